From an optimization exercise on the open Yosys and OpenROAD flow, aimed at small area, a short achievable clock period and few clock cycles; shortcuts taken in it are not production practice. At most, simulation tests tie the RTL to the original design; equivalence was not proved. Runs are listed by start time; runs that overlapped did not see each other's results, and the first one shown may already differ from the original design. The series may have gaps, and a smaller design here may also do less where the tests do not look. Function not checked in run 1: the RTL went through the layout flow alone.

===== constraint.sdc =====
create_clock -name core_clock -period 24.0 [get_ports {clk}]
set_input_delay 4.8000 -clock core_clock [delete_from_list [all_inputs] [get_ports {clk}]]
set_output_delay 4.8000 -clock core_clock [all_outputs]
set_load 0.01 [all_outputs]

===== run.sh =====
#!/bin/bash
# synth_recipe.tcl (not shown) runs the flow's synth.tcl, then flattens the netlist and writes it again
# the make line also repeats each setting of config.mk as NAME=value (left out here)
make -C /OpenROAD-flow-scripts/flow DESIGN_CONFIG=/design/flow/config.mk WORK_HOME=/design/flow/orfs CLKGATE_MAP_FILE= SYNTH_SCRIPT=/design/flow/synth_recipe.tcl finish

===== config.mk =====
export PLATFORM = sky130hd
export DESIGN_NAME = bq_core
export DESIGN_NICKNAME = bq_core
export VERILOG_FILES = /design/flow/design.v
export SDC_FILE = /design/flow/constraint.sdc
export NUM_CORES = 4
export LEC_CHECK = 0
export CAP_MARGIN = 20
export CORE_MARGIN = 2
export CORE_UTILIZATION = 40
export SLEW_MARGIN = 20

===== design.v =====
module bq_fp_mul (
    input  wire [31:0] a,
    input  wire [31:0] b,
    output reg  [31:0] y
);
    wire        sa = a[31];
    wire        sb = b[31];
    wire [7:0]  ea = a[30:23];
    wire [7:0]  eb = b[30:23];
    wire [22:0] fa = a[22:0];
    wire [22:0] fb = b[22:0];
    wire        sy = sa ^ sb;
    wire a_nan  = (ea == 8'hFF) && (fa != 0);
    wire b_nan  = (eb == 8'hFF) && (fb != 0);
    wire a_inf  = (ea == 8'hFF) && (fa == 0);
    wire b_inf  = (eb == 8'hFF) && (fb == 0);
    wire a_zero = (ea == 8'h00) && (fa == 0);
    wire b_zero = (eb == 8'h00) && (fb == 0);
    wire [23:0] ma = {(ea != 0), fa};
    wire [23:0] mb = {(eb != 0), fb};
    wire [9:0]  xa = (ea == 0) ? 10'd1 : {2'b00, ea};
    wire [9:0]  xb = (eb == 0) ? 10'd1 : {2'b00, eb};
    wire [47:0] prod = ma * mb;
    reg [5:0] lead;
    integer i;
    always @(*) begin
        lead = 6'd0;
        for (i = 0; i < 48; i = i + 1)
            if (prod[i]) lead = i[5:0];
    end
    wire signed [11:0] e_norm = $signed({6'b0, lead}) + $signed({2'b0, xa}) + $signed({2'b0, xb}) - 12'sd173;
    reg [47:0] pn;        
    reg [47:0] pd;        
    reg        sticky;
    reg [7:0]  e_field;
    reg [11:0] rsh;
    reg [30:0] mag;
    reg        rnd;
    integer    k;
    always @(*) begin
        pn = prod << (6'd47 - lead);
        sticky = 1'b0;
        pd = pn;
        e_field = 8'd0;
        rsh = 12'd0;
        if (e_norm >= 12'sd1) begin
            e_field = (e_norm >= 12'sd255) ? 8'hFF : e_norm[7:0];
        end else begin
            rsh = 12'd1 - e_norm;
            if (rsh > 12'd48) rsh = 12'd48;
            pd = pn >> rsh;
            for (k = 0; k < 48; k = k + 1)
                if ((k < rsh) && pn[k]) sticky = 1'b1;
        end
        rnd = pd[23] & ((|pd[22:0]) | sticky | pd[24]);
        mag = {e_field, pd[46:24]} + {30'd0, rnd};
        if (a_nan || b_nan || (a_inf && b_zero) || (b_inf && a_zero))
            y = 32'h7FC00000;
        else if (a_inf || b_inf)
            y = {sy, 8'hFF, 23'd0};
        else if (a_zero || b_zero)
            y = {sy, 31'd0};
        else if (e_norm >= 12'sd255)
            y = {sy, 8'hFF, 23'd0};
        else
            y = {sy, mag};
    end
endmodule
module bq_fp_add (
    input  wire [31:0] a,
    input  wire [31:0] b,
    input  wire        sub,
    output reg  [31:0] y
);
    wire [31:0] bb = {b[31] ^ sub, b[30:0]};
    wire a_nan = (a[30:23] == 8'hFF) && (a[22:0] != 0);
    wire b_nan = (bb[30:23] == 8'hFF) && (bb[22:0] != 0);
    wire a_inf = (a[30:23] == 8'hFF) && (a[22:0] == 0);
    wire b_inf = (bb[30:23] == 8'hFF) && (bb[22:0] == 0);
    wire        swap = bb[30:0] > a[30:0];
    wire [31:0] p = swap ? bb : a;
    wire [31:0] q = swap ? a : bb;
    wire [7:0]  ep = (p[30:23] == 0) ? 8'd1 : p[30:23];
    wire [7:0]  eq = (q[30:23] == 0) ? 8'd1 : q[30:23];
    wire [23:0] mp = {(p[30:23] != 0), p[22:0]};
    wire [23:0] mq = {(q[30:23] != 0), q[22:0]};
    wire [7:0]  d  = ep - eq;
    wire        eff_sub = p[31] ^ q[31];
    reg [53:0] qsh;
    reg [26:0] qal;
    reg [27:0] sum;
    reg [4:0]  lz;
    reg [4:0]  sh;
    reg [26:0] mn;
    reg [8:0]  en;
    reg [7:0]  e_field;
    reg        rnd;
    reg [30:0] mag;
    integer    i;
    always @(*) begin
        qsh = {mq, 3'b000, 27'd0} >> d;
        if (d >= 8'd27) begin
            qal = {26'd0, (mq != 0)};
        end else begin
            qal = qsh[53:27];
            qal[0] = qal[0] | (qsh[26:0] != 0);
        end
        if (eff_sub)
            sum = {1'b0, mp, 3'b000} - {1'b0, qal};
        else
            sum = {1'b0, mp, 3'b000} + {1'b0, qal};
        lz = 5'd27;
        for (i = 0; i < 27; i = i + 1)
            if (sum[i]) lz = 5'd26 - i[4:0];
        sh = 5'd0;
        if (sum[27]) begin
            mn = {sum[27:2], sum[1] | sum[0]};
            en = {1'b0, ep} + 9'd1;
        end else begin
            if ({3'b0, lz} > (ep - 8'd1)) sh = ep[4:0] - 5'd1;
            else sh = lz;
            mn = sum[26:0] << sh;
            en = {1'b0, ep} - {4'd0, sh};
        end
        e_field = mn[26] ? en[7:0] : 8'd0;
        rnd = mn[2] & (mn[1] | mn[0] | mn[3]);
        mag = {e_field, mn[25:3]} + {30'd0, rnd};
        if (a_nan || b_nan || (a_inf && b_inf && (a[31] != bb[31])))
            y = 32'h7FC00000;
        else if (a_inf)
            y = a;
        else if (b_inf)
            y = bb;
        else if (sum == 0)
            y = {a[31] & bb[31], 31'd0};
        else if (en >= 9'd255)
            y = {p[31], 8'hFF, 23'd0};
        else
            y = {p[31], mag};
    end
endmodule
module bq_core (
    input  wire         clk,
    input  wire         rst,
    input  wire         cmd_valid,
    output wire         cmd_ready,
    input  wire [1:0]   cmd_op,
    input  wire [31:0]  cmd_x,
    input  wire [159:0] cmd_coef,
    output reg          rsp_valid,
    output reg  [7:0]   rsp_status,
    output reg  [31:0]  rsp_y
);
    localparam OP_PROCESS = 2'd0;
    localparam OP_RESET   = 2'd1;
    localparam OP_SETCOEF = 2'd2;
    localparam ST_OK      = 8'd0;
    localparam ST_INVALID = 8'd1;
    localparam ST_ILLEGAL = 8'd4;
    reg [31:0] b0, b1, b2, a1, a2;
    reg [31:0] s1, s2;
    reg        busy;
    reg [3:0]  step;
    reg [31:0] x;
    reg [31:0] y;
    reg [31:0] t0, t1;
    assign cmd_ready = !busy;
    reg  [31:0] mul_a, mul_b;
    reg  [31:0] add_a, add_b;
    reg         add_sub;
    wire [31:0] mul_y, add_y;
    bq_fp_mul u_mul (.a(mul_a), .b(mul_b), .y(mul_y));
    bq_fp_add u_add (.a(add_a), .b(add_b), .sub(add_sub), .y(add_y));
    always @(*) begin
        mul_a   = x;
        mul_b   = b0;
        add_a   = t0;
        add_b   = s1;
        add_sub = 1'b0;
        case (step)
            4'd0: begin mul_a = x; mul_b = b0; end
            4'd1: begin add_a = t0; add_b = s1; add_sub = 1'b0; end
            4'd2: begin mul_a = x; mul_b = b1; end
            4'd3: begin mul_a = y; mul_b = a1; end
            4'd4: begin add_a = t0; add_b = t1; add_sub = 1'b1; end
            4'd5: begin add_a = t0; add_b = s2; add_sub = 1'b0; end
            4'd6: begin mul_a = x; mul_b = b2; end
            4'd7: begin mul_a = y; mul_b = a2; end
            4'd8: begin add_a = t0; add_b = t1; add_sub = 1'b1; end
            default: ;
        endcase
    end
    wire coef_ok = (cmd_coef[30:23]   != 8'hFF) && (cmd_coef[62:55]   != 8'hFF) &&
                   (cmd_coef[94:87]   != 8'hFF) && (cmd_coef[126:119] != 8'hFF) &&
                   (cmd_coef[158:151] != 8'hFF);
    always @(posedge clk) begin
        if (rst) begin
            b0 <= 32'h3F800000; b1 <= 32'd0; b2 <= 32'd0; a1 <= 32'd0; a2 <= 32'd0;
            s1 <= 32'd0; s2 <= 32'd0;
            busy <= 1'b0;
            step <= 4'd0;
            x <= 32'd0; y <= 32'd0; t0 <= 32'd0; t1 <= 32'd0;
            rsp_valid <= 1'b0;
            rsp_status <= 8'd0;
            rsp_y <= 32'd0;
        end else begin
            rsp_valid <= 1'b0;
            if (!busy) begin
                if (cmd_valid) begin
                    case (cmd_op)
                        OP_PROCESS: begin
                            x <= cmd_x;
                            busy <= 1'b1;
                            step <= 4'd0;
                        end
                        OP_RESET: begin
                            s1 <= 32'd0;
                            s2 <= 32'd0;
                            rsp_valid <= 1'b1;
                            rsp_status <= ST_OK;
                            rsp_y <= 32'd0;
                        end
                        OP_SETCOEF: begin
                            if (coef_ok) begin
                                b0 <= cmd_coef[31:0];
                                b1 <= cmd_coef[63:32];
                                b2 <= cmd_coef[95:64];
                                a1 <= cmd_coef[127:96];
                                a2 <= cmd_coef[159:128];
                                rsp_status <= ST_OK;
                            end else begin
                                rsp_status <= ST_INVALID;
                            end
                            rsp_valid <= 1'b1;
                            rsp_y <= 32'd0;
                        end
                        default: begin
                            rsp_valid <= 1'b1;
                            rsp_status <= ST_ILLEGAL;
                            rsp_y <= 32'd0;
                        end
                    endcase
                end
            end else begin
                step <= step + 4'd1;
                case (step)
                    4'd0, 4'd2, 4'd6: t0 <= mul_y;
                    4'd3, 4'd7:       t1 <= mul_y;
                    4'd1:             y  <= add_y;
                    4'd4:             t0 <= add_y;
                    4'd5:             s1 <= add_y;
                    4'd8: begin
                        s2 <= add_y;
                        busy <= 1'b0;
                        rsp_valid <= 1'b1;
                        rsp_status <= ST_OK;
                        rsp_y <= y;
                    end
                    default: ;
                endcase
            end
        end
    end
endmodule

==> results of run 1 <==
cell type report:
cell class                      count  share of cell area (%)
Clock buffer                       58                    1.80
Sequential cell                   392                    12.0
Antenna cell                        7                  0.0267
Inverter                          722                    4.14
Clock inverter                     20                   0.383
Tap cell                         1930                    3.68
Multi-Input combinational cell   6565                    71.7
Timing Repair Buffer              470                    6.29
flip-flops by register name, indices dropped and copies added, names as in the netlist:
name,flops
s2,32
y,32
b2,32
rsp_y,32
x,32
t0,32
t1,32
a1,32
busy,1
b0,32
s1,32
rsp_status,2
a2,32
b1,32
step,4
rsp_valid,1
synthesized netlist by cell type, types with 51 or more instances:
cell type  instances  area (um2)
nand2_1         1345        5050
nor2_1           743        2790
inv_1            710        2670
a21oi_1          677        3390
fa_1             487        9750
dfxtp_1          392        7850
clkbuf_1         385        1450
o21ai_0          314        1570
ha_1             312        3900
nand3_1          262        1310
nor3_1           185         926
mux2i_1          130        1300
a211oi_1         114         856
a22oi_1          104         781
xnor2_1          100         876
and2_1            97         607
o211ai_1          96         721
nand4_1           89         557
o22ai_1           86         538
a21o_1            83         623
a22o_1            82         718
a31oi_1           81         507
nor4_1            74         463
buf_2             68         340
and3_1            61         382
xor2_1            60         526
nand2b_1          53         332
o21a_1            51         383
metrics by stage:
step | hold slack, ps | utilization (%)
floorplan | 424 | -
global placement | 442 | 43.4
detailed placement | 447 | 43.4
CTS | 455 | 44.4
global route | 470 | 44.4
finish | 456 | 44.4
worst max-delay path, delay by kind of cell (launching register included):
family | cells | cell delay (ps)
AND/OR/NAND/NOR | 22 | 5340
multiplexers | 1 | 140
buffers and inverters | 10 | 2320
XOR/XNOR | 3 | 1780
flip-flops | 1 | 350
AO/OA/AOI/OAI | 35 | 9630
adder cells (fa/ha/maj) | 7 | 2160
worst paths after layout:
path / start / endpoint
worst max-delay path: step[0] / s2[17]
worst min-delay path: a1[1] / a1[1]
worst max register to register: step[0] / s2[17]
worst min register to register: a1[1] / a1[1]
routing by layer:
layer  up-vias  track usage (%)  share of wire [%]
met5         -                0             0.0036
met1     32800             55.0                 42
met4         2             17.8                5.4
li1      28900                -                  -
met2      3965             57.5                 42
met3       708             8.60                 11
cell families (layout without fill, tap and decap cells):
kind of cell             after synthesis  after routing  share of synthesized area, %
XOR/XNOR                             163            163                          2.46
multiplexers                         185            185                          3.40
AO/OA/AOI/OAI                       2307           2307                          26.4
buffers and inverters               1239           1270                          8.14
AND/OR/NAND/NOR                     3105           3105                          23.4
other                                  1             13                       0.00631
flip-flops                           392            392                          13.2
adder cells (fa/ha/maj)              799            799                          23.0
==> summary.md, run 1 <==
| Metric | Value |
|---|---|
| Vias | `roughly 66000` |
| Worst skew pair latency | `620 ps` |
| Maxcap violations | `0` |
| CTS tree | `built` |
| Crit path DAT | `roughly 22000 ps` |
| Post-synth EDFFs | `0` |
| CTS Hold Buffers Added | `0` |
| Startpoint Class | `register` |
| Syn_area_per_cell | `~7.3 um2` |
| 1st-iter DRT viols | `roughly 8700` |
| Synth cell types | `~130` |
| I/O Buffers | `approximately 230` |
| Vias in the first global route | `63000` |
| Largest net degree at the start of global routing | `94` |
| Placed Area | `roughly 64000 um2` |
| Number of synthesis warnings | `3` |
| Drt pass-1 iters | `7` |
| Buffer count from post-CTS setup fixing | `0` |
| Critical-path top delay cell | `xnor2_1` |
| Clock transition at path regs | `about 60 ps` |
| Fin cells | `10200` |
| Worst Hold Class | `register to register` |
| Dpl hpwl | `245000 um` |
| Final setup margin | `around 2100 ps` |
| Final Cycle Share | `about nine tenths` |
| Post-cts resize count | `0` |
| Clock Sinks | `slightly below 400` |
| Number of cell rows | `about 140` |
| WL per Instance | `slightly above 30 um` |
| Vias per cell | `roughly 6.5` |
| Worst-Margin Slew | `~1300 ps` |
| Hold path depth | `2` |
| Routed WL | `approximately 310000 um` |
| Antenna-violating nets left | `0` |
| FF+latch area | `a little under 8000 um2` |
| Mapped Area | `59400 um2` |
| Post-synth ARST share | `0%` |
| CP endpoint kind | `register` |
| Final TNS setup | `0 ps` |
| Starting Density | `40.2%` |
| H-tree level count | `2` |
| DRC Markers | `0` |
| Top_reg_cell synth | `dfxtp_1` |
| DIE WIDTH | `roughly 390 um` |
| Setup Skew | `between 40 and 50 ps` |
| Status | `timing/DRC/antenna clean` |
| Die area | `152000 um2` |
| Yosys reg bits | `around 390` |
| Reg2reg path depth | `slightly below 80` |
| Post-route cell area | `65600 um2` |
| Num CTS Buffers | `43` |
| Register area share after synthesis | `between 10% and 20%` |
| Post-Synthesis Cells | `roughly 8000` |
| Share of post-route cells with drive strength above 1 | `approximately 6.5%` |
| Core area | `approximately 150000 um2` |
| Flop2flop setup slack | `around 2100 ps` |
| CP max FO | `44` |
| Tot GR Track Use | `between 30% and 40%` |
| Fin nets | `between 9000 and 10000` |
| Unrepaired setup endpoints after global routing | `false` |
| Routability cong. | `a little over 1` |
| Initial antenna violation count | `10` |
| Period minus WS final | `21930 ps` |
| Max Slew Vio Count | `0` |
| Die Height | `~400 um` |
| Final Hold Vio Count | `0` |
| Pre-CTS WS | `between 2000 and 3000 ps` |
| CP max stage delay | `between 900 and 1000 ps` |
| Fillers | `15300` |
| F_max | `45.6 MHz` |
| Post-Place Cells | `between 10000 and 15000` |
| Area of the multi-input gates | `about 47000 um2` |
| Root Driver | `clkbuf_16` |
| Most frequent cells in the layout | `1343 x nand2_1, 739 x nor2_1, 710 x inv_1, 670 x a21oi_1, 487 x fa_1` |
| Max-slew headroom | `approximately 15%` |
| # setup viols final | `0` |
| Synth-to-layout area growth | `10.5%` |
| Gr ovfl total | `0` |
| I/O Pins | `approximately 240` |
| WS Path Type | `register to register` |
| Leading cell type in the layout, fill and taps excluded | `nand2_1` |
| Clock buffer depth | `3` |
| First-pass GRT wire length | `roughly 440000 um` |
| Worst Path Required | `~25000 ps` |
Power of run 1 is not shown: the default activity estimate is doubtful for this run.
==> inputs of run 2 (changes only) <==
==> design.v (replaced) <==
module bq_fp_mul (
    input  wire [31:0] a,
    input  wire [31:0] b,
    output reg  [31:0] y
);
    wire        sy = a[31] ^ b[31];
    wire [7:0]  ea = a[30:23];
    wire [7:0]  eb = b[30:23];
    wire [22:0] fa = a[22:0];
    wire [22:0] fb = b[22:0];
    wire a_e0 = (ea == 8'h00), b_e0 = (eb == 8'h00);
    wire a_e1 = (ea == 8'hFF), b_e1 = (eb == 8'hFF);
    wire a_fz = (fa == 23'd0), b_fz = (fb == 23'd0);
    wire a_nan = a_e1 & ~a_fz, b_nan = b_e1 & ~b_fz;
    wire a_inf = a_e1 & a_fz,  b_inf = b_e1 & b_fz;
    wire a_zero = a_e0 & a_fz, b_zero = b_e0 & b_fz;
    wire [23:0] ma = {~a_e0, fa};
    wire [23:0] mb = {~b_e0, fb};
    function [4:0] lzc24(input [23:0] v);
        reg [31:0] x;
        reg [15:0] v1; reg [15:0] c1;
        reg [7:0]  v2; reg [15:0] c2;
        reg [3:0]  v3; reg [11:0] c3;
        reg [1:0]  v4; reg [7:0]  c4;
        reg [4:0]  c5;
        integer i;
        begin
            x = {v, 8'hFF};
            for (i = 0; i < 16; i = i + 1) begin
                v1[i] = x[2*i+1] | x[2*i];
                c1[i] = ~x[2*i+1];
            end
            for (i = 0; i < 8; i = i + 1) begin
                v2[i] = v1[2*i+1] | v1[2*i];
                c2[2*i +: 2] = v1[2*i+1] ? {1'b0, c1[2*i+1]} : {1'b1, c1[2*i]};
            end
            for (i = 0; i < 4; i = i + 1) begin
                v3[i] = v2[2*i+1] | v2[2*i];
                c3[3*i +: 3] = v2[2*i+1] ? {1'b0, c2[2*(2*i+1) +: 2]} : {1'b1, c2[2*(2*i) +: 2]};
            end
            for (i = 0; i < 2; i = i + 1) begin
                v4[i] = v3[2*i+1] | v3[2*i];
                c4[4*i +: 4] = v3[2*i+1] ? {1'b0, c3[3*(2*i+1) +: 3]} : {1'b1, c3[3*(2*i) +: 3]};
            end
            c5 = v4[1] ? {1'b0, c4[7:4]} : {1'b1, c4[3:0]};
            lzc24 = c5;
        end
    endfunction
    wire [4:0] lza = a_e0 ? lzc24(ma) : 5'd0;
    wire [4:0] lzb = b_e0 ? lzc24(mb) : 5'd0;
    wire [5:0] lzt = {1'b0, lza} + {1'b0, lzb};           
    wire signed [10:0] e_hi = $signed({3'b0, ea | {7'd0, a_e0}}) + $signed({3'b0, eb | {7'd0, b_e0}})
                              - $signed({5'b0, lzt}) - 11'sd126;
    wire signed [10:0] k_raw = 11'sd1 - e_hi;
    wire [4:0] k = (e_hi >= 11'sd1) ? 5'd0 : ((k_raw >= 11'sd26) ? 5'd26 : k_raw[4:0]);
    wire [5:0] msh = 6'd23 - lzt + {1'b0, k};                
    wire [47:0] prod;
    bq_mul24 u_m (.a(ma), .b(mb), .p(prod));
    wire [48:0] ext  = {prod, 1'b0};
    wire [48:0] shr  = ext >> msh;
    wire [25:0] w    = shr[25:0];    
    wire [48:0] below = ({49'd0, 1'b1} << msh) - 49'd1;    
    wire s_low = |(prod[46:0] & below[47:1]);
    wire s_top = s_low | w[0];
    wire lo_ok  = (e_hi <= 11'sd1);    
    wire hi     = w[25];
    wire top    = hi | lo_ok;
    wire [23:0] m   = top ? w[25:2] : w[24:1];
    wire        r   = top ? w[1] : w[0];
    wire        s   = top ? s_top : s_low;
    wire        rnd = r & (s | m[0]);
    wire [7:0] e_h  = e_hi[7:0];
    wire [7:0] e_l  = e_hi[7:0] - 8'd1;
    wire       ge2  = (e_hi >= 11'sd2);
    wire       eq1  = (e_hi == 11'sd1);
    wire [7:0] e_field = ge2 ? (hi ? e_h : e_l) : ((eq1 & hi) ? 8'd1 : 8'd0);
    wire       ovf  = hi ? (e_hi >= 11'sd255) : (e_hi >= 11'sd256);
    wire [30:0] mag = {e_field, m[22:0]} + {30'd0, rnd};
    always @(*) begin
        if (a_nan || b_nan || (a_inf && b_zero) || (b_inf && a_zero))
            y = 32'h7FC00000;
        else if (a_inf || b_inf || ovf)
            y = {sy, 8'hFF, 23'd0};
        else if (a_zero || b_zero || (a_e0 && b_e0))
            y = {sy, 31'd0};
        else
            y = {sy, mag};
    end
endmodule
module bq_mul24 (
    input  wire [23:0] a,
    input  wire [23:0] b,
    output wire [47:0] p
);
    wire [25:0] bx = {2'b00, b};
    wire [24:0] ax = {1'b0, a};
    wire one0 = bx[0] ^ 1'b0;
    wire two0 = (bx[1] & ~bx[0] & ~1'b0) | (~bx[1] & bx[0] & 1'b0);
    wire neg0 = bx[1];
    wire [24:0] pp0;
    assign pp0[0] = ((one0 & ax[0]) | (two0 & 1'b0)) ^ neg0;
    assign pp0[1] = ((one0 & ax[1]) | (two0 & ax[0])) ^ neg0;
    assign pp0[2] = ((one0 & ax[2]) | (two0 & ax[1])) ^ neg0;
    assign pp0[3] = ((one0 & ax[3]) | (two0 & ax[2])) ^ neg0;
    assign pp0[4] = ((one0 & ax[4]) | (two0 & ax[3])) ^ neg0;
    assign pp0[5] = ((one0 & ax[5]) | (two0 & ax[4])) ^ neg0;
    assign pp0[6] = ((one0 & ax[6]) | (two0 & ax[5])) ^ neg0;
    assign pp0[7] = ((one0 & ax[7]) | (two0 & ax[6])) ^ neg0;
    assign pp0[8] = ((one0 & ax[8]) | (two0 & ax[7])) ^ neg0;
    assign pp0[9] = ((one0 & ax[9]) | (two0 & ax[8])) ^ neg0;
    assign pp0[10] = ((one0 & ax[10]) | (two0 & ax[9])) ^ neg0;
    assign pp0[11] = ((one0 & ax[11]) | (two0 & ax[10])) ^ neg0;
    assign pp0[12] = ((one0 & ax[12]) | (two0 & ax[11])) ^ neg0;
    assign pp0[13] = ((one0 & ax[13]) | (two0 & ax[12])) ^ neg0;
    assign pp0[14] = ((one0 & ax[14]) | (two0 & ax[13])) ^ neg0;
    assign pp0[15] = ((one0 & ax[15]) | (two0 & ax[14])) ^ neg0;
    assign pp0[16] = ((one0 & ax[16]) | (two0 & ax[15])) ^ neg0;
    assign pp0[17] = ((one0 & ax[17]) | (two0 & ax[16])) ^ neg0;
    assign pp0[18] = ((one0 & ax[18]) | (two0 & ax[17])) ^ neg0;
    assign pp0[19] = ((one0 & ax[19]) | (two0 & ax[18])) ^ neg0;
    assign pp0[20] = ((one0 & ax[20]) | (two0 & ax[19])) ^ neg0;
    assign pp0[21] = ((one0 & ax[21]) | (two0 & ax[20])) ^ neg0;
    assign pp0[22] = ((one0 & ax[22]) | (two0 & ax[21])) ^ neg0;
    assign pp0[23] = ((one0 & ax[23]) | (two0 & ax[22])) ^ neg0;
    assign pp0[24] = ((one0 & ax[24]) | (two0 & ax[23])) ^ neg0;
    wire one1 = bx[2] ^ bx[1];
    wire two1 = (bx[3] & ~bx[2] & ~bx[1]) | (~bx[3] & bx[2] & bx[1]);
    wire neg1 = bx[3];
    wire [24:0] pp1;
    assign pp1[0] = ((one1 & ax[0]) | (two1 & 1'b0)) ^ neg1;
    assign pp1[1] = ((one1 & ax[1]) | (two1 & ax[0])) ^ neg1;
    assign pp1[2] = ((one1 & ax[2]) | (two1 & ax[1])) ^ neg1;
    assign pp1[3] = ((one1 & ax[3]) | (two1 & ax[2])) ^ neg1;
    assign pp1[4] = ((one1 & ax[4]) | (two1 & ax[3])) ^ neg1;
    assign pp1[5] = ((one1 & ax[5]) | (two1 & ax[4])) ^ neg1;
    assign pp1[6] = ((one1 & ax[6]) | (two1 & ax[5])) ^ neg1;
    assign pp1[7] = ((one1 & ax[7]) | (two1 & ax[6])) ^ neg1;
    assign pp1[8] = ((one1 & ax[8]) | (two1 & ax[7])) ^ neg1;
    assign pp1[9] = ((one1 & ax[9]) | (two1 & ax[8])) ^ neg1;
    assign pp1[10] = ((one1 & ax[10]) | (two1 & ax[9])) ^ neg1;
    assign pp1[11] = ((one1 & ax[11]) | (two1 & ax[10])) ^ neg1;
    assign pp1[12] = ((one1 & ax[12]) | (two1 & ax[11])) ^ neg1;
    assign pp1[13] = ((one1 & ax[13]) | (two1 & ax[12])) ^ neg1;
    assign pp1[14] = ((one1 & ax[14]) | (two1 & ax[13])) ^ neg1;
    assign pp1[15] = ((one1 & ax[15]) | (two1 & ax[14])) ^ neg1;
    assign pp1[16] = ((one1 & ax[16]) | (two1 & ax[15])) ^ neg1;
    assign pp1[17] = ((one1 & ax[17]) | (two1 & ax[16])) ^ neg1;
    assign pp1[18] = ((one1 & ax[18]) | (two1 & ax[17])) ^ neg1;
    assign pp1[19] = ((one1 & ax[19]) | (two1 & ax[18])) ^ neg1;
    assign pp1[20] = ((one1 & ax[20]) | (two1 & ax[19])) ^ neg1;
    assign pp1[21] = ((one1 & ax[21]) | (two1 & ax[20])) ^ neg1;
    assign pp1[22] = ((one1 & ax[22]) | (two1 & ax[21])) ^ neg1;
    assign pp1[23] = ((one1 & ax[23]) | (two1 & ax[22])) ^ neg1;
    assign pp1[24] = ((one1 & ax[24]) | (two1 & ax[23])) ^ neg1;
    wire one2 = bx[4] ^ bx[3];
    wire two2 = (bx[5] & ~bx[4] & ~bx[3]) | (~bx[5] & bx[4] & bx[3]);
    wire neg2 = bx[5];
    wire [24:0] pp2;
    assign pp2[0] = ((one2 & ax[0]) | (two2 & 1'b0)) ^ neg2;
    assign pp2[1] = ((one2 & ax[1]) | (two2 & ax[0])) ^ neg2;
    assign pp2[2] = ((one2 & ax[2]) | (two2 & ax[1])) ^ neg2;
    assign pp2[3] = ((one2 & ax[3]) | (two2 & ax[2])) ^ neg2;
    assign pp2[4] = ((one2 & ax[4]) | (two2 & ax[3])) ^ neg2;
    assign pp2[5] = ((one2 & ax[5]) | (two2 & ax[4])) ^ neg2;
    assign pp2[6] = ((one2 & ax[6]) | (two2 & ax[5])) ^ neg2;
    assign pp2[7] = ((one2 & ax[7]) | (two2 & ax[6])) ^ neg2;
    assign pp2[8] = ((one2 & ax[8]) | (two2 & ax[7])) ^ neg2;
    assign pp2[9] = ((one2 & ax[9]) | (two2 & ax[8])) ^ neg2;
    assign pp2[10] = ((one2 & ax[10]) | (two2 & ax[9])) ^ neg2;
    assign pp2[11] = ((one2 & ax[11]) | (two2 & ax[10])) ^ neg2;
    assign pp2[12] = ((one2 & ax[12]) | (two2 & ax[11])) ^ neg2;
    assign pp2[13] = ((one2 & ax[13]) | (two2 & ax[12])) ^ neg2;
    assign pp2[14] = ((one2 & ax[14]) | (two2 & ax[13])) ^ neg2;
    assign pp2[15] = ((one2 & ax[15]) | (two2 & ax[14])) ^ neg2;
    assign pp2[16] = ((one2 & ax[16]) | (two2 & ax[15])) ^ neg2;
    assign pp2[17] = ((one2 & ax[17]) | (two2 & ax[16])) ^ neg2;
    assign pp2[18] = ((one2 & ax[18]) | (two2 & ax[17])) ^ neg2;
    assign pp2[19] = ((one2 & ax[19]) | (two2 & ax[18])) ^ neg2;
    assign pp2[20] = ((one2 & ax[20]) | (two2 & ax[19])) ^ neg2;
    assign pp2[21] = ((one2 & ax[21]) | (two2 & ax[20])) ^ neg2;
    assign pp2[22] = ((one2 & ax[22]) | (two2 & ax[21])) ^ neg2;
    assign pp2[23] = ((one2 & ax[23]) | (two2 & ax[22])) ^ neg2;
    assign pp2[24] = ((one2 & ax[24]) | (two2 & ax[23])) ^ neg2;
    wire one3 = bx[6] ^ bx[5];
    wire two3 = (bx[7] & ~bx[6] & ~bx[5]) | (~bx[7] & bx[6] & bx[5]);
    wire neg3 = bx[7];
    wire [24:0] pp3;
    assign pp3[0] = ((one3 & ax[0]) | (two3 & 1'b0)) ^ neg3;
    assign pp3[1] = ((one3 & ax[1]) | (two3 & ax[0])) ^ neg3;
    assign pp3[2] = ((one3 & ax[2]) | (two3 & ax[1])) ^ neg3;
    assign pp3[3] = ((one3 & ax[3]) | (two3 & ax[2])) ^ neg3;
    assign pp3[4] = ((one3 & ax[4]) | (two3 & ax[3])) ^ neg3;
    assign pp3[5] = ((one3 & ax[5]) | (two3 & ax[4])) ^ neg3;
    assign pp3[6] = ((one3 & ax[6]) | (two3 & ax[5])) ^ neg3;
    assign pp3[7] = ((one3 & ax[7]) | (two3 & ax[6])) ^ neg3;
    assign pp3[8] = ((one3 & ax[8]) | (two3 & ax[7])) ^ neg3;
    assign pp3[9] = ((one3 & ax[9]) | (two3 & ax[8])) ^ neg3;
    assign pp3[10] = ((one3 & ax[10]) | (two3 & ax[9])) ^ neg3;
    assign pp3[11] = ((one3 & ax[11]) | (two3 & ax[10])) ^ neg3;
    assign pp3[12] = ((one3 & ax[12]) | (two3 & ax[11])) ^ neg3;
    assign pp3[13] = ((one3 & ax[13]) | (two3 & ax[12])) ^ neg3;
    assign pp3[14] = ((one3 & ax[14]) | (two3 & ax[13])) ^ neg3;
    assign pp3[15] = ((one3 & ax[15]) | (two3 & ax[14])) ^ neg3;
    assign pp3[16] = ((one3 & ax[16]) | (two3 & ax[15])) ^ neg3;
    assign pp3[17] = ((one3 & ax[17]) | (two3 & ax[16])) ^ neg3;
    assign pp3[18] = ((one3 & ax[18]) | (two3 & ax[17])) ^ neg3;
    assign pp3[19] = ((one3 & ax[19]) | (two3 & ax[18])) ^ neg3;
    assign pp3[20] = ((one3 & ax[20]) | (two3 & ax[19])) ^ neg3;
    assign pp3[21] = ((one3 & ax[21]) | (two3 & ax[20])) ^ neg3;
    assign pp3[22] = ((one3 & ax[22]) | (two3 & ax[21])) ^ neg3;
    assign pp3[23] = ((one3 & ax[23]) | (two3 & ax[22])) ^ neg3;
    assign pp3[24] = ((one3 & ax[24]) | (two3 & ax[23])) ^ neg3;
    wire one4 = bx[8] ^ bx[7];
    wire two4 = (bx[9] & ~bx[8] & ~bx[7]) | (~bx[9] & bx[8] & bx[7]);
    wire neg4 = bx[9];
    wire [24:0] pp4;
    assign pp4[0] = ((one4 & ax[0]) | (two4 & 1'b0)) ^ neg4;
    assign pp4[1] = ((one4 & ax[1]) | (two4 & ax[0])) ^ neg4;
    assign pp4[2] = ((one4 & ax[2]) | (two4 & ax[1])) ^ neg4;
    assign pp4[3] = ((one4 & ax[3]) | (two4 & ax[2])) ^ neg4;
    assign pp4[4] = ((one4 & ax[4]) | (two4 & ax[3])) ^ neg4;
    assign pp4[5] = ((one4 & ax[5]) | (two4 & ax[4])) ^ neg4;
    assign pp4[6] = ((one4 & ax[6]) | (two4 & ax[5])) ^ neg4;
    assign pp4[7] = ((one4 & ax[7]) | (two4 & ax[6])) ^ neg4;
    assign pp4[8] = ((one4 & ax[8]) | (two4 & ax[7])) ^ neg4;
    assign pp4[9] = ((one4 & ax[9]) | (two4 & ax[8])) ^ neg4;
    assign pp4[10] = ((one4 & ax[10]) | (two4 & ax[9])) ^ neg4;
    assign pp4[11] = ((one4 & ax[11]) | (two4 & ax[10])) ^ neg4;
    assign pp4[12] = ((one4 & ax[12]) | (two4 & ax[11])) ^ neg4;
    assign pp4[13] = ((one4 & ax[13]) | (two4 & ax[12])) ^ neg4;
    assign pp4[14] = ((one4 & ax[14]) | (two4 & ax[13])) ^ neg4;
    assign pp4[15] = ((one4 & ax[15]) | (two4 & ax[14])) ^ neg4;
    assign pp4[16] = ((one4 & ax[16]) | (two4 & ax[15])) ^ neg4;
    assign pp4[17] = ((one4 & ax[17]) | (two4 & ax[16])) ^ neg4;
    assign pp4[18] = ((one4 & ax[18]) | (two4 & ax[17])) ^ neg4;
    assign pp4[19] = ((one4 & ax[19]) | (two4 & ax[18])) ^ neg4;
    assign pp4[20] = ((one4 & ax[20]) | (two4 & ax[19])) ^ neg4;
    assign pp4[21] = ((one4 & ax[21]) | (two4 & ax[20])) ^ neg4;
    assign pp4[22] = ((one4 & ax[22]) | (two4 & ax[21])) ^ neg4;
    assign pp4[23] = ((one4 & ax[23]) | (two4 & ax[22])) ^ neg4;
    assign pp4[24] = ((one4 & ax[24]) | (two4 & ax[23])) ^ neg4;
    wire one5 = bx[10] ^ bx[9];
    wire two5 = (bx[11] & ~bx[10] & ~bx[9]) | (~bx[11] & bx[10] & bx[9]);
    wire neg5 = bx[11];
    wire [24:0] pp5;
    assign pp5[0] = ((one5 & ax[0]) | (two5 & 1'b0)) ^ neg5;
    assign pp5[1] = ((one5 & ax[1]) | (two5 & ax[0])) ^ neg5;
    assign pp5[2] = ((one5 & ax[2]) | (two5 & ax[1])) ^ neg5;
    assign pp5[3] = ((one5 & ax[3]) | (two5 & ax[2])) ^ neg5;
    assign pp5[4] = ((one5 & ax[4]) | (two5 & ax[3])) ^ neg5;
    assign pp5[5] = ((one5 & ax[5]) | (two5 & ax[4])) ^ neg5;
    assign pp5[6] = ((one5 & ax[6]) | (two5 & ax[5])) ^ neg5;
    assign pp5[7] = ((one5 & ax[7]) | (two5 & ax[6])) ^ neg5;
    assign pp5[8] = ((one5 & ax[8]) | (two5 & ax[7])) ^ neg5;
    assign pp5[9] = ((one5 & ax[9]) | (two5 & ax[8])) ^ neg5;
    assign pp5[10] = ((one5 & ax[10]) | (two5 & ax[9])) ^ neg5;
    assign pp5[11] = ((one5 & ax[11]) | (two5 & ax[10])) ^ neg5;
    assign pp5[12] = ((one5 & ax[12]) | (two5 & ax[11])) ^ neg5;
    assign pp5[13] = ((one5 & ax[13]) | (two5 & ax[12])) ^ neg5;
    assign pp5[14] = ((one5 & ax[14]) | (two5 & ax[13])) ^ neg5;
    assign pp5[15] = ((one5 & ax[15]) | (two5 & ax[14])) ^ neg5;
    assign pp5[16] = ((one5 & ax[16]) | (two5 & ax[15])) ^ neg5;
    assign pp5[17] = ((one5 & ax[17]) | (two5 & ax[16])) ^ neg5;
    assign pp5[18] = ((one5 & ax[18]) | (two5 & ax[17])) ^ neg5;
    assign pp5[19] = ((one5 & ax[19]) | (two5 & ax[18])) ^ neg5;
    assign pp5[20] = ((one5 & ax[20]) | (two5 & ax[19])) ^ neg5;
    assign pp5[21] = ((one5 & ax[21]) | (two5 & ax[20])) ^ neg5;
    assign pp5[22] = ((one5 & ax[22]) | (two5 & ax[21])) ^ neg5;
    assign pp5[23] = ((one5 & ax[23]) | (two5 & ax[22])) ^ neg5;
    assign pp5[24] = ((one5 & ax[24]) | (two5 & ax[23])) ^ neg5;
    wire one6 = bx[12] ^ bx[11];
    wire two6 = (bx[13] & ~bx[12] & ~bx[11]) | (~bx[13] & bx[12] & bx[11]);
    wire neg6 = bx[13];
    wire [24:0] pp6;
    assign pp6[0] = ((one6 & ax[0]) | (two6 & 1'b0)) ^ neg6;
    assign pp6[1] = ((one6 & ax[1]) | (two6 & ax[0])) ^ neg6;
    assign pp6[2] = ((one6 & ax[2]) | (two6 & ax[1])) ^ neg6;
    assign pp6[3] = ((one6 & ax[3]) | (two6 & ax[2])) ^ neg6;
    assign pp6[4] = ((one6 & ax[4]) | (two6 & ax[3])) ^ neg6;
    assign pp6[5] = ((one6 & ax[5]) | (two6 & ax[4])) ^ neg6;
    assign pp6[6] = ((one6 & ax[6]) | (two6 & ax[5])) ^ neg6;
    assign pp6[7] = ((one6 & ax[7]) | (two6 & ax[6])) ^ neg6;
    assign pp6[8] = ((one6 & ax[8]) | (two6 & ax[7])) ^ neg6;
    assign pp6[9] = ((one6 & ax[9]) | (two6 & ax[8])) ^ neg6;
    assign pp6[10] = ((one6 & ax[10]) | (two6 & ax[9])) ^ neg6;
    assign pp6[11] = ((one6 & ax[11]) | (two6 & ax[10])) ^ neg6;
    assign pp6[12] = ((one6 & ax[12]) | (two6 & ax[11])) ^ neg6;
    assign pp6[13] = ((one6 & ax[13]) | (two6 & ax[12])) ^ neg6;
    assign pp6[14] = ((one6 & ax[14]) | (two6 & ax[13])) ^ neg6;
    assign pp6[15] = ((one6 & ax[15]) | (two6 & ax[14])) ^ neg6;
    assign pp6[16] = ((one6 & ax[16]) | (two6 & ax[15])) ^ neg6;
    assign pp6[17] = ((one6 & ax[17]) | (two6 & ax[16])) ^ neg6;
    assign pp6[18] = ((one6 & ax[18]) | (two6 & ax[17])) ^ neg6;
    assign pp6[19] = ((one6 & ax[19]) | (two6 & ax[18])) ^ neg6;
    assign pp6[20] = ((one6 & ax[20]) | (two6 & ax[19])) ^ neg6;
    assign pp6[21] = ((one6 & ax[21]) | (two6 & ax[20])) ^ neg6;
    assign pp6[22] = ((one6 & ax[22]) | (two6 & ax[21])) ^ neg6;
    assign pp6[23] = ((one6 & ax[23]) | (two6 & ax[22])) ^ neg6;
    assign pp6[24] = ((one6 & ax[24]) | (two6 & ax[23])) ^ neg6;
    wire one7 = bx[14] ^ bx[13];
    wire two7 = (bx[15] & ~bx[14] & ~bx[13]) | (~bx[15] & bx[14] & bx[13]);
    wire neg7 = bx[15];
    wire [24:0] pp7;
    assign pp7[0] = ((one7 & ax[0]) | (two7 & 1'b0)) ^ neg7;
    assign pp7[1] = ((one7 & ax[1]) | (two7 & ax[0])) ^ neg7;
    assign pp7[2] = ((one7 & ax[2]) | (two7 & ax[1])) ^ neg7;
    assign pp7[3] = ((one7 & ax[3]) | (two7 & ax[2])) ^ neg7;
    assign pp7[4] = ((one7 & ax[4]) | (two7 & ax[3])) ^ neg7;
    assign pp7[5] = ((one7 & ax[5]) | (two7 & ax[4])) ^ neg7;
    assign pp7[6] = ((one7 & ax[6]) | (two7 & ax[5])) ^ neg7;
    assign pp7[7] = ((one7 & ax[7]) | (two7 & ax[6])) ^ neg7;
    assign pp7[8] = ((one7 & ax[8]) | (two7 & ax[7])) ^ neg7;
    assign pp7[9] = ((one7 & ax[9]) | (two7 & ax[8])) ^ neg7;
    assign pp7[10] = ((one7 & ax[10]) | (two7 & ax[9])) ^ neg7;
    assign pp7[11] = ((one7 & ax[11]) | (two7 & ax[10])) ^ neg7;
    assign pp7[12] = ((one7 & ax[12]) | (two7 & ax[11])) ^ neg7;
    assign pp7[13] = ((one7 & ax[13]) | (two7 & ax[12])) ^ neg7;
    assign pp7[14] = ((one7 & ax[14]) | (two7 & ax[13])) ^ neg7;
    assign pp7[15] = ((one7 & ax[15]) | (two7 & ax[14])) ^ neg7;
    assign pp7[16] = ((one7 & ax[16]) | (two7 & ax[15])) ^ neg7;
    assign pp7[17] = ((one7 & ax[17]) | (two7 & ax[16])) ^ neg7;
    assign pp7[18] = ((one7 & ax[18]) | (two7 & ax[17])) ^ neg7;
    assign pp7[19] = ((one7 & ax[19]) | (two7 & ax[18])) ^ neg7;
    assign pp7[20] = ((one7 & ax[20]) | (two7 & ax[19])) ^ neg7;
    assign pp7[21] = ((one7 & ax[21]) | (two7 & ax[20])) ^ neg7;
    assign pp7[22] = ((one7 & ax[22]) | (two7 & ax[21])) ^ neg7;
    assign pp7[23] = ((one7 & ax[23]) | (two7 & ax[22])) ^ neg7;
    assign pp7[24] = ((one7 & ax[24]) | (two7 & ax[23])) ^ neg7;
    wire one8 = bx[16] ^ bx[15];
    wire two8 = (bx[17] & ~bx[16] & ~bx[15]) | (~bx[17] & bx[16] & bx[15]);
    wire neg8 = bx[17];
    wire [24:0] pp8;
    assign pp8[0] = ((one8 & ax[0]) | (two8 & 1'b0)) ^ neg8;
    assign pp8[1] = ((one8 & ax[1]) | (two8 & ax[0])) ^ neg8;
    assign pp8[2] = ((one8 & ax[2]) | (two8 & ax[1])) ^ neg8;
    assign pp8[3] = ((one8 & ax[3]) | (two8 & ax[2])) ^ neg8;
    assign pp8[4] = ((one8 & ax[4]) | (two8 & ax[3])) ^ neg8;
    assign pp8[5] = ((one8 & ax[5]) | (two8 & ax[4])) ^ neg8;
    assign pp8[6] = ((one8 & ax[6]) | (two8 & ax[5])) ^ neg8;
    assign pp8[7] = ((one8 & ax[7]) | (two8 & ax[6])) ^ neg8;
    assign pp8[8] = ((one8 & ax[8]) | (two8 & ax[7])) ^ neg8;
    assign pp8[9] = ((one8 & ax[9]) | (two8 & ax[8])) ^ neg8;
    assign pp8[10] = ((one8 & ax[10]) | (two8 & ax[9])) ^ neg8;
    assign pp8[11] = ((one8 & ax[11]) | (two8 & ax[10])) ^ neg8;
    assign pp8[12] = ((one8 & ax[12]) | (two8 & ax[11])) ^ neg8;
    assign pp8[13] = ((one8 & ax[13]) | (two8 & ax[12])) ^ neg8;
    assign pp8[14] = ((one8 & ax[14]) | (two8 & ax[13])) ^ neg8;
    assign pp8[15] = ((one8 & ax[15]) | (two8 & ax[14])) ^ neg8;
    assign pp8[16] = ((one8 & ax[16]) | (two8 & ax[15])) ^ neg8;
    assign pp8[17] = ((one8 & ax[17]) | (two8 & ax[16])) ^ neg8;
    assign pp8[18] = ((one8 & ax[18]) | (two8 & ax[17])) ^ neg8;
    assign pp8[19] = ((one8 & ax[19]) | (two8 & ax[18])) ^ neg8;
    assign pp8[20] = ((one8 & ax[20]) | (two8 & ax[19])) ^ neg8;
    assign pp8[21] = ((one8 & ax[21]) | (two8 & ax[20])) ^ neg8;
    assign pp8[22] = ((one8 & ax[22]) | (two8 & ax[21])) ^ neg8;
    assign pp8[23] = ((one8 & ax[23]) | (two8 & ax[22])) ^ neg8;
    assign pp8[24] = ((one8 & ax[24]) | (two8 & ax[23])) ^ neg8;
    wire one9 = bx[18] ^ bx[17];
    wire two9 = (bx[19] & ~bx[18] & ~bx[17]) | (~bx[19] & bx[18] & bx[17]);
    wire neg9 = bx[19];
    wire [24:0] pp9;
    assign pp9[0] = ((one9 & ax[0]) | (two9 & 1'b0)) ^ neg9;
    assign pp9[1] = ((one9 & ax[1]) | (two9 & ax[0])) ^ neg9;
    assign pp9[2] = ((one9 & ax[2]) | (two9 & ax[1])) ^ neg9;
    assign pp9[3] = ((one9 & ax[3]) | (two9 & ax[2])) ^ neg9;
    assign pp9[4] = ((one9 & ax[4]) | (two9 & ax[3])) ^ neg9;
    assign pp9[5] = ((one9 & ax[5]) | (two9 & ax[4])) ^ neg9;
    assign pp9[6] = ((one9 & ax[6]) | (two9 & ax[5])) ^ neg9;
    assign pp9[7] = ((one9 & ax[7]) | (two9 & ax[6])) ^ neg9;
    assign pp9[8] = ((one9 & ax[8]) | (two9 & ax[7])) ^ neg9;
    assign pp9[9] = ((one9 & ax[9]) | (two9 & ax[8])) ^ neg9;
    assign pp9[10] = ((one9 & ax[10]) | (two9 & ax[9])) ^ neg9;
    assign pp9[11] = ((one9 & ax[11]) | (two9 & ax[10])) ^ neg9;
    assign pp9[12] = ((one9 & ax[12]) | (two9 & ax[11])) ^ neg9;
    assign pp9[13] = ((one9 & ax[13]) | (two9 & ax[12])) ^ neg9;
    assign pp9[14] = ((one9 & ax[14]) | (two9 & ax[13])) ^ neg9;
    assign pp9[15] = ((one9 & ax[15]) | (two9 & ax[14])) ^ neg9;
    assign pp9[16] = ((one9 & ax[16]) | (two9 & ax[15])) ^ neg9;
    assign pp9[17] = ((one9 & ax[17]) | (two9 & ax[16])) ^ neg9;
    assign pp9[18] = ((one9 & ax[18]) | (two9 & ax[17])) ^ neg9;
    assign pp9[19] = ((one9 & ax[19]) | (two9 & ax[18])) ^ neg9;
    assign pp9[20] = ((one9 & ax[20]) | (two9 & ax[19])) ^ neg9;
    assign pp9[21] = ((one9 & ax[21]) | (two9 & ax[20])) ^ neg9;
    assign pp9[22] = ((one9 & ax[22]) | (two9 & ax[21])) ^ neg9;
    assign pp9[23] = ((one9 & ax[23]) | (two9 & ax[22])) ^ neg9;
    assign pp9[24] = ((one9 & ax[24]) | (two9 & ax[23])) ^ neg9;
    wire one10 = bx[20] ^ bx[19];
    wire two10 = (bx[21] & ~bx[20] & ~bx[19]) | (~bx[21] & bx[20] & bx[19]);
    wire neg10 = bx[21];
    wire [24:0] pp10;
    assign pp10[0] = ((one10 & ax[0]) | (two10 & 1'b0)) ^ neg10;
    assign pp10[1] = ((one10 & ax[1]) | (two10 & ax[0])) ^ neg10;
    assign pp10[2] = ((one10 & ax[2]) | (two10 & ax[1])) ^ neg10;
    assign pp10[3] = ((one10 & ax[3]) | (two10 & ax[2])) ^ neg10;
    assign pp10[4] = ((one10 & ax[4]) | (two10 & ax[3])) ^ neg10;
    assign pp10[5] = ((one10 & ax[5]) | (two10 & ax[4])) ^ neg10;
    assign pp10[6] = ((one10 & ax[6]) | (two10 & ax[5])) ^ neg10;
    assign pp10[7] = ((one10 & ax[7]) | (two10 & ax[6])) ^ neg10;
    assign pp10[8] = ((one10 & ax[8]) | (two10 & ax[7])) ^ neg10;
    assign pp10[9] = ((one10 & ax[9]) | (two10 & ax[8])) ^ neg10;
    assign pp10[10] = ((one10 & ax[10]) | (two10 & ax[9])) ^ neg10;
    assign pp10[11] = ((one10 & ax[11]) | (two10 & ax[10])) ^ neg10;
    assign pp10[12] = ((one10 & ax[12]) | (two10 & ax[11])) ^ neg10;
    assign pp10[13] = ((one10 & ax[13]) | (two10 & ax[12])) ^ neg10;
    assign pp10[14] = ((one10 & ax[14]) | (two10 & ax[13])) ^ neg10;
    assign pp10[15] = ((one10 & ax[15]) | (two10 & ax[14])) ^ neg10;
    assign pp10[16] = ((one10 & ax[16]) | (two10 & ax[15])) ^ neg10;
    assign pp10[17] = ((one10 & ax[17]) | (two10 & ax[16])) ^ neg10;
    assign pp10[18] = ((one10 & ax[18]) | (two10 & ax[17])) ^ neg10;
    assign pp10[19] = ((one10 & ax[19]) | (two10 & ax[18])) ^ neg10;
    assign pp10[20] = ((one10 & ax[20]) | (two10 & ax[19])) ^ neg10;
    assign pp10[21] = ((one10 & ax[21]) | (two10 & ax[20])) ^ neg10;
    assign pp10[22] = ((one10 & ax[22]) | (two10 & ax[21])) ^ neg10;
    assign pp10[23] = ((one10 & ax[23]) | (two10 & ax[22])) ^ neg10;
    assign pp10[24] = ((one10 & ax[24]) | (two10 & ax[23])) ^ neg10;
    wire one11 = bx[22] ^ bx[21];
    wire two11 = (bx[23] & ~bx[22] & ~bx[21]) | (~bx[23] & bx[22] & bx[21]);
    wire neg11 = bx[23];
    wire [24:0] pp11;
    assign pp11[0] = ((one11 & ax[0]) | (two11 & 1'b0)) ^ neg11;
    assign pp11[1] = ((one11 & ax[1]) | (two11 & ax[0])) ^ neg11;
    assign pp11[2] = ((one11 & ax[2]) | (two11 & ax[1])) ^ neg11;
    assign pp11[3] = ((one11 & ax[3]) | (two11 & ax[2])) ^ neg11;
    assign pp11[4] = ((one11 & ax[4]) | (two11 & ax[3])) ^ neg11;
    assign pp11[5] = ((one11 & ax[5]) | (two11 & ax[4])) ^ neg11;
    assign pp11[6] = ((one11 & ax[6]) | (two11 & ax[5])) ^ neg11;
    assign pp11[7] = ((one11 & ax[7]) | (two11 & ax[6])) ^ neg11;
    assign pp11[8] = ((one11 & ax[8]) | (two11 & ax[7])) ^ neg11;
    assign pp11[9] = ((one11 & ax[9]) | (two11 & ax[8])) ^ neg11;
    assign pp11[10] = ((one11 & ax[10]) | (two11 & ax[9])) ^ neg11;
    assign pp11[11] = ((one11 & ax[11]) | (two11 & ax[10])) ^ neg11;
    assign pp11[12] = ((one11 & ax[12]) | (two11 & ax[11])) ^ neg11;
    assign pp11[13] = ((one11 & ax[13]) | (two11 & ax[12])) ^ neg11;
    assign pp11[14] = ((one11 & ax[14]) | (two11 & ax[13])) ^ neg11;
    assign pp11[15] = ((one11 & ax[15]) | (two11 & ax[14])) ^ neg11;
    assign pp11[16] = ((one11 & ax[16]) | (two11 & ax[15])) ^ neg11;
    assign pp11[17] = ((one11 & ax[17]) | (two11 & ax[16])) ^ neg11;
    assign pp11[18] = ((one11 & ax[18]) | (two11 & ax[17])) ^ neg11;
    assign pp11[19] = ((one11 & ax[19]) | (two11 & ax[18])) ^ neg11;
    assign pp11[20] = ((one11 & ax[20]) | (two11 & ax[19])) ^ neg11;
    assign pp11[21] = ((one11 & ax[21]) | (two11 & ax[20])) ^ neg11;
    assign pp11[22] = ((one11 & ax[22]) | (two11 & ax[21])) ^ neg11;
    assign pp11[23] = ((one11 & ax[23]) | (two11 & ax[22])) ^ neg11;
    assign pp11[24] = ((one11 & ax[24]) | (two11 & ax[23])) ^ neg11;
    wire one12 = bx[24] ^ bx[23];
    wire two12 = (bx[25] & ~bx[24] & ~bx[23]) | (~bx[25] & bx[24] & bx[23]);
    wire neg12 = bx[25];
    wire [24:0] pp12;
    assign pp12[0] = ((one12 & ax[0]) | (two12 & 1'b0)) ^ neg12;
    assign pp12[1] = ((one12 & ax[1]) | (two12 & ax[0])) ^ neg12;
    assign pp12[2] = ((one12 & ax[2]) | (two12 & ax[1])) ^ neg12;
    assign pp12[3] = ((one12 & ax[3]) | (two12 & ax[2])) ^ neg12;
    assign pp12[4] = ((one12 & ax[4]) | (two12 & ax[3])) ^ neg12;
    assign pp12[5] = ((one12 & ax[5]) | (two12 & ax[4])) ^ neg12;
    assign pp12[6] = ((one12 & ax[6]) | (two12 & ax[5])) ^ neg12;
    assign pp12[7] = ((one12 & ax[7]) | (two12 & ax[6])) ^ neg12;
    assign pp12[8] = ((one12 & ax[8]) | (two12 & ax[7])) ^ neg12;
    assign pp12[9] = ((one12 & ax[9]) | (two12 & ax[8])) ^ neg12;
    assign pp12[10] = ((one12 & ax[10]) | (two12 & ax[9])) ^ neg12;
    assign pp12[11] = ((one12 & ax[11]) | (two12 & ax[10])) ^ neg12;
    assign pp12[12] = ((one12 & ax[12]) | (two12 & ax[11])) ^ neg12;
    assign pp12[13] = ((one12 & ax[13]) | (two12 & ax[12])) ^ neg12;
    assign pp12[14] = ((one12 & ax[14]) | (two12 & ax[13])) ^ neg12;
    assign pp12[15] = ((one12 & ax[15]) | (two12 & ax[14])) ^ neg12;
    assign pp12[16] = ((one12 & ax[16]) | (two12 & ax[15])) ^ neg12;
    assign pp12[17] = ((one12 & ax[17]) | (two12 & ax[16])) ^ neg12;
    assign pp12[18] = ((one12 & ax[18]) | (two12 & ax[17])) ^ neg12;
    assign pp12[19] = ((one12 & ax[19]) | (two12 & ax[18])) ^ neg12;
    assign pp12[20] = ((one12 & ax[20]) | (two12 & ax[19])) ^ neg12;
    assign pp12[21] = ((one12 & ax[21]) | (two12 & ax[20])) ^ neg12;
    assign pp12[22] = ((one12 & ax[22]) | (two12 & ax[21])) ^ neg12;
    assign pp12[23] = ((one12 & ax[23]) | (two12 & ax[22])) ^ neg12;
    assign pp12[24] = ((one12 & ax[24]) | (two12 & ax[23])) ^ neg12;
    wire r1 = pp0[24] ^ pp1[22];
    wire r2 = pp0[24] & pp1[22];
    wire r3 = ~neg0 ^ pp1[23] ^ pp2[21];
    wire r4 = (~neg0 & pp1[23]) | (~neg0 & pp2[21]) | (pp1[23] & pp2[21]);
    wire r5 = pp1[24] ^ pp2[22];
    wire r6 = pp1[24] & pp2[22];
    wire r7 = pp0[16] ^ pp1[14];
    wire r8 = pp0[16] & pp1[14];
    wire r9 = pp0[17] ^ pp1[15];
    wire r10 = pp0[17] & pp1[15];
    wire r11 = pp0[18] ^ pp1[16] ^ pp2[14];
    wire r12 = (pp0[18] & pp1[16]) | (pp0[18] & pp2[14]) | (pp1[16] & pp2[14]);
    wire r13 = pp3[12] ^ pp4[10];
    wire r14 = pp3[12] & pp4[10];
    wire r15 = pp0[19] ^ pp1[17] ^ pp2[15];
    wire r16 = (pp0[19] & pp1[17]) | (pp0[19] & pp2[15]) | (pp1[17] & pp2[15]);
    wire r17 = pp3[13] ^ pp4[11];
    wire r18 = pp3[13] & pp4[11];
    wire r19 = pp0[20] ^ pp1[18] ^ pp2[16];
    wire r20 = (pp0[20] & pp1[18]) | (pp0[20] & pp2[16]) | (pp1[18] & pp2[16]);
    wire r21 = pp3[14] ^ pp4[12] ^ pp5[10];
    wire r22 = (pp3[14] & pp4[12]) | (pp3[14] & pp5[10]) | (pp4[12] & pp5[10]);
    wire r23 = pp6[8] ^ pp7[6];
    wire r24 = pp6[8] & pp7[6];
    wire r25 = pp0[21] ^ pp1[19] ^ pp2[17];
    wire r26 = (pp0[21] & pp1[19]) | (pp0[21] & pp2[17]) | (pp1[19] & pp2[17]);
    wire r27 = pp3[15] ^ pp4[13] ^ pp5[11];
    wire r28 = (pp3[15] & pp4[13]) | (pp3[15] & pp5[11]) | (pp4[13] & pp5[11]);
    wire r29 = pp6[9] ^ pp7[7];
    wire r30 = pp6[9] & pp7[7];
    wire r31 = pp0[22] ^ pp1[20] ^ pp2[18];
    wire r32 = (pp0[22] & pp1[20]) | (pp0[22] & pp2[18]) | (pp1[20] & pp2[18]);
    wire r33 = pp3[16] ^ pp4[14] ^ pp5[12];
    wire r34 = (pp3[16] & pp4[14]) | (pp3[16] & pp5[12]) | (pp4[14] & pp5[12]);
    wire r35 = pp6[10] ^ pp7[8] ^ pp8[6];
    wire r36 = (pp6[10] & pp7[8]) | (pp6[10] & pp8[6]) | (pp7[8] & pp8[6]);
    wire r37 = pp9[4] ^ pp10[2];
    wire r38 = pp9[4] & pp10[2];
    wire r39 = pp0[23] ^ pp1[21] ^ pp2[19];
    wire r40 = (pp0[23] & pp1[21]) | (pp0[23] & pp2[19]) | (pp1[21] & pp2[19]);
    wire r41 = pp3[17] ^ pp4[15] ^ pp5[13];
    wire r42 = (pp3[17] & pp4[15]) | (pp3[17] & pp5[13]) | (pp4[15] & pp5[13]);
    wire r43 = pp6[11] ^ pp7[9] ^ pp8[7];
    wire r44 = (pp6[11] & pp7[9]) | (pp6[11] & pp8[7]) | (pp7[9] & pp8[7]);
    wire r45 = pp9[5] ^ pp10[3];
    wire r46 = pp9[5] & pp10[3];
    wire r47 = r1 ^ pp2[20] ^ pp3[18];
    wire r48 = (r1 & pp2[20]) | (r1 & pp3[18]) | (pp2[20] & pp3[18]);
    wire r49 = pp4[16] ^ pp5[14] ^ pp6[12];
    wire r50 = (pp4[16] & pp5[14]) | (pp4[16] & pp6[12]) | (pp5[14] & pp6[12]);
    wire r51 = pp7[10] ^ pp8[8] ^ pp9[6];
    wire r52 = (pp7[10] & pp8[8]) | (pp7[10] & pp9[6]) | (pp8[8] & pp9[6]);
    wire r53 = pp10[4] ^ pp11[2] ^ pp12[0];
    wire r54 = (pp10[4] & pp11[2]) | (pp10[4] & pp12[0]) | (pp11[2] & pp12[0]);
    wire r55 = r2 ^ r3 ^ pp3[19];
    wire r56 = (r2 & r3) | (r2 & pp3[19]) | (r3 & pp3[19]);
    wire r57 = pp4[17] ^ pp5[15] ^ pp6[13];
    wire r58 = (pp4[17] & pp5[15]) | (pp4[17] & pp6[13]) | (pp5[15] & pp6[13]);
    wire r59 = pp7[11] ^ pp8[9] ^ pp9[7];
    wire r60 = (pp7[11] & pp8[9]) | (pp7[11] & pp9[7]) | (pp8[9] & pp9[7]);
    wire r61 = pp10[5] ^ pp11[3] ^ pp12[1];
    wire r62 = (pp10[5] & pp11[3]) | (pp10[5] & pp12[1]) | (pp11[3] & pp12[1]);
    wire r63 = r4 ^ r5 ^ pp3[20];
    wire r64 = (r4 & r5) | (r4 & pp3[20]) | (r5 & pp3[20]);
    wire r65 = pp4[18] ^ pp5[16] ^ pp6[14];
    wire r66 = (pp4[18] & pp5[16]) | (pp4[18] & pp6[14]) | (pp5[16] & pp6[14]);
    wire r67 = pp7[12] ^ pp8[10] ^ pp9[8];
    wire r68 = (pp7[12] & pp8[10]) | (pp7[12] & pp9[8]) | (pp8[10] & pp9[8]);
    wire r69 = pp10[6] ^ pp11[4] ^ pp12[2];
    wire r70 = (pp10[6] & pp11[4]) | (pp10[6] & pp12[2]) | (pp11[4] & pp12[2]);
    wire r71 = r6 ^ ~neg1 ^ pp2[23];
    wire r72 = (r6 & ~neg1) | (r6 & pp2[23]) | (~neg1 & pp2[23]);
    wire r73 = pp3[21] ^ pp4[19] ^ pp5[17];
    wire r74 = (pp3[21] & pp4[19]) | (pp3[21] & pp5[17]) | (pp4[19] & pp5[17]);
    wire r75 = pp6[15] ^ pp7[13] ^ pp8[11];
    wire r76 = (pp6[15] & pp7[13]) | (pp6[15] & pp8[11]) | (pp7[13] & pp8[11]);
    wire r77 = pp9[9] ^ pp10[7] ^ pp11[5];
    wire r78 = (pp9[9] & pp10[7]) | (pp9[9] & pp11[5]) | (pp10[7] & pp11[5]);
    wire r79 = pp2[24] ^ pp3[22] ^ pp4[20];
    wire r80 = (pp2[24] & pp3[22]) | (pp2[24] & pp4[20]) | (pp3[22] & pp4[20]);
    wire r81 = pp5[18] ^ pp6[16] ^ pp7[14];
    wire r82 = (pp5[18] & pp6[16]) | (pp5[18] & pp7[14]) | (pp6[16] & pp7[14]);
    wire r83 = pp8[12] ^ pp9[10] ^ pp10[8];
    wire r84 = (pp8[12] & pp9[10]) | (pp8[12] & pp10[8]) | (pp9[10] & pp10[8]);
    wire r85 = pp11[6] ^ pp12[4];
    wire r86 = pp11[6] & pp12[4];
    wire r87 = ~neg2 ^ pp3[23] ^ pp4[21];
    wire r88 = (~neg2 & pp3[23]) | (~neg2 & pp4[21]) | (pp3[23] & pp4[21]);
    wire r89 = pp5[19] ^ pp6[17] ^ pp7[15];
    wire r90 = (pp5[19] & pp6[17]) | (pp5[19] & pp7[15]) | (pp6[17] & pp7[15]);
    wire r91 = pp8[13] ^ pp9[11] ^ pp10[9];
    wire r92 = (pp8[13] & pp9[11]) | (pp8[13] & pp10[9]) | (pp9[11] & pp10[9]);
    wire r93 = pp3[24] ^ pp4[22] ^ pp5[20];
    wire r94 = (pp3[24] & pp4[22]) | (pp3[24] & pp5[20]) | (pp4[22] & pp5[20]);
    wire r95 = pp6[18] ^ pp7[16] ^ pp8[14];
    wire r96 = (pp6[18] & pp7[16]) | (pp6[18] & pp8[14]) | (pp7[16] & pp8[14]);
    wire r97 = pp9[12] ^ pp10[10];
    wire r98 = pp9[12] & pp10[10];
    wire r99 = ~neg3 ^ pp4[23] ^ pp5[21];
    wire r100 = (~neg3 & pp4[23]) | (~neg3 & pp5[21]) | (pp4[23] & pp5[21]);
    wire r101 = pp6[19] ^ pp7[17] ^ pp8[15];
    wire r102 = (pp6[19] & pp7[17]) | (pp6[19] & pp8[15]) | (pp7[17] & pp8[15]);
    wire r103 = pp4[24] ^ pp5[22] ^ pp6[20];
    wire r104 = (pp4[24] & pp5[22]) | (pp4[24] & pp6[20]) | (pp5[22] & pp6[20]);
    wire r105 = pp7[18] ^ pp8[16];
    wire r106 = pp7[18] & pp8[16];
    wire r107 = ~neg4 ^ pp5[23] ^ pp6[21];
    wire r108 = (~neg4 & pp5[23]) | (~neg4 & pp6[21]) | (pp5[23] & pp6[21]);
    wire r109 = pp5[24] ^ pp6[22];
    wire r110 = pp5[24] & pp6[22];
    wire r111 = pp0[10] ^ pp1[8];
    wire r112 = pp0[10] & pp1[8];
    wire r113 = pp0[11] ^ pp1[9];
    wire r114 = pp0[11] & pp1[9];
    wire r115 = pp0[12] ^ pp1[10] ^ pp2[8];
    wire r116 = (pp0[12] & pp1[10]) | (pp0[12] & pp2[8]) | (pp1[10] & pp2[8]);
    wire r117 = pp3[6] ^ pp4[4];
    wire r118 = pp3[6] & pp4[4];
    wire r119 = pp0[13] ^ pp1[11] ^ pp2[9];
    wire r120 = (pp0[13] & pp1[11]) | (pp0[13] & pp2[9]) | (pp1[11] & pp2[9]);
    wire r121 = pp3[7] ^ pp4[5];
    wire r122 = pp3[7] & pp4[5];
    wire r123 = pp0[14] ^ pp1[12] ^ pp2[10];
    wire r124 = (pp0[14] & pp1[12]) | (pp0[14] & pp2[10]) | (pp1[12] & pp2[10]);
    wire r125 = pp3[8] ^ pp4[6] ^ pp5[4];
    wire r126 = (pp3[8] & pp4[6]) | (pp3[8] & pp5[4]) | (pp4[6] & pp5[4]);
    wire r127 = pp6[2] ^ pp7[0];
    wire r128 = pp6[2] & pp7[0];
    wire r129 = pp0[15] ^ pp1[13] ^ pp2[11];
    wire r130 = (pp0[15] & pp1[13]) | (pp0[15] & pp2[11]) | (pp1[13] & pp2[11]);
    wire r131 = pp3[9] ^ pp4[7] ^ pp5[5];
    wire r132 = (pp3[9] & pp4[7]) | (pp3[9] & pp5[5]) | (pp4[7] & pp5[5]);
    wire r133 = pp6[3] ^ pp7[1];
    wire r134 = pp6[3] & pp7[1];
    wire r135 = r7 ^ pp2[12] ^ pp3[10];
    wire r136 = (r7 & pp2[12]) | (r7 & pp3[10]) | (pp2[12] & pp3[10]);
    wire r137 = pp4[8] ^ pp5[6] ^ pp6[4];
    wire r138 = (pp4[8] & pp5[6]) | (pp4[8] & pp6[4]) | (pp5[6] & pp6[4]);
    wire r139 = pp7[2] ^ pp8[0] ^ neg8;
    wire r140 = (pp7[2] & pp8[0]) | (pp7[2] & neg8) | (pp8[0] & neg8);
    wire r141 = r8 ^ r9 ^ pp2[13];
    wire r142 = (r8 & r9) | (r8 & pp2[13]) | (r9 & pp2[13]);
    wire r143 = pp3[11] ^ pp4[9] ^ pp5[7];
    wire r144 = (pp3[11] & pp4[9]) | (pp3[11] & pp5[7]) | (pp4[9] & pp5[7]);
    wire r145 = pp6[5] ^ pp7[3] ^ pp8[1];
    wire r146 = (pp6[5] & pp7[3]) | (pp6[5] & pp8[1]) | (pp7[3] & pp8[1]);
    wire r147 = r10 ^ r11 ^ r13;
    wire r148 = (r10 & r11) | (r10 & r13) | (r11 & r13);
    wire r149 = pp5[8] ^ pp6[6] ^ pp7[4];
    wire r150 = (pp5[8] & pp6[6]) | (pp5[8] & pp7[4]) | (pp6[6] & pp7[4]);
    wire r151 = pp8[2] ^ pp9[0] ^ neg9;
    wire r152 = (pp8[2] & pp9[0]) | (pp8[2] & neg9) | (pp9[0] & neg9);
    wire r153 = r12 ^ r14 ^ r15;
    wire r154 = (r12 & r14) | (r12 & r15) | (r14 & r15);
    wire r155 = r17 ^ pp5[9] ^ pp6[7];
    wire r156 = (r17 & pp5[9]) | (r17 & pp6[7]) | (pp5[9] & pp6[7]);
    wire r157 = pp7[5] ^ pp8[3] ^ pp9[1];
    wire r158 = (pp7[5] & pp8[3]) | (pp7[5] & pp9[1]) | (pp8[3] & pp9[1]);
    wire r159 = r16 ^ r18 ^ r19;
    wire r160 = (r16 & r18) | (r16 & r19) | (r18 & r19);
    wire r161 = r21 ^ r23 ^ pp8[4];
    wire r162 = (r21 & r23) | (r21 & pp8[4]) | (r23 & pp8[4]);
    wire r163 = pp9[2] ^ pp10[0] ^ neg10;
    wire r164 = (pp9[2] & pp10[0]) | (pp9[2] & neg10) | (pp10[0] & neg10);
    wire r165 = r20 ^ r22 ^ r24;
    wire r166 = (r20 & r22) | (r20 & r24) | (r22 & r24);
    wire r167 = r25 ^ r27 ^ r29;
    wire r168 = (r25 & r27) | (r25 & r29) | (r27 & r29);
    wire r169 = pp8[5] ^ pp9[3] ^ pp10[1];
    wire r170 = (pp8[5] & pp9[3]) | (pp8[5] & pp10[1]) | (pp9[3] & pp10[1]);
    wire r171 = r26 ^ r28 ^ r30;
    wire r172 = (r26 & r28) | (r26 & r30) | (r28 & r30);
    wire r173 = r31 ^ r33 ^ r35;
    wire r174 = (r31 & r33) | (r31 & r35) | (r33 & r35);
    wire r175 = r37 ^ pp11[0] ^ neg11;
    wire r176 = (r37 & pp11[0]) | (r37 & neg11) | (pp11[0] & neg11);
    wire r177 = r32 ^ r34 ^ r36;
    wire r178 = (r32 & r34) | (r32 & r36) | (r34 & r36);
    wire r179 = r38 ^ r39 ^ r41;
    wire r180 = (r38 & r39) | (r38 & r41) | (r39 & r41);
    wire r181 = r43 ^ r45 ^ pp11[1];
    wire r182 = (r43 & r45) | (r43 & pp11[1]) | (r45 & pp11[1]);
    wire r183 = r40 ^ r42 ^ r44;
    wire r184 = (r40 & r42) | (r40 & r44) | (r42 & r44);
    wire r185 = r46 ^ r47 ^ r49;
    wire r186 = (r46 & r47) | (r46 & r49) | (r47 & r49);
    wire r187 = r51 ^ r53 ^ neg12;
    wire r188 = (r51 & r53) | (r51 & neg12) | (r53 & neg12);
    wire r189 = r48 ^ r50 ^ r52;
    wire r190 = (r48 & r50) | (r48 & r52) | (r50 & r52);
    wire r191 = r54 ^ r55 ^ r57;
    wire r192 = (r54 & r55) | (r54 & r57) | (r55 & r57);
    wire r193 = r59 ^ r61 ^ 1'b1;
    wire r194 = (r59 & r61) | (r59 & 1'b1) | (r61 & 1'b1);
    wire r195 = r56 ^ r58 ^ r60;
    wire r196 = (r56 & r58) | (r56 & r60) | (r58 & r60);
    wire r197 = r62 ^ r63 ^ r65;
    wire r198 = (r62 & r63) | (r62 & r65) | (r63 & r65);
    wire r199 = r67 ^ r69 ^ 1'b1;
    wire r200 = (r67 & r69) | (r67 & 1'b1) | (r69 & 1'b1);
    wire r201 = r64 ^ r66 ^ r68;
    wire r202 = (r64 & r66) | (r64 & r68) | (r66 & r68);
    wire r203 = r70 ^ r71 ^ r73;
    wire r204 = (r70 & r71) | (r70 & r73) | (r71 & r73);
    wire r205 = r75 ^ r77 ^ pp12[3];
    wire r206 = (r75 & r77) | (r75 & pp12[3]) | (r77 & pp12[3]);
    wire r207 = r72 ^ r74 ^ r76;
    wire r208 = (r72 & r74) | (r72 & r76) | (r74 & r76);
    wire r209 = r78 ^ r79 ^ r81;
    wire r210 = (r78 & r79) | (r78 & r81) | (r79 & r81);
    wire r211 = r83 ^ r85 ^ 1'b1;
    wire r212 = (r83 & r85) | (r83 & 1'b1) | (r85 & 1'b1);
    wire r213 = r80 ^ r82 ^ r84;
    wire r214 = (r80 & r82) | (r80 & r84) | (r82 & r84);
    wire r215 = r86 ^ r87 ^ r89;
    wire r216 = (r86 & r87) | (r86 & r89) | (r87 & r89);
    wire r217 = r91 ^ pp11[7] ^ pp12[5];
    wire r218 = (r91 & pp11[7]) | (r91 & pp12[5]) | (pp11[7] & pp12[5]);
    wire r219 = r88 ^ r90 ^ r92;
    wire r220 = (r88 & r90) | (r88 & r92) | (r90 & r92);
    wire r221 = r93 ^ r95 ^ r97;
    wire r222 = (r93 & r95) | (r93 & r97) | (r95 & r97);
    wire r223 = pp11[8] ^ pp12[6] ^ 1'b1;
    wire r224 = (pp11[8] & pp12[6]) | (pp11[8] & 1'b1) | (pp12[6] & 1'b1);
    wire r225 = r94 ^ r96 ^ r98;
    wire r226 = (r94 & r96) | (r94 & r98) | (r96 & r98);
    wire r227 = r99 ^ r101 ^ pp9[13];
    wire r228 = (r99 & r101) | (r99 & pp9[13]) | (r101 & pp9[13]);
    wire r229 = pp10[11] ^ pp11[9] ^ pp12[7];
    wire r230 = (pp10[11] & pp11[9]) | (pp10[11] & pp12[7]) | (pp11[9] & pp12[7]);
    wire r231 = r100 ^ r102 ^ r103;
    wire r232 = (r100 & r102) | (r100 & r103) | (r102 & r103);
    wire r233 = r105 ^ pp9[14] ^ pp10[12];
    wire r234 = (r105 & pp9[14]) | (r105 & pp10[12]) | (pp9[14] & pp10[12]);
    wire r235 = pp11[10] ^ pp12[8] ^ 1'b1;
    wire r236 = (pp11[10] & pp12[8]) | (pp11[10] & 1'b1) | (pp12[8] & 1'b1);
    wire r237 = r104 ^ r106 ^ r107;
    wire r238 = (r104 & r106) | (r104 & r107) | (r106 & r107);
    wire r239 = pp7[19] ^ pp8[17] ^ pp9[15];
    wire r240 = (pp7[19] & pp8[17]) | (pp7[19] & pp9[15]) | (pp8[17] & pp9[15]);
    wire r241 = pp10[13] ^ pp11[11] ^ pp12[9];
    wire r242 = (pp10[13] & pp11[11]) | (pp10[13] & pp12[9]) | (pp11[11] & pp12[9]);
    wire r243 = r108 ^ r109 ^ pp7[20];
    wire r244 = (r108 & r109) | (r108 & pp7[20]) | (r109 & pp7[20]);
    wire r245 = pp8[18] ^ pp9[16] ^ pp10[14];
    wire r246 = (pp8[18] & pp9[16]) | (pp8[18] & pp10[14]) | (pp9[16] & pp10[14]);
    wire r247 = pp11[12] ^ pp12[10] ^ 1'b1;
    wire r248 = (pp11[12] & pp12[10]) | (pp11[12] & 1'b1) | (pp12[10] & 1'b1);
    wire r249 = r110 ^ ~neg5 ^ pp6[23];
    wire r250 = (r110 & ~neg5) | (r110 & pp6[23]) | (~neg5 & pp6[23]);
    wire r251 = pp7[21] ^ pp8[19] ^ pp9[17];
    wire r252 = (pp7[21] & pp8[19]) | (pp7[21] & pp9[17]) | (pp8[19] & pp9[17]);
    wire r253 = pp10[15] ^ pp11[13] ^ pp12[11];
    wire r254 = (pp10[15] & pp11[13]) | (pp10[15] & pp12[11]) | (pp11[13] & pp12[11]);
    wire r255 = pp6[24] ^ pp7[22] ^ pp8[20];
    wire r256 = (pp6[24] & pp7[22]) | (pp6[24] & pp8[20]) | (pp7[22] & pp8[20]);
    wire r257 = pp9[18] ^ pp10[16] ^ pp11[14];
    wire r258 = (pp9[18] & pp10[16]) | (pp9[18] & pp11[14]) | (pp10[16] & pp11[14]);
    wire r259 = pp12[12] ^ 1'b1;
    wire r260 = pp12[12] & 1'b1;
    wire r261 = ~neg6 ^ pp7[23] ^ pp8[21];
    wire r262 = (~neg6 & pp7[23]) | (~neg6 & pp8[21]) | (pp7[23] & pp8[21]);
    wire r263 = pp9[19] ^ pp10[17] ^ pp11[15];
    wire r264 = (pp9[19] & pp10[17]) | (pp9[19] & pp11[15]) | (pp10[17] & pp11[15]);
    wire r265 = pp7[24] ^ pp8[22] ^ pp9[20];
    wire r266 = (pp7[24] & pp8[22]) | (pp7[24] & pp9[20]) | (pp8[22] & pp9[20]);
    wire r267 = pp10[18] ^ pp11[16];
    wire r268 = pp10[18] & pp11[16];
    wire r269 = ~neg7 ^ pp8[23] ^ pp9[21];
    wire r270 = (~neg7 & pp8[23]) | (~neg7 & pp9[21]) | (pp8[23] & pp9[21]);
    wire r271 = pp8[24] ^ pp9[22];
    wire r272 = pp8[24] & pp9[22];
    wire r273 = pp0[6] ^ pp1[4];
    wire r274 = pp0[6] & pp1[4];
    wire r275 = pp0[7] ^ pp1[5];
    wire r276 = pp0[7] & pp1[5];
    wire r277 = pp0[8] ^ pp1[6] ^ pp2[4];
    wire r278 = (pp0[8] & pp1[6]) | (pp0[8] & pp2[4]) | (pp1[6] & pp2[4]);
    wire r279 = pp3[2] ^ pp4[0];
    wire r280 = pp3[2] & pp4[0];
    wire r281 = pp0[9] ^ pp1[7] ^ pp2[5];
    wire r282 = (pp0[9] & pp1[7]) | (pp0[9] & pp2[5]) | (pp1[7] & pp2[5]);
    wire r283 = pp3[3] ^ pp4[1];
    wire r284 = pp3[3] & pp4[1];
    wire r285 = r111 ^ pp2[6] ^ pp3[4];
    wire r286 = (r111 & pp2[6]) | (r111 & pp3[4]) | (pp2[6] & pp3[4]);
    wire r287 = pp4[2] ^ pp5[0] ^ neg5;
    wire r288 = (pp4[2] & pp5[0]) | (pp4[2] & neg5) | (pp5[0] & neg5);
    wire r289 = r112 ^ r113 ^ pp2[7];
    wire r290 = (r112 & r113) | (r112 & pp2[7]) | (r113 & pp2[7]);
    wire r291 = pp3[5] ^ pp4[3] ^ pp5[1];
    wire r292 = (pp3[5] & pp4[3]) | (pp3[5] & pp5[1]) | (pp4[3] & pp5[1]);
    wire r293 = r114 ^ r115 ^ r117;
    wire r294 = (r114 & r115) | (r114 & r117) | (r115 & r117);
    wire r295 = pp5[2] ^ pp6[0] ^ neg6;
    wire r296 = (pp5[2] & pp6[0]) | (pp5[2] & neg6) | (pp6[0] & neg6);
    wire r297 = r116 ^ r118 ^ r119;
    wire r298 = (r116 & r118) | (r116 & r119) | (r118 & r119);
    wire r299 = r121 ^ pp5[3] ^ pp6[1];
    wire r300 = (r121 & pp5[3]) | (r121 & pp6[1]) | (pp5[3] & pp6[1]);
    wire r301 = r120 ^ r122 ^ r123;
    wire r302 = (r120 & r122) | (r120 & r123) | (r122 & r123);
    wire r303 = r125 ^ r127 ^ neg7;
    wire r304 = (r125 & r127) | (r125 & neg7) | (r127 & neg7);
    wire r305 = r124 ^ r126 ^ r128;
    wire r306 = (r124 & r126) | (r124 & r128) | (r126 & r128);
    wire r307 = r129 ^ r131 ^ r133;
    wire r308 = (r129 & r131) | (r129 & r133) | (r131 & r133);
    wire r309 = r130 ^ r132 ^ r134;
    wire r310 = (r130 & r132) | (r130 & r134) | (r132 & r134);
    wire r311 = r135 ^ r137 ^ r139;
    wire r312 = (r135 & r137) | (r135 & r139) | (r137 & r139);
    wire r313 = r136 ^ r138 ^ r140;
    wire r314 = (r136 & r138) | (r136 & r140) | (r138 & r140);
    wire r315 = r141 ^ r143 ^ r145;
    wire r316 = (r141 & r143) | (r141 & r145) | (r143 & r145);
    wire r317 = r142 ^ r144 ^ r146;
    wire r318 = (r142 & r144) | (r142 & r146) | (r144 & r146);
    wire r319 = r147 ^ r149 ^ r151;
    wire r320 = (r147 & r149) | (r147 & r151) | (r149 & r151);
    wire r321 = r148 ^ r150 ^ r152;
    wire r322 = (r148 & r150) | (r148 & r152) | (r150 & r152);
    wire r323 = r153 ^ r155 ^ r157;
    wire r324 = (r153 & r155) | (r153 & r157) | (r155 & r157);
    wire r325 = r154 ^ r156 ^ r158;
    wire r326 = (r154 & r156) | (r154 & r158) | (r156 & r158);
    wire r327 = r159 ^ r161 ^ r163;
    wire r328 = (r159 & r161) | (r159 & r163) | (r161 & r163);
    wire r329 = r160 ^ r162 ^ r164;
    wire r330 = (r160 & r162) | (r160 & r164) | (r162 & r164);
    wire r331 = r165 ^ r167 ^ r169;
    wire r332 = (r165 & r167) | (r165 & r169) | (r167 & r169);
    wire r333 = r166 ^ r168 ^ r170;
    wire r334 = (r166 & r168) | (r166 & r170) | (r168 & r170);
    wire r335 = r171 ^ r173 ^ r175;
    wire r336 = (r171 & r173) | (r171 & r175) | (r173 & r175);
    wire r337 = r172 ^ r174 ^ r176;
    wire r338 = (r172 & r174) | (r172 & r176) | (r174 & r176);
    wire r339 = r177 ^ r179 ^ r181;
    wire r340 = (r177 & r179) | (r177 & r181) | (r179 & r181);
    wire r341 = r178 ^ r180 ^ r182;
    wire r342 = (r178 & r180) | (r178 & r182) | (r180 & r182);
    wire r343 = r183 ^ r185 ^ r187;
    wire r344 = (r183 & r185) | (r183 & r187) | (r185 & r187);
    wire r345 = r184 ^ r186 ^ r188;
    wire r346 = (r184 & r186) | (r184 & r188) | (r186 & r188);
    wire r347 = r189 ^ r191 ^ r193;
    wire r348 = (r189 & r191) | (r189 & r193) | (r191 & r193);
    wire r349 = r190 ^ r192 ^ r194;
    wire r350 = (r190 & r192) | (r190 & r194) | (r192 & r194);
    wire r351 = r195 ^ r197 ^ r199;
    wire r352 = (r195 & r197) | (r195 & r199) | (r197 & r199);
    wire r353 = r196 ^ r198 ^ r200;
    wire r354 = (r196 & r198) | (r196 & r200) | (r198 & r200);
    wire r355 = r201 ^ r203 ^ r205;
    wire r356 = (r201 & r203) | (r201 & r205) | (r203 & r205);
    wire r357 = r202 ^ r204 ^ r206;
    wire r358 = (r202 & r204) | (r202 & r206) | (r204 & r206);
    wire r359 = r207 ^ r209 ^ r211;
    wire r360 = (r207 & r209) | (r207 & r211) | (r209 & r211);
    wire r361 = r208 ^ r210 ^ r212;
    wire r362 = (r208 & r210) | (r208 & r212) | (r210 & r212);
    wire r363 = r213 ^ r215 ^ r217;
    wire r364 = (r213 & r215) | (r213 & r217) | (r215 & r217);
    wire r365 = r214 ^ r216 ^ r218;
    wire r366 = (r214 & r216) | (r214 & r218) | (r216 & r218);
    wire r367 = r219 ^ r221 ^ r223;
    wire r368 = (r219 & r221) | (r219 & r223) | (r221 & r223);
    wire r369 = r220 ^ r222 ^ r224;
    wire r370 = (r220 & r222) | (r220 & r224) | (r222 & r224);
    wire r371 = r225 ^ r227 ^ r229;
    wire r372 = (r225 & r227) | (r225 & r229) | (r227 & r229);
    wire r373 = r226 ^ r228 ^ r230;
    wire r374 = (r226 & r228) | (r226 & r230) | (r228 & r230);
    wire r375 = r231 ^ r233 ^ r235;
    wire r376 = (r231 & r233) | (r231 & r235) | (r233 & r235);
    wire r377 = r232 ^ r234 ^ r236;
    wire r378 = (r232 & r234) | (r232 & r236) | (r234 & r236);
    wire r379 = r237 ^ r239 ^ r241;
    wire r380 = (r237 & r239) | (r237 & r241) | (r239 & r241);
    wire r381 = r238 ^ r240 ^ r242;
    wire r382 = (r238 & r240) | (r238 & r242) | (r240 & r242);
    wire r383 = r243 ^ r245 ^ r247;
    wire r384 = (r243 & r245) | (r243 & r247) | (r245 & r247);
    wire r385 = r244 ^ r246 ^ r248;
    wire r386 = (r244 & r246) | (r244 & r248) | (r246 & r248);
    wire r387 = r249 ^ r251 ^ r253;
    wire r388 = (r249 & r251) | (r249 & r253) | (r251 & r253);
    wire r389 = r250 ^ r252 ^ r254;
    wire r390 = (r250 & r252) | (r250 & r254) | (r252 & r254);
    wire r391 = r255 ^ r257 ^ r259;
    wire r392 = (r255 & r257) | (r255 & r259) | (r257 & r259);
    wire r393 = r256 ^ r258 ^ r260;
    wire r394 = (r256 & r258) | (r256 & r260) | (r258 & r260);
    wire r395 = r261 ^ r263 ^ pp12[13];
    wire r396 = (r261 & r263) | (r261 & pp12[13]) | (r263 & pp12[13]);
    wire r397 = r262 ^ r264 ^ r265;
    wire r398 = (r262 & r264) | (r262 & r265) | (r264 & r265);
    wire r399 = r267 ^ pp12[14] ^ 1'b1;
    wire r400 = (r267 & pp12[14]) | (r267 & 1'b1) | (pp12[14] & 1'b1);
    wire r401 = r266 ^ r268 ^ r269;
    wire r402 = (r266 & r268) | (r266 & r269) | (r268 & r269);
    wire r403 = pp10[19] ^ pp11[17] ^ pp12[15];
    wire r404 = (pp10[19] & pp11[17]) | (pp10[19] & pp12[15]) | (pp11[17] & pp12[15]);
    wire r405 = r270 ^ r271 ^ pp10[20];
    wire r406 = (r270 & r271) | (r270 & pp10[20]) | (r271 & pp10[20]);
    wire r407 = pp11[18] ^ pp12[16] ^ 1'b1;
    wire r408 = (pp11[18] & pp12[16]) | (pp11[18] & 1'b1) | (pp12[16] & 1'b1);
    wire r409 = r272 ^ ~neg8 ^ pp9[23];
    wire r410 = (r272 & ~neg8) | (r272 & pp9[23]) | (~neg8 & pp9[23]);
    wire r411 = pp10[21] ^ pp11[19] ^ pp12[17];
    wire r412 = (pp10[21] & pp11[19]) | (pp10[21] & pp12[17]) | (pp11[19] & pp12[17]);
    wire r413 = pp9[24] ^ pp10[22] ^ pp11[20];
    wire r414 = (pp9[24] & pp10[22]) | (pp9[24] & pp11[20]) | (pp10[22] & pp11[20]);
    wire r415 = pp12[18] ^ 1'b1;
    wire r416 = pp12[18] & 1'b1;
    wire r417 = ~neg9 ^ pp10[23] ^ pp11[21];
    wire r418 = (~neg9 & pp10[23]) | (~neg9 & pp11[21]) | (pp10[23] & pp11[21]);
    wire r419 = pp10[24] ^ pp11[22];
    wire r420 = pp10[24] & pp11[22];
    wire r421 = pp0[4] ^ pp1[2];
    wire r422 = pp0[4] & pp1[2];
    wire r423 = pp0[5] ^ pp1[3];
    wire r424 = pp0[5] & pp1[3];
    wire r425 = r273 ^ pp2[2] ^ pp3[0];
    wire r426 = (r273 & pp2[2]) | (r273 & pp3[0]) | (pp2[2] & pp3[0]);
    wire r427 = r274 ^ r275 ^ pp2[3];
    wire r428 = (r274 & r275) | (r274 & pp2[3]) | (r275 & pp2[3]);
    wire r429 = r276 ^ r277 ^ r279;
    wire r430 = (r276 & r277) | (r276 & r279) | (r277 & r279);
    wire r431 = r278 ^ r280 ^ r281;
    wire r432 = (r278 & r280) | (r278 & r281) | (r280 & r281);
    wire r433 = r282 ^ r284 ^ r285;
    wire r434 = (r282 & r284) | (r282 & r285) | (r284 & r285);
    wire r435 = r286 ^ r288 ^ r289;
    wire r436 = (r286 & r288) | (r286 & r289) | (r288 & r289);
    wire r437 = r290 ^ r292 ^ r293;
    wire r438 = (r290 & r292) | (r290 & r293) | (r292 & r293);
    wire r439 = r294 ^ r296 ^ r297;
    wire r440 = (r294 & r296) | (r294 & r297) | (r296 & r297);
    wire r441 = r298 ^ r300 ^ r301;
    wire r442 = (r298 & r300) | (r298 & r301) | (r300 & r301);
    wire r443 = r302 ^ r304 ^ r305;
    wire r444 = (r302 & r304) | (r302 & r305) | (r304 & r305);
    wire r445 = r306 ^ r308 ^ r309;
    wire r446 = (r306 & r308) | (r306 & r309) | (r308 & r309);
    wire r447 = r310 ^ r312 ^ r313;
    wire r448 = (r310 & r312) | (r310 & r313) | (r312 & r313);
    wire r449 = r314 ^ r316 ^ r317;
    wire r450 = (r314 & r316) | (r314 & r317) | (r316 & r317);
    wire r451 = r318 ^ r320 ^ r321;
    wire r452 = (r318 & r320) | (r318 & r321) | (r320 & r321);
    wire r453 = r322 ^ r324 ^ r325;
    wire r454 = (r322 & r324) | (r322 & r325) | (r324 & r325);
    wire r455 = r326 ^ r328 ^ r329;
    wire r456 = (r326 & r328) | (r326 & r329) | (r328 & r329);
    wire r457 = r330 ^ r332 ^ r333;
    wire r458 = (r330 & r332) | (r330 & r333) | (r332 & r333);
    wire r459 = r334 ^ r336 ^ r337;
    wire r460 = (r334 & r336) | (r334 & r337) | (r336 & r337);
    wire r461 = r338 ^ r340 ^ r341;
    wire r462 = (r338 & r340) | (r338 & r341) | (r340 & r341);
    wire r463 = r342 ^ r344 ^ r345;
    wire r464 = (r342 & r344) | (r342 & r345) | (r344 & r345);
    wire r465 = r346 ^ r348 ^ r349;
    wire r466 = (r346 & r348) | (r346 & r349) | (r348 & r349);
    wire r467 = r350 ^ r352 ^ r353;
    wire r468 = (r350 & r352) | (r350 & r353) | (r352 & r353);
    wire r469 = r354 ^ r356 ^ r357;
    wire r470 = (r354 & r356) | (r354 & r357) | (r356 & r357);
    wire r471 = r358 ^ r360 ^ r361;
    wire r472 = (r358 & r360) | (r358 & r361) | (r360 & r361);
    wire r473 = r362 ^ r364 ^ r365;
    wire r474 = (r362 & r364) | (r362 & r365) | (r364 & r365);
    wire r475 = r366 ^ r368 ^ r369;
    wire r476 = (r366 & r368) | (r366 & r369) | (r368 & r369);
    wire r477 = r370 ^ r372 ^ r373;
    wire r478 = (r370 & r372) | (r370 & r373) | (r372 & r373);
    wire r479 = r374 ^ r376 ^ r377;
    wire r480 = (r374 & r376) | (r374 & r377) | (r376 & r377);
    wire r481 = r378 ^ r380 ^ r381;
    wire r482 = (r378 & r380) | (r378 & r381) | (r380 & r381);
    wire r483 = r382 ^ r384 ^ r385;
    wire r484 = (r382 & r384) | (r382 & r385) | (r384 & r385);
    wire r485 = r386 ^ r388 ^ r389;
    wire r486 = (r386 & r388) | (r386 & r389) | (r388 & r389);
    wire r487 = r390 ^ r392 ^ r393;
    wire r488 = (r390 & r392) | (r390 & r393) | (r392 & r393);
    wire r489 = r394 ^ r396 ^ r397;
    wire r490 = (r394 & r396) | (r394 & r397) | (r396 & r397);
    wire r491 = r398 ^ r400 ^ r401;
    wire r492 = (r398 & r400) | (r398 & r401) | (r400 & r401);
    wire r493 = r402 ^ r404 ^ r405;
    wire r494 = (r402 & r404) | (r402 & r405) | (r404 & r405);
    wire r495 = r406 ^ r408 ^ r409;
    wire r496 = (r406 & r408) | (r406 & r409) | (r408 & r409);
    wire r497 = r410 ^ r412 ^ r413;
    wire r498 = (r410 & r412) | (r410 & r413) | (r412 & r413);
    wire r499 = r414 ^ r416 ^ r417;
    wire r500 = (r414 & r416) | (r414 & r417) | (r416 & r417);
    wire r501 = r418 ^ r419 ^ pp12[20];
    wire r502 = (r418 & r419) | (r418 & pp12[20]) | (r419 & pp12[20]);
    wire r503 = r420 ^ ~neg10 ^ pp11[23];
    wire r504 = (r420 & ~neg10) | (r420 & pp11[23]) | (~neg10 & pp11[23]);
    wire r505 = pp11[24] ^ pp12[22];
    wire r506 = pp11[24] & pp12[22];
    wire r507 = pp0[2] ^ pp1[0];
    wire r508 = pp0[2] & pp1[0];
    wire r509 = pp0[3] ^ pp1[1];
    wire r510 = pp0[3] & pp1[1];
    wire r511 = r421 ^ pp2[0] ^ neg2;
    wire r512 = (r421 & pp2[0]) | (r421 & neg2) | (pp2[0] & neg2);
    wire r513 = r422 ^ r423 ^ pp2[1];
    wire r514 = (r422 & r423) | (r422 & pp2[1]) | (r423 & pp2[1]);
    wire r515 = r424 ^ r425 ^ neg3;
    wire r516 = (r424 & r425) | (r424 & neg3) | (r425 & neg3);
    wire r517 = r426 ^ r427 ^ pp3[1];
    wire r518 = (r426 & r427) | (r426 & pp3[1]) | (r427 & pp3[1]);
    wire r519 = r428 ^ r429 ^ neg4;
    wire r520 = (r428 & r429) | (r428 & neg4) | (r429 & neg4);
    wire r521 = r430 ^ r431 ^ r283;
    wire r522 = (r430 & r431) | (r430 & r283) | (r431 & r283);
    wire r523 = r432 ^ r433 ^ r287;
    wire r524 = (r432 & r433) | (r432 & r287) | (r433 & r287);
    wire r525 = r434 ^ r435 ^ r291;
    wire r526 = (r434 & r435) | (r434 & r291) | (r435 & r291);
    wire r527 = r436 ^ r437 ^ r295;
    wire r528 = (r436 & r437) | (r436 & r295) | (r437 & r295);
    wire r529 = r438 ^ r439 ^ r299;
    wire r530 = (r438 & r439) | (r438 & r299) | (r439 & r299);
    wire r531 = r440 ^ r441 ^ r303;
    wire r532 = (r440 & r441) | (r440 & r303) | (r441 & r303);
    wire r533 = r442 ^ r443 ^ r307;
    wire r534 = (r442 & r443) | (r442 & r307) | (r443 & r307);
    wire r535 = r444 ^ r445 ^ r311;
    wire r536 = (r444 & r445) | (r444 & r311) | (r445 & r311);
    wire r537 = r446 ^ r447 ^ r315;
    wire r538 = (r446 & r447) | (r446 & r315) | (r447 & r315);
    wire r539 = r448 ^ r449 ^ r319;
    wire r540 = (r448 & r449) | (r448 & r319) | (r449 & r319);
    wire r541 = r450 ^ r451 ^ r323;
    wire r542 = (r450 & r451) | (r450 & r323) | (r451 & r323);
    wire r543 = r452 ^ r453 ^ r327;
    wire r544 = (r452 & r453) | (r452 & r327) | (r453 & r327);
    wire r545 = r454 ^ r455 ^ r331;
    wire r546 = (r454 & r455) | (r454 & r331) | (r455 & r331);
    wire r547 = r456 ^ r457 ^ r335;
    wire r548 = (r456 & r457) | (r456 & r335) | (r457 & r335);
    wire r549 = r458 ^ r459 ^ r339;
    wire r550 = (r458 & r459) | (r458 & r339) | (r459 & r339);
    wire r551 = r460 ^ r461 ^ r343;
    wire r552 = (r460 & r461) | (r460 & r343) | (r461 & r343);
    wire r553 = r462 ^ r463 ^ r347;
    wire r554 = (r462 & r463) | (r462 & r347) | (r463 & r347);
    wire r555 = r464 ^ r465 ^ r351;
    wire r556 = (r464 & r465) | (r464 & r351) | (r465 & r351);
    wire r557 = r466 ^ r467 ^ r355;
    wire r558 = (r466 & r467) | (r466 & r355) | (r467 & r355);
    wire r559 = r468 ^ r469 ^ r359;
    wire r560 = (r468 & r469) | (r468 & r359) | (r469 & r359);
    wire r561 = r470 ^ r471 ^ r363;
    wire r562 = (r470 & r471) | (r470 & r363) | (r471 & r363);
    wire r563 = r472 ^ r473 ^ r367;
    wire r564 = (r472 & r473) | (r472 & r367) | (r473 & r367);
    wire r565 = r474 ^ r475 ^ r371;
    wire r566 = (r474 & r475) | (r474 & r371) | (r475 & r371);
    wire r567 = r476 ^ r477 ^ r375;
    wire r568 = (r476 & r477) | (r476 & r375) | (r477 & r375);
    wire r569 = r478 ^ r479 ^ r379;
    wire r570 = (r478 & r479) | (r478 & r379) | (r479 & r379);
    wire r571 = r480 ^ r481 ^ r383;
    wire r572 = (r480 & r481) | (r480 & r383) | (r481 & r383);
    wire r573 = r482 ^ r483 ^ r387;
    wire r574 = (r482 & r483) | (r482 & r387) | (r483 & r387);
    wire r575 = r484 ^ r485 ^ r391;
    wire r576 = (r484 & r485) | (r484 & r391) | (r485 & r391);
    wire r577 = r486 ^ r487 ^ r395;
    wire r578 = (r486 & r487) | (r486 & r395) | (r487 & r395);
    wire r579 = r488 ^ r489 ^ r399;
    wire r580 = (r488 & r489) | (r488 & r399) | (r489 & r399);
    wire r581 = r490 ^ r491 ^ r403;
    wire r582 = (r490 & r491) | (r490 & r403) | (r491 & r403);
    wire r583 = r492 ^ r493 ^ r407;
    wire r584 = (r492 & r493) | (r492 & r407) | (r493 & r407);
    wire r585 = r494 ^ r495 ^ r411;
    wire r586 = (r494 & r495) | (r494 & r411) | (r495 & r411);
    wire r587 = r496 ^ r497 ^ r415;
    wire r588 = (r496 & r497) | (r496 & r415) | (r497 & r415);
    wire r589 = r498 ^ r499 ^ pp12[19];
    wire r590 = (r498 & r499) | (r498 & pp12[19]) | (r499 & pp12[19]);
    wire r591 = r500 ^ r501 ^ 1'b1;
    wire r592 = (r500 & r501) | (r500 & 1'b1) | (r501 & 1'b1);
    wire r593 = r502 ^ r503 ^ pp12[21];
    wire r594 = (r502 & r503) | (r502 & pp12[21]) | (r503 & pp12[21]);
    wire r595 = r504 ^ r505 ^ 1'b1;
    wire r596 = (r504 & r505) | (r504 & 1'b1) | (r505 & 1'b1);
    wire r597 = r506 ^ ~neg11 ^ pp12[23];
    wire r598 = (r506 & ~neg11) | (r506 & pp12[23]) | (~neg11 & pp12[23]);
    wire [47:0] sa = {r596, r594, r592, r590, r588, r586, r584, r582, r580, r578, r576, r574, r572, r570, r568, r566, r564, r562, r560, r558, r556, r554, r552, r550, r548, r546, r544, r542, r540, r538, r536, r534, r532, r530, r528, r526, r524, r522, r520, r518, r516, r514, r512, r510, r508, r507, pp0[1], pp0[0]};
    wire [47:0] sb = {r597, r595, r593, r591, r589, r587, r585, r583, r581, r579, r577, r575, r573, r571, r569, r567, r565, r563, r561, r559, r557, r555, r553, r551, r549, r547, r545, r543, r541, r539, r537, r535, r533, r531, r529, r527, r525, r523, r521, r519, r517, r515, r513, r511, r509, neg1, 1'b0, neg0};
    assign p = sa + sb;
endmodule
module bq_fp_add (
    input  wire [31:0] a,
    input  wire [31:0] b,
    input  wire        sub,
    output reg  [31:0] y
);
    wire        sa = a[31];
    wire        sb = b[31] ^ sub;
    wire [7:0]  ea = a[30:23];
    wire [7:0]  eb = b[30:23];
    wire [22:0] fa = a[22:0];
    wire [22:0] fb = b[22:0];
    wire a_e0 = (ea == 8'h00), b_e0 = (eb == 8'h00);
    wire a_e1 = (ea == 8'hFF), b_e1 = (eb == 8'hFF);
    wire a_fz = (fa == 23'd0), b_fz = (fb == 23'd0);
    wire a_nan = a_e1 & ~a_fz, b_nan = b_e1 & ~b_fz;
    wire a_inf = a_e1 & a_fz,  b_inf = b_e1 & b_fz;
    function [4:0] lzc27(input [26:0] v);
        reg [31:0] x;
        reg [15:0] v1; reg [15:0] c1;
        reg [7:0]  v2; reg [15:0] c2;
        reg [3:0]  v3; reg [11:0] c3;
        reg [1:0]  v4; reg [7:0]  c4;
        integer i;
        begin
            x = {v, 5'h1F};
            for (i = 0; i < 16; i = i + 1) begin
                v1[i] = x[2*i+1] | x[2*i];
                c1[i] = ~x[2*i+1];
            end
            for (i = 0; i < 8; i = i + 1) begin
                v2[i] = v1[2*i+1] | v1[2*i];
                c2[2*i +: 2] = v1[2*i+1] ? {1'b0, c1[2*i+1]} : {1'b1, c1[2*i]};
            end
            for (i = 0; i < 4; i = i + 1) begin
                v3[i] = v2[2*i+1] | v2[2*i];
                c3[3*i +: 3] = v2[2*i+1] ? {1'b0, c2[2*(2*i+1) +: 2]} : {1'b1, c2[2*(2*i) +: 2]};
            end
            for (i = 0; i < 2; i = i + 1) begin
                v4[i] = v3[2*i+1] | v3[2*i];
                c4[4*i +: 4] = v3[2*i+1] ? {1'b0, c3[3*(2*i+1) +: 3]} : {1'b1, c3[3*(2*i) +: 3]};
            end
            lzc27 = v4[1] ? {1'b0, c4[7:4]} : {1'b1, c4[3:0]};
        end
    endfunction
    wire [23:0] ma = {~a_e0, fa};
    wire [23:0] mb = {~b_e0, fb};
    wire [7:0]  xa = ea | {7'd0, a_e0};
    wire [7:0]  xb = eb | {7'd0, b_e0};
    wire        swap = (b[30:0] > a[30:0]);
    wire [8:0]  dab  = {1'b0, xa} - {1'b0, xb};
    wire [8:0]  dba  = {1'b0, xb} - {1'b0, xa};
    wire [7:0]  d    = swap ? dba[7:0] : dab[7:0];
    wire [23:0] mp   = swap ? mb : ma;
    wire [23:0] mq   = swap ? ma : mb;
    wire [7:0]  xp   = swap ? xb : xa;
    wire        sp   = swap ? sb : sa;
    wire        eff_sub = sa ^ sb;
    wire [26:0] qsh    = (d >= 8'd27) ? 27'd0 : ({mq, 3'b000} >> d[4:0]);
    wire [31:0] qmask  = (d >= 8'd27) ? 32'hFFFFFFFF : (d < 8'd3) ? 32'd0 : ((32'd1 << (d[4:0] - 5'd3)) - 32'd1);
    wire        qstick = |(mq & qmask[23:0]);
    wire [26:0] qal    = {qsh[26:1], qsh[0] | qstick};
    wire [27:0] sum = {1'b0, mp, 3'b000} + ({1'b0, qal} ^ {28{eff_sub}}) + {27'd0, eff_sub};
    wire [7:0]  xpm1 = xp - 8'd1;
    wire [26:0] mark = (xpm1 >= 8'd27) ? 27'd0 : (27'h4000000 >> xpm1[4:0]);
    wire [26:0] sv   = sum[26:0] | mark;
    wire [4:0]  lz = lzc27(sv);
    wire [26:0] mnl = sum[26:0] << lz;
    wire [26:0] mn  = sum[27] ? {sum[27:2], sum[1] | sum[0]} : mnl;
    wire [8:0]  en  = sum[27] ? ({1'b0, xp} + 9'd1) : ({1'b0, xp} - {4'd0, lz});
    wire [7:0]  e_field = mn[26] ? en[7:0] : 8'd0;
    wire        rnd = mn[2] & (mn[1] | mn[0] | mn[3]);
    wire [30:0] mag = {e_field, mn[25:3]} + {30'd0, rnd};
    always @(*) begin
        if (a_nan || b_nan || (a_inf && b_inf && (sa != sb)))
            y = 32'h7FC00000;
        else if (a_inf)
            y = {sa, 8'hFF, 23'd0};
        else if (b_inf)
            y = {sb, 8'hFF, 23'd0};
        else if (sum == 28'd0)
            y = {sa & sb, 31'd0};
        else if (en >= 9'd255)
            y = {sp, 8'hFF, 23'd0};
        else
            y = {sp, mag};
    end
endmodule
module bq_core (
    input  wire         clk,
    input  wire         rst,
    input  wire         cmd_valid,
    output wire         cmd_ready,
    input  wire [1:0]   cmd_op,
    input  wire [31:0]  cmd_x,
    input  wire [159:0] cmd_coef,
    output reg          rsp_valid,
    output reg  [7:0]   rsp_status,
    output reg  [31:0]  rsp_y
);
    localparam OP_PROCESS = 2'd0;
    localparam OP_RESET   = 2'd1;
    localparam OP_SETCOEF = 2'd2;
    reg  [4:0] ph;
    reg [31:0] r0, r1, r2, r3, r4;
    reg [31:0] x;
    reg [31:0] ma, mb;
    reg [31:0] s1, s2;
    reg        v0;       
    reg        ld;       
    reg        rdy;
    reg        f_proc;   
    reg        f_rst;    
    reg        f_any;    
    reg  [1:0] f_st;     
    reg        pend;     
    assign cmd_ready = rdy;
    wire coef_ok = (cmd_coef[30:23]   != 8'hFF) && (cmd_coef[62:55]   != 8'hFF) &&
                   (cmd_coef[94:87]   != 8'hFF) && (cmd_coef[126:119] != 8'hFF) &&
                   (cmd_coef[158:151] != 8'hFF);
    wire is_set  = (cmd_op == OP_SETCOEF) && coef_ok;
    wire ld_now  = ph[0] ? (cmd_valid && is_set) : ld;
    wire [31:0] fld = ({32{ph[0]}} & cmd_coef[31:0])   |
                      ({32{ph[1]}} & cmd_coef[63:32])  |
                      ({32{ph[2]}} & cmd_coef[127:96]) |
                      ({32{ph[3]}} & cmd_coef[159:128]) |
                      ({32{ph[4]}} & cmd_coef[95:64]);
    wire [31:0] mul_a = (ph[2] | ph[3]) ? rsp_y : x;
    wire [31:0] mul_y;
    wire [31:0] add_a = (ph[1] | ph[4]) ? s1 : ma;
    wire [31:0] add_b = ph[4] ? s2 : mb;
    wire        add_sub = ph[0] | ph[3];
    wire [31:0] add_y;
    bq_fp_mul u_mul (.a(mul_a), .b(r0), .y(mul_y));
    bq_fp_add u_add (.a(add_a), .b(add_b), .sub(add_sub), .y(add_y));
    always @(posedge clk) begin
        r0 <= r1;
        r1 <= r2;
        r2 <= r3;
        r3 <= r4;
        r4 <= ld_now ? fld : r0;
        if (ph[4]) x <= cmd_x;
        if (ph[0] | ph[2] | ph[3]) mb <= mul_y;
        if (ph[1] | ph[4]) ma <= mul_y;
        if (ph[1]) rsp_y <= add_y;
        if (ph[1]) rsp_status <= {5'd0, f_st[1], 1'b0, f_st[0]};
        if (rst) begin
            ph <= 5'b00001;
            r0 <= 32'h3F800000; r1 <= 32'd0; r2 <= 32'd0; r3 <= 32'd0; r4 <= 32'd0;
            s1 <= 32'd0; s2 <= 32'd0;
            v0 <= 1'b0; ld <= 1'b0; rdy <= 1'b0;
            f_proc <= 1'b0; f_rst <= 1'b0; f_any <= 1'b0; f_st <= 2'd0;
            pend <= 1'b0;
            rsp_valid <= 1'b0;
        end else begin
            ph <= {ph[3:0], ph[4]};
            if (ph[0]) begin
                v0 <= cmd_valid;
                ld <= cmd_valid && is_set;
            end
            rdy <= ph[3] & v0;
            if (ph[4]) begin
                f_any  <= v0;
                f_proc <= v0 && (cmd_op == OP_PROCESS);
                f_rst  <= v0 && (cmd_op == OP_RESET);
                f_st   <= (cmd_op == 2'd3) ? 2'd2 : ((cmd_op == OP_SETCOEF && !coef_ok) ? 2'd1 : 2'd0);
                pend   <= f_proc;
            end
            if (ph[0] & pend) s2 <= add_y;
            if ((ph[3] | ph[4]) & f_proc) s1 <= add_y;
            if (ph[1] & f_rst) begin
                s1 <= 32'd0;
                s2 <= 32'd0;
            end
            rsp_valid <= ph[1] & f_any;
        end
    end
endmodule
--- a/config.mk
+++ b/config.mk
@@ -6,4 +6,5 @@
 export NUM_CORES = 4
 export LEC_CHECK = 0
+export ABC_AREA = 1
 export CAP_MARGIN = 20
 export CORE_MARGIN = 2
==> run 2 against run 1 <==
Against the previous run:
- setup slack gained 5100 ps
- die area shrank 22%
- still clean on timing, DRC and antenna
- synthesized area down 22%
- fmax increased by 30%
- first-iteration DRC count is 37% lower
- clock-buffer cell count up 2
- sequential share of layout area increased by 4.9 points
- non-clock buffer count down 127
- cell count is 16% lower
- wire length down 35%
==> summary.md, run 2 <==
| Metric | Value |
|---|---|
| Status | `timing/DRC/antenna clean` |
| Worst-Margin Slew | `around 1100 ps` |
| Num CTS Buffers | `39` |
| Yosys reg bits | `369` |
| Post-synth EDFFs | `between 100 and 150` |
| Reg2reg end | `s2[0]` |
| Crit path capture | `s2[0]` |
| Leading cell type in the layout, fill and taps excluded | `nand2_1` |
| Fin nets | `7683` |
| Clock transition at path regs | `70 ps` |
| CP max FO | `58` |
| CTS Hold Buffers Added | `0` |
| CP startpoint | `ph[4]` |
| Mapped Area | `46400 um2` |
| Area leader, netlist | `nand2_1` |
| Maxcap violations | `0` |
| Post-cts resize count | `0` |
| Gr ovfl total | `0` |
| Post-synth ARST share | `0%` |
| Worst skew pair latency | `about 600 ps` |
| Root Driver | `clkbuf_16` |
| DIE WIDTH | `between 300 and 400 um` |
| Antenna-violating nets left | `0` |
| Top_reg_cell synth | `dfxtp_1` |
| Synth cell types | `75` |
| I/O Pins | `approximately 240` |
| CTS tree | `built` |
| Vias in the first global route | `roughly 46000` |
| DRC Markers | `0` |
| Most frequent cells in the layout | `1432 x nand2_1, 1016 x inv_1, 645 x nor2_1, 576 x nand3_1, 425 x o21ai_0` |
| Clock Sinks | `around 370` |
| WS Path Type | `register to register` |
| Top post-synthesis cells by count | `1434 x nand2_1, 1016 x inv_1, 646 x nor2_1` |
| Flop2flop setup slack | `7120 ps` |
| Max-slew headroom | `between 20% and 30%` |
| Largest net degree at the start of global routing | `95` |
| Routed WL | `roughly 200000 um` |
| Tot GR Track Use | `33.0%` |
| H-tree level count | `2` |
| F_max | `approximately 59 MHz` |
| Synth area leaders | `nand2_1 12%, fa_1 11%, dfxtp_1 10%` |
| Crit path DAT | `about 17000 ps` |
| # setup viols final | `0` |
| Post-Synthesis Cells | `between 6000 and 7000` |
| Worst Hold Class | `register to register` |
| Startpoint Class | `register` |
| CP endpoint kind | `register` |
| 1st-iter DRT viols | `5471` |
| Critical-path top delay cell | `dfxtp_4` |
| Final Cycle Share | `70.3%` |
| Die Height | `roughly 340 um` |
| Number of cell rows | `124` |
| First-pass GRT wire length | `296000 um` |
| I/O Buffers | `between 200 and 250` |
| Final Hold Vio Count | `0` |
| Hold path depth | `2` |
| Worst Path Required | `~25000 ps` |
| Dpl hpwl | `157000 um` |
| Share of post-route cells with drive strength above 1 | `under 10%` |
| Routability cong. | `a little over 1` |
| Synth-to-layout area growth | `10.9%` |
| WL per Instance | `about 23 um` |
| Number of synthesis warnings | `3` |
| Reg2reg path depth | `75` |
| Most frequent cell after synthesis | `nand2_1` |
| RR Startpoint | `ph[4]` |
| Starting Density | `roughly two fifths` |
| Syn_area_per_cell | `roughly 6.6 um2` |
| Unrepaired setup endpoints after global routing | `false` |
| Core area | `115000 um2` |
| Vias | `a little under 50000` |
| Period minus WS final | `16880 ps` |
| Register area share after synthesis | `between 10% and 20%` |
| Setup Skew | `~41 ps` |
| Final TNS setup | `0 ps` |
| Clock buffer depth | `3` |
| Vias per cell | `5.69` |
| CP max stage delay | `810 ps` |
| Die area | `~120000 um2` |
| Initial antenna violation count | `10` |
| Max Slew Vio Count | `0` |
| Drt pass-1 iters | `6` |
| Area share of the largest cell type after synthesis | `around 12%` |
| Buffer count from post-CTS setup fixing | `0` |
[run 2: worst min-delay path by stage]
stage,start,end
2_1_floorplan,r1[0],r0[0]
3_3_place_gp,r2[22],r1[22]
3_5_place_dp,r2[28],r1[28]
4_1_cts,r4[21],r3[21]
5_1_grt,r4[21],r3[21]
6_report,r4[21],r3[21]
[run 2: layout make-up]
class,instances,area (um2)
multi-input cells,5218,32300
fillers,12100,63200
diodes,4,10.0
repair buffers,343,3150
inverters,1063,3990
well taps,1512,1890
flip-flops and latches,369,8700
clock buffers,60,1190
clock inverters,12,180
[run 2: kinds of logic (layout without fill, tap and decap cells)]
family                   Yosys count  in the layout  share of synthesized area (%)
other                              1             10                        0.00809
buffers and inverters           1413           1478                           11.9
flip-flops                       369            369                           18.7
AND/OR/NAND/NOR                 3038           3038                           28.5
XOR/XNOR                         425            425                           8.03
adder cells (fa/ha/maj)          453            453                           16.2
AO/OA/AOI/OAI                   1271           1271                           16.1
multiplexers                      25             25                          0.540
[run 2: worst max-delay path: cells and delay by family (launching register included)]
family	cells	cell delay, ps
DFF	1	810
AOI/OAI and AO/OA	11	2890
and+or+nand+nor	41	7420
buffers and inverters	15	3500
adders and majority gates	5	1440
xor gates and xnor gates	3	620
[run 2: through the flow]
stage	hold slack (ps)	worst slack, ps	std cells	cell area, um2	utilization [%]
after global placement	389	7690	8505	50100	43.7
final	376	7120	8581	51400	44.9
after detailed placement	392	7520	8505	50100	43.7
after global routing	395	5450	8577	51400	44.8
after floorplan	388	10930	7000	46400	-
after CTS	370	7400	8577	51400	44.8
[run 2: layer usage]
layer	GRT usage, %	routed length (um)	share of wire, %	vias to the layer above
met1	45.0	85700	43	23200
met3	7.35	20000	10	387
li1	-	-	-	22900
met4	10.3	7070	3.5	2
met5	0	11	0.0055	-
met2	51.6	87100	44	2295
Testbench counts for the RTL of run 2, summed over its fixed seeds: cycles 32,024.
Power of run 2 is not shown: default switching activity piles up to over one toggle a cycle in this logic, so the estimate is an artifact.
==> inputs of run 3 (changes only) <==
--- a/design.v
+++ b/design.v
@@ -2,4 +2,7 @@
     input  wire [31:0] a,
     input  wire [31:0] b,
+    input  wire [12:0] b_one,    
+    input  wire [12:0] b_two,    
+    input  wire [12:0] b_neg,
     output reg  [31:0] y
 );
@@ -49,12 +52,12 @@
     wire [4:0] lza = a_e0 ? lzc24(ma) : 5'd0;
     wire [4:0] lzb = b_e0 ? lzc24(mb) : 5'd0;
-    wire [5:0] lzt = {1'b0, lza} + {1'b0, lzb};           
-    wire signed [10:0] e_hi = $signed({3'b0, ea | {7'd0, a_e0}}) + $signed({3'b0, eb | {7'd0, b_e0}})
-                              - $signed({5'b0, lzt}) - 11'sd126;
-    wire signed [10:0] k_raw = 11'sd1 - e_hi;
-    wire [4:0] k = (e_hi >= 11'sd1) ? 5'd0 : ((k_raw >= 11'sd26) ? 5'd26 : k_raw[4:0]);
-    wire [5:0] msh = 6'd23 - lzt + {1'b0, k};                
+    wire [4:0] lzt = lza | lzb;      
+    wire [8:0] sxy = {1'b0, ea | {7'd0, a_e0}} + {1'b0, eb | {7'd0, b_e0}};
+    wire signed [10:0] e_hi = $signed({2'b0, sxy}) - $signed({6'b0, lzt}) - 11'sd126;
+    wire       nrm  = ({2'b0, sxy} >= {6'd0, lzt} + 11'd127);
+    wire [8:0] dsub = 9'd150 - sxy;
+    wire [5:0] msh  = nrm ? (6'd23 - {1'b0, lzt}) : ((sxy <= 9'd101) ? 6'd49 : dsub[5:0]);
     wire [47:0] prod;
-    bq_mul24 u_m (.a(ma), .b(mb), .p(prod));
+    bq_mul24 u_m (.a(ma), .one(b_one), .two(b_two), .neg(b_neg), .p(prod));
     wire [48:0] ext  = {prod, 1'b0};
     wire [48:0] shr  = ext >> msh;
@@ -88,392 +91,401 @@
     end
 endmodule
+module bq_booth_enc (
+    input  wire [23:0] b,
+    output wire [12:0] one,
+    output wire [12:0] two,
+    output wire [12:0] neg
+);
+    wire [25:0] bx = {2'b00, b};
+    assign one[0] = bx[0] ^ 1'b0;
+    assign two[0] = (bx[1] & ~bx[0] & ~1'b0) | (~bx[1] & bx[0] & 1'b0);
+    assign neg[0] = bx[1];
+    assign one[1] = bx[2] ^ bx[1];
+    assign two[1] = (bx[3] & ~bx[2] & ~bx[1]) | (~bx[3] & bx[2] & bx[1]);
+    assign neg[1] = bx[3];
+    assign one[2] = bx[4] ^ bx[3];
+    assign two[2] = (bx[5] & ~bx[4] & ~bx[3]) | (~bx[5] & bx[4] & bx[3]);
+    assign neg[2] = bx[5];
+    assign one[3] = bx[6] ^ bx[5];
+    assign two[3] = (bx[7] & ~bx[6] & ~bx[5]) | (~bx[7] & bx[6] & bx[5]);
+    assign neg[3] = bx[7];
+    assign one[4] = bx[8] ^ bx[7];
+    assign two[4] = (bx[9] & ~bx[8] & ~bx[7]) | (~bx[9] & bx[8] & bx[7]);
+    assign neg[4] = bx[9];
+    assign one[5] = bx[10] ^ bx[9];
+    assign two[5] = (bx[11] & ~bx[10] & ~bx[9]) | (~bx[11] & bx[10] & bx[9]);
+    assign neg[5] = bx[11];
+    assign one[6] = bx[12] ^ bx[11];
+    assign two[6] = (bx[13] & ~bx[12] & ~bx[11]) | (~bx[13] & bx[12] & bx[11]);
+    assign neg[6] = bx[13];
+    assign one[7] = bx[14] ^ bx[13];
+    assign two[7] = (bx[15] & ~bx[14] & ~bx[13]) | (~bx[15] & bx[14] & bx[13]);
+    assign neg[7] = bx[15];
+    assign one[8] = bx[16] ^ bx[15];
+    assign two[8] = (bx[17] & ~bx[16] & ~bx[15]) | (~bx[17] & bx[16] & bx[15]);
+    assign neg[8] = bx[17];
+    assign one[9] = bx[18] ^ bx[17];
+    assign two[9] = (bx[19] & ~bx[18] & ~bx[17]) | (~bx[19] & bx[18] & bx[17]);
+    assign neg[9] = bx[19];
+    assign one[10] = bx[20] ^ bx[19];
+    assign two[10] = (bx[21] & ~bx[20] & ~bx[19]) | (~bx[21] & bx[20] & bx[19]);
+    assign neg[10] = bx[21];
+    assign one[11] = bx[22] ^ bx[21];
+    assign two[11] = (bx[23] & ~bx[22] & ~bx[21]) | (~bx[23] & bx[22] & bx[21]);
+    assign neg[11] = bx[23];
+    assign one[12] = bx[24] ^ bx[23];
+    assign two[12] = (bx[25] & ~bx[24] & ~bx[23]) | (~bx[25] & bx[24] & bx[23]);
+    assign neg[12] = bx[25];
+endmodule
 module bq_mul24 (
     input  wire [23:0] a,
-    input  wire [23:0] b,
+    input  wire [12:0] one,
+    input  wire [12:0] two,
+    input  wire [12:0] neg,
     output wire [47:0] p
 );
-    wire [25:0] bx = {2'b00, b};
     wire [24:0] ax = {1'b0, a};
-    wire one0 = bx[0] ^ 1'b0;
-    wire two0 = (bx[1] & ~bx[0] & ~1'b0) | (~bx[1] & bx[0] & 1'b0);
-    wire neg0 = bx[1];
     wire [24:0] pp0;
-    assign pp0[0] = ((one0 & ax[0]) | (two0 & 1'b0)) ^ neg0;
-    assign pp0[1] = ((one0 & ax[1]) | (two0 & ax[0])) ^ neg0;
-    assign pp0[2] = ((one0 & ax[2]) | (two0 & ax[1])) ^ neg0;
-    assign pp0[3] = ((one0 & ax[3]) | (two0 & ax[2])) ^ neg0;
-    assign pp0[4] = ((one0 & ax[4]) | (two0 & ax[3])) ^ neg0;
-    assign pp0[5] = ((one0 & ax[5]) | (two0 & ax[4])) ^ neg0;
-    assign pp0[6] = ((one0 & ax[6]) | (two0 & ax[5])) ^ neg0;
-    assign pp0[7] = ((one0 & ax[7]) | (two0 & ax[6])) ^ neg0;
-    assign pp0[8] = ((one0 & ax[8]) | (two0 & ax[7])) ^ neg0;
-    assign pp0[9] = ((one0 & ax[9]) | (two0 & ax[8])) ^ neg0;
-    assign pp0[10] = ((one0 & ax[10]) | (two0 & ax[9])) ^ neg0;
-    assign pp0[11] = ((one0 & ax[11]) | (two0 & ax[10])) ^ neg0;
-    assign pp0[12] = ((one0 & ax[12]) | (two0 & ax[11])) ^ neg0;
-    assign pp0[13] = ((one0 & ax[13]) | (two0 & ax[12])) ^ neg0;
-    assign pp0[14] = ((one0 & ax[14]) | (two0 & ax[13])) ^ neg0;
-    assign pp0[15] = ((one0 & ax[15]) | (two0 & ax[14])) ^ neg0;
-    assign pp0[16] = ((one0 & ax[16]) | (two0 & ax[15])) ^ neg0;
-    assign pp0[17] = ((one0 & ax[17]) | (two0 & ax[16])) ^ neg0;
-    assign pp0[18] = ((one0 & ax[18]) | (two0 & ax[17])) ^ neg0;
-    assign pp0[19] = ((one0 & ax[19]) | (two0 & ax[18])) ^ neg0;
-    assign pp0[20] = ((one0 & ax[20]) | (two0 & ax[19])) ^ neg0;
-    assign pp0[21] = ((one0 & ax[21]) | (two0 & ax[20])) ^ neg0;
-    assign pp0[22] = ((one0 & ax[22]) | (two0 & ax[21])) ^ neg0;
-    assign pp0[23] = ((one0 & ax[23]) | (two0 & ax[22])) ^ neg0;
-    assign pp0[24] = ((one0 & ax[24]) | (two0 & ax[23])) ^ neg0;
-    wire one1 = bx[2] ^ bx[1];
-    wire two1 = (bx[3] & ~bx[2] & ~bx[1]) | (~bx[3] & bx[2] & bx[1]);
-    wire neg1 = bx[3];
+    assign pp0[0] = ((one[0] & ax[0]) | (two[0] & 1'b0)) ^ neg[0];
+    assign pp0[1] = ((one[0] & ax[1]) | (two[0] & ax[0])) ^ neg[0];
+    assign pp0[2] = ((one[0] & ax[2]) | (two[0] & ax[1])) ^ neg[0];
+    assign pp0[3] = ((one[0] & ax[3]) | (two[0] & ax[2])) ^ neg[0];
+    assign pp0[4] = ((one[0] & ax[4]) | (two[0] & ax[3])) ^ neg[0];
+    assign pp0[5] = ((one[0] & ax[5]) | (two[0] & ax[4])) ^ neg[0];
+    assign pp0[6] = ((one[0] & ax[6]) | (two[0] & ax[5])) ^ neg[0];
+    assign pp0[7] = ((one[0] & ax[7]) | (two[0] & ax[6])) ^ neg[0];
+    assign pp0[8] = ((one[0] & ax[8]) | (two[0] & ax[7])) ^ neg[0];
+    assign pp0[9] = ((one[0] & ax[9]) | (two[0] & ax[8])) ^ neg[0];
+    assign pp0[10] = ((one[0] & ax[10]) | (two[0] & ax[9])) ^ neg[0];
+    assign pp0[11] = ((one[0] & ax[11]) | (two[0] & ax[10])) ^ neg[0];
+    assign pp0[12] = ((one[0] & ax[12]) | (two[0] & ax[11])) ^ neg[0];
+    assign pp0[13] = ((one[0] & ax[13]) | (two[0] & ax[12])) ^ neg[0];
+    assign pp0[14] = ((one[0] & ax[14]) | (two[0] & ax[13])) ^ neg[0];
+    assign pp0[15] = ((one[0] & ax[15]) | (two[0] & ax[14])) ^ neg[0];
+    assign pp0[16] = ((one[0] & ax[16]) | (two[0] & ax[15])) ^ neg[0];
+    assign pp0[17] = ((one[0] & ax[17]) | (two[0] & ax[16])) ^ neg[0];
+    assign pp0[18] = ((one[0] & ax[18]) | (two[0] & ax[17])) ^ neg[0];
+    assign pp0[19] = ((one[0] & ax[19]) | (two[0] & ax[18])) ^ neg[0];
+    assign pp0[20] = ((one[0] & ax[20]) | (two[0] & ax[19])) ^ neg[0];
+    assign pp0[21] = ((one[0] & ax[21]) | (two[0] & ax[20])) ^ neg[0];
+    assign pp0[22] = ((one[0] & ax[22]) | (two[0] & ax[21])) ^ neg[0];
+    assign pp0[23] = ((one[0] & ax[23]) | (two[0] & ax[22])) ^ neg[0];
+    assign pp0[24] = ((one[0] & ax[24]) | (two[0] & ax[23])) ^ neg[0];
     wire [24:0] pp1;
-    assign pp1[0] = ((one1 & ax[0]) | (two1 & 1'b0)) ^ neg1;
-    assign pp1[1] = ((one1 & ax[1]) | (two1 & ax[0])) ^ neg1;
-    assign pp1[2] = ((one1 & ax[2]) | (two1 & ax[1])) ^ neg1;
-    assign pp1[3] = ((one1 & ax[3]) | (two1 & ax[2])) ^ neg1;
-    assign pp1[4] = ((one1 & ax[4]) | (two1 & ax[3])) ^ neg1;
-    assign pp1[5] = ((one1 & ax[5]) | (two1 & ax[4])) ^ neg1;
-    assign pp1[6] = ((one1 & ax[6]) | (two1 & ax[5])) ^ neg1;
-    assign pp1[7] = ((one1 & ax[7]) | (two1 & ax[6])) ^ neg1;
-    assign pp1[8] = ((one1 & ax[8]) | (two1 & ax[7])) ^ neg1;
-    assign pp1[9] = ((one1 & ax[9]) | (two1 & ax[8])) ^ neg1;
-    assign pp1[10] = ((one1 & ax[10]) | (two1 & ax[9])) ^ neg1;
-    assign pp1[11] = ((one1 & ax[11]) | (two1 & ax[10])) ^ neg1;
-    assign pp1[12] = ((one1 & ax[12]) | (two1 & ax[11])) ^ neg1;
-    assign pp1[13] = ((one1 & ax[13]) | (two1 & ax[12])) ^ neg1;
-    assign pp1[14] = ((one1 & ax[14]) | (two1 & ax[13])) ^ neg1;
-    assign pp1[15] = ((one1 & ax[15]) | (two1 & ax[14])) ^ neg1;
-    assign pp1[16] = ((one1 & ax[16]) | (two1 & ax[15])) ^ neg1;
-    assign pp1[17] = ((one1 & ax[17]) | (two1 & ax[16])) ^ neg1;
-    assign pp1[18] = ((one1 & ax[18]) | (two1 & ax[17])) ^ neg1;
-    assign pp1[19] = ((one1 & ax[19]) | (two1 & ax[18])) ^ neg1;
-    assign pp1[20] = ((one1 & ax[20]) | (two1 & ax[19])) ^ neg1;
-    assign pp1[21] = ((one1 & ax[21]) | (two1 & ax[20])) ^ neg1;
-    assign pp1[22] = ((one1 & ax[22]) | (two1 & ax[21])) ^ neg1;
-    assign pp1[23] = ((one1 & ax[23]) | (two1 & ax[22])) ^ neg1;
-    assign pp1[24] = ((one1 & ax[24]) | (two1 & ax[23])) ^ neg1;
-    wire one2 = bx[4] ^ bx[3];
-    wire two2 = (bx[5] & ~bx[4] & ~bx[3]) | (~bx[5] & bx[4] & bx[3]);
-    wire neg2 = bx[5];
+    assign pp1[0] = ((one[1] & ax[0]) | (two[1] & 1'b0)) ^ neg[1];
+    assign pp1[1] = ((one[1] & ax[1]) | (two[1] & ax[0])) ^ neg[1];
+    assign pp1[2] = ((one[1] & ax[2]) | (two[1] & ax[1])) ^ neg[1];
+    assign pp1[3] = ((one[1] & ax[3]) | (two[1] & ax[2])) ^ neg[1];
+    assign pp1[4] = ((one[1] & ax[4]) | (two[1] & ax[3])) ^ neg[1];
+    assign pp1[5] = ((one[1] & ax[5]) | (two[1] & ax[4])) ^ neg[1];
+    assign pp1[6] = ((one[1] & ax[6]) | (two[1] & ax[5])) ^ neg[1];
+    assign pp1[7] = ((one[1] & ax[7]) | (two[1] & ax[6])) ^ neg[1];
+    assign pp1[8] = ((one[1] & ax[8]) | (two[1] & ax[7])) ^ neg[1];
+    assign pp1[9] = ((one[1] & ax[9]) | (two[1] & ax[8])) ^ neg[1];
+    assign pp1[10] = ((one[1] & ax[10]) | (two[1] & ax[9])) ^ neg[1];
+    assign pp1[11] = ((one[1] & ax[11]) | (two[1] & ax[10])) ^ neg[1];
+    assign pp1[12] = ((one[1] & ax[12]) | (two[1] & ax[11])) ^ neg[1];
+    assign pp1[13] = ((one[1] & ax[13]) | (two[1] & ax[12])) ^ neg[1];
+    assign pp1[14] = ((one[1] & ax[14]) | (two[1] & ax[13])) ^ neg[1];
+    assign pp1[15] = ((one[1] & ax[15]) | (two[1] & ax[14])) ^ neg[1];
+    assign pp1[16] = ((one[1] & ax[16]) | (two[1] & ax[15])) ^ neg[1];
+    assign pp1[17] = ((one[1] & ax[17]) | (two[1] & ax[16])) ^ neg[1];
+    assign pp1[18] = ((one[1] & ax[18]) | (two[1] & ax[17])) ^ neg[1];
+    assign pp1[19] = ((one[1] & ax[19]) | (two[1] & ax[18])) ^ neg[1];
+    assign pp1[20] = ((one[1] & ax[20]) | (two[1] & ax[19])) ^ neg[1];
+    assign pp1[21] = ((one[1] & ax[21]) | (two[1] & ax[20])) ^ neg[1];
+    assign pp1[22] = ((one[1] & ax[22]) | (two[1] & ax[21])) ^ neg[1];
+    assign pp1[23] = ((one[1] & ax[23]) | (two[1] & ax[22])) ^ neg[1];
+    assign pp1[24] = ((one[1] & ax[24]) | (two[1] & ax[23])) ^ neg[1];
     wire [24:0] pp2;
-    assign pp2[0] = ((one2 & ax[0]) | (two2 & 1'b0)) ^ neg2;
-    assign pp2[1] = ((one2 & ax[1]) | (two2 & ax[0])) ^ neg2;
-    assign pp2[2] = ((one2 & ax[2]) | (two2 & ax[1])) ^ neg2;
-    assign pp2[3] = ((one2 & ax[3]) | (two2 & ax[2])) ^ neg2;
-    assign pp2[4] = ((one2 & ax[4]) | (two2 & ax[3])) ^ neg2;
-    assign pp2[5] = ((one2 & ax[5]) | (two2 & ax[4])) ^ neg2;
-    assign pp2[6] = ((one2 & ax[6]) | (two2 & ax[5])) ^ neg2;
-    assign pp2[7] = ((one2 & ax[7]) | (two2 & ax[6])) ^ neg2;
-    assign pp2[8] = ((one2 & ax[8]) | (two2 & ax[7])) ^ neg2;
-    assign pp2[9] = ((one2 & ax[9]) | (two2 & ax[8])) ^ neg2;
-    assign pp2[10] = ((one2 & ax[10]) | (two2 & ax[9])) ^ neg2;
-    assign pp2[11] = ((one2 & ax[11]) | (two2 & ax[10])) ^ neg2;
-    assign pp2[12] = ((one2 & ax[12]) | (two2 & ax[11])) ^ neg2;
-    assign pp2[13] = ((one2 & ax[13]) | (two2 & ax[12])) ^ neg2;
-    assign pp2[14] = ((one2 & ax[14]) | (two2 & ax[13])) ^ neg2;
-    assign pp2[15] = ((one2 & ax[15]) | (two2 & ax[14])) ^ neg2;
-    assign pp2[16] = ((one2 & ax[16]) | (two2 & ax[15])) ^ neg2;
-    assign pp2[17] = ((one2 & ax[17]) | (two2 & ax[16])) ^ neg2;
-    assign pp2[18] = ((one2 & ax[18]) | (two2 & ax[17])) ^ neg2;
-    assign pp2[19] = ((one2 & ax[19]) | (two2 & ax[18])) ^ neg2;
-    assign pp2[20] = ((one2 & ax[20]) | (two2 & ax[19])) ^ neg2;
-    assign pp2[21] = ((one2 & ax[21]) | (two2 & ax[20])) ^ neg2;
-    assign pp2[22] = ((one2 & ax[22]) | (two2 & ax[21])) ^ neg2;
-    assign pp2[23] = ((one2 & ax[23]) | (two2 & ax[22])) ^ neg2;
-    assign pp2[24] = ((one2 & ax[24]) | (two2 & ax[23])) ^ neg2;
-    wire one3 = bx[6] ^ bx[5];
-    wire two3 = (bx[7] & ~bx[6] & ~bx[5]) | (~bx[7] & bx[6] & bx[5]);
-    wire neg3 = bx[7];
+    assign pp2[0] = ((one[2] & ax[0]) | (two[2] & 1'b0)) ^ neg[2];
+    assign pp2[1] = ((one[2] & ax[1]) | (two[2] & ax[0])) ^ neg[2];
+    assign pp2[2] = ((one[2] & ax[2]) | (two[2] & ax[1])) ^ neg[2];
+    assign pp2[3] = ((one[2] & ax[3]) | (two[2] & ax[2])) ^ neg[2];
+    assign pp2[4] = ((one[2] & ax[4]) | (two[2] & ax[3])) ^ neg[2];
+    assign pp2[5] = ((one[2] & ax[5]) | (two[2] & ax[4])) ^ neg[2];
+    assign pp2[6] = ((one[2] & ax[6]) | (two[2] & ax[5])) ^ neg[2];
+    assign pp2[7] = ((one[2] & ax[7]) | (two[2] & ax[6])) ^ neg[2];
+    assign pp2[8] = ((one[2] & ax[8]) | (two[2] & ax[7])) ^ neg[2];
+    assign pp2[9] = ((one[2] & ax[9]) | (two[2] & ax[8])) ^ neg[2];
+    assign pp2[10] = ((one[2] & ax[10]) | (two[2] & ax[9])) ^ neg[2];
+    assign pp2[11] = ((one[2] & ax[11]) | (two[2] & ax[10])) ^ neg[2];
+    assign pp2[12] = ((one[2] & ax[12]) | (two[2] & ax[11])) ^ neg[2];
+    assign pp2[13] = ((one[2] & ax[13]) | (two[2] & ax[12])) ^ neg[2];
+    assign pp2[14] = ((one[2] & ax[14]) | (two[2] & ax[13])) ^ neg[2];
+    assign pp2[15] = ((one[2] & ax[15]) | (two[2] & ax[14])) ^ neg[2];
+    assign pp2[16] = ((one[2] & ax[16]) | (two[2] & ax[15])) ^ neg[2];
+    assign pp2[17] = ((one[2] & ax[17]) | (two[2] & ax[16])) ^ neg[2];
+    assign pp2[18] = ((one[2] & ax[18]) | (two[2] & ax[17])) ^ neg[2];
+    assign pp2[19] = ((one[2] & ax[19]) | (two[2] & ax[18])) ^ neg[2];
+    assign pp2[20] = ((one[2] & ax[20]) | (two[2] & ax[19])) ^ neg[2];
+    assign pp2[21] = ((one[2] & ax[21]) | (two[2] & ax[20])) ^ neg[2];
+    assign pp2[22] = ((one[2] & ax[22]) | (two[2] & ax[21])) ^ neg[2];
+    assign pp2[23] = ((one[2] & ax[23]) | (two[2] & ax[22])) ^ neg[2];
+    assign pp2[24] = ((one[2] & ax[24]) | (two[2] & ax[23])) ^ neg[2];
     wire [24:0] pp3;
-    assign pp3[0] = ((one3 & ax[0]) | (two3 & 1'b0)) ^ neg3;
-    assign pp3[1] = ((one3 & ax[1]) | (two3 & ax[0])) ^ neg3;
-    assign pp3[2] = ((one3 & ax[2]) | (two3 & ax[1])) ^ neg3;
-    assign pp3[3] = ((one3 & ax[3]) | (two3 & ax[2])) ^ neg3;
-    assign pp3[4] = ((one3 & ax[4]) | (two3 & ax[3])) ^ neg3;
-    assign pp3[5] = ((one3 & ax[5]) | (two3 & ax[4])) ^ neg3;
-    assign pp3[6] = ((one3 & ax[6]) | (two3 & ax[5])) ^ neg3;
-    assign pp3[7] = ((one3 & ax[7]) | (two3 & ax[6])) ^ neg3;
-    assign pp3[8] = ((one3 & ax[8]) | (two3 & ax[7])) ^ neg3;
-    assign pp3[9] = ((one3 & ax[9]) | (two3 & ax[8])) ^ neg3;
-    assign pp3[10] = ((one3 & ax[10]) | (two3 & ax[9])) ^ neg3;
-    assign pp3[11] = ((one3 & ax[11]) | (two3 & ax[10])) ^ neg3;
-    assign pp3[12] = ((one3 & ax[12]) | (two3 & ax[11])) ^ neg3;
-    assign pp3[13] = ((one3 & ax[13]) | (two3 & ax[12])) ^ neg3;
-    assign pp3[14] = ((one3 & ax[14]) | (two3 & ax[13])) ^ neg3;
-    assign pp3[15] = ((one3 & ax[15]) | (two3 & ax[14])) ^ neg3;
-    assign pp3[16] = ((one3 & ax[16]) | (two3 & ax[15])) ^ neg3;
-    assign pp3[17] = ((one3 & ax[17]) | (two3 & ax[16])) ^ neg3;
-    assign pp3[18] = ((one3 & ax[18]) | (two3 & ax[17])) ^ neg3;
-    assign pp3[19] = ((one3 & ax[19]) | (two3 & ax[18])) ^ neg3;
-    assign pp3[20] = ((one3 & ax[20]) | (two3 & ax[19])) ^ neg3;
-    assign pp3[21] = ((one3 & ax[21]) | (two3 & ax[20])) ^ neg3;
-    assign pp3[22] = ((one3 & ax[22]) | (two3 & ax[21])) ^ neg3;
-    assign pp3[23] = ((one3 & ax[23]) | (two3 & ax[22])) ^ neg3;
-    assign pp3[24] = ((one3 & ax[24]) | (two3 & ax[23])) ^ neg3;
-    wire one4 = bx[8] ^ bx[7];
-    wire two4 = (bx[9] & ~bx[8] & ~bx[7]) | (~bx[9] & bx[8] & bx[7]);
-    wire neg4 = bx[9];
+    assign pp3[0] = ((one[3] & ax[0]) | (two[3] & 1'b0)) ^ neg[3];
+    assign pp3[1] = ((one[3] & ax[1]) | (two[3] & ax[0])) ^ neg[3];
+    assign pp3[2] = ((one[3] & ax[2]) | (two[3] & ax[1])) ^ neg[3];
+    assign pp3[3] = ((one[3] & ax[3]) | (two[3] & ax[2])) ^ neg[3];
+    assign pp3[4] = ((one[3] & ax[4]) | (two[3] & ax[3])) ^ neg[3];
+    assign pp3[5] = ((one[3] & ax[5]) | (two[3] & ax[4])) ^ neg[3];
+    assign pp3[6] = ((one[3] & ax[6]) | (two[3] & ax[5])) ^ neg[3];
+    assign pp3[7] = ((one[3] & ax[7]) | (two[3] & ax[6])) ^ neg[3];
+    assign pp3[8] = ((one[3] & ax[8]) | (two[3] & ax[7])) ^ neg[3];
+    assign pp3[9] = ((one[3] & ax[9]) | (two[3] & ax[8])) ^ neg[3];
+    assign pp3[10] = ((one[3] & ax[10]) | (two[3] & ax[9])) ^ neg[3];
+    assign pp3[11] = ((one[3] & ax[11]) | (two[3] & ax[10])) ^ neg[3];
+    assign pp3[12] = ((one[3] & ax[12]) | (two[3] & ax[11])) ^ neg[3];
+    assign pp3[13] = ((one[3] & ax[13]) | (two[3] & ax[12])) ^ neg[3];
+    assign pp3[14] = ((one[3] & ax[14]) | (two[3] & ax[13])) ^ neg[3];
+    assign pp3[15] = ((one[3] & ax[15]) | (two[3] & ax[14])) ^ neg[3];
+    assign pp3[16] = ((one[3] & ax[16]) | (two[3] & ax[15])) ^ neg[3];
+    assign pp3[17] = ((one[3] & ax[17]) | (two[3] & ax[16])) ^ neg[3];
+    assign pp3[18] = ((one[3] & ax[18]) | (two[3] & ax[17])) ^ neg[3];
+    assign pp3[19] = ((one[3] & ax[19]) | (two[3] & ax[18])) ^ neg[3];
+    assign pp3[20] = ((one[3] & ax[20]) | (two[3] & ax[19])) ^ neg[3];
+    assign pp3[21] = ((one[3] & ax[21]) | (two[3] & ax[20])) ^ neg[3];
+    assign pp3[22] = ((one[3] & ax[22]) | (two[3] & ax[21])) ^ neg[3];
+    assign pp3[23] = ((one[3] & ax[23]) | (two[3] & ax[22])) ^ neg[3];
+    assign pp3[24] = ((one[3] & ax[24]) | (two[3] & ax[23])) ^ neg[3];
     wire [24:0] pp4;
-    assign pp4[0] = ((one4 & ax[0]) | (two4 & 1'b0)) ^ neg4;
-    assign pp4[1] = ((one4 & ax[1]) | (two4 & ax[0])) ^ neg4;
-    assign pp4[2] = ((one4 & ax[2]) | (two4 & ax[1])) ^ neg4;
-    assign pp4[3] = ((one4 & ax[3]) | (two4 & ax[2])) ^ neg4;
-    assign pp4[4] = ((one4 & ax[4]) | (two4 & ax[3])) ^ neg4;
-    assign pp4[5] = ((one4 & ax[5]) | (two4 & ax[4])) ^ neg4;
-    assign pp4[6] = ((one4 & ax[6]) | (two4 & ax[5])) ^ neg4;
-    assign pp4[7] = ((one4 & ax[7]) | (two4 & ax[6])) ^ neg4;
-    assign pp4[8] = ((one4 & ax[8]) | (two4 & ax[7])) ^ neg4;
-    assign pp4[9] = ((one4 & ax[9]) | (two4 & ax[8])) ^ neg4;
-    assign pp4[10] = ((one4 & ax[10]) | (two4 & ax[9])) ^ neg4;
-    assign pp4[11] = ((one4 & ax[11]) | (two4 & ax[10])) ^ neg4;
-    assign pp4[12] = ((one4 & ax[12]) | (two4 & ax[11])) ^ neg4;
-    assign pp4[13] = ((one4 & ax[13]) | (two4 & ax[12])) ^ neg4;
-    assign pp4[14] = ((one4 & ax[14]) | (two4 & ax[13])) ^ neg4;
-    assign pp4[15] = ((one4 & ax[15]) | (two4 & ax[14])) ^ neg4;
-    assign pp4[16] = ((one4 & ax[16]) | (two4 & ax[15])) ^ neg4;
-    assign pp4[17] = ((one4 & ax[17]) | (two4 & ax[16])) ^ neg4;
-    assign pp4[18] = ((one4 & ax[18]) | (two4 & ax[17])) ^ neg4;
-    assign pp4[19] = ((one4 & ax[19]) | (two4 & ax[18])) ^ neg4;
-    assign pp4[20] = ((one4 & ax[20]) | (two4 & ax[19])) ^ neg4;
-    assign pp4[21] = ((one4 & ax[21]) | (two4 & ax[20])) ^ neg4;
-    assign pp4[22] = ((one4 & ax[22]) | (two4 & ax[21])) ^ neg4;
-    assign pp4[23] = ((one4 & ax[23]) | (two4 & ax[22])) ^ neg4;
-    assign pp4[24] = ((one4 & ax[24]) | (two4 & ax[23])) ^ neg4;
-    wire one5 = bx[10] ^ bx[9];
-    wire two5 = (bx[11] & ~bx[10] & ~bx[9]) | (~bx[11] & bx[10] & bx[9]);
-    wire neg5 = bx[11];
+    assign pp4[0] = ((one[4] & ax[0]) | (two[4] & 1'b0)) ^ neg[4];
+    assign pp4[1] = ((one[4] & ax[1]) | (two[4] & ax[0])) ^ neg[4];
+    assign pp4[2] = ((one[4] & ax[2]) | (two[4] & ax[1])) ^ neg[4];
+    assign pp4[3] = ((one[4] & ax[3]) | (two[4] & ax[2])) ^ neg[4];
+    assign pp4[4] = ((one[4] & ax[4]) | (two[4] & ax[3])) ^ neg[4];
+    assign pp4[5] = ((one[4] & ax[5]) | (two[4] & ax[4])) ^ neg[4];
+    assign pp4[6] = ((one[4] & ax[6]) | (two[4] & ax[5])) ^ neg[4];
+    assign pp4[7] = ((one[4] & ax[7]) | (two[4] & ax[6])) ^ neg[4];
+    assign pp4[8] = ((one[4] & ax[8]) | (two[4] & ax[7])) ^ neg[4];
+    assign pp4[9] = ((one[4] & ax[9]) | (two[4] & ax[8])) ^ neg[4];
+    assign pp4[10] = ((one[4] & ax[10]) | (two[4] & ax[9])) ^ neg[4];
+    assign pp4[11] = ((one[4] & ax[11]) | (two[4] & ax[10])) ^ neg[4];
+    assign pp4[12] = ((one[4] & ax[12]) | (two[4] & ax[11])) ^ neg[4];
+    assign pp4[13] = ((one[4] & ax[13]) | (two[4] & ax[12])) ^ neg[4];
+    assign pp4[14] = ((one[4] & ax[14]) | (two[4] & ax[13])) ^ neg[4];
+    assign pp4[15] = ((one[4] & ax[15]) | (two[4] & ax[14])) ^ neg[4];
+    assign pp4[16] = ((one[4] & ax[16]) | (two[4] & ax[15])) ^ neg[4];
+    assign pp4[17] = ((one[4] & ax[17]) | (two[4] & ax[16])) ^ neg[4];
+    assign pp4[18] = ((one[4] & ax[18]) | (two[4] & ax[17])) ^ neg[4];
+    assign pp4[19] = ((one[4] & ax[19]) | (two[4] & ax[18])) ^ neg[4];
+    assign pp4[20] = ((one[4] & ax[20]) | (two[4] & ax[19])) ^ neg[4];
+    assign pp4[21] = ((one[4] & ax[21]) | (two[4] & ax[20])) ^ neg[4];
+    assign pp4[22] = ((one[4] & ax[22]) | (two[4] & ax[21])) ^ neg[4];
+    assign pp4[23] = ((one[4] & ax[23]) | (two[4] & ax[22])) ^ neg[4];
+    assign pp4[24] = ((one[4] & ax[24]) | (two[4] & ax[23])) ^ neg[4];
     wire [24:0] pp5;
-    assign pp5[0] = ((one5 & ax[0]) | (two5 & 1'b0)) ^ neg5;
-    assign pp5[1] = ((one5 & ax[1]) | (two5 & ax[0])) ^ neg5;
-    assign pp5[2] = ((one5 & ax[2]) | (two5 & ax[1])) ^ neg5;
-    assign pp5[3] = ((one5 & ax[3]) | (two5 & ax[2])) ^ neg5;
-    assign pp5[4] = ((one5 & ax[4]) | (two5 & ax[3])) ^ neg5;
-    assign pp5[5] = ((one5 & ax[5]) | (two5 & ax[4])) ^ neg5;
-    assign pp5[6] = ((one5 & ax[6]) | (two5 & ax[5])) ^ neg5;
-    assign pp5[7] = ((one5 & ax[7]) | (two5 & ax[6])) ^ neg5;
-    assign pp5[8] = ((one5 & ax[8]) | (two5 & ax[7])) ^ neg5;
-    assign pp5[9] = ((one5 & ax[9]) | (two5 & ax[8])) ^ neg5;
-    assign pp5[10] = ((one5 & ax[10]) | (two5 & ax[9])) ^ neg5;
-    assign pp5[11] = ((one5 & ax[11]) | (two5 & ax[10])) ^ neg5;
-    assign pp5[12] = ((one5 & ax[12]) | (two5 & ax[11])) ^ neg5;
-    assign pp5[13] = ((one5 & ax[13]) | (two5 & ax[12])) ^ neg5;
-    assign pp5[14] = ((one5 & ax[14]) | (two5 & ax[13])) ^ neg5;
-    assign pp5[15] = ((one5 & ax[15]) | (two5 & ax[14])) ^ neg5;
-    assign pp5[16] = ((one5 & ax[16]) | (two5 & ax[15])) ^ neg5;
-    assign pp5[17] = ((one5 & ax[17]) | (two5 & ax[16])) ^ neg5;
-    assign pp5[18] = ((one5 & ax[18]) | (two5 & ax[17])) ^ neg5;
-    assign pp5[19] = ((one5 & ax[19]) | (two5 & ax[18])) ^ neg5;
-    assign pp5[20] = ((one5 & ax[20]) | (two5 & ax[19])) ^ neg5;
-    assign pp5[21] = ((one5 & ax[21]) | (two5 & ax[20])) ^ neg5;
-    assign pp5[22] = ((one5 & ax[22]) | (two5 & ax[21])) ^ neg5;
-    assign pp5[23] = ((one5 & ax[23]) | (two5 & ax[22])) ^ neg5;
-    assign pp5[24] = ((one5 & ax[24]) | (two5 & ax[23])) ^ neg5;
-    wire one6 = bx[12] ^ bx[11];
-    wire two6 = (bx[13] & ~bx[12] & ~bx[11]) | (~bx[13] & bx[12] & bx[11]);
-    wire neg6 = bx[13];
+    assign pp5[0] = ((one[5] & ax[0]) | (two[5] & 1'b0)) ^ neg[5];
+    assign pp5[1] = ((one[5] & ax[1]) | (two[5] & ax[0])) ^ neg[5];
+    assign pp5[2] = ((one[5] & ax[2]) | (two[5] & ax[1])) ^ neg[5];
+    assign pp5[3] = ((one[5] & ax[3]) | (two[5] & ax[2])) ^ neg[5];
+    assign pp5[4] = ((one[5] & ax[4]) | (two[5] & ax[3])) ^ neg[5];
+    assign pp5[5] = ((one[5] & ax[5]) | (two[5] & ax[4])) ^ neg[5];
+    assign pp5[6] = ((one[5] & ax[6]) | (two[5] & ax[5])) ^ neg[5];
+    assign pp5[7] = ((one[5] & ax[7]) | (two[5] & ax[6])) ^ neg[5];
+    assign pp5[8] = ((one[5] & ax[8]) | (two[5] & ax[7])) ^ neg[5];
+    assign pp5[9] = ((one[5] & ax[9]) | (two[5] & ax[8])) ^ neg[5];
+    assign pp5[10] = ((one[5] & ax[10]) | (two[5] & ax[9])) ^ neg[5];
+    assign pp5[11] = ((one[5] & ax[11]) | (two[5] & ax[10])) ^ neg[5];
+    assign pp5[12] = ((one[5] & ax[12]) | (two[5] & ax[11])) ^ neg[5];
+    assign pp5[13] = ((one[5] & ax[13]) | (two[5] & ax[12])) ^ neg[5];
+    assign pp5[14] = ((one[5] & ax[14]) | (two[5] & ax[13])) ^ neg[5];
+    assign pp5[15] = ((one[5] & ax[15]) | (two[5] & ax[14])) ^ neg[5];
+    assign pp5[16] = ((one[5] & ax[16]) | (two[5] & ax[15])) ^ neg[5];
+    assign pp5[17] = ((one[5] & ax[17]) | (two[5] & ax[16])) ^ neg[5];
+    assign pp5[18] = ((one[5] & ax[18]) | (two[5] & ax[17])) ^ neg[5];
+    assign pp5[19] = ((one[5] & ax[19]) | (two[5] & ax[18])) ^ neg[5];
+    assign pp5[20] = ((one[5] & ax[20]) | (two[5] & ax[19])) ^ neg[5];
+    assign pp5[21] = ((one[5] & ax[21]) | (two[5] & ax[20])) ^ neg[5];
+    assign pp5[22] = ((one[5] & ax[22]) | (two[5] & ax[21])) ^ neg[5];
+    assign pp5[23] = ((one[5] & ax[23]) | (two[5] & ax[22])) ^ neg[5];
+    assign pp5[24] = ((one[5] & ax[24]) | (two[5] & ax[23])) ^ neg[5];
     wire [24:0] pp6;
-    assign pp6[0] = ((one6 & ax[0]) | (two6 & 1'b0)) ^ neg6;
-    assign pp6[1] = ((one6 & ax[1]) | (two6 & ax[0])) ^ neg6;
-    assign pp6[2] = ((one6 & ax[2]) | (two6 & ax[1])) ^ neg6;
-    assign pp6[3] = ((one6 & ax[3]) | (two6 & ax[2])) ^ neg6;
-    assign pp6[4] = ((one6 & ax[4]) | (two6 & ax[3])) ^ neg6;
-    assign pp6[5] = ((one6 & ax[5]) | (two6 & ax[4])) ^ neg6;
-    assign pp6[6] = ((one6 & ax[6]) | (two6 & ax[5])) ^ neg6;
-    assign pp6[7] = ((one6 & ax[7]) | (two6 & ax[6])) ^ neg6;
-    assign pp6[8] = ((one6 & ax[8]) | (two6 & ax[7])) ^ neg6;
-    assign pp6[9] = ((one6 & ax[9]) | (two6 & ax[8])) ^ neg6;
-    assign pp6[10] = ((one6 & ax[10]) | (two6 & ax[9])) ^ neg6;
-    assign pp6[11] = ((one6 & ax[11]) | (two6 & ax[10])) ^ neg6;
-    assign pp6[12] = ((one6 & ax[12]) | (two6 & ax[11])) ^ neg6;
-    assign pp6[13] = ((one6 & ax[13]) | (two6 & ax[12])) ^ neg6;
-    assign pp6[14] = ((one6 & ax[14]) | (two6 & ax[13])) ^ neg6;
-    assign pp6[15] = ((one6 & ax[15]) | (two6 & ax[14])) ^ neg6;
-    assign pp6[16] = ((one6 & ax[16]) | (two6 & ax[15])) ^ neg6;
-    assign pp6[17] = ((one6 & ax[17]) | (two6 & ax[16])) ^ neg6;
-    assign pp6[18] = ((one6 & ax[18]) | (two6 & ax[17])) ^ neg6;
-    assign pp6[19] = ((one6 & ax[19]) | (two6 & ax[18])) ^ neg6;
-    assign pp6[20] = ((one6 & ax[20]) | (two6 & ax[19])) ^ neg6;
-    assign pp6[21] = ((one6 & ax[21]) | (two6 & ax[20])) ^ neg6;
-    assign pp6[22] = ((one6 & ax[22]) | (two6 & ax[21])) ^ neg6;
-    assign pp6[23] = ((one6 & ax[23]) | (two6 & ax[22])) ^ neg6;
-    assign pp6[24] = ((one6 & ax[24]) | (two6 & ax[23])) ^ neg6;
-    wire one7 = bx[14] ^ bx[13];
-    wire two7 = (bx[15] & ~bx[14] & ~bx[13]) | (~bx[15] & bx[14] & bx[13]);
-    wire neg7 = bx[15];
+    assign pp6[0] = ((one[6] & ax[0]) | (two[6] & 1'b0)) ^ neg[6];
+    assign pp6[1] = ((one[6] & ax[1]) | (two[6] & ax[0])) ^ neg[6];
+    assign pp6[2] = ((one[6] & ax[2]) | (two[6] & ax[1])) ^ neg[6];
+    assign pp6[3] = ((one[6] & ax[3]) | (two[6] & ax[2])) ^ neg[6];
+    assign pp6[4] = ((one[6] & ax[4]) | (two[6] & ax[3])) ^ neg[6];
+    assign pp6[5] = ((one[6] & ax[5]) | (two[6] & ax[4])) ^ neg[6];
+    assign pp6[6] = ((one[6] & ax[6]) | (two[6] & ax[5])) ^ neg[6];
+    assign pp6[7] = ((one[6] & ax[7]) | (two[6] & ax[6])) ^ neg[6];
+    assign pp6[8] = ((one[6] & ax[8]) | (two[6] & ax[7])) ^ neg[6];
+    assign pp6[9] = ((one[6] & ax[9]) | (two[6] & ax[8])) ^ neg[6];
+    assign pp6[10] = ((one[6] & ax[10]) | (two[6] & ax[9])) ^ neg[6];
+    assign pp6[11] = ((one[6] & ax[11]) | (two[6] & ax[10])) ^ neg[6];
+    assign pp6[12] = ((one[6] & ax[12]) | (two[6] & ax[11])) ^ neg[6];
+    assign pp6[13] = ((one[6] & ax[13]) | (two[6] & ax[12])) ^ neg[6];
+    assign pp6[14] = ((one[6] & ax[14]) | (two[6] & ax[13])) ^ neg[6];
+    assign pp6[15] = ((one[6] & ax[15]) | (two[6] & ax[14])) ^ neg[6];
+    assign pp6[16] = ((one[6] & ax[16]) | (two[6] & ax[15])) ^ neg[6];
+    assign pp6[17] = ((one[6] & ax[17]) | (two[6] & ax[16])) ^ neg[6];
+    assign pp6[18] = ((one[6] & ax[18]) | (two[6] & ax[17])) ^ neg[6];
+    assign pp6[19] = ((one[6] & ax[19]) | (two[6] & ax[18])) ^ neg[6];
+    assign pp6[20] = ((one[6] & ax[20]) | (two[6] & ax[19])) ^ neg[6];
+    assign pp6[21] = ((one[6] & ax[21]) | (two[6] & ax[20])) ^ neg[6];
+    assign pp6[22] = ((one[6] & ax[22]) | (two[6] & ax[21])) ^ neg[6];
+    assign pp6[23] = ((one[6] & ax[23]) | (two[6] & ax[22])) ^ neg[6];
+    assign pp6[24] = ((one[6] & ax[24]) | (two[6] & ax[23])) ^ neg[6];
     wire [24:0] pp7;
-    assign pp7[0] = ((one7 & ax[0]) | (two7 & 1'b0)) ^ neg7;
-    assign pp7[1] = ((one7 & ax[1]) | (two7 & ax[0])) ^ neg7;
-    assign pp7[2] = ((one7 & ax[2]) | (two7 & ax[1])) ^ neg7;
-    assign pp7[3] = ((one7 & ax[3]) | (two7 & ax[2])) ^ neg7;
-    assign pp7[4] = ((one7 & ax[4]) | (two7 & ax[3])) ^ neg7;
-    assign pp7[5] = ((one7 & ax[5]) | (two7 & ax[4])) ^ neg7;
-    assign pp7[6] = ((one7 & ax[6]) | (two7 & ax[5])) ^ neg7;
-    assign pp7[7] = ((one7 & ax[7]) | (two7 & ax[6])) ^ neg7;
-    assign pp7[8] = ((one7 & ax[8]) | (two7 & ax[7])) ^ neg7;
-    assign pp7[9] = ((one7 & ax[9]) | (two7 & ax[8])) ^ neg7;
-    assign pp7[10] = ((one7 & ax[10]) | (two7 & ax[9])) ^ neg7;
-    assign pp7[11] = ((one7 & ax[11]) | (two7 & ax[10])) ^ neg7;
-    assign pp7[12] = ((one7 & ax[12]) | (two7 & ax[11])) ^ neg7;
-    assign pp7[13] = ((one7 & ax[13]) | (two7 & ax[12])) ^ neg7;
-    assign pp7[14] = ((one7 & ax[14]) | (two7 & ax[13])) ^ neg7;
-    assign pp7[15] = ((one7 & ax[15]) | (two7 & ax[14])) ^ neg7;
-    assign pp7[16] = ((one7 & ax[16]) | (two7 & ax[15])) ^ neg7;
-    assign pp7[17] = ((one7 & ax[17]) | (two7 & ax[16])) ^ neg7;
-    assign pp7[18] = ((one7 & ax[18]) | (two7 & ax[17])) ^ neg7;
-    assign pp7[19] = ((one7 & ax[19]) | (two7 & ax[18])) ^ neg7;
-    assign pp7[20] = ((one7 & ax[20]) | (two7 & ax[19])) ^ neg7;
-    assign pp7[21] = ((one7 & ax[21]) | (two7 & ax[20])) ^ neg7;
-    assign pp7[22] = ((one7 & ax[22]) | (two7 & ax[21])) ^ neg7;
-    assign pp7[23] = ((one7 & ax[23]) | (two7 & ax[22])) ^ neg7;
-    assign pp7[24] = ((one7 & ax[24]) | (two7 & ax[23])) ^ neg7;
-    wire one8 = bx[16] ^ bx[15];
-    wire two8 = (bx[17] & ~bx[16] & ~bx[15]) | (~bx[17] & bx[16] & bx[15]);
-    wire neg8 = bx[17];
+    assign pp7[0] = ((one[7] & ax[0]) | (two[7] & 1'b0)) ^ neg[7];
+    assign pp7[1] = ((one[7] & ax[1]) | (two[7] & ax[0])) ^ neg[7];
+    assign pp7[2] = ((one[7] & ax[2]) | (two[7] & ax[1])) ^ neg[7];
+    assign pp7[3] = ((one[7] & ax[3]) | (two[7] & ax[2])) ^ neg[7];
+    assign pp7[4] = ((one[7] & ax[4]) | (two[7] & ax[3])) ^ neg[7];
+    assign pp7[5] = ((one[7] & ax[5]) | (two[7] & ax[4])) ^ neg[7];
+    assign pp7[6] = ((one[7] & ax[6]) | (two[7] & ax[5])) ^ neg[7];
+    assign pp7[7] = ((one[7] & ax[7]) | (two[7] & ax[6])) ^ neg[7];
+    assign pp7[8] = ((one[7] & ax[8]) | (two[7] & ax[7])) ^ neg[7];
+    assign pp7[9] = ((one[7] & ax[9]) | (two[7] & ax[8])) ^ neg[7];
+    assign pp7[10] = ((one[7] & ax[10]) | (two[7] & ax[9])) ^ neg[7];
+    assign pp7[11] = ((one[7] & ax[11]) | (two[7] & ax[10])) ^ neg[7];
+    assign pp7[12] = ((one[7] & ax[12]) | (two[7] & ax[11])) ^ neg[7];
+    assign pp7[13] = ((one[7] & ax[13]) | (two[7] & ax[12])) ^ neg[7];
+    assign pp7[14] = ((one[7] & ax[14]) | (two[7] & ax[13])) ^ neg[7];
+    assign pp7[15] = ((one[7] & ax[15]) | (two[7] & ax[14])) ^ neg[7];
+    assign pp7[16] = ((one[7] & ax[16]) | (two[7] & ax[15])) ^ neg[7];
+    assign pp7[17] = ((one[7] & ax[17]) | (two[7] & ax[16])) ^ neg[7];
+    assign pp7[18] = ((one[7] & ax[18]) | (two[7] & ax[17])) ^ neg[7];
+    assign pp7[19] = ((one[7] & ax[19]) | (two[7] & ax[18])) ^ neg[7];
+    assign pp7[20] = ((one[7] & ax[20]) | (two[7] & ax[19])) ^ neg[7];
+    assign pp7[21] = ((one[7] & ax[21]) | (two[7] & ax[20])) ^ neg[7];
+    assign pp7[22] = ((one[7] & ax[22]) | (two[7] & ax[21])) ^ neg[7];
+    assign pp7[23] = ((one[7] & ax[23]) | (two[7] & ax[22])) ^ neg[7];
+    assign pp7[24] = ((one[7] & ax[24]) | (two[7] & ax[23])) ^ neg[7];
     wire [24:0] pp8;
-    assign pp8[0] = ((one8 & ax[0]) | (two8 & 1'b0)) ^ neg8;
-    assign pp8[1] = ((one8 & ax[1]) | (two8 & ax[0])) ^ neg8;
-    assign pp8[2] = ((one8 & ax[2]) | (two8 & ax[1])) ^ neg8;
-    assign pp8[3] = ((one8 & ax[3]) | (two8 & ax[2])) ^ neg8;
-    assign pp8[4] = ((one8 & ax[4]) | (two8 & ax[3])) ^ neg8;
-    assign pp8[5] = ((one8 & ax[5]) | (two8 & ax[4])) ^ neg8;
-    assign pp8[6] = ((one8 & ax[6]) | (two8 & ax[5])) ^ neg8;
-    assign pp8[7] = ((one8 & ax[7]) | (two8 & ax[6])) ^ neg8;
-    assign pp8[8] = ((one8 & ax[8]) | (two8 & ax[7])) ^ neg8;
-    assign pp8[9] = ((one8 & ax[9]) | (two8 & ax[8])) ^ neg8;
-    assign pp8[10] = ((one8 & ax[10]) | (two8 & ax[9])) ^ neg8;
-    assign pp8[11] = ((one8 & ax[11]) | (two8 & ax[10])) ^ neg8;
-    assign pp8[12] = ((one8 & ax[12]) | (two8 & ax[11])) ^ neg8;
-    assign pp8[13] = ((one8 & ax[13]) | (two8 & ax[12])) ^ neg8;
-    assign pp8[14] = ((one8 & ax[14]) | (two8 & ax[13])) ^ neg8;
-    assign pp8[15] = ((one8 & ax[15]) | (two8 & ax[14])) ^ neg8;
-    assign pp8[16] = ((one8 & ax[16]) | (two8 & ax[15])) ^ neg8;
-    assign pp8[17] = ((one8 & ax[17]) | (two8 & ax[16])) ^ neg8;
-    assign pp8[18] = ((one8 & ax[18]) | (two8 & ax[17])) ^ neg8;
-    assign pp8[19] = ((one8 & ax[19]) | (two8 & ax[18])) ^ neg8;
-    assign pp8[20] = ((one8 & ax[20]) | (two8 & ax[19])) ^ neg8;
-    assign pp8[21] = ((one8 & ax[21]) | (two8 & ax[20])) ^ neg8;
-    assign pp8[22] = ((one8 & ax[22]) | (two8 & ax[21])) ^ neg8;
-    assign pp8[23] = ((one8 & ax[23]) | (two8 & ax[22])) ^ neg8;
-    assign pp8[24] = ((one8 & ax[24]) | (two8 & ax[23])) ^ neg8;
-    wire one9 = bx[18] ^ bx[17];
-    wire two9 = (bx[19] & ~bx[18] & ~bx[17]) | (~bx[19] & bx[18] & bx[17]);
-    wire neg9 = bx[19];
+    assign pp8[0] = ((one[8] & ax[0]) | (two[8] & 1'b0)) ^ neg[8];
+    assign pp8[1] = ((one[8] & ax[1]) | (two[8] & ax[0])) ^ neg[8];
+    assign pp8[2] = ((one[8] & ax[2]) | (two[8] & ax[1])) ^ neg[8];
+    assign pp8[3] = ((one[8] & ax[3]) | (two[8] & ax[2])) ^ neg[8];
+    assign pp8[4] = ((one[8] & ax[4]) | (two[8] & ax[3])) ^ neg[8];
+    assign pp8[5] = ((one[8] & ax[5]) | (two[8] & ax[4])) ^ neg[8];
+    assign pp8[6] = ((one[8] & ax[6]) | (two[8] & ax[5])) ^ neg[8];
+    assign pp8[7] = ((one[8] & ax[7]) | (two[8] & ax[6])) ^ neg[8];
+    assign pp8[8] = ((one[8] & ax[8]) | (two[8] & ax[7])) ^ neg[8];
+    assign pp8[9] = ((one[8] & ax[9]) | (two[8] & ax[8])) ^ neg[8];
+    assign pp8[10] = ((one[8] & ax[10]) | (two[8] & ax[9])) ^ neg[8];
+    assign pp8[11] = ((one[8] & ax[11]) | (two[8] & ax[10])) ^ neg[8];
+    assign pp8[12] = ((one[8] & ax[12]) | (two[8] & ax[11])) ^ neg[8];
+    assign pp8[13] = ((one[8] & ax[13]) | (two[8] & ax[12])) ^ neg[8];
+    assign pp8[14] = ((one[8] & ax[14]) | (two[8] & ax[13])) ^ neg[8];
+    assign pp8[15] = ((one[8] & ax[15]) | (two[8] & ax[14])) ^ neg[8];
+    assign pp8[16] = ((one[8] & ax[16]) | (two[8] & ax[15])) ^ neg[8];
+    assign pp8[17] = ((one[8] & ax[17]) | (two[8] & ax[16])) ^ neg[8];
+    assign pp8[18] = ((one[8] & ax[18]) | (two[8] & ax[17])) ^ neg[8];
+    assign pp8[19] = ((one[8] & ax[19]) | (two[8] & ax[18])) ^ neg[8];
+    assign pp8[20] = ((one[8] & ax[20]) | (two[8] & ax[19])) ^ neg[8];
+    assign pp8[21] = ((one[8] & ax[21]) | (two[8] & ax[20])) ^ neg[8];
+    assign pp8[22] = ((one[8] & ax[22]) | (two[8] & ax[21])) ^ neg[8];
+    assign pp8[23] = ((one[8] & ax[23]) | (two[8] & ax[22])) ^ neg[8];
+    assign pp8[24] = ((one[8] & ax[24]) | (two[8] & ax[23])) ^ neg[8];
     wire [24:0] pp9;
-    assign pp9[0] = ((one9 & ax[0]) | (two9 & 1'b0)) ^ neg9;
-    assign pp9[1] = ((one9 & ax[1]) | (two9 & ax[0])) ^ neg9;
-    assign pp9[2] = ((one9 & ax[2]) | (two9 & ax[1])) ^ neg9;
-    assign pp9[3] = ((one9 & ax[3]) | (two9 & ax[2])) ^ neg9;
-    assign pp9[4] = ((one9 & ax[4]) | (two9 & ax[3])) ^ neg9;
-    assign pp9[5] = ((one9 & ax[5]) | (two9 & ax[4])) ^ neg9;
-    assign pp9[6] = ((one9 & ax[6]) | (two9 & ax[5])) ^ neg9;
-    assign pp9[7] = ((one9 & ax[7]) | (two9 & ax[6])) ^ neg9;
-    assign pp9[8] = ((one9 & ax[8]) | (two9 & ax[7])) ^ neg9;
-    assign pp9[9] = ((one9 & ax[9]) | (two9 & ax[8])) ^ neg9;
-    assign pp9[10] = ((one9 & ax[10]) | (two9 & ax[9])) ^ neg9;
-    assign pp9[11] = ((one9 & ax[11]) | (two9 & ax[10])) ^ neg9;
-    assign pp9[12] = ((one9 & ax[12]) | (two9 & ax[11])) ^ neg9;
-    assign pp9[13] = ((one9 & ax[13]) | (two9 & ax[12])) ^ neg9;
-    assign pp9[14] = ((one9 & ax[14]) | (two9 & ax[13])) ^ neg9;
-    assign pp9[15] = ((one9 & ax[15]) | (two9 & ax[14])) ^ neg9;
-    assign pp9[16] = ((one9 & ax[16]) | (two9 & ax[15])) ^ neg9;
-    assign pp9[17] = ((one9 & ax[17]) | (two9 & ax[16])) ^ neg9;
-    assign pp9[18] = ((one9 & ax[18]) | (two9 & ax[17])) ^ neg9;
-    assign pp9[19] = ((one9 & ax[19]) | (two9 & ax[18])) ^ neg9;
-    assign pp9[20] = ((one9 & ax[20]) | (two9 & ax[19])) ^ neg9;
-    assign pp9[21] = ((one9 & ax[21]) | (two9 & ax[20])) ^ neg9;
-    assign pp9[22] = ((one9 & ax[22]) | (two9 & ax[21])) ^ neg9;
-    assign pp9[23] = ((one9 & ax[23]) | (two9 & ax[22])) ^ neg9;
-    assign pp9[24] = ((one9 & ax[24]) | (two9 & ax[23])) ^ neg9;
-    wire one10 = bx[20] ^ bx[19];
-    wire two10 = (bx[21] & ~bx[20] & ~bx[19]) | (~bx[21] & bx[20] & bx[19]);
-    wire neg10 = bx[21];
+    assign pp9[0] = ((one[9] & ax[0]) | (two[9] & 1'b0)) ^ neg[9];
+    assign pp9[1] = ((one[9] & ax[1]) | (two[9] & ax[0])) ^ neg[9];
+    assign pp9[2] = ((one[9] & ax[2]) | (two[9] & ax[1])) ^ neg[9];
+    assign pp9[3] = ((one[9] & ax[3]) | (two[9] & ax[2])) ^ neg[9];
+    assign pp9[4] = ((one[9] & ax[4]) | (two[9] & ax[3])) ^ neg[9];
+    assign pp9[5] = ((one[9] & ax[5]) | (two[9] & ax[4])) ^ neg[9];
+    assign pp9[6] = ((one[9] & ax[6]) | (two[9] & ax[5])) ^ neg[9];
+    assign pp9[7] = ((one[9] & ax[7]) | (two[9] & ax[6])) ^ neg[9];
+    assign pp9[8] = ((one[9] & ax[8]) | (two[9] & ax[7])) ^ neg[9];
+    assign pp9[9] = ((one[9] & ax[9]) | (two[9] & ax[8])) ^ neg[9];
+    assign pp9[10] = ((one[9] & ax[10]) | (two[9] & ax[9])) ^ neg[9];
+    assign pp9[11] = ((one[9] & ax[11]) | (two[9] & ax[10])) ^ neg[9];
+    assign pp9[12] = ((one[9] & ax[12]) | (two[9] & ax[11])) ^ neg[9];
+    assign pp9[13] = ((one[9] & ax[13]) | (two[9] & ax[12])) ^ neg[9];
+    assign pp9[14] = ((one[9] & ax[14]) | (two[9] & ax[13])) ^ neg[9];
+    assign pp9[15] = ((one[9] & ax[15]) | (two[9] & ax[14])) ^ neg[9];
+    assign pp9[16] = ((one[9] & ax[16]) | (two[9] & ax[15])) ^ neg[9];
+    assign pp9[17] = ((one[9] & ax[17]) | (two[9] & ax[16])) ^ neg[9];
+    assign pp9[18] = ((one[9] & ax[18]) | (two[9] & ax[17])) ^ neg[9];
+    assign pp9[19] = ((one[9] & ax[19]) | (two[9] & ax[18])) ^ neg[9];
+    assign pp9[20] = ((one[9] & ax[20]) | (two[9] & ax[19])) ^ neg[9];
+    assign pp9[21] = ((one[9] & ax[21]) | (two[9] & ax[20])) ^ neg[9];
+    assign pp9[22] = ((one[9] & ax[22]) | (two[9] & ax[21])) ^ neg[9];
+    assign pp9[23] = ((one[9] & ax[23]) | (two[9] & ax[22])) ^ neg[9];
+    assign pp9[24] = ((one[9] & ax[24]) | (two[9] & ax[23])) ^ neg[9];
     wire [24:0] pp10;
-    assign pp10[0] = ((one10 & ax[0]) | (two10 & 1'b0)) ^ neg10;
-    assign pp10[1] = ((one10 & ax[1]) | (two10 & ax[0])) ^ neg10;
-    assign pp10[2] = ((one10 & ax[2]) | (two10 & ax[1])) ^ neg10;
-    assign pp10[3] = ((one10 & ax[3]) | (two10 & ax[2])) ^ neg10;
-    assign pp10[4] = ((one10 & ax[4]) | (two10 & ax[3])) ^ neg10;
-    assign pp10[5] = ((one10 & ax[5]) | (two10 & ax[4])) ^ neg10;
-    assign pp10[6] = ((one10 & ax[6]) | (two10 & ax[5])) ^ neg10;
-    assign pp10[7] = ((one10 & ax[7]) | (two10 & ax[6])) ^ neg10;
-    assign pp10[8] = ((one10 & ax[8]) | (two10 & ax[7])) ^ neg10;
-    assign pp10[9] = ((one10 & ax[9]) | (two10 & ax[8])) ^ neg10;
-    assign pp10[10] = ((one10 & ax[10]) | (two10 & ax[9])) ^ neg10;
-    assign pp10[11] = ((one10 & ax[11]) | (two10 & ax[10])) ^ neg10;
-    assign pp10[12] = ((one10 & ax[12]) | (two10 & ax[11])) ^ neg10;
-    assign pp10[13] = ((one10 & ax[13]) | (two10 & ax[12])) ^ neg10;
-    assign pp10[14] = ((one10 & ax[14]) | (two10 & ax[13])) ^ neg10;
-    assign pp10[15] = ((one10 & ax[15]) | (two10 & ax[14])) ^ neg10;
-    assign pp10[16] = ((one10 & ax[16]) | (two10 & ax[15])) ^ neg10;
-    assign pp10[17] = ((one10 & ax[17]) | (two10 & ax[16])) ^ neg10;
-    assign pp10[18] = ((one10 & ax[18]) | (two10 & ax[17])) ^ neg10;
-    assign pp10[19] = ((one10 & ax[19]) | (two10 & ax[18])) ^ neg10;
-    assign pp10[20] = ((one10 & ax[20]) | (two10 & ax[19])) ^ neg10;
-    assign pp10[21] = ((one10 & ax[21]) | (two10 & ax[20])) ^ neg10;
-    assign pp10[22] = ((one10 & ax[22]) | (two10 & ax[21])) ^ neg10;
-    assign pp10[23] = ((one10 & ax[23]) | (two10 & ax[22])) ^ neg10;
-    assign pp10[24] = ((one10 & ax[24]) | (two10 & ax[23])) ^ neg10;
-    wire one11 = bx[22] ^ bx[21];
-    wire two11 = (bx[23] & ~bx[22] & ~bx[21]) | (~bx[23] & bx[22] & bx[21]);
-    wire neg11 = bx[23];
+    assign pp10[0] = ((one[10] & ax[0]) | (two[10] & 1'b0)) ^ neg[10];
+    assign pp10[1] = ((one[10] & ax[1]) | (two[10] & ax[0])) ^ neg[10];
+    assign pp10[2] = ((one[10] & ax[2]) | (two[10] & ax[1])) ^ neg[10];
+    assign pp10[3] = ((one[10] & ax[3]) | (two[10] & ax[2])) ^ neg[10];
+    assign pp10[4] = ((one[10] & ax[4]) | (two[10] & ax[3])) ^ neg[10];
+    assign pp10[5] = ((one[10] & ax[5]) | (two[10] & ax[4])) ^ neg[10];
+    assign pp10[6] = ((one[10] & ax[6]) | (two[10] & ax[5])) ^ neg[10];
+    assign pp10[7] = ((one[10] & ax[7]) | (two[10] & ax[6])) ^ neg[10];
+    assign pp10[8] = ((one[10] & ax[8]) | (two[10] & ax[7])) ^ neg[10];
+    assign pp10[9] = ((one[10] & ax[9]) | (two[10] & ax[8])) ^ neg[10];
+    assign pp10[10] = ((one[10] & ax[10]) | (two[10] & ax[9])) ^ neg[10];
+    assign pp10[11] = ((one[10] & ax[11]) | (two[10] & ax[10])) ^ neg[10];
+    assign pp10[12] = ((one[10] & ax[12]) | (two[10] & ax[11])) ^ neg[10];
+    assign pp10[13] = ((one[10] & ax[13]) | (two[10] & ax[12])) ^ neg[10];
+    assign pp10[14] = ((one[10] & ax[14]) | (two[10] & ax[13])) ^ neg[10];
+    assign pp10[15] = ((one[10] & ax[15]) | (two[10] & ax[14])) ^ neg[10];
+    assign pp10[16] = ((one[10] & ax[16]) | (two[10] & ax[15])) ^ neg[10];
+    assign pp10[17] = ((one[10] & ax[17]) | (two[10] & ax[16])) ^ neg[10];
+    assign pp10[18] = ((one[10] & ax[18]) | (two[10] & ax[17])) ^ neg[10];
+    assign pp10[19] = ((one[10] & ax[19]) | (two[10] & ax[18])) ^ neg[10];
+    assign pp10[20] = ((one[10] & ax[20]) | (two[10] & ax[19])) ^ neg[10];
+    assign pp10[21] = ((one[10] & ax[21]) | (two[10] & ax[20])) ^ neg[10];
+    assign pp10[22] = ((one[10] & ax[22]) | (two[10] & ax[21])) ^ neg[10];
+    assign pp10[23] = ((one[10] & ax[23]) | (two[10] & ax[22])) ^ neg[10];
+    assign pp10[24] = ((one[10] & ax[24]) | (two[10] & ax[23])) ^ neg[10];
     wire [24:0] pp11;
-    assign pp11[0] = ((one11 & ax[0]) | (two11 & 1'b0)) ^ neg11;
-    assign pp11[1] = ((one11 & ax[1]) | (two11 & ax[0])) ^ neg11;
-    assign pp11[2] = ((one11 & ax[2]) | (two11 & ax[1])) ^ neg11;
-    assign pp11[3] = ((one11 & ax[3]) | (two11 & ax[2])) ^ neg11;
-    assign pp11[4] = ((one11 & ax[4]) | (two11 & ax[3])) ^ neg11;
-    assign pp11[5] = ((one11 & ax[5]) | (two11 & ax[4])) ^ neg11;
-    assign pp11[6] = ((one11 & ax[6]) | (two11 & ax[5])) ^ neg11;
-    assign pp11[7] = ((one11 & ax[7]) | (two11 & ax[6])) ^ neg11;
-    assign pp11[8] = ((one11 & ax[8]) | (two11 & ax[7])) ^ neg11;
-    assign pp11[9] = ((one11 & ax[9]) | (two11 & ax[8])) ^ neg11;
-    assign pp11[10] = ((one11 & ax[10]) | (two11 & ax[9])) ^ neg11;
-    assign pp11[11] = ((one11 & ax[11]) | (two11 & ax[10])) ^ neg11;
-    assign pp11[12] = ((one11 & ax[12]) | (two11 & ax[11])) ^ neg11;
-    assign pp11[13] = ((one11 & ax[13]) | (two11 & ax[12])) ^ neg11;
-    assign pp11[14] = ((one11 & ax[14]) | (two11 & ax[13])) ^ neg11;
-    assign pp11[15] = ((one11 & ax[15]) | (two11 & ax[14])) ^ neg11;
-    assign pp11[16] = ((one11 & ax[16]) | (two11 & ax[15])) ^ neg11;
-    assign pp11[17] = ((one11 & ax[17]) | (two11 & ax[16])) ^ neg11;
-    assign pp11[18] = ((one11 & ax[18]) | (two11 & ax[17])) ^ neg11;
-    assign pp11[19] = ((one11 & ax[19]) | (two11 & ax[18])) ^ neg11;
-    assign pp11[20] = ((one11 & ax[20]) | (two11 & ax[19])) ^ neg11;
-    assign pp11[21] = ((one11 & ax[21]) | (two11 & ax[20])) ^ neg11;
-    assign pp11[22] = ((one11 & ax[22]) | (two11 & ax[21])) ^ neg11;
-    assign pp11[23] = ((one11 & ax[23]) | (two11 & ax[22])) ^ neg11;
-    assign pp11[24] = ((one11 & ax[24]) | (two11 & ax[23])) ^ neg11;
-    wire one12 = bx[24] ^ bx[23];
-    wire two12 = (bx[25] & ~bx[24] & ~bx[23]) | (~bx[25] & bx[24] & bx[23]);
-    wire neg12 = bx[25];
+    assign pp11[0] = ((one[11] & ax[0]) | (two[11] & 1'b0)) ^ neg[11];
+    assign pp11[1] = ((one[11] & ax[1]) | (two[11] & ax[0])) ^ neg[11];
+    assign pp11[2] = ((one[11] & ax[2]) | (two[11] & ax[1])) ^ neg[11];
+    assign pp11[3] = ((one[11] & ax[3]) | (two[11] & ax[2])) ^ neg[11];
+    assign pp11[4] = ((one[11] & ax[4]) | (two[11] & ax[3])) ^ neg[11];
+    assign pp11[5] = ((one[11] & ax[5]) | (two[11] & ax[4])) ^ neg[11];
+    assign pp11[6] = ((one[11] & ax[6]) | (two[11] & ax[5])) ^ neg[11];
+    assign pp11[7] = ((one[11] & ax[7]) | (two[11] & ax[6])) ^ neg[11];
+    assign pp11[8] = ((one[11] & ax[8]) | (two[11] & ax[7])) ^ neg[11];
+    assign pp11[9] = ((one[11] & ax[9]) | (two[11] & ax[8])) ^ neg[11];
+    assign pp11[10] = ((one[11] & ax[10]) | (two[11] & ax[9])) ^ neg[11];
+    assign pp11[11] = ((one[11] & ax[11]) | (two[11] & ax[10])) ^ neg[11];
+    assign pp11[12] = ((one[11] & ax[12]) | (two[11] & ax[11])) ^ neg[11];
+    assign pp11[13] = ((one[11] & ax[13]) | (two[11] & ax[12])) ^ neg[11];
+    assign pp11[14] = ((one[11] & ax[14]) | (two[11] & ax[13])) ^ neg[11];
+    assign pp11[15] = ((one[11] & ax[15]) | (two[11] & ax[14])) ^ neg[11];
+    assign pp11[16] = ((one[11] & ax[16]) | (two[11] & ax[15])) ^ neg[11];
+    assign pp11[17] = ((one[11] & ax[17]) | (two[11] & ax[16])) ^ neg[11];
+    assign pp11[18] = ((one[11] & ax[18]) | (two[11] & ax[17])) ^ neg[11];
+    assign pp11[19] = ((one[11] & ax[19]) | (two[11] & ax[18])) ^ neg[11];
+    assign pp11[20] = ((one[11] & ax[20]) | (two[11] & ax[19])) ^ neg[11];
+    assign pp11[21] = ((one[11] & ax[21]) | (two[11] & ax[20])) ^ neg[11];
+    assign pp11[22] = ((one[11] & ax[22]) | (two[11] & ax[21])) ^ neg[11];
+    assign pp11[23] = ((one[11] & ax[23]) | (two[11] & ax[22])) ^ neg[11];
+    assign pp11[24] = ((one[11] & ax[24]) | (two[11] & ax[23])) ^ neg[11];
     wire [24:0] pp12;
-    assign pp12[0] = ((one12 & ax[0]) | (two12 & 1'b0)) ^ neg12;
-    assign pp12[1] = ((one12 & ax[1]) | (two12 & ax[0])) ^ neg12;
-    assign pp12[2] = ((one12 & ax[2]) | (two12 & ax[1])) ^ neg12;
-    assign pp12[3] = ((one12 & ax[3]) | (two12 & ax[2])) ^ neg12;
-    assign pp12[4] = ((one12 & ax[4]) | (two12 & ax[3])) ^ neg12;
-    assign pp12[5] = ((one12 & ax[5]) | (two12 & ax[4])) ^ neg12;
-    assign pp12[6] = ((one12 & ax[6]) | (two12 & ax[5])) ^ neg12;
-    assign pp12[7] = ((one12 & ax[7]) | (two12 & ax[6])) ^ neg12;
-    assign pp12[8] = ((one12 & ax[8]) | (two12 & ax[7])) ^ neg12;
-    assign pp12[9] = ((one12 & ax[9]) | (two12 & ax[8])) ^ neg12;
-    assign pp12[10] = ((one12 & ax[10]) | (two12 & ax[9])) ^ neg12;
-    assign pp12[11] = ((one12 & ax[11]) | (two12 & ax[10])) ^ neg12;
-    assign pp12[12] = ((one12 & ax[12]) | (two12 & ax[11])) ^ neg12;
-    assign pp12[13] = ((one12 & ax[13]) | (two12 & ax[12])) ^ neg12;
-    assign pp12[14] = ((one12 & ax[14]) | (two12 & ax[13])) ^ neg12;
-    assign pp12[15] = ((one12 & ax[15]) | (two12 & ax[14])) ^ neg12;
-    assign pp12[16] = ((one12 & ax[16]) | (two12 & ax[15])) ^ neg12;
-    assign pp12[17] = ((one12 & ax[17]) | (two12 & ax[16])) ^ neg12;
-    assign pp12[18] = ((one12 & ax[18]) | (two12 & ax[17])) ^ neg12;
-    assign pp12[19] = ((one12 & ax[19]) | (two12 & ax[18])) ^ neg12;
-    assign pp12[20] = ((one12 & ax[20]) | (two12 & ax[19])) ^ neg12;
-    assign pp12[21] = ((one12 & ax[21]) | (two12 & ax[20])) ^ neg12;
-    assign pp12[22] = ((one12 & ax[22]) | (two12 & ax[21])) ^ neg12;
-    assign pp12[23] = ((one12 & ax[23]) | (two12 & ax[22])) ^ neg12;
-    assign pp12[24] = ((one12 & ax[24]) | (two12 & ax[23])) ^ neg12;
+    assign pp12[0] = ((one[12] & ax[0]) | (two[12] & 1'b0)) ^ neg[12];
+    assign pp12[1] = ((one[12] & ax[1]) | (two[12] & ax[0])) ^ neg[12];
+    assign pp12[2] = ((one[12] & ax[2]) | (two[12] & ax[1])) ^ neg[12];
+    assign pp12[3] = ((one[12] & ax[3]) | (two[12] & ax[2])) ^ neg[12];
+    assign pp12[4] = ((one[12] & ax[4]) | (two[12] & ax[3])) ^ neg[12];
+    assign pp12[5] = ((one[12] & ax[5]) | (two[12] & ax[4])) ^ neg[12];
+    assign pp12[6] = ((one[12] & ax[6]) | (two[12] & ax[5])) ^ neg[12];
+    assign pp12[7] = ((one[12] & ax[7]) | (two[12] & ax[6])) ^ neg[12];
+    assign pp12[8] = ((one[12] & ax[8]) | (two[12] & ax[7])) ^ neg[12];
+    assign pp12[9] = ((one[12] & ax[9]) | (two[12] & ax[8])) ^ neg[12];
+    assign pp12[10] = ((one[12] & ax[10]) | (two[12] & ax[9])) ^ neg[12];
+    assign pp12[11] = ((one[12] & ax[11]) | (two[12] & ax[10])) ^ neg[12];
+    assign pp12[12] = ((one[12] & ax[12]) | (two[12] & ax[11])) ^ neg[12];
+    assign pp12[13] = ((one[12] & ax[13]) | (two[12] & ax[12])) ^ neg[12];
+    assign pp12[14] = ((one[12] & ax[14]) | (two[12] & ax[13])) ^ neg[12];
+    assign pp12[15] = ((one[12] & ax[15]) | (two[12] & ax[14])) ^ neg[12];
+    assign pp12[16] = ((one[12] & ax[16]) | (two[12] & ax[15])) ^ neg[12];
+    assign pp12[17] = ((one[12] & ax[17]) | (two[12] & ax[16])) ^ neg[12];
+    assign pp12[18] = ((one[12] & ax[18]) | (two[12] & ax[17])) ^ neg[12];
+    assign pp12[19] = ((one[12] & ax[19]) | (two[12] & ax[18])) ^ neg[12];
+    assign pp12[20] = ((one[12] & ax[20]) | (two[12] & ax[19])) ^ neg[12];
+    assign pp12[21] = ((one[12] & ax[21]) | (two[12] & ax[20])) ^ neg[12];
+    assign pp12[22] = ((one[12] & ax[22]) | (two[12] & ax[21])) ^ neg[12];
+    assign pp12[23] = ((one[12] & ax[23]) | (two[12] & ax[22])) ^ neg[12];
+    assign pp12[24] = ((one[12] & ax[24]) | (two[12] & ax[23])) ^ neg[12];
     wire r1 = pp0[24] ^ pp1[22];
     wire r2 = pp0[24] & pp1[22];
-    wire r3 = ~neg0 ^ pp1[23] ^ pp2[21];
-    wire r4 = (~neg0 & pp1[23]) | (~neg0 & pp2[21]) | (pp1[23] & pp2[21]);
+    wire r3 = ~neg[0] ^ pp1[23] ^ pp2[21];
+    wire r4 = (~neg[0] & pp1[23]) | (~neg[0] & pp2[21]) | (pp1[23] & pp2[21]);
     wire r5 = pp1[24] ^ pp2[22];
     wire r6 = pp1[24] & pp2[22];
@@ -542,6 +554,6 @@
     wire r69 = pp10[6] ^ pp11[4] ^ pp12[2];
     wire r70 = (pp10[6] & pp11[4]) | (pp10[6] & pp12[2]) | (pp11[4] & pp12[2]);
-    wire r71 = r6 ^ ~neg1 ^ pp2[23];
-    wire r72 = (r6 & ~neg1) | (r6 & pp2[23]) | (~neg1 & pp2[23]);
+    wire r71 = r6 ^ ~neg[1] ^ pp2[23];
+    wire r72 = (r6 & ~neg[1]) | (r6 & pp2[23]) | (~neg[1] & pp2[23]);
     wire r73 = pp3[21] ^ pp4[19] ^ pp5[17];
     wire r74 = (pp3[21] & pp4[19]) | (pp3[21] & pp5[17]) | (pp4[19] & pp5[17]);
@@ -558,6 +570,6 @@
     wire r85 = pp11[6] ^ pp12[4];
     wire r86 = pp11[6] & pp12[4];
-    wire r87 = ~neg2 ^ pp3[23] ^ pp4[21];
-    wire r88 = (~neg2 & pp3[23]) | (~neg2 & pp4[21]) | (pp3[23] & pp4[21]);
+    wire r87 = ~neg[2] ^ pp3[23] ^ pp4[21];
+    wire r88 = (~neg[2] & pp3[23]) | (~neg[2] & pp4[21]) | (pp3[23] & pp4[21]);
     wire r89 = pp5[19] ^ pp6[17] ^ pp7[15];
     wire r90 = (pp5[19] & pp6[17]) | (pp5[19] & pp7[15]) | (pp6[17] & pp7[15]);
@@ -570,6 +582,6 @@
     wire r97 = pp9[12] ^ pp10[10];
     wire r98 = pp9[12] & pp10[10];
-    wire r99 = ~neg3 ^ pp4[23] ^ pp5[21];
-    wire r100 = (~neg3 & pp4[23]) | (~neg3 & pp5[21]) | (pp4[23] & pp5[21]);
+    wire r99 = ~neg[3] ^ pp4[23] ^ pp5[21];
+    wire r100 = (~neg[3] & pp4[23]) | (~neg[3] & pp5[21]) | (pp4[23] & pp5[21]);
     wire r101 = pp6[19] ^ pp7[17] ^ pp8[15];
     wire r102 = (pp6[19] & pp7[17]) | (pp6[19] & pp8[15]) | (pp7[17] & pp8[15]);
@@ -578,6 +590,6 @@
     wire r105 = pp7[18] ^ pp8[16];
     wire r106 = pp7[18] & pp8[16];
-    wire r107 = ~neg4 ^ pp5[23] ^ pp6[21];
-    wire r108 = (~neg4 & pp5[23]) | (~neg4 & pp6[21]) | (pp5[23] & pp6[21]);
+    wire r107 = ~neg[4] ^ pp5[23] ^ pp6[21];
+    wire r108 = (~neg[4] & pp5[23]) | (~neg[4] & pp6[21]) | (pp5[23] & pp6[21]);
     wire r109 = pp5[24] ^ pp6[22];
     wire r110 = pp5[24] & pp6[22];
@@ -610,6 +622,6 @@
     wire r137 = pp4[8] ^ pp5[6] ^ pp6[4];
     wire r138 = (pp4[8] & pp5[6]) | (pp4[8] & pp6[4]) | (pp5[6] & pp6[4]);
-    wire r139 = pp7[2] ^ pp8[0] ^ neg8;
-    wire r140 = (pp7[2] & pp8[0]) | (pp7[2] & neg8) | (pp8[0] & neg8);
+    wire r139 = pp7[2] ^ pp8[0] ^ neg[8];
+    wire r140 = (pp7[2] & pp8[0]) | (pp7[2] & neg[8]) | (pp8[0] & neg[8]);
     wire r141 = r8 ^ r9 ^ pp2[13];
     wire r142 = (r8 & r9) | (r8 & pp2[13]) | (r9 & pp2[13]);
@@ -622,6 +634,6 @@
     wire r149 = pp5[8] ^ pp6[6] ^ pp7[4];
     wire r150 = (pp5[8] & pp6[6]) | (pp5[8] & pp7[4]) | (pp6[6] & pp7[4]);
-    wire r151 = pp8[2] ^ pp9[0] ^ neg9;
-    wire r152 = (pp8[2] & pp9[0]) | (pp8[2] & neg9) | (pp9[0] & neg9);
+    wire r151 = pp8[2] ^ pp9[0] ^ neg[9];
+    wire r152 = (pp8[2] & pp9[0]) | (pp8[2] & neg[9]) | (pp9[0] & neg[9]);
     wire r153 = r12 ^ r14 ^ r15;
     wire r154 = (r12 & r14) | (r12 & r15) | (r14 & r15);
@@ -634,6 +646,6 @@
     wire r161 = r21 ^ r23 ^ pp8[4];
     wire r162 = (r21 & r23) | (r21 & pp8[4]) | (r23 & pp8[4]);
-    wire r163 = pp9[2] ^ pp10[0] ^ neg10;
-    wire r164 = (pp9[2] & pp10[0]) | (pp9[2] & neg10) | (pp10[0] & neg10);
+    wire r163 = pp9[2] ^ pp10[0] ^ neg[10];
+    wire r164 = (pp9[2] & pp10[0]) | (pp9[2] & neg[10]) | (pp10[0] & neg[10]);
     wire r165 = r20 ^ r22 ^ r24;
     wire r166 = (r20 & r22) | (r20 & r24) | (r22 & r24);
@@ -646,6 +658,6 @@
     wire r173 = r31 ^ r33 ^ r35;
     wire r174 = (r31 & r33) | (r31 & r35) | (r33 & r35);
-    wire r175 = r37 ^ pp11[0] ^ neg11;
-    wire r176 = (r37 & pp11[0]) | (r37 & neg11) | (pp11[0] & neg11);
+    wire r175 = r37 ^ pp11[0] ^ neg[11];
+    wire r176 = (r37 & pp11[0]) | (r37 & neg[11]) | (pp11[0] & neg[11]);
     wire r177 = r32 ^ r34 ^ r36;
     wire r178 = (r32 & r34) | (r32 & r36) | (r34 & r36);
@@ -658,6 +670,6 @@
     wire r185 = r46 ^ r47 ^ r49;
     wire r186 = (r46 & r47) | (r46 & r49) | (r47 & r49);
-    wire r187 = r51 ^ r53 ^ neg12;
-    wire r188 = (r51 & r53) | (r51 & neg12) | (r53 & neg12);
+    wire r187 = r51 ^ r53 ^ neg[12];
+    wire r188 = (r51 & r53) | (r51 & neg[12]) | (r53 & neg[12]);
     wire r189 = r48 ^ r50 ^ r52;
     wire r190 = (r48 & r50) | (r48 & r52) | (r50 & r52);
@@ -720,6 +732,6 @@
     wire r247 = pp11[12] ^ pp12[10] ^ 1'b1;
     wire r248 = (pp11[12] & pp12[10]) | (pp11[12] & 1'b1) | (pp12[10] & 1'b1);
-    wire r249 = r110 ^ ~neg5 ^ pp6[23];
-    wire r250 = (r110 & ~neg5) | (r110 & pp6[23]) | (~neg5 & pp6[23]);
+    wire r249 = r110 ^ ~neg[5] ^ pp6[23];
+    wire r250 = (r110 & ~neg[5]) | (r110 & pp6[23]) | (~neg[5] & pp6[23]);
     wire r251 = pp7[21] ^ pp8[19] ^ pp9[17];
     wire r252 = (pp7[21] & pp8[19]) | (pp7[21] & pp9[17]) | (pp8[19] & pp9[17]);
@@ -732,6 +744,6 @@
     wire r259 = pp12[12] ^ 1'b1;
     wire r260 = pp12[12] & 1'b1;
-    wire r261 = ~neg6 ^ pp7[23] ^ pp8[21];
-    wire r262 = (~neg6 & pp7[23]) | (~neg6 & pp8[21]) | (pp7[23] & pp8[21]);
+    wire r261 = ~neg[6] ^ pp7[23] ^ pp8[21];
+    wire r262 = (~neg[6] & pp7[23]) | (~neg[6] & pp8[21]) | (pp7[23] & pp8[21]);
     wire r263 = pp9[19] ^ pp10[17] ^ pp11[15];
     wire r264 = (pp9[19] & pp10[17]) | (pp9[19] & pp11[15]) | (pp10[17] & pp11[15]);
@@ -740,6 +752,6 @@
     wire r267 = pp10[18] ^ pp11[16];
     wire r268 = pp10[18] & pp11[16];
-    wire r269 = ~neg7 ^ pp8[23] ^ pp9[21];
-    wire r270 = (~neg7 & pp8[23]) | (~neg7 & pp9[21]) | (pp8[23] & pp9[21]);
+    wire r269 = ~neg[7] ^ pp8[23] ^ pp9[21];
+    wire r270 = (~neg[7] & pp8[23]) | (~neg[7] & pp9[21]) | (pp8[23] & pp9[21]);
     wire r271 = pp8[24] ^ pp9[22];
     wire r272 = pp8[24] & pp9[22];
@@ -758,6 +770,6 @@
     wire r285 = r111 ^ pp2[6] ^ pp3[4];
     wire r286 = (r111 & pp2[6]) | (r111 & pp3[4]) | (pp2[6] & pp3[4]);
-    wire r287 = pp4[2] ^ pp5[0] ^ neg5;
-    wire r288 = (pp4[2] & pp5[0]) | (pp4[2] & neg5) | (pp5[0] & neg5);
+    wire r287 = pp4[2] ^ pp5[0] ^ neg[5];
+    wire r288 = (pp4[2] & pp5[0]) | (pp4[2] & neg[5]) | (pp5[0] & neg[5]);
     wire r289 = r112 ^ r113 ^ pp2[7];
     wire r290 = (r112 & r113) | (r112 & pp2[7]) | (r113 & pp2[7]);
@@ -766,6 +778,6 @@
     wire r293 = r114 ^ r115 ^ r117;
     wire r294 = (r114 & r115) | (r114 & r117) | (r115 & r117);
-    wire r295 = pp5[2] ^ pp6[0] ^ neg6;
-    wire r296 = (pp5[2] & pp6[0]) | (pp5[2] & neg6) | (pp6[0] & neg6);
+    wire r295 = pp5[2] ^ pp6[0] ^ neg[6];
+    wire r296 = (pp5[2] & pp6[0]) | (pp5[2] & neg[6]) | (pp6[0] & neg[6]);
     wire r297 = r116 ^ r118 ^ r119;
     wire r298 = (r116 & r118) | (r116 & r119) | (r118 & r119);
@@ -774,6 +786,6 @@
     wire r301 = r120 ^ r122 ^ r123;
     wire r302 = (r120 & r122) | (r120 & r123) | (r122 & r123);
-    wire r303 = r125 ^ r127 ^ neg7;
-    wire r304 = (r125 & r127) | (r125 & neg7) | (r127 & neg7);
+    wire r303 = r125 ^ r127 ^ neg[7];
+    wire r304 = (r125 & r127) | (r125 & neg[7]) | (r127 & neg[7]);
     wire r305 = r124 ^ r126 ^ r128;
     wire r306 = (r124 & r126) | (r124 & r128) | (r126 & r128);
@@ -880,6 +892,6 @@
     wire r407 = pp11[18] ^ pp12[16] ^ 1'b1;
     wire r408 = (pp11[18] & pp12[16]) | (pp11[18] & 1'b1) | (pp12[16] & 1'b1);
-    wire r409 = r272 ^ ~neg8 ^ pp9[23];
-    wire r410 = (r272 & ~neg8) | (r272 & pp9[23]) | (~neg8 & pp9[23]);
+    wire r409 = r272 ^ ~neg[8] ^ pp9[23];
+    wire r410 = (r272 & ~neg[8]) | (r272 & pp9[23]) | (~neg[8] & pp9[23]);
     wire r411 = pp10[21] ^ pp11[19] ^ pp12[17];
     wire r412 = (pp10[21] & pp11[19]) | (pp10[21] & pp12[17]) | (pp11[19] & pp12[17]);
@@ -888,6 +900,6 @@
     wire r415 = pp12[18] ^ 1'b1;
     wire r416 = pp12[18] & 1'b1;
-    wire r417 = ~neg9 ^ pp10[23] ^ pp11[21];
-    wire r418 = (~neg9 & pp10[23]) | (~neg9 & pp11[21]) | (pp10[23] & pp11[21]);
+    wire r417 = ~neg[9] ^ pp10[23] ^ pp11[21];
+    wire r418 = (~neg[9] & pp10[23]) | (~neg[9] & pp11[21]) | (pp10[23] & pp11[21]);
     wire r419 = pp10[24] ^ pp11[22];
     wire r420 = pp10[24] & pp11[22];
@@ -974,6 +986,6 @@
     wire r501 = r418 ^ r419 ^ pp12[20];
     wire r502 = (r418 & r419) | (r418 & pp12[20]) | (r419 & pp12[20]);
-    wire r503 = r420 ^ ~neg10 ^ pp11[23];
-    wire r504 = (r420 & ~neg10) | (r420 & pp11[23]) | (~neg10 & pp11[23]);
+    wire r503 = r420 ^ ~neg[10] ^ pp11[23];
+    wire r504 = (r420 & ~neg[10]) | (r420 & pp11[23]) | (~neg[10] & pp11[23]);
     wire r505 = pp11[24] ^ pp12[22];
     wire r506 = pp11[24] & pp12[22];
@@ -982,14 +994,14 @@
     wire r509 = pp0[3] ^ pp1[1];
     wire r510 = pp0[3] & pp1[1];
-    wire r511 = r421 ^ pp2[0] ^ neg2;
-    wire r512 = (r421 & pp2[0]) | (r421 & neg2) | (pp2[0] & neg2);
+    wire r511 = r421 ^ pp2[0] ^ neg[2];
+    wire r512 = (r421 & pp2[0]) | (r421 & neg[2]) | (pp2[0] & neg[2]);
     wire r513 = r422 ^ r423 ^ pp2[1];
     wire r514 = (r422 & r423) | (r422 & pp2[1]) | (r423 & pp2[1]);
-    wire r515 = r424 ^ r425 ^ neg3;
-    wire r516 = (r424 & r425) | (r424 & neg3) | (r425 & neg3);
+    wire r515 = r424 ^ r425 ^ neg[3];
+    wire r516 = (r424 & r425) | (r424 & neg[3]) | (r425 & neg[3]);
     wire r517 = r426 ^ r427 ^ pp3[1];
     wire r518 = (r426 & r427) | (r426 & pp3[1]) | (r427 & pp3[1]);
-    wire r519 = r428 ^ r429 ^ neg4;
-    wire r520 = (r428 & r429) | (r428 & neg4) | (r429 & neg4);
+    wire r519 = r428 ^ r429 ^ neg[4];
+    wire r520 = (r428 & r429) | (r428 & neg[4]) | (r429 & neg[4]);
     wire r521 = r430 ^ r431 ^ r283;
     wire r522 = (r430 & r431) | (r430 & r283) | (r431 & r283);
@@ -1068,8 +1080,8 @@
     wire r595 = r504 ^ r505 ^ 1'b1;
     wire r596 = (r504 & r505) | (r504 & 1'b1) | (r505 & 1'b1);
-    wire r597 = r506 ^ ~neg11 ^ pp12[23];
-    wire r598 = (r506 & ~neg11) | (r506 & pp12[23]) | (~neg11 & pp12[23]);
+    wire r597 = r506 ^ ~neg[11] ^ pp12[23];
+    wire r598 = (r506 & ~neg[11]) | (r506 & pp12[23]) | (~neg[11] & pp12[23]);
     wire [47:0] sa = {r596, r594, r592, r590, r588, r586, r584, r582, r580, r578, r576, r574, r572, r570, r568, r566, r564, r562, r560, r558, r556, r554, r552, r550, r548, r546, r544, r542, r540, r538, r536, r534, r532, r530, r528, r526, r524, r522, r520, r518, r516, r514, r512, r510, r508, r507, pp0[1], pp0[0]};
-    wire [47:0] sb = {r597, r595, r593, r591, r589, r587, r585, r583, r581, r579, r577, r575, r573, r571, r569, r567, r565, r563, r561, r559, r557, r555, r553, r551, r549, r547, r545, r543, r541, r539, r537, r535, r533, r531, r529, r527, r525, r523, r521, r519, r517, r515, r513, r511, r509, neg1, 1'b0, neg0};
+    wire [47:0] sb = {r597, r595, r593, r591, r589, r587, r585, r583, r581, r579, r577, r575, r573, r571, r569, r567, r565, r563, r561, r559, r557, r555, r553, r551, r549, r547, r545, r543, r541, r539, r537, r535, r533, r531, r529, r527, r525, r523, r521, r519, r517, r515, r513, r511, r509, neg[1], 1'b0, neg[0]};
     assign p = sa + sb;
 endmodule
@@ -1091,5 +1103,6 @@
     wire a_nan = a_e1 & ~a_fz, b_nan = b_e1 & ~b_fz;
     wire a_inf = a_e1 & a_fz,  b_inf = b_e1 & b_fz;
-    function [4:0] lzc27(input [26:0] v);
+    wire a_zero = a_e0 & a_fz, b_zero = b_e0 & b_fz;
+    function [4:0] lzc25(input [24:0] v);
         reg [31:0] x;
         reg [15:0] v1; reg [15:0] c1;
@@ -1099,5 +1112,5 @@
         integer i;
         begin
-            x = {v, 5'h1F};
+            x = {v, 7'h7F};
             for (i = 0; i < 16; i = i + 1) begin
                 v1[i] = x[2*i+1] | x[2*i];
@@ -1116,5 +1129,5 @@
                 c4[4*i +: 4] = v3[2*i+1] ? {1'b0, c3[3*(2*i+1) +: 3]} : {1'b1, c3[3*(2*i) +: 3]};
             end
-            lzc27 = v4[1] ? {1'b0, c4[7:4]} : {1'b1, c4[3:0]};
+            lzc25 = v4[1] ? {1'b0, c4[7:4]} : {1'b1, c4[3:0]};
         end
     endfunction
@@ -1123,12 +1136,14 @@
     wire [7:0]  xa = ea | {7'd0, a_e0};
     wire [7:0]  xb = eb | {7'd0, b_e0};
-    wire        swap = (b[30:0] > a[30:0]);
-    wire [8:0]  dab  = {1'b0, xa} - {1'b0, xb};
-    wire [8:0]  dba  = {1'b0, xb} - {1'b0, xa};
-    wire [7:0]  d    = swap ? dba[7:0] : dab[7:0];
-    wire [23:0] mp   = swap ? mb : ma;
-    wire [23:0] mq   = swap ? ma : mb;
-    wire [7:0]  xp   = swap ? xb : xa;
-    wire        sp   = swap ? sb : sa;
+    wire [8:0]  dab = {1'b0, xa} - {1'b0, xb};
+    wire [8:0]  dba = {1'b0, xb} - {1'b0, xa};
+    wire        bgt = dab[8];
+    wire [7:0]  d   = bgt ? dba[7:0] : dab[7:0];
+    wire        d0  = (xa == xb);
+    wire        d1  = (dab == 9'd1) | (dba == 9'd1);
+    wire [23:0] mp  = bgt ? mb : ma;
+    wire [23:0] mq  = bgt ? ma : mb;
+    wire [7:0]  xp  = bgt ? xb : xa;
+    wire        sp  = bgt ? sb : sa;
     wire        eff_sub = sa ^ sb;
     wire [26:0] qsh    = (d >= 8'd27) ? 27'd0 : ({mq, 3'b000} >> d[4:0]);
@@ -1136,15 +1151,27 @@
     wire        qstick = |(mq & qmask[23:0]);
     wire [26:0] qal    = {qsh[26:1], qsh[0] | qstick};
-    wire [27:0] sum = {1'b0, mp, 3'b000} + ({1'b0, qal} ^ {28{eff_sub}}) + {27'd0, eff_sub};
+    wire [27:0] fsum   = {1'b0, mp, 3'b000} + ({1'b0, qal} ^ {28{eff_sub}}) + {27'd0, eff_sub};
+    wire        f_up   = fsum[27];
+    wire        f_dn   = ~fsum[27] & ~fsum[26] & (xp != 8'd1);
+    wire [26:0] fm     = f_up ? {fsum[27:2], fsum[1] | fsum[0]} :
+                         f_dn ? {fsum[25:0], 1'b0} : fsum[26:0];
+    wire [7:0]  fe     = f_up ? (xp + 8'd1) : f_dn ? (xp - 8'd1) : xp;
+    wire [7:0]  fe_field = fm[26] ? fe : 8'd0;
+    wire        frnd   = fm[2] & (fm[1] | fm[0] | fm[3]);
+    wire [30:0] fmag   = {fe_field, fm[25:3]} + {30'd0, frnd};
+    wire        fovf   = f_up & (xp == 8'd254);
+    wire [24:0] nq   = d0 ? {mq, 1'b0} : {1'b0, mq};
+    wire [25:0] n1   = {1'b0, mp, 1'b0} - {1'b0, nq};
+    wire [24:0] n2   = {mq, 1'b0} - {mp, 1'b0};
+    wire        nneg = n1[25];
+    wire [24:0] nres = nneg ? n2 : n1[24:0];
     wire [7:0]  xpm1 = xp - 8'd1;
-    wire [26:0] mark = (xpm1 >= 8'd27) ? 27'd0 : (27'h4000000 >> xpm1[4:0]);
-    wire [26:0] sv   = sum[26:0] | mark;
-    wire [4:0]  lz = lzc27(sv);
-    wire [26:0] mnl = sum[26:0] << lz;
-    wire [26:0] mn  = sum[27] ? {sum[27:2], sum[1] | sum[0]} : mnl;
-    wire [8:0]  en  = sum[27] ? ({1'b0, xp} + 9'd1) : ({1'b0, xp} - {4'd0, lz});
-    wire [7:0]  e_field = mn[26] ? en[7:0] : 8'd0;
-    wire        rnd = mn[2] & (mn[1] | mn[0] | mn[3]);
-    wire [30:0] mag = {e_field, mn[25:3]} + {30'd0, rnd};
+    wire [24:0] mark = (xpm1 >= 8'd25) ? 25'd0 : (25'h1000000 >> xpm1[4:0]);
+    wire [4:0]  nsh  = lzc25(nres | mark);
+    wire [24:0] nm   = nres << nsh;
+    wire [7:0]  ne_field = nm[24] ? (xp - {3'd0, nsh}) : 8'd0;
+    wire [30:0] nmag = {ne_field, nm[23:1]};
+    wire        use_near = eff_sub & (d0 | (d1 & ~n1[24]));
+    wire        nzero = d0 & (a[30:0] == b[30:0]);
     always @(*) begin
         if (a_nan || b_nan || (a_inf && b_inf && (sa != sb)))
@@ -1154,10 +1181,12 @@
         else if (b_inf)
             y = {sb, 8'hFF, 23'd0};
-        else if (sum == 28'd0)
+        else if (use_near)
+            y = nzero ? 32'd0 : {sp ^ nneg, nmag};
+        else if (a_zero && b_zero)
             y = {sa & sb, 31'd0};
-        else if (en >= 9'd255)
+        else if (fovf)
             y = {sp, 8'hFF, 23'd0};
         else
-            y = {sp, mag};
+            y = {sp, fmag};
     end
 endmodule
@@ -1180,5 +1209,5 @@
     reg [31:0] r0, r1, r2, r3, r4;
     reg [31:0] x;
-    reg [31:0] ma, mb;
+    reg [31:0] m0, m1;
     reg [31:0] s1, s2;
     reg        v0;       
@@ -1190,4 +1219,5 @@
     reg  [1:0] f_st;     
     reg        pend;     
+    reg        dflt;     
     assign cmd_ready = rdy;
     wire coef_ok = (cmd_coef[30:23]   != 8'hFF) && (cmd_coef[62:55]   != 8'hFF) &&
@@ -1199,13 +1229,21 @@
                       ({32{ph[1]}} & cmd_coef[63:32])  |
                       ({32{ph[2]}} & cmd_coef[127:96]) |
-                      ({32{ph[3]}} & cmd_coef[159:128]) |
-                      ({32{ph[4]}} & cmd_coef[95:64]);
-    wire [31:0] mul_a = (ph[2] | ph[3]) ? rsp_y : x;
+                      ({32{ph[3]}} & cmd_coef[95:64])  |
+                      ({32{ph[4]}} & cmd_coef[159:128]);
+    wire [31:0] rec = dflt ? {2'b00, {7{ph[0]}}, 23'd0} : r0;
+    reg         sel_y, nsel_y;      
+    reg         sel_s1, nsel_s1;    
+    reg         sel_s2, nsel_s2;    
+    reg         sel_sub;            
+    wire [31:0] mul_a = {nsel_y ? x[31:16] : rsp_y[31:16], sel_y ? rsp_y[15:0] : x[15:0]};
     wire [31:0] mul_y;
-    wire [31:0] add_a = (ph[1] | ph[4]) ? s1 : ma;
-    wire [31:0] add_b = ph[4] ? s2 : mb;
-    wire        add_sub = ph[0] | ph[3];
+    wire [31:0] add_a = {nsel_s1 ? m1[31:16] : s1[31:16], sel_s1 ? s1[15:0] : m1[15:0]};
+    wire [31:0] add_b = {nsel_s2 ? m0[31:16] : s2[31:16], sel_s2 ? s2[15:0] : m0[15:0]};
+    wire        add_sub = sel_sub;
     wire [31:0] add_y;
-    bq_fp_mul u_mul (.a(mul_a), .b(r0), .y(mul_y));
+    wire [12:0] enc_one, enc_two, enc_neg;
+    reg  [12:0] b_one, b_two, b_neg;
+    bq_booth_enc u_enc (.b({r1[30:23] != 8'd0, r1[22:0]}), .one(enc_one), .two(enc_two), .neg(enc_neg));
+    bq_fp_mul u_mul (.a(mul_a), .b(r0), .b_one(b_one), .b_two(b_two), .b_neg(b_neg), .y(mul_y));
     bq_fp_add u_add (.a(add_a), .b(add_b), .sub(add_sub), .y(add_y));
     always @(posedge clk) begin
@@ -1214,12 +1252,17 @@
         r2 <= r3;
         r3 <= r4;
-        r4 <= ld_now ? fld : r0;
+        r4 <= ld_now ? fld : rec;
+        b_one <= enc_one;
+        b_two <= enc_two;
+        b_neg <= enc_neg;
         if (ph[4]) x <= cmd_x;
-        if (ph[0] | ph[2] | ph[3]) mb <= mul_y;
-        if (ph[1] | ph[4]) ma <= mul_y;
+        m0 <= mul_y;
+        m1 <= m0;
         if (ph[1]) rsp_y <= add_y;
         if (ph[1]) rsp_status <= {5'd0, f_st[1], 1'b0, f_st[0]};
         if (rst) begin
             ph <= 5'b00001;
+            sel_y <= 1'b0; sel_s1 <= 1'b0; sel_s2 <= 1'b0; sel_sub <= 1'b1;
+            nsel_y <= 1'b1; nsel_s1 <= 1'b1; nsel_s2 <= 1'b1;
             r0 <= 32'h3F800000; r1 <= 32'd0; r2 <= 32'd0; r3 <= 32'd0; r4 <= 32'd0;
             s1 <= 32'd0; s2 <= 32'd0;
@@ -1230,4 +1273,12 @@
         end else begin
             ph <= {ph[3:0], ph[4]};
+            if (ph[4]) dflt <= 1'b0;
+            sel_y   <= ph[1] | ph[3];
+            sel_s1  <= ph[0] | ph[3];
+            sel_s2  <= ph[3];
+            sel_sub <= ph[4] | ph[2];
+            nsel_y  <= ~(ph[1] | ph[3]);
+            nsel_s1 <= ~(ph[0] | ph[3]);
+            nsel_s2 <= ~ph[3];
             if (ph[0]) begin
                 v0 <= cmd_valid;
==> flow/run.sh (new file) <==
#!/bin/bash
# The standard layout (standard synthesis, floorplan, placement, CTS,
# routing), with repair_timing asked to keep a setup margin: the clock and
# the constraints are the design's, the margin only makes the optimiser
# work towards a shorter period than the constraint needs.
set -euo pipefail
bash standard.sh SETUP_SLACK_MARGIN=${MARGIN:-14} finish > make_finish.log 2>&1
==> standard.sh (new file) <==
#!/bin/bash
# synth_recipe.tcl (not shown) runs the flow's synth.tcl, then flattens the netlist and writes it again
# the make line also repeats each setting of config.mk as NAME=value (left out here)
make -C /OpenROAD-flow-scripts/flow DESIGN_CONFIG=/design/flow/config.mk WORK_HOME=/design/flow/orfs CLKGATE_MAP_FILE= SYNTH_SCRIPT=/design/flow/synth_recipe.tcl "${@:-finish}"
--- a/config.mk
+++ b/config.mk
@@ -9,4 +9,4 @@
 export CAP_MARGIN = 20
 export CORE_MARGIN = 2
-export CORE_UTILIZATION = 40
+export CORE_UTILIZATION = 45
 export SLEW_MARGIN = 20
removed: run.sh
==> run 3 against run 2 <==
Against the previous run:
- synthesized cell count up 19%
- cell count up 17%
- sequential cell count up 42
- global-route usage up 6.3 points
- fmax up 72%
- critical path depth down 27
- die area up 0.67%
- via count up 21%
- sequential share of layout area down 1.7 points
- clock-buffer cell count down 3
- cell area up 14%
- wire length up 22%
==> summary.md, run 3 <==
| Metric | Value |
|---|---|
| CP max stage delay | `410 ps` |
| Post-synth EDFFs | `66` |
| Max Slew Vio Count | `0` |
| Yosys reg bits | `between 400 and 500` |
| Post-synthesis compound-gate area fraction | `approximately 15%` |
| Starting Density | `45.3%` |
| Routed WL | `between 200000 and 250000 um` |
| Initial antenna violation count | `9` |
| WL per Instance | `~24 um` |
| Share of post-route cells with drive strength above 1 | `between 7 and 8%` |
| Period minus WS final | `approximately 9800 ps` |
| CP max FO | `50` |
| Synth cell types | `slightly above 80` |
| Clock transition at path regs | `around 70 ps` |
| Most frequent cells in the layout | `1995 x nand2_1, 1262 x inv_1, 765 x nor2_1, 732 x nand3_1, 411 x xor2_1` |
| Fin nets | `~9000` |
| Dpl hpwl | `~190000 um` |
| Drt pass-1 iters | `16` |
| Worst Hold Class | `register to register` |
| Most frequent cell after synthesis | `nand2_1` |
| Maxcap violations | `0` |
| Hold Startpoint | `m0[31]` |
| Num CTS Buffers | `44` |
| Antenna-violating nets left | `0` |
| Dominant combinational cell family by area after synthesis | `simple AND/OR/NAND/NOR gates` |
| Worst-Margin Slew | `~1300 ps` |
| Tot GR Track Use | `about two fifths` |
| F_max | `between 100 and 150 MHz` |
| Final Hold Vio Count | `0` |
| Critical-path top delay cell | `buf_4` |
| Clock buffer depth | `3` |
| Vias in the first global route | `54600` |
| DIE WIDTH | `346 um` |
| Setup Skew | `about 37 ps` |
| XOR/XNOR Fraction of Synth Area | `between 7 and 8%` |
| Area leader, netlist | `nand2_1` |
| DRC Markers | `0` |
| Status | `timing/DRC/antenna clean` |
| CP startpoint | `sel_y` |
| Startpoint Class | `register` |
| Vias | `59200` |
| Synth-to-layout area growth | `11.7%` |
| # setup viols final | `0` |
| Leading cell type in the layout, fill and taps excluded | `nand2_1` |
| Synth area leaders | `nand2_1 14%, dfxtp_1 13%, fa_1 9.5%` |
| WS Path Type | `register to register` |
| Crit path DAT | `10260 ps` |
| Mux contribution to synthesized area | `less than 1%` |
| Unrepaired setup endpoints after global routing | `true` |
| 1st-iter DRT viols | `slightly below 8000` |
| Vias per cell | `just under 6` |
| Number of cell rows | `about 130` |
| Adder-Cell Fraction of Synth Area | `about 14%` |
| Mapped Area | `approximately 53000 um2` |
| CTS Hold Buffers Added | `0` |
| Register area share after synthesis | `between 10% and 20%` |
| Final TNS setup | `0 ps` |
| Top_reg_cell synth | `dfxtp_1` |
| Root Driver | `clkbuf_16` |
| Routability cong. | `roughly 1.1` |
| Largest net degree at the start of global routing | `between 80 and 90` |
| Post-synth ARST share | `0%` |
| I/O Pins | `around 240` |
| Worst Path Required | `24460 ps` |
| Die area | `approximately 120000 um2` |
| Number of synthesis warnings | `3` |
| CTS tree | `built` |
| Top post-synthesis cells by count | `2015 x nand2_1, 1265 x inv_1, 779 x nor2_1` |
| Max-slew headroom | `16.0%` |
| Most numerous cell on the critical path | `nand2_1` |
| First-pass GRT wire length | `about 360000 um` |
| Area share of the largest cell type after synthesis | `about 14%` |
| Clock Sinks | `approximately 410` |
| CP endpoint kind | `register` |
| Simple-Gate Fraction of Synth Area | `around a third` |
| Die Height | `approximately 350 um` |
| Syn_area_per_cell | `~6.3 um2` |
| Final Cycle Share | `40.9%` |
| Core area | `116000 um2` |
| Gr ovfl total | `0` |
| H-tree level count | `2` |
| Post-Synthesis Cells | `8359` |
| Worst skew pair latency | `~620 ps` |
| I/O Buffers | `232` |
| RR Startpoint | `sel_y` |
[run 3: changes by cell type after synthesis, sizes merged, moves of 29 or more]
cell	previous run	this run
xor2	392	421
a31oi	38	69
inv	1051	1332
nor2	680	828
edfxtp	130	66
clkbuf	254	186
buf	96	174
nand2	1488	2054
nand3	593	756
dfxtp	239	345
a21oi	287	343
nand4	77	120
[run 3: kinds of logic (layout without fill, tap and decap cells)]
| logic type | count (synthesis) | count (layout) |
|---|---|---|
| adder cells (fa/ha/maj) | 459 | 459 |
| AND/OR/NAND/NOR | 3955 | 3961 |
| flip-flops | 411 | 411 |
| XOR/XNOR | 475 | 475 |
| AO/OA/AOI/OAI | 1340 | 1342 |
| other | 1 | 12 |
| multiplexers | 14 | 14 |
| buffers and inverters | 1704 | 1813 |
[run 3: metrics by stage]
step / cells / setup slack [ps] / util [%] / hold slack [ps] / cell area, um2
floorplan: 8364 / 15470 / - / 326 / 52500
global placement: 9866 / 11520 / 48.2 / 338 / 55900
detailed placement: 9866 / 11380 / 48.2 / 336 / 55900
CTS: 9964 / 14010 / 49.8 / 338 / 57800
global route: 10000 / 13880 / 50.6 / 353 / 58700
finish: 10000 / 14190 / 50.6 / 337 / 58700
[run 3: path summary, 6_finish.rpt]
path,cells after the start,endpoint,slack [ps]
setup / recovery,48,m0[0],14190
hold / removal,0,m1[31],340
setup reg to reg,48,m0[0],14190
hold reg to reg,0,m1[31],340
[run 3: critical path: cells and delay by family, from the launching register on]
kind	cells	cell delay, ps
AO/OA/AOI/OAI	7	1340
flip-flops	1	310
XOR/XNOR	1	180
adder cells (fa/ha/maj)	3	780
buffers and inverters	10	2490
AND/OR/NAND/NOR	27	4460
[run 3: final cells by class]
type | count | area, um2
clock inverters | 24 | 226
flip-flops and latches | 411 | 8910
inverters | 1344 | 5110
diodes | 6 | 15.0
repair buffers | 386 | 3590
clock buffers | 57 | 1210
fillers | 12200 | 57400
repair inverters | 2 | 16.3
multi-input cells | 6257 | 37700
well taps | 1524 | 1910
[run 3: routing by layer]
layer  global-route usage [%]  part of all wire, %
met1                     58.3                   44
met5                    0.160                0.018
met4                     11.7                  3.7
met2                     53.8                   38
met3                     11.7                   13
[run 3: timing repair]
| action | 4_1_cts | 5_1_grt |
|---|---|---|
| setup buffers | 12 | 34 |
| endpoints found under the setup margin | 124 | 124 |
| pin swaps | 11 | 28 |
| resized for setup | 64 | 115 |
| cloned | 5 | 6 |
Testbench counts for the RTL of run 3, summed over its fixed seeds: cycles 32,024.
Power of run 3 is left out for the same reason.
==> inputs of run 4 (changes only) <==
--- a/design.v
+++ b/design.v
@@ -1138,5 +1138,5 @@
     wire [8:0]  dab = {1'b0, xa} - {1'b0, xb};
     wire [8:0]  dba = {1'b0, xb} - {1'b0, xa};
-    wire        bgt = dab[8];
+    wire        bgt = (b[30:0] > a[30:0]);
     wire [7:0]  d   = bgt ? dba[7:0] : dab[7:0];
     wire        d0  = (xa == xb);
@@ -1163,7 +1163,5 @@
     wire [24:0] nq   = d0 ? {mq, 1'b0} : {1'b0, mq};
     wire [25:0] n1   = {1'b0, mp, 1'b0} - {1'b0, nq};
-    wire [24:0] n2   = {mq, 1'b0} - {mp, 1'b0};
-    wire        nneg = n1[25];
-    wire [24:0] nres = nneg ? n2 : n1[24:0];
+    wire [24:0] nres = n1[24:0];
     wire [7:0]  xpm1 = xp - 8'd1;
     wire [24:0] mark = (xpm1 >= 8'd25) ? 25'd0 : (25'h1000000 >> xpm1[4:0]);
@@ -1182,5 +1180,5 @@
             y = {sb, 8'hFF, 23'd0};
         else if (use_near)
-            y = nzero ? 32'd0 : {sp ^ nneg, nmag};
+            y = nzero ? 32'd0 : {sp, nmag};
         else if (a_zero && b_zero)
             y = {sa & sb, 31'd0};
@@ -1211,5 +1209,4 @@
     reg [31:0] m0, m1;
     reg [31:0] s1, s2;
-    reg        v0;       
     reg        ld;       
     reg        rdy;
@@ -1220,4 +1217,5 @@
     reg        pend;     
     reg        dflt;     
+    reg        qrst;     
     assign cmd_ready = rdy;
     wire coef_ok = (cmd_coef[30:23]   != 8'hFF) && (cmd_coef[62:55]   != 8'hFF) &&
@@ -1261,13 +1259,15 @@
         if (ph[1]) rsp_y <= add_y;
         if (ph[1]) rsp_status <= {5'd0, f_st[1], 1'b0, f_st[0]};
+        if (ph[2]) rsp_status <= 8'd0;
         if (rst) begin
             ph <= 5'b00001;
             sel_y <= 1'b0; sel_s1 <= 1'b0; sel_s2 <= 1'b0; sel_sub <= 1'b1;
             nsel_y <= 1'b1; nsel_s1 <= 1'b1; nsel_s2 <= 1'b1;
-            r0 <= 32'h3F800000; r1 <= 32'd0; r2 <= 32'd0; r3 <= 32'd0; r4 <= 32'd0;
+            dflt <= 1'b1;
             s1 <= 32'd0; s2 <= 32'd0;
-            v0 <= 1'b0; ld <= 1'b0; rdy <= 1'b0;
+            ld <= 1'b0; rdy <= 1'b0;
             f_proc <= 1'b0; f_rst <= 1'b0; f_any <= 1'b0; f_st <= 2'd0;
             pend <= 1'b0;
+            qrst <= 1'b0;
             rsp_valid <= 1'b0;
         end else begin
@@ -1281,13 +1281,13 @@
             nsel_s1 <= ~(ph[0] | ph[3]);
             nsel_s2 <= ~ph[3];
-            if (ph[0]) begin
-                v0 <= cmd_valid;
-                ld <= cmd_valid && is_set;
-            end
-            rdy <= ph[3] & v0;
+            if (ph[0]) ld <= cmd_valid && is_set;
+            rdy <= cmd_valid & ((ph[0] & (cmd_op == OP_RESET)) |
+                                (ph[3] & (ld | !is_set)));
+            if (ph[1] & cmd_valid & rdy) qrst <= 1'b1;
+            if (ph[0]) qrst <= 1'b0;
             if (ph[4]) begin
-                f_any  <= v0;
-                f_proc <= v0 && (cmd_op == OP_PROCESS);
-                f_rst  <= v0 && (cmd_op == OP_RESET);
+                f_any  <= cmd_valid & rdy;
+                f_proc <= cmd_valid & rdy & (cmd_op == OP_PROCESS);
+                f_rst  <= cmd_valid & rdy & (cmd_op == OP_RESET);
                 f_st   <= (cmd_op == 2'd3) ? 2'd2 : ((cmd_op == OP_SETCOEF && !coef_ok) ? 2'd1 : 2'd0);
                 pend   <= f_proc;
@@ -1299,5 +1299,7 @@
                 s2 <= 32'd0;
             end
-            rsp_valid <= ph[1] & f_any;
+            if (ph[4] & qrst) s1 <= 32'd0;
+            if (ph[0] & qrst) s2 <= 32'd0;
+            rsp_valid <= (ph[1] & f_any) | (ph[2] & qrst);
         end
     end
==> run 4 against run 3 <==
Against the previous run:
- still clean
- synthesized area shrank 6.3%
- wire length is 9.0% lower
- die area is 6.2% lower
- sequential share of layout area increased by 0.50 points
- critical path depth shrank 1
- first-iteration DRC count is 11% lower
==> summary.md, run 4 <==
| Metric | Value |
|---|---|
| Mapped Area | `between 40000 and 50000 um2` |
| Dpl hpwl | `173000 um` |
| DIE WIDTH | `around 330 um` |
| I/O Buffers | `232` |
| Starting Density | `45.3%` |
| Worst-Margin Slew | `approximately 1300 ps` |
| Antenna-violating nets left | `0` |
| 1st-iter DRT viols | `~7000` |
| Top_reg_cell synth | `dfxtp_1` |
| Post-synth EDFFs | `64` |
| Placed Area | `approximately 52000 um2` |
| Top post-synthesis cells by count | `1636 x nand2_1, 1031 x inv_1, 594 x nor2_1` |
| H-tree level count | `2` |
| Fillers | `between 10000 and 15000` |
| Final Cycle Share | `between 30% and 40%` |
| Share of post-route cells with drive strength above 1 | `slightly above 8%` |
| Flop2flop setup slack | `about 14000 ps` |
| F_max | `around 100 MHz` |
| Worst skew pair latency | `640 ps` |
| CTS tree | `built` |
| Vias | `53500` |
| Setup Skew | `just over 30 ps` |
| Synth area leaders | `dfxtp_1 14%, nand2_1 12%, fa_1 10%` |
| Maxcap violations | `0` |
| Core area | `109000 um2` |
| Final Hold Vio Count | `0` |
| CP startpoint | `ph[4]` |
| Crit path DAT | `~10000 ps` |
| Worst Hold Class | `register to register` |
| Reg2reg path depth | `between 40 and 50` |
| # setup viols final | `0` |
| Leading cell type in the layout, fill and taps excluded | `nand2_1` |
| Largest net degree at the start of global routing | `65` |
| Clock buffer depth | `3` |
| Hold path depth | `0` |
| Critical-path top delay cell | `a2111oi_0` |
| Vias per cell | `about 5.9` |
| Number of cell rows | `approximately 120` |
| Post-synth ARST share | `0%` |
| Die area | `roughly 110000 um2` |
| Post-Synthesis Cells | `about 7400` |
| Number of synthesis warnings | `3` |
| Crit path capture | `rsp_y[13]` |
| Routed WL | `between 200000 and 250000 um` |
| Vias in the first global route | `roughly 49000` |
| WP buf/inv | `9` |
| Delay-heaviest family, CP | `simple AND/OR/NAND/NOR gates` |
| CP max FO | `32` |
| Area leader, netlist | `dfxtp_1` |
| Register area share after synthesis | `about 18%` |
| CP endpoint kind | `register` |
| Initial antenna violation count | `14` |
| RR Startpoint | `ph[4]` |
| Worst Path Required | `between 20000 and 25000 ps` |
| Area share of the largest cell type after synthesis | `between 10 and 15%` |
| Drt pass-1 iters | `8` |
| Routability cong. | `~1.0` |
| Root Driver | `clkbuf_16` |
| Post-route cell area | `approximately 55000 um2` |
| Hold_ws | `318 ps` |
| Clock transition at path regs | `about 70 ps` |
| Yosys reg bits | `400` |
| CP Depth | `47` |
| Synth cell types | `90` |
| Status | `timing/DRC/antenna clean` |
| CP max stage delay | `between 400 and 500 ps` |
| Unrepaired setup endpoints after global routing | `true` |
| CTS Hold Buffers Added | `0` |
| Max-slew headroom | `about 15%` |
| Most numerous cell on the critical path | `nand2_1` |
| Clock Sinks | `400` |
| Max Slew Vio Count | `0` |
| First-pass GRT wire length | `between 300000 and 400000 um` |
| Area of the multi-input gates | `35700 um2` |
| Num CTS Buffers | `43` |
| Die Height | `between 300 and 400 um` |
| Tot GR Track Use | `about two fifths` |
| Final TNS setup | `0 ps` |
| Startpoint Class | `register` |
| Reg2reg end | `rsp_y[13]` |
| FF+latch area | `approximately 8700 um2` |
| WS Path Type | `register to register` |
| Synth-to-layout area growth | `12.3%` |
| Syn_area_per_cell | `approximately 6.6 um2` |
| DRC Markers | `0` |
| Most frequent cell after synthesis | `nand2_1` |
| WL per Instance | `between 20 and 25 um` |
| I/O Pins | `~240` |
| Period minus WS final | `9560 ps` |
| Most frequent cells in the layout | `1615 x nand2_1, 1025 x inv_1, 583 x nor2_1, 577 x nand3_1, 407 x xor2_1` |
| Fin nets | `about 8000` |
| Gr ovfl total | `0` |
-- run 4: changes by cell type in the layout (fill, tap and decap cells not counted), sizes merged, moves of 14 or more --
cell,delta
nand3b,-14
a21oi,+29
nor2,-191
mux2i,+18
a221oi,-30
a31oi,-25
or2,+14
o21ai,+32
a41oi,+24
inv,-259
ha,+22
nand4,-27
nand3,-158
nand2,-371
-- run 4: worst min-delay path by stage --
stage	from	endpoint	slack, ps
after global routing	r1[31]	r0[31]	320
after global placement	r2[28]	r1[28]	310
after CTS	r2[25]	r1[25]	320
after detailed placement	r4[28]	r3[28]	310
after floorplan	r1[31]	r0[31]	310
final	r2[25]	r1[25]	320
-- run 4: per-stage QoR --
stage | utilization (%) | setup WS, ps | instances
5_1_grt | 50.9 | 13920 | 8993
2_1_floorplan | - | 15220 | 7450
6_report | 50.9 | 14440 | 8998
4_1_cts | 50.0 | 14010 | 8949
3_5_place_dp | 48.1 | 11390 | 8839
3_3_place_gp | 48.1 | 11740 | 8839
-- run 4: cells by family after synthesis --
| kind of cell | Yosys count | synth area share, % |
|---|---|---|
| compound gates | 1403 | 16.7 |
| xor+xnor | 475 | 8.50 |
| simple gates | 3218 | 28.5 |
| mux | 40 | 0.859 |
| buf+inv | 1427 | 11.8 |
| fa+ha+maj | 481 | 16.0 |
| flops | 400 | 17.6 |
| other cells | 1 | 0.00761 |
-- run 4: layout make-up --
cell class | count | share of cell area (%)
flip-flops and latches | 400 | 15.7
repair buffers | 380 | 6.46
inverters | 1081 | 7.41
clock buffers | 51 | 2.09
well taps | 1414 | 3.20
multi-input cells | 5633 | 64.6
repair inverters | 4 | 0.0498
diodes | 6 | 0.0272
clock inverters | 29 | 0.507
-- run 4: timing repair --
item,in CTS,in global routing
setup endpoints to repair,127,124
cloned,10,6
setup buffers,20,36
gates resized for setup,69,148
pin swaps,12,29
endpoints found under the hold margin,0,0
-- run 4: routing by layer --
layer / GRT usage, % / part of all wire, % / up-vias
met3: 9.24 / 12 / 442
met5: 0 / 0 / -
met4: 10.8 / 3.5 / 0
met1: 58.0 / 45 / 25400
met2: 53.8 / 40 / 3099
li1: - / - / 24600
Testbench counts for the RTL of run 4, summed over its fixed seeds: cycles 31,724.
Power of run 4 is left out for the same reason.
==> inputs of run 5 (changes only) <==
--- a/design.v
+++ b/design.v
@@ -1230,12 +1230,15 @@
                       ({32{ph[4]}} & cmd_coef[159:128]);
     wire [31:0] rec = dflt ? {2'b00, {7{ph[0]}}, 23'd0} : r0;
-    reg         sel_y, nsel_y;      
-    reg         sel_s1, nsel_s1;    
-    reg         sel_s2, nsel_s2;    
-    reg         sel_sub;            
-    wire [31:0] mul_a = {nsel_y ? x[31:16] : rsp_y[31:16], sel_y ? rsp_y[15:0] : x[15:0]};
+    reg  [3:0]  sy;       
+    reg  [3:0]  ss1;      
+    reg  [3:0]  ss2;      
+    reg         sel_sub;  
+    wire [31:0] mul_a = {sy[3]  ? x[31:24]   : rsp_y[31:24],  sy[2]  ? rsp_y[23:16] : x[23:16],
+                         sy[1]  ? x[15:8]    : rsp_y[15:8],   sy[0]  ? rsp_y[7:0]   : x[7:0]};
     wire [31:0] mul_y;
-    wire [31:0] add_a = {nsel_s1 ? m1[31:16] : s1[31:16], sel_s1 ? s1[15:0] : m1[15:0]};
-    wire [31:0] add_b = {nsel_s2 ? m0[31:16] : s2[31:16], sel_s2 ? s2[15:0] : m0[15:0]};
+    wire [31:0] add_a = {ss1[3] ? m1[31:24]  : s1[31:24],     ss1[2] ? s1[23:16]    : m1[23:16],
+                         ss1[1] ? m1[15:8]   : s1[15:8],      ss1[0] ? s1[7:0]      : m1[7:0]};
+    wire [31:0] add_b = {ss2[3] ? m0[31:24]  : s2[31:24],     ss2[2] ? s2[23:16]    : m0[23:16],
+                         ss2[1] ? m0[15:8]   : s2[15:8],      ss2[0] ? s2[7:0]      : m0[7:0]};
     wire        add_sub = sel_sub;
     wire [31:0] add_y;
@@ -1262,6 +1265,5 @@
         if (rst) begin
             ph <= 5'b00001;
-            sel_y <= 1'b0; sel_s1 <= 1'b0; sel_s2 <= 1'b0; sel_sub <= 1'b1;
-            nsel_y <= 1'b1; nsel_s1 <= 1'b1; nsel_s2 <= 1'b1;
+            sy <= 4'b1010; ss1 <= 4'b1010; ss2 <= 4'b1010; sel_sub <= 1'b1;
             dflt <= 1'b1;
             s1 <= 32'd0; s2 <= 32'd0;
@@ -1274,11 +1276,8 @@
             ph <= {ph[3:0], ph[4]};
             if (ph[4]) dflt <= 1'b0;
-            sel_y   <= ph[1] | ph[3];
-            sel_s1  <= ph[0] | ph[3];
-            sel_s2  <= ph[3];
+            sy  <= {ph[0] | ph[2] | ph[4], ~(ph[0] | ph[2] | ph[4]), ~(ph[1] | ph[3]), ph[1] | ph[3]};
+            ss1 <= {ph[1] | ph[2] | ph[4], ~(ph[1] | ph[2] | ph[4]), ~(ph[0] | ph[3]), ph[0] | ph[3]};
+            ss2 <= {ph[0] | ph[1] | ph[2] | ph[4], ~(ph[0] | ph[1] | ph[2] | ph[4]), ~ph[3], ph[3]};
             sel_sub <= ph[4] | ph[2];
-            nsel_y  <= ~(ph[1] | ph[3]);
-            nsel_s1 <= ~(ph[0] | ph[3]);
-            nsel_s2 <= ~ph[3];
             if (ph[0]) ld <= cmd_valid && is_set;
             rdy <= cmd_valid & ((ph[0] & (cmd_op == OP_RESET)) |
==> run 5 against run 4 <==
Against the previous run:
- clock skew grew 5.4 ps
- via count grew 2.0%
- non-clock buffer count shrank 1
- synthesized cell count grew 0.83%
- hold slack lost 8.6 ps
- fmax shrank 0.13%
- core utilization grew 0.34 points
- die area shrank 0.23%
- global-route usage grew 1.6 points
- cell count grew 0.72%
- register-to-register slack is essentially flat
- first-iteration DRC count grew 9.0%
- critical path type unchanged
- largest cell class unchanged
==> summary.md, run 5 <==
| Metric | Value |
|---|---|
| 1st-iter DRT viols | `7638` |
| Hold_ws | `309 ps` |
| Dpl hpwl | `approximately 180000 um` |
| Tot GR Track Use | `between 40 and 50%` |
| Post-Synthesis Cells | `about 7500` |
| Setup Skew | `roughly 36 ps` |
| Die Height | `about 330 um` |
| Synth area leaders | `dfxtp_1 14%, nand2_1 12%, fa_1 10%` |
| Routability cong. | `approximately 1.1` |
| WL per Instance | `between 20 and 30 um` |
| Vias per cell | `between 6 and 7` |
| Fin cells | `around 9100` |
| Mapped Area | `between 40000 and 50000 um2` |
| I/O Pins | `about 240` |
| Yosys reg bits | `between 400 and 500` |
| Area share of the largest cell type after synthesis | `between 10% and 20%` |
| Num CTS Buffers | `45` |
| Max-slew headroom | `roughly 9.0%` |
| Period minus WS final | `9580 ps` |
| Register area share after synthesis | `around 18%` |
| Most frequent cells in the layout | `1577 x nand2_1, 1091 x inv_1, 668 x nor2_1, 577 x nand3_1, 406 x xor2_1` |
| Starting Density | `approximately 45%` |
| Area leader, netlist | `dfxtp_1` |
| Reg2reg path depth | `49` |
| Share of post-route cells with drive strength above 1 | `7.51%` |
| DRC Markers | `0` |
| Root Driver | `clkbuf_16` |
| WS Path Type | `register to register` |
| CTS tree | `built` |
| Top post-synthesis cells by count | `1594 x nand2_1, 1096 x inv_1, 683 x nor2_1` |
| Clock buffer depth | `3` |
| Core area | `109000 um2` |
| Crit path DAT | `10060 ps` |
| Unrepaired setup endpoints after global routing | `true` |
| Largest net degree at the start of global routing | `between 60 and 70` |
| Vias | `around 55000` |
| Max Slew Vio Count | `0` |
| I/O Buffers | `about 230` |
| Gr ovfl total | `0` |
| # setup viols final | `0` |
| Initial antenna violation count | `9` |
| Hold path depth | `0` |
| Fin nets | `between 8000 and 9000` |
| Post-synth EDFFs | `64` |
| Most numerous cell on the critical path | `nand2_1` |
| Worst-Margin Slew | `about 1400 ps` |
| F_max | `about 100 MHz` |
| Routed WL | `around 230000 um` |
| H-tree level count | `2` |
| Post-Place Cells | `8918` |
| Number of synthesis warnings | `3` |
| Leading cell type in the layout, fill and taps excluded | `nand2_1` |
| Clock Sinks | `406` |
| Critical-path top delay cell | `o21ai_0` |
| Worst Hold Class | `register to register` |
| CP max FO | `46` |
| CP endpoint kind | `register` |
| Synth-to-layout area growth | `13.1%` |
| CTS Hold Buffers Added | `0` |
| Final Cycle Share | `about two fifths` |
| Die area | `between 100000 and 150000 um2` |
| Clock transition at path regs | `roughly 60 ps` |
| Vias in the first global route | `approximately 51000` |
| Antenna-violating nets left | `0` |
| First-pass GRT wire length | `about 340000 um` |
| Worst skew pair latency | `about 620 ps` |
| Drt pass-1 iters | `9` |
| Most frequent cell after synthesis | `nand2_1` |
| Final TNS setup | `0 ps` |
| Post-synth ARST share | `0%` |
| Status | `timing/DRC/antenna clean` |
| Startpoint Class | `register` |
| Top_reg_cell synth | `dfxtp_1` |
| Worst Path Required | `24490 ps` |
| CP max stage delay | `approximately 490 ps` |
| Synth cell types | `81` |
| DIE WIDTH | `334 um` |
| Maxcap violations | `0` |
| Final Hold Vio Count | `0` |
| Number of cell rows | `between 100 and 150` |
| Syn_area_per_cell | `around 6.5 um2` |
-- run 5: cell count changes after synthesis, moves of 21 or more --
cell / before / now
a41oi_1: 25 / 2
a31oi_1: 42 / 73
inv_1: 1031 / 1096
nand2_1: 1636 / 1594
o21ai_0: 421 / 447
clkbuf_1: 179 / 200
nor2_1: 594 / 683
-- run 5: cell families after synthesis --
kind of cell | synth area share, %
xor gates and xnor gates | 8.26
and+or+nand+nor | 28.4
DFF | 17.8
muxes | 0.940
buffers and inverters | 11.7
other | 0.00763
AOI/OAI and AO/OA | 16.8
adders and majority gates | 16.0
-- run 5: critical path, delay by kind of cell (launching register included) --
| family | cells | cell delay, ps |
|---|---|---|
| simple gates | 32 | 5020 |
| compound gates | 6 | 1510 |
| buf+inv | 8 | 1390 |
| fa+ha+maj | 2 | 830 |
| flops | 1 | 380 |
| xor+xnor | 1 | 320 |
-- run 5: per-stage QoR --
step | worst slack [ps] | utilization (%) | area [um2]
after floorplan | 15130 | - | 49200
after global placement | 11980 | 48.4 | 52600
after detailed placement | 11980 | 48.4 | 52600
after CTS | 14000 | 50.3 | 54600
after global routing | 13950 | 51.2 | 55600
final | 14420 | 51.2 | 55600
-- run 5: area by class of cell --
class	instances	area [um2]
Fill cell	11200	53000
Multi-Input combinational cell	5645	35500
Sequential cell	406	8810
Inverter	1135	4300
Timing Repair Buffer	379	3580
Tap cell	1414	1770
Clock buffer	63	1400
Clock inverter	16	179
Timing Repair inverter	2	12.5
Antenna cell	3	7.51
-- run 5: timing repair --
action	in CTS	in global routing
setup endpoints to repair	124	124
gates cloned	8	3
setup buffers	17	35
hold endpoints to repair	0	0
pin swaps	10	17
resized for setup	100	158
-- run 5: worst paths after layout --
path | from | endpoint | slack, ps
min | r4[19] | r3[19] | 310
max | ss2[3] | s2[27] | 14420
min reg2reg | r4[19] | r3[19] | 310
max reg2reg | ss2[3] | s2[27] | 14420
-- run 5: per-layer routing --
layer  wire, um  vias to the layer above  GRT usage (%)
met2      90400                     3437           55.7
met5         11                        -              0
met3      30100                      515           12.1
met1     102000                    25900           58.7
met4       8290                        2           12.2
li1           -                    24800              -
Testbench counts for the RTL of run 5, summed over its fixed seeds: cycles 31,724.
Power of run 5 is left out for the same reason.
==> inputs of run 6 (changes only) <==
--- a/flow/run.sh
+++ b/flow/run.sh
@@ -5,3 +5,3 @@
 # work towards a shorter period than the constraint needs.
 set -euo pipefail
-bash standard.sh SETUP_SLACK_MARGIN=${MARGIN:-14} finish > make_finish.log 2>&1
+bash standard.sh SETUP_SLACK_MARGIN=${MARGIN:-15} finish > make_finish.log 2>&1
--- a/config.mk
+++ b/config.mk
@@ -11,2 +11,3 @@
 export CORE_UTILIZATION = 45
 export SLEW_MARGIN = 20
+export TNS_END_PERCENT = 5
==> run 6 against run 5 <==
Against the previous run:
- non-clock buffer count increased by 90
- synthesized area unchanged
- first-iteration DRC count increased by 4.3%
- sequential share of layout area down 0.59 points
- cell area increased by 3.9%
- hold slack better by 2.8 ps
- cell count grew 1.0%
- sequential cell count stayed put
- critical path depth fell by 7
- core utilization rose by 2.0 points
- highest routed layer unchanged
==> summary.md, run 6 <==
| Metric | Value |
|---|---|
| Synth cell types | `a little over 80` |
| Worst Hold Class | `register to register` |
| Max-slew headroom | `23.6%` |
| Root Driver | `clkbuf_16` |
| Final Cycle Share | `between 30% and 40%` |
| Tot GR Track Use | `between 40% and 50%` |
| F_max | `approximately 110 MHz` |
| Reg2reg end | `m0[23]` |
| Core area | `about 110000 um2` |
| Largest net degree at the start of global routing | `between 60 and 70` |
| Crit path DAT | `around 9400 ps` |
| WL per Instance | `25.8 um` |
| Critical-path top delay cell | `clkinvlp_2` |
| Final TNS setup | `0 ps` |
| CP startpoint | `b_one[2]` |
| CP endpoint kind | `register` |
| Clock buffer depth | `3` |
| Maxcap violations | `0` |
| Flop2flop setup slack | `approximately 15000 ps` |
| WS Path Type | `register to register` |
| Top_reg_cell synth | `dfxtp_1` |
| Final Hold Vio Count | `0` |
| Post-synth ARST share | `0%` |
| Mapped Area | `about 50000 um2` |
| Hold path depth | `0` |
| Vias in the first global route | `51000` |
| Final core occ | `about 53%` |
| Worst-Margin Slew | `~1100 ps` |
| DIE WIDTH | `about 330 um` |
| I/O Buffers | `about 230` |
| Post-synth EDFFs | `64` |
| Routability cong. | `1.06` |
| Vias | `about 55000` |
| Die area | `approximately 110000 um2` |
| Crit path capture | `m0[23]` |
| Max Slew Vio Count | `0` |
| Post-Synthesis Cells | `7507` |
| Vias per cell | `slightly above 6` |
| # setup viols final | `0` |
| 1st-iter DRT viols | `about 8000` |
| CTS tree | `built` |
| RR Startpoint | `b_one[2]` |
| Synth area leaders | `dfxtp_1 14%, nand2_1 12%, fa_1 10%` |
| Number of cell rows | `~120` |
| CP max FO | `12` |
| I/O Pins | `about 240` |
| Startpoint Class | `register` |
| Number of synthesis warnings | `3` |
| Share of post-route cells with drive strength above 1 | `11.1%` |
| Antenna-violating nets left | `0` |
| CP max stage delay | `around 780 ps` |
| Most frequent cell after synthesis | `nand2_1` |
| First-pass GRT wire length | `340000 um` |
| Worst skew pair latency | `between 600 and 700 ps` |
| Setup Skew | `36.4 ps` |
| Gr ovfl total | `0` |
| Top post-synthesis cells by count | `1594 x nand2_1, 1096 x inv_1, 683 x nor2_1` |
| Status | `timing/DRC/antenna clean` |
| Clock transition at path regs | `about 60 ps` |
| Leading cell type in the layout, fill and taps excluded | `nand2_1` |
| Register area share after synthesis | `around 18%` |
| Syn_area_per_cell | `approximately 6.5 um2` |
| Starting Density | `a little under half` |
| Area share of the largest cell type after synthesis | `13.9%` |
| Unrepaired setup endpoints after global routing | `true` |
| DRC Markers | `0` |
| Fin nets | `between 8000 and 9000` |
| CTS Hold Buffers Added | `0` |
| Most frequent cells in the layout | `1529 x nand2_1, 1069 x inv_1, 640 x nor2_1, 567 x nand3_1, 400 x xor2_1` |
| Die Height | `about 330 um` |
| Routed WL | `roughly 240000 um` |
| Clock Sinks | `roughly 410` |
| Dpl hpwl | `about 180000 um` |
| Drt pass-1 iters | `10` |
| H-tree level count | `2` |
| Num CTS Buffers | `45` |
| Initial antenna violation count | `8` |
| Period minus WS final | `just under 9000 ps` |
| Yosys reg bits | `406` |
| Reg2reg path depth | `42` |
| Synth-to-layout area growth | `17.5%` |
| Most numerous cell on the critical path | `inv_1` |
| Worst Path Required | `about 24000 ps` |
| Area leader, netlist | `dfxtp_1` |
-- run 6: cell counts after synthesis --
Identical to the previous run, type by type.
-- run 6: layout make-up --
| cell class | count | area, um2 |
|---|---|---|
| antenna | 4 | 10.0 |
| clock buffer | 63 | 1400 |
| clock inverter | 16 | 179 |
| fill | 11000 | 50800 |
| inverter | 1135 | 4350 |
| multi-input combinational | 5647 | 36600 |
| sequential | 406 | 8820 |
| tap | 1414 | 1770 |
| timing repair buffer | 469 | 4620 |
| timing repair inverter | 4 | 22.5 |
-- run 6: critical path, delay by kind of cell, from the launching register on --
| family | cells | cell delay (ps) |
|---|---|---|
| fa+ha+maj | 5 | 2490 |
| compound gates | 9 | 1660 |
| buf+inv | 10 | 1610 |
| flops | 1 | 540 |
| xor+xnor | 2 | 300 |
| simple gates | 16 | 2170 |
-- run 6: worst min-delay path by stage --
stage | startpoint | end | slack [ps]
2_1_floorplan | r1[31] | r0[31] | 310
5_1_grt | r4[19] | r3[19] | 330
4_1_cts | r4[19] | r3[19] | 320
6_report | r4[19] | r3[19] | 310
3_5_place_dp | r2[25] | r1[25] | 310
3_3_place_gp | r2[12] | r1[12] | 310
-- run 6: stage by stage --
step                instances  hold WS, ps  setup slack (ps)  cell area (um2)
global placement         8918          310             11980            52600
detailed placement       8918          312             11980            52600
CTS                      9064          322             14990            55700
global route             9156          327             14720            57700
floorplan                7512          310             15130            49200
finish                   9158          312             15060            57800
-- run 6: logic make-up (layout without fill, tap and decap cells) --
logic type      count (synthesis)  after routing  synth area share, %
xor+xnor                      461            461                 8.26
other cells                     1             10              0.00763
simple gates                 3236           3243                 28.4
mux                            45             46                0.940
compound gates               1409           1410                 16.8
flops                         406            406                 17.8
buf+inv                      1468           1687                 11.7
fa+ha+maj                     481            481                 16.0
-- run 6: routing by layer --
layer	GRT usage (%)	wire (um)	vias up
met3	12.4	32400	559
met5	0	142	-
met1	59.0	102000	26200
li1	-	-	25000
met4	12.6	8960	6
met2	56.3	92700	3628
-- run 6: repair_timing --
item	CTS	global route
setup buffers	53	78
resized for setup	272	312
pin swaps	33	78
cloned	14	12
endpoints found under the setup margin	127	124
Power of run 6 is left out for the same reason.
==> inputs of run 7 (changes only) <==
==> flow/run.sh (replaced) <==
#!/bin/bash
# The standard layout (standard synthesis, floorplan, placement, CTS,
# routing) with two changes in how it is made:
# - repair_timing is asked to keep a setup margin: the clock and the
#   constraints are the design's, the margin only makes the optimiser
#   work towards a shorter period than the constraint needs;
# - every input and output port still gets its buffer, but a buf_1 rather
#   than the delay buffer buffer_ports picks by default.
set -euo pipefail
bash standard.sh SETUP_SLACK_MARGIN=${MARGIN:-15} \
    "BUFFER_PORTS_ARGS=-buffer_cell sky130_fd_sc_hd__buf_1" finish > make_finish.log 2>&1
==> run 7 against run 6 <==
Against the previous run:
- critical path depth grew 5
- core utilization shrank 0.42 points
- die area stayed put
- wire length increased by 0.85%
- clock skew up 2.5 ps
- still clean
- register-to-register slack improved by 90 ps
- setup slack improved by 91 ps
- sequential cell count unchanged
- non-clock buffer count up 48
- synthesized cell count unchanged
- critical endpoint is now s2[29]
==> summary.md, run 7 <==
| Metric | Value |
|---|---|
| Max-slew headroom | `19.3%` |
| Number of cell rows | `121` |
| I/O Buffers | `232` |
| Top post-synthesis cells by count | `1594 x nand2_1, 1096 x inv_1, 683 x nor2_1` |
| WHS Endpoint | `r3[28]` |
| Routed WL | `between 200000 and 250000 um` |
| Hold path depth | `0` |
| Delay-heaviest family, CP | `simple AND/OR/NAND/NOR gates` |
| Die area | `about 110000 um2` |
| CTS Hold Buffers Added | `0` |
| Largest net degree at the start of global routing | `64` |
| CP max stage delay | `950 ps` |
| Setup Skew | `roughly 40 ps` |
| Number of synthesis warnings | `3` |
| Fin cells | `9214` |
| Gr ovfl total | `0` |
| First-pass GRT wire length | `340000 um` |
| 1st-iter DRT viols | `approximately 8300` |
| DRC Markers | `0` |
| Synth-to-layout area growth | `16.6%` |
| Initial antenna violation count | `16` |
| Final TNS setup | `0 ps` |
| Num CTS Buffers | `45` |
| Yosys reg bits | `around 410` |
| # setup viols final | `0` |
| Top_reg_cell synth | `dfxtp_1` |
| Starting Density | `a little under half` |
| Post-Synthesis Cells | `about 7500` |
| Fin nets | `roughly 8400` |
| Final Hold Vio Count | `0` |
| CTS tree | `built` |
| Worst Path Required | `~25000 ps` |
| F_max | `around 110 MHz` |
| Share of post-route cells with drive strength above 1 | `12.9%` |
| Synth cell types | `81` |
| Clock Sinks | `between 400 and 500` |
| Leading cell type in the layout, fill and taps excluded | `nand2_1` |
| Unrepaired setup endpoints after global routing | `true` |
| Flop2flop setup slack | `around 15000 ps` |
| Status | `timing/DRC/antenna clean` |
| RR Startpoint | `ss1[0]` |
| Drt pass-1 iters | `8` |
| Root Driver | `clkbuf_16` |
| Max layer used | `met5` |
| Antenna-violating nets left | `0` |
| Crit path DAT | `9360 ps` |
| Critical-path top delay cell | `o21ai_0` |
| CP max FO | `between 40 and 50` |
| Met2 routed WL | `slightly above 90000 um` |
| WS Path Type | `register to register` |
| Clock transition at path regs | `70 ps` |
| Area leader, netlist | `dfxtp_1` |
| Reg2reg end | `s2[29]` |
| Final Cycle Share | `36.9%` |
| Met3 WL post-DR | `around 35000 um` |
| Max Slew Vio Count | `0` |
| Most frequent cell after synthesis | `nand2_1` |
| Synth area leaders | `dfxtp_1 14%, nand2_1 12%, fa_1 10%` |
| H-tree level count | `2` |
| Most frequent cells in the layout | `1517 x nand2_1, 1069 x inv_1, 618 x nor2_1, 560 x nand3_1, 394 x xor2_1` |
| Syn_area_per_cell | `between 6 and 7 um2` |
| I/O Pins | `around 240` |
| Post-synth EDFFs | `64` |
| Die Height | `roughly 330 um` |
| Hold Startpoint | `r4[28]` |
| Most numerous cell on the critical path | `nand2_1` |
| Register area share after synthesis | `17.8%` |
| Maxcap violations | `0` |
| Vias in the first global route | `~50000` |
| Tot GR Track Use | `roughly 40%` |
| Dpl hpwl | `~180000 um` |
| Area share of the largest cell type after synthesis | `between 10 and 15%` |
| Clock buffer depth | `3` |
| Reg2reg path depth | `47` |
| Worst Hold Class | `register to register` |
| Worst-Margin Slew | `roughly 1200 ps` |
| Mapped Area | `49100 um2` |
| CP endpoint kind | `register` |
| Period minus WS final | `between 8000 and 9000 ps` |
| WP buf/inv | `7` |
| Post-Place Cells | `8922` |
| Post-synth ARST share | `0%` |
| WL per Instance | `between 20 and 30 um` |
| Core area | `between 100000 and 150000 um2` |
| Vias per cell | `6.06` |
| M1 WL | `approximately 100000 um` |
| Vias | `between 50000 and 60000` |
| Startpoint Class | `register` |
| Worst skew pair latency | `about 620 ps` |
| DIE WIDTH | `334 um` |
| Routability cong. | `roughly 1.1` |
## run 7: cell counts after synthesis
No cell type changed its count.
## run 7: through the flow
step | setup WS (ps) | hold slack (ps) | cell area, um2 | util, %
2_1_floorplan | 15130 | 310 | 49200 | -
3_3_place_gp | 11900 | 310 | 51100 | 47.1
3_5_place_dp | 11790 | 312 | 51100 | 47.1
4_1_cts | 14840 | 324 | 54400 | 50.1
5_1_grt | 14890 | 327 | 57300 | 52.8
6_report | 15150 | 321 | 57300 | 52.8
## run 7: cell type report
type / instances / area (um2)
antenna: 6 / 15.0
clock buffer: 53 / 1250
clock inverter: 30 / 334
fill: 11000 / 51300
inverter: 1135 / 4370
multi-input combinational: 5649 / 37200
sequential: 406 / 8820
tap: 1414 / 1770
timing repair buffer: 517 / 3550
timing repair inverter: 4 / 28.8
## run 7: cells by family after synthesis
group / after synthesis / synth area share [%]
adder cells (fa/ha/maj): 481 / 16.0
buffers and inverters: 1468 / 11.7
other: 1 / 0.00763
multiplexers: 45 / 0.940
AND/OR/NAND/NOR: 3236 / 28.4
XOR/XNOR: 461 / 8.26
AO/OA/AOI/OAI: 1409 / 16.8
flip-flops: 406 / 17.8
## run 7: worst max path at each step
stage,from,endpoint,depth (start not counted)
6_report,ss1[0],s2[29],47
5_1_grt,ss2[3],rsp_y[8],58
4_1_cts,rsp_y[27],m0[24],51
3_5_place_dp,ss2[0],rsp_y[10],58
3_3_place_gp,ss2[0],rsp_y[10],61
2_1_floorplan,sy[2],m0[24],44
## run 7: what timing repair did
item                                    CTS  global route
endpoints found under the hold margin     0             0
gates cloned                             12            15
setup buffers                            72           104
gates resized for setup                 256           469
pin swaps                                27           100
endpoints found under the setup margin  127           124
## run 7: metal layers
layer | up-vias | GRT usage (%)
met5 | - | 0
met4 | 8 | 10.6
met3 | 559 | 12.9
met2 | 3645 | 56.1
met1 | 26600 | 59.7
li1 | 25100 | -
Power of run 7 is left out for the same reason.
==> inputs of run 8 (changes only) <==
--- a/config.mk
+++ b/config.mk
@@ -10,4 +10,5 @@
 export CORE_MARGIN = 2
 export CORE_UTILIZATION = 45
+export CTS_BUF_LIST = sky130_fd_sc_hd__clkbuf_8
 export SLEW_MARGIN = 20
 export TNS_END_PERCENT = 5
==> run 8 against run 7 <==
Against the previous run:
- sequential cell count stayed put
- critical endpoint unchanged
- core utilization is 0.16 points lower
- via count hardly changed
- setup slack worse by 79 ps
- register-to-register slack worse by 80 ps
==> summary.md, run 8 <==
| Metric | Value |
|---|---|
| Status | `timing/DRC/antenna clean` |
| WHS Endpoint | `r2[19]` |
| Share of post-route cells with drive strength above 1 | `12.7%` |
| Initial antenna violation count | `13` |
| Routability cong. | `1.05` |
| Setup Skew | `~44 ps` |
| WL per Instance | `between 20 and 30 um` |
| First-pass GRT wire length | `approximately 340000 um` |
| Vias | `~56000` |
| Syn_area_per_cell | `6.55 um2` |
| CTS tree | `built` |
| Tot GR Track Use | `40.5%` |
| Top_reg_cell synth | `dfxtp_1` |
| Reg2reg end | `s2[29]` |
| Die Height | `334 um` |
| Max Slew Vio Count | `0` |
| Post-Synthesis Cells | `about 7500` |
| Most frequent cells in the layout | `1528 x nand2_1, 1089 x inv_1, 622 x nor2_1, 560 x nand3_1, 394 x xor2_1` |
| Synth area leaders | `dfxtp_1 14%, nand2_1 12%, fa_1 10%` |
| Vias per cell | `~6.0` |
| Register area share after synthesis | `17.8%` |
| DIE WIDTH | `around 330 um` |
| RR Startpoint | `m0[12]` |
| Drt pass-1 iters | `10` |
| Dpl hpwl | `182000 um` |
| Worst Hold Class | `register to register` |
| Synth-to-layout area growth | `16.3%` |
| Fin nets | `roughly 8400` |
| Gr ovfl total | `0` |
| Period minus WS final | `8930 ps` |
| Critical-path top delay cell | `ha_1` |
| Final Cycle Share | `~37%` |
| WS Path Type | `register to register` |
| CP max FO | `33` |
| Number of cell rows | `between 100 and 150` |
| Yosys reg bits | `between 400 and 500` |
| Worst Path Required | `around 25000 ps` |
| Num CTS Buffers | `between 70 and 80` |
| Final Hold Vio Count | `0` |
| Routed WL | `237000 um` |
| H-tree level count | `3` |
| Core area | `~110000 um2` |
| Most frequent cell after synthesis | `nand2_1` |
| Post-Place Cells | `8922` |
| Maxcap violations | `0` |
| Fin cells | `9251` |
| Number of synthesis warnings | `3` |
| Vias in the first global route | `approximately 50000` |
| Hold Startpoint | `r3[19]` |
| Placed Area | `between 50000 and 60000 um2` |
| 1st-iter DRT viols | `~8000` |
| Die area | `roughly 110000 um2` |
| Final TNS setup | `0 ps` |
| Clock Sinks | `~400` |
| CP max stage delay | `~460 ps` |
| Post-route cell area | `57100 um2` |
| Area share of the largest cell type after synthesis | `about 14%` |
| Startpoint Class | `register` |
| Max-slew headroom | `20.6%` |
| Worst skew pair latency | `around 700 ps` |
| Post-synth ARST share | `0%` |
| Starting Density | `45.3%` |
| Top post-synthesis cells by count | `1594 x nand2_1, 1096 x inv_1, 683 x nor2_1` |
| F_max | `roughly 110 MHz` |
| Mapped Area | `slightly below 50000 um2` |
| Most numerous cell on the critical path | `nand2_1` |
| Worst-Margin Slew | `about 1200 ps` |
| Crit path DAT | `about 9500 ps` |
| Root Driver | `clkbuf_8` |
| # setup viols final | `0` |
| Synth cell types | `81` |
| DRC Markers | `0` |
| Clock transition at path regs | `about 60 ps` |
| Area leader, netlist | `dfxtp_1` |
| Leading cell type in the layout, fill and taps excluded | `nand2_1` |
| I/O Pins | `roughly 240` |
| Antenna-violating nets left | `0` |
| Reg2reg path depth | `53` |
| Flop2flop setup slack | `15070 ps` |
| Unrepaired setup endpoints after global routing | `true` |
| I/O Buffers | `around 230` |
| Largest net degree at the start of global routing | `64` |
| CP endpoint kind | `register` |
| Clock buffer depth | `3` |
| Post-synth EDFFs | `64` |
| Fillers | `11100` |
| Hold path depth | `0` |
[run 8: cell count changes in the layout (fill, tap and decap cells not counted), sizes merged]
cell,delta
bufinv,+5
clkbuf,+31
buf,-15
clkinvlp,+1
clkinv,+1
inv,+14
[run 8: final cells by class]
cell class | instances | area (um2) | area share (%)
timing repair inverter | 4 | 28.8 | 0.0504
antenna | 6 | 15.0 | 0.0263
multi-input combinational | 5649 | 37000 | 64.8
tap | 1414 | 1770 | 3.10
clock inverter | 51 | 489 | 0.856
inverter | 1135 | 4370 | 7.64
clock buffer | 83 | 1140 | 2.00
timing repair buffer | 503 | 3460 | 6.06
sequential | 406 | 8820 | 15.4
[run 8: timing repair]
action | CTS | global route
setup endpoints to repair | 127 | 124
pin swaps | 25 | 95
hold buffers | 0 | 0
gates cloned | 10 | 16
gates resized for setup | 238 | 449
setup buffers | 63 | 100
[run 8: stage by stage]
stage	setup slack [ps]	utilization, %	hold WS [ps]
global route	14760	52.6	318
CTS	14830	50.0	307
floorplan	15130	-	310
global placement	11900	47.1	310
detailed placement	11790	47.1	312
finish	15070	52.6	308
[run 8: how the worst max path moves through the flow]
stage | start | endpoint | slack, ps | cells after the start
final | m0[12] | s2[29] | 15070 | 53
after global routing | ss1[3] | s1[24] | 14760 | 60
after CTS | rsp_y[27] | m0[24] | 14830 | 51
after detailed placement | ss2[0] | rsp_y[10] | 11790 | 58
after global placement | ss2[0] | rsp_y[10] | 11900 | 61
after floorplan | sy[2] | m0[24] | 15130 | 44
[run 8: worst max-delay path, delay by kind of cell, from the launching register on]
family,cells,cell delay (ps)
flip-flops,1,390
AND/OR/NAND/NOR,29,3850
AO/OA/AOI/OAI,8,1620
XOR/XNOR,2,290
adder cells (fa/ha/maj),4,1490
buffers and inverters,10,1110
[run 8: cell families after synthesis]
group,share of synthesized area [%]
and+or+nand+nor,28.4
other,0.00763
buffers and inverters,11.7
adders and majority gates,16.0
muxes,0.940
AOI/OAI and AO/OA,16.8
xor gates and xnor gates,8.26
DFF,17.8
[run 8: routing by layer]
layer | wire length [um] | track usage, %
met2 | 93500 | 56.0
met3 | 34200 | 13.1
met5 | 41 | 0
met1 | 102000 | 59.5
met4 | 7600 | 10.6
Power of run 8 is left out for the same reason.
==> inputs of run 9 (changes only) <==
--- a/flow/run.sh
+++ b/flow/run.sh
@@ -8,4 +8,4 @@
 #   than the delay buffer buffer_ports picks by default.
 set -euo pipefail
-bash standard.sh SETUP_SLACK_MARGIN=${MARGIN:-15} \
+bash standard.sh SETUP_SLACK_MARGIN=${MARGIN:-16} \
     "BUFFER_PORTS_ARGS=-buffer_cell sky130_fd_sc_hd__buf_1" finish > make_finish.log 2>&1
==> run 9 against run 8 <==
Against the previous run:
- still clean
- fmax increased by 0.74%
- largest cell class unchanged
- hold slack lost 4.0 ps
- critical path depth fell by 4
- setup slack better by 66 ps
- cell count rose by 0.77%
- synthesized area unchanged
- via count is 1.8% higher
- clock skew rose by 0.76 ps
- first-iteration DRC count up 1.9%
==> summary.md, run 9 <==
| Metric | Value |
|---|---|
| Status | `timing/DRC/antenna clean` |
| Post-synth EDFFs | `64` |
| CP max FO | `5` |
| Core area | `about 110000 um2` |
| Vias per cell | `around 6` |
| Vias | `between 50000 and 60000` |
| CTS tree | `built` |
| Final TNS setup | `0 ps` |
| Mapped Area | `49100 um2` |
| Crit path capture | `m0[22]` |
| Top post-synthesis cells by count | `1594 x nand2_1, 1096 x inv_1, 683 x nor2_1` |
| Largest net degree at the start of global routing | `65` |
| Period minus WS final | `8860 ps` |
| I/O Pins | `239` |
| Startpoint Class | `register` |
| 1st-iter DRT viols | `just over 8000` |
| Final Hold Vio Count | `0` |
| Dpl hpwl | `around 190000 um` |
| Syn_area_per_cell | `around 6.5 um2` |
| Fin nets | `approximately 8500` |
| Yosys reg bits | `406` |
| Post-synth ARST share | `0%` |
| Worst skew pair latency | `approximately 740 ps` |
| Unrepaired setup endpoints after global routing | `true` |
| Max-slew headroom | `between 10% and 20%` |
| Gr ovfl total | `0` |
| Post-Place Cells | `8941` |
| Root Driver | `clkbuf_8` |
| H-tree level count | `3` |
| Worst-Margin Slew | `~1300 ps` |
| Top_reg_cell synth | `dfxtp_1` |
| Reg2reg end | `m0[22]` |
| I/O Buffers | `roughly 230` |
| WL per Instance | `26.3 um` |
| RR Startpoint | `sy[2]` |
| Antenna-violating nets left | `0` |
| Worst Path Required | `roughly 25000 ps` |
| Area leader, netlist | `dfxtp_1` |
| Initial antenna violation count | `11` |
| Max Slew Vio Count | `0` |
| DRC Markers | `0` |
| Fin cells | `~9300` |
| Hold path depth | `0` |
| Setup Skew | `between 40 and 50 ps` |
| Routability cong. | `roughly 1.1` |
| Num CTS Buffers | `74` |
| Register area share after synthesis | `17.8%` |
| CP startpoint | `sy[2]` |
| # setup viols final | `0` |
| Flop2flop setup slack | `approximately 15000 ps` |
| Vias in the first global route | `around 53000` |
| Routed WL | `between 200000 and 250000 um` |
| Starting Density | `between 40% and 50%` |
| Clock Sinks | `just over 400` |
| Final Cycle Share | `between 30% and 40%` |
| Die area | `about 110000 um2` |
| Die Height | `around 330 um` |
| Critical-path top delay cell | `fa_1` |
| Clock buffer depth | `3` |
| Tot GR Track Use | `42.4%` |
| Most frequent cells in the layout | `1467 x nand2_1, 1061 x inv_1, 603 x nor2_1, 551 x nand3_1, 393 x xor2_1` |
| Number of cell rows | `~120` |
| First-pass GRT wire length | `353000 um` |
| Synth area leaders | `dfxtp_1 14%, nand2_1 12%, fa_1 10%` |
| Drt pass-1 iters | `7` |
| Reg2reg path depth | `49` |
| Synth cell types | `81` |
| Post-Synthesis Cells | `approximately 7500` |
| Crit path DAT | `9520 ps` |
| Synth-to-layout area growth | `19.5%` |
| Worst Hold Class | `register to register` |
| Clock transition at path regs | `70 ps` |
| Leading cell type in the layout, fill and taps excluded | `nand2_1` |
| Area share of the largest cell type after synthesis | `between 10% and 20%` |
| F_max | `~110 MHz` |
| Most frequent cell after synthesis | `nand2_1` |
| CP max stage delay | `between 500 and 600 ps` |
| DIE WIDTH | `334 um` |
| Number of synthesis warnings | `3` |
| WS Path Type | `register to register` |
| Share of post-route cells with drive strength above 1 | `roughly 16%` |
| CP endpoint kind | `register` |
| Maxcap violations | `0` |
[run 9: repair_timing]
item | 4_1_cts | 5_1_grt
resized for setup | 632 | 261
endpoints found under the setup margin | 127 | 124
pin swaps | 120 | 114
hold buffers | 0 | 0
setup buffers | 166 | 49
cloned | 26 | 2
[run 9: cell families (layout without fill, tap and decap cells)]
group | count (synthesis) | count (layout) | synth area share [%]
AND/OR/NAND/NOR | 3236 | 3246 | 28.4
buffers and inverters | 1468 | 1849 | 11.7
AO/OA/AOI/OAI | 1409 | 1410 | 16.8
adder cells (fa/ha/maj) | 481 | 481 | 16.0
XOR/XNOR | 461 | 461 | 8.26
flip-flops | 406 | 406 | 17.8
multiplexers | 45 | 45 | 0.940
other | 1 | 10 | 0.00763
[run 9: critical path: cells and delay by family, from the launching register on]
family | cells | cell delay, ps
AOI/OAI and AO/OA | 5 | 660
xor gates and xnor gates | 2 | 440
adders and majority gates | 7 | 3310
buffers and inverters | 11 | 1100
DFF | 1 | 430
muxes | 1 | 240
and+or+nand+nor | 23 | 2570
[run 9: final cells by class]
class,instances,area [um2]
fill,11000,49800
multi-input combinational,5649,37800
sequential,406,8830
inverter,1135,4350
timing repair buffer,578,4220
tap,1414,1770
clock buffer,98,1350
clock inverter,36,327
timing repair inverter,2,15.0
antenna,4,10.0
[run 9: worst min-delay path by stage]
stage / startpoint / endpoint / slack, ps
2_1_floorplan: r1[31] / r0[31] / 310
3_3_place_gp: r3[29] / r2[29] / 310
3_5_place_dp: r2[24] / r1[24] / 310
4_1_cts: r2[23] / r1[23] / 310
5_1_grt: r4[10] / r3[10] / 320
6_report: r2[2] / r1[2] / 300
[run 9: routing by layer]
metal	global-route usage, %	vias up	share of wire [%]
met3	13.1	765	14
met1	59.9	26900	41
met5	0	-	0.0094
met2	60.0	3918	40
li1	-	25200	-
met4	15.9	4	5.0
[run 9: stage by stage]
stage	worst slack [ps]	area, um2	util (%)	hold WS (ps)
2_1_floorplan	15980	49400	-	310
3_3_place_gp	12770	51400	47.4	310
3_5_place_dp	12740	51400	47.4	312
4_1_cts	15330	57300	52.8	314
5_1_grt	14910	58700	54.1	322
6_report	15140	58700	54.1	304
Power of run 9 is left out for the same reason.
==> inputs of run 10 (changes only) <==
--- a/flow/run.sh
+++ b/flow/run.sh
@@ -8,4 +8,4 @@
 #   than the delay buffer buffer_ports picks by default.
 set -euo pipefail
-bash standard.sh SETUP_SLACK_MARGIN=${MARGIN:-16} \
+bash standard.sh SETUP_SLACK_MARGIN=${MARGIN:-15} \
     "BUFFER_PORTS_ARGS=-buffer_cell sky130_fd_sc_hd__buf_1" finish > make_finish.log 2>&1
--- a/config.mk
+++ b/config.mk
@@ -10,5 +10,5 @@
 export CORE_MARGIN = 2
 export CORE_UTILIZATION = 45
-export CTS_BUF_LIST = sky130_fd_sc_hd__clkbuf_8
+export PLACE_DENSITY = 0.7
 export SLEW_MARGIN = 20
 export TNS_END_PERCENT = 5
==> run 10 against run 9 <==
Against the previous run:
- still clean
- core utilization shrank 2.1 points
- clock skew is 19 ps lower
- cell area fell by 3.9%
- via count fell by 2.8%
- synthesized cell count is the same
- register-to-register slack got worse by 100 ps
- global-route usage down 4.0 points
- sequential cell count stayed put
- critical path type unchanged
==> summary.md, run 10 <==
| Metric | Value |
|---|---|
| Post-Place Cells | `8945` |
| Max Slew Vio Count | `0` |
| Final TNS setup | `0 ps` |
| Placed Area | `51300 um2` |
| Number of cell rows | `121` |
| Leading cell type in the layout, fill and taps excluded | `nand2_1` |
| Post-synth EDFFs | `64` |
| Root Driver | `clkbuf_16` |
| Status | `timing/DRC/antenna clean` |
| Number of synthesis warnings | `3` |
| Dpl hpwl | `172000 um` |
| Die area | `112000 um2` |
| Num CTS Buffers | `just over 40` |
| Clock transition at path regs | `~70 ps` |
| Largest net degree at the start of global routing | `65` |
| CP endpoint kind | `register` |
| Post-Synthesis Cells | `7507` |
| Post-synth ARST share | `0%` |
| Synth area leaders | `dfxtp_1 14%, nand2_1 12%, fa_1 10%` |
| Fin cells | `between 9000 and 10000` |
| Register area share after synthesis | `17.8%` |
| H-tree level count | `2` |
| DRC Markers | `0` |
| Post-route cell area | `~56000 um2` |
| Drt pass-1 iters | `10` |
| Most frequent cell after synthesis | `nand2_1` |
| Most numerous cell on the critical path | `nand2_1` |
| Final setup margin | `15040 ps` |
| DIE WIDTH | `between 300 and 400 um` |
| WS Path Type | `register to register` |
| Worst Hold Class | `register to register` |
| Crit path DAT | `approximately 9500 ps` |
| CP max stage delay | `~550 ps` |
| Worst skew pair latency | `610 ps` |
| 1st-iter DRT viols | `~8000` |
| F_max | `between 100 and 150 MHz` |
| Initial antenna violation count | `14` |
| Max-slew headroom | `a little over 20%` |
| First-pass GRT wire length | `326000 um` |
| Maxcap violations | `0` |
| Vias | `approximately 55000` |
| Pre-CTS WS | `roughly 12000 ps` |
| Vias per cell | `approximately 6.0` |
| Antenna-violating nets left | `0` |
| Critical-path top delay cell | `fa_1` |
| Most frequent cells in the layout | `1550 x nand2_1, 1078 x inv_1, 633 x nor2_1, 568 x nand3_1, 391 x xor2_1` |
| Clock Sinks | `406` |
| Startpoint Class | `register` |
| Area share of the largest cell type after synthesis | `~14%` |
| Routability cong. | `about 1.0` |
| WL per Instance | `around 24 um` |
| CP max FO | `6` |
| Routed WL | `roughly 220000 um` |
| Yosys reg bits | `406` |
| Area leader, netlist | `dfxtp_1` |
| Final Cycle Share | `a little under two fifths` |
| Setup Skew | `approximately 26 ps` |
| Share of post-route cells with drive strength above 1 | `between 10 and 15%` |
| Die Height | `approximately 330 um` |
| Tot GR Track Use | `about two fifths` |
| Fin nets | `8413` |
| Top_reg_cell synth | `dfxtp_1` |
| I/O Buffers | `232` |
| Clock buffer depth | `3` |
| Worst-Margin Slew | `around 1200 ps` |
| Synth-to-layout area growth | `14.8%` |
| Syn_area_per_cell | `around 6.5 um2` |
| Top post-synthesis cells by count | `1594 x nand2_1, 1096 x inv_1, 683 x nor2_1` |
| Mapped Area | `between 40000 and 50000 um2` |
| Core area | `between 100000 and 150000 um2` |
| Starting Density | `between 40% and 50%` |
| Period minus WS final | `between 8000 and 9000 ps` |
| Final Hold Vio Count | `0` |
| Vias in the first global route | `approximately 50000` |
| Unrepaired setup endpoints after global routing | `true` |
| CTS tree | `built` |
| Gr ovfl total | `0` |
| # setup viols final | `0` |
| Synth cell types | `81` |
| Worst Path Required | `about 25000 ps` |
| I/O Pins | `between 200 and 250` |
## run 10: layout make-up
type	instances	area (um2)
multi-input combinational	5650	36700
antenna	5	12.5
tap	1414	1770
clock buffer	59	1250
timing repair inverter	2	12.5
fill	10900	52200
clock inverter	17	149
sequential	406	8810
timing repair buffer	500	3340
inverter	1135	4340
## run 10: layer usage
metal | track usage (%) | share of wire (%) | up-vias
li1 | - | - | 25000
met1 | 55.3 | 43 | 26300
met5 | 0 | 0.044 | -
met4 | 12.6 | 3.8 | 18
met3 | 11.6 | 14 | 543
met2 | 54.1 | 40 | 3417
## run 10: logic make-up after synthesis
kind of cell / synth area share [%]
other: 0.00763
AND/OR/NAND/NOR: 28.4
AO/OA/AOI/OAI: 16.8
flip-flops: 17.8
buffers and inverters: 11.7
adder cells (fa/ha/maj): 16.0
multiplexers: 0.940
XOR/XNOR: 8.26
## run 10: stage by stage
stage | util [%] | hold slack, ps
finish | 52.0 | 311
global route | 51.9 | 320
CTS | 50.2 | 321
detailed placement | 47.3 | 312
global placement | 47.2 | 310
floorplan | - | 310
## run 10: timing repair
action	4_1_cts	5_1_grt
pin swaps	36	72
setup endpoints to repair	127	124
setup buffers	64	74
gates cloned	15	9
hold buffers	0	0
resized for setup	294	294
## run 10: critical path: cells and delay by family, from the launching register on
family / cells / cell delay [ps]
AO/OA/AOI/OAI: 8 / 1410
buffers and inverters: 9 / 840
AND/OR/NAND/NOR: 22 / 2770
flip-flops: 1 / 530
adder cells (fa/ha/maj): 7 / 3100
XOR/XNOR: 1 / 170
## run 10: path summary, 6_finish.rpt
| check | from | to | slack [ps] | cells after the start |
|---|---|---|---|---|
| hold / removal | r2[26] | r1[26] | 310 | 0 |
| setup reg to reg | rsp_y[24] | m0[22] | 15040 | 47 |
| hold reg to reg | r2[26] | r1[26] | 310 | 0 |
| setup / recovery | rsp_y[24] | m0[22] | 15040 | 47 |
Power of run 10 is left out for the same reason.
==> inputs of run 11 (changes only) <==
--- a/config.mk
+++ b/config.mk
@@ -10,5 +10,5 @@
 export CORE_MARGIN = 2
 export CORE_UTILIZATION = 45
-export PLACE_DENSITY = 0.7
+export PLACE_DENSITY = 0.64
 export SLEW_MARGIN = 20
 export TNS_END_PERCENT = 5
==> run 11 against run 10 <==
Against the previous run:
- still clean
- cell count is essentially flat
- clock skew is essentially flat
- sequential share of layout area is essentially flat
- critical path type unchanged
==> summary.md, run 11 <==
| Metric | Value |
|---|---|
| F_max | `between 100 and 150 MHz` |
| Most frequent cell after synthesis | `nand2_1` |
| Period minus WS final | `8920 ps` |
| Post-synth EDFFs | `64` |
| Syn_area_per_cell | `6.55 um2` |
| Max Slew Vio Count | `0` |
| Status | `timing/DRC/antenna clean` |
| Core area | `about 110000 um2` |
| Worst Path Required | `approximately 24000 ps` |
| DRC Markers | `0` |
| # setup viols final | `0` |
| First-pass GRT wire length | `about 330000 um` |
| GRT met3 Usage | `10.0%` |
| CTS Hold Buffers Added | `0` |
| Synth cell types | `81` |
| Synth area leaders | `dfxtp_1 14%, nand2_1 12%, fa_1 10%` |
| Largest net degree at the start of global routing | `69` |
| DIE WIDTH | `~330 um` |
| Vias per cell | `5.99` |
| Startpoint Class | `register` |
| CP max FO | `between 40 and 50` |
| Antenna-violating nets left | `0` |
| Top_reg_cell synth | `dfxtp_1` |
| Delay-heaviest family, CP | `simple AND/OR/NAND/NOR gates` |
| Setup Skew | `approximately 26 ps` |
| Worst Hold Class | `register to register` |
| Area share of the largest cell type after synthesis | `approximately 14%` |
| Worst-Margin Slew | `about 1300 ps` |
| Gr ovfl total | `0` |
| CP endpoint kind | `register` |
| Synth-to-layout area growth | `14.9%` |
| Routability cong. | `around 1.1` |
| Root Driver | `clkbuf_16` |
| Die area | `roughly 110000 um2` |
| Die Height | `~330 um` |
| Tot GR Track Use | `a little under 40%` |
| RR Startpoint | `s2[14]` |
| Crit path DAT | `between 9000 and 10000 ps` |
| Fin nets | `between 8000 and 9000` |
| Final Hold Vio Count | `0` |
| Hold Startpoint | `r2[23]` |
| M1 GR Usage | `a little under three fifths` |
| Most frequent cells in the layout | `1522 x nand2_1, 1065 x inv_1, 625 x nor2_1, 564 x nand3_1, 397 x xor2_1` |
| 1st-iter DRT viols | `7647` |
| Clock Sinks | `between 400 and 500` |
| Drt pass-1 iters | `8` |
| Mapped Area | `between 40000 and 50000 um2` |
| Unrepaired setup endpoints after global routing | `true` |
| GR peak layer | `met1` |
| Routed WL | `~220000 um` |
| Max-slew headroom | `between 10% and 20%` |
| Starting Density | `between 40% and 50%` |
| Number of synthesis warnings | `3` |
| Maxcap violations | `0` |
| Area leader, netlist | `dfxtp_1` |
| WL per Instance | `between 20 and 25 um` |
| Critical-path top delay cell | `o21ai_0` |
| Leading cell type in the layout, fill and taps excluded | `nand2_1` |
| H-tree level count | `2` |
| Post-Synthesis Cells | `between 7000 and 8000` |
| WS Path Type | `register to register` |
| I/O Pins | `between 200 and 250` |
| GR Util met2 | `between 50 and 60%` |
| CP startpoint | `s2[14]` |
| Share of post-route cells with drive strength above 1 | `between 10% and 20%` |
| Number of cell rows | `between 100 and 150` |
| Worst skew pair latency | `610 ps` |
| Clock buffer depth | `3` |
| Yosys reg bits | `around 410` |
| Vias | `between 50000 and 60000` |
| Final Cycle Share | `37.2%` |
| Final core occ | `52.0%` |
| Dpl hpwl | `roughly 170000 um` |
| Top post-synthesis cells by count | `1594 x nand2_1, 1096 x inv_1, 683 x nor2_1` |
| Num CTS Buffers | `44` |
| Register area share after synthesis | `around 18%` |
| I/O Buffers | `232` |
| Vias in the first global route | `slightly above 50000` |
| CTS tree | `built` |
| Final TNS setup | `0 ps` |
| Initial antenna violation count | `10` |
| Clock transition at path regs | `about 70 ps` |
| CP max stage delay | `990 ps` |
| Post-synth ARST share | `0%` |
| Most numerous cell on the critical path | `nand2_1` |
| WP buf/inv | `8` |
[run 11: cell types whose count changed in the layout (fill, tap and decap cells not counted), moves of 9 or more]
cell / before / now
inv_1: 1078 / 1065
buf_4: 226 / 217
nand2_2: 52 / 81
nand2_1: 1550 / 1522
inv_2: 31 / 43
mux2i_2: 11 / 20
[run 11: area by class of cell]
type / instances / area, um2
Antenna cell: 5 / 12.5
Clock buffer: 62 / 1330
Clock inverter: 20 / 171
Fill cell: 11000 / 52100
Inverter: 1135 / 4320
Multi-Input combinational cell: 5647 / 36700
Sequential cell: 406 / 8810
Tap cell: 1414 / 1770
Timing Repair Buffer: 492 / 3320
Timing Repair inverter: 2 / 12.5
[run 11: worst paths after layout]
check | endpoint | slack, ps | cells after the start
worst max-delay path | rsp_y[29] | 15080 | 47
worst min-delay path | r1[23] | 320 | 0
worst max register to register | rsp_y[29] | 15080 | 47
worst min register to register | r1[23] | 320 | 0
[run 11: logic make-up after synthesis]
family                   after synthesis  synth area share [%]
AO/OA/AOI/OAI                       1409                  16.8
AND/OR/NAND/NOR                     3236                  28.4
buffers and inverters               1468                  11.7
XOR/XNOR                             461                  8.26
multiplexers                          45                 0.940
adder cells (fa/ha/maj)              481                  16.0
flip-flops                           406                  17.8
other                                  1               0.00763
[run 11: timing repair]
action / in CTS / in global routing
resized for setup: 291 / 356
endpoints found under the setup margin: 124 / 124
pin swaps: 30 / 89
setup buffers: 61 / 93
cloned: 14 / 5
[run 11: per-layer routing]
metal  vias to the layer above  wire length [um]
met1                     26200             96300
li1                      25000                 -
met2                      3181             89100
met4                         2             10400
met3                       572             28100
met5                         -                13
[run 11: metrics by stage]
step | setup WS (ps) | area, um2 | cells | hold slack (ps)
after CTS | 14970 | 54400 | 9080 | 324
after detailed placement | 12390 | 51100 | 8923 | 312
after global routing | 14700 | 56500 | 9179 | 328
after floorplan | 15130 | 49200 | 7512 | 310
after global placement | 12570 | 51100 | 8923 | 310
final | 15080 | 56500 | 9183 | 325
Power of run 11 is left out for the same reason.
==> inputs of run 12 (changes only) <==
--- a/config.mk
+++ b/config.mk
@@ -10,5 +10,5 @@
 export CORE_MARGIN = 2
 export CORE_UTILIZATION = 45
-export PLACE_DENSITY = 0.64
+export PLACE_DENSITY = 0.8
 export SLEW_MARGIN = 20
 export TNS_END_PERCENT = 5
==> run 12 against run 11 <==
Against the previous run:
- still clean on timing, DRC and antenna
- via count up 1.9%
- synthesized area unchanged
- cell area about the same
- critical path depth down 3
- first-iteration DRC count up 4.2%
- sequential cell count unchanged
- global-route usage up 0.16 points
- die area unchanged
- hold slack worse by 3.0 ps
- sequential share of layout area about the same
- largest cell class unchanged
==> summary.md, run 12 <==
| Metric | Value |
|---|---|
| Status | `timing/DRC/antenna clean` |
| Final TNS setup | `0 ps` |
| Max Slew Vio Count | `0` |
| Top_reg_cell synth | `dfxtp_1` |
| DIE WIDTH | `about 330 um` |
| Most frequent cell after synthesis | `nand2_1` |
| # setup viols final | `0` |
| Critical-path top delay cell | `fa_1` |
| Share of post-route cells with drive strength above 1 | `a little under an eighth` |
| Clock Sinks | `406` |
| F_max | `112 MHz` |
| FF+latch area | `around 8800 um2` |
| Register area share after synthesis | `17.8%` |
| Leading cell type in the layout, fill and taps excluded | `nand2_1` |
| Dominant combinational cell family by area after synthesis | `simple AND/OR/NAND/NOR gates` |
| Initial antenna violation count | `7` |
| Syn_area_per_cell | `6.55 um2` |
| Gr ovfl total | `0` |
| Vias in the first global route | `roughly 52000` |
| Top post-synthesis cells by count | `1594 x nand2_1, 1096 x inv_1, 683 x nor2_1` |
| Mapped Area | `roughly 49000 um2` |
| Die Height | `about 330 um` |
| Die area | `approximately 110000 um2` |
| DRC Markers | `0` |
| Worst Hold Class | `register to register` |
| Startpoint Class | `register` |
| Num CTS Buffers | `43` |
| Clock transition at path regs | `approximately 70 ps` |
| Max-slew headroom | `26.6%` |
| Core area | `approximately 110000 um2` |
| Mux contribution to synthesized area | `less than 1%` |
| Final Cycle Share | `37.1%` |
| H-tree level count | `2` |
| Synth area leaders | `dfxtp_1 14%, nand2_1 12%, fa_1 10%` |
| Adder-Cell Fraction of Synth Area | `around 16%` |
| Setup Skew | `~45 ps` |
| Vias per cell | `6.10` |
| 1st-iter DRT viols | `7967` |
| I/O Buffers | `232` |
| Fillers | `10900` |
| Delay-heaviest family, CP | `adder cells` |
| Post-synth ARST share | `0%` |
| Most numerous cell on the critical path | `nand2_2` |
| Dpl hpwl | `around 170000 um` |
| Drt pass-1 iters | `7` |
| Area of the multi-input gates | `between 30000 and 40000 um2` |
| Pre-CTS WS | `12090 ps` |
| CP endpoint kind | `register` |
| Period minus WS final | `around 8900 ps` |
| Clock buffer depth | `3` |
| Maxcap violations | `0` |
| Final Hold Vio Count | `0` |
| Routability cong. | `1.10` |
| Final setup margin | `around 15000 ps` |
| Most frequent cells in the layout | `1512 x nand2_1, 1068 x inv_1, 613 x nor2_1, 557 x nand3_1, 399 x xor2_1` |
| Number of cell rows | `approximately 120` |
| Simple-Gate Fraction of Synth Area | `~28%` |
| Fin nets | `8409` |
| Synth cell types | `between 80 and 90` |
| Starting Density | `between 40% and 50%` |
| Worst-Margin Slew | `approximately 1100 ps` |
| Tot GR Track Use | `around two fifths` |
| XOR/XNOR Fraction of Synth Area | `8.26%` |
| Post-synth EDFFs | `64` |
| Synth-to-layout area growth | `14.8%` |
| Area share of the largest cell type after synthesis | `~14%` |
| CP max FO | `28` |
| Hold path depth | `0` |
| Reg2reg path depth | `44` |
| Final core occ | `between 50% and 60%` |
| Routed WL | `~230000 um` |
| CTS Hold Buffers Added | `0` |
| Largest net degree at the start of global routing | `69` |
| First-pass GRT wire length | `between 300000 and 400000 um` |
| Worst skew pair latency | `between 600 and 700 ps` |
| I/O Pins | `between 200 and 250` |
| WP buf/inv | `9` |
| Number of synthesis warnings | `3` |
| CP Depth | `44` |
| CP max stage delay | `610 ps` |
| Vias | `approximately 56000` |
| CTS tree | `built` |
| Hold_ws | `about 320 ps` |
| WS Path Type | `register to register` |
| Unrepaired setup endpoints after global routing | `true` |
| Antenna-violating nets left | `0` |
| Worst Path Required | `24450 ps` |
| Area leader, netlist | `dfxtp_1` |
| Post-synthesis compound-gate area fraction | `between 15 and 20%` |
| Yosys reg bits | `slightly above 400` |
| Post-Synthesis Cells | `about 7500` |
| Crit path DAT | `between 9000 and 10000 ps` |
| Root Driver | `clkbuf_16` |
| WL per Instance | `approximately 25 um` |
run 12: timing repair:
action,4_1_cts,5_1_grt
setup buffers,47,115
gates cloned,10,8
pin swaps,40,132
resized for setup,260,398
endpoints found under the setup margin,127,124
run 12: worst reg2reg max path, delay by kind of cell, from the launching register on:
kind	cells	cell delay, ps
buffers and inverters	9	1080
adder cells (fa/ha/maj)	7	3310
AO/OA/AOI/OAI	6	680
flip-flops	1	540
AND/OR/NAND/NOR	20	2690
XOR/XNOR	2	470
run 12: per-stage QoR:
step	std cells	cell area, um2
final	9184	56400
after global routing	9181	56400
after CTS	9055	53900
after detailed placement	8920	51100
after global placement	8920	51100
after floorplan	7512	49200
run 12: worst paths after layout:
path	startpoint	end	slack (ps)
worst max-delay path	x[22]	m0[28]	15090
worst min-delay path	r3[7]	r2[7]	320
worst max register to register	x[22]	m0[28]	15090
worst min register to register	r3[7]	r2[7]	320
run 12: cell families after synthesis:
family	after synthesis
AOI/OAI and AO/OA	1409
xor gates and xnor gates	461
adders and majority gates	481
buffers and inverters	1468
DFF	406
muxes	45
other	1
and+or+nand+nor	3236
run 12: layout make-up:
cell class | instances | share of cell area (%)
diodes | 5 | 0.0222
clock buffers | 56 | 2.14
clock inverters | 22 | 0.428
inverters | 1135 | 7.74
multi-input cells | 5648 | 65.1
flip-flops and latches | 406 | 15.6
well taps | 1414 | 3.14
repair buffers | 496 | 5.84
repair inverters | 2 | 0.0222
run 12: routing by layer:
metal / up-vias / routed length, um / global-route usage [%] / part of all wire (%)
met5: - / 93 / 0 / 0.041
met4: 6 / 19100 / 25.2 / 8.4
met3: 1024 / 26000 / 8.67 / 11
met2: 3883 / 98100 / 60.5 / 43
met1: 26100 / 84200 / 48.1 / 37
li1: 25000 / - / - / -
Power of run 12 is left out for the same reason.
==> inputs of run 13 (changes only) <==
--- a/config.mk
+++ b/config.mk
@@ -9,6 +9,6 @@
 export CAP_MARGIN = 20
 export CORE_MARGIN = 2
-export CORE_UTILIZATION = 45
-export PLACE_DENSITY = 0.8
+export CORE_UTILIZATION = 50
+export PLACE_DENSITY = 0.75
 export SLEW_MARGIN = 20
 export TNS_END_PERCENT = 5
==> run 13 against run 12 <==
Against the previous run:
- still clean
- fmax fell by 0.68%
- global-route usage is 2.3 points higher
- register-to-register slack got worse by 60 ps
- largest cell class unchanged
- highest routed layer unchanged
==> summary.md, run 13 <==
| Metric | Value |
|---|---|
| Area share of the largest cell type after synthesis | `between 10% and 20%` |
| Vias | `about 56000` |
| First-pass GRT wire length | `~320000 um` |
| Syn_area_per_cell | `around 6.5 um2` |
| CP max stage delay | `560 ps` |
| Most frequent cell after synthesis | `nand2_1` |
| Antenna-violating nets left | `0` |
| Register area share after synthesis | `17.8%` |
| Top_reg_cell synth | `dfxtp_1` |
| GR peak layer | `met2` |
| Final TNS setup | `0 ps` |
| 1st-iter DRT viols | `approximately 7500` |
| Reg2reg path depth | `between 40 and 50` |
| Most frequent cells in the layout | `1510 x nand2_1, 1065 x inv_1, 611 x nor2_1, 559 x nand3_1, 399 x xor2_1` |
| Status | `timing/DRC/antenna clean` |
| Max-slew headroom | `11.6%` |
| Die area | `slightly above 100000 um2` |
| Number of synthesis warnings | `3` |
| Vias in the first global route | `51600` |
| Max Slew Vio Count | `0` |
| Largest net degree at the start of global routing | `64` |
| Die Height | `317 um` |
| Worst skew pair latency | `a little over 600 ps` |
| WS Path Type | `register to register` |
| Num CTS Buffers | `39` |
| Post-Synthesis Cells | `between 7000 and 8000` |
| Unrepaired setup endpoints after global routing | `true` |
| Core area | `~97000 um2` |
| Yosys reg bits | `between 400 and 500` |
| Critical-path top delay cell | `fa_1` |
| M1 GR Usage | `roughly half` |
| Root Driver | `clkbuf_16` |
| DRC Markers | `0` |
| Pre-CTS WS | `~12000 ps` |
| GRT met3 Usage | `8.83%` |
| Mapped Area | `roughly 49000 um2` |
| CP max FO | `7` |
| # setup viols final | `0` |
| DIE WIDTH | `~320 um` |
| Vias per cell | `a little over 6` |
| Flop2flop setup slack | `between 15000 and 20000 ps` |
| Worst-Margin Slew | `~1300 ps` |
| Most numerous cell on the critical path | `nand2_1` |
| Synth cell types | `81` |
| Clock Sinks | `406` |
| WL per Instance | `approximately 24 um` |
| Worst Hold Class | `register to register` |
| Clock transition at path regs | `60 ps` |
| Starting Density | `between 50% and 60%` |
| Period minus WS final | `around 9000 ps` |
| H-tree level count | `2` |
| Share of post-route cells with drive strength above 1 | `12.3%` |
| Synth area leaders | `dfxtp_1 14%, nand2_1 12%, fa_1 10%` |
| CTS Hold Buffers Added | `0` |
| Clock buffer depth | `3` |
| Routability cong. | `~1.1` |
| Post-synth EDFFs | `64` |
| Post-route cell area | `~56000 um2` |
| Tot GR Track Use | `about two fifths` |
| Routed WL | `roughly 220000 um` |
| Hold_ws | `a little over 300 ps` |
| Leading cell type in the layout, fill and taps excluded | `nand2_1` |
| I/O Buffers | `232` |
| Initial antenna violation count | `9` |
| Final setup margin | `15030 ps` |
| Startpoint Class | `register` |
| Top post-synthesis cells by count | `1594 x nand2_1, 1096 x inv_1, 683 x nor2_1` |
| Dpl hpwl | `about 170000 um` |
| CTS tree | `built` |
| Setup Skew | `approximately 41 ps` |
| Worst Path Required | `24480 ps` |
| GR Util met2 | `~64%` |
| I/O Pins | `239` |
| Final Hold Vio Count | `0` |
| Post-synth ARST share | `0%` |
| Crit path DAT | `9450 ps` |
| Synth-to-layout area growth | `14.7%` |
| Final Cycle Share | `between 30% and 40%` |
| Placed Area | `just over 50000 um2` |
| Gr ovfl total | `0` |
| Hold path depth | `0` |
| Maxcap violations | `0` |
| Area leader, netlist | `dfxtp_1` |
| CP endpoint kind | `register` |
| Drt pass-1 iters | `10` |
| F_max | `111 MHz` |
| Fillers | `9416` |
| Fin nets | `between 8000 and 9000` |
| Number of cell rows | `between 100 and 150` |
[run 13: timing repair]
action                                  4_1_cts  5_1_grt
gates cloned                                 10       12
gates resized for setup                     229      470
setup buffers                                49      127
endpoints found under the setup margin      127      127
pin swaps                                    26      134
[run 13: layout make-up]
type,instances,area (um2),area share (%)
Sequential cell,406,8810,15.6
Inverter,1135,4340,7.69
Clock inverter,14,168,0.297
Multi-Input combinational cell,5647,36900,65.4
Clock buffer,57,1160,2.07
Tap cell,1276,1600,2.83
Antenna cell,3,7.51,0.0133
Timing Repair Buffer,508,3390,6.01
Timing Repair inverter,3,17.5,0.0311
[run 13: final timing paths]
path           from      to
min reg2reg  r2[20]  r1[20]
min          r2[20]  r1[20]
max           sy[3]  m0[18]
max reg2reg   sy[3]  m0[18]
[run 13: metrics by stage]
step           cells  utilization (%)
2_1_floorplan   7512                -
3_3_place_gp    8777             52.5
3_5_place_dp    8777             52.5
4_1_cts         8907             55.2
5_1_grt         9047             58.1
6_report        9049             58.1
[run 13: cell families (layout without fill, tap and decap cells)]
kind of cell / after synthesis / after routing / synth area share (%)
AOI/OAI and AO/OA: 1409 / 1410 / 16.8
xor gates and xnor gates: 461 / 461 / 8.26
muxes: 45 / 45 / 0.940
buffers and inverters: 1468 / 1717 / 11.7
DFF: 406 / 406 / 17.8
other: 1 / 9 / 0.00763
and+or+nand+nor: 3236 / 3244 / 28.4
adders and majority gates: 481 / 481 / 16.0
[run 13: routing by layer]
layer	share of wire [%]	routed length, um
met1	38	82600
met2	43	94900
met3	11	25000
met4	8.0	17600
met5	0.016	36
[run 13: worst max-delay path, delay by kind of cell (launching register included)]
family | cells | cell delay [ps]
multiplexers | 1 | 370
flip-flops | 1 | 370
adder cells (fa/ha/maj) | 6 | 2810
AO/OA/AOI/OAI | 5 | 1050
AND/OR/NAND/NOR | 18 | 2300
XOR/XNOR | 2 | 470
buffers and inverters | 12 | 1460
Power of run 13 is left out for the same reason.

[afterwards: timing with drivers on the ports]
How much do the figures lean on ideal ports? The routed layouts below were timed once more, with nothing changed but the port constraints. Step 1 (the two cells are an assumption about what drives the block):
set clk [get_ports {clk}]
set_driving_cell -lib_cell sky130_fd_sc_hd__clkbuf_16 $clk
set_driving_cell -lib_cell sky130_fd_sc_hd__buf_2 [delete_from_list [all_inputs] $clk]
Step 2 also shifts input and output timing later by t, the mid clock arrival at the registers, as if the neighbouring blocks saw the same clock. Slacks: ideal / step 1 / step 2; pairs: ideal / step 1.
| run | shift t [ns] | setup slack, ns | clock arrival spread, ns | worst slew at a driven data input, ns |
|---|---|---|---|---|
| run 1 | 0.650 | 2.068 / 2.068 / 2.068 | 0.052 / 0.052 | 0.16 |
| run 2 | 0.647 | 7.122 / 7.122 / 7.122 | 0.042 / 0.042 | 0.12 |
| run 3 | 0.655 | 14.192 / 14.192 / 14.192 | 0.037 / 0.037 | 0.10 |
| run 4 | 0.694 | 14.435 / 14.435 / 14.435 | 0.031 / 0.032 | 0.09 |
| run 5 | 0.675 | 14.423 / 14.423 / 14.423 | 0.039 / 0.040 | 0.17 |
| run 6 | 0.679 | 15.060 / 15.060 / 15.060 | 0.040 / 0.040 | 0.12 |
| run 7 | 0.674 | 15.150 / 15.150 / 15.150 | 0.039 / 0.039 | 0.17 |
| run 8 | 0.744 | 15.071 / 15.071 / 15.071 | 0.045 / 0.045 | 0.17 |
| run 9 | 0.786 | 15.136 / 15.136 / 15.136 | 0.064 / 0.064 | 0.17 |
| run 10 | 0.665 | 15.036 / 15.036 / 15.036 | 0.030 / 0.030 | 0.09 |
| run 11 | 0.666 | 15.081 / 15.081 / 15.081 | 0.028 / 0.028 | 0.09 |
| run 12 | 0.664 | 15.087 / 15.087 / 15.087 | 0.046 / 0.046 | 0.11 |
| run 13 | 0.655 | 15.026 / 15.026 / 15.026 | 0.041 / 0.041 | 0.10 |
After both steps setup and hold are still met in every run listed.
